This is an optimization exercise on Yosys and OpenROAD, whose aim is small area, a short achievable clock period and few clock cycles, not a production implementation. At most, simulation tests tie the RTL to the original design; equivalence was not proved. Runs are listed by start time; runs that overlapped did not see each other's results, and the first one shown may already differ from the original design. Not every run is shown, and edits may drop behaviour that the tests do not exercise. For runs 4 to 8, 27, 28, 33 and 34, only the layout was checked, not whether the RTL still works. Power and IR drop assume default switching activity.

$ cat flow/run.sh
#!/bin/bash
# synth_recipe.tcl (not shown) runs the flow's synth.tcl, then flattens the netlist and writes it again
# the make line also repeats each setting of config.mk as NAME=value (left out here)
make -C /OpenROAD-flow-scripts/flow DESIGN_CONFIG=/design/flow/config.mk WORK_HOME=/design/flow/orfs CLKGATE_MAP_FILE= SYNTH_SCRIPT=/design/flow/synth_recipe.tcl finish
$ cat flow/constraint.sdc
create_clock -name core_clock -period 9.0 [get_ports {clk}]
set_input_delay 1.8000 -clock core_clock [delete_from_list [all_inputs] [get_ports {clk}]]
set_output_delay 1.8000 -clock core_clock [all_outputs]
set_load 0.01 [all_outputs]
$ cat flow/config.mk
export PLATFORM = sky130hd
export DESIGN_NAME = esbf
export DESIGN_NICKNAME = esbf
export VERILOG_FILES = /design/flow/design.v
export SDC_FILE = /design/flow/constraint.sdc
export NUM_CORES = 4
export LEC_CHECK = 0
export CAP_MARGIN = 20
export CORE_MARGIN = 2
export CORE_UTILIZATION = 30
export PLACE_DENSITY = 0.45
export SLEW_MARGIN = 20
$ cat flow/design.v
module esbf (
    input  wire       clk,
    input  wire       rst,         
    input  wire       in_valid,
    output wire       in_ready,
    input  wire [7:0] in_data,
    input  wire       in_last,
    output wire       out_valid,
    input  wire       out_ready,
    output reg  [7:0] out_data,
    output wire       out_last
);
    localparam FB_SIZE = 40;
    localparam [7:0] OP_CRC_INIT  = 8'h01;
    localparam [7:0] OP_CRC_LOAD  = 8'h02;
    localparam [7:0] OP_CRC_UPDB  = 8'h03;
    localparam [7:0] OP_CRC_UPDN  = 8'h04;
    localparam [7:0] OP_CRC_READ  = 8'h05;
    localparam [7:0] OP_FRM_BUILD = 8'h10;
    localparam [7:0] OP_FRM_CHECK = 8'h11;
    localparam [7:0] OP_FRM_READ  = 8'h12;
    localparam [7:0] OP_FRM_INFO  = 8'h13;
    localparam [7:0] ST_OK          = 8'h00;
    localparam [7:0] ST_MALFORMED   = 8'h01;
    localparam [7:0] ST_UNSUPPORTED = 8'h02;
    localparam [7:0] ST_CRC_MISMATCH= 8'h03;
    localparam [7:0] ST_ILLEGAL     = 8'h04;
    localparam [2:0] S_RX    = 3'd0;    
    localparam [2:0] S_EXEC  = 3'd1;    
    localparam [2:0] S_CSTEP = 3'd2;    
    localparam [2:0] S_FCRC  = 3'd3;    
    localparam [2:0] S_FDONE = 3'd4;    
    localparam [2:0] S_RSP   = 3'd5;    
    localparam [1:0] R_STATUS = 2'd0;   
    localparam [1:0] R_CRC    = 2'd1;   
    localparam [1:0] R_FRAME  = 2'd2;   
    localparam [1:0] R_INFO   = 2'd3;   
    function [15:0] crc_step;
        input [15:0] c;
        begin
            crc_step = {c[14:0], 1'b0} ^ (c[15] ? 16'h1021 : 16'h0000);
        end
    endfunction
    reg [15:0] crc_r;
    reg [7:0]  alen_r, plen_r, crclen_r, chan_r, fstat_r;
    reg [15:0] pcrc_r, flen_r;
    reg [8*FB_SIZE-1:0] fb;
    reg [2:0]  state;
    reg [9:0]  cnt;           
    reg [7:0]  op, b1, b2, b3, b6;
    reg [7:0]  rx_hi, rx_lo;  
    reg [15:0] cw;            
    reg [7:0]  steps;         
    reg [5:0]  nbytes;        
    reg [5:0]  k;             
    reg [2:0]  bitn;          
    reg        is_check;      
    reg [7:0]  rsp_status;
    reg [1:0]  rsp_kind;
    reg [5:0]  rsp_len;       
    reg [5:0]  idx;           
    wire accept = in_valid && in_ready;
    wire [9:0] cnt_next = (cnt == 10'h3ff) ? cnt : cnt + 10'd1;
    wire [9:0] bld_i  = cnt - 10'd7;
    wire [9:0] chk_i  = cnt - 10'd4;
    wire bld_wr = (op == OP_FRM_BUILD) && (cnt >= 10'd7) &&
                  (bld_i < ({2'b00, b2} + {2'b00, b3})) && (bld_i < FB_SIZE - 1);
    wire chk_wr = (op == OP_FRM_CHECK) && (cnt >= 10'd4) &&
                  (chk_i < ({2'b00, b1} + 10'd11)) && (chk_i < FB_SIZE - 1);
    wire [9:0] fb_wr_full = bld_wr ? bld_i + 10'd1 : chk_i + 10'd1;
    wire [5:0] fb_wr_i = fb_wr_full[5:0];
    wire inval = accept && (((cnt == 10'd0) && (in_data == OP_FRM_BUILD)) ||
                            ((cnt == 10'd2) && (op == OP_FRM_CHECK)));
    wire [9:0] blen = cnt - 10'd1;
    wire [9:0] rlen = cnt - 10'd3;
    wire [9:0] bld_need = 10'd6 + {2'b00, b2} + {2'b00, b3};
    wire [9:0] chk_need = 10'd14 + {2'b00, b1};
    wire bld_unsup = (b2 < 8'd1) || (b2 > 8'd5) || (b3 > 8'd32) ||
                     ((b6 != 8'd1) && (b6 != 8'd2));
    wire chk_unsup = (b1 < 8'd1) || (b1 > 8'd5) ||
                     ((b2 != 8'd1) && (b2 != 8'd2));
    wire [7:0] fb_k = fb[8*k +: 8];
    always @(posedge clk) begin
        if (rst) begin
            crc_r    <= 16'hffff;
            alen_r   <= 8'd0;
            plen_r   <= 8'd0;
            crclen_r <= 8'd0;
            chan_r   <= 8'd0;
            fstat_r  <= ST_OK;
            pcrc_r   <= 16'd0;
            flen_r   <= 16'd0;
            fb       <= {8*FB_SIZE{1'b0}};
            state    <= S_RX;
            cnt      <= 10'd0;
            op       <= 8'd0;
            b1       <= 8'd0;
            b2       <= 8'd0;
            b3       <= 8'd0;
            b6       <= 8'd0;
            rx_hi    <= 8'd0;
            rx_lo    <= 8'd0;
            cw       <= 16'd0;
            steps    <= 8'd0;
            nbytes   <= 6'd0;
            k        <= 6'd0;
            bitn     <= 3'd0;
            is_check <= 1'b0;
            rsp_status <= 8'd0;
            rsp_kind <= R_STATUS;
            rsp_len  <= 6'd1;
            idx      <= 6'd0;
        end else begin
            case (state)
            S_RX: begin
                if (accept) begin
                    cnt <= cnt_next;
                    case (cnt)
                        10'd0: op <= in_data;
                        10'd1: b1 <= in_data;
                        10'd2: b2 <= in_data;
                        10'd3: b3 <= in_data;
                        10'd6: b6 <= in_data;
                        default: ;
                    endcase
                    if (op == OP_FRM_CHECK && cnt == 10'd15 + {2'b00, b1})
                        rx_hi <= in_data;
                    if (op == OP_FRM_CHECK && cnt == 10'd16 + {2'b00, b1})
                        rx_lo <= in_data;
                    if (inval) begin
                        alen_r   <= 8'd0;
                        plen_r   <= 8'd0;
                        crclen_r <= 8'd0;
                        chan_r   <= 8'd0;
                        pcrc_r   <= 16'd0;
                        flen_r   <= 16'd0;
                        fb       <= {8*FB_SIZE{1'b0}};
                    end
                    if (bld_wr || chk_wr)
                        fb[8*fb_wr_i +: 8] <= in_data;
                    if (in_last)
                        state <= S_EXEC;
                end
            end
            S_EXEC: begin
                cnt        <= 10'd0;
                idx        <= 6'd0;
                rsp_status <= ST_OK;
                rsp_kind   <= R_STATUS;
                rsp_len    <= 6'd1;
                state      <= S_RSP;
                case (op)
                OP_CRC_INIT:
                    if (cnt == 10'd1) begin
                        crc_r    <= 16'hffff;
                        rsp_kind <= R_CRC;
                        rsp_len  <= 6'd3;
                    end else
                        rsp_status <= ST_ILLEGAL;
                OP_CRC_LOAD:
                    if (cnt == 10'd3) begin
                        crc_r    <= {b1, b2};
                        rsp_kind <= R_CRC;
                        rsp_len  <= 6'd3;
                    end else
                        rsp_status <= ST_ILLEGAL;
                OP_CRC_UPDB:
                    if (cnt == 10'd2) begin
                        cw    <= crc_r ^ {b1, 8'h00};
                        steps <= 8'd8;
                        state <= S_CSTEP;
                    end else
                        rsp_status <= ST_ILLEGAL;
                OP_CRC_UPDN:
                    if (cnt == 10'd3) begin
                        cw    <= crc_r ^ {b1, 8'h00};
                        steps <= b2;
                        state <= S_CSTEP;
                    end else
                        rsp_status <= ST_ILLEGAL;
                OP_CRC_READ:
                    if (cnt == 10'd1) begin
                        rsp_kind <= R_CRC;
                        rsp_len  <= 6'd3;
                    end else
                        rsp_status <= ST_ILLEGAL;
                OP_FRM_BUILD:
                    if (blen < 10'd6 || blen < bld_need) begin
                        rsp_status <= ST_MALFORMED;
                        fstat_r    <= ST_MALFORMED;
                        fb         <= {8*FB_SIZE{1'b0}};
                    end else if (bld_unsup) begin
                        rsp_status <= ST_UNSUPPORTED;
                        fstat_r    <= ST_UNSUPPORTED;
                        fb         <= {8*FB_SIZE{1'b0}};
                    end else begin
                        nbytes   <= b2[5:0] + b3[5:0];
                        is_check <= 1'b0;
                        cw       <= 16'hffff;
                        k        <= 6'd1;
                        bitn     <= 3'd0;
                        state    <= S_FCRC;
                    end
                OP_FRM_CHECK:
                    if (cnt < 10'd3)
                        rsp_status <= ST_ILLEGAL;
                    else if (rlen < chk_need) begin
                        rsp_status <= ST_MALFORMED;
                        fstat_r    <= ST_MALFORMED;
                        fb         <= {8*FB_SIZE{1'b0}};
                    end else if (chk_unsup) begin
                        rsp_status <= ST_UNSUPPORTED;
                        fstat_r    <= ST_UNSUPPORTED;
                        fb         <= {8*FB_SIZE{1'b0}};
                    end else begin
                        nbytes   <= b1[5:0] + 6'd11;
                        is_check <= 1'b1;
                        cw       <= 16'hffff;
                        k        <= 6'd1;
                        bitn     <= 3'd0;
                        state    <= S_FCRC;
                    end
                OP_FRM_READ:
                    if (cnt == 10'd1) begin
                        rsp_kind <= R_FRAME;
                        rsp_len  <= flen_r[5:0] + 6'd1;
                    end else
                        rsp_status <= ST_ILLEGAL;
                OP_FRM_INFO:
                    if (cnt == 10'd1) begin
                        rsp_kind <= R_INFO;
                        rsp_len  <= 6'd10;
                    end else
                        rsp_status <= ST_ILLEGAL;
                default:
                    rsp_status <= ST_ILLEGAL;
                endcase
            end
            S_CSTEP: begin
                if (steps == 8'd0) begin
                    crc_r    <= cw;
                    rsp_kind <= R_CRC;
                    rsp_len  <= 6'd3;
                    state    <= S_RSP;
                end else begin
                    cw    <= crc_step(cw);
                    steps <= steps - 8'd1;
                end
            end
            S_FCRC: begin
                if (k <= nbytes) begin
                    cw   <= crc_step((bitn == 3'd0) ? (cw ^ {fb_k, 8'h00}) : cw);
                    bitn <= bitn + 3'd1;
                    if (bitn == 3'd7)
                        k <= k + 6'd1;
                end else begin
                    cw    <= crc_step(cw);
                    state <= S_FDONE;
                end
            end
            S_FDONE: begin
                state <= S_RSP;
                if (is_check && (rx_hi != cw[15:8] || rx_lo != cw[7:0])) begin
                    rsp_status <= ST_CRC_MISMATCH;
                    fstat_r    <= ST_CRC_MISMATCH;
                    fb         <= {8*FB_SIZE{1'b0}};
                end else begin
                    fb[7:0] <= fb[15] ? 8'haa : 8'h55;
                    fb[8*(nbytes + 6'd1) +: 8] <= cw[15:8];
                    fb[8*(nbytes + 6'd2) +: 8] <= cw[7:0];
                    if (is_check) begin
                        alen_r   <= b1;
                        plen_r   <= 8'd11;
                        crclen_r <= b2;
                        chan_r   <= 8'd0;
                    end else begin
                        alen_r   <= b2;
                        plen_r   <= b3;
                        crclen_r <= b6;
                        chan_r   <= b1;
                    end
                    pcrc_r   <= cw;
                    flen_r   <= {10'd0, nbytes} + 16'd3;
                    fstat_r  <= ST_OK;
                    rsp_kind <= R_FRAME;
                    rsp_len  <= nbytes + 6'd4;
                end
            end
            S_RSP: begin
                if (out_ready) begin
                    if (idx == rsp_len - 6'd1)
                        state <= S_RX;
                    else
                        idx <= idx + 6'd1;
                end
            end
            default: state <= S_RX;
            endcase
        end
    end
    assign in_ready  = (state == S_RX);
    assign out_valid = (state == S_RSP);
    assign out_last  = (idx == rsp_len - 6'd1);
    wire [5:0] fb_rd_i = idx - 6'd1;
    always @(*) begin
        out_data = 8'h00;
        if (idx == 6'd0)
            out_data = rsp_status;
        else case (rsp_kind)
            R_CRC:   out_data = (idx == 6'd1) ? crc_r[15:8] : crc_r[7:0];
            R_FRAME: out_data = fb[8*fb_rd_i +: 8];
            R_INFO: begin
                case (idx)
                    6'd1: out_data = fstat_r;
                    6'd2: out_data = alen_r;
                    6'd3: out_data = plen_r;
                    6'd4: out_data = crclen_r;
                    6'd5: out_data = chan_r;
                    6'd6: out_data = pcrc_r[15:8];
                    6'd7: out_data = pcrc_r[7:0];
                    6'd8: out_data = flen_r[15:8];
                    6'd9: out_data = flen_r[7:0];
                    default: out_data = 8'h00;
                endcase
            end
            default: out_data = 8'h00;
        endcase
    end
endmodule
==> flow_summary.toml, run 1 <==
[setup_path]
critical-path-max-stage-delay_ps = 720
crit_start = "b2[0]"
cp.required_ps = 9580
startpoint_type = "flip-flop"
endpoint_kind = "flip-flop"
crit_family = "compound AO/OA/AOI/OAI gates"
reg2reg_from = "b2[0]"
worstPathArrival_ps = 8940
crit_buf_inv = 4
slowest_stage = "nor3_2"
cp_max_fo = 22
crit_type = "reg2reg"

[outcome]
status = "timing/DRC/antenna clean"

[sta]
fmax_ghz = 0.120
setup_viol = 0
slew_violations = 0
tns_ps = 0
slew_headroom_pct = 14.9
fin_crit_ps = 8360
worst_slew_pin_slew_ps = 1270
rsz0062_at_grt = "false"
final.period_utilization_pct = 92.9
hold_viol_final = 0
fin_skew_ps = 28.2
worst_slack_ps = 642

[grt]
grt_overflow_total = 0
grt_max_degree = 140
grt_pass1_wl_mm = 294
antenna_found_initial = 12
grt.total_usage_pct = 29.4
grt_pass1_vias = 38248

[yosys]
synthCells = 4860
synth-compound-area-share_pct = 26.3
synth-simple-area-share_pct = 15.6
yosysSeqAreaShare_pct = 25.8
synth-async-reset-ratio_pct = 0
ys_ff_latch = 519
synthXorXnorAreaFrac_pct = 3.59
yosys_warnings = 1
synthesis.area_mm2 = 0.0403
synth_comb_area_leader = "compound AO/OA/AOI/OAI gates"
synth_mux_area_share_pct = 19.2
synth_adder_area_share_pct = 3.39
syn_area_per_cell_um2 = 8.30
synth_cell_types = 114
syn_nets = 4978
synth-main-ff-cell = "dfxtp_1"
synth_edf_count = 0

[placed_design]
hpwlAfterDp_mm = 137
dp_slack_ps = 657
port_buffers = 23
place_congestion = 0.965

[clocking]
cts_tree = "done"
cts_hold_buf = 0
numCtsBuffers = 72
cts_resized = 0
clock-sinks = 519
cts_setup_buffers = 0
clk_path_buf_depth = 3
cts_htree_levels = 3
cts_root_buf = "clkbuf_16"
clk_pin_slew_ps = 60
clk_latency_ps = 710

[drt]
via_per_inst = 6.46
drc = 0
ant_nets = 0
wl_per_cell_um = 32.4
drt-pass1-iter-count = 6
drt_wl_total_mm = 209
vias = 41616
initialDrtViolationCount = 6472

[floorplanning]
die_w_um = 371
ios = 24
coreArea_mm2 = 0.133
initial_core_util_pct = 30.2
dieArea_mm2 = 0.137
fp-row-count = 134
die_h_um = 371

[final_layout]
layout.nets = 4730
fillers = 14075
final_layout_size_suffix_gt1_share_pct = 12.4
area_delta_synth_final_pct = 10.7

[power_and_ir_drop]
pwr_density_cell_mw_per_mm2 = 180
peakVddDrop_mv = 0.145
leakage_nw = 15.9

[worst_hold_path]
holdCritStartpoint = "pcrc_r[4]"
worst_hold_path_type = "reg2reg"

[run]
drv_cap = 0
==> registers in the layout, indices dropped and copies added, names as in the netlist, 10 cells and up <==
name,flops
crc_r,16
cw,16
fb,320
pcrc_r,16
cnt,10
==> worst register-to-register path, delay by kind of cell (launching register included) <==
family	cells	cell delay (ps)
flops	1	540
mux	1	170
compound gates	9	2510
xor+xnor	2	480
buf+inv	4	740
fa+ha+maj	5	1630
simple gates	10	2190
==> cell families after synthesis <==
family | Yosys count
AND/OR/NAND/NOR | 1333
XOR/XNOR | 160
adder cells (fa/ha/maj) | 106
flip-flops | 519
multiplexers | 550
AO/OA/AOI/OAI | 1548
buffers and inverters | 644
==> cells in the final DEF, fill, tap and decap left out, drive strengths merged, types with 106 or more instances in the layout <==
cell type	count
dfxtp	519
nor2	469
nand2	386
a21oi	354
mux2i	353
o21ai	300
mux4	176
inv	161
buf	140
a211oi	138
o211ai	116
clkbuf	106
==> power by group <==
group / internal [W] / switching, W
Sequential: 0.00242 / 0.000195
Clock: 0.00173 / 0.00127
Combinational: 0.000669 / 0.00177
Total: 0.00482 / 0.00324
==> stage by stage <==
| stage | util (%) | hold WS (ps) | instance area (µm²) | instances | power (W) |
|---|---|---|---|---|---|
| final | 33.4 | 462 | 44600 | 6438 | 0.00806 |
| after global routing | 33.4 | 476 | 44600 | 6435 | 0.00823 |
| after CTS | 33.4 | 461 | 44600 | 6433 | 0.00797 |
| after detailed placement | 31.6 | 453 | 42200 | 6305 | 0.00499 |
| after global placement | 31.6 | 445 | 42200 | 6305 | 0.00499 |
| after floorplan | - | 432 | 40300 | 4860 | 0.00395 |
==> final timing paths <==
path | end | slack, ps | depth (start not counted)
worst min-delay path | pcrc_r[4] | 460 | 2
worst min register to register | pcrc_r[4] | 460 | 2
worst max-delay path | fb[88] | 640 | 31
worst max register to register | fb[88] | 640 | 31
==> final cells by class <==
type | count | area [µm²] | area share, %
antenna | 4 | 10.0 | 0.0224
clock buffer | 105 | 2120 | 4.74
clock inverter | 23 | 268 | 0.600
inverter | 159 | 597 | 1.34
multi-input combinational | 3697 | 27700 | 62.0
sequential | 519 | 10400 | 23.3
tap | 1768 | 2210 | 4.96
timing repair buffer | 163 | 1340 | 3.01
==> layer usage <==
metal  vias to the layer above  track usage [%]  part of all wire, %
met5                         -                0                0.025
met4                         8             15.9                  6.2
met3                       614             7.01                   10
met2                      2530             43.7                   43
met1                     20541             39.0                   41
li1                      17923                -                    -
==> synthesized netlist by cell type, types with 25 or more instances <==
| cell | number | area share (%) |
|---|---|---|
| o22ai_1 | 49 | 0.76 |
| a31oi_1 | 91 | 1.4 |
| nand2_1 | 384 | 3.6 |
| nor3_1 | 62 | 0.77 |
| a221o_1 | 95 | 2.4 |
| mux4_2 | 176 | 9.8 |
| nor2b_1 | 26 | 0.40 |
| mux2i_1 | 352 | 8.7 |
| a311oi_1 | 29 | 0.63 |
| clkbuf_1 | 403 | 3.8 |
| nand4_1 | 51 | 0.79 |
| buf_1 | 43 | 0.40 |
| inv_1 | 154 | 1.4 |
| a21oi_1 | 350 | 4.3 |
| a211o_1 | 29 | 0.63 |
| o21ai_0 | 283 | 3.5 |
| or3_1 | 28 | 0.43 |
| and3_1 | 27 | 0.42 |
| o2bb2ai_1 | 42 | 0.91 |
| xor2_1 | 55 | 1.2 |
| nand3_1 | 83 | 1.0 |
| xnor2_1 | 99 | 2.1 |
| nor4_1 | 46 | 0.71 |
| buf_2 | 34 | 0.42 |
| dfxtp_1 | 519 | 26 |
| o221ai_1 | 70 | 1.5 |
| and2_1 | 31 | 0.48 |
| a22oi_1 | 55 | 1.0 |
| o211ai_1 | 116 | 2.2 |
| ha_1 | 99 | 3.1 |
| a211oi_1 | 137 | 2.6 |
| nand2b_1 | 25 | 0.39 |
| nor2_1 | 468 | 4.4 |
Testbench counts, summed over its fixed seeds: cycles 113,322.
==> inputs of run 2 (changes only) <==
==> flow/design.v (replaced) <==
module esbf (
    input  wire       clk,
    input  wire       rst,         
    input  wire       in_valid,
    output wire       in_ready,
    input  wire [7:0] in_data,
    input  wire       in_last,
    output wire       out_valid,
    input  wire       out_ready,
    output wire [7:0] out_data,
    output wire       out_last
);
    localparam RL = 37;                  
    localparam [3:0] O_ILL   = 4'd0;
    localparam [3:0] O_INIT  = 4'd1;
    localparam [3:0] O_LOAD  = 4'd2;
    localparam [3:0] O_UPDB  = 4'd3;
    localparam [3:0] O_UPDN  = 4'd4;
    localparam [3:0] O_CREAD = 4'd5;
    localparam [3:0] O_BUILD = 4'd6;
    localparam [3:0] O_CHECK = 4'd7;
    localparam [3:0] O_FREAD = 4'd8;
    localparam [3:0] O_INFO  = 4'd9;
    localparam [1:0] K_CRC   = 2'd1;
    localparam [1:0] K_FRAME = 2'd2;
    localparam [1:0] K_INFO  = 2'd3;
    function [15:0] step1;
        input [15:0] c;
        begin
            step1 = {c[14:0], 1'b0} ^ (c[15] ? 16'h1021 : 16'h0000);
        end
    endfunction
    function [15:0] step8;
        input [15:0] c;
        integer i;
        reg [15:0] t;
        begin
            t = c;
            for (i = 0; i < 8; i = i + 1)
                t = {t[14:0], 1'b0} ^ (t[15] ? 16'h1021 : 16'h0000);
            step8 = t;
        end
    endfunction
    function [5:0] inc37;
        input [5:0] x;
        begin
            inc37 = (x == RL - 1) ? 6'd0 : x + 6'd1;
        end
    endfunction
    reg [15:0] crc_r;
    reg        held;                     
    reg [1:0]  fstat;
    reg [2:0]  alen_a;
    reg [5:0]  plen_a;
    reg        c2_a;                     
    reg [7:0]  chan_a;
    reg [15:0] cw;                       
    reg        pre;                      
    reg [5:0]  nf;                       
    reg [8*RL-1:0] ring;
    reg        ir;                       
    reg        ie;                       
    reg [2:0]  ac;                       
    reg [3:0]  opc;
    reg [7:0]  rem_a, rem_p;             
    reg        aok, pok, cok;
    reg        fdone;                    
    reg [1:0]  post;                     
    reg [5:0]  wq;                       
    reg        sv, sl;
    reg [7:0]  sd;
    reg        s_dat, s_first, s_lastd, s_rxh, s_rxl;
    reg [1:0]  s_tap;
    reg        tr;                       
    reg        mh, ml;                   
    reg        pend;                     
    reg        busy;                     
    reg [5:0]  p0;                       
    reg        ov, ol;
    reg [7:0]  od;
    reg [1:0]  rk;
    reg [3:0]  ri;
    reg [5:0]  dc;
    reg        rdp;                      
    reg [5:0]  rp;                       
    wire acc   = in_valid & ir;
    wire opB   = (opc == O_BUILD);
    wire opC   = (opc == O_CHECK);
    wire dsec  = (opB & (ac == 3'd7)) | (opC & (ac >= 3'd4));
    wire remnz = (rem_a != 8'd0) | (rem_p != 8'd0);
    wire okdat = aok & (pok | opC);
    wire dat   = dsec & remnz & okdat;
    wire first = dat & ~fdone;
    wire lastd = dat & (((rem_a == 8'd1) & (rem_p == 8'd0)) |
                        ((rem_a == 8'd0) & (rem_p == 8'd1)));
    wire rxh   = opC & (ac >= 3'd4) & ~remnz & (post == 2'd0);
    wire rxl   = opC & (ac >= 3'd4) & ~remnz & (post == 2'd1);
    wire [5:0] nB = {3'd0, alen_a} + plen_a;
    wire [5:0] nF = opC ? ({3'd0, alen_a} + 6'd11) : nB;
    wire [1:0] w0 = opC ? ~alen_a[1:0] :
                    ((nB == 6'd37) ? 2'd0 : (2'd0 - nB[1:0]));
    wire [5:0] wq1 = inc37(wq);
    wire       x0  = ~(dat & fdone) | (wq1[5:2] == 4'd0);
    reg [3:0] dec_op;
    always @(*) begin
        case (in_data)
            8'h01: dec_op = O_INIT;
            8'h02: dec_op = O_LOAD;
            8'h03: dec_op = O_UPDB;
            8'h04: dec_op = O_UPDN;
            8'h05: dec_op = O_CREAD;
            8'h10: dec_op = O_BUILD;
            8'h11: dec_op = O_CHECK;
            8'h12: dec_op = O_FREAD;
            8'h13: dec_op = O_INFO;
            default: dec_op = O_ILL;
        endcase
    end
    wire [15:0] cwf  = tr ? step1(cw) : cw;
    wire        ml_n = (sv & s_rxl) ? (sd == cwf[7:0]) : ml;
    wire        exe  = ((sv & sl) | pend) & ~ov;
    reg  [7:0] x_st;         
    reg  [1:0] x_kind;       
    always @(*) begin
        x_st   = 8'h00;
        x_kind = 2'd0;
        case (opc)
            O_INIT, O_CREAD:
                if (ac == 3'd1) x_kind = K_CRC; else x_st = 8'h04;
            O_LOAD, O_UPDN:
                if (ac == 3'd3) x_kind = K_CRC; else x_st = 8'h04;
            O_UPDB:
                if (ac == 3'd2) x_kind = K_CRC; else x_st = 8'h04;
            O_BUILD:
                if ((ac != 3'd7) | remnz) x_st = 8'h01;
                else if (~(aok & pok & cok)) x_st = 8'h02;
                else x_kind = K_FRAME;
            O_CHECK:
                if (ac < 3'd3) x_st = 8'h04;
                else if (post != 2'd2) x_st = 8'h01;
                else if (~(aok & cok)) x_st = 8'h02;
                else if (~(mh & ml_n)) x_st = 8'h03;
                else x_kind = K_FRAME;
            O_FREAD:
                if (ac == 3'd1) x_kind = held ? K_FRAME : 2'd0; else x_st = 8'h04;
            O_INFO:
                if (ac == 3'd1) x_kind = K_INFO; else x_st = 8'h04;
            default: x_st = 8'h04;
        endcase
    end
    wire        x_updb = exe & (opc == O_UPDB) & (ac == 3'd2);
    wire        x_updn = exe & (opc == O_UPDN) & (ac == 3'd3);
    wire        e_on   = x_updb | x_updn | busy;
    wire [7:0]  e_n    = x_updb ? 8'd8 : rem_a;
    wire [15:0] e_c    = crc_r ^ {((x_updb | x_updn) ? rem_p : 8'd0), 8'd0};
    wire        e_ge8  = (e_n[7:3] != 5'd0);
    wire        e_nz   = (e_n != 8'd0);
    wire [15:0] e_r    = e_ge8 ? step8(e_c) : (e_nz ? step1(e_c) : e_c);
    wire [7:0]  e_left = e_ge8 ? e_n - 8'd8 : (e_nz ? e_n - 8'd1 : 8'd0);
    wire       free   = ~ov | out_ready;
    wire       r_act  = (ri != 4'd0);
    wire       algn   = (rp[1:0] == 2'd0);
    wire [7:0] tap    = ring[8*{rp[5:2], 2'b00} +: 8];
    reg  [7:0] info_b;
    always @(*) begin
        case (ri)
            4'd1: info_b = {6'd0, fstat};
            4'd2: info_b = held ? {5'd0, alen_a} : 8'd0;
            4'd3: info_b = held ? {2'd0, plen_a} : 8'd0;
            4'd4: info_b = held ? {6'd0, c2_a, ~c2_a} : 8'd0;
            4'd5: info_b = held ? chan_a : 8'd0;
            4'd6: info_b = held ? cw[15:8] : 8'd0;
            4'd7: info_b = held ? cw[7:0] : 8'd0;
            4'd9: info_b = held ? {2'd0, nf + 6'd3} : 8'd0;
            default: info_b = 8'd0;
        endcase
    end
    reg  [7:0] g_d;
    reg        g_v, g_l, g_ld, g_done;
    reg  [3:0] g_ri;
    always @(*) begin
        g_d = 8'd0; g_v = 1'b0; g_l = 1'b0; g_ld = 1'b0; g_done = 1'b0;
        g_ri = ri + 4'd1;
        case (rk)
            K_CRC: begin
                g_d = (ri == 4'd1) ? crc_r[15:8] : crc_r[7:0];
                g_v = ~busy;
                g_l = (ri == 4'd2);
                if (busy) g_ri = ri;
            end
            K_INFO: begin
                g_d = info_b;
                g_v = 1'b1;
                g_l = (ri == 4'd9);
            end
            default: begin  
                case (ri)
                    4'd1: begin g_d = pre ? 8'haa : 8'h55; g_v = 1'b1; end
                    4'd2: begin
                        g_d  = tap;
                        g_v  = algn;
                        g_ld = algn;
                        g_ri = (algn && dc == 6'd1) ? 4'd3 : 4'd2;
                    end
                    4'd3: begin g_d = cw[15:8]; g_v = 1'b1; end
                    default: begin g_d = cw[7:0]; g_v = 1'b1; g_l = 1'b1; end
                endcase
            end
        endcase
        if (g_v & g_l) g_done = 1'b1;
    end
    wire final_ld = (exe & (x_kind == 2'd0)) | (free & r_act & ~exe & g_done);
    wire [5:0] p0_n = (sv & s_dat & s_first) ? {4'd0, s_tap} : inc37(p0);
    always @(posedge clk) begin
        ring <= {ring[8*RL-9:0], ring[8*RL-1 -: 8]};
        if (sv & s_dat) begin
            case (s_tap)
                2'd0: ring[7:0]   <= sd;
                2'd1: ring[15:8]  <= sd;
                2'd2: ring[23:16] <= sd;
                2'd3: ring[31:24] <= sd;
            endcase
        end
        if (sv & s_dat)
            cw <= step8((s_first ? 16'hffff : cw) ^ {sd, 8'h00});
        else if (tr)
            cw <= step1(cw);
        if (sv & s_dat & s_first)
            pre <= sd[7];
        if (sv & s_rxh)
            mh <= (sd == cwf[15:8]);
        if (sv & s_rxl)
            ml <= (sd == cwf[7:0]);
        p0 <= p0_n;
        if (rdp)
            rp <= (free & g_ld) ? rp : inc37(rp);
        else
            rp <= p0_n;
        if (e_on) begin
            crc_r <= e_r;
            rem_a <= e_left;
            busy  <= (e_left != 8'd0);
        end
        if (acc) begin
            sd      <= in_data;
            sl      <= in_last;
            s_dat   <= dat;
            s_first <= first;
            s_lastd <= lastd;
            s_rxh   <= rxh;
            s_rxl   <= rxl;
            s_tap   <= first ? w0 : wq[1:0];
        end
        wq <= (acc & dat) ? (first ? {4'd0, w0} : wq) : wq1;
        if (acc) begin
            if (ac != 3'd7) ac <= ac + 3'd1;
            case (ac)
                3'd0: opc <= dec_op;
                3'd1: begin
                    rem_p <= in_data;
                    if (opB) chan_a <= in_data;
                end
                3'd2: begin
                    if (opC) begin
                        rem_a  <= 8'd11;
                        alen_a <= rem_p[2:0];
                        aok    <= (rem_p >= 8'd1) & (rem_p <= 8'd5);
                        cok    <= (in_data == 8'd1) | (in_data == 8'd2);
                        c2_a   <= (in_data == 8'd2);
                        plen_a <= 6'd11;
                        chan_a <= 8'd0;
                    end else begin
                        rem_a  <= in_data;
                        if (opB) begin
                            alen_a <= in_data[2:0];
                            aok    <= (in_data >= 8'd1) & (in_data <= 8'd5);
                        end
                    end
                end
                3'd3: if (opB) begin
                    rem_p  <= in_data;
                    plen_a <= in_data[5:0];
                    pok    <= (in_data <= 8'd32);
                end
                3'd6: if (opB) begin
                    cok  <= (in_data == 8'd1) | (in_data == 8'd2);
                    c2_a <= (in_data == 8'd2);
                end
                default: ;
            endcase
            if (dsec & remnz) begin
                if (rem_a != 8'd0) rem_a <= rem_a - 8'd1;
                else               rem_p <= rem_p - 8'd1;
            end
            if (dat) fdone <= 1'b1;
            if (first) nf <= nF;
            if (opC & (ac >= 3'd4) & ~remnz & (post != 2'd2))
                post <= post + 2'd1;
        end
        sv   <= acc;
        tr   <= sv & s_dat & s_lastd;
        if (sv & sl & ov) pend <= 1'b1;
        if (exe) begin
            pend  <= 1'b0;
            ac    <= 3'd0;
            fdone <= 1'b0;
            post  <= 2'd0;
            case (opc)
                O_INIT:  if (ac == 3'd1) crc_r <= 16'hffff;
                O_LOAD:  if (ac == 3'd3) crc_r <= {rem_p, rem_a};
                O_BUILD: begin
                    fstat <= x_st[1:0];
                    held  <= (x_kind == K_FRAME);
                end
                O_CHECK: if (ac >= 3'd3) begin
                    fstat <= x_st[1:0];
                    held  <= (x_kind == K_FRAME);
                end
                default: ;
            endcase
        end
        if (exe) begin
            od  <= x_st;
            ov  <= 1'b1;
            ol  <= (x_kind == 2'd0);
            rk  <= x_kind;
            ri  <= (x_kind == 2'd0) ? 4'd0 : 4'd1;
            dc  <= nf;
            rdp <= 1'b0;
        end else if (free) begin
            if (r_act) begin
                ov <= g_v;
                if (g_v) begin
                    od <= g_d;
                    ol <= g_l;
                end
                ri <= g_done ? 4'd0 : g_ri;
                if (g_ld) dc <= dc - 6'd1;
                if (rk == K_FRAME)
                    rdp <= (g_ri == 4'd2);
            end else
                ov <= 1'b0;
        end
        if (acc & in_last) begin
            ie <= 1'b0;
            ir <= 1'b0;
        end else if (ie | final_ld) begin
            ie <= 1'b1;
            ir <= acc | x0;
        end
        if (rst) begin
            crc_r <= 16'hffff;
            held  <= 1'b0;
            fstat <= 2'd0;
            ir    <= 1'b1;
            ie    <= 1'b1;
            ac    <= 3'd0;
            fdone <= 1'b0;
            post  <= 2'd0;
            sv    <= 1'b0;
            tr    <= 1'b0;
            pend  <= 1'b0;
            busy  <= 1'b0;
            ov    <= 1'b0;
            ol    <= 1'b0;
            ri    <= 4'd0;
            rdp   <= 1'b0;
        end
    end
    assign in_ready  = ir;
    assign out_valid = ov;
    assign out_data  = od;
    assign out_last  = ol;
endmodule
==> run 2 against run 1 <==
Effect of this change: largest power group is now registers; sequential power about the same; core utilization up 1.4 points; still clean; synthesized cell count shrank 68%; count of clock-buffer cells in the layout shrank 51; via count down 72%.
==> flow_summary.toml, run 2 <==
[placed_design]
hpwlAfterDp_mm = 32.3
place_congestion = 0.848
port_buffers = 23

[yosys]
syn_nets = 1626
synth-main-ff-cell = "dfxtp_1"
synth_top_area_cell = "dfxtp_1"
synthCells = 1578
yosysSeqAreaShare_pct = 57.0
synth_top_area_share_pct = 42.2
ys_ff_latch = 450
yosys_warnings = 1
syn_area_per_cell_um2 = 11.0
synthesis.area_mm2 = 0.0173
synth-async-reset-ratio_pct = 0
synth_edf_count = 85
synth_cell_types = 83
yosysMostFrequentCell = "dfxtp_1"
synthTopCellsByArea = "dfxtp_1, edfxtp_1, xnor2_1"
synth_common_cells = "dfxtp_1, nor2_1, nand2_1, edfxtp_1, a21oi_1"

[grt]
grt_pass1_vias = 11249
grt_pass1_wl_mm = 70.6
grt_max_degree = 31
grt.total_usage_pct = 15.4
grt_overflow_total = 0
antenna_found_initial = 0

[drt]
vias = 11727
via_per_inst = 4.95
initialDrtViolationCount = 655
drt_wl_total_mm = 46.0
drt-pass1-iter-count = 6
ant_nets = 0
drc = 0
wl_per_cell_um = 19.4

[setup_path]
cp.required_ps = 9460
crit_type = "reg2reg"
worst_r2r_path_depth = 10
rr_endpoint = "crc_r[7]"
cp_max_fo = 17
reg2reg_from = "opc[0]"
rrSetupSlack_ps = 4650
endpoint_kind = "flip-flop"
worstPathArrival_ps = 4820
startpoint_type = "flip-flop"

[final_layout]
largest_register = "ring"
final_cell_mix = "dfxtp_1, nor2_1, nand2_1"
final_util_pct = 34.8
layout.nets = 1612
area_delta_synth_final_pct = 15.5
largest_register_ffs = 296
final_layout_size_suffix_gt1_share_pct = 10.7
final_common_cell = "dfxtp_1"
largestRegisters = "ring: 296 flops, crc_r: 16 flops, cw: 16 flops"

[floorplanning]
coreArea_mm2 = 0.0574
ios = 24
dieArea_mm2 = 0.0596
die_h_um = 244
die_w_um = 244
fp-row-count = 88
initial_core_util_pct = 30.2

[worst_hold_path]
hold_depth = 0
holdCritStartpoint = "ring[44]"
hold_path_end = "ring[52]"
worst_hold_path_type = "reg2reg"

[power_and_ir_drop]
peakVddDrop_mv = 0.176
leakage_nw = 7.44
pwr_density_cell_mw_per_mm2 = 292

[clocking]
clk_latency_ps = 590
cts_resized = 0
numCtsBuffers = 46
cts_tree = "done"
cts_root_buf = "clkbuf_16"
cts_setup_buffers = 0
cts_hold_buf = 0
clk_pin_slew_ps = 60
cts_htree_levels = 2
clock-sinks = 450
clk_path_buf_depth = 3

[sta]
rsz0062_at_grt = "false"
fin_crit_ps = 4350
worst_slew_pin_slew_ps = 1040
final.period_utilization_pct = 48.4
fin_skew_ps = 23.0
fmax_ghz = 0.230
tns_ps = 0
hold_viol_final = 0
slew_headroom_pct = 30.4
setup_viol = 0
slew_violations = 0

[run]
drv_cap = 0

[outcome]
status = "timing/DRC/antenna clean"
run 2: changes by cell type in the layout (fill, tap and decap cells not counted), sizes merged, moves of 127 or more:
cell and change:
nor2 -337, mux4 -160, dfxtp -154, nand2 -283, o21ai -224, mux2i -310, buf -129, a211oi -127
a21oi -275
run 2: cell type report:
cell class              count  area [µm²]
fillers                  5685       37400
inverters                  36         135
well taps                 765         957
repair buffers             34         313
diodes                      1        2.50
clock inverters            32         572
multi-input cells         996        6920
flip-flops and latches    450        9860
clock buffers              54        1230
run 2: where the power goes:
group | switching [W] | leakage (nW) | internal (W)
Clock | 0.000835 | 0.851 | 0.00137
Combinational | 0.000553 | 2.79 | 0.000460
Sequential | 0.000309 | 3.79 | 0.00231
run 2: logic make-up (layout without fill, tap and decap cells):
logic type	after synthesis	in the layout	share of synthesized area [%]
XOR/XNOR	119	119	6.07
AND/OR/NAND/NOR	427	427	12.1
multiplexers	97	97	7.04
other	0	1	0
buffers and inverters	132	156	3.11
adder cells (fa/ha/maj)	35	35	2.57
AO/OA/AOI/OAI	318	318	12.2
flip-flops	450	450	57.0
run 2: worst max-delay path: stages (launching register included):
cell and delay [ps]:
edfxtp_1 690, nand2b_1 190, or4_1 640, nand2_1 150
ha_1 300, or4b_2 670, nor3_2 580, nor2_1 370
o21ai_0 250, a221oi_1 110, a311o_1 280
run 2: worst max-delay path by stage:
| stage | startpoint | endpoint | slack [ps] | cells after the start |
|---|---|---|---|---|
| after CTS | opc[0] | crc_r[7] | 4750 | 10 |
| after global routing | opc[0] | crc_r[7] | 4370 | 10 |
| after floorplan | in_valid | chan_a[0] | 5120 | 5 |
| after global placement | in_valid | chan_a[2] | 4640 | 5 |
| final | opc[0] | crc_r[7] | 4650 | 10 |
| after detailed placement | in_valid | chan_a[2] | 4580 | 5 |
run 2: stage by stage:
stage / power [W] / area [µm²] / setup slack [ps] / hold WS (ps) / instances
after floorplan: 0.00330 / 17300 / 5120 / 310 / 1578
after global placement: 0.00367 / 18200 / 4640 / 310 / 2281
after detailed placement: 0.00368 / 18200 / 4580 / 312 / 2281
after CTS: 0.00590 / 20000 / 4750 / 303 / 2367
after global routing: 0.00612 / 20000 / 4370 / 309 / 2367
final: 0.00583 / 20000 / 4650 / 304 / 2368
run 2: routing by layer:
metal  GRT usage, %  wire, µm  vias up  part of all wire (%)
met3           2.58      2360       66                   5.1
met4           5.47      1340        0                   2.9
met2           23.0     20000      287                    44
li1               -         -     5612                     -
met5              0         0        -                     0
met1           22.2     22300     5762                    48
Testbench counts for the RTL of run 2, summed over its fixed seeds: cycles 28,974.
==> inputs of run 3 (changes only) <==
--- a/flow/config.mk
+++ b/flow/config.mk
@@ -7,6 +7,6 @@
 export LEC_CHECK = 0
 export CAP_MARGIN = 20
 export CORE_MARGIN = 2
-export CORE_UTILIZATION = 30
-export PLACE_DENSITY = 0.45
+export CORE_UTILIZATION = 65
+export PLACE_DENSITY = 0.75
 export SLEW_MARGIN = 20
==> run 3 against run 2 <==
Effect of this change: still clean; fmax decreased by 2.3%; cell area shrank 4.4%; core utilization is 38 points higher; first-iteration DRC count grew 120%; register-to-register slack worse by 100 ps; sequential power about the same; via count grew 2.2%; routed wire length is 12% lower; critical endpoint unchanged; largest power group unchanged.
==> flow_summary.toml, run 3 <==
[outcome]
status = "timing/DRC/antenna clean"

[clocking]
cts_root_buf = "clkbuf_16"
clock-sinks = 450
cts_htree_levels = 2
clk_latency_ps = 560
clk_pin_slew_ps = 60
cts_setup_buffers = 0
numCtsBuffers = 43
clk_path_buf_depth = 3
cts_hold_buf = 0
cts_tree = "done"
cts_resized = 0

[floorplanning]
ios = 24
initial_core_util_pct = 66.2
dieArea_mm2 = 0.0279
coreArea_mm2 = 0.0261
die_h_um = 167
die_w_um = 167
fp-row-count = 59

[final_layout]
register_area_mm2 = 0.00986
multiInputGateArea_mm2 = 0.00692
n_antenna_cell = 0
layout.nets = 1607
final_layout_size_suffix_gt1_share_pct = 10.1
final_cell_mix = "dfxtp_1, nor2_1, nand2_1"
layoutNonFillerInstCount = 1927
largest_register = "ring"
fillers = 1832
largest_register_ffs = 296
final_common_cell = "dfxtp_1"
area_delta_synth_final_pct = 10.5
largestRegisters = "ring: 296 flops, crc_r: 16 flops, cw: 16 flops"

[sta]
rsz0062_at_grt = "false"
hold_viol_final = 0
fin_skew_ps = 18.5
setup_viol = 0
fin_crit_ps = 4460
worst_slew_pin_slew_ps = 1150
slew_violations = 0
slew_headroom_pct = 22.3
hold_ws_ps = 321
final.period_utilization_pct = 49.5
tns_ps = 0
fmax_ghz = 0.224

[yosys]
syn_nets = 1626
synth_top_area_share_pct = 42.2
synth_edf_count = 85
synth-simple-area-share_pct = 12.1
yosysSeqAreaShare_pct = 57.0
ys_ff_latch = 450
synth-async-reset-ratio_pct = 0
synth_cell_types = 83
synthXorXnorAreaFrac_pct = 6.07
synthCells = 1578
synthTopCellsByArea = "dfxtp_1, edfxtp_1, xnor2_1"
synth-main-ff-cell = "dfxtp_1"
synth_mux_area_share_pct = 7.04
synth_common_cells = "dfxtp_1, nor2_1, nand2_1, edfxtp_1, a21oi_1"
syn_area_per_cell_um2 = 11.0
synthesis.area_mm2 = 0.0173
synth_comb_area_leader = "compound AO/OA/AOI/OAI gates"
synth-compound-area-share_pct = 12.2
synth_top_area_cell = "dfxtp_1"
yosys_warnings = 1
synth_adder_area_share_pct = 2.57
yosysMostFrequentCell = "dfxtp_1"

[power_and_ir_drop]
p_sw_share_pct = 29.5
switchingPower_w = 0.00161
leakage_nw = 7.31
peakVddDrop_mv = 0.191
pwr_density_cell_mw_per_mm2 = 286
p_int_w = 0.00386
p_clk_share_pct = 33.9
pwr-share-seq_pct = 47.4
power_frac_comb_pct = 18.7

[drt]
wl_per_cell_um = 21.0
vias = 11983
drt-pass1-iter-count = 18
ant_nets = 0
drt_wl_total_mm = 40.4
drc = 0
initialDrtViolationCount = 1446
via_per_inst = 6.22

[grt]
antenna_found_initial = 0
grtUsageMet2_pct = 43.3
grt_pass1_vias = 11426
grt_pass1_wl_mm = 64.5
gr-usage-met1_pct = 43.5
grtUsageMet3_pct = 5.27
busiest_layer = "met1"
grt_overflow_total = 0
grt.total_usage_pct = 29.2
grt_max_degree = 38

[setup_path]
cp.required_ps = 9430
cp_max_fo = 11
reg2reg_from = "ac[0]"
crit_type = "reg2reg"
endpoint_kind = "flip-flop"
crit_start = "ac[0]"
startpoint_type = "flip-flop"
worst_r2r_path_depth = 12
worstPathArrival_ps = 4880

[worst_hold_path]
worst_hold_path_type = "reg2reg"
holdCritStartpoint = "ring[247]"
hold_depth = 0

[placed_design]
hpwlAfterDp_mm = 27.9
dp.cells = 1849
port_buffers = 23
place_congestion = 0.950

[run]
drv_cap = 0
run 3: worst paths after layout:
kind	end	slack, ps
max	crc_r[7]	4540
min	ring[255]	320
max reg2reg	crc_r[7]	4540
min reg2reg	ring[255]	320
run 3: layout make-up:
cell class | instances | area share, %
Inverter | 36 | 0.707
Clock buffer | 55 | 6.40
Multi-Input combinational cell | 996 | 36.2
Sequential cell | 450 | 51.6
Timing Repair Buffer | 32 | 1.56
Tap cell | 335 | 2.19
Clock inverter | 23 | 1.37
run 3: layer usage:
| layer | up-vias | wire (µm) |
|---|---|---|
| met2 | 569 | 17500 |
| met1 | 5731 | 18500 |
| met3 | 77 | 3290 |
| met4 | 0 | 1120 |
| met5 | - | 0 |
| li1 | 5606 | - |
run 3: critical path, stage by stage (launching register included):
cell and delay [ps]:
dfxtp_1 380, inv_1 110, ha_1 210, nand4bb_1 210
or4_1 600, nand2_1 160, ha_1 290, or4b_2 680
nor3_2 590, nor2_1 360, o21ai_0 320, a221oi_1 140
a311o_1 290
run 3: logic make-up after synthesis:
| family | after synthesis |
|---|---|
| compound gates | 318 |
| xor+xnor | 119 |
| fa+ha+maj | 35 |
| buf+inv | 132 |
| flops | 450 |
| mux | 97 |
| simple gates | 427 |
run 3: power groups by stage:
stage	sequential, W	combinational, W	clock (W)
global placement	0.00261	0.000988	0
finish	0.00259	0.00102	0.00186
floorplan	0.00246	0.000843	0
global route	0.00261	0.00113	0.00197
CTS	0.00258	0.00102	0.00188
detailed placement	0.00262	0.00101	0
run 3: stage by stage:
step	util, %	total power (W)	instance area (µm²)	worst slack, ps
floorplan	-	0.00330	17300	5120
global placement	67.5	0.00360	17600	4760
detailed placement	67.5	0.00363	17600	4690
CTS	73.1	0.00547	19100	4710
global route	73.1	0.00571	19100	4320
finish	73.1	0.00547	19100	4540
==> inputs of run 4 (changes only) <==
--- a/flow/design.v
+++ b/flow/design.v
@@ -24,6 +24,7 @@
     localparam [1:0] K_CRC   = 2'd1;
     localparam [1:0] K_FRAME = 2'd2;
     localparam [1:0] K_INFO  = 2'd3;
+    localparam [3:0] R_ST    = 4'd15;    
     function [15:0] step1;
         input [15:0] c;
         begin
@@ -56,7 +57,6 @@
     reg [7:0]  chan_a;
     reg [15:0] cw;                       
     reg        pre;                      
-    reg [5:0]  nf;                       
     reg [8*RL-1:0] ring;
     reg        ir;                       
     reg        ie;                       
@@ -78,8 +78,9 @@
     reg [5:0]  p0;                       
     reg        ov, ol;
     reg [7:0]  od;
-    reg [1:0]  rk;
-    reg [3:0]  ri;
+    reg [1:0]  rk;                       
+    reg [3:0]  ri;                       
+    reg [2:0]  rs;                       
     reg [5:0]  dc;
     reg        rdp;                      
     reg [5:0]  rp;                       
@@ -96,7 +97,6 @@
     wire rxh   = opC & (ac >= 3'd4) & ~remnz & (post == 2'd0);
     wire rxl   = opC & (ac >= 3'd4) & ~remnz & (post == 2'd1);
     wire [5:0] nB = {3'd0, alen_a} + plen_a;
-    wire [5:0] nF = opC ? ({3'd0, alen_a} + 6'd11) : nB;
     wire [1:0] w0 = opC ? ~alen_a[1:0] :
                     ((nB == 6'd37) ? 2'd0 : (2'd0 - nB[1:0]));
     wire [5:0] wq1 = inc37(wq);
@@ -118,47 +118,47 @@
     end
     wire [15:0] cwf  = tr ? step1(cw) : cw;
     wire        ml_n = (sv & s_rxl) ? (sd == cwf[7:0]) : ml;
-    wire        exe  = ((sv & sl) | pend) & ~ov;
-    reg  [7:0] x_st;         
+    wire        gidle = (ri == 4'd0);
+    wire        exe  = ((sv & sl) | pend) & gidle;
+    reg  [2:0] x_st;         
     reg  [1:0] x_kind;       
     always @(*) begin
-        x_st   = 8'h00;
+        x_st   = 3'd0;
         x_kind = 2'd0;
         case (opc)
             O_INIT, O_CREAD:
-                if (ac == 3'd1) x_kind = K_CRC; else x_st = 8'h04;
+                if (ac == 3'd1) x_kind = K_CRC; else x_st = 3'd4;
             O_LOAD, O_UPDN:
-                if (ac == 3'd3) x_kind = K_CRC; else x_st = 8'h04;
+                if (ac == 3'd3) x_kind = K_CRC; else x_st = 3'd4;
             O_UPDB:
-                if (ac == 3'd2) x_kind = K_CRC; else x_st = 8'h04;
+                if (ac == 3'd2) x_kind = K_CRC; else x_st = 3'd4;
             O_BUILD:
-                if ((ac != 3'd7) | remnz) x_st = 8'h01;
-                else if (~(aok & pok & cok)) x_st = 8'h02;
+                if ((ac != 3'd7) | remnz) x_st = 3'd1;
+                else if (~(aok & pok & cok)) x_st = 3'd2;
                 else x_kind = K_FRAME;
             O_CHECK:
-                if (ac < 3'd3) x_st = 8'h04;
-                else if (post != 2'd2) x_st = 8'h01;
-                else if (~(aok & cok)) x_st = 8'h02;
-                else if (~(mh & ml_n)) x_st = 8'h03;
+                if (ac < 3'd3) x_st = 3'd4;
+                else if (post != 2'd2) x_st = 3'd1;
+                else if (~(aok & cok)) x_st = 3'd2;
+                else if (~(mh & ml_n)) x_st = 3'd3;
                 else x_kind = K_FRAME;
             O_FREAD:
-                if (ac == 3'd1) x_kind = held ? K_FRAME : 2'd0; else x_st = 8'h04;
+                if (ac == 3'd1) x_kind = held ? K_FRAME : 2'd0; else x_st = 3'd4;
             O_INFO:
-                if (ac == 3'd1) x_kind = K_INFO; else x_st = 8'h04;
-            default: x_st = 8'h04;
+                if (ac == 3'd1) x_kind = K_INFO; else x_st = 3'd4;
+            default: x_st = 3'd4;
         endcase
     end
-    wire        x_updb = exe & (opc == O_UPDB) & (ac == 3'd2);
-    wire        x_updn = exe & (opc == O_UPDN) & (ac == 3'd3);
-    wire        e_on   = x_updb | x_updn | busy;
-    wire [7:0]  e_n    = x_updb ? 8'd8 : rem_a;
-    wire [15:0] e_c    = crc_r ^ {((x_updb | x_updn) ? rem_p : 8'd0), 8'd0};
-    wire        e_ge8  = (e_n[7:3] != 5'd0);
-    wire        e_nz   = (e_n != 8'd0);
+    wire        x_upd  = exe & (((opc == O_UPDB) & (ac == 3'd2)) |
+                                ((opc == O_UPDN) & (ac == 3'd3)));
+    wire        e_on   = x_upd | busy;
+    wire [15:0] e_c    = crc_r ^ {(x_upd ? rem_p : 8'd0), 8'd0};
+    wire        e_ge8  = (rem_a[7:3] != 5'd0);
+    wire        e_nz   = (rem_a != 8'd0);
     wire [15:0] e_r    = e_ge8 ? step8(e_c) : (e_nz ? step1(e_c) : e_c);
-    wire [7:0]  e_left = e_ge8 ? e_n - 8'd8 : (e_nz ? e_n - 8'd1 : 8'd0);
+    wire [7:0]  e_left = e_ge8 ? rem_a - 8'd8 : (e_nz ? rem_a - 8'd1 : 8'd0);
+    wire        busy_n = e_on & (e_left != 8'd0);
     wire       free   = ~ov | out_ready;
-    wire       r_act  = (ri != 4'd0);
     wire       algn   = (rp[1:0] == 2'd0);
     wire [7:0] tap    = ring[8*{rp[5:2], 2'b00} +: 8];
     reg  [7:0] info_b;
@@ -171,17 +171,21 @@
             4'd5: info_b = held ? chan_a : 8'd0;
             4'd6: info_b = held ? cw[15:8] : 8'd0;
             4'd7: info_b = held ? cw[7:0] : 8'd0;
-            4'd9: info_b = held ? {2'd0, nf + 6'd3} : 8'd0;
+            4'd9: info_b = held ? {2'd0, nB + 6'd3} : 8'd0;
             default: info_b = 8'd0;
         endcase
     end
     reg  [7:0] g_d;
-    reg        g_v, g_l, g_ld, g_done;
+    reg        g_v, g_l, g_ld;
     reg  [3:0] g_ri;
     always @(*) begin
-        g_d = 8'd0; g_v = 1'b0; g_l = 1'b0; g_ld = 1'b0; g_done = 1'b0;
+        g_d = 8'd0; g_v = 1'b1; g_l = 1'b0; g_ld = 1'b0;
         g_ri = ri + 4'd1;
-        case (rk)
+        if (ri == R_ST) begin
+            g_d  = {5'd0, rs};
+            g_l  = (rk == 2'd0);
+            g_ri = 4'd1;
+        end else case (rk)
             K_CRC: begin
                 g_d = (ri == 4'd1) ? crc_r[15:8] : crc_r[7:0];
                 g_v = ~busy;
@@ -190,26 +194,44 @@
             end
             K_INFO: begin
                 g_d = info_b;
-                g_v = 1'b1;
                 g_l = (ri == 4'd9);
             end
             default: begin  
                 case (ri)
-                    4'd1: begin g_d = pre ? 8'haa : 8'h55; g_v = 1'b1; end
+                    4'd1: g_d = pre ? 8'haa : 8'h55;
                     4'd2: begin
                         g_d  = tap;
                         g_v  = algn;
                         g_ld = algn;
                         g_ri = (algn && dc == 6'd1) ? 4'd3 : 4'd2;
                     end
-                    4'd3: begin g_d = cw[15:8]; g_v = 1'b1; end
-                    default: begin g_d = cw[7:0]; g_v = 1'b1; g_l = 1'b1; end
+                    4'd3: g_d = cw[15:8];
+                    default: begin g_d = cw[7:0]; g_l = 1'b1; end
                 endcase
             end
         endcase
-        if (g_v & g_l) g_done = 1'b1;
+        if (g_v & g_l) g_ri = 4'd0;
     end
-    wire final_ld = (exe & (x_kind == 2'd0)) | (free & r_act & ~exe & g_done);
+    reg  [3:0] ri_n;
+    reg  [1:0] rk_n;
+    always @(*) begin
+        ri_n = ri;
+        rk_n = rk;
+        if (exe) begin
+            rk_n = x_kind;
+            if (free) ri_n = (x_kind == 2'd0) ? 4'd0 : 4'd1;
+            else      ri_n = R_ST;
+        end else if (free & ~gidle)
+            ri_n = g_ri;
+    end
+    wire       ie_set = (exe | busy) & ~busy_n;
+    wire       ie_n   = (ie & ~(acc & in_last)) | ie_set;
+    wire [2:0] ac_n   = exe ? 3'd0 : ((acc & (ac != 3'd7)) ? ac + 3'd1 : ac);
+    wire       dsec_n = (opB & (ac_n == 3'd7)) | (opC & (ac_n >= 3'd4));
+    wire       gbusy_n = (ri_n != 4'd0);
+    wire       info_n = gbusy_n & (rk_n == K_INFO);
+    wire       ir_n   = ie_n & (acc | x0) & ~(dsec_n & gbusy_n) &
+                        ~((ac_n != 3'd0) & info_n);
     wire [5:0] p0_n = (sv & s_dat & s_first) ? {4'd0, s_tap} : inc37(p0);
     always @(posedge clk) begin
         ring <= {ring[8*RL-9:0], ring[8*RL-1 -: 8]};
@@ -236,11 +258,6 @@
             rp <= (free & g_ld) ? rp : inc37(rp);
         else
             rp <= p0_n;
-        if (e_on) begin
-            crc_r <= e_r;
-            rem_a <= e_left;
-            busy  <= (e_left != 8'd0);
-        end
         if (acc) begin
             sd      <= in_data;
             sl      <= in_last;
@@ -252,12 +269,13 @@
             s_tap   <= first ? w0 : wq[1:0];
         end
         wq <= (acc & dat) ? (first ? {4'd0, w0} : wq) : wq1;
+        ac <= ac_n;
         if (acc) begin
-            if (ac != 3'd7) ac <= ac + 3'd1;
             case (ac)
                 3'd0: opc <= dec_op;
                 3'd1: begin
                     rem_p <= in_data;
+                    rem_a <= 8'd8;               
                     if (opB) chan_a <= in_data;
                 end
                 3'd2: begin
@@ -293,16 +311,19 @@
                 else               rem_p <= rem_p - 8'd1;
             end
             if (dat) fdone <= 1'b1;
-            if (first) nf <= nF;
             if (opC & (ac >= 3'd4) & ~remnz & (post != 2'd2))
                 post <= post + 2'd1;
         end
+        if (e_on) begin
+            crc_r <= e_r;
+            rem_a <= e_left;
+        end
+        busy <= busy_n;
         sv   <= acc;
         tr   <= sv & s_dat & s_lastd;
-        if (sv & sl & ov) pend <= 1'b1;
+        if (sv & sl & ~gidle) pend <= 1'b1;
         if (exe) begin
             pend  <= 1'b0;
-            ac    <= 3'd0;
             fdone <= 1'b0;
             post  <= 2'd0;
             case (opc)
@@ -319,35 +340,32 @@
                 default: ;
             endcase
         end
+        ri <= ri_n;
+        rk <= rk_n;
         if (exe) begin
-            od  <= x_st;
-            ov  <= 1'b1;
-            ol  <= (x_kind == 2'd0);
-            rk  <= x_kind;
-            ri  <= (x_kind == 2'd0) ? 4'd0 : 4'd1;
-            dc  <= nf;
+            rs  <= x_st;
+            dc  <= nB;
             rdp <= 1'b0;
+            if (free) begin
+                od <= {5'd0, x_st};
+                ov <= 1'b1;
+                ol <= (x_kind == 2'd0);
+            end
         end else if (free) begin
-            if (r_act) begin
+            if (~gidle) begin
                 ov <= g_v;
                 if (g_v) begin
                     od <= g_d;
                     ol <= g_l;
                 end
-                ri <= g_done ? 4'd0 : g_ri;
                 if (g_ld) dc <= dc - 6'd1;
                 if (rk == K_FRAME)
                     rdp <= (g_ri == 4'd2);
             end else
                 ov <= 1'b0;
         end
-        if (acc & in_last) begin
-            ie <= 1'b0;
-            ir <= 1'b0;
-        end else if (ie | final_ld) begin
-            ie <= 1'b1;
-            ir <= acc | x0;
-        end
+        ie <= ie_n;
+        ir <= ir_n;
         if (rst) begin
             crc_r <= 16'hffff;
             held  <= 1'b0;
--- a/flow/config.mk
+++ b/flow/config.mk
@@ -7,6 +7,6 @@
 export LEC_CHECK = 0
 export CAP_MARGIN = 20
 export CORE_MARGIN = 2
-export CORE_UTILIZATION = 65
-export PLACE_DENSITY = 0.75
+export CORE_UTILIZATION = 30
+export PLACE_DENSITY = 0.45
 export SLEW_MARGIN = 20
==> run 4 against run 3 <==
Effect of this change: sequential power about the same; clock power up 7%; count of clock-buffer cells in the layout up 12; routed wire length up 12%.
==> flow_summary.toml, run 4 <==
[worst_hold_path]
worst_hold_path_type = "reg2reg"
hold_path_end = "ring[122]"
holdCritStartpoint = "ring[114]"
hold_depth = 0

[grt]
grt.total_usage_pct = 15.2
grt_overflow_total = 0
grt_pass1_vias = 11552
antenna_found_initial = 0
grt_pass1_wl_mm = 71.0
grt_max_degree = 42

[drt]
vias = 11715
initialDrtViolationCount = 949
drt_wl_total_mm = 45.2
drc = 0
drt-pass1-iter-count = 7
ant_nets = 0
wl_per_cell_um = 18.9
via_per_inst = 4.89

[floorplanning]
fp-row-count = 88
initial_core_util_pct = 30.3
ios = 24
die_w_um = 245
coreArea_mm2 = 0.0576
die_h_um = 245
dieArea_mm2 = 0.0601

[sta]
tns_ps = 0
slew_violations = 0
fin_crit_ps = 3750
fin_skew_ps = 14.6
worst_slew_pin_slew_ps = 1000
rsz0062_at_grt = "false"
fmax_ghz = 0.266
hold_viol_final = 0
final.period_utilization_pct = 41.7
slew_headroom_pct = 32.8
setup_viol = 0

[yosys]
syn_nets = 1656
synthCells = 1611
synth_top_area_cell = "dfxtp_1"
synth_cell_types = 88
yosysMostFrequentCell = "dfxtp_1"
synthTopCellsByArea = "dfxtp_1, edfxtp_1, xnor2_1"
synth-main-ff-cell = "dfxtp_1"
ys_ff_latch = 447
synth-async-reset-ratio_pct = 0
synth_top_area_share_pct = 41.2
yosys_warnings = 1
syn_area_per_cell_um2 = 10.8
synthesis.area_mm2 = 0.0174
synth_edf_count = 88
synth_common_cells = "dfxtp_1, nand2_1, nor2_1, edfxtp_1, a21oi_1"
yosysSeqAreaShare_pct = 56.4

[placed_design]
port_buffers = 23
postPlaceCellArea_mm2 = 0.0183
hpwlAfterDp_mm = 31.2
place_congestion = 0.867

[final_layout]
largest_register = "ring"
final_util_pct = 34.6
fin_area_mm2 = 0.0199
largestRegisters = "ring: 296 flops, crc_r: 16 flops, cw: 16 flops"
area_delta_synth_final_pct = 14.3
largest_register_ffs = 296
final_cell_mix = "dfxtp_1, nand2_1, nor2_1"
n_antenna_cell = 0
final_common_cell = "dfxtp_1"
layout.nets = 1638
final_layout_size_suffix_gt1_share_pct = 11.4

[setup_path]
worst_r2r_path_depth = 9
critical-path-max-stage-delay_ps = 540
reg2reg_from = "ac[0]"
slowest_stage = "o41ai_1"
cp.required_ps = 9450
crit_buf_inv = 1
worstPathCellList = "clkdlybuf4s50_1 -> nand2_1 -> nor2_1 -> a21oi_1 -> a21oi_1 -> nor2_1 -> o41ai_1 -> nor3b_1 -> a2111oi_2"
crit_type = "in2reg"
crit_family = "simple AND/OR/NAND/NOR gates"
endpoint_kind = "flip-flop"
worstPathArrival_ps = 4200
rr_endpoint = "crc_r[4]"
cp_max_fo = 9
rrSetupSlack_ps = 5320
startpoint_type = "input port"

[clocking]
clk_pin_slew_ps = 60
clock-sinks = 447
cts_htree_levels = 2
clk_latency_ps = 590
cts_tree = "done"
numCtsBuffers = 48
cts_setup_buffers = 0
cts_root_buf = "clkbuf_16"
clk_path_buf_depth = 3
cts_hold_buf = 0
cts_resized = 0

[power_and_ir_drop]
pwr_density_cell_mw_per_mm2 = 283
leakage_nw = 7.37
peakVddDrop_mv = 0.164

[run]
drv_cap = 0

[outcome]
status = "timing/DRC/antenna clean"
run 4: changes by cell type after synthesis, moves of 8 or more:
cell	previous run	this run
nand2_1	103	140
a22oi_1	14	27
o21ai_1	3	11
a221oi_1	17	9
o22ai_1	27	13
nand3_1	42	32
buf_2	16	24
mux2_2	38	47
nor2b_1	20	9
nor2_1	131	113
mux2i_1	43	24
and3_1	11	21
run 4: metrics by stage:
step / setup slack (ps) / cells / hold WS, ps / power [W]
2_1_floorplan: 5390 / 1611 / 310 / 0.00333
3_3_place_gp: 4700 / 2308 / 310 / 0.00368
3_5_place_dp: 4640 / 2308 / 312 / 0.00369
4_1_cts: 5270 / 2397 / 314 / 0.00571
5_1_grt: 4980 / 2397 / 317 / 0.00593
6_report: 5250 / 2397 / 315 / 0.00564
run 4: layout make-up:
cell class | count | area (µm²)
clock buffer | 67 | 1350
inverter | 40 | 150
clock inverter | 22 | 280
timing repair buffer | 40 | 358
sequential | 447 | 9830
multi-input combinational | 1016 | 7000
fill | 5725 | 37700
tap | 765 | 957
run 4: per-layer routing:
layer | track usage (%) | vias up | wire, µm
met5 | 0 | - | 0
met1 | 21.3 | 5661 | 21600
met2 | 23.4 | 302 | 20000
met3 | 2.37 | 78 | 2230
met4 | 5.81 | 0 | 1410
li1 | - | 5674 | -
run 4: kinds of logic after synthesis:
kind of cell | synth area share, %
simple gates | 13.1
fa+ha+maj | 2.40
mux | 6.48
flops | 56.4
xor+xnor | 5.95
buf+inv | 3.49
compound gates | 12.2
run 4: how the worst max path moves through the flow:
stage | start | to | slack (ps) | cells past startpoint
2_1_floorplan | in_valid | chan_a[0] | 5390 | 4
3_3_place_gp | in_valid | ir | 4700 | 9
3_5_place_dp | in_valid | ir | 4640 | 9
4_1_cts | in_valid | ir | 5270 | 9
5_1_grt | ac[0] | crc_r[4] | 4980 | 9
6_report | in_valid | ir | 5250 | 9
run 4: report_power, final:
| part | leakage [nW] | switching, W | internal (W) |
|---|---|---|---|
| sequential | 3.78 | 0.000300 | 0.00232 |
| clock | 0.797 | 0.000835 | 0.00115 |
| combinational | 2.79 | 0.000565 | 0.000468 |
==> inputs of run 5 (changes only) <==
==> flow/config.mk (replaced) <==
export PLATFORM = sky130hd
export DESIGN_NAME = esbf
export DESIGN_NICKNAME = esbf
export VERILOG_FILES = /design/flow/design.v
export SDC_FILE = /design/flow/constraint.sdc
export NUM_CORES = 4
export LEC_CHECK = 0
export ABC_CLOCK_PERIOD_IN_PS = 3000
export CAP_MARGIN = 20
export CORE_MARGIN = 2
export CORE_UTILIZATION = 50
export PLACE_DENSITY = 0.6
export SETUP_SLACK_MARGIN = 5
export SLEW_MARGIN = 20
==> run 5 against run 4 <==
Effect of this change: still clean on timing, DRC and antenna; sequential power about the same; synthesized cell count unchanged; hold slack improved by 5.1 ps; cell area decreased by 2.0%; critical path depth unchanged; sequential share of layout area increased by 1.0 points; synthesized area unchanged; combinational power about the same; sequential cell count unchanged; critical endpoint unchanged; largest power group unchanged; highest routed layer unchanged.
==> flow_summary.toml, run 5 <==
[drt]
via_per_inst = 5.71
wl_per_cell_um = 20.0
ant_nets = 0
vias = 11887
drc = 0
drt-pass1-iter-count = 9
initialDrtViolationCount = 991
drt_wl_total_mm = 41.5

[sta]
fin_skew_ps = 23.8
final.period_utilization_pct = 42.7
worst_slack_ps = 5160
worst_slew_pin_slew_ps = 934
fin_crit_ps = 3840
fmax_ghz = 0.260
hold_viol_final = 0
rsz0062_at_grt = "false"
tns_ps = 0
slew_headroom_pct = 37.2
setup_viol = 0
slew_violations = 0

[final_layout]
fillers = 2953
layout.nets = 1633
area_delta_synth_final_pct = 12.0
largest_register_ffs = 296
final_common_cell = "dfxtp_1"
final_cell_mix = "dfxtp_1, nand2_1, nor2_1"
largestRegisters = "ring: 296 flops, crc_r: 16 flops, cw: 16 flops"
n_antenna_cell = 0
largest_register = "ring"
final_layout_size_suffix_gt1_share_pct = 11.4
layoutNonFillerInstCount = 2081

[run]
drv_cap = 0

[grt]
grt_pass1_vias = 11411
grt_max_degree = 42
grt_overflow_total = 0
grt.total_usage_pct = 23.4
antenna_found_initial = 0
grt_pass1_wl_mm = 65.8

[yosys]
syn_nets = 1656
syn_area_per_cell_um2 = 10.8
synthTopCellsByArea = "dfxtp_1, edfxtp_1, xnor2_1"
synth_top_area_share_pct = 41.2
synthCells = 1611
ys_ff_latch = 447
synth_edf_count = 88
yosysMostFrequentCell = "dfxtp_1"
yosysSeqAreaShare_pct = 56.4
yosys_warnings = 1
synth_cell_types = 88
synth_top_area_cell = "dfxtp_1"
synth-async-reset-ratio_pct = 0
synth_common_cells = "dfxtp_1, nand2_1, nor2_1, edfxtp_1, a21oi_1"
synthesis.area_mm2 = 0.0174
synth-main-ff-cell = "dfxtp_1"

[setup_path]
endpoint_kind = "flip-flop"
startpoint_type = "input port"
worstPathArrival_ps = 4260
cp.required_ps = 9420
crit_type = "in2reg"
cp_max_fo = 9

[outcome]
status = "timing/DRC/antenna clean"

[floorplanning]
initial_core_util_pct = 50.6
coreArea_mm2 = 0.0345
fp-row-count = 68
ios = 24
dieArea_mm2 = 0.0364
die_h_um = 191
die_w_um = 191

[clocking]
numCtsBuffers = 46
cts_tree = "done"
cts_hold_buf = 0
cts_root_buf = "clkbuf_16"
clk_latency_ps = 580
clk_pin_slew_ps = 60
clock-sinks = 447
cts_htree_levels = 2
clk_path_buf_depth = 3
cts_setup_buffers = 0

[placed_design]
dp.cells = 1995
place_congestion = 0.945
dp_slack_ps = 4500
hpwlAfterDp_mm = 28.5
port_buffers = 23

[power_and_ir_drop]
peakVddDrop_mv = 0.206
power_w = 0.00563
pwr_density_cell_mw_per_mm2 = 288
leakage_nw = 7.37

[worst_hold_path]
worst_hold_path_type = "reg2reg"
-- run 5: cell count changes in the layout (fill, tap and decap cells not counted), sizes merged --
| cell | change |
|---|---|
| buf | -3 |
| bufinv | +3 |
| clkbuf | -7 |
| clkinv | +2 |
| inv | -1 |
-- run 5: cell families (layout without fill, tap and decap cells) --
group                    Yosys count  in the layout  synth area share (%)
AO/OA/AOI/OAI                    324            324                  12.2
adder cells (fa/ha/maj)           33             33                  2.40
multiplexers                      87             87                  6.48
AND/OR/NAND/NOR                  457            457                  13.1
XOR/XNOR                         115            115                  5.95
flip-flops                       447            447                  56.4
buffers and inverters            148            163                  3.49
-- run 5: path summary, 6_finish.rpt --
| check | startpoint | endpoint | slack, ps | depth (start not counted) |
|---|---|---|---|---|
| worst min-delay path | ring[253] | ring[261] | 320 | 0 |
| worst max register to register | ac[0] | crc_r[4] | 5290 | 9 |
| worst min register to register | ring[253] | ring[261] | 320 | 0 |
| worst max-delay path | in_valid | ir | 5160 | 9 |
-- run 5: where the power goes --
| part | internal (W) | switching, W |
|---|---|---|
| logic | 0.000470 | 0.000561 |
| clock network | 0.00120 | 0.000797 |
| registers | 0.00232 | 0.000284 |
-- run 5: layout make-up --
type | count | area, µm² | area share (%)
flip-flops and latches | 447 | 9830 | 50.3
multi-input cells | 1016 | 7010 | 35.9
clock buffers | 60 | 1300 | 6.64
well taps | 455 | 569 | 2.92
repair buffers | 37 | 335 | 1.72
clock inverters | 26 | 334 | 1.71
inverters | 40 | 150 | 0.769
-- run 5: critical path, stage by stage --
cell and delay (ps):
clkdlybuf4s50_1 460, nand2_1 270, nor2_1 440, a21oi_1 120, a21oi_1 140, nor2_1 80
o41ai_2 540, nor3b_1 330, a2111oi_2 90
-- run 5: stage by stage --
| step | util (%) | hold slack (ps) | cell area, µm² |
|---|---|---|---|
| after CTS | 56.6 | 323 | 19500 |
| after floorplan | - | 310 | 17400 |
| after global routing | 56.7 | 327 | 19500 |
| after global placement | 51.9 | 310 | 17900 |
| final | 56.7 | 320 | 19500 |
| after detailed placement | 51.9 | 312 | 17900 |
-- run 5: per-layer routing --
layer  vias to the layer above  global-route usage (%)  wire length (µm)
li1                       5680                       -                 -
met1                      5714                    34.1             19700
met2                       404                    35.5             18000
met3                        89                    3.79              2470
met4                         0                    7.33              1290
met5                         -                       0                 0
-- run 5: timing repair --
item / 4_1_cts / 5_1_grt
endpoints found under the hold margin: 0 / 0
setup endpoints to repair: 0 / 1
gates resized for setup: 0 / 1
==> inputs of run 6 (changes only) <==
==> flow/flow/run.sh (new file) <==
#!/bin/bash
set -euo pipefail
bash standard.sh SETUP_SLACK_MARGIN=6.3 "BUFFER_PORTS_ARGS=-buffer_cell sky130_fd_sc_hd__buf_4" finish > standard.log 2>&1
==> flow/standard.sh (new file) <==
#!/bin/bash
# synth_recipe.tcl (not shown) runs the flow's synth.tcl, then flattens the netlist and writes it again
# the make line also repeats each setting of config.mk as NAME=value (left out here)
make -C /OpenROAD-flow-scripts/flow DESIGN_CONFIG=/design/flow/config.mk WORK_HOME=/design/flow/orfs CLKGATE_MAP_FILE= SYNTH_SCRIPT=/design/flow/synth_recipe.tcl "${@:-finish}"
==> flow/config.mk (replaced) <==
export PLATFORM = sky130hd
export DESIGN_NAME = esbf
export DESIGN_NICKNAME = esbf
export VERILOG_FILES = /design/flow/design.v
export SDC_FILE = /design/flow/constraint.sdc
export NUM_CORES = 4
export LEC_CHECK = 0
export CAP_MARGIN = 20
export CORE_MARGIN = 2
export CORE_UTILIZATION = 50
export PLACE_DENSITY = 0.6
export SLEW_MARGIN = 20
removed: flow/run.sh
==> run 6 against run 5 <==
Effect of this change: still clean on timing, DRC and antenna; critical path depth down 8; power is 0.38% higher; die area is the same; count of clock-buffer cells in the layout increased by 2; cell area up 4.4%; synthesized area stayed put.
==> flow_summary.toml, run 6 <==
[outcome]
status = "timing/DRC/antenna clean"

[setup_path]
cp_max_fo = 1
slowest_stage = "edfxtp_1"
cp.required_ps = 7200
crit_buf_inv = 1
critical-path-max-stage-delay_ps = 380
startpoint_type = "flip-flop"
worstPathArrival_ps = 1080
rrSetupSlack_ps = 6320
crit_family = "flip-flops"
endpoint_kind = "output port"
crit_type = "reg2out"
worstPathCellList = "buf_6"

[drt]
wl_per_cell_um = 20.6
drt-pass1-iter-count = 7
ant_nets = 0
via_per_inst = 5.68
drc = 0
vias = 12100
drt_wl_total_mm = 43.8
initialDrtViolationCount = 996

[final_layout]
largestRegisters = "ring: 296 flops, crc_r: 16 flops, cw: 16 flops"
final_cell_mix = "dfxtp_1, nand2_1, nor2_1"
layout.nets = 1686
fillers = 2908
largest_register_ffs = 296
area_delta_synth_final_pct = 16.9
final_layout_size_suffix_gt1_share_pct = 20.2
final_common_cell = "dfxtp_1"
n_antenna_cell = 0
largest_register = "ring"

[clocking]
cts_tree = "done"
clk_pin_slew_ps = 60
numCtsBuffers = 45
cts_hold_buf = 0
clk_path_buf_depth = 3
clock-sinks = 447
cts_htree_levels = 2
clk_latency_ps = 580
cts_root_buf = "clkbuf_16"

[yosys]
synthesis.area_mm2 = 0.0174
synth_top_area_share_pct = 41.2
synth_top_area_cell = "dfxtp_1"
synth-simple-area-share_pct = 13.1
synthTopCellsByArea = "dfxtp_1, edfxtp_1, xnor2_1"
yosys_warnings = 1
synthCells = 1611
synth_mux_area_share_pct = 6.48
synth_comb_area_leader = "simple AND/OR/NAND/NOR gates"
synth_common_cells = "dfxtp_1, nand2_1, nor2_1, edfxtp_1, a21oi_1"
synthXorXnorAreaFrac_pct = 5.95
synth-async-reset-ratio_pct = 0
ys_ff_latch = 447
syn_nets = 1656
synth_edf_count = 88
yosysMostFrequentCell = "dfxtp_1"
yosysSeqAreaShare_pct = 56.4
syn_area_per_cell_um2 = 10.8
synth_cell_types = 88
synth-main-ff-cell = "dfxtp_1"
synth_adder_area_share_pct = 2.40
synth-compound-area-share_pct = 12.2

[placed_design]
port_buffers = 23
place_congestion = 0.910
hpwlAfterDp_mm = 29.1

[grt]
grt_pass1_wl_mm = 67.8
antenna_found_initial = 3
grt_overflow_total = 0
grt_max_degree = 32
grt.total_usage_pct = 24.3
grt_pass1_vias = 11658

[floorplanning]
fp-row-count = 68
ios = 24
dieArea_mm2 = 0.0364
die_h_um = 191
coreArea_mm2 = 0.0345
initial_core_util_pct = 50.6
die_w_um = 191

[sta]
hold_viol_final = 0
final.period_utilization_pct = 32.0
worst_slew_pin_slew_ps = 889
slew_headroom_pct = 40.3
fmax_ghz = 0.347
fin_crit_ps = 2880
slew_violations = 0
tns_ps = 0
fin_skew_ps = 22.7
setup_viol = 0
rsz0062_at_grt = "true"

[power_and_ir_drop]
pwr_density_cell_mw_per_mm2 = 277
power_w = 0.00565
leakage_nw = 7.68
peakVddDrop_mv = 0.276

[worst_hold_path]
worst_hold_path_type = "reg2reg"

[run]
drv_cap = 0
run 6: cell counts after synthesis:
No cell type changed its count.
run 6: final timing paths:
kind / cells past startpoint / endpoint / from
max reg2reg: 10 / wq[1] / alen_a[0]
min reg2reg: 0 / ring[115] / ring[107]
min: 0 / ring[115] / ring[107]
max: 1 / out_data[2] / od[2]
run 6: area by class of cell:
type | instances | area [µm²] | area share, %
clock buffers | 62 | 1300 | 6.39
clock inverters | 19 | 230 | 1.13
inverters | 40 | 163 | 0.798
multi-input cells | 1016 | 7520 | 36.9
flip-flops and latches | 447 | 9850 | 48.3
well taps | 455 | 569 | 2.79
repair buffers | 90 | 738 | 3.62
repair inverters | 1 | 5.00 | 0.0246
run 6: power breakdown:
group	switching (W)	internal, W	leakage, nW
combinational	0.000633	0.000535	3.14
clock	0.000782	0.00111	0.753
sequential	0.000271	0.00232	3.79
run 6: what timing repair did:
item / CTS / global route
gates cloned: 2 / 0
endpoints found under the setup margin: 113 / 57
setup buffers: 30 / 25
resized for setup: 80 / 50
pin swaps: 8 / 13
run 6: routing by layer:
metal	part of all wire (%)	wire, µm	vias to the layer above	GRT usage, %
li1	-	-	5772	-
met1	46	20400	5815	34.7
met2	44	19400	415	36.5
met3	6.0	2610	92	4.32
met4	3.2	1390	6	9.96
met5	0.091	40	-	0
run 6: worst reg2reg max path, cell delays in order (launching register included):
cell and delay, ps:
edfxtp_1 450, ha_2 230, inv_1 60, fa_2 390
nor2b_1 130, o21ai_0 100, xor2_1 260, buf_4 160
a41o_1 180, o22ai_1 160, mux2_2 300
run 6: logic make-up after synthesis:
logic type | count (synthesis)
AND/OR/NAND/NOR | 457
flip-flops | 447
AO/OA/AOI/OAI | 324
buffers and inverters | 148
XOR/XNOR | 115
multiplexers | 87
adder cells (fa/ha/maj) | 33
run 6: stage by stage:
step	instance area (µm²)	utilization, %	setup WS, ps	hold slack, ps	instances
finish	20400	59.1	6120	321	2130
global route	20400	59.1	6070	324	2130
CTS	20000	58.0	6090	324	2105
detailed placement	17900	52.0	5450	312	1992
global placement	17900	52.0	5440	310	1992
floorplan	17500	-	5940	310	1611
==> inputs of run 7 (changes only) <==
--- a/flow/design.v
+++ b/flow/design.v
@@ -57,6 +57,8 @@
     reg [7:0]  chan_a;
     reg [15:0] cw;                       
     reg        pre;                      
+    reg [15:0] ca;                       
+    reg        pren;                     
     reg [8*RL-1:0] ring;
     reg        ir;                       
     reg        ie;                       
@@ -116,7 +118,10 @@
             default: dec_op = O_ILL;
         endcase
     end
-    wire [15:0] cwf  = tr ? step1(cw) : cw;
+    wire [15:0] cwf  = tr ? step1(ca) : ca;
+    wire [15:0] ca_d = step8((s_first ? 16'hffff : ca) ^ {sd, 8'h00});
+    wire [15:0] ca_fin = (sv & s_dat) ? step1(ca_d) : cwf;
+    wire        pre_fin = (sv & s_dat & s_first) ? sd[7] : pren;
     wire        ml_n = (sv & s_rxl) ? (sd == cwf[7:0]) : ml;
     wire        gidle = (ri == 4'd0);
     wire        exe  = ((sv & sl) | pend) & gidle;
@@ -228,10 +233,16 @@
     wire       ie_n   = (ie & ~(acc & in_last)) | ie_set;
     wire [2:0] ac_n   = exe ? 3'd0 : ((acc & (ac != 3'd7)) ? ac + 3'd1 : ac);
     wire       dsec_n = (opB & (ac_n == 3'd7)) | (opC & (ac_n >= 3'd4));
-    wire       gbusy_n = (ri_n != 4'd0);
-    wire       info_n = gbusy_n & (rk_n == K_INFO);
-    wire       ir_n   = ie_n & (acc | x0) & ~(dsec_n & gbusy_n) &
-                        ~((ac_n != 3'd0) & info_n);
+    wire [5:0] w_now  = fdone ? wq : {4'd0, w0};
+    wire [6:0] dd     = {1'b0, rp} + 7'd1 - {1'b0, w_now};
+    wire [5:0] dgap   = dd[6] ? dd[5:0] + 6'd37 :
+                        ((dd[5:0] >= 6'd37) ? dd[5:0] - 6'd37 : dd[5:0]);
+    wire       dsafe  = gidle | (rk != K_FRAME) | (ri == 4'd3) | (ri == 4'd4) |
+                        ((ri == 4'd2) & (dgap <= 6'd34) &
+                         ({1'b0, dgap} >= {1'b0, dc} + 7'd2));
+    wire       info_a = ~gidle & (rk == K_INFO);
+    wire       ir_n   = ie_n & (acc | x0) & ~(dsec_n & ~dsafe) &
+                        ~((ac_n != 3'd0) & info_a);
     wire [5:0] p0_n = (sv & s_dat & s_first) ? {4'd0, s_tap} : inc37(p0);
     always @(posedge clk) begin
         ring <= {ring[8*RL-9:0], ring[8*RL-1 -: 8]};
@@ -244,11 +255,11 @@
             endcase
         end
         if (sv & s_dat)
-            cw <= step8((s_first ? 16'hffff : cw) ^ {sd, 8'h00});
+            ca <= ca_d;
         else if (tr)
-            cw <= step1(cw);
+            ca <= step1(ca);
         if (sv & s_dat & s_first)
-            pre <= sd[7];
+            pren <= sd[7];
         if (sv & s_rxh)
             mh <= (sd == cwf[15:8]);
         if (sv & s_rxl)
@@ -329,13 +340,13 @@
             case (opc)
                 O_INIT:  if (ac == 3'd1) crc_r <= 16'hffff;
                 O_LOAD:  if (ac == 3'd3) crc_r <= {rem_p, rem_a};
-                O_BUILD: begin
-                    fstat <= x_st[1:0];
-                    held  <= (x_kind == K_FRAME);
-                end
-                O_CHECK: if (ac >= 3'd3) begin
+                O_BUILD, O_CHECK: if ((opc == O_BUILD) | (ac >= 3'd3)) begin
                     fstat <= x_st[1:0];
                     held  <= (x_kind == K_FRAME);
+                    if (x_kind == K_FRAME) begin
+                        cw  <= ca_fin;
+                        pre <= pre_fin;
+                    end
                 end
                 default: ;
             endcase
==> run 7 against run 6 <==
Effect of this change: critical endpoint is now ir; global-route usage rose by 1.2 points; highest routed layer is now met4; still clean; largest power group unchanged; sequential power rose by 5%; setup slack got worse by 2500 ps.
==> flow_summary.toml, run 7 <==
[outcome]
status = "timing/DRC/antenna clean"

[floorplanning]
die_h_um = 197
coreArea_mm2 = 0.0367
ios = 24
fp-row-count = 70
die_w_um = 197
dieArea_mm2 = 0.0390
initial_core_util_pct = 51.0

[final_layout]
final_layout_size_suffix_gt1_share_pct = 21.2
largest_register_ffs = 296
final_common_cell = "dfxtp_1"
n_antenna_cell = 0
area_delta_synth_final_pct = 18.9
final_cell_mix = "dfxtp_1, nand2_1, nor2_1"
layout.nets = 1869
largest_register = "ring"
fillers = 3016

[drt]
via_per_inst = 5.79
drt-pass1-iter-count = 6
drc = 0
drt_wl_total_mm = 49.1
wl_per_cell_um = 21.3
initialDrtViolationCount = 1015
ant_nets = 0
vias = 13366

[clocking]
cts_tree = "done"
clock-sinks = 464
cts_htree_levels = 2
cts_root_buf = "clkbuf_16"
numCtsBuffers = 47
clk_pin_slew_ps = 60
clk_path_buf_depth = 3
clk_latency_ps = 610

[run]
drv_cap = 0

[sta]
rsz0062_at_grt = "true"
fin_crit_ps = 5370
setup_viol = 0
tns_ps = 0
hold_viol_final = 0
worst_slew_pin_slew_ps = 870
slew_violations = 0
fin_skew_ps = 33.5
final.period_utilization_pct = 59.7
slew_headroom_pct = 41.7
fmax_ghz = 0.186
hold_ws_ps = 311

[power_and_ir_drop]
peakVddDrop_mv = 0.159
pwr_density_cell_mw_per_mm2 = 316
leakage_nw = 8.47

[grt]
grt.total_usage_pct = 25.5
grt_max_degree = 36
antenna_found_initial = 0
grt_overflow_total = 0
grt_pass1_vias = 12938
grt_pass1_wl_mm = 76.0

[yosys]
synth_top_area_cell = "dfxtp_1"
synthTopCellsByArea = "dfxtp_1, edfxtp_1, ha_1"
syn_area_per_cell_um2 = 10.8
synth_common_cells = "dfxtp_1, nand2_1, nor2_1, edfxtp_1, o21ai_0"
synth_edf_count = 106
synth-main-ff-cell = "dfxtp_1"
syn_nets = 1804
ys_ff_latch = 464
yosysMostFrequentCell = "dfxtp_1"
synthCells = 1736
yosysSeqAreaShare_pct = 55.3
synth_cell_types = 86
synthesis.area_mm2 = 0.0187
synth_top_area_share_pct = 38.3
yosys_warnings = 1
synth-async-reset-ratio_pct = 0

[setup_path]
cp.required_ps = 9460
rrSetupSlack_ps = 3630
endpoint_kind = "flip-flop"
worstPathArrival_ps = 5830
crit_buf_inv = 1
crit_family = "compound AO/OA/AOI/OAI gates"
startpoint_type = "flip-flop"
crit_type = "reg2reg"
slowest_stage = "edfxtp_1"
critical-path-max-stage-delay_ps = 420
cp_max_fo = 4

[placed_design]
hpwlAfterDp_mm = 33.2
port_buffers = 23
place_congestion = 0.915

[worst_hold_path]
worst_hold_path_type = "reg2reg"
run 7: changes by cell type after synthesis, sizes merged, moves of 13 or more:
cell and change:
and2 +13, ha +22, nor2b +15, nand2 +16, nor2 +23, edfxtp +18
run 7: where the power goes:
part / leakage (nW) / switching [W] / internal [W]
logic: 3.74 / 0.00123 / 0.00108
registers: 3.93 / 0.000267 / 0.00245
clock network: 0.798 / 0.000861 / 0.00113
run 7: worst paths after layout:
path,from,end,cells after the start
hold / removal,ring[90],ring[98],0
setup / recovery,alen_a[0],ir,27
setup reg to reg,alen_a[0],ir,27
hold reg to reg,ring[90],ring[98],0
run 7: per-layer routing:
| layer | GRT usage, % | vias up | part of all wire (%) |
|---|---|---|---|
| met5 | 0 | - | 0 |
| met4 | 10.0 | 0 | 3.6 |
| met3 | 3.77 | 116 | 5.6 |
| met2 | 40.2 | 420 | 45 |
| met1 | 35.4 | 6513 | 46 |
| li1 | - | 6317 | - |
run 7: worst register-to-register path, delay by kind of cell (launching register included):
family	cells	cell delay [ps]
buf+inv	1	40
fa+ha+maj	6	1750
xor+xnor	3	530
simple gates	4	440
flops	1	420
compound gates	13	2050
run 7: cells by family after synthesis:
group | Yosys count | synth area share (%)
and+or+nand+nor | 521 | 13.5
DFF | 464 | 55.3
AOI/OAI and AO/OA | 345 | 12.1
buffers and inverters | 139 | 3.06
xor gates and xnor gates | 124 | 6.18
muxes | 88 | 6.08
adders and majority gates | 55 | 3.76
run 7: per-stage QoR:
| stage | setup WS (ps) | cell area (µm²) | utilization, % | total power (W) | instances |
|---|---|---|---|---|---|
| 6_report | 3630 | 22200 | 60.6 | 0.00702 | 2308 |
| 5_1_grt | 3390 | 22200 | 60.6 | 0.00741 | 2308 |
| 4_1_cts | 3660 | 21700 | 59.0 | 0.00687 | 2272 |
| 3_5_place_dp | 3300 | 19300 | 52.6 | 0.00466 | 2144 |
| 3_3_place_gp | 3360 | 19300 | 52.6 | 0.00465 | 2144 |
| 2_1_floorplan | 3910 | 18900 | - | 0.00415 | 1736 |
run 7: cell type report:
class                      instances  area [µm²]  area share, %
clock buffer                      60        1340           6.01
sequential                       464       10400           46.6
inverter                          46         184          0.827
tap                              468         586           2.63
timing repair buffer             107         953           4.29
multi-input combinational       1134        8530           38.4
clock inverter                    28         270           1.22
timing repair inverter             1        5.00         0.0225
run 7: timing repair:
action,4_1_cts,5_1_grt
pin swaps,34,36
endpoints found under the setup margin,164,83
resized for setup,104,65
setup buffers,37,36
cloned,3,0
hold buffers,0,0
==> inputs of run 8 (changes only) <==
--- a/flow/design.v
+++ b/flow/design.v
@@ -59,6 +59,7 @@
     reg        pre;                      
     reg [15:0] ca;                       
     reg        pren;                     
+    reg        cpend;                    
     reg [8*RL-1:0] ring;
     reg        ir;                       
     reg        ie;                       
@@ -99,8 +100,9 @@
     wire rxh   = opC & (ac >= 3'd4) & ~remnz & (post == 2'd0);
     wire rxl   = opC & (ac >= 3'd4) & ~remnz & (post == 2'd1);
     wire [5:0] nB = {3'd0, alen_a} + plen_a;
-    wire [1:0] w0 = opC ? ~alen_a[1:0] :
-                    ((nB == 6'd37) ? 2'd0 : (2'd0 - nB[1:0]));
+    reg  [1:0] w0;
+    always @(posedge clk)
+        w0 <= opC ? ~alen_a[1:0] : ((nB == 6'd37) ? 2'd0 : (2'd0 - nB[1:0]));
     wire [5:0] wq1 = inc37(wq);
     wire       x0  = ~(dat & fdone) | (wq1[5:2] == 4'd0);
     reg [3:0] dec_op;
@@ -120,7 +122,6 @@
     end
     wire [15:0] cwf  = tr ? step1(ca) : ca;
     wire [15:0] ca_d = step8((s_first ? 16'hffff : ca) ^ {sd, 8'h00});
-    wire [15:0] ca_fin = (sv & s_dat) ? step1(ca_d) : cwf;
     wire        pre_fin = (sv & s_dat & s_first) ? sd[7] : pren;
     wire        ml_n = (sv & s_rxl) ? (sd == cwf[7:0]) : ml;
     wire        gidle = (ri == 4'd0);
@@ -154,15 +155,16 @@
             default: x_st = 3'd4;
         endcase
     end
-    wire        x_upd  = exe & (((opc == O_UPDB) & (ac == 3'd2)) |
-                                ((opc == O_UPDN) & (ac == 3'd3)));
+    wire        updf   = ((opc == O_UPDB) & (ac == 3'd2)) |
+                         ((opc == O_UPDN) & (ac == 3'd3));
+    wire        x_upd  = exe & updf;
     wire        e_on   = x_upd | busy;
     wire [15:0] e_c    = crc_r ^ {(x_upd ? rem_p : 8'd0), 8'd0};
     wire        e_ge8  = (rem_a[7:3] != 5'd0);
     wire        e_nz   = (rem_a != 8'd0);
     wire [15:0] e_r    = e_ge8 ? step8(e_c) : (e_nz ? step1(e_c) : e_c);
     wire [7:0]  e_left = e_ge8 ? rem_a - 8'd8 : (e_nz ? rem_a - 8'd1 : 8'd0);
-    wire        busy_n = e_on & (e_left != 8'd0);
+    wire        busy_n = e_on & (rem_a != 8'd0) & (rem_a != 8'd1) & (rem_a != 8'd8);
     wire       free   = ~ov | out_ready;
     wire       algn   = (rp[1:0] == 2'd0);
     wire [7:0] tap    = ring[8*{rp[5:2], 2'b00} +: 8];
@@ -233,13 +235,16 @@
     wire       ie_n   = (ie & ~(acc & in_last)) | ie_set;
     wire [2:0] ac_n   = exe ? 3'd0 : ((acc & (ac != 3'd7)) ? ac + 3'd1 : ac);
     wire       dsec_n = (opB & (ac_n == 3'd7)) | (opC & (ac_n >= 3'd4));
-    wire [5:0] w_now  = fdone ? wq : {4'd0, w0};
+    wire [5:0] w_now  = fdone ? wq : 6'd0;
     wire [6:0] dd     = {1'b0, rp} + 7'd1 - {1'b0, w_now};
     wire [5:0] dgap   = dd[6] ? dd[5:0] + 6'd37 :
                         ((dd[5:0] >= 6'd37) ? dd[5:0] - 6'd37 : dd[5:0]);
+    reg        gsafe;
+    always @(posedge clk)
+        gsafe <= (ri == 4'd2) & (dgap <= 6'd33) &
+                 ({1'b0, dgap} >= {1'b0, dc} + (fdone ? 7'd2 : 7'd5));
     wire       dsafe  = gidle | (rk != K_FRAME) | (ri == 4'd3) | (ri == 4'd4) |
-                        ((ri == 4'd2) & (dgap <= 6'd34) &
-                         ({1'b0, dgap} >= {1'b0, dc} + 7'd2));
+                        ((ri == 4'd2) & gsafe);
     wire       info_a = ~gidle & (rk == K_INFO);
     wire       ir_n   = ie_n & (acc | x0) & ~(dsec_n & ~dsafe) &
                         ~((ac_n != 3'd0) & info_a);
@@ -260,6 +265,10 @@
             ca <= step1(ca);
         if (sv & s_dat & s_first)
             pren <= sd[7];
+        if (cpend & ~tr & ~(sv & s_dat)) begin
+            cw    <= ca;
+            cpend <= 1'b0;
+        end
         if (sv & s_rxh)
             mh <= (sd == cwf[15:8]);
         if (sv & s_rxl)
@@ -344,8 +353,8 @@
                     fstat <= x_st[1:0];
                     held  <= (x_kind == K_FRAME);
                     if (x_kind == K_FRAME) begin
-                        cw  <= ca_fin;
-                        pre <= pre_fin;
+                        cpend <= 1'b1;
+                        pre   <= pre_fin;
                     end
                 end
                 default: ;
@@ -389,6 +398,7 @@
             sv    <= 1'b0;
             tr    <= 1'b0;
             pend  <= 1'b0;
+            cpend <= 1'b0;
             busy  <= 1'b0;
             ov    <= 1'b0;
             ol    <= 1'b0;
==> run 8 against run 7 <==
Effect of this change: still clean on timing, DRC and antenna; combinational power rose by 7%; power up 3.5%; sequential share of layout area shrank 0.15 points; first-iteration DRC count shrank 2.4%; global-route usage shrank 0.94 points; setup slack improved by 1800 ps; critical path depth shrank 12; register-to-register slack gained 1800 ps; sequential cell count grew 4.
==> flow_summary.toml, run 8 <==
[clocking]
numCtsBuffers = 46
cts_tree = "done"
clock-sinks = 468
clk_path_buf_depth = 3
cts_hold_buf = 0
clk_latency_ps = 590
cts_htree_levels = 2
cts_root_buf = "clkbuf_16"
clk_pin_slew_ps = 60

[final_layout]
n_antenna_cell = 0
area_delta_synth_final_pct = 21.1
final_util_pct = 61.5
largest_register = "ring"
layout.nets = 1844
final_common_cell = "dfxtp_1"
final_layout_size_suffix_gt1_share_pct = 24.0
largest_register_ffs = 296
final_cell_mix = "dfxtp_1, nor2_1, nand2_1"

[floorplanning]
ios = 24
coreArea_mm2 = 0.0366
dieArea_mm2 = 0.0387
die_h_um = 197
initial_core_util_pct = 50.8
fp-row-count = 70
die_w_um = 197

[drt]
drc = 0
vias = 13391
ant_nets = 0
initialDrtViolationCount = 991
drt-pass1-iter-count = 6
wl_per_cell_um = 21.0
drt_wl_total_mm = 48.0
via_per_inst = 5.87

[setup_path]
cp_max_fo = 4
crit_type = "reg2reg"
endpoint_kind = "flip-flop"
slowest_stage = "edfxtp_1"
startpoint_type = "flip-flop"
crit_buf_inv = 0
critical-path-max-stage-delay_ps = 460
cp.required_ps = 9490
worst-path-stages = 15
worstPathArrival_ps = 4100
crit_family = "adder cells"
worst_r2r_path_depth = 15
worstPathCellList = "ha_1 -> ha_2 -> or3b_2 -> o211ai_1 -> or3_4 -> nand3b_1 -> nand3_2 -> xnor2_2 -> ha_1 -> nand2_1 -> nand2_1 -> nand2_2 -> a2111oi_4 -> o221ai_2 -> a211oi_2"

[yosys]
synth-simple-area-share_pct = 11.9
synthTopCellsByArea = "dfxtp_1, edfxtp_1, xnor2_1"
synth-compound-area-share_pct = 12.3
synth-async-reset-ratio_pct = 0
yosys_warnings = 1
synth_adder_area_share_pct = 3.76
synth_mux_area_share_pct = 6.62
yosysMostFrequentCell = "dfxtp_1"
synth_top_area_share_pct = 39.0
syn_area_per_cell_um2 = 10.9
synth_cell_types = 82
syn_nets = 1768
synthCells = 1701
synthesis.area_mm2 = 0.0186
synth_comb_area_leader = "compound AO/OA/AOI/OAI gates"
yosysSeqAreaShare_pct = 56.1
synthXorXnorAreaFrac_pct = 6.08
synth_edf_count = 106
ys_ff_latch = 468
synth-main-ff-cell = "dfxtp_1"
synth_top_area_cell = "dfxtp_1"
synth_common_cells = "dfxtp_1, nor2_1, nand2_1, edfxtp_1, a21oi_1"

[power_and_ir_drop]
leakage_nw = 8.46
pwr_density_cell_mw_per_mm2 = 323
peakVddDrop_mv = 0.173
power_w = 0.00727

[grt]
antenna_found_initial = 0
grt_max_degree = 28
grt_overflow_total = 0
grt_pass1_vias = 12824
grt_pass1_wl_mm = 73.5
grt.total_usage_pct = 24.5

[sta]
slew_violations = 0
tns_ps = 0
fin_skew_ps = 20.1
rsz0062_at_grt = "true"
slew_headroom_pct = 41.2
hold_viol_final = 0
setup_viol = 0
fin_crit_ps = 3610
fmax_ghz = 0.277
final.period_utilization_pct = 40.2
worst_slew_pin_slew_ps = 877

[placed_design]
hpwlAfterDp_mm = 31.4
port_buffers = 23
place_congestion = 0.919

[run]
drv_cap = 0

[outcome]
status = "timing/DRC/antenna clean"

[worst_hold_path]
worst_hold_path_type = "reg2reg"
hold_depth = 0
## run 8: cell types whose count changed in the layout (fill, tap and decap cells not counted), moves of 8 or more
cell     delta
nor2_1      -8
a31oi_1     -9
nand2_1    -31
xnor2_1    +11
buf_4      +15
ha_1       -11
o22ai_1    +15
o21ai_0    -11
and2_1     -14
## run 8: repair_timing
| action | CTS | global route |
|---|---|---|
| gates resized for setup | 106 | 95 |
| cloned | 4 | 1 |
| endpoints found under the hold margin | 0 | 0 |
| pin swaps | 23 | 40 |
| setup endpoints to repair | 134 | 55 |
| setup buffers | 52 | 35 |
## run 8: final timing paths
check | start | endpoint | slack, ps
min | ring[119] | ring[127] | 310
max reg2reg | rp[5] | gsafe | 5390
max | rp[5] | gsafe | 5390
min reg2reg | ring[119] | ring[127] | 310
## run 8: where the power goes
group	switching [W]	total, W	internal (W)
clock	0.000838	0.00205	0.00121
sequential	0.000274	0.00274	0.00247
combinational	0.00132	0.00247	0.00115
total	0.00244	0.00726	0.00483
## run 8: stage by stage
step	cell area, µm²	setup slack, ps	hold slack (ps)	instances
4_1_cts	21800	5290	320	2244
5_1_grt	22500	5160	321	2280
6_report	22500	5390	313	2280
3_3_place_gp	19200	4900	310	2105
3_5_place_dp	19200	4810	312	2105
2_1_floorplan	18800	5420	310	1701
## run 8: cell type report
type	instances	area (µm²)
sequential	468	10500
timing repair inverter	2	12.5
inverter	49	199
tap	468	586
multi-input combinational	1087	8530
fill	2974	14100
clock inverter	29	374
clock buffer	54	1250
timing repair buffer	123	1090
## run 8: kinds of logic (layout without fill, tap and decap cells)
logic type	count (synthesis)	in the layout
AND/OR/NAND/NOR	462	462
multiplexers	97	97
adder cells (fa/ha/maj)	54	54
AO/OA/AOI/OAI	347	348
flip-flops	468	468
XOR/XNOR	126	126
buffers and inverters	147	257
## run 8: per-layer routing
layer  up-vias  GRT usage, %  wire (µm)  part of all wire [%]
met5         -             0          0                     0
met4         0          8.35       1340                   2.8
met3        98          4.00       3810                   7.9
met2       588          38.2      21100                    44
met1      6453          34.9      21700                    45
li1       6252             -          -                     -
==> inputs of run 9 (changes only) <==
--- a/flow/design.v
+++ b/flow/design.v
@@ -235,14 +235,9 @@
     wire       ie_n   = (ie & ~(acc & in_last)) | ie_set;
     wire [2:0] ac_n   = exe ? 3'd0 : ((acc & (ac != 3'd7)) ? ac + 3'd1 : ac);
     wire       dsec_n = (opB & (ac_n == 3'd7)) | (opC & (ac_n >= 3'd4));
-    wire [5:0] w_now  = fdone ? wq : 6'd0;
-    wire [6:0] dd     = {1'b0, rp} + 7'd1 - {1'b0, w_now};
-    wire [5:0] dgap   = dd[6] ? dd[5:0] + 6'd37 :
-                        ((dd[5:0] >= 6'd37) ? dd[5:0] - 6'd37 : dd[5:0]);
     reg        gsafe;
     always @(posedge clk)
-        gsafe <= (ri == 4'd2) & (dgap <= 6'd33) &
-                 ({1'b0, dgap} >= {1'b0, dc} + (fdone ? 7'd2 : 7'd5));
+        gsafe <= (ri == 4'd2) & (rp <= 6'd32) & ({1'b0, rp} >= {1'b0, dc} + 7'd2);
     wire       dsafe  = gidle | (rk != K_FRAME) | (ri == 4'd3) | (ri == 4'd4) |
                         ((ri == 4'd2) & gsafe);
     wire       info_a = ~gidle & (rk == K_INFO);
==> run 9 against run 8 <==
Effect of this change: still clean on timing, DRC and antenna; synthesized cell count fell by 2.8%; sequential share of layout area rose by 2.0 points; cell count fell by 2.6%; register-to-register slack improved by 910 ps; critical path type is now reg2out; critical endpoint is now out_data[0]; largest power group unchanged.
==> flow_summary.toml, run 9 <==
[floorplanning]
initial_core_util_pct = 50.4
dieArea_mm2 = 0.0382
coreArea_mm2 = 0.0363
die_w_um = 195
ios = 24
fp-row-count = 70
die_h_um = 195

[drt]
ant_nets = 0
drt-pass1-iter-count = 8
vias = 13182
initialDrtViolationCount = 1150
via_per_inst = 5.94
drt_wl_total_mm = 49.4
drc = 0
wl_per_cell_um = 22.3

[final_layout]
final_layout_size_suffix_gt1_share_pct = 21.3
final_cell_mix = "dfxtp_1, nor2_1, nand2_1"
fin_area_mm2 = 0.0215
layout.nets = 1767
area_delta_synth_final_pct = 17.4
largest_register_ffs = 296
final_common_cell = "dfxtp_1"
largest_register = "ring"

[sta]
rsz0062_at_grt = "true"
hold_viol_final = 0
hold_ws_ps = 319
slew_headroom_pct = 30.0
tns_ps = 0
setup_viol = 0
final.period_utilization_pct = 33.0
fin_skew_ps = 29.5
worst_slew_pin_slew_ps = 1040
fin_crit_ps = 2970
fmax_ghz = 0.337
slew_violations = 0

[setup_path]
slowest_stage = "edfxtp_1"
endpoint_kind = "output port"
crit_type = "reg2out"
worstPathCellList = "buf_6"
worstPathArrival_ps = 1170
crit_buf_inv = 1
startpoint_type = "flip-flop"
cp.required_ps = 7200
critical-path-max-stage-delay_ps = 440
cp_max_fo = 1
crit_family = "flip-flops"
rrSetupSlack_ps = 6300

[yosys]
yosys_warnings = 1
synth_common_cells = "dfxtp_1, nor2_1, nand2_1, edfxtp_1, a21oi_1"
synth-compound-area-share_pct = 12.7
synth_comb_area_leader = "compound AO/OA/AOI/OAI gates"
synth_top_area_cell = "dfxtp_1"
synth-simple-area-share_pct = 12.2
synth-main-ff-cell = "dfxtp_1"
synthXorXnorAreaFrac_pct = 5.96
ys_ff_latch = 468
synthesis.area_mm2 = 0.0183
syn_nets = 1708
yosysMostFrequentCell = "dfxtp_1"
synth_cell_types = 94
synth_mux_area_share_pct = 6.09
yosysSeqAreaShare_pct = 56.9
syn_area_per_cell_um2 = 11.1
synth_top_area_share_pct = 39.5
synth_edf_count = 106
synthTopCellsByArea = "dfxtp_1, edfxtp_1, xnor2_1"
synth_adder_area_share_pct = 2.84
synth-async-reset-ratio_pct = 0
synthCells = 1654

[grt]
grt.total_usage_pct = 25.7
grt_overflow_total = 0
antenna_found_initial = 2
grt_max_degree = 31
grt_pass1_wl_mm = 75.5
grt_pass1_vias = 12637

[power_and_ir_drop]
peakVddDrop_mv = 0.160
pwr_density_cell_mw_per_mm2 = 282
leakage_nw = 8.16

[placed_design]
place_congestion = 0.967
hpwlAfterDp_mm = 33.7
port_buffers = 23
postPlaceCellArea_mm2 = 0.0188

[clocking]
cts_htree_levels = 2
cts_tree = "done"
clk_pin_slew_ps = 60
clk_path_buf_depth = 3
cts_root_buf = "clkbuf_16"
clock-sinks = 468
numCtsBuffers = 47
clk_latency_ps = 590

[worst_hold_path]
worst_hold_path_type = "reg2reg"

[outcome]
status = "timing/DRC/antenna clean"

[run]
drv_cap = 0
[run 9: power by group]
group	internal (W)	leakage (nW)	switching, W	total [W]
Combinational	0.000646	3.42	0.000793	0.00144
Clock	0.00109	0.763	0.000805	0.00190
Sequential	0.00246	3.97	0.000264	0.00272
[run 9: worst paths after layout]
check	end	start	cells past startpoint
worst max register to register	od[2]	plen_a[0]	9
worst min register to register	ring[276]	ring[268]	0
worst max-delay path	out_data[0]	od[0]	1
worst min-delay path	ring[276]	ring[268]	0
[run 9: cells by family (layout without fill, tap and decap cells)]
logic type	Yosys count	in the layout
AOI/OAI and AO/OA	343	343
muxes	86	86
other	0	3
and+or+nand+nor	449	450
buffers and inverters	144	239
xor gates and xnor gates	123	123
DFF	468	468
adders and majority gates	41	41
[run 9: metal layers]
metal	vias to the layer above	global-route usage, %	share of wire [%]
li1	6063	-	-
met1	6473	36.6	45
met2	526	39.2	44
met3	120	4.59	7.0
met4	0	9.92	3.5
met5	-	0	0
[run 9: per-stage QoR]
stage	setup slack [ps]	total power [W]	instances	utilization, %
after floorplan	6020	0.00360	1654	-
after detailed placement	5570	0.00400	2052	51.8
after global routing	5990	0.00635	2219	59.2
after CTS	5980	0.00599	2170	57.4
final	6030	0.00606	2221	59.2
after global placement	5610	0.00398	2051	51.8
[run 9: final cells by class]
class	count	area (µm²)
fillers	3019	14800
flip-flops and latches	468	10400
multi-input cells	1043	7810
clock buffers	70	1420
repair buffers	110	982
well taps	468	586
inverters	42	171
clock inverters	16	103
diodes	3	7.51
repair inverters	1	5.00
[run 9: timing repair]
action	CTS	global route
setup buffers	32	45
pin swaps	16	18
hold buffers	0	0
gates resized for setup	75	56
endpoints found under the setup margin	102	86
gates cloned	0	3
Testbench counts for the RTL of run 9, summed over its fixed seeds: cycles 22,202.
==> inputs of run 10 (changes only) <==
--- a/flow/config.mk
+++ b/flow/config.mk
@@ -8,5 +8,8 @@
 export CAP_MARGIN = 20
 export CORE_MARGIN = 2
 export CORE_UTILIZATION = 50
+export CTS_BUF_LIST = sky130_fd_sc_hd__clkbuf_8
+export CTS_CLUSTER_DIAMETER = 50
+export CTS_CLUSTER_SIZE = 18
 export PLACE_DENSITY = 0.6
 export SLEW_MARGIN = 20
==> run 10 against run 9 <==
Effect of this change: cell area shrank 3.6%; die area is the same; clock skew grew 12 ps; sequential power is essentially flat; routed wire length shrank 0.55%; largest cell class unchanged; non-clock buffer count shrank 14; combinational power is essentially flat; global-route usage shrank 0.073 points.
==> flow_summary.toml, run 10 <==
[outcome]
status = "timing/DRC/antenna clean"

[sta]
rsz0062_at_grt = "true"
fmax_ghz = 0.328
fin_skew_ps = 42.0
fin_crit_ps = 3050
hold_ws_ps = 319
worst_slew_pin_slew_ps = 912
setup_viol = 0
final.period_utilization_pct = 33.9
tns_ps = 0
slew_headroom_pct = 39.1
hold_viol_final = 0
slew_violations = 0

[placed_design]
dp.cells = 2052
port_buffers = 23
place_congestion = 0.967
hpwlAfterDp_mm = 33.7

[worst_hold_path]
worst_hold_path_type = "reg2reg"
holdCritStartpoint = "ring[145]"
hold_depth = 0
hold_path_end = "ring[153]"

[final_layout]
final_cell_mix = "dfxtp_1, nor2_1, nand2_1"
final_common_cell = "dfxtp_1"
layout.nets = 1750
area_delta_synth_final_pct = 13.2
fillers = 3093
multiInputGateArea_mm2 = 0.00777
final_layout_size_suffix_gt1_share_pct = 19.9
largest_register_ffs = 296
layoutNonFillerInstCount = 2194
register_area_mm2 = 0.0104
largest_register = "ring"
n_antenna_cell = 0

[yosys]
synthCells = 1654
synth_common_cells = "dfxtp_1, nor2_1, nand2_1, edfxtp_1, a21oi_1"
synthesis.area_mm2 = 0.0183
synth_top_area_cell = "dfxtp_1"
synth_cell_types = 94
synth-main-ff-cell = "dfxtp_1"
synth-async-reset-ratio_pct = 0
synth_top_area_share_pct = 39.5
synth_edf_count = 106
ys_ff_latch = 468
synthTopCellsByArea = "dfxtp_1, edfxtp_1, xnor2_1"
yosysMostFrequentCell = "dfxtp_1"
yosysSeqAreaShare_pct = 56.9
yosys_warnings = 1
syn_area_per_cell_um2 = 11.1
syn_nets = 1708

[clocking]
clk_latency_ps = 660
clock-sinks = 468
cts_htree_levels = 2
numCtsBuffers = 44
clk_pin_slew_ps = 100
cts_tree = "done"
cts_root_buf = "clkbuf_8"
clk_path_buf_depth = 3

[run]
drv_cap = 0

[setup_path]
crit_buf_inv = 1
slowest_stage = "edfxtp_1"
worst-path-stages = 1
cp_max_fo = 1
crit_start = "od[0]"
reg2reg_from = "rem_a[5]"
crit_type = "reg2out"
rr_endpoint = "od[0]"
critical-path-max-stage-delay_ps = 470
worstPathCellList = "buf_6"
cp.required_ps = 7200
rrSetupSlack_ps = 6310
startpoint_type = "flip-flop"
endpoint_kind = "output port"
worstPathArrival_ps = 1250
crit_family = "flip-flops"
worst_r2r_path_depth = 6

[power_and_ir_drop]
peakVddDrop_mv = 0.148
leakage_nw = 7.79
pwr_density_cell_mw_per_mm2 = 266

[drt]
drt_wl_total_mm = 49.2
vias = 12953
wl_per_cell_um = 22.4
ant_nets = 0
via_per_inst = 5.90
drt-pass1-iter-count = 8
drc = 0
initialDrtViolationCount = 1186

[grt]
grt_max_degree = 31
grt.total_usage_pct = 25.7
antenna_found_initial = 0
grt_pass1_vias = 12512
grt_pass1_wl_mm = 74.8
grt_overflow_total = 0

[floorplanning]
die_h_um = 195
ios = 24
fp-row-count = 70
initial_core_util_pct = 50.4
die_w_um = 195
dieArea_mm2 = 0.0382
coreArea_mm2 = 0.0363
[run 10: per-layer routing]
metal / GRT usage (%) / wire length (µm) / up-vias
li1: - / - / 6014
met1: 36.1 / 22000 / 6307
met2: 38.7 / 21600 / 532
met3: 5.96 / 4000 / 100
met4: 9.56 / 1630 / 0
met5: 0 / 0 / -
[run 10: what timing repair did]
item                                    CTS  global route
hold buffers                              0             0
setup buffers                            25            38
pin swaps                                12            12
resized for setup                        68            45
endpoints found under the setup margin  104            98
cloned                                    1             2
[run 10: cells by family (layout without fill, tap and decap cells)]
group	count (synthesis)	after routing	synth area share, %
buffers and inverters	144	215	3.26
DFF	468	468	56.9
AOI/OAI and AO/OA	343	343	12.7
muxes	86	86	6.09
xor gates and xnor gates	123	123	5.96
and+or+nand+nor	449	450	12.2
adders and majority gates	41	41	2.84
[run 10: layout make-up]
cell class	instances	area share, %
repair inverters	1	0.0241
inverters	42	0.814
multi-input cells	1043	37.5
flip-flops and latches	468	50.3
repair buffers	96	4.01
clock inverters	30	1.50
well taps	468	2.82
clock buffers	46	3.05
[run 10: stage by stage]
stage,setup slack [ps],cell area [µm²],total power (W),util (%)
3_5_place_dp,5570,18800,0.00400,51.8
5_1_grt,5870,20800,0.00580,57.1
2_1_floorplan,6020,18400,0.00360,-
4_1_cts,5890,20200,0.00544,55.6
6_report,5950,20800,0.00552,57.1
3_3_place_gp,5610,18800,0.00398,51.8
[run 10: worst register-to-register path: stages, from the launching register on]
cell       delay [ps]
edfxtp_1          500
or4_4             630
nor4_4            450
buf_4             200
a21oi_1           130
or2_2             370
o2bb2ai_1         150
[run 10: worst max path at each step]
stage                  endpoint
floorplan                    ir
global placement             ir
detailed placement           ol
CTS                 out_data[0]
global route        out_data[0]
finish              out_data[0]
[run 10: power by group]
part           switching [W]  internal (W)  leakage, nW
Combinational       0.000786      0.000641         3.34
Clock               0.000786      0.000575        0.475
Sequential          0.000272       0.00246         3.97
==> inputs of run 11 (changes only) <==
--- a/flow/design.v
+++ b/flow/design.v
@@ -84,6 +84,10 @@
     reg [1:0]  rk;                       
     reg [3:0]  ri;                       
     reg [2:0]  rs;                       
+    reg        pv;                       
+    reg [1:0]  pk;                       
+    reg [5:0]  pdc;                      
+    reg        cdefer;                   
     reg [5:0]  dc;
     reg        rdp;                      
     reg [5:0]  rp;                       
@@ -125,7 +129,16 @@
     wire        pre_fin = (sv & s_dat & s_first) ? sd[7] : pren;
     wire        ml_n = (sv & s_rxl) ? (sd == cwf[7:0]) : ml;
     wire        gidle = (ri == 4'd0);
-    wire        exe  = ((sv & sl) | pend) & gidle;
+    wire        crcmod = (opc == O_INIT) | (opc == O_LOAD) | (opc == O_UPDB) |
+                         (opc == O_UPDN);
+    wire        frmod  = (opc == O_BUILD) | ((opc == O_CHECK) & (ac >= 3'd3));
+    wire        early  = ~gidle & ~pv & (ri != R_ST) &
+                         ~(crcmod & (rk == K_CRC)) &
+                         ~(frmod & (rk == K_INFO));
+    wire        exe    = ((sv & sl) | pend) & ((gidle & ~pv) | early);
+    wire        exe_d  = exe & gidle;
+    wire        exe_q  = exe & ~gidle;
+    wire        pstart = pv & (gidle | (free & (g_ri == 4'd0)));
     reg  [2:0] x_st;         
     reg  [1:0] x_kind;       
     always @(*) begin
@@ -224,10 +237,13 @@
     always @(*) begin
         ri_n = ri;
         rk_n = rk;
-        if (exe) begin
+        if (exe_d) begin
             rk_n = x_kind;
             if (free) ri_n = (x_kind == 2'd0) ? 4'd0 : 4'd1;
             else      ri_n = R_ST;
+        end else if (pstart) begin
+            rk_n = pk;
+            ri_n = R_ST;
         end else if (free & ~gidle)
             ri_n = g_ri;
     end
@@ -238,9 +254,10 @@
     reg        gsafe;
     always @(posedge clk)
         gsafe <= (ri == 4'd2) & (rp <= 6'd32) & ({1'b0, rp} >= {1'b0, dc} + 7'd2);
-    wire       dsafe  = gidle | (rk != K_FRAME) | (ri == 4'd3) | (ri == 4'd4) |
-                        ((ri == 4'd2) & gsafe);
-    wire       info_a = ~gidle & (rk == K_INFO);
+    wire       dsafe  = ~(pv & (pk == K_FRAME)) &
+                        (gidle | (rk != K_FRAME) | (ri == 4'd3) | (ri == 4'd4) |
+                         ((ri == 4'd2) & gsafe));
+    wire       info_a = (~gidle & (rk == K_INFO)) | (pv & (pk == K_INFO));
     wire       ir_n   = ie_n & (acc | x0) & ~(dsec_n & ~dsafe) &
                         ~((ac_n != 3'd0) & info_a);
     wire [5:0] p0_n = (sv & s_dat & s_first) ? {4'd0, s_tap} : inc37(p0);
@@ -260,8 +277,9 @@
             ca <= step1(ca);
         if (sv & s_dat & s_first)
             pren <= sd[7];
-        if (cpend & ~tr & ~(sv & s_dat)) begin
+        if (cpend & ~cdefer & ~tr & ~(sv & s_dat)) begin
             cw    <= ca;
+            pre   <= pren;
             cpend <= 1'b0;
         end
         if (sv & s_rxh)
@@ -336,7 +354,7 @@
         busy <= busy_n;
         sv   <= acc;
         tr   <= sv & s_dat & s_lastd;
-        if (sv & sl & ~gidle) pend <= 1'b1;
+        if (sv & sl & ~exe) pend <= 1'b1;
         if (exe) begin
             pend  <= 1'b0;
             fdone <= 1'b0;
@@ -348,8 +366,9 @@
                     fstat <= x_st[1:0];
                     held  <= (x_kind == K_FRAME);
                     if (x_kind == K_FRAME) begin
-                        cpend <= 1'b1;
-                        pre   <= pre_fin;
+                        cpend  <= 1'b1;
+                        cdefer <= exe_q & (rk == K_FRAME);
+                        if (exe_d) pre <= pre_fin;
                     end
                 end
                 default: ;
@@ -357,7 +376,19 @@
         end
         ri <= ri_n;
         rk <= rk_n;
-        if (exe) begin
+        if (exe_q) begin
+            rs  <= x_st;
+            pk  <= x_kind;
+            pv  <= 1'b1;
+            pdc <= nB;
+        end
+        if (pstart) begin
+            pv     <= 1'b0;
+            cdefer <= 1'b0;
+            dc     <= pdc;
+            rdp    <= 1'b0;
+        end
+        if (exe_d) begin
             rs  <= x_st;
             dc  <= nB;
             rdp <= 1'b0;
@@ -393,6 +424,7 @@
             sv    <= 1'b0;
             tr    <= 1'b0;
             pend  <= 1'b0;
+            pv    <= 1'b0;
             cpend <= 1'b0;
             busy  <= 1'b0;
             ov    <= 1'b0;
--- a/flow/config.mk
+++ b/flow/config.mk
@@ -8,8 +8,5 @@
 export CAP_MARGIN = 20
 export CORE_MARGIN = 2
 export CORE_UTILIZATION = 50
-export CTS_BUF_LIST = sky130_fd_sc_hd__clkbuf_8
-export CTS_CLUSTER_DIAMETER = 50
-export CTS_CLUSTER_SIZE = 18
 export PLACE_DENSITY = 0.6
 export SLEW_MARGIN = 20
==> run 11 against run 10 <==
Effect of this change: still clean; non-clock buffer count increased by 47; combinational power is essentially flat; sequential power about the same; synthesized area is 3.6% higher; sequential cell count up 10; first-iteration DRC count increased by 30%; critical path type unchanged; critical endpoint is now out_data[6].
==> flow_summary.toml, run 11 <==
[outcome]
status = "timing/DRC/antenna clean"

[final_layout]
layoutNonFillerInstCount = 2379
largest_register = "ring"
layout.nets = 1884
area_delta_synth_final_pct = 19.9
final_cell_mix = "dfxtp_1, nand2_1, buf_4"
final_layout_size_suffix_gt1_share_pct = 23.3
n_antenna_cell = 0
largest_register_ffs = 296
final_common_cell = "dfxtp_1"

[grt]
antenna_found_initial = 1
grt_pass1_vias = 13367
grt_pass1_wl_mm = 79.8
grt_max_degree = 31
grt_overflow_total = 0
grt.total_usage_pct = 26.6

[worst_hold_path]
worst_hold_path_type = "reg2reg"
hold_depth = 0

[setup_path]
slowest_stage = "edfxtp_1"
endpoint_kind = "output port"
worstPathCellList = "buf_6"
worst-path-stages = 1
crit_buf_inv = 1
crit_family = "flip-flops"
cp_max_fo = 1
worstPathArrival_ps = 1130
startpoint_type = "flip-flop"
cp.required_ps = 7200
critical-path-max-stage-delay_ps = 400
crit_type = "reg2out"
worst_r2r_path_depth = 10

[sta]
slew_headroom_pct = 38.4
worst_slack_ps = 6070
hold_ws_ps = 316
worst_slew_pin_slew_ps = 919
slew_violations = 0
setup_viol = 0
final.period_utilization_pct = 32.5
fin_skew_ps = 21.9
fmax_ghz = 0.342
hold_viol_final = 0
rsz0062_at_grt = "true"
fin_crit_ps = 2930
tns_ps = 0

[drt]
wl_per_cell_um = 22.0
drt_wl_total_mm = 52.2
vias = 14006
drc = 0
initialDrtViolationCount = 1547
ant_nets = 0
via_per_inst = 5.89
drt-pass1-iter-count = 6

[yosys]
synth_cell_types = 91
synth-async-reset-ratio_pct = 0
synthCells = 1744
synth_top_area_share_pct = 39.1
synth-main-ff-cell = "dfxtp_1"
synthTopCellsByArea = "dfxtp_1, edfxtp_1, mux2_2"
synth_edf_count = 107
yosysMostFrequentCell = "dfxtp_1"
ys_ff_latch = 478
yosys_warnings = 1
synth_common_cells = "dfxtp_1, nand2_1, nor2_1, edfxtp_1, a21oi_1"
synth_top_area_cell = "dfxtp_1"
yosysSeqAreaShare_pct = 56.1
syn_nets = 1798
syn_area_per_cell_um2 = 10.9
synthesis.area_mm2 = 0.0190

[power_and_ir_drop]
leakage_nw = 8.68
pwr_density_cell_mw_per_mm2 = 269
peakVddDrop_mv = 0.197

[floorplanning]
fp-row-count = 71
die_w_um = 199
dieArea_mm2 = 0.0395
die_h_um = 199
ios = 24
coreArea_mm2 = 0.0375
initial_core_util_pct = 50.6

[clocking]
clk_latency_ps = 590
numCtsBuffers = 47
cts_htree_levels = 2
clock-sinks = 478
cts_tree = "done"
cts_hold_buf = 0
clk_path_buf_depth = 3
cts_root_buf = "clkbuf_16"
clk_pin_slew_ps = 60

[placed_design]
dp.cells = 2184
dp_slack_ps = 4500
hpwlAfterDp_mm = 34.5
port_buffers = 23
place_congestion = 0.938

[run]
drv_cap = 0
## run 11: worst register-to-register path, cell delays in order (launching register included)
cell	delay, ps
dfxtp_4	370
ha_4	180
ha_4	180
nor2b_4	150
a211oi_4	80
a211o_4	420
buf_6	150
or4_4	470
a32o_2	310
a221oi_2	250
o21ai_1	80
## run 11: layout make-up
class,instances,area (µm²)
fillers,3113,14700
flip-flops and latches,478,10700
multi-input cells,1112,8430
clock buffers,70,1440
repair buffers,143,1210
well taps,511,639
inverters,46,206
clock inverters,17,158
repair inverters,2,13.8
## run 11: routing by layer
layer  routed length (µm)  vias to the layer above  track usage [%]
met4                 1820                        0             9.48
met2                22600                      600             39.9
met3                 3920                      133             3.98
met5                    0                        -                0
met1                24000                     6819             38.9
li1                     -                     6454                -
## run 11: worst paths after layout
| path | from | to | slack [ps] |
|---|---|---|---|
| setup reg to reg | ac[0] | crc_r[3] | 6250 |
| hold reg to reg | ring[48] | ring[56] | 320 |
| hold / removal | ring[48] | ring[56] | 320 |
| setup / recovery | od[6] | out_data[6] | 6070 |
## run 11: stage by stage
| stage | total power, W | util, % | cell area (µm²) |
|---|---|---|---|
| detailed placement | 0.00396 | 52.4 | 19700 |
| global route | 0.00640 | 60.7 | 22800 |
| floorplan | 0.00358 | - | 19200 |
| CTS | 0.00605 | 59.0 | 22100 |
| global placement | 0.00394 | 52.4 | 19700 |
| finish | 0.00611 | 60.7 | 22800 |
## run 11: cell families (layout without fill, tap and decap cells)
family	Yosys count	in the layout	synth area share [%]
AND/OR/NAND/NOR	479	479	12.5
flip-flops	478	478	56.1
AO/OA/AOI/OAI	376	377	13.1
buffers and inverters	155	278	3.26
XOR/XNOR	111	111	5.42
multiplexers	103	103	6.83
adder cells (fa/ha/maj)	42	42	2.79
## run 11: what timing repair did
action | 4_1_cts | 5_1_grt
resized for setup | 103 | 64
setup buffers | 56 | 46
setup endpoints to repair | 145 | 78
pin swaps | 20 | 18
cloned | 3 | 2
## run 11: power by group
part           leakage [nW]  switching [W]  total, W  internal [W]
logic                  3.85       0.000767   0.00140      0.000631
registers              4.04       0.000259   0.00274       0.00248
clock network         0.793       0.000835   0.00198       0.00114
total                  8.68        0.00186   0.00611       0.00425
Testbench counts for the RTL of run 11, summed over its fixed seeds: cycles 20,585.
==> inputs of run 12 (changes only) <==
--- a/flow/design.v
+++ b/flow/design.v
@@ -291,16 +291,14 @@
             rp <= (free & g_ld) ? rp : inc37(rp);
         else
             rp <= p0_n;
-        if (acc) begin
-            sd      <= in_data;
-            sl      <= in_last;
-            s_dat   <= dat;
-            s_first <= first;
-            s_lastd <= lastd;
-            s_rxh   <= rxh;
-            s_rxl   <= rxl;
-            s_tap   <= first ? w0 : wq[1:0];
-        end
+        sd      <= in_data;
+        sl      <= in_last;
+        s_dat   <= dat;
+        s_first <= first;
+        s_lastd <= lastd;
+        s_rxh   <= rxh;
+        s_rxl   <= rxl;
+        s_tap   <= first ? w0 : wq[1:0];
         wq <= (acc & dat) ? (first ? {4'd0, w0} : wq) : wq1;
         ac <= ac_n;
         if (acc) begin
--- a/flow/config.mk
+++ b/flow/config.mk
@@ -8,5 +8,8 @@
 export CAP_MARGIN = 20
 export CORE_MARGIN = 2
 export CORE_UTILIZATION = 50
+export CTS_BUF_LIST = sky130_fd_sc_hd__clkbuf_8
+export CTS_CLUSTER_DIAMETER = 50
+export CTS_CLUSTER_SIZE = 18
 export PLACE_DENSITY = 0.6
 export SLEW_MARGIN = 20
==> run 12 against run 11 <==
Effect of this change: sequential power shrank 11%; power shrank 22%; cell area shrank 2.1%; global-route usage shrank 0.92 points; synthesized area shrank 2.8%; sequential share of layout area grew 0.28 points.
==> flow_summary.toml, run 12 <==
[outcome]
status = "timing/DRC/antenna clean"

[placed_design]
place_congestion = 0.929
dp.cells = 2098
port_buffers = 23
dp_slack_ps = 5070
hpwlAfterDp_mm = 33.5

[setup_path]
slowest_stage = "edfxtp_1"
worstPathArrival_ps = 1190
crit_family = "flip-flops"
critical-path-max-stage-delay_ps = 420
endpoint_kind = "output port"
cp_max_fo = 1
crit_type = "reg2out"
crit_buf_inv = 1
worstPathCellList = "buf_6"
cp.required_ps = 7200
startpoint_type = "flip-flop"

[yosys]
yosysSeqAreaShare_pct = 56.8
yosysMostFrequentCell = "dfxtp_1"
synth_edf_count = 91
syn_nets = 1740
yosys_warnings = 1
synthTopCellsByArea = "dfxtp_1, edfxtp_1, xnor2_1"
synth-async-reset-ratio_pct = 0
synth_common_cells = "dfxtp_1, nor2_1, nand2_1, edfxtp_1, clkbuf_1"
synth_cell_types = 81
synth-main-ff-cell = "dfxtp_1"
syn_area_per_cell_um2 = 10.9
synthCells = 1686
synthesis.area_mm2 = 0.0184
ys_ff_latch = 478
synth_top_area_share_pct = 42.0
synth_top_area_cell = "dfxtp_1"

[worst_hold_path]
worst_hold_path_type = "reg2reg"

[power_and_ir_drop]
leakage_nw = 8.57
switchingPower_w = 0.00140
pwr_density_cell_mw_per_mm2 = 214
p_sw_share_pct = 29.3
p_int_w = 0.00338
peakVddDrop_mv = 0.130
pwr-share-seq_pct = 50.9
p_clk_share_pct = 29.1
power_frac_comb_pct = 20.0

[clocking]
cts_hold_buf = 0
cts_root_buf = "clkbuf_8"
clk_path_buf_depth = 3
clock-sinks = 478
clk_latency_ps = 640
cts_htree_levels = 2
clk_pin_slew_ps = 110
cts_tree = "done"
numCtsBuffers = 43

[drt]
initialDrtViolationCount = 1151
via_per_inst = 5.88
drc = 0
ant_nets = 0
vias = 13546
wl_per_cell_um = 22.0
drt_wl_total_mm = 50.8
drt-pass1-iter-count = 7

[grt]
grt_max_degree = 28
busiest_layer = "met2"
gr-usage-met1_pct = 36.3
grt_pass1_wl_mm = 75.5
grt.total_usage_pct = 25.6
grtUsageMet3_pct = 4.99
grtUsageMet2_pct = 39.2
antenna_found_initial = 1
grt_overflow_total = 0
grt_pass1_vias = 12706

[final_layout]
largest_register = "ring"
largest_register_ffs = 296
n_antenna_cell = 0
multiInputGateArea_mm2 = 0.00853
area_delta_synth_final_pct = 20.8
register_area_mm2 = 0.0105
final_common_cell = "dfxtp_1"
fillers = 2994
final_cell_mix = "dfxtp_1, buf_4, nor2_1"
layoutNonFillerInstCount = 2304
layout.nets = 1864
final_layout_size_suffix_gt1_share_pct = 27.1

[run]
drv_cap = 0

[sta]
slew_violations = 0
worst_slack_ps = 6010
hold_viol_final = 0
worst_slew_pin_slew_ps = 927
setup_viol = 0
fin_skew_ps = 26.1
final.period_utilization_pct = 33.2
fin_crit_ps = 2990
fmax_ghz = 0.335
rsz0062_at_grt = "true"
tns_ps = 0
slew_headroom_pct = 37.8

[floorplanning]
ios = 24
die_w_um = 196
fp-row-count = 70
dieArea_mm2 = 0.0384
coreArea_mm2 = 0.0364
initial_core_util_pct = 50.6
die_h_um = 196
-- run 12: changes by cell type after synthesis, sizes merged, moves of 7 or more --
cell,change
nor2b,-8
mux2,-7
and2,+8
xor2,+9
dfxtp,+16
edfxtp,-16
a31o,+7
inv,-12
a21oi,-23
nand3,-24
nor2,+25
buf,-12
nor3,-10
-- run 12: cells by family after synthesis --
kind of cell               share of synthesized area [%]
AOI/OAI and AO/OA                                   12.9
xor gates and xnor gates                            5.95
adders and majority gates                           2.82
buffers and inverters                               2.81
DFF                                                 56.8
muxes                                               6.66
and+or+nand+nor                                     12.1
-- run 12: timing repair --
action                                  CTS  global route
gates cloned                              1             0
endpoints found under the setup margin  130            88
setup buffers                            64            70
hold endpoints to repair                  0             0
gates resized for setup                 107           168
pin swaps                                22            82
-- run 12: power by group through the flow --
stage,clock (W),sequential (W),combinational (W)
floorplan,0,0.00241,0.000540
detailed placement,0,0.00249,0.000700
global placement,0,0.00248,0.000697
finish,0.00139,0.00243,0.000956
CTS,0.00142,0.00243,0.000816
global route,0.00151,0.00244,0.00104
-- run 12: layout make-up --
| cell class | count | area share, % |
|---|---|---|
| tap | 468 | 2.63 |
| inverter | 34 | 0.612 |
| clock buffer | 48 | 2.96 |
| clock inverter | 23 | 1.22 |
| sequential | 478 | 47.2 |
| timing repair buffer | 177 | 7.16 |
| multi-input combinational | 1076 | 38.3 |
-- run 12: worst paths after layout --
check,cells after the start,slack [ps],to,start
setup reg to reg,13,6130,crc_r[14],ri[1]
setup / recovery,1,6010,out_data[1],od[1]
hold / removal,0,320,ring[65],ring[57]
hold reg to reg,0,320,ring[65],ring[57]
-- run 12: per-stage QoR --
step / total power (W) / utilization, % / hold slack [ps] / area (µm²)
3_3_place_gp: 0.00318 / 52.4 / 310 / 19100
3_5_place_dp: 0.00319 / 52.4 / 312 / 19100
5_1_grt: 0.00499 / 61.2 / 322 / 22300
4_1_cts: 0.00467 / 57.5 / 325 / 21000
2_1_floorplan: 0.00295 / - / 310 / 18600
6_report: 0.00478 / 61.2 / 320 / 22300
-- run 12: layer usage --
metal,share of wire (%),vias up
li1,-,6275
met1,45,6639
met2,44,506
met3,6.5,124
met4,3.7,2
met5,0.026,-
Testbench counts for the RTL of run 12, summed over its fixed seeds: cycles 20,585.
==> inputs of run 13 (changes only) <==
--- a/flow/config.mk
+++ b/flow/config.mk
@@ -8,8 +8,8 @@
 export CAP_MARGIN = 20
 export CORE_MARGIN = 2
 export CORE_UTILIZATION = 50
-export CTS_BUF_LIST = sky130_fd_sc_hd__clkbuf_8
-export CTS_CLUSTER_DIAMETER = 50
-export CTS_CLUSTER_SIZE = 18
+export CTS_BUF_LIST = sky130_fd_sc_hd__clkbuf_16
+export CTS_CLUSTER_DIAMETER = 80
+export CTS_CLUSTER_SIZE = 30
 export PLACE_DENSITY = 0.6
 export SLEW_MARGIN = 20
==> run 13 against run 12 <==
Effect of this change: still clean on timing, DRC and antenna; cell area decreased by 1.8%; synthesized area unchanged; synthesized cell count did not move; hold slack lost 2.4 ps; count of clock-buffer cells in the layout fell by 22; critical path depth unchanged; via count is 2.0% lower; global-route usage down 0.33 points; register-to-register slack better by 70 ps; largest power group unchanged.
==> flow_summary.toml, run 13 <==
[outcome]
status = "timing/DRC/antenna clean"

[drt]
via_per_inst = 5.88
initialDrtViolationCount = 1104
drt-pass1-iter-count = 5
drc = 0
vias = 13270
drt_wl_total_mm = 49.4
wl_per_cell_um = 21.9
ant_nets = 0

[grt]
grt_pass1_wl_mm = 75.2
grt.total_usage_pct = 25.3
grt_max_degree = 32
grt_pass1_vias = 12496
antenna_found_initial = 0
grt_overflow_total = 0

[sta]
fmax_ghz = 0.338
worst_slew_pin_slew_ps = 926
setup_viol = 0
tns_ps = 0
rsz0062_at_grt = "true"
final.period_utilization_pct = 32.9
hold_viol_final = 0
slew_headroom_pct = 37.9
fin_crit_ps = 2960
fin_skew_ps = 21.1
hold_ws_ps = 318
slew_violations = 0

[yosys]
synth_top_area_share_pct = 42.0
synthesis.area_mm2 = 0.0184
synth-main-ff-cell = "dfxtp_1"
synth-compound-area-share_pct = 12.9
yosysSeqAreaShare_pct = 56.8
yosysMostFrequentCell = "dfxtp_1"
syn_nets = 1740
ys_ff_latch = 478
yosys_warnings = 1
synthCells = 1686
synth-simple-area-share_pct = 12.1
synth_comb_area_leader = "compound AO/OA/AOI/OAI gates"
synthXorXnorAreaFrac_pct = 5.95
synthTopCellsByArea = "dfxtp_1, edfxtp_1, xnor2_1"
synth_mux_area_share_pct = 6.66
synth_adder_area_share_pct = 2.82
synth_top_area_cell = "dfxtp_1"
synth_cell_types = 81
synth_edf_count = 91
synth-async-reset-ratio_pct = 0
syn_area_per_cell_um2 = 10.9
synth_common_cells = "dfxtp_1, nor2_1, nand2_1, edfxtp_1, clkbuf_1"

[clocking]
cts_root_buf = "clkbuf_16"
clk_latency_ps = 600
cts_htree_levels = 1
clk_pin_slew_ps = 110
numCtsBuffers = 25
cts_tree = "done"
clock-sinks = 478
clk_path_buf_depth = 3

[setup_path]
critical-path-max-stage-delay_ps = 430
cp_max_fo = 1
cp.required_ps = 7200
crit_type = "reg2out"
worstPathArrival_ps = 1160
slowest_stage = "edfxtp_1"
worstPathCellList = "buf_6"
worst_r2r_path_depth = 13
crit_family = "flip-flops"
endpoint_kind = "output port"
startpoint_type = "flip-flop"
crit_buf_inv = 1
worst-path-stages = 1

[floorplanning]
ios = 24
initial_core_util_pct = 50.6
die_w_um = 196
die_h_um = 196
coreArea_mm2 = 0.0364
dieArea_mm2 = 0.0384
fp-row-count = 70

[placed_design]
port_buffers = 23
hpwlAfterDp_mm = 33.5
place_congestion = 0.929

[final_layout]
largest_register = "ring"
area_delta_synth_final_pct = 18.7
layout.nets = 1831
n_antenna_cell = 0
final_cell_mix = "dfxtp_1, buf_4, nor2_1"
final_layout_size_suffix_gt1_share_pct = 24.5
largest_register_ffs = 296
final_common_cell = "dfxtp_1"

[worst_hold_path]
worst_hold_path_type = "reg2reg"
hold_depth = 0

[power_and_ir_drop]
leakage_nw = 8.39
pwr_density_cell_mw_per_mm2 = 216
peakVddDrop_mv = 0.155

[run]
drv_cap = 0
## run 13: per-stage QoR
stage	util (%)	worst slack (ps)	instance area [µm²]	power, W	cells
finish	60.1	6040	21900	0.00473	2258
global route	60.1	6000	21900	0.00493	2258
global placement	52.4	5170	19100	0.00318	2098
detailed placement	52.4	5070	19100	0.00319	2098
CTS	57.4	6020	20900	0.00462	2209
floorplan	-	5990	18600	0.00295	1686
## run 13: kinds of logic after synthesis
group,Yosys count
adder cells (fa/ha/maj),41
AO/OA/AOI/OAI,354
multiplexers,97
XOR/XNOR,122
AND/OR/NAND/NOR,462
buffers and inverters,132
flip-flops,478
## run 13: per-layer routing
metal,wire length (µm),part of all wire [%],track usage (%),up-vias
li1,-,-,-,6217
met1,22600,46,36.8,6474
met2,22100,45,40.0,489
met3,3140,6.3,2.96,90
met4,1520,3.1,7.18,0
met5,0,0,0,-
## run 13: worst paths after layout
check        startpoint          end  slack, ps
max               od[1]  out_data[1]       6040
min reg2reg    ring[50]     ring[58]        320
max reg2reg      opc[3]    crc_r[14]       6200
min            ring[50]     ring[58]        320
## run 13: repair_timing
item,4_1_cts,5_1_grt
gates cloned,1,0
pin swaps,17,64
setup buffers,70,49
setup endpoints to repair,133,83
gates resized for setup,100,133
hold buffers,0,0
## run 13: layout make-up
class / instances / area, µm²
clock buffer: 26 / 651
clock inverter: 14 / 198
fill: 3049 / 14500
inverter: 34 / 140
multi-input combinational: 1076 / 8370
sequential: 478 / 10500
tap: 468 / 586
timing repair buffer: 162 / 1440
## run 13: power by group
group	switching, W	internal [W]
Clock	0.000748	0.000589
Sequential	0.000129	0.00229
Combinational	0.000519	0.000449
==> inputs of run 14 (changes only) <==
==> flow/flow/run.sh (replaced) <==
#!/bin/bash
set -euo pipefail
bash standard.sh SETUP_SLACK_MARGIN=6.1 "BUFFER_PORTS_ARGS=-buffer_cell sky130_fd_sc_hd__buf_4" finish > standard.log 2>&1
--- a/flow/config.mk
+++ b/flow/config.mk
@@ -8,8 +8,8 @@
 export CAP_MARGIN = 20
 export CORE_MARGIN = 2
 export CORE_UTILIZATION = 50
-export CTS_BUF_LIST = sky130_fd_sc_hd__clkbuf_16
-export CTS_CLUSTER_DIAMETER = 80
-export CTS_CLUSTER_SIZE = 30
+export CTS_BUF_LIST = sky130_fd_sc_hd__clkbuf_8
+export CTS_CLUSTER_DIAMETER = 50
+export CTS_CLUSTER_SIZE = 18
 export PLACE_DENSITY = 0.6
 export SLEW_MARGIN = 20
==> run 14 against run 13 <==
Effect of this change: synthesized area is the same; die area is the same; largest cell class unchanged; first-iteration DRC count grew 12%; cell count shrank 1.4%; critical endpoint is now out_data[6]; fmax shrank 2.3%; sequential cell count is the same; register-to-register slack lost 20 ps; setup slack lost 69 ps; still clean.
==> flow_summary.toml, run 14 <==
[sta]
tns_ps = 0
final.period_utilization_pct = 33.7
slew_headroom_pct = 38.3
fmax_ghz = 0.330
hold_viol_final = 0
slew_violations = 0
rsz0062_at_grt = "true"
fin_skew_ps = 39.5
setup_viol = 0
worst_slew_pin_slew_ps = 921
fin_crit_ps = 3030

[yosys]
synth-main-ff-cell = "dfxtp_1"
synth_cell_types = 81
syn_nets = 1740
ys_ff_latch = 478
synth_comb_area_leader = "compound AO/OA/AOI/OAI gates"
synth-async-reset-ratio_pct = 0
synth_top_area_cell = "dfxtp_1"
yosys_warnings = 1
synthTopCellsByArea = "dfxtp_1, edfxtp_1, xnor2_1"
synth_top_area_share_pct = 42.0
synth-simple-area-share_pct = 12.1
synthCells = 1686
synthesis.area_mm2 = 0.0184
yosysMostFrequentCell = "dfxtp_1"
synth_edf_count = 91
synth-compound-area-share_pct = 12.9
syn_area_per_cell_um2 = 10.9
synth_adder_area_share_pct = 2.82
synth_common_cells = "dfxtp_1, nor2_1, nand2_1, edfxtp_1, clkbuf_1"
synthXorXnorAreaFrac_pct = 5.95
yosysSeqAreaShare_pct = 56.8
synth_mux_area_share_pct = 6.66

[grt]
antenna_found_initial = 0
grt.total_usage_pct = 24.7
grt_pass1_wl_mm = 73.1
grt_max_degree = 28
grt_overflow_total = 0
grt_pass1_vias = 12163

[placed_design]
place_congestion = 0.931
hpwlAfterDp_mm = 32.6
port_buffers = 23

[floorplanning]
coreArea_mm2 = 0.0364
fp-row-count = 70
initial_core_util_pct = 50.6
die_w_um = 196
ios = 24
dieArea_mm2 = 0.0384
die_h_um = 196

[setup_path]
crit_buf_inv = 1
cp.required_ps = 7200
worstPathArrival_ps = 1230
worst-path-stages = 1
crit_type = "reg2out"
endpoint_kind = "output port"
critical-path-max-stage-delay_ps = 440
worstPathCellList = "buf_6"
cp_max_fo = 1
crit_family = "flip-flops"
worst_r2r_path_depth = 10
startpoint_type = "flip-flop"
slowest_stage = "edfxtp_1"

[final_layout]
final_cell_mix = "dfxtp_1, nor2_1, nand2_1"
largest_register_ffs = 296
final_common_cell = "dfxtp_1"
layout.nets = 1786
fillers = 3084
final_util_pct = 57.2
final_layout_size_suffix_gt1_share_pct = 18.8
largest_register = "ring"
area_delta_synth_final_pct = 12.9

[clocking]
clk_path_buf_depth = 3
clk_pin_slew_ps = 120
cts_tree = "done"
clk_latency_ps = 660
cts_root_buf = "clkbuf_8"
clock-sinks = 478
cts_htree_levels = 2
numCtsBuffers = 43

[drt]
via_per_inst = 5.83
wl_per_cell_um = 21.2
drt_wl_total_mm = 47.1
drc = 0
initialDrtViolationCount = 1231
drt-pass1-iter-count = 5
ant_nets = 0
vias = 12993

[power_and_ir_drop]
peakVddDrop_mv = 0.145
leakage_nw = 7.91
pwr_density_cell_mw_per_mm2 = 224

[run]
drv_cap = 0

[worst_hold_path]
hold_depth = 0
worst_hold_path_type = "reg2reg"

[outcome]
status = "timing/DRC/antenna clean"
[run 14: cell counts after synthesis]
No cell type changed its count.
[run 14: logic make-up (layout without fill, tap and decap cells)]
| family | after synthesis | in the layout |
|---|---|---|
| other | 0 | 1 |
| AND/OR/NAND/NOR | 462 | 462 |
| flip-flops | 478 | 478 |
| AO/OA/AOI/OAI | 354 | 354 |
| XOR/XNOR | 122 | 122 |
| adder cells (fa/ha/maj) | 41 | 41 |
| multiplexers | 97 | 97 |
| buffers and inverters | 132 | 204 |
[run 14: report_power, final]
part | switching [W] | leakage (nW) | internal (W) | total (W)
Clock | 0.000796 | 0.490 | 0.000600 | 0.00140
Combinational | 0.000459 | 3.45 | 0.000370 | 0.000829
Sequential | 0.000141 | 3.97 | 0.00229 | 0.00243
Total | 0.00140 | 7.91 | 0.00326 | 0.00466
[run 14: repair_timing]
action / in CTS / in global routing
pin swaps: 6 / 5
setup buffers: 31 / 26
hold buffers: 0 / 0
endpoints found under the setup margin: 116 / 66
resized for setup: 54 / 45
gates cloned: 1 / 0
[run 14: path summary, 6_finish.rpt]
| kind | start | endpoint | slack, ps |
|---|---|---|---|
| max | od[6] | out_data[6] | 5970 |
| min | ring[91] | ring[99] | 320 |
| max reg2reg | opc[3] | crc_r[8] | 6180 |
| min reg2reg | ring[91] | ring[99] | 320 |
[run 14: cell type report]
cell class	instances	area (µm²)	share of cell area, %
multi-input combinational	1076	7830	37.6
clock buffer	46	633	3.04
inverter	34	131	0.631
antenna	1	2.50	0.0120
sequential	478	10500	50.4
timing repair buffer	99	838	4.02
tap	468	586	2.81
clock inverter	25	313	1.50
[run 14: per-layer routing]
| layer | vias up | part of all wire (%) | track usage (%) |
|---|---|---|---|
| met5 | - | 0 | 0 |
| met3 | 81 | 7.1 | 4.35 |
| met1 | 6279 | 47 | 36.7 |
| li1 | 6116 | - | - |
| met2 | 517 | 43 | 36.5 |
| met4 | 0 | 2.8 | 8.19 |
[run 14: through the flow]
| stage | area (µm²) | power, W | setup WS [ps] | std cells | hold WS [ps] |
|---|---|---|---|---|---|
| finish | 20800 | 0.00466 | 5970 | 2227 | 316 |
| global route | 20800 | 0.00486 | 5920 | 2226 | 330 |
| CTS | 20500 | 0.00463 | 5920 | 2200 | 325 |
| detailed placement | 19000 | 0.00318 | 5070 | 2097 | 312 |
| global placement | 19000 | 0.00317 | 5140 | 2097 | 310 |
| floorplan | 18500 | 0.00294 | 5990 | 1686 | 310 |
==> inputs of run 15 (changes only) <==
==> flow/flow/run.sh (replaced) <==
#!/bin/bash
set -euo pipefail
bash standard.sh SETUP_SLACK_MARGIN=5.9 "BUFFER_PORTS_ARGS=-buffer_cell sky130_fd_sc_hd__buf_4" finish > standard.log 2>&1
==> run 15 against run 14 <==
Effect of this change: count of clock-buffer cells in the layout shrank 2; clock skew grew 2.9 ps; fmax shrank 0.54%; first-iteration DRC count shrank 12%; largest cell class unchanged; highest routed layer unchanged.
==> flow_summary.toml, run 15 <==
[outcome]
status = "timing/DRC/antenna clean"

[power_and_ir_drop]
pwr_density_cell_mw_per_mm2 = 223
leakage_nw = 7.68
peakVddDrop_mv = 0.135

[grt]
grt_pass1_vias = 12436
antenna_found_initial = 1
grt_pass1_wl_mm = 72.6
grt.total_usage_pct = 24.4
grt_overflow_total = 0
grt_max_degree = 28

[final_layout]
fillers = 3164
layout.nets = 1758
final_util_pct = 55.8
final_cell_mix = "dfxtp_1, nor2_1, nand2_1"
layoutNonFillerInstCount = 2198
fin_area_mm2 = 0.0203
largest_register_ffs = 296
final_layout_size_suffix_gt1_share_pct = 15.6
largest_register = "ring"
final_common_cell = "dfxtp_1"
area_delta_synth_final_pct = 10.1

[placed_design]
dp_slack_ps = 5050
dp.cells = 2097
port_buffers = 23
postPlaceCellArea_mm2 = 0.0190
hpwlAfterDp_mm = 32.2
place_congestion = 0.943

[floorplanning]
initial_core_util_pct = 50.6
fp-row-count = 70
die_h_um = 196
ios = 24
dieArea_mm2 = 0.0384
die_w_um = 196
coreArea_mm2 = 0.0364

[setup_path]
rrSetupSlack_ps = 5970
worst-path-stages = 1
startpoint_type = "flip-flop"
worst_r2r_path_depth = 9
crit_type = "reg2out"
endpoint_kind = "output port"
cp.required_ps = 7200
worstPathArrival_ps = 1250
crit_buf_inv = 1
reg2reg_from = "rem_a[5]"
worstPathCellList = "buf_4"
cp_max_fo = 1
crit_family = "flip-flops"
critical-path-max-stage-delay_ps = 430
rr_endpoint = "ri[0]"
slowest_stage = "edfxtp_1"

[yosys]
synth_common_cells = "dfxtp_1, nor2_1, nand2_1, edfxtp_1, clkbuf_1"
synth_top_area_cell = "dfxtp_1"
synth-main-ff-cell = "dfxtp_1"
ys_ff_latch = 478
syn_nets = 1740
yosysMostFrequentCell = "dfxtp_1"
syn_area_per_cell_um2 = 10.9
synthesis.area_mm2 = 0.0184
yosys_warnings = 1
synth_top_area_share_pct = 42.0
synth_cell_types = 81
synthTopCellsByArea = "dfxtp_1, edfxtp_1, xnor2_1"
yosysSeqAreaShare_pct = 56.8
synth-async-reset-ratio_pct = 0
synthCells = 1686
synth_edf_count = 91

[worst_hold_path]
worst_hold_path_type = "reg2reg"
hold_depth = 0
holdCritStartpoint = "ring[62]"
hold_path_end = "ring[70]"

[drt]
drc = 0
initialDrtViolationCount = 1083
drt-pass1-iter-count = 8
drt_wl_total_mm = 46.6
via_per_inst = 5.83
wl_per_cell_um = 21.2
ant_nets = 0
vias = 12819

[sta]
worst_slew_pin_slew_ps = 961
hold_viol_final = 0
setup_viol = 0
fin_skew_ps = 42.4
slew_violations = 0
rsz0062_at_grt = "false"
slew_headroom_pct = 35.6
tns_ps = 0
fmax_ghz = 0.328
fin_crit_ps = 3050
worst_slack_ps = 5950
final.period_utilization_pct = 33.8

[clocking]
clk_pin_slew_ps = 100
clk_path_buf_depth = 3
clock-sinks = 478
cts_root_buf = "clkbuf_8"
numCtsBuffers = 43
clk_latency_ps = 660
cts_htree_levels = 2
cts_tree = "done"
cts_hold_buf = 0

[run]
drv_cap = 0
[run 15: cell count changes in the layout (fill, tap and decap cells not counted), sizes merged]
cell      delta
inv          +1
bufbuf       -1
clkbuf       -2
clkinv       +3
a21oi        +1
clkinvlp     -1
bufinv       -2
buf         -28
[run 15: cells by family (layout without fill, tap and decap cells)]
logic type                 count (synthesis)  count (layout)  share of synthesized area (%)
AOI/OAI and AO/OA                        354             355                           12.9
and+or+nand+nor                          462             462                           12.1
other                                      0               1                              0
adders and majority gates                 41              41                           2.82
muxes                                     97              97                           6.66
buffers and inverters                    132             174                           2.81
xor gates and xnor gates                 122             122                           5.95
DFF                                      478             478                           56.8
[run 15: worst max path at each step]
stage / from / end / slack (ps)
2_1_floorplan: in_data[5] / aok / 5910
3_3_place_gp: ac[2] / crc_r[8] / 5110
3_5_place_dp: ac[2] / crc_r[8] / 5050
4_1_cts: od[4] / out_data[4] / 5900
5_1_grt: ri[0] / dc[1] / 5890
6_report: od[5] / out_data[5] / 5950
[run 15: routing by layer]
metal / track usage, % / routed length (µm) / part of all wire, %
met1: 34.2 / 21400 / 46
met2: 38.0 / 20800 / 45
met5: 0 / 0 / 0
met3: 3.83 / 2880 / 6.2
met4: 9.29 / 1540 / 3.3
[run 15: power breakdown]
| part | total (W) | internal [W] | switching, W |
|---|---|---|---|
| Clock | 0.00132 | 0.000531 | 0.000792 |
| Sequential | 0.00244 | 0.00229 | 0.000145 |
| Combinational | 0.000765 | 0.000336 | 0.000429 |
| Total | 0.00453 | 0.00316 | 0.00137 |
[run 15: timing repair]
item	in CTS	in global routing
endpoints found under the setup margin	66	71
setup buffers	12	17
cloned	0	1
gates resized for setup	22	32
hold endpoints to repair	0	0
pin swaps	5	4
[run 15: final cells by class]
| cell class | instances | area, µm² | share of cell area (%) |
|---|---|---|---|
| sequential | 478 | 10500 | 51.6 |
| multi-input combinational | 1077 | 7660 | 37.7 |
| clock buffer | 44 | 606 | 2.98 |
| tap | 468 | 586 | 2.88 |
| timing repair buffer | 70 | 562 | 2.76 |
| clock inverter | 26 | 288 | 1.42 |
| inverter | 34 | 131 | 0.647 |
| antenna | 1 | 2.50 | 0.0123 |
[run 15: stage by stage]
step / hold WS [ps] / total power (W)
global placement: 310 / 0.00316
CTS: 321 / 0.00451
floorplan: 310 / 0.00293
finish: 323 / 0.00453
global route: 319 / 0.00474
detailed placement: 312 / 0.00317
==> inputs of run 16 (changes only) <==
==> flow/flow/run.sh (replaced) <==
#!/bin/bash
set -euo pipefail
bash standard.sh SETUP_SLACK_MARGIN=6.1 "BUFFER_PORTS_ARGS=-buffer_cell sky130_fd_sc_hd__buf_4" finish > standard.log 2>&1
--- a/flow/config.mk
+++ b/flow/config.mk
@@ -8,8 +8,8 @@
 export CAP_MARGIN = 20
 export CORE_MARGIN = 2
 export CORE_UTILIZATION = 50
-export CTS_BUF_LIST = sky130_fd_sc_hd__clkbuf_8
-export CTS_CLUSTER_DIAMETER = 50
-export CTS_CLUSTER_SIZE = 18
+export CTS_BUF_LIST = sky130_fd_sc_hd__clkbuf_16
+export CTS_CLUSTER_DIAMETER = 80
+export CTS_CLUSTER_SIZE = 30
 export PLACE_DENSITY = 0.6
 export SLEW_MARGIN = 20
==> run 16 against run 15 <==
Effect of this change: non-clock buffer count increased by 33; via count is 1.4% higher; critical path type unchanged; clock power is essentially flat; register-to-register slack improved by 140 ps; die area did not move; cell count rose by 0.23%; hold slack lost 4.3 ps; cell area increased by 2.4%; synthesized area unchanged.
==> flow_summary.toml, run 16 <==
[setup_path]
cp.required_ps = 7200
critical-path-max-stage-delay_ps = 440
reg2reg_from = "rem_a[0]"
crit_start = "od[6]"
startpoint_type = "flip-flop"
crit_family = "flip-flops"
cp_max_fo = 1
crit_type = "reg2out"
endpoint_kind = "output port"
crit_buf_inv = 1
slowest_stage = "edfxtp_1"
worstPathArrival_ps = 1160
worstPathCellList = "buf_6"

[sta]
hold_viol_final = 0
slew_headroom_pct = 42.0
fmax_ghz = 0.338
final.period_utilization_pct = 32.8
fin_crit_ps = 2960
rsz0062_at_grt = "true"
setup_viol = 0
slew_violations = 0
fin_skew_ps = 27.2
tns_ps = 0
worst_slew_pin_slew_ps = 865

[yosys]
synth_top_area_share_pct = 42.0
syn_area_per_cell_um2 = 10.9
yosysMostFrequentCell = "dfxtp_1"
synth-main-ff-cell = "dfxtp_1"
synth_top_area_cell = "dfxtp_1"
synthCells = 1686
ys_ff_latch = 478
yosys_warnings = 1
synth_common_cells = "dfxtp_1, nor2_1, nand2_1, edfxtp_1, clkbuf_1"
yosysSeqAreaShare_pct = 56.8
synth-async-reset-ratio_pct = 0
synth_edf_count = 91
synth_cell_types = 81
synthTopCellsByArea = "dfxtp_1, edfxtp_1, xnor2_1"
syn_nets = 1740
synthesis.area_mm2 = 0.0184

[grt]
antenna_found_initial = 0
grt_pass1_vias = 11989
grt_overflow_total = 0
grt_pass1_wl_mm = 72.7
grt.total_usage_pct = 24.3
grt_max_degree = 31

[floorplanning]
dieArea_mm2 = 0.0384
die_w_um = 196
initial_core_util_pct = 50.6
ios = 24
die_h_um = 196
fp-row-count = 70
coreArea_mm2 = 0.0364

[clocking]
clock-sinks = 478
cts_tree = "done"
cts_hold_buf = 0
cts_root_buf = "clkbuf_16"
numCtsBuffers = 25
clk_path_buf_depth = 3
cts_htree_levels = 1
clk_pin_slew_ps = 100
clk_latency_ps = 580

[power_and_ir_drop]
peakVddDrop_mv = 0.147
p_clk_share_pct = 28.9
leakage_nw = 7.88
p_sw_share_pct = 29.9
pwr-share-seq_pct = 52.9
p_int_w = 0.00322
pwr_density_cell_mw_per_mm2 = 221
switchingPower_w = 0.00137
power_frac_comb_pct = 18.1

[final_layout]
final_layout_size_suffix_gt1_share_pct = 17.9
final_cell_mix = "dfxtp_1, nor2_1, nand2_1"
final_util_pct = 57.1
fillers = 3098
largest_register_ffs = 296
area_delta_synth_final_pct = 12.8
final_common_cell = "dfxtp_1"
largest_register = "ring"
layout.nets = 1774

[drt]
drc = 0
initialDrtViolationCount = 1110
wl_per_cell_um = 21.4
drt_wl_total_mm = 47.2
via_per_inst = 5.90
drt-pass1-iter-count = 6
vias = 12994
ant_nets = 0

[placed_design]
place_congestion = 0.931
port_buffers = 23
hpwlAfterDp_mm = 32.6

[run]
drv_cap = 0

[worst_hold_path]
holdCritStartpoint = "ring[244]"
worst_hold_path_type = "reg2reg"

[outcome]
status = "timing/DRC/antenna clean"
run 16: cell counts after synthesis:
Identical to the previous run, type by type.
run 16: worst reg2reg max path, cell delays in order (launching register included):
cell      delay [ps]
edfxtp_1         480
inv_1             90
ha_2             220
or3b_4           420
nor2_1           220
buf_4            260
nor2_1           120
nor2_1           260
a21oi_1           60
o21ai_0          330
o31a_1           270
run 16: per-layer routing:
metal | GRT usage, % | part of all wire (%) | vias up
met5 | 0 | 0 | -
met4 | 7.07 | 3.1 | 0
met3 | 3.27 | 7.4 | 86
met2 | 36.3 | 43 | 512
met1 | 36.8 | 47 | 6303
li1 | - | - | 6093
run 16: logic make-up (layout without fill, tap and decap cells):
family	after synthesis	in the layout	share of synthesized area, %
mux	97	97	6.66
flops	478	478	56.8
fa+ha+maj	41	41	2.82
other cells	0	1	0
simple gates	462	463	12.1
buf+inv	132	178	2.81
compound gates	354	355	12.9
xor+xnor	122	122	5.95
run 16: power groups by stage:
stage | clock [W] | sequential (W) | combinational (W)
6_report | 0.00133 | 0.00243 | 0.000833
2_1_floorplan | 0 | 0.00240 | 0.000532
3_3_place_gp | 0 | 0.00248 | 0.000690
3_5_place_dp | 0 | 0.00249 | 0.000694
4_1_cts | 0.00136 | 0.00243 | 0.000779
5_1_grt | 0.00143 | 0.00244 | 0.000917
run 16: final timing paths:
path	end	slack (ps)	cells after the start
max reg2reg	rem_a[7]	6110	10
min	ring[252]	320	0
max	out_data[6]	6040	1
min reg2reg	ring[252]	320	0
run 16: repair_timing:
action,in CTS,in global routing
cloned,3,0
setup buffers,34,27
endpoints found under the setup margin,110,65
gates resized for setup,53,44
pin swaps,10,7
run 16: final cells by class:
| type | instances | area [µm²] | area share (%) |
|---|---|---|---|
| Sequential cell | 478 | 10500 | 50.4 |
| Antenna cell | 1 | 2.50 | 0.0120 |
| Tap cell | 468 | 586 | 2.81 |
| Multi-Input combinational cell | 1078 | 7890 | 37.9 |
| Timing Repair Buffer | 103 | 850 | 4.08 |
| Clock buffer | 25 | 626 | 3.01 |
| Clock inverter | 16 | 243 | 1.17 |
| Inverter | 34 | 131 | 0.631 |
run 16: per-stage QoR:
| stage | std cells | instance area [µm²] | hold WS [ps] | total power [W] | setup WS [ps] |
|---|---|---|---|---|---|
| 6_report | 2203 | 20800 | 319 | 0.00459 | 6040 |
| 3_5_place_dp | 2097 | 19000 | 312 | 0.00318 | 5070 |
| 5_1_grt | 2202 | 20800 | 318 | 0.00479 | 6020 |
| 2_1_floorplan | 1686 | 18500 | 310 | 0.00294 | 5990 |
| 4_1_cts | 2175 | 20400 | 325 | 0.00457 | 6020 |
| 3_3_place_gp | 2097 | 19000 | 310 | 0.00317 | 5140 |
==> inputs of run 17 (changes only) <==
==> flow/flow/run.sh (replaced) <==
#!/bin/bash
set -euo pipefail
bash standard.sh SETUP_SLACK_MARGIN=5.9 "BUFFER_PORTS_ARGS=-buffer_cell sky130_fd_sc_hd__buf_4" finish > standard.log 2>&1
==> run 17 against run 16 <==
Effect of this change: still clean; first-iteration DRC count down 6.5%; register-to-register slack worse by 90 ps; non-clock buffer count down 32; core utilization down 1.4 points; die area unchanged; synthesized area unchanged; combinational power down 9.8%; sequential cell count unchanged; largest power group unchanged.
==> flow_summary.toml, run 17 <==
[outcome]
status = "timing/DRC/antenna clean"

[setup_path]
worst_r2r_path_depth = 9
worstPathArrival_ps = 3260
slowest_stage = "nor2_1"
critical-path-max-stage-delay_ps = 470
reg2reg_from = "rem_a[5]"
crit_type = "in2reg"
rrSetupSlack_ps = 6020
cpMostUsedCell = "nand2_1"
endpoint_kind = "flip-flop"
startpoint_type = "input port"
cp_max_fo = 12
cp.required_ps = 9230
rr_endpoint = "ri[0]"
worstPathCellList = "buf_4 -> nand2_1 -> clkinvlp_4 -> nand2_1 -> nor2_1"

[yosys]
synth_edf_count = 91
yosys_warnings = 1
synthTopCellsByArea = "dfxtp_1, edfxtp_1, xnor2_1"
synth_common_cells = "dfxtp_1, nor2_1, nand2_1, edfxtp_1, clkbuf_1"
synthCells = 1686
syn_nets = 1740
synth_cell_types = 81
synth_top_area_share_pct = 42.0
synth_top_area_cell = "dfxtp_1"
yosysMostFrequentCell = "dfxtp_1"
synth-main-ff-cell = "dfxtp_1"
syn_area_per_cell_um2 = 10.9
yosysSeqAreaShare_pct = 56.8
synth-async-reset-ratio_pct = 0
synthesis.area_mm2 = 0.0184
ys_ff_latch = 478

[sta]
slew_violations = 0
fin_skew_ps = 25.1
setup_viol = 0
hold_viol_final = 0
worst_slew_pin_slew_ps = 993
fmax_ghz = 0.330
tns_ps = 0
fin_crit_ps = 3030
final.period_utilization_pct = 33.7
rsz0062_at_grt = "true"
slew_headroom_pct = 33.4

[final_layout]
final_layout_size_suffix_gt1_share_pct = 14.4
largest_register_ffs = 296
final_common_cell = "dfxtp_1"
layout.nets = 1742
final_cell_mix = "dfxtp_1, nor2_1, nand2_1"
final_util_pct = 55.8
largest_register = "ring"
fin_area_mm2 = 0.0203
area_delta_synth_final_pct = 10.1

[power_and_ir_drop]
leakage_nw = 7.65
pwr_density_cell_mw_per_mm2 = 224
peakVddDrop_mv = 0.141
power_w = 0.00455

[worst_hold_path]
hold_path_end = "ring[97]"
hold_depth = 0
holdCritStartpoint = "ring[89]"
worst_hold_path_type = "reg2reg"

[floorplanning]
dieArea_mm2 = 0.0384
fp-row-count = 70
die_h_um = 196
initial_core_util_pct = 50.6
die_w_um = 196
ios = 24
coreArea_mm2 = 0.0364

[clocking]
clk_path_buf_depth = 3
cts_root_buf = "clkbuf_16"
clk_pin_slew_ps = 110
numCtsBuffers = 26
clock-sinks = 478
cts_tree = "done"
clk_latency_ps = 600
cts_htree_levels = 1

[drt]
drt_wl_total_mm = 46.7
drt-pass1-iter-count = 5
ant_nets = 0
drc = 0
vias = 12802
via_per_inst = 5.89
initialDrtViolationCount = 1038
wl_per_cell_um = 21.5

[run]
drv_cap = 0

[placed_design]
place_congestion = 0.943
hpwlAfterDp_mm = 32.2
postPlaceCellArea_mm2 = 0.0190
port_buffers = 23

[grt]
grt_pass1_wl_mm = 71.8
grt_overflow_total = 0
grt_max_degree = 32
grt.total_usage_pct = 23.9
grt_pass1_vias = 12225
antenna_found_initial = 2
run 17: cell types whose count changed in the layout (fill, tap and decap cells not counted), moves of 3 or more:
cell     before  now
nor2_2        8    5
nor2_1      128  133
nand2_1     128  131
ha_1         31   34
buf_4        89   68
nor3_1       30   33
nand2_2       4    1
buf_6        11    1
run 17: power by group:
group / total [W] / switching [W] / internal, W
registers: 0.00244 / 0.000144 / 0.00229
logic: 0.000751 / 0.000428 / 0.000323
clock network: 0.00136 / 0.000764 / 0.000601
run 17: metal layers:
metal,part of all wire (%),track usage [%],vias to the layer above
met2,44,37.2,470
met3,6.7,3.35,104
met5,0.028,0,-
li1,-,-,6028
met1,46,34.3,6198
met4,3.3,8.11,2
run 17: area by class of cell:
cell class                 count  area [µm²]
sequential                   478       10500
timing repair buffer          71         567
fill                        3156       16100
clock inverter                17         254
multi-input combinational   1077        7640
clock buffer                  26         651
antenna                        1        2.50
tap                          468         586
inverter                      34         131
run 17: metrics by stage:
| step | instances | hold slack, ps | worst slack [ps] |
|---|---|---|---|
| detailed placement | 2097 | 312 | 5050 |
| CTS | 2153 | 323 | 5900 |
| floorplan | 1686 | 310 | 5910 |
| finish | 2172 | 320 | 5970 |
| global placement | 2097 | 310 | 5110 |
| global route | 2171 | 324 | 5880 |
run 17: repair_timing:
item,4_1_cts,5_1_grt
setup endpoints to repair,71,53
pin swaps,5,3
setup buffers,13,16
resized for setup,24,26
cloned,0,2
hold buffers,0,0
run 17: kinds of logic after synthesis:
logic type / after synthesis / share of synthesized area, %
mux: 97 / 6.66
flops: 478 / 56.8
buf+inv: 132 / 2.81
compound gates: 354 / 12.9
simple gates: 462 / 12.1
fa+ha+maj: 41 / 2.82
xor+xnor: 122 / 5.95
run 17: worst max-delay path, delay by kind of cell:
kind          cells  cell delay (ps)
buf+inv           2              490
simple gates      3              960
run 17: how the worst max path moves through the flow:
stage          depth (start not counted)   endpoint       start
3_3_place_gp                          11   crc_r[8]       ac[2]
2_1_floorplan                          5        aok  in_data[5]
6_report                               5  plen_a[4]    in_valid
5_1_grt                               12      dc[0]       ri[1]
4_1_cts                               10  crc_r[12]    rem_a[3]
3_5_place_dp                          11   crc_r[8]       ac[2]
==> inputs of run 18 (changes only) <==
==> flow/flow/run.sh (replaced) <==
#!/bin/bash
set -euo pipefail
bash standard.sh SETUP_SLACK_MARGIN=6.2 "BUFFER_PORTS_ARGS=-buffer_cell sky130_fd_sc_hd__buf_4" finish > standard.log 2>&1
==> run 18 against run 17 <==
Effect of this change: via count increased by 3.1%; synthesized cell count did not move; count of clock-buffer cells in the layout shrank 2; register-to-register slack improved by 200 ps; hold slack got worse by 0.57 ps; sequential power hardly changed; clock power shrank 7%; die area did not move; cell count increased by 2.7%; critical endpoint is now out_data[1]; largest cell class unchanged.
==> flow_summary.toml, run 18 <==
[sta]
slew_violations = 0
fin_skew_ps = 22.4
fin_crit_ps = 2950
hold_viol_final = 0
setup_viol = 0
final.period_utilization_pct = 32.8
fmax_ghz = 0.339
rsz0062_at_grt = "true"
worst_slack_ps = 6050
tns_ps = 0
worst_slew_pin_slew_ps = 861
slew_headroom_pct = 42.3

[yosys]
synth-async-reset-ratio_pct = 0
synthCells = 1686
synth_edf_count = 91
syn_area_per_cell_um2 = 10.9
synth_common_cells = "dfxtp_1, nor2_1, nand2_1, edfxtp_1, clkbuf_1"
synthTopCellsByArea = "dfxtp_1, edfxtp_1, xnor2_1"
syn_nets = 1740
synth_top_area_cell = "dfxtp_1"
yosysSeqAreaShare_pct = 56.8
ys_ff_latch = 478
synth_top_area_share_pct = 42.0
synthesis.area_mm2 = 0.0184
synth-main-ff-cell = "dfxtp_1"
yosys_warnings = 1
yosysMostFrequentCell = "dfxtp_1"
synth_cell_types = 81

[drt]
drt-pass1-iter-count = 7
via_per_inst = 5.92
vias = 13199
wl_per_cell_um = 21.8
drc = 0
drt_wl_total_mm = 48.7
ant_nets = 0
initialDrtViolationCount = 1123

[final_layout]
largest_register_ffs = 296
layout.nets = 1804
fillers = 3066
n_antenna_cell = 0
final_cell_mix = "dfxtp_1, nor2_1, nand2_1"
largest_register = "ring"
final_layout_size_suffix_gt1_share_pct = 20.1
area_delta_synth_final_pct = 14.5
final_common_cell = "dfxtp_1"

[setup_path]
rrSetupSlack_ps = 6220
worstPathArrival_ps = 1150
crit_family = "flip-flops"
crit_path_end = "out_data[1]"
worst-path-stages = 1
rr_endpoint = "crc_r[13]"
crit_start = "od[1]"
worst_r2r_path_depth = 12
critical-path-max-stage-delay_ps = 430
crit_type = "reg2out"
worstPathCellList = "buf_6"
cp_max_fo = 1
slowest_stage = "edfxtp_1"
startpoint_type = "flip-flop"
endpoint_kind = "output port"
reg2reg_from = "ri[0]"
crit_buf_inv = 1
cp.required_ps = 7200

[grt]
antenna_found_initial = 0
grt_max_degree = 32
grt_pass1_vias = 12315
grt.total_usage_pct = 24.8
grt_pass1_wl_mm = 74.2
grt_overflow_total = 0

[worst_hold_path]
worst_hold_path_type = "reg2reg"

[clocking]
clk_latency_ps = 590
clk_path_buf_depth = 3
numCtsBuffers = 24
clock-sinks = 478
cts_tree = "done"
cts_root_buf = "clkbuf_16"
clk_pin_slew_ps = 110
cts_htree_levels = 1

[floorplanning]
die_w_um = 196
initial_core_util_pct = 50.6
die_h_um = 196
ios = 24
dieArea_mm2 = 0.0384
fp-row-count = 70
coreArea_mm2 = 0.0364

[run]
drv_cap = 0

[power_and_ir_drop]
p_clk_share_pct = 27.7
pwr-share-seq_pct = 53.2
p_int_w = 0.00321
switchingPower_w = 0.00135
peakVddDrop_mv = 0.189
power_frac_comb_pct = 19.1
p_sw_share_pct = 29.6
leakage_nw = 8.08
pwr_density_cell_mw_per_mm2 = 216

[placed_design]
dp_slack_ps = 5110
port_buffers = 23
place_congestion = 0.936
hpwlAfterDp_mm = 32.6

[outcome]
status = "timing/DRC/antenna clean"
[run 18: stage by stage]
| step | util (%) | cells | total power [W] | instance area [µm²] | hold WS (ps) |
|---|---|---|---|---|---|
| final | 58.0 | 2230 | 0.00457 | 21100 | 319 |
| after global routing | 58.0 | 2230 | 0.00477 | 21100 | 315 |
| after CTS | 56.2 | 2179 | 0.00451 | 20500 | 318 |
| after detailed placement | 52.2 | 2095 | 0.00318 | 19000 | 312 |
| after global placement | 52.2 | 2095 | 0.00318 | 19000 | 310 |
| after floorplan | - | 1686 | 0.00294 | 18500 | 310 |
[run 18: metal layers]
layer	up-vias	global-route usage (%)	wire, µm
met5	-	0	0
met4	0	6.68	1580
met3	103	3.15	3360
met2	566	38.1	21000
met1	6390	37.1	22700
li1	6140	-	-
[run 18: worst min-delay path by stage]
stage | startpoint | endpoint | depth (start not counted)
after global routing | ring[272] | ring[280] | 0
after detailed placement | ring[173] | ring[181] | 0
after CTS | ring[272] | ring[280] | 0
after global placement | ring[203] | ring[211] | 0
final | ring[272] | ring[280] | 0
after floorplan | ring[92] | ring[100] | 0
[run 18: kinds of logic (layout without fill, tap and decap cells)]
kind of cell             Yosys count  in the layout  share of synthesized area, %
buffers and inverters            132            208                          2.81
adder cells (fa/ha/maj)           41             41                          2.82
multiplexers                      97             97                          6.66
AND/OR/NAND/NOR                  462            462                          12.1
XOR/XNOR                         122            122                          5.95
AO/OA/AOI/OAI                    354            354                          12.9
flip-flops                       478            478                          56.8
[run 18: area by class of cell]
type / count / area (µm²) / share of cell area, %
Inverter: 34 / 136 / 0.646
Clock inverter: 14 / 186 / 0.882
Sequential cell: 478 / 10500 / 49.8
Clock buffer: 24 / 601 / 2.84
Tap cell: 468 / 586 / 2.77
Multi-Input combinational cell: 1076 / 7940 / 37.6
Timing Repair Buffer: 136 / 1170 / 5.52
[run 18: power groups by stage]
stage | clock network, W | registers [W] | logic [W]
3_3_place_gp | 0 | 0.00249 | 0.000688
2_1_floorplan | 0 | 0.00241 | 0.000537
6_report | 0.00127 | 0.00243 | 0.000871
4_1_cts | 0.00130 | 0.00243 | 0.000781
3_5_place_dp | 0 | 0.00249 | 0.000691
5_1_grt | 0.00138 | 0.00244 | 0.000951
[run 18: what timing repair did]
item,CTS,global route
hold buffers,0,0
setup buffers,45,50
endpoints found under the setup margin,116,66
resized for setup,65,71
cloned,1,1
pin swaps,12,24
==> inputs of run 19 (changes only) <==
==> flow/flow/run.sh (replaced) <==
#!/bin/bash
set -euo pipefail
bash standard.sh SETUP_SLACK_MARGIN=6.1 "BUFFER_PORTS_ARGS=-buffer_cell sky130_fd_sc_hd__buf_4" finish > standard.log 2>&1
--- a/flow/config.mk
+++ b/flow/config.mk
@@ -7,9 +7,9 @@
 export LEC_CHECK = 0
 export CAP_MARGIN = 20
 export CORE_MARGIN = 2
-export CORE_UTILIZATION = 50
+export CORE_UTILIZATION = 75
 export CTS_BUF_LIST = sky130_fd_sc_hd__clkbuf_16
 export CTS_CLUSTER_DIAMETER = 80
 export CTS_CLUSTER_SIZE = 30
-export PLACE_DENSITY = 0.6
+export PLACE_DENSITY = 0.83
 export SLEW_MARGIN = 20
==> run 19 against run 18 <==
Effect of this change: sequential power about the same; synthesized area did not move; sequential share of layout area is 1.6 points higher; synthesized cell count stayed put; combinational power about the same; core utilization grew 26 points; critical endpoint is now out_data[5]; non-clock buffer count decreased by 16; cell area is 3.2% lower; count of clock-buffer cells in the layout down 4; die area fell by 33%; cell count down 7.5%.
==> flow_summary.toml, run 19 <==
[final_layout]
area_delta_synth_final_pct = 10.9
layout.nets = 1784
final_cell_mix = "dfxtp_1, nor2_1, nand2_1"
n_antenna_cell = 0
final_common_cell = "dfxtp_1"
largest_register = "ring"
largest_register_ffs = 296
final_layout_size_suffix_gt1_share_pct = 17.4

[yosys]
synthTopCellsByArea = "dfxtp_1, edfxtp_1, xnor2_1"
syn_nets = 1740
syn_area_per_cell_um2 = 10.9
synth_common_cells = "dfxtp_1, nor2_1, nand2_1, edfxtp_1, clkbuf_1"
synth_edf_count = 91
yosys_warnings = 1
yosysSeqAreaShare_pct = 56.8
yosysMostFrequentCell = "dfxtp_1"
synthCells = 1686
synth-async-reset-ratio_pct = 0
synthesis.area_mm2 = 0.0184
synth_top_area_cell = "dfxtp_1"
synth_top_area_share_pct = 42.0
synth_cell_types = 81
ys_ff_latch = 478
synth-main-ff-cell = "dfxtp_1"

[drt]
drc = 0
initialDrtViolationCount = 2125
wl_per_cell_um = 24.8
via_per_inst = 6.82
vias = 14062
drt-pass1-iter-count = 7
ant_nets = 0
drt_wl_total_mm = 51.1

[sta]
worst_slew_pin_slew_ps = 1040
setup_viol = 0
fin_skew_ps = 23.4
tns_ps = 0
worst_slack_ps = 6030
final.period_utilization_pct = 33.0
fmax_ghz = 0.337
slew_headroom_pct = 30.6
fin_crit_ps = 2970
rsz0062_at_grt = "true"
hold_viol_final = 0
slew_violations = 0

[setup_path]
rrSetupSlack_ps = 6050
cp_max_fo = 1
crit_buf_inv = 1
slowest_stage = "edfxtp_1"
reg2reg_from = "rem_a[4]"
crit_family = "flip-flops"
crit_start = "od[5]"
rr_endpoint = "ri[0]"
crit_type = "reg2out"
endpoint_kind = "output port"
crit_path_end = "out_data[5]"
worst-path-stages = 1
startpoint_type = "flip-flop"
worstPathArrival_ps = 1170
worstPathCellList = "buf_6"
worst_r2r_path_depth = 8
critical-path-max-stage-delay_ps = 450
cp.required_ps = 7200

[grt]
gr-usage-met1_pct = 50.8
busiest_layer = "met2"
grt_pass1_vias = 13281
grt_pass1_wl_mm = 76.1
grtUsageMet3_pct = 6.43
grt_overflow_total = 0
grt_max_degree = 32
antenna_found_initial = 0
grt.total_usage_pct = 38.0
grtUsageMet2_pct = 62.2

[floorplanning]
coreArea_mm2 = 0.0242
die_w_um = 161
fp-row-count = 57
initial_core_util_pct = 76.1
dieArea_mm2 = 0.0259
ios = 24
die_h_um = 161

[power_and_ir_drop]
leakage_nw = 7.83
p_clk_share_pct = 24.8
peakVddDrop_mv = 0.190
pwr-share-seq_pct = 55.4
power_frac_comb_pct = 19.8
pwr_density_cell_mw_per_mm2 = 215
switchingPower_w = 0.00130
p_int_w = 0.00310
p_sw_share_pct = 29.6

[clocking]
clk_latency_ps = 570
cts_htree_levels = 1
cts_hold_buf = 0
clock-sinks = 478
numCtsBuffers = 20
cts_root_buf = "clkbuf_16"
clk_pin_slew_ps = 120
cts_tree = "done"
clk_path_buf_depth = 3

[placed_design]
port_buffers = 23
place_congestion = 0.996
hpwlAfterDp_mm = 33.3
dp_slack_ps = 5220

[run]
drv_cap = 0

[outcome]
status = "timing/DRC/antenna clean"

[worst_hold_path]
hold_depth = 0
worst_hold_path_type = "reg2reg"
==> run 19: layer usage <==
metal  up-vias  wire, µm
met5         -         0
met4         0      2770
met3       260      5690
met2      1101     23600
met1      6615     19000
li1       6086         -
==> run 19: logic make-up after synthesis <==
group | Yosys count | synth area share (%)
DFF | 478 | 56.8
buffers and inverters | 132 | 2.81
muxes | 97 | 6.66
AOI/OAI and AO/OA | 354 | 12.9
adders and majority gates | 41 | 2.82
and+or+nand+nor | 462 | 12.1
xor gates and xnor gates | 122 | 5.95
==> run 19: layout make-up <==
class / instances / area, µm²
repair buffers: 120 / 1010
fillers: 1265 / 3800
flip-flops and latches: 478 / 10500
clock buffers: 20 / 500
clock inverters: 10 / 87.6
well taps: 324 / 405
inverters: 34 / 131
multi-input cells: 1076 / 7820
==> run 19: worst min path at each step <==
stage,start,endpoint
6_report,ring[278],ring[286]
5_1_grt,ring[112],ring[120]
4_1_cts,ring[278],ring[286]
3_5_place_dp,ring[105],ring[113]
3_3_place_gp,ring[172],ring[180]
2_1_floorplan,ring[92],ring[100]
==> run 19: worst reg2reg max path, stage by stage, from the launching register on <==
cell and delay [ps]:
edfxtp_1 560, or4_4 660, nor4_4 490, and3_1 240
a41oi_1 180, o31ai_4 150, nor2_1 140, a221o_1 370
o41ai_1 60
==> run 19: per-stage QoR <==
| stage | util (%) | hold slack [ps] | area (µm²) | std cells | total power, W |
|---|---|---|---|---|---|
| floorplan | - | 310 | 18500 | 1686 | 0.00294 |
| global placement | 77.6 | 309 | 18800 | 1948 | 0.00313 |
| detailed placement | 77.6 | 312 | 18800 | 1948 | 0.00317 |
| CTS | 81.6 | 331 | 19800 | 2000 | 0.00426 |
| global route | 84.3 | 337 | 20500 | 2062 | 0.00452 |
| finish | 84.3 | 328 | 20500 | 2062 | 0.00440 |
==> run 19: power groups by stage <==
stage / Clock (W) / Combinational (W) / Sequential (W)
after detailed placement: 0 / 0.000681 / 0.00249
final: 0.00109 / 0.000872 / 0.00244
after floorplan: 0 / 0.000532 / 0.00240
after global placement: 0 / 0.000652 / 0.00248
after CTS: 0.00108 / 0.000746 / 0.00243
after global routing: 0.00115 / 0.000925 / 0.00245
==> run 19: timing repair <==
item,4_1_cts,5_1_grt
setup buffers,21,61
gates resized for setup,49,44
cloned,1,1
pin swaps,5,11
setup endpoints to repair,115,72
==> inputs of run 20 (changes only) <==
--- a/flow/config.mk
+++ b/flow/config.mk
@@ -7,9 +7,9 @@
 export LEC_CHECK = 0
 export CAP_MARGIN = 20
 export CORE_MARGIN = 2
-export CORE_UTILIZATION = 75
+export CORE_UTILIZATION = 82
 export CTS_BUF_LIST = sky130_fd_sc_hd__clkbuf_16
 export CTS_CLUSTER_DIAMETER = 80
 export CTS_CLUSTER_SIZE = 30
-export PLACE_DENSITY = 0.83
+export PLACE_DENSITY = 0.8999999999999999
 export SLEW_MARGIN = 20
==> run 20 against run 19 <==
Effect of this change: the run now fails in 5_1_grt; synthesized cell count did not move; synthesized area did not move.
==> flow_summary.toml, run 20 <==
[outcome]
status = "aborted with a tool error"
haltStage = "5_1_grt"
stop_error = "[ERROR GRT-0232] Routing congestion too high. Check the congestion heatmap in the GUI."

[clocking]
numCtsBuffers = 20
clk_path_buf_depth = 3
clock-sinks = 478
cts_htree_levels = 1
cts_hold_buf = 0
cts_root_buf = "clkbuf_16"

[yosys]
synthesis.area_mm2 = 0.0184
yosysMostFrequentCell = "dfxtp_1"
syn_area_per_cell_um2 = 10.9
ys_ff_latch = 478
synth_top_area_share_pct = 42.0
synth_common_cells = "dfxtp_1, nor2_1, nand2_1, edfxtp_1, clkbuf_1"
synthTopCellsByArea = "dfxtp_1, edfxtp_1, xnor2_1"
yosysSeqAreaShare_pct = 56.8
synth_cell_types = 81
yosys_warnings = 1
synth_edf_count = 91
synthCells = 1686
synth-main-ff-cell = "dfxtp_1"
synth_top_area_cell = "dfxtp_1"
synth-async-reset-ratio_pct = 0
syn_nets = 1740

[placed_design]
hpwlAfterDp_mm = 37.6
place_congestion = 1.02
dp.cells = 1906
port_buffers = 23

[grt]
grt.total_usage_pct = 79.4
grt_max_degree = 32
grt_overflow_total = 216

[floorplanning]
ios = 24
die_w_um = 154
fp-row-count = 54
die_h_um = 154
initial_core_util_pct = 84.0

[sta]
worst_endpoint_kind = "sequential cell input"
grt-worst-endpoint = "rem_a[3]$_DFFE_PP_/D"
==> run 20: cell counts after synthesis <==
Identical to the previous run, type by type.
==> run 20: cell families after synthesis <==
group | Yosys count | synth area share, %
XOR/XNOR | 122 | 5.95
adder cells (fa/ha/maj) | 41 | 2.82
AO/OA/AOI/OAI | 354 | 12.9
buffers and inverters | 132 | 2.81
flip-flops | 478 | 56.8
AND/OR/NAND/NOR | 462 | 12.1
multiplexers | 97 | 6.66
==> run 20: worst max-delay path by stage <==
stage	start	to	slack, ps	cells past startpoint
4_1_cts	od[1]	out_data[1]	6090	1
3_5_place_dp	ac[0]	crc_r[8]	5110	10
3_3_place_gp	ac[0]	crc_r[14]	5280	10
2_1_floorplan	out_ready	dc[4]	5990	8
==> run 20: power groups by stage <==
stage	clock network (W)	logic, W	registers [W]
2_1_floorplan	0	0.000532	0.00240
3_3_place_gp	0	0.000651	0.00247
3_5_place_dp	0	0.000697	0.00249
4_1_cts	0.00109	0.000797	0.00243
==> run 20: routing by layer <==
metal	global-route usage, %	overflow
met5	31.3	0
met4	81.4	102
met3	64.7	2
met2	94.4	110
met1	79.6	2
==> run 20: timing repair <==
action / in CTS
endpoints found under the setup margin: 119
gates cloned: 2
setup buffers: 38
pin swaps: 6
resized for setup: 69
==> run 20: metrics by stage <==
stage,worst slack (ps),instance area [µm²]
floorplan,5990,18500
global placement,5280,18800
CTS,6090,20000
detailed placement,5110,18800
==> inputs of run 21 (changes only) <==
--- a/flow/config.mk
+++ b/flow/config.mk
@@ -7,9 +7,9 @@
 export LEC_CHECK = 0
 export CAP_MARGIN = 20
 export CORE_MARGIN = 2
-export CORE_UTILIZATION = 82
+export CORE_UTILIZATION = 65
 export CTS_BUF_LIST = sky130_fd_sc_hd__clkbuf_16
 export CTS_CLUSTER_DIAMETER = 80
 export CTS_CLUSTER_SIZE = 30
-export PLACE_DENSITY = 0.8999999999999999
+export PLACE_DENSITY = 0.75
 export SLEW_MARGIN = 20
==> run 21 against run 20 <==
Effect of this change: the run now finishes clean; synthesized cell count unchanged; synthesized area unchanged.
==> flow_summary.toml, run 21 <==
[final_layout]
area_delta_synth_final_pct = 10.2
final_util_pct = 73.0
final_cell_mix = "dfxtp_1, nor2_1, nand2_1"
n_antenna_cell = 0
final_layout_size_suffix_gt1_share_pct = 16.5
largest_register = "ring"
fillers = 1958
largest_register_ffs = 296
final_common_cell = "dfxtp_1"
layout.nets = 1758

[setup_path]
cp.required_ps = 7200
slowest_stage = "edfxtp_1"
startpoint_type = "flip-flop"
worstPathArrival_ps = 1120
cp_max_fo = 1
crit_family = "flip-flops"
critical-path-max-stage-delay_ps = 430
crit_type = "reg2out"
worstPathCellList = "buf_6"
rrSetupSlack_ps = 6100
endpoint_kind = "output port"
crit_buf_inv = 1

[yosys]
syn_nets = 1740
synth_cell_types = 81
synth_common_cells = "dfxtp_1, nor2_1, nand2_1, edfxtp_1, clkbuf_1"
synth_edf_count = 91
ys_ff_latch = 478
synth_top_area_cell = "dfxtp_1"
synth_top_area_share_pct = 42.0
syn_area_per_cell_um2 = 10.9
synthCells = 1686
yosys_warnings = 1
synthesis.area_mm2 = 0.0184
yosysMostFrequentCell = "dfxtp_1"
yosysSeqAreaShare_pct = 56.8
synthTopCellsByArea = "dfxtp_1, edfxtp_1, xnor2_1"
synth-async-reset-ratio_pct = 0
synth-main-ff-cell = "dfxtp_1"

[drt]
via_per_inst = 6.27
drt_wl_total_mm = 46.6
vias = 13103
drt-pass1-iter-count = 6
drc = 0
initialDrtViolationCount = 1540
wl_per_cell_um = 22.3
ant_nets = 0

[clocking]
cts_tree = "done"
numCtsBuffers = 21
clk_pin_slew_ps = 100
clk_latency_ps = 550
clock-sinks = 478
clk_path_buf_depth = 3
cts_root_buf = "clkbuf_16"
cts_htree_levels = 1

[sta]
slew_violations = 0
fin_skew_ps = 18.6
fmax_ghz = 0.343
worst_slack_ps = 6080
worst_slew_pin_slew_ps = 960
final.period_utilization_pct = 32.4
tns_ps = 0
fin_crit_ps = 2920
hold_viol_final = 0
rsz0062_at_grt = "true"
slew_headroom_pct = 35.7
setup_viol = 0

[grt]
antenna_found_initial = 0
grt_overflow_total = 0
grt_pass1_wl_mm = 70.8
grt_max_degree = 32
grt_pass1_vias = 12240
grt.total_usage_pct = 31.0

[placed_design]
hpwlAfterDp_mm = 31.4
place_congestion = 0.975
dp_slack_ps = 5090
port_buffers = 23

[floorplanning]
dieArea_mm2 = 0.0297
die_h_um = 172
coreArea_mm2 = 0.0279
ios = 24
die_w_um = 172
fp-row-count = 61
initial_core_util_pct = 66.2

[power_and_ir_drop]
pwr_density_cell_mw_per_mm2 = 214
leakage_nw = 7.70
peakVddDrop_mv = 0.282

[outcome]
status = "timing/DRC/antenna clean"

[run]
drv_cap = 0

[worst_hold_path]
worst_hold_path_type = "reg2reg"
run 21: cell counts after synthesis:
Identical to the previous run, type by type.
run 21: power by group:
group	total, W	switching [W]	internal, W
clock	0.00112	0.000669	0.000448
sequential	0.00243	0.000138	0.00229
combinational	0.000806	0.000454	0.000353
total	0.00435	0.00126	0.00309
run 21: area by class of cell:
type	instances	area, µm²	area share (%)
inverters	34	134	0.658
well taps	378	473	2.33
multi-input cells	1077	7820	38.5
repair buffers	92	792	3.89
clock buffers	21	526	2.58
clock inverters	11	92.6	0.455
flip-flops and latches	478	10500	51.6
run 21: logic make-up after synthesis:
family / after synthesis / synth area share [%]
compound gates: 354 / 12.9
xor+xnor: 122 / 5.95
simple gates: 462 / 12.1
fa+ha+maj: 41 / 2.82
mux: 97 / 6.66
flops: 478 / 56.8
buf+inv: 132 / 2.81
run 21: what timing repair did:
action | 4_1_cts | 5_1_grt
pin swaps | 8 | 10
gates resized for setup | 59 | 40
cloned | 1 | 2
hold buffers | 0 | 0
endpoints found under the setup margin | 117 | 63
setup buffers | 22 | 28
run 21: through the flow:
stage | hold WS (ps) | power, W | cells | instance area [µm²]
2_1_floorplan | 310 | 0.00294 | 1686 | 18500
3_3_place_gp | 310 | 0.00315 | 2006 | 18900
3_5_place_dp | 312 | 0.00316 | 2006 | 18900
4_1_cts | 325 | 0.00431 | 2061 | 19900
5_1_grt | 335 | 0.00453 | 2091 | 20300
6_report | 328 | 0.00435 | 2091 | 20300
run 21: path summary, 6_finish.rpt:
path,depth (start not counted),endpoint,from
setup / recovery,1,out_data[7],od[7]
hold / removal,0,ring[257],ring[249]
setup reg to reg,10,wq[1],rem_a[1]
hold reg to reg,0,ring[257],ring[249]
run 21: metal layers:
metal / GRT usage (%) / routed length [µm] / vias up
met1: 44.8 / 20200 / 6292
met5: 0 / 0 / -
met4: 9.97 / 1490 / 0
met2: 49.1 / 21100 / 656
met3: 3.59 / 3830 / 102
li1: - / - / 6053
==> inputs of run 22 (changes only) <==
--- a/flow/config.mk
+++ b/flow/config.mk
@@ -7,9 +7,9 @@
 export LEC_CHECK = 0
 export CAP_MARGIN = 20
 export CORE_MARGIN = 2
-export CORE_UTILIZATION = 65
+export CORE_UTILIZATION = 60
 export CTS_BUF_LIST = sky130_fd_sc_hd__clkbuf_16
 export CTS_CLUSTER_DIAMETER = 80
 export CTS_CLUSTER_SIZE = 30
-export PLACE_DENSITY = 0.75
+export PLACE_DENSITY = 0.7
 export SLEW_MARGIN = 20
==> run 22 against run 21 <==
Effect of this change: still clean; sequential cell count stayed put; cell area is 0.86% higher; non-clock buffer count shrank 3; count of clock-buffer cells in the layout rose by 2; power increased by 3.0%; clock power rose by 11%; hold slack worse by 7.4 ps; synthesized cell count is the same; setup slack worse by 30 ps; combinational power is 1% higher; routed wire length up 0.29%; core utilization fell by 5.6 points; critical path type unchanged; largest power group unchanged.
==> flow_summary.toml, run 22 <==
[grt]
grt_overflow_total = 0
grt_max_degree = 32
grt_pass1_vias = 12227
grt.total_usage_pct = 28.9
grt_pass1_wl_mm = 71.7
antenna_found_initial = 1

[setup_path]
critical-path-max-stage-delay_ps = 430
worst-path-stages = 1
worstPathCellList = "buf_6"
cp.required_ps = 7200
cp_max_fo = 1
slowest_stage = "edfxtp_1"
worstPathArrival_ps = 1150
crit_buf_inv = 1
startpoint_type = "flip-flop"
crit_type = "reg2out"
endpoint_kind = "output port"
crit_family = "flip-flops"
worst_r2r_path_depth = 8

[final_layout]
final_cell_mix = "dfxtp_1, nand2_1, nor2_1"
layout.nets = 1756
area_delta_synth_final_pct = 11.2
n_antenna_cell = 0
layoutNonFillerInstCount = 2108
largest_register = "ring"
final_layout_size_suffix_gt1_share_pct = 16.9
largest_register_ffs = 296
final_common_cell = "dfxtp_1"
fin_area_mm2 = 0.0205

[clocking]
cts_root_buf = "clkbuf_16"
cts_htree_levels = 1
clk_path_buf_depth = 3
cts_tree = "done"
clk_pin_slew_ps = 110
clk_latency_ps = 590
clock-sinks = 478
numCtsBuffers = 23

[drt]
vias = 13029
drt_wl_total_mm = 46.7
drt-pass1-iter-count = 5
via_per_inst = 6.18
ant_nets = 0
initialDrtViolationCount = 1260
drc = 0
wl_per_cell_um = 22.2

[sta]
tns_ps = 0
fin_crit_ps = 2950
worst_slack_ps = 6050
fmax_ghz = 0.339
rsz0062_at_grt = "true"
slew_headroom_pct = 33.1
fin_skew_ps = 27.1
worst_slew_pin_slew_ps = 999
hold_viol_final = 0
setup_viol = 0
final.period_utilization_pct = 32.7
slew_violations = 0

[outcome]
status = "timing/DRC/antenna clean"

[placed_design]
postPlaceCellArea_mm2 = 0.0189
hpwlAfterDp_mm = 31.8
dp.cells = 2022
dp_slack_ps = 5030
port_buffers = 23
place_congestion = 0.943

[yosys]
synthTopCellsByArea = "dfxtp_1, edfxtp_1, xnor2_1"
synth_mux_area_share_pct = 6.66
synth_comb_area_leader = "compound AO/OA/AOI/OAI gates"
syn_area_per_cell_um2 = 10.9
synth_cell_types = 81
synth-async-reset-ratio_pct = 0
synthXorXnorAreaFrac_pct = 5.95
synthesis.area_mm2 = 0.0184
synth_adder_area_share_pct = 2.82
synth_edf_count = 91
yosysSeqAreaShare_pct = 56.8
synth-compound-area-share_pct = 12.9
ys_ff_latch = 478
syn_nets = 1740
synth_common_cells = "dfxtp_1, nor2_1, nand2_1, edfxtp_1, clkbuf_1"
synth-main-ff-cell = "dfxtp_1"
yosys_warnings = 1
synthCells = 1686
yosysMostFrequentCell = "dfxtp_1"
synth_top_area_cell = "dfxtp_1"
synth-simple-area-share_pct = 12.1
synth_top_area_share_pct = 42.0

[floorplanning]
dieArea_mm2 = 0.0322
coreArea_mm2 = 0.0304
ios = 24
die_w_um = 179
fp-row-count = 64
die_h_um = 179
initial_core_util_pct = 60.6

[run]
drv_cap = 0

[power_and_ir_drop]
pwr_density_cell_mw_per_mm2 = 219
power_w = 0.00449
peakVddDrop_mv = 0.173
leakage_nw = 7.75

[worst_hold_path]
hold_depth = 0
worst_hold_path_type = "reg2reg"
run 22: cell counts after synthesis:
Identical to the previous run, type by type.
run 22: per-stage QoR:
stage | utilization, % | hold WS, ps
after detailed placement | 62.1 | 312
after global routing | 67.4 | 334
after global placement | 62.1 | 310
final | 67.4 | 320
after CTS | 66.0 | 322
after floorplan | - | 310
run 22: cells by family after synthesis:
logic type                 Yosys count
xor gates and xnor gates           122
buffers and inverters              132
and+or+nand+nor                    462
AOI/OAI and AO/OA                  354
muxes                               97
adders and majority gates           41
DFF                                478
run 22: metal layers:
| metal | global-route usage [%] | vias up | share of wire (%) |
|---|---|---|---|
| li1 | - | 6037 | - |
| met1 | 42.0 | 6361 | 45 |
| met2 | 45.2 | 537 | 45 |
| met3 | 4.32 | 92 | 7.2 |
| met4 | 7.80 | 2 | 2.8 |
| met5 | 0 | - | 0.028 |
run 22: timing repair:
| item | 4_1_cts | 5_1_grt |
|---|---|---|
| resized for setup | 48 | 59 |
| cloned | 1 | 0 |
| hold buffers | 0 | 0 |
| setup endpoints to repair | 106 | 81 |
| setup buffers | 23 | 27 |
| pin swaps | 6 | 9 |
run 22: path summary, 6_finish.rpt:
path | endpoint | start | slack [ps]
min | ring[70] | ring[62] | 320
max reg2reg | od[1] | alen_a[0] | 6180
max | out_data[3] | od[3] | 6050
min reg2reg | ring[70] | ring[62] | 320
run 22: power by group:
group	internal, W	switching, W	total, W
Combinational	0.000358	0.000459	0.000818
Clock	0.000506	0.000730	0.00124
Sequential	0.00229	0.000139	0.00243
Total	0.00316	0.00133	0.00449
run 22: area by class of cell:
class                   count  area [µm²]
multi-input cells        1076        7880
fillers                  2350        9920
repair buffers             89         753
well taps                 396         495
clock buffers              23         576
inverters                  34         131
clock inverters            12         178
flip-flops and latches    478       10500
==> inputs of run 23 (changes only) <==
--- a/flow/config.mk
+++ b/flow/config.mk
@@ -7,9 +7,9 @@
 export LEC_CHECK = 0
 export CAP_MARGIN = 20
 export CORE_MARGIN = 2
-export CORE_UTILIZATION = 60
+export CORE_UTILIZATION = 70
 export CTS_BUF_LIST = sky130_fd_sc_hd__clkbuf_16
 export CTS_CLUSTER_DIAMETER = 80
 export CTS_CLUSTER_SIZE = 30
-export PLACE_DENSITY = 0.7
+export PLACE_DENSITY = 0.78
 export SLEW_MARGIN = 20
==> run 23 against run 22 <==
Effect of this change: power is 2.0% lower; routed wire length rose by 4.0%; combinational power increased by 5.0%; sequential cell count unchanged; critical path depth increased by 6; synthesized cell count stayed put; sequential share of layout area increased by 0.085 points.
==> flow_summary.toml, run 23 <==
[power_and_ir_drop]
leakage_nw = 7.82
peakVddDrop_mv = 0.277
pwr_density_cell_mw_per_mm2 = 215

[grt]
antenna_found_initial = 0
grt_max_degree = 32
grt_overflow_total = 0
grt_pass1_wl_mm = 73.3
grt_pass1_vias = 12824
grt.total_usage_pct = 33.7

[clocking]
clk_pin_slew_ps = 110
clk_path_buf_depth = 3
cts_htree_levels = 1
cts_tree = "done"
clock-sinks = 478
cts_root_buf = "clkbuf_16"
cts_hold_buf = 0
clk_latency_ps = 550
numCtsBuffers = 21

[placed_design]
place_congestion = 0.963
hpwlAfterDp_mm = 32.6
port_buffers = 23

[floorplanning]
ios = 24
dieArea_mm2 = 0.0277
die_w_um = 166
coreArea_mm2 = 0.0260
fp-row-count = 59
initial_core_util_pct = 71.0
die_h_um = 166

[setup_path]
worst_r2r_path_depth = 7
crit_type = "reg2reg"
cp_max_fo = 6
worstPathArrival_ps = 3150
startpoint_type = "flip-flop"
endpoint_kind = "flip-flop"
cp.required_ps = 9230

[yosys]
yosysSeqAreaShare_pct = 56.8
synth_top_area_cell = "dfxtp_1"
yosys_warnings = 1
synth_edf_count = 91
synthCells = 1686
synth_common_cells = "dfxtp_1, nor2_1, nand2_1, edfxtp_1, clkbuf_1"
syn_nets = 1740
synthesis.area_mm2 = 0.0184
synth_mux_area_share_pct = 6.66
synth_cell_types = 81
synth_comb_area_leader = "compound AO/OA/AOI/OAI gates"
synthTopCellsByArea = "dfxtp_1, edfxtp_1, xnor2_1"
synth-compound-area-share_pct = 12.9
ys_ff_latch = 478
synth_top_area_share_pct = 42.0
synthXorXnorAreaFrac_pct = 5.95
synth-main-ff-cell = "dfxtp_1"
synth-simple-area-share_pct = 12.1
syn_area_per_cell_um2 = 10.9
yosysMostFrequentCell = "dfxtp_1"
synth-async-reset-ratio_pct = 0
synth_adder_area_share_pct = 2.82

[sta]
rsz0062_at_grt = "true"
tns_ps = 0
final.period_utilization_pct = 32.5
slew_headroom_pct = 37.4
fmax_ghz = 0.342
fin_crit_ps = 2920
slew_violations = 0
setup_viol = 0
hold_viol_final = 0
hold_ws_ps = 327
fin_skew_ps = 19.3
worst_slew_pin_slew_ps = 935

[final_layout]
final_layout_size_suffix_gt1_share_pct = 17.5
final_util_pct = 78.8
final_cell_mix = "dfxtp_1, nand2_1, nor2_1"
n_antenna_cell = 0
fillers = 1569
largest_register_ffs = 296
multiInputGateArea_mm2 = 0.00790
layout.nets = 1774
register_area_mm2 = 0.0105
largest_register = "ring"
area_delta_synth_final_pct = 11.0
final_common_cell = "dfxtp_1"

[drt]
drt-pass1-iter-count = 7
initialDrtViolationCount = 1766
via_per_inst = 6.57
wl_per_cell_um = 23.6
drt_wl_total_mm = 48.6
ant_nets = 0
vias = 13570
drc = 0

[run]
drv_cap = 0

[outcome]
status = "timing/DRC/antenna clean"

[worst_hold_path]
worst_hold_path_type = "reg2reg"
hold_depth = 0
-- run 23: cell counts after synthesis --
Identical to the previous run, type by type.
-- run 23: power breakdown --
group          switching [W]  total, W  leakage, nW  internal (W)
sequential          0.000136   0.00243         3.97       0.00229
combinational       0.000476  0.000859         3.53      0.000382
clock               0.000660   0.00111        0.321      0.000446
-- run 23: worst max-delay path, stage by stage, from the launching register on --
cell,delay [ps]
edfxtp_1,470
buf_4,190
or4_4,590
nor4_4,420
nor2_1,220
o211ai_1,300
nor2_4,140
nand2_1,260
-- run 23: final cells by class --
type | count | share of cell area, %
Timing Repair Buffer | 108 | 4.44
Inverter | 34 | 0.641
Multi-Input combinational cell | 1077 | 38.6
Sequential cell | 478 | 51.3
Tap cell | 335 | 2.05
Clock buffer | 21 | 2.57
Clock inverter | 11 | 0.470
-- run 23: final timing paths --
path              startpoint       end  slack (ps)
setup / recovery    rem_a[4]     wq[1]        6080
hold / removal      ring[84]  ring[92]         330
setup reg to reg    rem_a[4]     wq[1]        6080
hold reg to reg     ring[84]  ring[92]         330
-- run 23: metal layers --
| metal | up-vias | global-route usage (%) | routed length (µm) |
|---|---|---|---|
| li1 | 6084 | - | - |
| met1 | 6464 | 45.8 | 19500 |
| met2 | 826 | 55.6 | 22900 |
| met3 | 196 | 5.27 | 4300 |
| met4 | 0 | 11.7 | 2000 |
| met5 | - | 0 | 0 |
-- run 23: metrics by stage --
stage                     setup WS [ps]  cells  cell area [µm²]  total power, W
after floorplan                    5990   1686            18500         0.00294
after global placement             5290   1962            18800         0.00313
after detailed placement           5150   1962            18800         0.00315
after CTS                          6080   2025            19900         0.00429
after global routing               6050   2064            20500         0.00455
final                              6080   2064            20500         0.00439
-- run 23: kinds of logic (layout without fill, tap and decap cells) --
kind of cell,after synthesis,after routing
buffers and inverters,132,174
xor gates and xnor gates,122,122
DFF,478,478
adders and majority gates,41,41
AOI/OAI and AO/OA,354,355
muxes,97,97
and+or+nand+nor,462,462
-- run 23: repair_timing --
item                       in CTS  in global routing
resized for setup              51                 55
setup endpoints to repair     121                 85
setup buffers                  29                 39
pin swaps                       5                 14
cloned                          2                  0
==> inputs of run 24 (changes only) <==
--- a/flow/config.mk
+++ b/flow/config.mk
@@ -7,9 +7,9 @@
 export LEC_CHECK = 0
 export CAP_MARGIN = 20
 export CORE_MARGIN = 2
-export CORE_UTILIZATION = 70
+export CORE_UTILIZATION = 65
 export CTS_BUF_LIST = sky130_fd_sc_hd__clkbuf_16
-export CTS_CLUSTER_DIAMETER = 80
-export CTS_CLUSTER_SIZE = 30
-export PLACE_DENSITY = 0.78
+export CTS_CLUSTER_DIAMETER = 60
+export CTS_CLUSTER_SIZE = 24
+export PLACE_DENSITY = 0.75
 export SLEW_MARGIN = 20
==> run 24 against run 23 <==
Effect of this change: sequential cell count did not move; global-route usage fell by 2.5 points; sequential share of layout area fell by 0.69 points; clock power rose by 32%.
==> flow_summary.toml, run 24 <==
[yosys]
synthXorXnorAreaFrac_pct = 5.95
synth-async-reset-ratio_pct = 0
synthesis.area_mm2 = 0.0184
synth_edf_count = 91
yosysSeqAreaShare_pct = 56.8
yosys_warnings = 1
ys_ff_latch = 478
synthTopCellsByArea = "dfxtp_1, edfxtp_1, xnor2_1"
synth-compound-area-share_pct = 12.9
synth-simple-area-share_pct = 12.1
synthCells = 1686
synth_top_area_cell = "dfxtp_1"
synth_common_cells = "dfxtp_1, nor2_1, nand2_1, edfxtp_1, clkbuf_1"
synth_adder_area_share_pct = 2.82
synth_comb_area_leader = "compound AO/OA/AOI/OAI gates"
synth_cell_types = 81
syn_area_per_cell_um2 = 10.9
synth_top_area_share_pct = 42.0
synth-main-ff-cell = "dfxtp_1"
yosysMostFrequentCell = "dfxtp_1"
syn_nets = 1740
synth_mux_area_share_pct = 6.66

[final_layout]
n_antenna_cell = 0
register_area_mm2 = 0.0105
fillers = 1891
layout.nets = 1762
final_common_cell = "dfxtp_1"
largest_register = "ring"
area_delta_synth_final_pct = 12.4
final_cell_mix = "dfxtp_1, nor2_1, nand2_1"
final_layout_size_suffix_gt1_share_pct = 17.2
largest_register_ffs = 296
multiInputGateArea_mm2 = 0.00784

[setup_path]
reg2reg_from = "rem_p[7]"
endpoint_kind = "output port"
crit_buf_inv = 1
slowest_stage = "edfxtp_1"
crit_type = "reg2out"
worst_r2r_path_depth = 9
cp.required_ps = 7200
worstPathArrival_ps = 1140
rrSetupSlack_ps = 6120
critical-path-max-stage-delay_ps = 430
cp_max_fo = 1
crit_family = "flip-flops"
worstPathCellList = "buf_6"
worst-path-stages = 1
rr_endpoint = "ri[0]"
startpoint_type = "flip-flop"

[placed_design]
hpwlAfterDp_mm = 31.4
port_buffers = 23
place_congestion = 0.975
dp_slack_ps = 5090

[sta]
worst_slew_pin_slew_ps = 912
setup_viol = 0
fin_skew_ps = 28.3
slew_headroom_pct = 38.8
rsz0062_at_grt = "true"
hold_viol_final = 0
fin_crit_ps = 2940
tns_ps = 0
worst_slack_ps = 6060
fmax_ghz = 0.340
final.period_utilization_pct = 32.7
slew_violations = 0

[grt]
grt_pass1_wl_mm = 71.2
antenna_found_initial = 0
grt_max_degree = 31
gr-usage-met1_pct = 44.8
grt_overflow_total = 0
grtUsageMet2_pct = 49.1
grt_pass1_vias = 12456
grtUsageMet3_pct = 4.01
grt.total_usage_pct = 31.2
busiest_layer = "met2"

[worst_hold_path]
holdCritStartpoint = "ring[217]"
hold_path_end = "ring[225]"
hold_depth = 0
worst_hold_path_type = "reg2reg"

[clocking]
cts_htree_levels = 1
clk_path_buf_depth = 3
cts_hold_buf = 0
clk_latency_ps = 580
clk_pin_slew_ps = 90
numCtsBuffers = 31
clock-sinks = 478
cts_root_buf = "clkbuf_16"
cts_tree = "done"

[floorplanning]
ios = 24
coreArea_mm2 = 0.0279
fp-row-count = 61
initial_core_util_pct = 66.2
die_w_um = 172
die_h_um = 172
dieArea_mm2 = 0.0297

[power_and_ir_drop]
peakVddDrop_mv = 0.193
pwr_density_cell_mw_per_mm2 = 227
leakage_nw = 7.86

[drt]
drt_wl_total_mm = 46.3
drc = 0
ant_nets = 0
wl_per_cell_um = 22.0
vias = 13176
via_per_inst = 6.26
drt-pass1-iter-count = 6
initialDrtViolationCount = 1525

[run]
drv_cap = 0

[outcome]
status = "timing/DRC/antenna clean"
[run 24: cell counts after synthesis]
Identical to the previous run, type by type.
[run 24: timing repair]
action	in CTS	in global routing
setup buffers	28	17
gates cloned	0	2
endpoints found under the setup margin	113	61
pin swaps	9	10
gates resized for setup	54	41
[run 24: area by class of cell]
type / instances / area share (%)
clock buffers: 31 / 3.74
clock inverters: 20 / 1.22
inverters: 34 / 0.633
multi-input cells: 1077 / 37.8
flip-flops and latches: 478 / 50.6
well taps: 378 / 2.28
repair buffers: 86 / 3.74
[run 24: where the power goes]
part           internal (W)  switching (W)
Clock              0.000679       0.000796
Combinational      0.000352       0.000452
Sequential          0.00229       0.000140
Total               0.00332        0.00139
[run 24: how the worst max path moves through the flow]
stage | startpoint | to | slack [ps]
floorplan | out_ready | dc[4] | 5990
global placement | ri[0] | crc_r[14] | 5170
detailed placement | ri[0] | crc_r[14] | 5090
CTS | od[7] | out_data[7] | 6040
global route | rk[1] | ri[0] | 6020
finish | od[7] | out_data[7] | 6060
[run 24: routing by layer]
metal	routed length, µm	share of wire (%)
met5	0	0
met4	1480	3.2
met3	3600	7.8
met2	21100	46
met1	20100	43
[run 24: per-stage QoR]
step	util (%)	cell area, µm²	instances	hold WS, ps	total power [W]
final	74.4	20700	2104	326	0.00471
after global routing	74.4	20700	2104	326	0.00489
after CTS	73.2	20400	2085	325	0.00467
after detailed placement	67.8	18900	2006	312	0.00316
after global placement	67.8	18900	2006	310	0.00315
after floorplan	-	18500	1686	310	0.00294
[run 24: worst register-to-register path, cell delays in order (launching register included)]
cell	delay [ps]
edfxtp_1	530
or4_1	630
nor4_4	300
buf_4	190
and3_1	180
a41oi_1	200
o31ai_4	150
nor2_1	150
a221o_1	370
o41ai_1	60
[run 24: logic make-up (layout without fill, tap and decap cells)]
logic type | Yosys count | in the layout
adder cells (fa/ha/maj) | 41 | 41
AND/OR/NAND/NOR | 462 | 463
flip-flops | 478 | 478
AO/OA/AOI/OAI | 354 | 354
XOR/XNOR | 122 | 122
buffers and inverters | 132 | 171
multiplexers | 97 | 97
==> inputs of run 25 (changes only) <==
--- a/flow/config.mk
+++ b/flow/config.mk
@@ -6,10 +6,12 @@
 export NUM_CORES = 4
 export LEC_CHECK = 0
 export CAP_MARGIN = 20
+export CELL_PAD_IN_SITES_DETAIL_PLACEMENT = 0
+export CELL_PAD_IN_SITES_GLOBAL_PLACEMENT = 0
 export CORE_MARGIN = 2
 export CORE_UTILIZATION = 65
 export CTS_BUF_LIST = sky130_fd_sc_hd__clkbuf_16
-export CTS_CLUSTER_DIAMETER = 60
-export CTS_CLUSTER_SIZE = 24
+export CTS_CLUSTER_DIAMETER = 80
+export CTS_CLUSTER_SIZE = 30
 export PLACE_DENSITY = 0.75
 export SLEW_MARGIN = 20
==> run 25 against run 24 <==
Effect of this change: power is 7.6% lower; die area stayed put; cell area decreased by 1.9%; count of clock-buffer cells in the layout fell by 10; hold slack gained 1.4 ps; sequential power is essentially flat; routed wire length increased by 0.57%; cell count decreased by 0.62%; first-iteration DRC count grew 0.98%; core utilization is 1.4 points lower; critical path type unchanged; critical endpoint unchanged; largest cell class unchanged.
==> flow_summary.toml, run 25 <==
[outcome]
status = "timing/DRC/antenna clean"

[yosys]
syn_nets = 1740
yosysMostFrequentCell = "dfxtp_1"
yosysSeqAreaShare_pct = 56.8
synth-main-ff-cell = "dfxtp_1"
syn_area_per_cell_um2 = 10.9
synth_edf_count = 91
ys_ff_latch = 478
synthCells = 1686
yosys_warnings = 1
synth-async-reset-ratio_pct = 0
synth_common_cells = "dfxtp_1, nor2_1, nand2_1, edfxtp_1, clkbuf_1"
synthesis.area_mm2 = 0.0184
synth_cell_types = 81
synthTopCellsByArea = "dfxtp_1, edfxtp_1, xnor2_1"
synth_top_area_share_pct = 42.0
synth_top_area_cell = "dfxtp_1"

[grt]
grt_pass1_wl_mm = 70.8
grt_pass1_vias = 12240
grt_overflow_total = 0
grt.total_usage_pct = 31.0
grt_max_degree = 32
antenna_found_initial = 0

[placed_design]
postPlaceCellArea_mm2 = 0.0189
place_congestion = 0.975
port_buffers = 23
dp_slack_ps = 5090
hpwlAfterDp_mm = 31.4

[final_layout]
n_antenna_cell = 0
final_common_cell = "dfxtp_1"
largest_register_ffs = 296
fillers = 1958
layout.nets = 1758
area_delta_synth_final_pct = 10.2
largest_register = "ring"
final_layout_size_suffix_gt1_share_pct = 16.5
final_cell_mix = "dfxtp_1, nor2_1, nand2_1"
fin_area_mm2 = 0.0203

[power_and_ir_drop]
peakVddDrop_mv = 0.282
p_sw_share_pct = 29.0
p_int_w = 0.00309
power_w = 0.00435
power_frac_comb_pct = 18.5
p_clk_share_pct = 25.6
switchingPower_w = 0.00126
pwr-share-seq_pct = 55.8
pwr_density_cell_mw_per_mm2 = 214
leakage_nw = 7.70

[setup_path]
crit_type = "reg2out"
rrSetupSlack_ps = 6100
startpoint_type = "flip-flop"
worstPathArrival_ps = 1120
worst-path-stages = 1
critical-path-max-stage-delay_ps = 430
reg2reg_from = "rem_a[1]"
cp_max_fo = 1
rr_endpoint = "wq[1]"
crit_path_end = "out_data[7]"
worst_r2r_path_depth = 10
slowest_stage = "edfxtp_1"
crit_start = "od[7]"
endpoint_kind = "output port"
worstPathCellList = "buf_6"
crit_family = "flip-flops"
crit_buf_inv = 1
cp.required_ps = 7200

[sta]
fin_crit_ps = 2920
tns_ps = 0
hold_viol_final = 0
rsz0062_at_grt = "true"
final.period_utilization_pct = 32.4
worst_slack_ps = 6080
setup_viol = 0
worst_slew_pin_slew_ps = 960
slew_violations = 0
slew_headroom_pct = 35.7
fin_skew_ps = 18.6
fmax_ghz = 0.343

[worst_hold_path]
worst_hold_path_type = "reg2reg"

[clocking]
cts_tree = "done"
cts_hold_buf = 0
cts_htree_levels = 1
clk_path_buf_depth = 3
clk_pin_slew_ps = 100
cts_root_buf = "clkbuf_16"
numCtsBuffers = 21
clock-sinks = 478
clk_latency_ps = 550

[drt]
vias = 13103
drc = 0
initialDrtViolationCount = 1540
wl_per_cell_um = 22.3
via_per_inst = 6.27
drt_wl_total_mm = 46.6
drt-pass1-iter-count = 6
ant_nets = 0

[floorplanning]
dieArea_mm2 = 0.0297
ios = 24
initial_core_util_pct = 66.2
coreArea_mm2 = 0.0279
die_h_um = 172
fp-row-count = 61
die_w_um = 172

[run]
drv_cap = 0
run 25: cell types whose count changed in the layout (fill, tap and decap cells not counted), sizes merged:
cell	delta
clkbuf	-8
inv	-5
buf	+4
clkinv	-3
a21oi	+1
clkinvlp	-1
nor2	-1
run 25: how the worst min path moves through the flow:
| stage | from | endpoint | slack [ps] | depth (start not counted) |
|---|---|---|---|---|
| after detailed placement | ring[108] | ring[116] | 310 | 0 |
| final | ring[249] | ring[257] | 330 | 0 |
| after global routing | ring[213] | ring[221] | 340 | 0 |
| after CTS | ring[270] | ring[278] | 330 | 0 |
| after floorplan | ring[92] | ring[100] | 310 | 0 |
| after global placement | ring[124] | ring[132] | 310 | 0 |
run 25: metrics by stage:
stage,hold WS (ps),util [%],cells
floorplan,310,-,1686
global placement,310,67.8,2006
detailed placement,312,67.8,2006
CTS,325,71.6,2061
global route,335,73.0,2091
finish,328,73.0,2091
run 25: cell families after synthesis:
| group | after synthesis | share of synthesized area (%) |
|---|---|---|
| and+or+nand+nor | 462 | 12.1 |
| xor gates and xnor gates | 122 | 5.95 |
| adders and majority gates | 41 | 2.82 |
| buffers and inverters | 132 | 2.81 |
| AOI/OAI and AO/OA | 354 | 12.9 |
| DFF | 478 | 56.8 |
| muxes | 97 | 6.66 |
run 25: repair_timing:
item | CTS | global route
pin swaps | 8 | 10
setup buffers | 22 | 28
gates resized for setup | 59 | 40
gates cloned | 1 | 2
endpoints found under the setup margin | 117 | 63
run 25: layout make-up:
class	instances	area, µm²	share of cell area, %
Tap cell	378	473	2.33
Inverter	34	134	0.658
Sequential cell	478	10500	51.6
Clock inverter	11	92.6	0.455
Timing Repair Buffer	92	792	3.89
Multi-Input combinational cell	1077	7820	38.5
Clock buffer	21	526	2.58
run 25: power groups by stage:
stage	combinational (W)	clock (W)	sequential (W)
after floorplan	0.000532	0	0.00240
after global placement	0.000671	0	0.00248
after detailed placement	0.000675	0	0.00249
after CTS	0.000750	0.00113	0.00243
after global routing	0.000878	0.00121	0.00244
final	0.000806	0.00112	0.00243
run 25: per-layer routing:
metal / GRT usage, % / share of wire, % / vias up
li1: - / - / 6053
met4: 9.97 / 3.2 / 0
met3: 3.59 / 8.2 / 102
met2: 49.1 / 45 / 656
met1: 44.8 / 43 / 6292
met5: 0 / 0 / -
==> inputs of run 26 (changes only) <==
--- a/flow/config.mk
+++ b/flow/config.mk
@@ -6,8 +6,6 @@
 export NUM_CORES = 4
 export LEC_CHECK = 0
 export CAP_MARGIN = 20
-export CELL_PAD_IN_SITES_DETAIL_PLACEMENT = 0
-export CELL_PAD_IN_SITES_GLOBAL_PLACEMENT = 0
 export CORE_MARGIN = 2
 export CORE_UTILIZATION = 65
 export CTS_BUF_LIST = sky130_fd_sc_hd__clkbuf_16
@@ -15,3 +13,4 @@
 export CTS_CLUSTER_SIZE = 30
 export PLACE_DENSITY = 0.75
 export SLEW_MARGIN = 20
+export TNS_END_PERCENT = 100
==> run 26 against run 25 <==
Effect of this change: sequential cell count did not move; critical endpoint unchanged; sequential share of layout area unchanged; combinational power about the same; synthesized cell count unchanged; hold slack stayed put; non-clock buffer count is the same; register-to-register slack is essentially flat; still clean.
==> flow_summary.toml, run 26 <==
[outcome]
status = "timing/DRC/antenna clean"

[power_and_ir_drop]
power_frac_comb_pct = 18.5
pwr_density_cell_mw_per_mm2 = 214
p_sw_share_pct = 29.0
leakage_nw = 7.70
p_clk_share_pct = 25.6
pwr-share-seq_pct = 55.8
p_int_w = 0.00309
peakVddDrop_mv = 0.282
switchingPower_w = 0.00126

[setup_path]
endpoint_kind = "output port"
worstPathCellList = "buf_6"
crit_path_end = "out_data[7]"
crit_buf_inv = 1
crit_start = "od[7]"
reg2reg_from = "rem_a[1]"
worst-path-stages = 1
startpoint_type = "flip-flop"
cp.required_ps = 7200
slowest_stage = "edfxtp_1"
crit_family = "flip-flops"
worstPathArrival_ps = 1120
critical-path-max-stage-delay_ps = 430
rr_endpoint = "wq[1]"
cp_max_fo = 1
worst_r2r_path_depth = 10
crit_type = "reg2out"
rrSetupSlack_ps = 6100

[yosys]
syn_area_per_cell_um2 = 10.9
yosysSeqAreaShare_pct = 56.8
synth_top_area_share_pct = 42.0
yosysMostFrequentCell = "dfxtp_1"
synth-async-reset-ratio_pct = 0
synth_cell_types = 81
synth-main-ff-cell = "dfxtp_1"
synthTopCellsByArea = "dfxtp_1, edfxtp_1, xnor2_1"
synthCells = 1686
synth_common_cells = "dfxtp_1, nor2_1, nand2_1, edfxtp_1, clkbuf_1"
syn_nets = 1740
synthesis.area_mm2 = 0.0184
yosys_warnings = 1
ys_ff_latch = 478
synth_edf_count = 91
synth_top_area_cell = "dfxtp_1"

[placed_design]
place_congestion = 0.975
port_buffers = 23
hpwlAfterDp_mm = 31.4
postPlaceCellArea_mm2 = 0.0189

[final_layout]
register_area_mm2 = 0.0105
area_delta_synth_final_pct = 10.2
multiInputGateArea_mm2 = 0.00782
layout.nets = 1758
final_layout_size_suffix_gt1_share_pct = 16.5
largest_register = "ring"
fin_area_mm2 = 0.0203
largest_register_ffs = 296
fillers = 1958
final_cell_mix = "dfxtp_1, nor2_1, nand2_1"
final_util_pct = 73.0
final_common_cell = "dfxtp_1"
n_antenna_cell = 0

[drt]
via_per_inst = 6.27
initialDrtViolationCount = 1540
wl_per_cell_um = 22.3
ant_nets = 0
drt_wl_total_mm = 46.6
vias = 13103
drt-pass1-iter-count = 6
drc = 0

[grt]
antenna_found_initial = 0
grt_overflow_total = 0
grt_pass1_vias = 12240
grt.total_usage_pct = 31.0
grt_max_degree = 32
grt_pass1_wl_mm = 70.8

[clocking]
cts_hold_buf = 0
clk_path_buf_depth = 3
clk_pin_slew_ps = 100
cts_tree = "done"
clock-sinks = 478
cts_root_buf = "clkbuf_16"
numCtsBuffers = 21
clk_latency_ps = 550
cts_htree_levels = 1

[floorplanning]
fp-row-count = 61
dieArea_mm2 = 0.0297
coreArea_mm2 = 0.0279
ios = 24
die_w_um = 172
die_h_um = 172
initial_core_util_pct = 66.2

[sta]
worst_slew_pin_slew_ps = 960
fin_crit_ps = 2920
fin_skew_ps = 18.6
fmax_ghz = 0.343
hold_ws_ps = 328
slew_violations = 0
final.period_utilization_pct = 32.4
hold_viol_final = 0
tns_ps = 0
slew_headroom_pct = 35.7
setup_viol = 0
rsz0062_at_grt = "true"

[worst_hold_path]
worst_hold_path_type = "reg2reg"

[run]
drv_cap = 0
## run 26: worst min path at each step
stage / startpoint / end / slack [ps] / cells after the start
6_report: ring[249] / ring[257] / 330 / 0
3_3_place_gp: ring[124] / ring[132] / 310 / 0
2_1_floorplan: ring[92] / ring[100] / 310 / 0
4_1_cts: ring[270] / ring[278] / 330 / 0
5_1_grt: ring[213] / ring[221] / 340 / 0
3_5_place_dp: ring[108] / ring[116] / 310 / 0
## run 26: area by class of cell
cell class              instances  share of cell area (%)
flip-flops and latches        478                    51.6
multi-input cells            1077                    38.5
repair buffers                 92                    3.89
clock buffers                  21                    2.58
well taps                     378                    2.33
inverters                      34                   0.658
clock inverters                11                   0.455
## run 26: kinds of logic (layout without fill, tap and decap cells)
logic type / Yosys count / after routing / synth area share [%]
muxes: 97 / 97 / 6.66
AOI/OAI and AO/OA: 354 / 355 / 12.9
xor gates and xnor gates: 122 / 122 / 5.95
adders and majority gates: 41 / 41 / 2.82
DFF: 478 / 478 / 56.8
buffers and inverters: 132 / 158 / 2.81
and+or+nand+nor: 462 / 462 / 12.1
## run 26: timing repair
item | 4_1_cts | 5_1_grt
pin swaps | 8 | 10
endpoints found under the hold margin | 0 | 0
resized for setup | 59 | 40
setup endpoints to repair | 117 | 63
setup buffers | 22 | 28
gates cloned | 1 | 2
## run 26: metrics by stage
step	instances	total power [W]	setup slack [ps]
finish	2091	0.00435	6080
global route	2091	0.00453	6020
CTS	2061	0.00431	6050
detailed placement	2006	0.00316	5090
global placement	2006	0.00315	5170
floorplan	1686	0.00294	5990
## run 26: routing by layer
metal  GRT usage (%)  wire length (µm)
met1            44.8             20200
met5               0                 0
met3            3.59              3830
met2            49.1             21100
met4            9.97              1490
## run 26: power groups by stage
stage | registers [W] | clock network [W] | logic (W)
final | 0.00243 | 0.00112 | 0.000806
after global routing | 0.00244 | 0.00121 | 0.000878
after CTS | 0.00243 | 0.00113 | 0.000750
after detailed placement | 0.00249 | 0 | 0.000675
after global placement | 0.00248 | 0 | 0.000671
after floorplan | 0.00240 | 0 | 0.000532
==> inputs of run 27 (changes only) <==
--- a/flow/design.v
+++ b/flow/design.v
@@ -70,10 +70,6 @@
     reg        fdone;                    
     reg [1:0]  post;                     
     reg [5:0]  wq;                       
-    reg        sv, sl;
-    reg [7:0]  sd;
-    reg        s_dat, s_first, s_lastd, s_rxh, s_rxl;
-    reg [1:0]  s_tap;
     reg        tr;                       
     reg        mh, ml;                   
     reg        pend;                     
@@ -125,17 +121,26 @@
         endcase
     end
     wire [15:0] cwf  = tr ? step1(ca) : ca;
-    wire [15:0] ca_d = step8((s_first ? 16'hffff : ca) ^ {sd, 8'h00});
-    wire        pre_fin = (sv & s_dat & s_first) ? sd[7] : pren;
-    wire        ml_n = (sv & s_rxl) ? (sd == cwf[7:0]) : ml;
+    wire [1:0]  tap_now = first ? w0 : wq[1:0];
+    wire [15:0] ca_d = step8((first ? 16'hffff : ca) ^ {in_data, 8'h00});
+    wire        pre_fin = (acc & first) ? in_data[7] : pren;
+    wire        xn     = acc & in_last;
+    wire [3:0]  opc_x  = (xn & (ac == 3'd0)) ? dec_op : opc;
+    wire [2:0]  ac_x   = (xn & (ac != 3'd7)) ? ac + 3'd1 : ac;
+    wire        one1   = ((rem_a == 8'd1) & (rem_p == 8'd0)) |
+                         ((rem_a == 8'd0) & (rem_p == 8'd1));
+    wire        remnz_x = remnz & ~(xn & dsec & one1);
+    wire [1:0]  post_x = (xn & opC & (ac >= 3'd4) & ~remnz & (post != 2'd2)) ?
+                         post + 2'd1 : post;
+    wire        ml_n   = (xn & rxl) ? (in_data == cwf[7:0]) : ml;
     wire        gidle = (ri == 4'd0);
-    wire        crcmod = (opc == O_INIT) | (opc == O_LOAD) | (opc == O_UPDB) |
-                         (opc == O_UPDN);
-    wire        frmod  = (opc == O_BUILD) | ((opc == O_CHECK) & (ac >= 3'd3));
+    wire        crcmod = (opc_x == O_INIT) | (opc_x == O_LOAD) | (opc_x == O_UPDB) |
+                         (opc_x == O_UPDN);
+    wire        frmod  = (opc_x == O_BUILD) | ((opc_x == O_CHECK) & (ac_x >= 3'd3));
     wire        early  = ~gidle & ~pv & (ri != R_ST) &
                          ~(crcmod & (rk == K_CRC)) &
                          ~(frmod & (rk == K_INFO));
-    wire        exe    = ((sv & sl) | pend) & ((gidle & ~pv) | early);
+    wire        exe    = (xn | pend) & ((gidle & ~pv) | early);
     wire        exe_d  = exe & gidle;
     wire        exe_q  = exe & ~gidle;
     wire        pstart = pv & (gidle | (free & (g_ri == 4'd0)));
@@ -144,40 +149,42 @@
     always @(*) begin
         x_st   = 3'd0;
         x_kind = 2'd0;
-        case (opc)
+        case (opc_x)
             O_INIT, O_CREAD:
-                if (ac == 3'd1) x_kind = K_CRC; else x_st = 3'd4;
+                if (ac_x == 3'd1) x_kind = K_CRC; else x_st = 3'd4;
             O_LOAD, O_UPDN:
-                if (ac == 3'd3) x_kind = K_CRC; else x_st = 3'd4;
+                if (ac_x == 3'd3) x_kind = K_CRC; else x_st = 3'd4;
             O_UPDB:
-                if (ac == 3'd2) x_kind = K_CRC; else x_st = 3'd4;
+                if (ac_x == 3'd2) x_kind = K_CRC; else x_st = 3'd4;
             O_BUILD:
-                if ((ac != 3'd7) | remnz) x_st = 3'd1;
+                if ((ac_x != 3'd7) | remnz_x) x_st = 3'd1;
                 else if (~(aok & pok & cok)) x_st = 3'd2;
                 else x_kind = K_FRAME;
             O_CHECK:
-                if (ac < 3'd3) x_st = 3'd4;
-                else if (post != 2'd2) x_st = 3'd1;
+                if (ac_x < 3'd3) x_st = 3'd4;
+                else if (post_x != 2'd2) x_st = 3'd1;
                 else if (~(aok & cok)) x_st = 3'd2;
                 else if (~(mh & ml_n)) x_st = 3'd3;
                 else x_kind = K_FRAME;
             O_FREAD:
-                if (ac == 3'd1) x_kind = held ? K_FRAME : 2'd0; else x_st = 3'd4;
+                if (ac_x == 3'd1) x_kind = held ? K_FRAME : 2'd0; else x_st = 3'd4;
             O_INFO:
-                if (ac == 3'd1) x_kind = K_INFO; else x_st = 3'd4;
+                if (ac_x == 3'd1) x_kind = K_INFO; else x_st = 3'd4;
             default: x_st = 3'd4;
         endcase
     end
-    wire        updf   = ((opc == O_UPDB) & (ac == 3'd2)) |
-                         ((opc == O_UPDN) & (ac == 3'd3));
+    wire        updb_x = (opc_x == O_UPDB) & (ac_x == 3'd2);
+    wire        updf   = updb_x | ((opc_x == O_UPDN) & (ac_x == 3'd3));
     wire        x_upd  = exe & updf;
     wire        e_on   = x_upd | busy;
-    wire [15:0] e_c    = crc_r ^ {(x_upd ? rem_p : 8'd0), 8'd0};
-    wire        e_ge8  = (rem_a[7:3] != 5'd0);
-    wire        e_nz   = (rem_a != 8'd0);
+    wire [7:0]  e_dat  = (xn & updb_x) ? in_data : rem_p;
+    wire [7:0]  e_n    = (x_upd & xn) ? (updb_x ? 8'd8 : in_data) : rem_a;
+    wire [15:0] e_c    = crc_r ^ {(x_upd ? e_dat : 8'd0), 8'd0};
+    wire        e_ge8  = (e_n[7:3] != 5'd0);
+    wire        e_nz   = (e_n != 8'd0);
     wire [15:0] e_r    = e_ge8 ? step8(e_c) : (e_nz ? step1(e_c) : e_c);
-    wire [7:0]  e_left = e_ge8 ? rem_a - 8'd8 : (e_nz ? rem_a - 8'd1 : 8'd0);
-    wire        busy_n = e_on & (rem_a != 8'd0) & (rem_a != 8'd1) & (rem_a != 8'd8);
+    wire [7:0]  e_left = e_ge8 ? e_n - 8'd8 : (e_nz ? e_n - 8'd1 : 8'd0);
+    wire        busy_n = e_on & (e_n != 8'd0) & (e_n != 8'd1) & (e_n != 8'd8);
     wire       free   = ~ov | out_ready;
     wire       algn   = (rp[1:0] == 2'd0);
     wire [7:0] tap    = ring[8*{rp[5:2], 2'b00} +: 8];
@@ -260,45 +267,37 @@
     wire       info_a = (~gidle & (rk == K_INFO)) | (pv & (pk == K_INFO));
     wire       ir_n   = ie_n & (acc | x0) & ~(dsec_n & ~dsafe) &
                         ~((ac_n != 3'd0) & info_a);
-    wire [5:0] p0_n = (sv & s_dat & s_first) ? {4'd0, s_tap} : inc37(p0);
+    wire [5:0] p0_n = (acc & first) ? {4'd0, tap_now} : inc37(p0);
     always @(posedge clk) begin
         ring <= {ring[8*RL-9:0], ring[8*RL-1 -: 8]};
-        if (sv & s_dat) begin
-            case (s_tap)
-                2'd0: ring[7:0]   <= sd;
-                2'd1: ring[15:8]  <= sd;
-                2'd2: ring[23:16] <= sd;
-                2'd3: ring[31:24] <= sd;
+        if (acc & dat) begin
+            case (tap_now)
+                2'd0: ring[7:0]   <= in_data;
+                2'd1: ring[15:8]  <= in_data;
+                2'd2: ring[23:16] <= in_data;
+                2'd3: ring[31:24] <= in_data;
             endcase
         end
-        if (sv & s_dat)
+        if (acc & dat)
             ca <= ca_d;
         else if (tr)
             ca <= step1(ca);
-        if (sv & s_dat & s_first)
-            pren <= sd[7];
-        if (cpend & ~cdefer & ~tr & ~(sv & s_dat)) begin
+        if (acc & first)
+            pren <= in_data[7];
+        if (cpend & ~cdefer & ~tr & ~(acc & dat)) begin
             cw    <= ca;
             pre   <= pren;
             cpend <= 1'b0;
         end
-        if (sv & s_rxh)
-            mh <= (sd == cwf[15:8]);
-        if (sv & s_rxl)
-            ml <= (sd == cwf[7:0]);
+        if (acc & rxh)
+            mh <= (in_data == cwf[15:8]);
+        if (acc & rxl)
+            ml <= (in_data == cwf[7:0]);
         p0 <= p0_n;
         if (rdp)
             rp <= (free & g_ld) ? rp : inc37(rp);
         else
             rp <= p0_n;
-        sd      <= in_data;
-        sl      <= in_last;
-        s_dat   <= dat;
-        s_first <= first;
-        s_lastd <= lastd;
-        s_rxh   <= rxh;
-        s_rxl   <= rxl;
-        s_tap   <= first ? w0 : wq[1:0];
         wq <= (acc & dat) ? (first ? {4'd0, w0} : wq) : wq1;
         ac <= ac_n;
         if (acc) begin
@@ -350,17 +349,16 @@
             rem_a <= e_left;
         end
         busy <= busy_n;
-        sv   <= acc;
-        tr   <= sv & s_dat & s_lastd;
-        if (sv & sl & ~exe) pend <= 1'b1;
+        tr   <= acc & lastd;
+        if (xn & ~exe) pend <= 1'b1;
         if (exe) begin
             pend  <= 1'b0;
             fdone <= 1'b0;
             post  <= 2'd0;
-            case (opc)
-                O_INIT:  if (ac == 3'd1) crc_r <= 16'hffff;
-                O_LOAD:  if (ac == 3'd3) crc_r <= {rem_p, rem_a};
-                O_BUILD, O_CHECK: if ((opc == O_BUILD) | (ac >= 3'd3)) begin
+            case (opc_x)
+                O_INIT:  if (ac_x == 3'd1) crc_r <= 16'hffff;
+                O_LOAD:  if (ac_x == 3'd3) crc_r <= {rem_p, (xn ? in_data : rem_a)};
+                O_BUILD, O_CHECK: if ((opc_x == O_BUILD) | (ac_x >= 3'd3)) begin
                     fstat <= x_st[1:0];
                     held  <= (x_kind == K_FRAME);
                     if (x_kind == K_FRAME) begin
@@ -419,7 +417,6 @@
             ac    <= 3'd0;
             fdone <= 1'b0;
             post  <= 2'd0;
-            sv    <= 1'b0;
             tr    <= 1'b0;
             pend  <= 1'b0;
             pv    <= 1'b0;
--- a/flow/config.mk
+++ b/flow/config.mk
@@ -13,4 +13,3 @@
 export CTS_CLUSTER_SIZE = 30
 export PLACE_DENSITY = 0.75
 export SLEW_MARGIN = 20
-export TNS_END_PERCENT = 100
==> run 27 against run 26 <==
Effect of this change: sequential share of layout area decreased by 8.0 points; power increased by 21%; global-route usage increased by 4.2 points; via count increased by 19%; still clean; die area increased by 1.9%; sequential cell count decreased by 17; fmax decreased by 39%; critical path type is now in2reg.
==> flow_summary.toml, run 27 <==
[clocking]
clock-sinks = 461
clk_latency_ps = 580
cts_tree = "done"
numCtsBuffers = 23
clk_path_buf_depth = 3
clk_pin_slew_ps = 110
cts_hold_buf = 0
cts_htree_levels = 1
cts_root_buf = "clkbuf_16"

[placed_design]
postPlaceCellArea_mm2 = 0.0196
port_buffers = 23
place_congestion = 0.969
hpwlAfterDp_mm = 35.3

[yosys]
synthesis.area_mm2 = 0.0188
synth_top_area_cell = "dfxtp_1"
yosysMostFrequentCell = "dfxtp_1"
ys_ff_latch = 461
synth_edf_count = 92
synth-async-reset-ratio_pct = 0
yosysSeqAreaShare_pct = 54.0
synthTopCellsByArea = "dfxtp_1, edfxtp_1, nor2_1"
yosys_warnings = 1
syn_nets = 1838
synthCells = 1780
synth_cell_types = 88
synth_common_cells = "dfxtp_1, nor2_1, nand2_1, edfxtp_1, o21ai_0"
synth-main-ff-cell = "dfxtp_1"
synth_top_area_share_pct = 39.3
syn_area_per_cell_um2 = 10.6

[final_layout]
final_layout_size_suffix_gt1_share_pct = 28.7
register_area_mm2 = 0.0102
largest_register_ffs = 296
area_delta_synth_final_pct = 24.0
multiInputGateArea_mm2 = 0.00955
fin_area_mm2 = 0.0233
final_common_cell = "dfxtp_1"
largest_register = "ring"
fillers = 1536
final_util_pct = 81.5
layout.nets = 1995
final_cell_mix = "dfxtp_1, buf_4, nor2_1"

[sta]
rsz0062_at_grt = "true"
slew_headroom_pct = 29.8
hold_ws_ps = 315
fin_skew_ps = 42.4
tns_ps = 0
fmax_ghz = 0.210
final.period_utilization_pct = 52.9
hold_viol_final = 0
slew_violations = 0
setup_viol = 0
fin_crit_ps = 4760
worst_slew_pin_slew_ps = 1050

[drt]
drc = 0
drt_wl_total_mm = 58.6
vias = 15533
ant_nets = 0
initialDrtViolationCount = 2149
drt-pass1-iter-count = 6
wl_per_cell_um = 25.1
via_per_inst = 6.66

[grt]
grt.total_usage_pct = 35.2
grtUsageMet3_pct = 7.28
grt_overflow_total = 0
gr-usage-met1_pct = 48.6
grt_pass1_vias = 14261
antenna_found_initial = 1
grtUsageMet2_pct = 55.9
grt_max_degree = 32
grt_pass1_wl_mm = 83.0
busiest_layer = "met2"

[setup_path]
rrSetupSlack_ps = 4740
crit_path_end = "crc_r[9]"
worst_r2r_path_depth = 15
cp.required_ps = 9430
rr_endpoint = "crc_r[9]"
crit_start = "in_data[3]"
cp_max_fo = 5
worstPathArrival_ps = 5200
crit_type = "in2reg"
startpoint_type = "input port"
endpoint_kind = "flip-flop"
reg2reg_from = "ac[0]"

[run]
drv_cap = 0

[floorplanning]
ios = 24
fp-row-count = 62
coreArea_mm2 = 0.0286
die_w_um = 174
initial_core_util_pct = 65.7
die_h_um = 174
dieArea_mm2 = 0.0303

[outcome]
status = "timing/DRC/antenna clean"

[worst_hold_path]
worst_hold_path_type = "reg2reg"

[power_and_ir_drop]
pwr_density_cell_mw_per_mm2 = 225
power_w = 0.00525
leakage_nw = 8.93
peakVddDrop_mv = 0.245
run 27: power by group:
group / leakage [nW] / internal, W / switching [W]
Clock: 0.383 / 0.000510 / 0.000727
Combinational: 4.75 / 0.000670 / 0.000919
Sequential: 3.79 / 0.00227 / 0.000162
run 27: layout make-up:
type	count	area share, %
antenna	1	0.0107
clock buffer	23	2.47
clock inverter	14	0.826
inverter	37	0.617
multi-input combinational	1186	41.0
sequential	461	43.6
tap	384	2.06
timing repair buffer	228	9.44
run 27: worst max-delay path, cell delays in order:
cell	delay (ps)
buf_16	110
or4_4	570
buf_6	150
nor3_4	210
mux2i_4	140
nor4_4	270
o2111a_2	370
buf_6	130
mux2_4	330
ha_4	190
buf_4	160
o211ai_4	160
o21ai_0	190
a211oi_1	320
o31ai_1	90
run 27: cell families after synthesis:
group	synth area share [%]
and+or+nand+nor	15.1
DFF	54.0
AOI/OAI and AO/OA	12.5
buffers and inverters	3.01
muxes	7.34
xor gates and xnor gates	5.04
adders and majority gates	3.03
run 27: how the worst min path moves through the flow:
stage / startpoint / end / slack (ps) / cells after the start
6_report: ring[115] / ring[123] / 310 / 0
5_1_grt: ring[115] / ring[123] / 320 / 0
4_1_cts: ring[115] / ring[123] / 320 / 0
3_5_place_dp: ring[140] / ring[148] / 310 / 0
3_3_place_gp: ring[181] / ring[189] / 310 / 0
2_1_floorplan: ring[92] / ring[100] / 310 / 0
run 27: per-layer routing:
metal  vias to the layer above  part of all wire (%)
li1                       6712                     -
met1                      7423                    39
met2                      1096                    45
met3                       302                    11
met4                         0                   5.4
met5                         -                     0
run 27: per-stage QoR:
step	cells	worst slack, ps
after floorplan	1780	4000
after global routing	2333	4190
after global placement	2099	2670
final	2334	4240
after CTS	2260	4410
after detailed placement	2099	2570
run 27: repair_timing:
item	in CTS	in global routing
gates resized for setup	167	148
setup buffers	118	70
setup endpoints to repair	183	166
hold endpoints to repair	0	0
pin swaps	63	64
gates cloned	6	3
==> inputs of run 28 (changes only) <==
--- a/flow/design.v
+++ b/flow/design.v
@@ -124,8 +124,8 @@
     wire [1:0]  tap_now = first ? w0 : wq[1:0];
     wire [15:0] ca_d = step8((first ? 16'hffff : ca) ^ {in_data, 8'h00});
     wire        pre_fin = (acc & first) ? in_data[7] : pren;
-    wire        xn     = acc & in_last;
-    wire [3:0]  opc_x  = (xn & (ac == 3'd0)) ? dec_op : opc;
+    wire        xn     = acc & in_last & (ac != 3'd0);
+    wire [3:0]  opc_x  = opc;
     wire [2:0]  ac_x   = (xn & (ac != 3'd7)) ? ac + 3'd1 : ac;
     wire        one1   = ((rem_a == 8'd1) & (rem_p == 8'd0)) |
                          ((rem_a == 8'd0) & (rem_p == 8'd1));
@@ -350,7 +350,7 @@
         end
         busy <= busy_n;
         tr   <= acc & lastd;
-        if (xn & ~exe) pend <= 1'b1;
+        if (acc & in_last & ~exe) pend <= 1'b1;
         if (exe) begin
             pend  <= 1'b0;
             fdone <= 1'b0;
==> run 28 against run 27 <==
Effect of this change: highest routed layer unchanged; setup slack gained 550 ps; register-to-register slack better by 110 ps; via count is 0.96% lower; still clean.
==> flow_summary.toml, run 28 <==
[sta]
worst_slew_pin_slew_ps = 1130
slew_violations = 0
hold_viol_final = 0
final.period_utilization_pct = 46.9
fin_skew_ps = 34.3
tns_ps = 0
worst_slack_ps = 4780
slew_headroom_pct = 24.4
rsz0062_at_grt = "true"
fin_crit_ps = 4220
setup_viol = 0
fmax_ghz = 0.237
hold_ws_ps = 319

[setup_path]
worstPathArrival_ps = 4650
worstPathCellList = "buf_8 -> nand3b_4 -> nor3_4 -> mux2i_4 -> o32a_1 -> buf_12 -> nor2_4 -> and3_4 -> a21oi_4 -> ha_4 -> a21oi_2 -> o21ai_1 -> nor3_2 -> a41oi_4 -> buf_12 -> o21ai_1 -> a211oi_1 -> o221ai_1"
slowest_stage = "mux2i_4"
critical-path-max-stage-delay_ps = 300
cp.required_ps = 9430
rrSetupSlack_ps = 4850
crit_type = "in2reg"
cp_max_fo = 5
endpoint_kind = "flip-flop"
startpoint_type = "input port"

[placed_design]
dp_slack_ps = 3000
hpwlAfterDp_mm = 34.1
dp.cells = 2105
place_congestion = 0.945
postPlaceCellArea_mm2 = 0.0196
port_buffers = 23

[yosys]
synth_adder_area_share_pct = 3.04
synth_top_area_share_pct = 39.3
synth_cell_types = 98
yosys_warnings = 1
synth_comb_area_leader = "simple AND/OR/NAND/NOR gates"
synthesis.area_mm2 = 0.0188
ys_ff_latch = 461
synth_mux_area_share_pct = 6.70
synth_common_cells = "dfxtp_1, nor2_1, nand2_1, o21ai_0, edfxtp_1"
synthTopCellsByArea = "dfxtp_1, edfxtp_1, ha_1"
syn_area_per_cell_um2 = 10.6
synth-main-ff-cell = "dfxtp_1"
synth-compound-area-share_pct = 13.1
synthXorXnorAreaFrac_pct = 5.81
syn_nets = 1833
synth-simple-area-share_pct = 14.3
synth_top_area_cell = "dfxtp_1"
yosysMostFrequentCell = "dfxtp_1"
synth_edf_count = 92
yosysSeqAreaShare_pct = 54.0
synthCells = 1775
synth-async-reset-ratio_pct = 0

[grt]
grt_max_degree = 32
grt_overflow_total = 0
grt_pass1_wl_mm = 87.2
antenna_found_initial = 1
grt_pass1_vias = 14835
grt.total_usage_pct = 37.0

[floorplanning]
dieArea_mm2 = 0.0303
coreArea_mm2 = 0.0285
die_w_um = 174
die_h_um = 174
initial_core_util_pct = 65.8
fp-row-count = 62
ios = 24

[worst_hold_path]
worst_hold_path_type = "reg2reg"

[power_and_ir_drop]
leakage_nw = 8.66
peakVddDrop_mv = 0.387
pwr_density_cell_mw_per_mm2 = 220

[drt]
wl_per_cell_um = 26.1
initialDrtViolationCount = 2401
drc = 0
drt-pass1-iter-count = 7
ant_nets = 0
drt_wl_total_mm = 59.6
via_per_inst = 6.72
top_layer = "met4"
met1_length_mm = 22.8
vias = 15384
dr_wl_met3_mm = 6.08
route.met2.wl_mm = 27.4

[final_layout]
final_layout_size_suffix_gt1_share_pct = 26.3
fin_area_mm2 = 0.0229
final_cell_mix = "dfxtp_1, buf_4, nand2_1"
layoutNonFillerInstCount = 2288
area_delta_synth_final_pct = 21.9
largest_register_ffs = 296
largest_register = "ring"
final_common_cell = "dfxtp_1"
layout.nets = 1951

[clocking]
clk_pin_slew_ps = 120
cts_tree = "done"
cts_htree_levels = 1
numCtsBuffers = 22
cts_hold_buf = 0
clk_latency_ps = 600
cts_root_buf = "clkbuf_16"
clk_path_buf_depth = 3
clock-sinks = 461

[run]
drv_cap = 0

[outcome]
status = "timing/DRC/antenna clean"
-- run 28: report_power, final --
| group | internal, W | switching, W | total, W | leakage [nW] |
|---|---|---|---|---|
| sequential | 0.00225 | 0.000151 | 0.00240 | 3.80 |
| combinational | 0.000579 | 0.000836 | 0.00141 | 4.49 |
| clock | 0.000487 | 0.000736 | 0.00122 | 0.360 |
-- run 28: layer usage --
layer	global-route usage [%]	vias up
met1	49.5	7329
met4	15.3	0
met2	59.8	1173
met3	6.58	284
li1	-	6598
met5	0	-
-- run 28: cell families (layout without fill, tap and decap cells) --
group,count (synthesis),after routing
AO/OA/AOI/OAI,377,377
XOR/XNOR,110,110
adder cells (fa/ha/maj),45,45
buffers and inverters,140,264
flip-flops,461,461
multiplexers,100,100
other,0,1
AND/OR/NAND/NOR,542,546
-- run 28: worst paths after layout --
kind | cells past startpoint | end | startpoint
hold / removal | 0 | ring[286] | ring[278]
setup reg to reg | 16 | crc_r[10] | ac[2]
hold reg to reg | 0 | ring[286] | ring[278]
setup / recovery | 18 | crc_r[8] | in_valid
-- run 28: critical path: cells and delay by family --
kind / cells / cell delay (ps)
buf+inv: 3 / 390
compound gates: 8 / 1290
simple gates: 5 / 680
mux: 1 / 300
fa+ha+maj: 1 / 170
-- run 28: per-stage QoR --
stage	power, W	utilization [%]
2_1_floorplan	0.00316	-
3_3_place_gp	0.00346	68.7
3_5_place_dp	0.00349	68.7
4_1_cts	0.00486	77.6
5_1_grt	0.00519	80.2
6_report	0.00504	80.2
-- run 28: final cells by class --
class,count,area [µm²]
well taps,384,480
clock inverters,12,175
multi-input cells,1178,9550
clock buffers,22,551
fillers,1588,5640
flip-flops and latches,461,10200
repair buffers,185,1810
diodes,1,2.50
inverters,45,184
-- run 28: repair_timing --
item,in CTS,in global routing
hold endpoints to repair,0,0
cloned,6,2
gates resized for setup,178,115
setup buffers,114,26
setup endpoints to repair,198,193
pin swaps,72,49
==> inputs of run 29 (changes only) <==
==> flow/design.v: back to that of run 12 <==
--- a/flow/config.mk
+++ b/flow/config.mk
@@ -11,5 +11,6 @@
 export CTS_BUF_LIST = sky130_fd_sc_hd__clkbuf_16
 export CTS_CLUSTER_DIAMETER = 80
 export CTS_CLUSTER_SIZE = 30
+export GPL_ROUTABILITY_DRIVEN = 0
 export PLACE_DENSITY = 0.75
 export SLEW_MARGIN = 20
==> run 29 against run 28 <==
Effect of this change: critical endpoint is now out_data[3]; global-route usage decreased by 7.0 points; combinational power decreased by 41%; setup slack improved by 1300 ps; sequential share of layout area increased by 7.0 points; highest routed layer unchanged; critical path type is now reg2out; power decreased by 13%; still clean on timing, DRC and antenna; critical path depth decreased by 17; cell count decreased by 8.3%; sequential cell count increased by 17; largest power group unchanged; routed wire length decreased by 24%.
==> flow_summary.toml, run 29 <==
[floorplanning]
die_h_um = 172
fp-row-count = 61
dieArea_mm2 = 0.0297
initial_core_util_pct = 66.2
die_w_um = 172
ios = 24
coreArea_mm2 = 0.0279

[final_layout]
final_common_cell = "dfxtp_1"
final_layout_size_suffix_gt1_share_pct = 16.6
multiInputGateArea_mm2 = 0.00784
layoutNonFillerInstCount = 2097
final_cell_mix = "dfxtp_1, nor2_1, nand2_1"
layout.nets = 1765
largest_register_ffs = 296
largest_register = "ring"
n_antenna_cell = 0
register_area_mm2 = 0.0105
area_delta_synth_final_pct = 10.7
fillers = 1955

[drt]
drt-pass1-iter-count = 6
drc = 0
initialDrtViolationCount = 1781
ant_nets = 0
drt_wl_total_mm = 45.3
vias = 13257
wl_per_cell_um = 21.6
via_per_inst = 6.32

[sta]
rsz0062_at_grt = "true"
hold_viol_final = 0
fin_skew_ps = 35.7
setup_viol = 0
worst_slack_ps = 6090
tns_ps = 0
slew_headroom_pct = 33.7
slew_violations = 0
fin_crit_ps = 2910
final.period_utilization_pct = 32.3
fmax_ghz = 0.344
worst_slew_pin_slew_ps = 989

[setup_path]
cp.required_ps = 7200
worstPathArrival_ps = 1110
crit_path_end = "out_data[3]"
rrSetupSlack_ps = 6140
cp_max_fo = 1
endpoint_kind = "output port"
slowest_stage = "edfxtp_1"
crit_type = "reg2out"
crit_family = "flip-flops"
startpoint_type = "flip-flop"
critical-path-max-stage-delay_ps = 420
rr_endpoint = "od[1]"
worstPathCellList = "buf_6"
crit_buf_inv = 1
worst-path-stages = 1
worst_r2r_path_depth = 8
reg2reg_from = "alen_a[0]"
crit_start = "od[3]"

[outcome]
status = "timing/DRC/antenna clean"

[clocking]
clk_latency_ps = 550
cts_hold_buf = 0
cts_tree = "done"
cts_root_buf = "clkbuf_16"
cts_htree_levels = 1
clock-sinks = 478
clk_pin_slew_ps = 100
clk_path_buf_depth = 3
numCtsBuffers = 21

[yosys]
synthXorXnorAreaFrac_pct = 5.95
synth_adder_area_share_pct = 2.82
synthesis.area_mm2 = 0.0184
synthTopCellsByArea = "dfxtp_1, edfxtp_1, xnor2_1"
synth_cell_types = 81
synth-compound-area-share_pct = 12.9
synth_common_cells = "dfxtp_1, nor2_1, nand2_1, edfxtp_1, clkbuf_1"
yosysSeqAreaShare_pct = 56.8
syn_area_per_cell_um2 = 10.9
synth_mux_area_share_pct = 6.66
synth-async-reset-ratio_pct = 0
ys_ff_latch = 478
synthCells = 1686
yosysMostFrequentCell = "dfxtp_1"
synth-main-ff-cell = "dfxtp_1"
synth-simple-area-share_pct = 12.1
synth_edf_count = 91
yosys_warnings = 1
synth_top_area_share_pct = 42.0
synth_top_area_cell = "dfxtp_1"
syn_nets = 1740
synth_comb_area_leader = "compound AO/OA/AOI/OAI gates"

[power_and_ir_drop]
pwr_density_cell_mw_per_mm2 = 213
peakVddDrop_mv = 0.158
leakage_nw = 7.73

[grt]
grt_pass1_wl_mm = 68.5
grt_max_degree = 32
grt_overflow_total = 0
grt_pass1_vias = 12154
antenna_found_initial = 0
grt.total_usage_pct = 30.0

[placed_design]
port_buffers = 23
dp.cells = 2002
dp_slack_ps = 5090
hpwlAfterDp_mm = 30.1

[run]
drv_cap = 0

[worst_hold_path]
worst_hold_path_type = "reg2reg"
==> run 29: how the worst min path moves through the flow <==
stage | from | slack (ps) | cells past startpoint | end
2_1_floorplan | ring[92] | 310 | 0 | ring[100]
3_3_place_gp | ring[180] | 310 | 0 | ring[188]
3_5_place_dp | ring[113] | 310 | 0 | ring[121]
4_1_cts | ring[41] | 320 | 0 | ring[49]
5_1_grt | ring[41] | 310 | 0 | ring[49]
6_report | ring[41] | 310 | 0 | ring[49]
==> run 29: per-layer routing <==
metal  GRT usage [%]  share of wire [%]  routed length, µm
met5               0                  0                  0
met4            9.79                4.1               1880
met3            4.78                9.2               4160
met2            45.5                 43              19700
met1            44.2                 43              19600
==> run 29: worst register-to-register path: stages (launching register included) <==
cell,delay [ps]
edfxtp_1,520
ha_2,250
fa_2,570
inv_1,70
ha_1,310
a221oi_2,300
nor2_1,100
a2111oi_2,400
nor3_1,90
==> run 29: area by class of cell <==
class / instances / share of cell area [%]
flip-flops and latches: 478 / 51.4
multi-input cells: 1077 / 38.4
repair buffers: 99 / 4.21
clock buffers: 21 / 2.57
well taps: 378 / 2.32
inverters: 34 / 0.643
clock inverters: 10 / 0.472
==> run 29: cells by family (layout without fill, tap and decap cells) <==
kind of cell | after synthesis | in the layout
muxes | 97 | 97
adders and majority gates | 41 | 41
buffers and inverters | 132 | 164
and+or+nand+nor | 462 | 463
AOI/OAI and AO/OA | 354 | 354
DFF | 478 | 478
xor gates and xnor gates | 122 | 122
==> run 29: power by group <==
group          leakage [nW]  switching (W)  internal (W)
clock network         0.317       0.000662      0.000446
logic                  3.45       0.000464      0.000363
registers              3.97       0.000132       0.00229
total                  7.73        0.00126       0.00310
==> run 29: stage by stage <==
step | power, W | area, µm² | utilization (%) | hold slack (ps)
2_1_floorplan | 0.00294 | 18500 | - | 310
3_3_place_gp | 0.00314 | 18900 | 67.7 | 309
3_5_place_dp | 0.00316 | 18900 | 67.7 | 312
4_1_cts | 0.00429 | 19900 | 71.5 | 318
5_1_grt | 0.00454 | 20400 | 73.3 | 311
6_report | 0.00436 | 20400 | 73.3 | 314
==> run 29: repair_timing <==
item | 4_1_cts | 5_1_grt
pin swaps | 7 | 10
cloned | 2 | 0
resized for setup | 46 | 51
setup endpoints to repair | 106 | 65
setup buffers | 25 | 37
Testbench counts for the RTL of run 29, summed over its fixed seeds: cycles 20,585.
==> inputs of run 30 (changes only) <==
==> flow/flow/run.sh (replaced) <==
#!/bin/bash
set -euo pipefail
bash standard.sh SETUP_SLACK_MARGIN=5.85 "BUFFER_PORTS_ARGS=-buffer_cell sky130_fd_sc_hd__buf_4" finish > standard.log 2>&1
--- a/flow/config.mk
+++ b/flow/config.mk
@@ -11,6 +11,5 @@
 export CTS_BUF_LIST = sky130_fd_sc_hd__clkbuf_16
 export CTS_CLUSTER_DIAMETER = 80
 export CTS_CLUSTER_SIZE = 30
-export GPL_ROUTABILITY_DRIVEN = 0
 export PLACE_DENSITY = 0.75
 export SLEW_MARGIN = 20
==> run 30 against run 29 <==
Effect of this change: first-iteration DRC count is 17% lower; highest routed layer unchanged; still clean on timing, DRC and antenna; largest cell class unchanged; synthesized cell count is the same; core utilization down 2.2 points.
==> flow_summary.toml, run 30 <==
[outcome]
status = "timing/DRC/antenna clean"

[setup_path]
cp.required_ps = 9460
crit_type = "reg2reg"
endpoint_kind = "flip-flop"
worstPathArrival_ps = 3540
critical-path-max-stage-delay_ps = 720
cp_max_fo = 13
startpoint_type = "flip-flop"
worstPathCellList = "or4_1 -> nor4_4 -> and3_1 -> a41oi_1 -> o31ai_2 -> nor2_1 -> a221o_1 -> o41ai_1"
crit_buf_inv = 0
worst_r2r_path_depth = 8
crit_family = "simple AND/OR/NAND/NOR gates"
slowest_stage = "or4_1"
worst-path-stages = 8

[grt]
grt_overflow_total = 0
grt.total_usage_pct = 30.0
grtUsageMet3_pct = 3.87
antenna_found_initial = 1
grtUsageMet2_pct = 47.2
grt_pass1_vias = 12149
busiest_layer = "met2"
grt_max_degree = 32
gr-usage-met1_pct = 43.6
grt_pass1_wl_mm = 69.0

[yosys]
synth_edf_count = 91
syn_nets = 1740
synthCells = 1686
yosysSeqAreaShare_pct = 56.8
syn_area_per_cell_um2 = 10.9
synth-async-reset-ratio_pct = 0
synth_top_area_cell = "dfxtp_1"
ys_ff_latch = 478
yosysMostFrequentCell = "dfxtp_1"
yosys_warnings = 1
synthesis.area_mm2 = 0.0184
synth_common_cells = "dfxtp_1, nor2_1, nand2_1, edfxtp_1, clkbuf_1"
synth-main-ff-cell = "dfxtp_1"
synth_cell_types = 81
synthTopCellsByArea = "dfxtp_1, edfxtp_1, xnor2_1"
synth_top_area_share_pct = 42.0

[drt]
via_per_inst = 6.26
vias = 12905
ant_nets = 0
wl_per_cell_um = 21.4
initialDrtViolationCount = 1485
drt_wl_total_mm = 44.2
drt-pass1-iter-count = 6
drc = 0

[power_and_ir_drop]
pwr_density_cell_mw_per_mm2 = 217
power_frac_comb_pct = 17.4
p_sw_share_pct = 28.6
p_int_w = 0.00308
switchingPower_w = 0.00123
peakVddDrop_mv = 0.201
p_clk_share_pct = 26.2
pwr-share-seq_pct = 56.4
leakage_nw = 7.48

[floorplanning]
die_w_um = 172
coreArea_mm2 = 0.0279
ios = 24
dieArea_mm2 = 0.0297
die_h_um = 172
initial_core_util_pct = 66.2
fp-row-count = 61

[placed_design]
port_buffers = 23
dp.cells = 2008
hpwlAfterDp_mm = 30.6
place_congestion = 0.973

[sta]
final.period_utilization_pct = 34.2
tns_ps = 0
slew_violations = 0
fin_skew_ps = 35.6
rsz0062_at_grt = "true"
slew_headroom_pct = 30.7
fmax_ghz = 0.324
setup_viol = 0
fin_crit_ps = 3080
hold_viol_final = 0
worst_slew_pin_slew_ps = 1040

[final_layout]
layout.nets = 1727
final_common_cell = "dfxtp_1"
final_layout_size_suffix_gt1_share_pct = 12.5
largest_register = "ring"
layoutNonFillerInstCount = 2060
n_antenna_cell = 0
final_cell_mix = "dfxtp_1, nor2_1, nand2_1"
fillers = 2039
largest_register_ffs = 296
area_delta_synth_final_pct = 7.43

[worst_hold_path]
hold_depth = 0
worst_hold_path_type = "reg2reg"

[clocking]
clk_path_buf_depth = 3
numCtsBuffers = 21
cts_tree = "done"
clk_pin_slew_ps = 110
cts_htree_levels = 1
clock-sinks = 478
clk_latency_ps = 560
cts_root_buf = "clkbuf_16"

[run]
drv_cap = 0
run 30: worst paths after layout:
check / start / slack [ps] / to
max reg2reg: rem_p[4] / 5920 / ri[0]
max: rem_p[4] / 5920 / ri[0]
min: ring[172] / 320 / ring[180]
min reg2reg: ring[172] / 320 / ring[180]
run 30: worst register-to-register path, cell delays in order, from the launching register on:
cell,delay (ps)
edfxtp_1,620
or4_1,720
nor4_4,460
and3_1,250
a41oi_1,170
o31ai_2,180
nor2_1,170
a221o_1,380
o41ai_1,60
run 30: metrics by stage:
stage                     total power (W)  instance area (µm²)  utilization, %  setup WS [ps]  hold WS, ps
after CTS                         0.00427                19700            70.7           5860          327
after floorplan                   0.00293                18500               -           5870          310
final                             0.00431                19800            71.1           5920          324
after global placement            0.00314                18900            67.7           5060          310
after global routing              0.00448                19800            71.1           5830          329
after detailed placement          0.00316                18900            67.7           5180          312
run 30: timing repair:
item                                    4_1_cts  5_1_grt
pin swaps                                     5        1
endpoints found under the setup margin       79       52
setup buffers                                12        7
hold buffers                                  0        0
gates cloned                                  1        0
gates resized for setup                      21       21
run 30: layer usage:
layer	up-vias	share of wire (%)
met4	0	3.1
met2	627	45
met5	-	0
met1	6177	44
li1	5978	-
met3	123	8.0
run 30: cell type report:
cell class	instances	area, µm²	area share, %
sequential	478	10500	52.9
multi-input combinational	1077	7630	38.5
clock buffer	22	551	2.78
tap	378	473	2.39
timing repair buffer	61	462	2.33
inverter	34	131	0.663
clock inverter	10	86.3	0.436
run 30: cell families after synthesis:
group | synth area share (%)
DFF | 56.8
AOI/OAI and AO/OA | 12.9
adders and majority gates | 2.82
buffers and inverters | 2.81
and+or+nand+nor | 12.1
xor gates and xnor gates | 5.95
muxes | 6.66
run 30: power groups by stage:
stage                     combinational [W]  clock, W  sequential, W
after floorplan                    0.000526         0        0.00240
after global placement             0.000665         0        0.00248
after detailed placement           0.000676         0        0.00248
after CTS                          0.000703   0.00114        0.00243
after global routing               0.000816   0.00121        0.00245
final                              0.000750   0.00113        0.00243
==> inputs of run 31 (changes only) <==
==> flow/flow/run.sh (replaced) <==
#!/bin/bash
set -euo pipefail
bash standard.sh SETUP_SLACK_MARGIN=6.0 "BUFFER_PORTS_ARGS=-buffer_cell sky130_fd_sc_hd__buf_4" finish > standard.log 2>&1
--- a/flow/config.mk
+++ b/flow/config.mk
@@ -11,5 +11,6 @@
 export CTS_BUF_LIST = sky130_fd_sc_hd__clkbuf_16
 export CTS_CLUSTER_DIAMETER = 80
 export CTS_CLUSTER_SIZE = 30
+export GPL_ROUTABILITY_DRIVEN = 0
 export PLACE_DENSITY = 0.75
 export SLEW_MARGIN = 20
==> run 31 against run 30 <==
Effect of this change: still clean; global-route usage decreased by 0.99 points; sequential power is essentially flat; count of clock-buffer cells in the layout is the same; routed wire length shrank 0.94%; synthesized cell count is the same; register-to-register slack better by 110 ps; clock power about the same; fmax is 3.7% higher; clock skew is 18 ps lower; sequential share of layout area fell by 0.78 points; combinational power up 5.2%; critical path type unchanged; highest routed layer is now met5.
==> flow_summary.toml, run 31 <==
[placed_design]
port_buffers = 23
hpwlAfterDp_mm = 30.1

[sta]
fmax_ghz = 0.336
fin_crit_ps = 2970
worst_slew_pin_slew_ps = 1080
hold_ws_ps = 316
slew_violations = 0
slew_headroom_pct = 27.5
rsz0062_at_grt = "true"
fin_skew_ps = 17.9
hold_viol_final = 0
tns_ps = 0
setup_viol = 0
final.period_utilization_pct = 33.0

[setup_path]
crit_type = "reg2reg"
cp.required_ps = 9430
cp_max_fo = 10
startpoint_type = "flip-flop"
rr_endpoint = "ol"
endpoint_kind = "flip-flop"
worstPathArrival_ps = 3400
reg2reg_from = "ri[0]"
rrSetupSlack_ps = 6030
worst_r2r_path_depth = 9

[grt]
antenna_found_initial = 1
grt.total_usage_pct = 29.0
grt_pass1_wl_mm = 66.8
grt_pass1_vias = 12039
grt_overflow_total = 0
grt_max_degree = 32

[drt]
ant_nets = 0
wl_per_cell_um = 21.0
drc = 0
drt_wl_total_mm = 43.7
initialDrtViolationCount = 1488
drt-pass1-iter-count = 5
via_per_inst = 6.30
vias = 13098

[clocking]
cts_root_buf = "clkbuf_16"
clk_path_buf_depth = 3
clk_pin_slew_ps = 110
numCtsBuffers = 21
clk_latency_ps = 550
cts_tree = "done"
cts_hold_buf = 0
cts_htree_levels = 1
clock-sinks = 478

[final_layout]
final_common_cell = "dfxtp_1"
layout.nets = 1747
largest_register = "ring"
largest_register_ffs = 296
final_layout_size_suffix_gt1_share_pct = 14.9
area_delta_synth_final_pct = 9.04
n_antenna_cell = 0
final_cell_mix = "dfxtp_1, nor2_1, nand2_1"

[run]
drv_cap = 0

[floorplanning]
die_w_um = 172
die_h_um = 172
ios = 24
fp-row-count = 61
coreArea_mm2 = 0.0279
initial_core_util_pct = 66.2
dieArea_mm2 = 0.0297

[worst_hold_path]
holdCritStartpoint = "ring[251]"
worst_hold_path_type = "reg2reg"
hold_path_end = "ring[259]"
hold_depth = 0

[yosys]
synth-async-reset-ratio_pct = 0
synthTopCellsByArea = "dfxtp_1, edfxtp_1, xnor2_1"
synth-main-ff-cell = "dfxtp_1"
synthesis.area_mm2 = 0.0184
syn_nets = 1740
synth_top_area_cell = "dfxtp_1"
yosysSeqAreaShare_pct = 56.8
ys_ff_latch = 478
yosysMostFrequentCell = "dfxtp_1"
synth_common_cells = "dfxtp_1, nor2_1, nand2_1, edfxtp_1, clkbuf_1"
synthCells = 1686
synth_top_area_share_pct = 42.0
yosys_warnings = 1
synth_edf_count = 91
synth_cell_types = 81
syn_area_per_cell_um2 = 10.9

[power_and_ir_drop]
leakage_nw = 7.61
peakVddDrop_mv = 0.173
pwr_density_cell_mw_per_mm2 = 215

[outcome]
status = "timing/DRC/antenna clean"
==> run 31: changes by cell type in the layout (fill, tap and decap cells not counted), sizes merged <==
cell    delta
buf       +21
nor4       -1
inv        -2
clkinv     +1
==> run 31: worst max-delay path by stage <==
stage | from | endpoint | slack (ps) | cells after the start
after floorplan | out_ready | dc[0] | 5980 | 8
after global placement | ac[0] | crc_r[1] | 5300 | 10
after detailed placement | ri[0] | crc_r[8] | 5170 | 10
after CTS | ac[1] | crc_r[14] | 6020 | 13
after global routing | ac[0] | crc_r[8] | 5940 | 11
final | ri[0] | ol | 6030 | 9
==> run 31: cell families (layout without fill, tap and decap cells) <==
family / count (synthesis) / after routing / synth area share [%]
DFF: 478 / 478 / 56.8
and+or+nand+nor: 462 / 462 / 12.1
AOI/OAI and AO/OA: 354 / 354 / 12.9
buffers and inverters: 132 / 147 / 2.81
xor gates and xnor gates: 122 / 122 / 5.95
muxes: 97 / 97 / 6.66
adders and majority gates: 41 / 41 / 2.82
==> run 31: final cells by class <==
| class | instances | area (µm²) |
|---|---|---|
| fillers | 1999 | 7740 |
| clock inverters | 9 | 81.3 |
| repair buffers | 82 | 648 |
| flip-flops and latches | 478 | 10500 |
| inverters | 34 | 131 |
| clock buffers | 22 | 551 |
| multi-input cells | 1076 | 7740 |
| well taps | 378 | 473 |
==> run 31: through the flow <==
| step | util (%) | setup slack, ps | std cells | power, W | instance area, µm² |
|---|---|---|---|---|---|
| 6_report | 72.2 | 6030 | 2079 | 0.00433 | 20100 |
| 5_1_grt | 72.2 | 5940 | 2079 | 0.00450 | 20100 |
| 4_1_cts | 70.9 | 6020 | 2049 | 0.00427 | 19700 |
| 3_5_place_dp | 67.7 | 5170 | 2004 | 0.00315 | 18900 |
| 3_3_place_gp | 67.7 | 5300 | 2004 | 0.00313 | 18900 |
| 2_1_floorplan | - | 5980 | 1686 | 0.00293 | 18500 |
==> run 31: critical path, stage by stage, from the launching register on <==
cell and delay (ps):
dfxtp_1 390, ha_2 290, and3_4 250, or3_4 400, nor2_1 220, nor2_1 100
nor2_1 820, nand2_1 150, o22ai_1 190, nor2_1 60
==> run 31: where the power goes <==
| group | switching [W] | internal (W) |
|---|---|---|
| clock network | 0.000652 | 0.000462 |
| registers | 0.000135 | 0.00229 |
| logic | 0.000446 | 0.000343 |
==> run 31: per-layer routing <==
| metal | share of wire (%) | track usage (%) | vias to the layer above |
|---|---|---|---|
| met5 | 0.032 | 0 | - |
| li1 | - | - | 6009 |
| met4 | 3.8 | 9.97 | 2 |
| met2 | 44 | 43.9 | 711 |
| met3 | 8.9 | 4.26 | 141 |
| met1 | 44 | 42.8 | 6235 |
==> run 31: timing repair <==
action,in CTS,in global routing
pin swaps,2,2
setup endpoints to repair,92,69
setup buffers,14,30
resized for setup,32,37
==> inputs of run 32 (changes only) <==
--- a/flow/config.mk
+++ b/flow/config.mk
@@ -11,6 +11,5 @@
 export CTS_BUF_LIST = sky130_fd_sc_hd__clkbuf_16
 export CTS_CLUSTER_DIAMETER = 80
 export CTS_CLUSTER_SIZE = 30
-export GPL_ROUTABILITY_DRIVEN = 0
 export PLACE_DENSITY = 0.75
 export SLEW_MARGIN = 20
==> run 32 against run 31 <==
Effect of this change: die area is the same; fmax grew 0.96%; first-iteration DRC count rose by 3.5%; clock power hardly changed; critical path depth fell by 8; setup slack improved by 28 ps; sequential cell count did not move; combinational power down 0.8%; sequential share of layout area grew 0.054 points; non-clock buffer count up 3; cell count is 0.19% higher; register-to-register slack better by 90 ps.
==> flow_summary.toml, run 32 <==
[outcome]
status = "timing/DRC/antenna clean"

[yosys]
yosysSeqAreaShare_pct = 56.8
synth_top_area_cell = "dfxtp_1"
yosys_warnings = 1
synth_mux_area_share_pct = 6.66
synthXorXnorAreaFrac_pct = 5.95
syn_nets = 1740
synth-async-reset-ratio_pct = 0
synthTopCellsByArea = "dfxtp_1, edfxtp_1, xnor2_1"
synth_top_area_share_pct = 42.0
synth_common_cells = "dfxtp_1, nor2_1, nand2_1, edfxtp_1, clkbuf_1"
syn_area_per_cell_um2 = 10.9
synth_adder_area_share_pct = 2.82
yosysMostFrequentCell = "dfxtp_1"
synth-main-ff-cell = "dfxtp_1"
synthesis.area_mm2 = 0.0184
synthCells = 1686
synth_comb_area_leader = "compound AO/OA/AOI/OAI gates"
ys_ff_latch = 478
synth_edf_count = 91
synth-simple-area-share_pct = 12.1
synth_cell_types = 81
synth-compound-area-share_pct = 12.9

[floorplanning]
fp-row-count = 61
dieArea_mm2 = 0.0297
coreArea_mm2 = 0.0279
die_w_um = 172
ios = 24
die_h_um = 172
initial_core_util_pct = 66.2

[final_layout]
n_antenna_cell = 0
register_area_mm2 = 0.0105
area_delta_synth_final_pct = 8.98
largest_register = "ring"
final_cell_mix = "dfxtp_1, nor2_1, nand2_1"
layout.nets = 1750
fillers = 1965
largest_register_ffs = 296
multiInputGateArea_mm2 = 0.00772
final_layout_size_suffix_gt1_share_pct = 15.0
final_common_cell = "dfxtp_1"

[setup_path]
worstPathArrival_ps = 1140
worstPathCellList = "buf_4"
critical-path-max-stage-delay_ps = 430
slowest_stage = "edfxtp_1"
startpoint_type = "flip-flop"
crit_family = "flip-flops"
crit_type = "reg2out"
rrSetupSlack_ps = 6120
crit_buf_inv = 1
cp_max_fo = 1
cp.required_ps = 7200
endpoint_kind = "output port"

[grt]
antenna_found_initial = 0
grt_pass1_vias = 12137
busiest_layer = "met2"
grtUsageMet3_pct = 3.34
grt_max_degree = 32
gr-usage-met1_pct = 44.2
grtUsageMet2_pct = 47.5
grt_pass1_wl_mm = 69.0
grt.total_usage_pct = 30.1
grt_overflow_total = 0

[sta]
worst_slew_pin_slew_ps = 760
tns_ps = 0
setup_viol = 0
fin_crit_ps = 2940
fmax_ghz = 0.340
fin_skew_ps = 29.4
final.period_utilization_pct = 32.7
slew_headroom_pct = 49.3
rsz0062_at_grt = "false"
slew_violations = 0
hold_viol_final = 0
hold_ws_ps = 316

[clocking]
cts_htree_levels = 1
clock-sinks = 478
clk_pin_slew_ps = 110
cts_tree = "done"
clk_latency_ps = 570
clk_path_buf_depth = 3
cts_root_buf = "clkbuf_16"
numCtsBuffers = 21
cts_hold_buf = 0

[drt]
drt-pass1-iter-count = 6
via_per_inst = 6.29
drc = 0
wl_per_cell_um = 21.9
drt_wl_total_mm = 45.6
vias = 13096
initialDrtViolationCount = 1540
ant_nets = 0

[placed_design]
hpwlAfterDp_mm = 31.4
place_congestion = 0.968
port_buffers = 23

[power_and_ir_drop]
pwr-share-seq_pct = 56.1
p_clk_share_pct = 25.8
power_frac_comb_pct = 18.1
switchingPower_w = 0.00125
p_sw_share_pct = 28.9
p_int_w = 0.00308
leakage_nw = 7.62
pwr_density_cell_mw_per_mm2 = 215
peakVddDrop_mv = 0.193
power_w = 0.00433

[run]
drv_cap = 0

[worst_hold_path]
worst_hold_path_type = "reg2reg"
## run 32: cell counts after synthesis
No cell type changed its count.
## run 32: layer usage
metal  up-vias  part of all wire, %
met5         -                    0
met4         0                  2.7
met3       115                  7.8
met2       654                   45
met1      6294                   44
li1       6033                    -
## run 32: cell families (layout without fill, tap and decap cells)
family                   count (synthesis)  after routing
adder cells (fa/ha/maj)                 41             41
buffers and inverters                  132            151
AND/OR/NAND/NOR                        462            462
flip-flops                             478            478
multiplexers                            97             97
AO/OA/AOI/OAI                          354            354
XOR/XNOR                               122            122
## run 32: worst paths after layout
check	start	cells after the start	endpoint
worst max-delay path	od[7]	1	out_data[7]
worst min-delay path	ring[273]	0	ring[281]
worst max register to register	rem_p[7]	10	ri[0]
worst min register to register	ring[273]	0	ring[281]
## run 32: area by class of cell
| type | count | area share [%] |
|---|---|---|
| clock buffer | 21 | 2.61 |
| timing repair buffer | 85 | 3.32 |
| clock inverter | 11 | 0.485 |
| sequential | 478 | 52.2 |
| inverter | 34 | 0.653 |
| tap | 378 | 2.35 |
| multi-input combinational | 1076 | 38.4 |
## run 32: power groups by stage
stage | sequential (W) | clock, W | combinational (W)
6_report | 0.00243 | 0.00112 | 0.000783
5_1_grt | 0.00244 | 0.00120 | 0.000848
4_1_cts | 0.00243 | 0.00113 | 0.000710
3_5_place_dp | 0.00248 | 0 | 0.000681
3_3_place_gp | 0.00248 | 0 | 0.000669
2_1_floorplan | 0.00240 | 0 | 0.000529
## run 32: through the flow
stage               cells  utilization [%]  instance area [µm²]  setup WS (ps)
finish               2083             72.2                20100           6060
global route         2083             72.2                20100           5950
CTS                  2052             70.8                19700           5940
detailed placement   2007             67.8                18900           5120
global placement     2007             67.8                18900           5150
floorplan            1686                -                18500           5980
## run 32: repair_timing
action | in CTS | in global routing
pin swaps | 6 | 5
setup buffers | 13 | 29
hold endpoints to repair | 0 | 0
cloned | 0 | 1
resized for setup | 29 | 39
setup endpoints to repair | 96 | 80
==> inputs of run 33 (changes only) <==
--- a/flow/design.v
+++ b/flow/design.v
@@ -70,10 +70,6 @@
     reg        fdone;                    
     reg [1:0]  post;                     
     reg [5:0]  wq;                       
-    reg        sv, sl;
-    reg [7:0]  sd;
-    reg        s_dat, s_first, s_lastd, s_rxh, s_rxl;
-    reg [1:0]  s_tap;
     reg        tr;                       
     reg        mh, ml;                   
     reg        pend;                     
@@ -125,17 +121,28 @@
         endcase
     end
     wire [15:0] cwf  = tr ? step1(ca) : ca;
-    wire [15:0] ca_d = step8((s_first ? 16'hffff : ca) ^ {sd, 8'h00});
-    wire        pre_fin = (sv & s_dat & s_first) ? sd[7] : pren;
-    wire        ml_n = (sv & s_rxl) ? (sd == cwf[7:0]) : ml;
+    wire [1:0]  tap_now = first ? w0 : wq[1:0];
+    wire [15:0] ca_d = step8((first ? 16'hffff : ca) ^ {in_data, 8'h00});
+    wire        pre_fin = (acc & first) ? in_data[7] : pren;
+    wire        xn     = acc & in_last & (ac != 3'd0) &
+                         ~((opc == O_INIT) | (opc == O_LOAD) | (opc == O_UPDB) |
+                           (opc == O_UPDN));
+    wire [3:0]  opc_x  = opc;
+    wire [2:0]  ac_x   = (xn & (ac != 3'd7)) ? ac + 3'd1 : ac;
+    wire        one1   = ((rem_a == 8'd1) & (rem_p == 8'd0)) |
+                         ((rem_a == 8'd0) & (rem_p == 8'd1));
+    wire        remnz_x = remnz & ~(xn & dsec & one1);
+    wire [1:0]  post_x = (xn & opC & (ac >= 3'd4) & ~remnz & (post != 2'd2)) ?
+                         post + 2'd1 : post;
+    wire        ml_n   = (xn & rxl) ? (in_data == cwf[7:0]) : ml;
     wire        gidle = (ri == 4'd0);
-    wire        crcmod = (opc == O_INIT) | (opc == O_LOAD) | (opc == O_UPDB) |
-                         (opc == O_UPDN);
-    wire        frmod  = (opc == O_BUILD) | ((opc == O_CHECK) & (ac >= 3'd3));
+    wire        crcmod = (opc_x == O_INIT) | (opc_x == O_LOAD) | (opc_x == O_UPDB) |
+                         (opc_x == O_UPDN);
+    wire        frmod  = (opc_x == O_BUILD) | ((opc_x == O_CHECK) & (ac_x >= 3'd3));
     wire        early  = ~gidle & ~pv & (ri != R_ST) &
                          ~(crcmod & (rk == K_CRC)) &
                          ~(frmod & (rk == K_INFO));
-    wire        exe    = ((sv & sl) | pend) & ((gidle & ~pv) | early);
+    wire        exe    = (xn | pend) & ((gidle & ~pv) | early);
     wire        exe_d  = exe & gidle;
     wire        exe_q  = exe & ~gidle;
     wire        pstart = pv & (gidle | (free & (g_ri == 4'd0)));
@@ -144,40 +151,42 @@
     always @(*) begin
         x_st   = 3'd0;
         x_kind = 2'd0;
-        case (opc)
+        case (opc_x)
             O_INIT, O_CREAD:
-                if (ac == 3'd1) x_kind = K_CRC; else x_st = 3'd4;
+                if (ac_x == 3'd1) x_kind = K_CRC; else x_st = 3'd4;
             O_LOAD, O_UPDN:
-                if (ac == 3'd3) x_kind = K_CRC; else x_st = 3'd4;
+                if (ac_x == 3'd3) x_kind = K_CRC; else x_st = 3'd4;
             O_UPDB:
-                if (ac == 3'd2) x_kind = K_CRC; else x_st = 3'd4;
+                if (ac_x == 3'd2) x_kind = K_CRC; else x_st = 3'd4;
             O_BUILD:
-                if ((ac != 3'd7) | remnz) x_st = 3'd1;
+                if ((ac_x != 3'd7) | remnz_x) x_st = 3'd1;
                 else if (~(aok & pok & cok)) x_st = 3'd2;
                 else x_kind = K_FRAME;
             O_CHECK:
-                if (ac < 3'd3) x_st = 3'd4;
-                else if (post != 2'd2) x_st = 3'd1;
+                if (ac_x < 3'd3) x_st = 3'd4;
+                else if (post_x != 2'd2) x_st = 3'd1;
                 else if (~(aok & cok)) x_st = 3'd2;
                 else if (~(mh & ml_n)) x_st = 3'd3;
                 else x_kind = K_FRAME;
             O_FREAD:
-                if (ac == 3'd1) x_kind = held ? K_FRAME : 2'd0; else x_st = 3'd4;
+                if (ac_x == 3'd1) x_kind = held ? K_FRAME : 2'd0; else x_st = 3'd4;
             O_INFO:
-                if (ac == 3'd1) x_kind = K_INFO; else x_st = 3'd4;
+                if (ac_x == 3'd1) x_kind = K_INFO; else x_st = 3'd4;
             default: x_st = 3'd4;
         endcase
     end
-    wire        updf   = ((opc == O_UPDB) & (ac == 3'd2)) |
-                         ((opc == O_UPDN) & (ac == 3'd3));
+    wire        updb_x = (opc_x == O_UPDB) & (ac_x == 3'd2);
+    wire        updf   = updb_x | ((opc_x == O_UPDN) & (ac_x == 3'd3));
     wire        x_upd  = exe & updf;
     wire        e_on   = x_upd | busy;
-    wire [15:0] e_c    = crc_r ^ {(x_upd ? rem_p : 8'd0), 8'd0};
-    wire        e_ge8  = (rem_a[7:3] != 5'd0);
-    wire        e_nz   = (rem_a != 8'd0);
+    wire [7:0]  e_dat  = rem_p;
+    wire [7:0]  e_n    = rem_a;
+    wire [15:0] e_c    = crc_r ^ {(x_upd ? e_dat : 8'd0), 8'd0};
+    wire        e_ge8  = (e_n[7:3] != 5'd0);
+    wire        e_nz   = (e_n != 8'd0);
     wire [15:0] e_r    = e_ge8 ? step8(e_c) : (e_nz ? step1(e_c) : e_c);
-    wire [7:0]  e_left = e_ge8 ? rem_a - 8'd8 : (e_nz ? rem_a - 8'd1 : 8'd0);
-    wire        busy_n = e_on & (rem_a != 8'd0) & (rem_a != 8'd1) & (rem_a != 8'd8);
+    wire [7:0]  e_left = e_ge8 ? e_n - 8'd8 : (e_nz ? e_n - 8'd1 : 8'd0);
+    wire        busy_n = e_on & (e_n != 8'd0) & (e_n != 8'd1) & (e_n != 8'd8);
     wire       free   = ~ov | out_ready;
     wire       algn   = (rp[1:0] == 2'd0);
     wire [7:0] tap    = ring[8*{rp[5:2], 2'b00} +: 8];
@@ -260,45 +269,37 @@
     wire       info_a = (~gidle & (rk == K_INFO)) | (pv & (pk == K_INFO));
     wire       ir_n   = ie_n & (acc | x0) & ~(dsec_n & ~dsafe) &
                         ~((ac_n != 3'd0) & info_a);
-    wire [5:0] p0_n = (sv & s_dat & s_first) ? {4'd0, s_tap} : inc37(p0);
+    wire [5:0] p0_n = (acc & first) ? {4'd0, tap_now} : inc37(p0);
     always @(posedge clk) begin
         ring <= {ring[8*RL-9:0], ring[8*RL-1 -: 8]};
-        if (sv & s_dat) begin
-            case (s_tap)
-                2'd0: ring[7:0]   <= sd;
-                2'd1: ring[15:8]  <= sd;
-                2'd2: ring[23:16] <= sd;
-                2'd3: ring[31:24] <= sd;
+        if (acc & dat) begin
+            case (tap_now)
+                2'd0: ring[7:0]   <= in_data;
+                2'd1: ring[15:8]  <= in_data;
+                2'd2: ring[23:16] <= in_data;
+                2'd3: ring[31:24] <= in_data;
             endcase
         end
-        if (sv & s_dat)
+        if (acc & dat)
             ca <= ca_d;
         else if (tr)
             ca <= step1(ca);
-        if (sv & s_dat & s_first)
-            pren <= sd[7];
-        if (cpend & ~cdefer & ~tr & ~(sv & s_dat)) begin
+        if (acc & first)
+            pren <= in_data[7];
+        if (cpend & ~cdefer & ~tr & ~(acc & dat)) begin
             cw    <= ca;
             pre   <= pren;
             cpend <= 1'b0;
         end
-        if (sv & s_rxh)
-            mh <= (sd == cwf[15:8]);
-        if (sv & s_rxl)
-            ml <= (sd == cwf[7:0]);
+        if (acc & rxh)
+            mh <= (in_data == cwf[15:8]);
+        if (acc & rxl)
+            ml <= (in_data == cwf[7:0]);
         p0 <= p0_n;
         if (rdp)
             rp <= (free & g_ld) ? rp : inc37(rp);
         else
             rp <= p0_n;
-        sd      <= in_data;
-        sl      <= in_last;
-        s_dat   <= dat;
-        s_first <= first;
-        s_lastd <= lastd;
-        s_rxh   <= rxh;
-        s_rxl   <= rxl;
-        s_tap   <= first ? w0 : wq[1:0];
         wq <= (acc & dat) ? (first ? {4'd0, w0} : wq) : wq1;
         ac <= ac_n;
         if (acc) begin
@@ -350,17 +351,16 @@
             rem_a <= e_left;
         end
         busy <= busy_n;
-        sv   <= acc;
-        tr   <= sv & s_dat & s_lastd;
-        if (sv & sl & ~exe) pend <= 1'b1;
+        tr   <= acc & lastd;
+        if (acc & in_last & ~exe) pend <= 1'b1;
         if (exe) begin
             pend  <= 1'b0;
             fdone <= 1'b0;
             post  <= 2'd0;
-            case (opc)
-                O_INIT:  if (ac == 3'd1) crc_r <= 16'hffff;
-                O_LOAD:  if (ac == 3'd3) crc_r <= {rem_p, rem_a};
-                O_BUILD, O_CHECK: if ((opc == O_BUILD) | (ac >= 3'd3)) begin
+            case (opc_x)
+                O_INIT:  if (ac_x == 3'd1) crc_r <= 16'hffff;
+                O_LOAD:  if (ac_x == 3'd3) crc_r <= {rem_p, rem_a};
+                O_BUILD, O_CHECK: if ((opc_x == O_BUILD) | (ac_x >= 3'd3)) begin
                     fstat <= x_st[1:0];
                     held  <= (x_kind == K_FRAME);
                     if (x_kind == K_FRAME) begin
@@ -419,7 +419,6 @@
             ac    <= 3'd0;
             fdone <= 1'b0;
             post  <= 2'd0;
-            sv    <= 1'b0;
             tr    <= 1'b0;
             pend  <= 1'b0;
             pv    <= 1'b0;
==> run 33 against run 32 <==
Effect of this change: still clean on timing, DRC and antenna; power is 21% higher; critical path depth is 8 higher; sequential cell count shrank 17; clock power rose by 6%; critical endpoint is now crc_r[12].
==> flow_summary.toml, run 33 <==
[setup_path]
worstPathArrival_ps = 3950
crit_buf_inv = 1
startpoint_type = "input port"
cp.required_ps = 9440
slowest_stage = "or4_4"
endpoint_kind = "flip-flop"
crit_family = "compound AO/OA/AOI/OAI gates"
critical-path-max-stage-delay_ps = 480
crit_type = "in2reg"
cp_max_fo = 7
worstPathCellList = "buf_6 -> and3_4 -> o2111a_2 -> a22oi_2 -> a21oi_2 -> a41o_4 -> and2_4 -> or4_4 -> o32a_1"

[placed_design]
port_buffers = 23
dp.cells = 2120
postPlaceCellArea_mm2 = 0.0193
hpwlAfterDp_mm = 35.0
place_congestion = 0.975

[yosys]
synth_cell_types = 86
synth-async-reset-ratio_pct = 0
synth_top_area_share_pct = 39.3
synthCells = 1806
syn_area_per_cell_um2 = 10.4
syn_nets = 1860
synth-main-ff-cell = "dfxtp_1"
synth_edf_count = 92
ys_ff_latch = 461
synthTopCellsByArea = "dfxtp_1, edfxtp_1, xnor2_1"
synth_top_area_cell = "dfxtp_1"
synthesis.area_mm2 = 0.0188
synth_common_cells = "dfxtp_1, nand2_1, nor2_1, o21ai_0, edfxtp_1"
yosysMostFrequentCell = "dfxtp_1"
yosys_warnings = 1
yosysSeqAreaShare_pct = 54.1

[worst_hold_path]
worst_hold_path_type = "reg2reg"

[sta]
fmax_ghz = 0.285
fin_crit_ps = 3510
hold_viol_final = 0
rsz0062_at_grt = "true"
tns_ps = 0
worst_slew_pin_slew_ps = 861
hold_ws_ps = 328
final.period_utilization_pct = 39.0
slew_headroom_pct = 42.6
setup_viol = 0
slew_violations = 0
fin_skew_ps = 28.6

[power_and_ir_drop]
p_int_w = 0.00341
p_sw_share_pct = 35.0
peakVddDrop_mv = 0.238
pwr-share-seq_pct = 46.8
switchingPower_w = 0.00184
pwr_density_cell_mw_per_mm2 = 235
p_clk_share_pct = 22.6
leakage_nw = 8.42
power_frac_comb_pct = 30.7

[final_layout]
final_cell_mix = "dfxtp_1, buf_4, nand2_1"
layoutNonFillerInstCount = 2330
n_antenna_cell = 0
fin_area_mm2 = 0.0224
layout.nets = 1988
final_util_pct = 78.3
final_layout_size_suffix_gt1_share_pct = 23.7
final_common_cell = "dfxtp_1"
area_delta_synth_final_pct = 19.0
largest_register = "ring"
largest_register_ffs = 296

[drt]
drt-pass1-iter-count = 6
ant_nets = 0
wl_per_cell_um = 23.9
vias = 15458
initialDrtViolationCount = 1966
via_per_inst = 6.63
drc = 0
drt_wl_total_mm = 55.6

[run]
drv_cap = 0

[floorplanning]
fp-row-count = 62
die_h_um = 174
coreArea_mm2 = 0.0285
die_w_um = 174
dieArea_mm2 = 0.0303
initial_core_util_pct = 65.8
ios = 24

[grt]
grt_max_degree = 32
grt.total_usage_pct = 35.2
grt_overflow_total = 0
antenna_found_initial = 1
grt_pass1_wl_mm = 83.8
grt_pass1_vias = 14812

[outcome]
status = "timing/DRC/antenna clean"

[clocking]
cts_tree = "done"
clk_pin_slew_ps = 110
clk_latency_ps = 570
clock-sinks = 461
numCtsBuffers = 22
clk_path_buf_depth = 3
cts_htree_levels = 1
cts_root_buf = "clkbuf_16"
==> run 33: cell count changes in the layout (fill, tap and decap cells not counted), sizes merged, moves of 14 or more <==
cell | previous run | this run
a31oi | 11 | 28
nand3 | 29 | 48
dfxtp | 387 | 369
nand2 | 132 | 146
buf | 84 | 208
o21ai | 78 | 102
==> run 33: cell type report <==
class / instances / area (µm²)
Sequential cell: 461 / 10200
Fill cell: 1786 / 6200
Timing Repair Buffer: 209 / 1830
Tap cell: 384 / 480
Inverter: 47 / 183
Clock buffer: 22 / 551
Multi-Input combinational cell: 1193 / 8970
Clock inverter: 14 / 171
==> run 33: kinds of logic after synthesis <==
| kind of cell | share of synthesized area, % |
|---|---|
| AO/OA/AOI/OAI | 14.9 |
| XOR/XNOR | 5.41 |
| adder cells (fa/ha/maj) | 2.77 |
| buffers and inverters | 3.29 |
| flip-flops | 54.1 |
| multiplexers | 5.98 |
| AND/OR/NAND/NOR | 13.6 |
==> run 33: metal layers <==
metal	track usage, %	wire [µm]	vias up
li1	-	-	6777
met1	48.7	22100	7362
met2	55.3	25100	1063
met3	6.56	5750	256
met4	13.9	2670	0
met5	0	0	-
==> run 33: through the flow <==
stage | power (W) | setup slack [ps]
finish | 0.00525 | 5490
global route | 0.00545 | 5420
CTS | 0.00509 | 5550
detailed placement | 0.00377 | 4530
global placement | 0.00375 | 4610
floorplan | 0.00340 | 5210
==> run 33: final timing paths <==
path / from / endpoint / slack, ps / cells past startpoint
max reg2reg: ri[0] / crc_r[12] / 5580 / 11
min reg2reg: ring[90] / ring[98] / 330 / 0
min: ring[90] / ring[98] / 330 / 0
max: in_last / crc_r[12] / 5490 / 9
==> run 33: worst reg2reg max path, delay by kind of cell, from the launching register on <==
kind / cells / cell delay, ps
flops: 1 / 450
simple gates: 3 / 840
fa+ha+maj: 1 / 310
buf+inv: 2 / 310
compound gates: 5 / 1420
==> run 33: power groups by stage <==
stage | Sequential, W | Combinational (W) | Clock [W]
final | 0.00246 | 0.00161 | 0.00119
after global routing | 0.00247 | 0.00172 | 0.00126
after CTS | 0.00245 | 0.00146 | 0.00118
after detailed placement | 0.00254 | 0.00124 | 0
after global placement | 0.00253 | 0.00122 | 0
after floorplan | 0.00241 | 0.000986 | 0
==> run 33: timing repair <==
item,CTS,global route
hold buffers,0,0
setup endpoints to repair,201,160
setup buffers,129,39
endpoints found under the hold margin,0,0
gates resized for setup,164,68
cloned,5,1
pin swaps,64,38
==> inputs of run 34 (changes only) <==
--- a/flow/design.v
+++ b/flow/design.v
@@ -55,6 +55,8 @@
     reg [5:0]  plen_a;
     reg        c2_a;                     
     reg [7:0]  chan_a;
+    reg [7:0]  chan_t;                   
+    reg        c2_t;                     
     reg [15:0] cw;                       
     reg        pre;                      
     reg [15:0] ca;                       
@@ -70,6 +72,10 @@
     reg        fdone;                    
     reg [1:0]  post;                     
     reg [5:0]  wq;                       
+    reg        sv, sl;
+    reg [7:0]  sd;
+    reg        s_dat, s_first, s_lastd, s_rxh, s_rxl;
+    reg [1:0]  s_tap;
     reg        tr;                       
     reg        mh, ml;                   
     reg        pend;                     
@@ -100,9 +106,10 @@
     wire rxh   = opC & (ac >= 3'd4) & ~remnz & (post == 2'd0);
     wire rxl   = opC & (ac >= 3'd4) & ~remnz & (post == 2'd1);
     wire [5:0] nB = {3'd0, alen_a} + plen_a;
+    wire [5:0] nT = rem_a[5:0] + rem_p[5:0];    
     reg  [1:0] w0;
     always @(posedge clk)
-        w0 <= opC ? ~alen_a[1:0] : ((nB == 6'd37) ? 2'd0 : (2'd0 - nB[1:0]));
+        w0 <= opC ? ~rem_p[1:0] : ((nT == 6'd37) ? 2'd0 : (2'd0 - nT[1:0]));
     wire [5:0] wq1 = inc37(wq);
     wire       x0  = ~(dat & fdone) | (wq1[5:2] == 4'd0);
     reg [3:0] dec_op;
@@ -121,28 +128,17 @@
         endcase
     end
     wire [15:0] cwf  = tr ? step1(ca) : ca;
-    wire [1:0]  tap_now = first ? w0 : wq[1:0];
-    wire [15:0] ca_d = step8((first ? 16'hffff : ca) ^ {in_data, 8'h00});
-    wire        pre_fin = (acc & first) ? in_data[7] : pren;
-    wire        xn     = acc & in_last & (ac != 3'd0) &
-                         ~((opc == O_INIT) | (opc == O_LOAD) | (opc == O_UPDB) |
-                           (opc == O_UPDN));
-    wire [3:0]  opc_x  = opc;
-    wire [2:0]  ac_x   = (xn & (ac != 3'd7)) ? ac + 3'd1 : ac;
-    wire        one1   = ((rem_a == 8'd1) & (rem_p == 8'd0)) |
-                         ((rem_a == 8'd0) & (rem_p == 8'd1));
-    wire        remnz_x = remnz & ~(xn & dsec & one1);
-    wire [1:0]  post_x = (xn & opC & (ac >= 3'd4) & ~remnz & (post != 2'd2)) ?
-                         post + 2'd1 : post;
-    wire        ml_n   = (xn & rxl) ? (in_data == cwf[7:0]) : ml;
+    wire [15:0] ca_d = step8((s_first ? 16'hffff : ca) ^ {sd, 8'h00});
+    wire        pre_fin = (sv & s_dat & s_first) ? sd[7] : pren;
+    wire        ml_n = (sv & s_rxl) ? (sd == cwf[7:0]) : ml;
     wire        gidle = (ri == 4'd0);
-    wire        crcmod = (opc_x == O_INIT) | (opc_x == O_LOAD) | (opc_x == O_UPDB) |
-                         (opc_x == O_UPDN);
-    wire        frmod  = (opc_x == O_BUILD) | ((opc_x == O_CHECK) & (ac_x >= 3'd3));
+    wire        crcmod = (opc == O_INIT) | (opc == O_LOAD) | (opc == O_UPDB) |
+                         (opc == O_UPDN);
+    wire        frmod  = (opc == O_BUILD) | ((opc == O_CHECK) & (ac >= 3'd3));
     wire        early  = ~gidle & ~pv & (ri != R_ST) &
                          ~(crcmod & (rk == K_CRC)) &
                          ~(frmod & (rk == K_INFO));
-    wire        exe    = (xn | pend) & ((gidle & ~pv) | early);
+    wire        exe    = ((sv & sl) | pend) & ((gidle & ~pv) | early);
     wire        exe_d  = exe & gidle;
     wire        exe_q  = exe & ~gidle;
     wire        pstart = pv & (gidle | (free & (g_ri == 4'd0)));
@@ -151,42 +147,40 @@
     always @(*) begin
         x_st   = 3'd0;
         x_kind = 2'd0;
-        case (opc_x)
+        case (opc)
             O_INIT, O_CREAD:
-                if (ac_x == 3'd1) x_kind = K_CRC; else x_st = 3'd4;
+                if (ac == 3'd1) x_kind = K_CRC; else x_st = 3'd4;
             O_LOAD, O_UPDN:
-                if (ac_x == 3'd3) x_kind = K_CRC; else x_st = 3'd4;
+                if (ac == 3'd3) x_kind = K_CRC; else x_st = 3'd4;
             O_UPDB:
-                if (ac_x == 3'd2) x_kind = K_CRC; else x_st = 3'd4;
+                if (ac == 3'd2) x_kind = K_CRC; else x_st = 3'd4;
             O_BUILD:
-                if ((ac_x != 3'd7) | remnz_x) x_st = 3'd1;
+                if ((ac != 3'd7) | remnz) x_st = 3'd1;
                 else if (~(aok & pok & cok)) x_st = 3'd2;
                 else x_kind = K_FRAME;
             O_CHECK:
-                if (ac_x < 3'd3) x_st = 3'd4;
-                else if (post_x != 2'd2) x_st = 3'd1;
+                if (ac < 3'd3) x_st = 3'd4;
+                else if (post != 2'd2) x_st = 3'd1;
                 else if (~(aok & cok)) x_st = 3'd2;
                 else if (~(mh & ml_n)) x_st = 3'd3;
                 else x_kind = K_FRAME;
             O_FREAD:
-                if (ac_x == 3'd1) x_kind = held ? K_FRAME : 2'd0; else x_st = 3'd4;
+                if (ac == 3'd1) x_kind = held ? K_FRAME : 2'd0; else x_st = 3'd4;
             O_INFO:
-                if (ac_x == 3'd1) x_kind = K_INFO; else x_st = 3'd4;
+                if (ac == 3'd1) x_kind = K_INFO; else x_st = 3'd4;
             default: x_st = 3'd4;
         endcase
     end
-    wire        updb_x = (opc_x == O_UPDB) & (ac_x == 3'd2);
-    wire        updf   = updb_x | ((opc_x == O_UPDN) & (ac_x == 3'd3));
+    wire        updf   = ((opc == O_UPDB) & (ac == 3'd2)) |
+                         ((opc == O_UPDN) & (ac == 3'd3));
     wire        x_upd  = exe & updf;
     wire        e_on   = x_upd | busy;
-    wire [7:0]  e_dat  = rem_p;
-    wire [7:0]  e_n    = rem_a;
-    wire [15:0] e_c    = crc_r ^ {(x_upd ? e_dat : 8'd0), 8'd0};
-    wire        e_ge8  = (e_n[7:3] != 5'd0);
-    wire        e_nz   = (e_n != 8'd0);
+    wire [15:0] e_c    = crc_r ^ {(x_upd ? rem_p : 8'd0), 8'd0};
+    wire        e_ge8  = (rem_a[7:3] != 5'd0);
+    wire        e_nz   = (rem_a != 8'd0);
     wire [15:0] e_r    = e_ge8 ? step8(e_c) : (e_nz ? step1(e_c) : e_c);
-    wire [7:0]  e_left = e_ge8 ? e_n - 8'd8 : (e_nz ? e_n - 8'd1 : 8'd0);
-    wire        busy_n = e_on & (e_n != 8'd0) & (e_n != 8'd1) & (e_n != 8'd8);
+    wire [7:0]  e_left = e_ge8 ? rem_a - 8'd8 : (e_nz ? rem_a - 8'd1 : 8'd0);
+    wire        busy_n = e_on & (rem_a != 8'd0) & (rem_a != 8'd1) & (rem_a != 8'd8);
     wire       free   = ~ov | out_ready;
     wire       algn   = (rp[1:0] == 2'd0);
     wire [7:0] tap    = ring[8*{rp[5:2], 2'b00} +: 8];
@@ -260,46 +254,53 @@
     wire       ie_n   = (ie & ~(acc & in_last)) | ie_set;
     wire [2:0] ac_n   = exe ? 3'd0 : ((acc & (ac != 3'd7)) ? ac + 3'd1 : ac);
     wire       dsec_n = (opB & (ac_n == 3'd7)) | (opC & (ac_n >= 3'd4));
+    wire       info_a = (~gidle & (rk == K_INFO)) | (pv & (pk == K_INFO));
     reg        gsafe;
     always @(posedge clk)
         gsafe <= (ri == 4'd2) & (rp <= 6'd32) & ({1'b0, rp} >= {1'b0, dc} + 7'd2);
-    wire       dsafe  = ~(pv & (pk == K_FRAME)) &
+    wire       dsafe  = ~(pv & (pk == K_FRAME)) & ~info_a &
                         (gidle | (rk != K_FRAME) | (ri == 4'd3) | (ri == 4'd4) |
                          ((ri == 4'd2) & gsafe));
-    wire       info_a = (~gidle & (rk == K_INFO)) | (pv & (pk == K_INFO));
-    wire       ir_n   = ie_n & (acc | x0) & ~(dsec_n & ~dsafe) &
-                        ~((ac_n != 3'd0) & info_a);
-    wire [5:0] p0_n = (acc & first) ? {4'd0, tap_now} : inc37(p0);
+    wire       ir_n   = ie_n & (acc | x0) & ~(dsec_n & ~dsafe);
+    wire [5:0] p0_n = (sv & s_dat & s_first) ? {4'd0, s_tap} : inc37(p0);
     always @(posedge clk) begin
         ring <= {ring[8*RL-9:0], ring[8*RL-1 -: 8]};
-        if (acc & dat) begin
-            case (tap_now)
-                2'd0: ring[7:0]   <= in_data;
-                2'd1: ring[15:8]  <= in_data;
-                2'd2: ring[23:16] <= in_data;
-                2'd3: ring[31:24] <= in_data;
+        if (sv & s_dat) begin
+            case (s_tap)
+                2'd0: ring[7:0]   <= sd;
+                2'd1: ring[15:8]  <= sd;
+                2'd2: ring[23:16] <= sd;
+                2'd3: ring[31:24] <= sd;
             endcase
         end
-        if (acc & dat)
+        if (sv & s_dat)
             ca <= ca_d;
         else if (tr)
             ca <= step1(ca);
-        if (acc & first)
-            pren <= in_data[7];
-        if (cpend & ~cdefer & ~tr & ~(acc & dat)) begin
+        if (sv & s_dat & s_first)
+            pren <= sd[7];
+        if (cpend & ~cdefer & ~tr & ~(sv & s_dat)) begin
             cw    <= ca;
             pre   <= pren;
             cpend <= 1'b0;
         end
-        if (acc & rxh)
-            mh <= (in_data == cwf[15:8]);
-        if (acc & rxl)
-            ml <= (in_data == cwf[7:0]);
+        if (sv & s_rxh)
+            mh <= (sd == cwf[15:8]);
+        if (sv & s_rxl)
+            ml <= (sd == cwf[7:0]);
         p0 <= p0_n;
         if (rdp)
             rp <= (free & g_ld) ? rp : inc37(rp);
         else
             rp <= p0_n;
+        sd      <= in_data;
+        sl      <= in_last;
+        s_dat   <= dat;
+        s_first <= first;
+        s_lastd <= lastd;
+        s_rxh   <= rxh;
+        s_rxl   <= rxl;
+        s_tap   <= first ? w0 : wq[1:0];
         wq <= (acc & dat) ? (first ? {4'd0, w0} : wq) : wq1;
         ac <= ac_n;
         if (acc) begin
@@ -308,33 +309,27 @@
                 3'd1: begin
                     rem_p <= in_data;
                     rem_a <= 8'd8;               
-                    if (opB) chan_a <= in_data;
+                    chan_t <= in_data;
                 end
                 3'd2: begin
                     if (opC) begin
                         rem_a  <= 8'd11;
-                        alen_a <= rem_p[2:0];
                         aok    <= (rem_p >= 8'd1) & (rem_p <= 8'd5);
                         cok    <= (in_data == 8'd1) | (in_data == 8'd2);
-                        c2_a   <= (in_data == 8'd2);
-                        plen_a <= 6'd11;
-                        chan_a <= 8'd0;
+                        c2_t   <= (in_data == 8'd2);
                     end else begin
                         rem_a  <= in_data;
-                        if (opB) begin
-                            alen_a <= in_data[2:0];
+                        if (opB)
                             aok    <= (in_data >= 8'd1) & (in_data <= 8'd5);
-                        end
                     end
                 end
                 3'd3: if (opB) begin
                     rem_p  <= in_data;
-                    plen_a <= in_data[5:0];
                     pok    <= (in_data <= 8'd32);
                 end
                 3'd6: if (opB) begin
                     cok  <= (in_data == 8'd1) | (in_data == 8'd2);
-                    c2_a <= (in_data == 8'd2);
+                    c2_t <= (in_data == 8'd2);
                 end
                 default: ;
             endcase
@@ -343,6 +338,10 @@
                 else               rem_p <= rem_p - 8'd1;
             end
             if (dat) fdone <= 1'b1;
+            if (first) begin
+                alen_a <= opC ? rem_p[2:0] : rem_a[2:0];
+                plen_a <= opC ? 6'd11 : rem_p[5:0];
+            end
             if (opC & (ac >= 3'd4) & ~remnz & (post != 2'd2))
                 post <= post + 2'd1;
         end
@@ -351,19 +350,22 @@
             rem_a <= e_left;
         end
         busy <= busy_n;
-        tr   <= acc & lastd;
-        if (acc & in_last & ~exe) pend <= 1'b1;
+        sv   <= acc;
+        tr   <= sv & s_dat & s_lastd;
+        if (sv & sl & ~exe) pend <= 1'b1;
         if (exe) begin
             pend  <= 1'b0;
             fdone <= 1'b0;
             post  <= 2'd0;
-            case (opc_x)
-                O_INIT:  if (ac_x == 3'd1) crc_r <= 16'hffff;
-                O_LOAD:  if (ac_x == 3'd3) crc_r <= {rem_p, rem_a};
-                O_BUILD, O_CHECK: if ((opc_x == O_BUILD) | (ac_x >= 3'd3)) begin
+            case (opc)
+                O_INIT:  if (ac == 3'd1) crc_r <= 16'hffff;
+                O_LOAD:  if (ac == 3'd3) crc_r <= {rem_p, rem_a};
+                O_BUILD, O_CHECK: if ((opc == O_BUILD) | (ac >= 3'd3)) begin
                     fstat <= x_st[1:0];
                     held  <= (x_kind == K_FRAME);
                     if (x_kind == K_FRAME) begin
+                        c2_a   <= c2_t;
+                        chan_a <= (opc == O_BUILD) ? chan_t : 8'd0;
                         cpend  <= 1'b1;
                         cdefer <= exe_q & (rk == K_FRAME);
                         if (exe_d) pre <= pre_fin;
@@ -419,6 +421,7 @@
             ac    <= 3'd0;
             fdone <= 1'b0;
             post  <= 2'd0;
+            sv    <= 1'b0;
             tr    <= 1'b0;
             pend  <= 1'b0;
             pv    <= 1'b0;
==> run 34 against run 33 <==
Effect of this change: still clean on timing, DRC and antenna; combinational power down 24%; first-iteration DRC count is 24% lower; power decreased by 4.0%; synthesized cell count fell by 3.0%; die area up 1.9%; sequential share of layout area is 6.0 points higher; largest cell class unchanged.
==> flow_summary.toml, run 34 <==
[outcome]
status = "timing/DRC/antenna clean"

[power_and_ir_drop]
p_int_w = 0.00342
power_frac_comb_pct = 24.2
switchingPower_w = 0.00163
p_clk_share_pct = 24.8
leakage_nw = 7.99
p_sw_share_pct = 32.3
pwr-share-seq_pct = 51.0
pwr_density_cell_mw_per_mm2 = 241
peakVddDrop_mv = 0.241

[yosys]
synth_top_area_cell = "dfxtp_1"
syn_nets = 1811
synth_cell_types = 96
synth_common_cells = "dfxtp_1, nor2_1, nand2_1, edfxtp_1, a21oi_1"
synth_top_area_share_pct = 40.5
synth_edf_count = 100
yosysSeqAreaShare_pct = 56.2
synthCells = 1751
synthesis.area_mm2 = 0.0191
synthTopCellsByArea = "dfxtp_1, edfxtp_1, xnor2_1"
synth-async-reset-ratio_pct = 0
syn_area_per_cell_um2 = 10.9
ys_ff_latch = 487
yosysMostFrequentCell = "dfxtp_1"
synth-main-ff-cell = "dfxtp_1"
yosys_warnings = 1

[final_layout]
final_util_pct = 72.4
final_layout_size_suffix_gt1_share_pct = 15.6
area_delta_synth_final_pct = 9.15
final_cell_mix = "dfxtp_1, nor2_1, nand2_1"
largest_register = "ring"
layout.nets = 1818
n_antenna_cell = 0
largest_register_ffs = 296
fillers = 2068
fin_area_mm2 = 0.0209
final_common_cell = "dfxtp_1"

[sta]
setup_viol = 0
slew_violations = 0
fin_skew_ps = 22.5
hold_viol_final = 0
fin_crit_ps = 3000
rsz0062_at_grt = "true"
fmax_ghz = 0.333
final.period_utilization_pct = 33.4
worst_slew_pin_slew_ps = 935
tns_ps = 0
slew_headroom_pct = 37.4

[grt]
grt_pass1_vias = 12814
antenna_found_initial = 1
grt_pass1_wl_mm = 73.0
grt.total_usage_pct = 30.4
grt_max_degree = 38
grt_overflow_total = 0

[drt]
drc = 0
wl_per_cell_um = 22.1
drt-pass1-iter-count = 6
vias = 13546
drt_wl_total_mm = 47.7
initialDrtViolationCount = 1490
via_per_inst = 6.29
ant_nets = 0

[setup_path]
critical-path-max-stage-delay_ps = 520
worstPathCellList = "inv_1 -> ha_2 -> or4b_1 -> a41oi_4 -> buf_4 -> o211a_2 -> o21a_1 -> nor2_1 -> o211ai_1 -> o22a_1"
endpoint_kind = "flip-flop"
worstPathArrival_ps = 3520
cp.required_ps = 9520
crit_type = "reg2reg"
rrSetupSlack_ps = 6000
startpoint_type = "flip-flop"
slowest_stage = "or4b_1"
cp_max_fo = 16

[clocking]
clock-sinks = 487
numCtsBuffers = 23
clk_latency_ps = 570
cts_htree_levels = 1
cts_tree = "done"
clk_path_buf_depth = 3
cts_root_buf = "clkbuf_16"
clk_pin_slew_ps = 100

[floorplanning]
die_h_um = 176
coreArea_mm2 = 0.0289
fp-row-count = 62
initial_core_util_pct = 66.3
ios = 24
dieArea_mm2 = 0.0308
die_w_um = 176

[run]
drv_cap = 0

[placed_design]
postPlaceCellArea_mm2 = 0.0194
place_congestion = 0.964
port_buffers = 23
hpwlAfterDp_mm = 32.7

[worst_hold_path]
worst_hold_path_type = "reg2reg"
-- run 34: cell types whose count changed after synthesis, sizes merged, moves of 10 or more --
| cell | delta |
|---|---|
| clkbuf | -20 |
| nor4 | -18 |
| nor2 | +11 |
| a31oi | -11 |
| dfxtp | +18 |
| nand3 | -14 |
| buf | +16 |
| o211ai | -10 |
| o21ai | -29 |
| a31o | +10 |
-- run 34: area by class of cell --
cell class	instances	area, µm²	area share, %
Clock buffer	24	601	2.88
Multi-Input combinational cell	1111	7990	38.3
Inverter	50	188	0.899
Timing Repair Buffer	85	706	3.38
Sequential cell	487	10800	51.5
Clock inverter	14	166	0.797
Tap cell	384	480	2.30
-- run 34: layer usage --
| metal | wire length [µm] | global-route usage, % |
|---|---|---|
| met5 | 10 | 0 |
| met3 | 4960 | 6.49 |
| met1 | 20600 | 44.7 |
| met2 | 20500 | 44.5 |
| met4 | 1690 | 11.4 |
-- run 34: worst paths after layout --
kind,start,endpoint,cells past startpoint
worst min-delay path,ring[241],ring[249],0
worst min register to register,ring[241],ring[249],0
worst max register to register,ri[0],crc_r[9],10
worst max-delay path,ri[0],crc_r[9],10
-- run 34: timing repair --
action,in CTS,in global routing
endpoints found under the setup margin,96,77
pin swaps,3,13
gates resized for setup,34,35
hold buffers,0,0
setup buffers,9,37
cloned,2,1
-- run 34: metrics by stage --
stage / worst slack [ps] / cells / total power [W] / hold slack (ps)
2_1_floorplan: 5980 / 1751 / 0.00337 / 310
3_3_place_gp: 5400 / 2068 / 0.00367 / 310
3_5_place_dp: 5320 / 2068 / 0.00370 / 312
4_1_cts: 6000 / 2117 / 0.00496 / 321
5_1_grt: 5900 / 2155 / 0.00527 / 321
6_report: 6000 / 2155 / 0.00504 / 322
-- run 34: cells by family (layout without fill, tap and decap cells) --
group,Yosys count,after routing,share of synthesized area [%]
fa+ha+maj,47,47,3.15
simple gates,490,490,12.6
buf+inv,155,173,3.48
flops,487,487,56.2
mux,93,93,6.21
xor+xnor,123,123,5.81
compound gates,356,358,12.6
-- run 34: worst max-delay path: cells and delay by family (launching register included) --
kind,cells,cell delay (ps)
AOI/OAI and AO/OA,5,1340
adders and majority gates,1,280
buffers and inverters,2,340
DFF,1,350
and+or+nand+nor,2,650
-- run 34: power by group through the flow --
stage | registers [W] | clock network (W) | logic, W
after CTS | 0.00257 | 0.00126 | 0.00113
after floorplan | 0.00252 | 0 | 0.000849
final | 0.00257 | 0.00125 | 0.00122
after global routing | 0.00259 | 0.00134 | 0.00134
after global placement | 0.00262 | 0 | 0.00106
after detailed placement | 0.00262 | 0 | 0.00108

==> separate check: timing with driven ports <==
The results above use ideal ports. As a check the final layouts listed here were re-extracted and re-timed, cells and wires unchanged. Step 1: set_driving_cell puts a clkbuf_16 on clk and a buf_2 on each other input, an assumption about the parent block. Step 2 times the ports against the registers' clock, not the clock port: input delays grow and output delays shrink by t, the midpoint of the rising clock arrivals with the driver on. Slacks: no drivers / after step 1 / after step 2; pairs: no drivers / after step 1.
| run | shift t [ns] | setup slack, ns | worst register clock-pin slew, ns | worst slew at a driven data input, ns |
|---|---|---|---|---|
| run 1 | 0.770 | 0.642 / 0.642 / 0.642 | 0.07 / 0.07 | 0.03 |
| run 2 | 0.639 | 4.646 / 4.646 / 4.595 | 0.07 / 0.07 | 0.03 |
| run 3 | 0.603 | 4.543 / 4.543 / 4.543 | 0.07 / 0.07 | 0.03 |
| run 4 | 0.647 | 5.245 / 5.288 / 4.640 | 0.06 / 0.06 | 0.05 |
| run 5 | 0.627 | 5.157 / 5.188 / 4.561 | 0.06 / 0.06 | 0.03 |
| run 6 | 0.625 | 6.118 / 6.065 / 5.791 | 0.07 / 0.07 | 0.05 |
| run 7 | 0.642 | 3.630 / 3.630 / 3.630 | 0.07 / 0.07 | 0.06 |
| run 8 | 0.633 | 5.385 / 5.385 / 5.385 | 0.07 / 0.07 | 0.05 |
| run 9 | 0.633 | 6.032 / 5.976 / 5.750 | 0.07 / 0.07 | 0.05 |
| run 10 | 0.690 | 5.947 / 5.895 / 5.654 | 0.11 / 0.11 | 0.04 |
| run 11 | 0.640 | 6.075 / 6.018 / 5.702 | 0.07 / 0.07 | 0.03 |
| run 12 | 0.684 | 6.015 / 5.962 / 5.721 | 0.11 / 0.11 | 0.03 |
| run 13 | 0.639 | 6.040 / 5.986 / 5.759 | 0.11 / 0.11 | 0.03 |
| run 14 | 0.690 | 5.970 / 5.919 / 5.559 | 0.12 / 0.12 | 0.03 |
| run 15 | 0.688 | 5.954 / 5.901 / 5.391 | 0.11 / 0.11 | 0.04 |
| run 16 | 0.623 | 6.045 / 5.988 / 5.585 | 0.11 / 0.11 | 0.03 |
| run 17 | 0.639 | 5.966 / 5.966 / 5.353 | 0.11 / 0.11 | 0.04 |
| run 18 | 0.633 | 6.049 / 5.994 / 5.671 | 0.11 / 0.11 | 0.04 |
| run 19 | 0.613 | 6.032 / 5.981 / 5.574 | 0.12 / 0.12 | 0.06 |
| run 21 | 0.593 | 6.083 / 6.028 / 5.631 | 0.11 / 0.11 | 0.04 |
| run 22 | 0.625 | 6.053 / 5.999 / 5.648 | 0.11 / 0.11 | 0.03 |
| run 23 | 0.592 | 6.076 / 6.038 / 5.545 | 0.11 / 0.11 | 0.05 |
| run 24 | 0.623 | 6.055 / 6.001 / 5.564 | 0.09 / 0.09 | 0.04 |
| run 25 | 0.593 | 6.083 / 6.028 / 5.631 | 0.11 / 0.11 | 0.04 |
| run 26 | 0.593 | 6.083 / 6.028 / 5.631 | 0.11 / 0.11 | 0.04 |
| run 27 | 0.613 | 4.235 / 4.184 / 3.571 | 0.12 / 0.12 | 0.18 |
| run 28 | 0.636 | 4.780 / 4.764 / 4.128 | 0.12 / 0.12 | 0.07 |
| run 29 | 0.585 | 6.094 / 6.040 / 5.584 | 0.11 / 0.11 | 0.03 |
| run 30 | 0.594 | 5.918 / 5.918 / 5.442 | 0.12 / 0.12 | 0.03 |
| run 31 | 0.595 | 6.028 / 6.028 / 5.557 | 0.11 / 0.11 | 0.03 |
| run 32 | 0.601 | 6.056 / 6.005 / 5.640 | 0.12 / 0.12 | 0.04 |
| run 33 | 0.611 | 5.487 / 5.499 / 4.887 | 0.11 / 0.11 | 0.11 |
| run 34 | 0.611 | 5.997 / 5.979 / 5.532 | 0.11 / 0.11 | 0.05 |
After both steps every run listed still meets setup and hold. For run 27, which loses most, drivers alone change the setup slack by -0.051 ns; drivers and shift together by -0.664 ns.
